Source: an optimization exercise on an open RTL-to-GDS flow (aim: small area). Production flows keep margins and buffers that such runs may drop.
Where RTL was checked, it was by simulation tests only, not by an equivalence proof against the original.
Runs are listed by start time; runs that overlapped did not see each other's results, and the first one shown may already differ from the original design.
The series may have gaps, and a smaller design here may also do less where the tests do not look.
Only the layout flow was run in runs 4 to 6, 9 to 12, 14 and 16; the RTL was not checked for function there.

==> flow/design.v <==
module pcodec (
  input  wire        clk,
  input  wire        rst,
  input  wire        start,
  input  wire [7:0]  op,
  input  wire [19:0] a_len,
  input  wire [19:0] out_cap,
  output wire        busy,
  output wire        done,
  output wire        fatal,
  output wire [3:0]  err,
  output wire [19:0] err_off,
  output wire [19:0] out_len,
  output wire        in_re,
  output wire [19:0] in_addr,
  input  wire [7:0]  in_rdata,
  output wire        out_we,
  output wire [19:0] out_addr,
  output reg  [7:0]  out_wdata
);
  localparam [4:0] S_IDLE = 5'd0,  S_DONE = 5'd1,
                   C_INIT = 5'd2,  C_SC   = 5'd3,  C_EW   = 5'd4,  C_RA   = 5'd5,
                   C_RB   = 5'd6,  C_CD   = 5'd7,  C_HC   = 5'd8,  C_SB   = 5'd9,
                   C_OPN  = 5'd10,
                   D_INIT = 5'd11, D_SECT = 5'd12, D_H0   = 5'd13, D_H1   = 5'd14,
                   D_H2   = 5'd15, D_H3   = 5'd16, D_DC   = 5'd17, D_I0   = 5'd18,
                   D_I1   = 5'd19, D_I2   = 5'd20, D_I3   = 5'd21, D_I4   = 5'd22,
                   D_EM   = 5'd23, D_ERR  = 5'd24;
  localparam [1:0] M_SPLIT = 2'd0, M_END = 2'd1, M_CODE = 2'd2;
  reg [4:0]  st;
  reg [4:0]  ph;
  reg [19:0] N, CAP, RP, OP, HD, RC;
  reg        ob;           
  reg [7:0]  B, D;
  reg [2:0]  idx;
  reg [1:0]  mode;
  reg [3:0]  errc;
  reg [1:0]  errk;
  reg        wp, dopen, brkf, bad, stype, strad, canc, rcs, czf, fail;
  reg        rp_cy, op_cy, hd_cy, rc_cy;
  reg        ca_cy, ca_hz, ca_d0, ca_d1;
  reg        cb_cy, cb_nz;
  reg        dl_c1, dl_c2, k_lt, k_eq;
  wire p0    = (ph == 5'd0);
  wire p1    = (ph == 5'd1);
  wire plast = (ph == 5'd19);
  wire idle  = (st == S_IDLE) | (st == S_DONE);
  wire go    = idle & start;
  assign busy = ~idle;
  assign done = (st == S_DONE);
  wire olt = cb_cy & ~ob & cb_nz;        
  wire ole = cb_cy & ~ob;                
  wire ee  = ca_cy & ~ca_hz & ~ca_d0 & ~ca_d1;    
  wire rc_hz   = ~|RC[15:4];
  wire rc_z    = rc_hz & (RC[3:0] == 4'd0);
  wire rc_one  = rc_hz & (RC[3:0] == 4'd1);
  wire rc_lt11 = rc_hz & (RC[3:0] < 4'd11);
  wire rc_lt12 = rc_hz & (RC[3:0] < 4'd12);
  wire rc_max  = &RC[15:0];
  wire       cmode = (st == C_SC);
  wire [7:0] ax    = cmode ? in_rdata : B;
  wire [7:0] ay    = cmode ? ~D : D;
  wire [7:0] sum   = ax + ay + {7'd0, cmode};
  wire       mm    = (sum != B);
  wire       brk   = mm | rc_max;
  wire cat_new  = rc_z;
  wire cat_sec  = rc_one;
  wire cat_run  = ~rc_z & ~rc_one;
  wire cat_cb   = cat_run & brk & ~rc_lt12;       
  wire cat_lb   = cat_run & brk & rc_lt12;        
  wire cat_m    = cat_run & ~brk;                 
  wire wp_sc    = cat_new | cat_sec | cat_lb | (cat_m & rc_lt11);
  reg rp_clr, rp_k, rp_ci;
  always @(*) begin
    rp_clr = 1'b0; rp_k = 1'b0; rp_ci = 1'b0;
    case (st)
      C_INIT, D_INIT: rp_clr = 1'b1;
      C_SC, C_SB, D_H0, D_H1, D_H2, D_I1, D_I4: rp_ci = 1'b1;
      C_RA: begin rp_k = ~RC[1]; rp_ci = ~brkf; end
      C_RB: rp_k = RC[1];
      D_DC: rp_ci = ~ee;
      D_I0: rp_k = p1;                       
      D_I2: rp_k = ~p0;                      
      D_I3: begin rp_k = p1; rp_ci = 1'b1; end    
      default: ;
    endcase
  end
  wire rp_c  = p0 ? rp_ci : rp_cy;
  wire rp_s  = RP[0] ^ rp_k ^ rp_c;
  wire rp_co = (RP[0] & rp_k) | (RP[0] & rp_c) | (rp_k & rp_c);
  wire rp_nb = ~rp_clr & rp_s;
  reg op_clr, op_rp, op_k, op_ci, op_ext;
  always @(*) begin
    op_clr = 1'b0; op_rp = 1'b0; op_k = 1'b0; op_ci = 1'b0; op_ext = 1'b0;
    case (st)
      C_INIT, D_INIT: op_clr = 1'b1;
      C_SC: begin
        if (wp) op_ci = 1'b1;
        else if (!dopen) begin op_ci = 1'b1; op_k = p1; end
      end
      C_EW, C_CD, D_EM: op_ci = 1'b1;
      C_SB, C_OPN: begin op_ci = 1'b1; op_k = p1; end
      C_HC: if (mode == M_SPLIT && idx == 3'd2) begin op_ci = 1'b1; op_k = p1; end
      C_RB: begin
        op_ext = 1'b1;
        if (strad | canc) op_k = p1 | (ph >= 5'd4);               
        else              op_k = p0 | (ph == 5'd2) | (ph >= 5'd4);  
      end
      D_DC: op_ci = wp;
      D_ERR: begin
        op_rp = 1'b1;
        case (errk)
          2'd1: op_k = 1'b1;       
          2'd2: op_k = ~p0;        
          default: op_k = ~p1;     
        endcase
      end
      default: ;
    endcase
  end
  wire op_b  = op_rp ? RP[0] : OP[0];
  wire op_c  = p0 ? op_ci : op_cy;
  wire op_s  = op_b ^ op_k ^ op_c;
  wire op_co = (op_b & op_k) | (op_b & op_c) | (op_k & op_c);
  wire op_nb = ~op_clr & op_s;
  reg hd_cp, hd_rp, hd_k, hd_ci;
  always @(*) begin
    hd_cp = 1'b0; hd_rp = 1'b0; hd_k = 1'b0; hd_ci = 1'b0;
    case (st)
      C_SC: hd_cp = ~dopen;
      C_SB, C_OPN: hd_cp = 1'b1;
      C_HC: begin
        if (idx == 3'd2) hd_cp = (mode == M_SPLIT);
        else hd_ci = 1'b1;
      end
      C_RB: hd_k = strad & ~p0 & (ph != 5'd16);                  
      D_H3: begin
        hd_rp = 1'b1;
        hd_k  = (ph < 5'd8) ? B[0] : (ph < 5'd16) ? D[0] : 1'b0;
      end
      default: ;
    endcase
  end
  wire hd_b  = hd_rp ? RP[0] : HD[0];
  wire hd_c  = p0 ? hd_ci : hd_cy;
  wire hd_s  = hd_b ^ hd_k ^ hd_c;
  wire hd_co = (hd_b & hd_k) | (hd_b & hd_c) | (hd_k & hd_c);
  wire hd_nb = hd_cp ? OP[0] : hd_s;
  reg rc_k, rc_ci, rc_set, rc_ld;
  reg rc_lb;
  always @(*) begin
    rc_k = 1'b0; rc_ci = 1'b0; rc_set = 1'b0; rc_ld = 1'b0; rc_lb = 1'b0;
    case (st)
      C_INIT, C_SB: begin rc_set = 1'b1; rc_lb = 1'b0; end
      C_SC: begin
        if (p1) begin
          if (cat_new | cat_lb) begin rc_set = 1'b1; rc_lb = 1'b1; end
          else if (cat_sec | cat_m) rc_ci = 1'b1;
        end else if (rcs) rc_set = 1'b1;
      end
      D_I2: begin rc_ld = 1'b1; rc_lb = (ph >= 5'd1) & (ph <= 5'd8) & B[0]; end
      D_I3: begin
        rc_ld = 1'b1;
        rc_lb = ((ph >= 5'd1) & (ph <= 5'd8)) ? RC[0] :
                ((ph >= 5'd9) & (ph <= 5'd16)) ? D[0] : 1'b0;
      end
      D_EM: rc_k = 1'b1;
      default: ;
    endcase
  end
  wire rc_c  = p1 ? rc_ci : rc_cy;
  wire rc_s  = RC[0] ^ rc_k ^ rc_c;
  wire rc_co = (RC[0] & rc_k) | (RC[0] & rc_c) | (rc_k & rc_c);
  wire rc_hi = (ph >= 5'd17) | p0;            
  wire rc_nb = rc_hi ? 1'b0 :
               rc_set ? (p1 & rc_lb) :
               rc_ld ? rc_lb : rc_s;
  wire ca_selN = (st[4:0] < D_SECT) | (st == D_SECT) | (st == D_H0) | (st == D_INIT);
  wire ca_x  = ca_selN ? N[0] : hd_nb;
  wire ca_c  = p0 ? 1'b1 : ca_cy;
  wire ca_d  = ca_x ^ ~rp_nb ^ ca_c;
  wire ca_co = (ca_x & ~rp_nb) | (ca_x & ca_c) | (~rp_nb & ca_c);
  wire ca_neg_f = ~ca_co;
  wire ca_hz_f  = ca_hz | ca_d;
  wire eq0_f    = ~ca_neg_f & ~ca_hz_f & ~ca_d0 & ~ca_d1;
  wire lt2_f    = ca_neg_f | (~ca_hz_f & ~ca_d1);
  wire lt3_f    = ca_neg_f | (~ca_hz_f & ~(ca_d0 & ca_d1));
  wire cb_h3 = (st == D_H3);
  wire cb_x  = cb_h3 ? N[0] : CAP[0];
  wire cb_y  = cb_h3 ? hd_nb : op_nb;
  wire cb_c  = p0 ? 1'b1 : cb_cy;
  wire cb_d  = cb_x ^ ~cb_y ^ cb_c;
  wire cb_co = (cb_x & ~cb_y) | (cb_x & cb_c) | (~cb_y & cb_c);
  wire ob_nx = op_clr ? 1'b0 : (ob ^ op_ext ^ op_co);
  wire cb_y20 = cb_h3 ? hd_co : ob_nx;
  wire gt_f  = ~cb_co | cb_y20;
  wire ole_f = ~gt_f;
  wire dl_k11 = (st == C_HC) & (mode == M_CODE);
  wire dl_kb  = (ph == 5'd2) | (ph >= 5'd4) | (~dl_k11 & (ph == 5'd3));
  wire dl_a   = p0 ? 1'b1 : dl_c1;
  wire dl_s1  = op_nb ^ ~HD[0] ^ dl_a;
  wire dl_n1  = (op_nb & ~HD[0]) | (op_nb & dl_a) | (~HD[0] & dl_a);
  wire dl_b   = p0 ? 1'b1 : dl_c2;
  wire dl_s2  = dl_s1 ^ dl_kb ^ dl_b;
  wire dl_n2  = (dl_s1 & dl_kb) | (dl_s1 & dl_b) | (dl_kb & dl_b);
  wire kc     = (st == C_RA) ? (p0 | p1 | (ph == 5'd3)) : (ph < 5'd16);
  wire klt_in = p0 ? 1'b0 : k_lt;
  wire keq_in = p0 ? 1'b1 : k_eq;
  wire klt_nx = (~dl_s2 & kc) | (~(dl_s2 ^ kc) & klt_in);
  wire keq_nx = keq_in & ~(dl_s2 ^ kc);
  wire offv = ~errc[3] & (errc[2] | (errc[1] & errc[0])) & ~(errc[2] & errc[1] & errc[0]);
  assign fatal   = done & (|errc);
  assign err     = errc & {4{done}};
  assign err_off = OP & {20{done & offv}};
  assign out_len = OP & {20{done & ~(|errc)}};
  assign in_addr = RP;
  assign in_re   = p0 & ((st == C_SC) | (st == C_RB) | (st == C_SB) |
                         (st == D_H0) | (st == D_H1) | (st == D_H2) |
                         (st == D_I0) | (st == D_I1) | (st == D_I2) |
                         (st == D_I3) | (st == D_I4) | ((st == D_DC) & ~ee));
  assign out_addr = (st == C_HC) ? HD : OP;
  reg wr_en, wr_chk_le;
  always @(*) begin
    wr_en = 1'b0; wr_chk_le = 1'b0;
    case (st)
      C_SC, D_DC: wr_en = wp;
      C_EW, C_CD, D_EM: wr_en = 1'b1;
      C_HC: begin wr_en = 1'b1; wr_chk_le = 1'b1; end
      default: ;
    endcase
  end
  assign out_we = p0 & wr_en & (wr_chk_le ? ole : olt);
  always @(*) begin
    case (st)
      C_SC, C_EW: out_wdata = D;
      C_CD: begin
        case (idx)
          3'd0: out_wdata = 8'h01;
          3'd1: out_wdata = 8'h05;
          3'd4: out_wdata = D;
          3'd5: out_wdata = RC[8:1];
          3'd6: out_wdata = RC[16:9];
          3'd7: out_wdata = B;
          default: out_wdata = 8'h00;
        endcase
      end
      C_HC: begin
        case (idx)
          3'd1: out_wdata = B | {8{mode == M_SPLIT}};
          3'd2: out_wdata = D | {8{mode == M_SPLIT}};
          default: out_wdata = 8'h00;
        endcase
      end
      default: out_wdata = B;
    endcase
  end
  wire hc0sh = (st == C_HC) & (idx == 3'd0) & (mode != M_SPLIT);
  always @(posedge clk) begin
    N   <= go ? a_len   : {N[0], N[19:1]};
    CAP <= go ? out_cap : {CAP[0], CAP[19:1]};
    RP  <= {rp_nb, RP[19:1]};
    HD  <= {hd_nb, HD[19:1]};
    RC  <= {rc_nb, RC[19:1]};
    if (!idle) OP <= {op_nb, OP[19:1]};
    rp_cy <= rp_co;
    op_cy <= op_co;
    hd_cy <= hd_co;
    rc_cy <= rc_co;
    ca_cy <= ca_co;
    ca_hz <= (p0 | p1) ? 1'b0 : ca_hz_f;
    if (p0) ca_d0 <= ca_d;
    if (p1) ca_d1 <= ca_d;
    cb_cy <= cb_co;
    cb_nz <= p0 ? cb_d : (cb_nz | cb_d);
    dl_c1 <= dl_n1;
    dl_c2 <= dl_n2;
    k_lt  <= klt_nx;
    k_eq  <= keq_nx;
    if (plast && !idle) ob <= ob_nx;
    ph <= (go | plast) ? 5'd0 : ph + 5'd1;
    case (st)
      C_SC: if (p1) begin
              D <= in_rdata;
              if (cat_sec) B <= sum;
            end
      C_RB, C_SB, D_H2, D_I2, D_I4: if (p1) D <= in_rdata;
      D_H1, D_I1, D_I3: if (p1) B <= in_rdata;
      D_DC: if (p1 && wp) B <= in_rdata;
      D_EM: if (p1) B <= sum;
      default: ;
    endcase
    if (((st == D_H3) && ph < 5'd8) || ((st == D_I2) && ph >= 5'd1 && ph <= 5'd8) ||
        (hc0sh && ph < 5'd8))
      B <= {dl_s2, B[7:1]};
    if (((st == D_H3) && ph >= 5'd8 && ph < 5'd16) || ((st == D_I3) && ph >= 5'd9 && ph <= 5'd16) ||
        (hc0sh && ph >= 5'd8 && ph < 5'd16))
      D <= {dl_s2, D[7:1]};
    if (p0) fail <= wr_en & ~(wr_chk_le ? ole : olt);
    if (st == C_SC && p1) begin
      wp   <= wp_sc;
      rcs  <= cat_new | cat_lb;
      brkf <= cat_cb;
    end
    if (st == D_DC && p0) wp <= ~ee;
    if (st == D_H0 && p1) begin
      bad   <= (in_rdata > 8'd1);
      stype <= in_rdata[0];
    end
    if (st == D_I0 && p1) bad <= (in_rdata != 8'd0);
    if ((st == D_I4 || st == D_EM) && p1) czf <= (st == D_I4) ? rc_z : rc_one;
    if (rst) begin
      st <= S_IDLE;
      errc <= 4'd0;
    end else if (idle) begin
      if (start) begin
        if (op == 8'h01) begin st <= C_INIT; errc <= 4'd0; end
        else if (op == 8'h02) begin st <= D_INIT; errc <= 4'd0; end
        else begin st <= S_DONE; errc <= 4'd8; end
      end
    end else if (plast) begin
      case (st)
        C_INIT: begin
          wp <= 1'b0; dopen <= 1'b0;
          st <= eq0_f ? C_OPN : C_SC;
        end
        C_OPN: begin
          dopen <= 1'b1;
          st <= C_HC; idx <= 3'd0; mode <= M_END;
        end
        C_SC: begin
          dopen <= 1'b1;
          if (brkf) st <= C_RA;
          else if (eq0_f) begin
            if (!wp) st <= C_RA;
            else if (dopen & keq_nx) begin st <= C_HC; idx <= 3'd0; mode <= M_SPLIT; end
            else st <= C_EW;
          end else if (wp & dopen & keq_nx) begin
            st <= C_HC; idx <= 3'd0; mode <= M_SPLIT;
          end
        end
        C_EW: begin
          st <= C_HC; idx <= 3'd0; mode <= M_END;
        end
        C_RA: begin
          strad <= klt_nx;
          canc  <= keq_nx;
          st <= C_RB;
        end
        C_RB: begin
          dopen <= ~canc;
          st <= C_CD; idx <= 3'd0;
        end
        C_CD: begin
          idx <= idx + 3'd1;
          if (fail) begin st <= S_DONE; errc <= 4'd7; end
          else if (idx == 3'd7) begin
            if (dopen) begin st <= C_HC; idx <= 3'd0; mode <= M_CODE; end
            else if (eq0_f) st <= S_DONE;
            else st <= C_SB;
          end
        end
        C_HC: begin
          idx <= idx + 3'd1;
          if (idx == 3'd2) begin
            case (mode)
              M_SPLIT: st <= eq0_f ? C_EW : C_SC;
              M_END: begin
                dopen <= 1'b0;
                st <= S_DONE;
                if (!ole_f) errc <= 4'd7;
              end
              default: begin
                dopen <= 1'b0;
                st <= eq0_f ? S_DONE : C_SB;
              end
            endcase
          end
        end
        C_SB: begin
          wp <= 1'b1; dopen <= 1'b1;
          st <= eq0_f ? C_EW : C_SC;
        end
        D_INIT, D_SECT: st <= eq0_f ? S_DONE : D_H0;
        D_H0: begin
          if (lt2_f) begin st <= D_ERR; errc <= 4'd5; errk <= 2'd1; end
          else if (bad) begin st <= D_ERR; errc <= 4'd3; errk <= 2'd1; end
          else st <= D_H1;
        end
        D_H1: st <= D_H2;
        D_H2: st <= D_H3;
        D_H3: begin
          wp <= 1'b0;
          if (gt_f) begin st <= D_ERR; errc <= 4'd5; errk <= 2'd3; end
          else if (eq0_f) st <= D_SECT;
          else st <= stype ? D_I0 : D_DC;
        end
        D_DC: begin
          if (fail) begin st <= S_DONE; errc <= 4'd7; end
          else if (!wp) st <= D_SECT;
        end
        D_I0: begin
          if (bad) begin st <= D_ERR; errc <= 4'd4; errk <= 2'd2; end
          else if (lt3_f) begin st <= D_ERR; errc <= 4'd6; errk <= 2'd2; end
          else st <= D_I1;
        end
        D_I1: st <= D_I2;
        D_I2: st <= D_I3;
        D_I3: st <= D_I4;
        D_I4: begin
          if (czf) st <= eq0_f ? D_SECT : D_I0;
          else st <= D_EM;
        end
        D_EM: begin
          if (fail) begin st <= S_DONE; errc <= 4'd7; end
          else if (czf) st <= eq0_f ? D_SECT : D_I0;
        end
        D_ERR: st <= S_DONE;
        default: st <= S_IDLE;
      endcase
    end
  end
endmodule
==> flow/run.sh <==
#!/bin/bash
# synth_recipe.tcl (not shown) runs the flow's synth.tcl, then flattens the netlist and writes it again
# the make line also repeats each setting of config.mk as NAME=value (left out here)
make -C /OpenROAD-flow-scripts/flow DESIGN_CONFIG=/design/flow/config.mk WORK_HOME=/design/flow/orfs CLKGATE_MAP_FILE= SYNTH_SCRIPT=/design/flow/synth_recipe.tcl finish
==> flow/config.mk <==
export PLATFORM = sky130hd
export DESIGN_NAME = pcodec
export DESIGN_NICKNAME = pcodec
export VERILOG_FILES = /design/flow/design.v
export SDC_FILE = /design/flow/constraint.sdc
export NUM_CORES = 4
export LEC_CHECK = 0
export CAP_MARGIN = 20
export CORE_MARGIN = 2
export CORE_UTILIZATION = 40
export SLEW_MARGIN = 20
==> flow/constraint.sdc <==
create_clock -name core_clock -period 10.0 [get_ports {clk}]
set_input_delay 2.0000 -clock core_clock [delete_from_list [all_inputs] [get_ports {clk}]]
set_output_delay 2.0000 -clock core_clock [all_outputs]
set_load 0.01 [all_outputs]
==> summary.txt, run 1 <==
Floorplan
  – Io pins: 156
  – Die width: 159.8 um
  – Initial core utilization: 41.09%
  – Die height: 159.8 um
  – Core footprint: 0.02361 mm2
  – Row count: between 50 and 60
  – DIE AREA: 0.02552 mm2

Logic synthesis
  – Post-Syn Area: 0.009703 mm2
  – Syn_nets: 1,141
  – Post-synth top flop: dfxtp_1
  – Share of the yosys chip area belonging to registers: 43.22%
  – Synth Area per Inst: between 9 and 10 um2
  – Yosys reg bits: between 150 and 200
  – Cells after Synth: 1,055
  – Ys async rst share: 0%
  – Number of flops mapped to enable cells by yosys: 55
  – Yosys Warn Count: 1
  – Synth unique cells: 85

Setup path
  – R2r worst-path depth: 16
  – CP arrival: around 6.6 ns
  – Critical R2R Capture: idx[2]
  – WP data required: about 10 ns
  – RR Startpoint: st[0]
  – Worst Setup EP: RC[19]
  – Setup crit start: in_rdata[0]
  – Worst Setup Start Kind: input port
  – Reg2Reg Setup Slack: 3.76 ns
  – Crit end category: flip-flop
  – CP Class: in -> reg
  – Crit Path Max Fanout: 9

Global route
  – First-pass GRT wire length: 46,420 um
  – Total GRT Usage: between 20% and 30%
  – Total global routing overflow: 0
  – Initial antenna violation count: 0
  – Vias in the first global route: between 8,000 and 9,000
  – Pin count of the biggest net entering global routing: 50

Routing
  – Post-DR wirelength/cell: 19.43 um
  – DR vias: 8,437
  – 1st-iter DRT viols: roughly 780
  – DR pass1 iterations: 7
  – Detail Route Antenna Nets: 0
  – # DRC: 0
  – Routed WL: 29,200 um
  – DR vias/cell: 5.613

Run
  – Max_cap viols: 0

CTS
  – Max H-tree Level: 4
  – CTS sink count: ~180
  – Clock-pin slew on the worst setup and hold paths: 0.07 ns
  – Post-CTS Hold Buffers: 0
  – CTS Buf Count: 17
  – Post-CTS Setup Repair Bufs: 0
  – Root Buffer: clkbuf_16
  – CTS resizes: 0
  – CTS tree: built
  – Later-pin clock latency in the skew report: 0.44 ns
  – Max Root-Sink Buffers: 2

Status
  – Outcome: no timing/DRC/antenna violations

STA
  – Setup TNS: 0 ns
  – Min setup slack post-route: approximately 3.7 ns
  – RSZ-0062 raised after global routing: false
  – Final worst-path cycle share: 62.56%
  – Clk_skew: 0.01356 ns
  – Maximum clock rate: ~0.16 GHz
  – Final min period: 6.256 ns
  – Final Setup Violations: 0
  – Slew @ Worst Pin: around 1.0 ns
  – Final count of pins violating max slew: 0
  – Max-slew headroom: 31.63%
  – Final hold vios: 0

Final layout
  – Antenna cells: 0
  – Fillers: between 2,000 and 2,500
  – Area Growth Syn to Fin: 24.69%
  – Fraction of layout cells with a size suffix above 1: 10.30%
  – Final cell count without fillers: ~1,500
  – Final nets: 1,257

Placement
  – Pre-CTS WS: 3.404 ns
  – DP Cell Count: around 1,500
  – Post-DP HPWL: 21,200 um
  – Port bufs: 155
  – Final GP Congestion: 0.8912

Hold path
  – Worst Hold Class: reg -> reg
[cells in the final DEF (no fill, tap or decap), drive strengths merged, types with 13 or more instances in the layout]
| master | synthesis | final |
|---|---|---|
| clkbuf | 52 | 18 |
| mux2 | 59 | 59 |
| o21ai | 40 | 40 |
| xnor2 | 21 | 21 |
| nor2 | 80 | 80 |
| nor4 | 13 | 13 |
| nand2 | 140 | 140 |
| dfxtp | 127 | 127 |
| ha | 18 | 18 |
| nand3 | 24 | 24 |
| a21oi | 59 | 59 |
| edfxtp | 55 | 55 |
| nor3 | 25 | 25 |
| clkdlybuf4s50 | 0 | 155 |
| nor2b | 17 | 17 |
| inv | 36 | 42 |
| nand2b | 15 | 15 |
| and2 | 45 | 45 |
[Yosys cell counts (5+ instances only)]
| master | instances | share of area (%) |
|---|---|---|
| nand2_1 | 140 | 5.4 |
| dfxtp_1 | 127 | 26 |
| nor2_1 | 80 | 3.1 |
| a21oi_1 | 58 | 3.0 |
| mux2_2 | 58 | 6.7 |
| edfxtp_1 | 55 | 17 |
| clkbuf_1 | 52 | 2.0 |
| and2_1 | 45 | 2.9 |
| o21ai_0 | 37 | 1.9 |
| inv_1 | 36 | 1.4 |
| nand3_1 | 24 | 1.2 |
| nor3_1 | 24 | 1.2 |
| xnor2_1 | 21 | 1.9 |
| ha_1 | 18 | 2.3 |
| nor2b_1 | 17 | 1.1 |
| nand2b_1 | 15 | 0.97 |
| nor4_1 | 12 | 0.77 |
| o22ai_1 | 12 | 0.77 |
| a21o_1 | 11 | 0.85 |
| a31oi_1 | 10 | 0.64 |
| and3_1 | 10 | 0.64 |
| o32ai_1 | 10 | 0.90 |
| a211oi_1 | 9 | 0.70 |
| fa_1 | 9 | 1.9 |
| a221o_1 | 8 | 0.83 |
| buf_1 | 8 | 0.31 |
| buf_2 | 8 | 0.41 |
| nand4_1 | 8 | 0.52 |
| a222oi_1 | 7 | 0.72 |
| a22oi_1 | 7 | 0.54 |
| xor2_1 | 7 | 0.63 |
| mux2i_1 | 6 | 0.62 |
| o31ai_1 | 6 | 0.46 |
| or4_1 | 6 | 0.46 |
| or2_2 | 5 | 0.32 |
[logic make-up after synthesis]
group	after synthesis	synth area share, %
compound gates	237	17.29
xor+xnor	28	2.527
fa+ha+maj	27	4.178
buf+inv	107	4.359
flops	182	43.22
mux	65	7.466
simple gates	409	20.95
[per-layer routing]
metal / global-route usage (%) / part of all wire (%) / vias up
li1: - / - / 4029
met1: 30.79 / 44 / 3970
met2: 37.13 / 46 / 373
met3: 3.922 / 7.1 / 65
met4: 9.463 / 3.1 / 0
met5: 0 / 0 / -
[registers in the layout (all words and copies together) (netlist names), 2 cells and up]
| signal | flops |
|---|---|
| N | 20 |
| D | 8 |
| RP | 20 |
| HD | 20 |
| B | 8 |
| CAP | 20 |
| errc | 4 |
| idx | 3 |
| RC | 20 |
| ph | 5 |
| mode | 2 |
| errk | 2 |
| st | 5 |
| OP | 20 |
[worst min-delay path by stage]
stage | endpoint | cells past startpoint | from | slack [ns]
3_3_place_gp | RC[17] | 0 | RC[18] | 0.31
6_report | RC[17] | 0 | RC[18] | 0.34
3_5_place_dp | RC[17] | 0 | RC[18] | 0.32
4_1_cts | RC[17] | 0 | RC[18] | 0.34
5_1_grt | HD[11] | 0 | HD[12] | 0.35
2_1_floorplan | RC[16] | 0 | RC[17] | 0.31
[layout make-up]
type	instances	area, um2	share of cell area, %
tap	319	399.1	3.299
clock buffer	18	439.2	3.630
multi-input combinational	766	5102	42.17
timing repair buffer	167	1642	13.57
sequential	182	4194	34.66
inverter	37	138.9	1.148
clock inverter	14	183.9	1.520
[worst max-delay path: stages]
cell             delay (ns)
clkdlybuf4s50_1        0.65
nor4b_4                0.48
nor2_1                 0.11
fa_1                   0.41
xor2_1                 0.19
xor2_1                 0.15
a2111oi_0              0.38
o2111a_1               0.25
o2111a_1               0.24
and3_1                 0.23
a31oi_1                0.12
fa_1                   0.51
a21o_1                 0.18
a22oi_1                0.11
o21ai_0                0.10
a311oi_1               0.23
a21o_1                 0.12
o221a_2                0.17
[per-stage QoR]
step	area, um2	hold WS, ns	util, %
after CTS	12090	0.3412	51.22
final	12100	0.3409	51.24
after floorplan	9703	0.3096	-
after detailed placement	11470	0.3183	48.58
after global placement	11470	0.3149	48.58
after global routing	12100	0.3486	51.24
Power of run 1 is not shown: the default activity estimate is doubtful for this run.
==> inputs of run 2 (changes only) <==
==> flow/design.v (replaced) <==
module pcodec (
  input  wire        clk,
  input  wire        rst,
  input  wire        start,
  input  wire [7:0]  op,
  input  wire [19:0] a_len,
  input  wire [19:0] out_cap,
  output wire        busy,
  output wire        done,
  output wire        fatal,
  output wire [3:0]  err,
  output wire [19:0] err_off,
  output wire [19:0] out_len,
  output wire        in_re,
  output wire [19:0] in_addr,
  input  wire [7:0]  in_rdata,
  output wire        out_we,
  output wire [19:0] out_addr,
  output reg  [7:0]  out_wdata
);
  localparam integer G  = 2;           
  localparam integer P  = 20 / G;      
  localparam integer BD = 8 / G;       
  localparam [4:0]   PL = P - 1;
  localparam [4:0] S_IDLE = 5'd0,  S_DONE = 5'd1,
                   C_INIT = 5'd2,  C_SC   = 5'd3,  C_EW   = 5'd4,  C_RA   = 5'd5,
                   C_RB   = 5'd6,  C_CD   = 5'd7,  C_HC   = 5'd8,  C_SB   = 5'd9,
                   C_OPN  = 5'd10, C_SW   = 5'd11,
                   D_INIT = 5'd12, D_SECT = 5'd13, D_H0   = 5'd14, D_H1   = 5'd15,
                   D_H2   = 5'd16, D_H3   = 5'd17, D_DC   = 5'd18, D_I0   = 5'd19,
                   D_I1   = 5'd20, D_I2   = 5'd21, D_I3   = 5'd22, D_I4   = 5'd23,
                   D_EM   = 5'd24, D_ERR  = 5'd25;
  localparam [1:0] M_SPLIT = 2'd0, M_END = 2'd1, M_CODE = 2'd2;
  function [G-1:0] dig;
    input [19:0] k;
    input [4:0]  p;
    begin
      dig = k >> (p * G);
    end
  endfunction
  reg [4:0]  st;
  reg [4:0]  ph;
  reg [19:0] N, CAP, RP, OP, HD, RC;
  reg        ob;           
  reg [7:0]  B, D;
  reg [2:0]  idx;
  reg [1:0]  mode;
  reg [3:0]  errc;
  reg [1:0]  errk;
  reg        wp, dopen, brkf, bad, stype, strad, canc, rcs, czf, fail;
  reg        rp_cy, op_cy, hd_cy, rc_cy;
  reg        ca_cy, ca_hz, ca_d0, ca_d1;
  reg        cb_cy, cb_nz;
  reg        dl_c1, dl_c2, k_lt, k_eq;
  wire p0    = (ph == 5'd0);
  wire p1    = (ph == 5'd1);
  wire plast = (ph == PL);
  wire idle  = (st == S_IDLE) | (st == S_DONE);
  wire go    = idle & start;
  assign busy = ~idle;
  assign done = (st == S_DONE);
  wire olt = cb_cy & ~ob & cb_nz;                 
  wire ee  = ca_cy & ~ca_hz & ~ca_d0 & ~ca_d1;    
  wire rc_hz   = ~|RC[15:4];
  wire rc_z    = rc_hz & (RC[3:0] == 4'd0);
  wire rc_one  = rc_hz & (RC[3:0] == 4'd1);
  wire rc_lt11 = rc_hz & (RC[3:0] < 4'd11);
  wire rc_lt12 = rc_hz & (RC[3:0] < 4'd12);
  wire rc_max  = &RC[15:0];
  wire       cmode = (st == C_SC);
  wire [7:0] ax    = cmode ? in_rdata : B;
  wire [7:0] ay    = cmode ? ~D : D;
  wire [7:0] sum   = ax + ay + {7'd0, cmode};
  wire       mm    = (sum != B);
  wire       brk   = mm | rc_max;
  wire cat_new  = rc_z;
  wire cat_sec  = rc_one;
  wire cat_run  = ~rc_z & ~rc_one;
  wire cat_cb   = cat_run & brk & ~rc_lt12;       
  wire cat_lb   = cat_run & brk & rc_lt12;        
  wire cat_m    = cat_run & ~brk;                 
  wire wp_sc    = cat_new | cat_sec | cat_lb | (cat_m & rc_lt11);
  wire [G-1:0] rcd = RC[2*G-1:G];                 
  reg         rp_clr, rp_ci;
  reg [G-1:0] rp_k;
  always @(*) begin
    rp_clr = 1'b0; rp_k = {G{1'b0}}; rp_ci = 1'b0;
    case (st)
      C_INIT, D_INIT: rp_clr = 1'b1;
      C_SC, C_SB, D_H0, D_H1, D_H2, D_I1, D_I4: rp_ci = 1'b1;
      C_RA: begin rp_k = ~rcd; rp_ci = ~brkf; end
      C_RB: rp_k = rcd;
      D_DC: rp_ci = ~ee;
      D_I0: rp_k = dig(20'h00002, ph);
      D_I2: rp_k = dig(20'hFFFFE, ph);
      D_I3: begin rp_k = dig(20'h00002, ph); rp_ci = 1'b1; end
      default: ;
    endcase
  end
  wire         rp_c = p0 ? rp_ci : rp_cy;
  wire [G:0]   rp_t = {1'b0, RP[G-1:0]} + {1'b0, rp_k} + {{G{1'b0}}, rp_c};
  wire [G-1:0] rp_nd = rp_clr ? {G{1'b0}} : rp_t[G-1:0];
  reg         op_clr, op_rp, op_hd, op_ci, op_ext;
  reg [G-1:0] op_k;
  always @(*) begin
    op_clr = 1'b0; op_rp = 1'b0; op_hd = 1'b0; op_k = {G{1'b0}}; op_ci = 1'b0; op_ext = 1'b0;
    case (st)
      C_INIT, D_INIT: op_clr = 1'b1;
      C_SC: begin
        if (wp) op_ci = 1'b1;
        else if (!dopen) begin op_ci = 1'b1; op_k = dig(20'h00002, ph); end
      end
      C_CD: begin
        if (idx == 3'd7 && dopen) op_hd = 1'b1;
        else op_ci = 1'b1;
      end
      C_EW, C_SW: op_hd = 1'b1;
      D_EM: op_ci = 1'b1;
      C_SB: begin op_ci = 1'b1; op_k = dig(20'h00002, ph); end
      C_HC: begin
        if (idx != 3'd2) op_ci = 1'b1;
        else begin
          op_hd = 1'b1;
          if (mode == M_SPLIT) begin op_ci = 1'b1; op_k = dig(20'h00002, ph); end
        end
      end
      C_RB: begin
        op_ext = 1'b1;
        op_k = (strad | canc) ? dig(20'hFFFF2, ph) : dig(20'hFFFF5, ph);
      end
      D_DC: op_ci = wp;
      D_ERR: begin
        op_rp = 1'b1;
        case (errk)
          2'd1: op_k = dig(20'hFFFFF, ph);
          2'd2: op_k = dig(20'hFFFFE, ph);
          default: op_k = dig(20'hFFFFD, ph);
        endcase
      end
      default: ;
    endcase
  end
  wire [G-1:0] op_b = op_rp ? RP[G-1:0] : op_hd ? HD[G-1:0] : OP[G-1:0];
  wire         op_c = p0 ? op_ci : op_cy;
  wire [G:0]   op_t = {1'b0, op_b} + {1'b0, op_k} + {{G{1'b0}}, op_c};
  wire [G-1:0] op_nd = op_clr ? {G{1'b0}} : op_t[G-1:0];
  wire         op_co = op_t[G];
  reg         hd_op, hd_rp, hd_ci;
  reg [G-1:0] hd_k;
  always @(*) begin
    hd_op = 1'b0; hd_rp = 1'b0; hd_k = {G{1'b0}}; hd_ci = 1'b0;
    case (st)
      C_SC: hd_op = ~dopen;
      C_SB, C_SW: hd_op = 1'b1;
      C_OPN: begin hd_op = 1'b1; hd_ci = 1'b1; hd_k = dig(20'h00002, ph); end
      C_EW: begin hd_op = 1'b1; hd_ci = 1'b1; end
      C_CD: if (idx == 3'd7 && dopen) begin hd_op = 1'b1; hd_ci = 1'b1; end
      C_RB: hd_k = strad ? dig(20'hEFFFE, ph) : {G{1'b0}};
      D_H3: begin
        hd_rp = 1'b1;
        hd_k  = (ph < BD) ? B[G-1:0] : (ph < 2*BD) ? D[G-1:0] : {G{1'b0}};
      end
      default: ;
    endcase
  end
  wire [G-1:0] hd_b = hd_rp ? RP[G-1:0] : hd_op ? OP[G-1:0] : HD[G-1:0];
  wire         hd_c = p0 ? hd_ci : hd_cy;
  wire [G:0]   hd_t = {1'b0, hd_b} + {1'b0, hd_k} + {{G{1'b0}}, hd_c};
  wire [G-1:0] hd_nd = hd_t[G-1:0];
  wire         hd_co = hd_t[G];
  reg         rc_ci, rc_set, rc_ld, rc_dec;
  reg [G-1:0] rc_ldd;
  always @(*) begin
    rc_ci = 1'b0; rc_set = 1'b0; rc_ld = 1'b0; rc_dec = 1'b0; rc_ldd = {G{1'b0}};
    case (st)
      C_INIT, C_SB: rc_ld = 1'b1;
      C_SC: begin
        if (p1) begin
          if (cat_new | cat_lb) rc_set = 1'b1;
          else if (cat_sec | cat_m) rc_ci = 1'b1;
        end else if (rcs) rc_ld = 1'b1;
      end
      D_I2: begin rc_ld = 1'b1; rc_ldd = (ph >= 5'd1 && ph <= BD) ? B[G-1:0] : {G{1'b0}}; end
      D_I3: begin
        rc_ld = 1'b1;
        rc_ldd = (ph >= 5'd1 && ph <= BD) ? RC[G-1:0] :
                 (ph >= BD + 1 && ph <= 2*BD) ? D[G-1:0] : {G{1'b0}};
      end
      D_EM: rc_dec = 1'b1;
      default: ;
    endcase
  end
  wire         rc_c = p1 ? rc_ci : rc_cy;
  wire [G:0]   rc_t = {1'b0, RC[G-1:0]} + {1'b0, {G{rc_dec}}} + {{G{1'b0}}, rc_c};
  wire         rc_hi = (ph > 16 / G) | p0;           
  wire [G-1:0] rc_nd = rc_hi  ? {G{1'b0}} :
                       rc_set ? {{(G-1){1'b0}}, 1'b1} :
                       rc_ld  ? rc_ldd : rc_t[G-1:0];
  wire         ca_selN = (st < D_SECT) | (st == D_SECT) | (st == D_H0);
  wire [G-1:0] ca_x = ca_selN ? N[G-1:0] : hd_nd;
  wire         ca_c = p0 ? 1'b1 : ca_cy;
  wire [G:0]   ca_t = {1'b0, ca_x} + {1'b0, ~rp_nd} + {{G{1'b0}}, ca_c};
  wire [G-1:0] ca_d = ca_t[G-1:0];
  wire         ca_co = ca_t[G];
  wire         ca_dz = p0 ? ((G > 2) ? |(ca_d >> 2) : 1'b0) : |ca_d;
  wire ca_neg_f = ~ca_co;
  wire ca_hz_f  = ca_hz | ca_dz;
  wire eq0_f    = ~ca_neg_f & ~ca_hz_f & ~ca_d0 & ~ca_d1;
  wire lt2_f    = ca_neg_f | (~ca_hz_f & ~ca_d1);
  wire lt3_f    = ca_neg_f | (~ca_hz_f & ~(ca_d0 & ca_d1));
  wire         cb_h3 = (st == D_H3);
  wire [G-1:0] cb_x = cb_h3 ? N[G-1:0] : CAP[G-1:0];
  wire [G-1:0] cb_y = cb_h3 ? hd_nd : op_nd;
  wire         cb_c = p0 ? 1'b1 : cb_cy;
  wire [G:0]   cb_t = {1'b0, cb_x} + {1'b0, ~cb_y} + {{G{1'b0}}, cb_c};
  wire         cb_co = cb_t[G];
  wire         cb_dz = |cb_t[G-1:0];
  wire ob_nx  = op_clr ? 1'b0 : (ob ^ op_ext ^ op_co);
  wire cb_y20 = cb_h3 ? hd_co : ob_nx;
  wire gt_f   = ~cb_co | cb_y20;
  wire ole_f  = ~gt_f;
  wire         hcm   = (st == C_HC);
  wire [G-1:0] dl_av = hcm ? HD[G-1:0] : op_nd;
  wire [G-1:0] dl_bv = hcm ? OP[G-1:0] : HD[G-1:0];
  wire [G-1:0] dl_kd = (hcm && mode == M_CODE) ? dig(20'hFFFF4, ph) : dig(20'hFFFFC, ph);
  wire         dl_a  = p0 ? 1'b1 : dl_c1;
  wire [G:0]   dl_t1 = {1'b0, dl_av} + {1'b0, ~dl_bv} + {{G{1'b0}}, dl_a};
  wire         dl_b  = p0 ? 1'b1 : dl_c2;
  wire [G:0]   dl_t2 = {1'b0, dl_t1[G-1:0]} + {1'b0, dl_kd} + {{G{1'b0}}, dl_b};
  wire [G-1:0] dl_d  = dl_t2[G-1:0];
  wire [G-1:0] kcd   = (st == C_RA) ? dig(20'h0000B, ph) : dig(20'h0FFFF, ph);
  wire         klt_in = p0 ? 1'b0 : k_lt;
  wire         keq_in = p0 ? 1'b1 : k_eq;
  wire         klt_nx = (dl_d < kcd) | ((dl_d == kcd) & klt_in);
  wire         keq_nx = keq_in & (dl_d == kcd);
  wire offv = ~errc[3] & (errc[2] | (errc[1] & errc[0])) & ~(errc[2] & errc[1] & errc[0]);
  assign fatal    = done & (|errc);
  assign err      = errc & {4{done}};
  assign err_off  = OP & {20{done & offv}};
  assign out_len  = OP & {20{done & ~(|errc)}};
  assign in_addr  = RP;
  assign out_addr = OP;
  assign in_re    = p0 & ((st == C_SC) | (st == C_RB) | (st == C_SB) |
                          (st == D_H0) | (st == D_H1) | (st == D_H2) |
                          (st == D_I0) | (st == D_I1) | (st == D_I2) |
                          (st == D_I3) | (st == D_I4) | ((st == D_DC) & ~ee));
  reg wr_en;
  always @(*) begin
    case (st)
      C_SC, D_DC: wr_en = wp;
      C_EW, C_CD, C_HC, D_EM: wr_en = 1'b1;
      default: wr_en = 1'b0;
    endcase
  end
  assign out_we = p0 & wr_en & olt;
  always @(*) begin
    case (st)
      C_SC, C_EW: out_wdata = D;
      C_CD: begin
        case (idx)
          3'd0: out_wdata = 8'h01;
          3'd1: out_wdata = 8'h05;
          3'd4: out_wdata = D;
          3'd5: out_wdata = RC[G+7:G];
          3'd6: out_wdata = RC[G+15:G+8];
          3'd7: out_wdata = B;
          default: out_wdata = 8'h00;
        endcase
      end
      C_HC: begin
        case (idx)
          3'd1: out_wdata = B | {8{mode == M_SPLIT}};
          3'd2: out_wdata = D | {8{mode == M_SPLIT}};
          default: out_wdata = 8'h00;
        endcase
      end
      default: out_wdata = B;
    endcase
  end
  wire hc0sh = hcm & (idx == 3'd0) & (mode != M_SPLIT);
  wire [G-1:0] sh_in = dl_d;
  always @(posedge clk) begin
    N   <= go ? a_len   : {N[G-1:0], N[19:G]};
    CAP <= go ? out_cap : {CAP[G-1:0], CAP[19:G]};
    RP  <= {rp_nd, RP[19:G]};
    HD  <= {hd_nd, HD[19:G]};
    RC  <= {rc_nd, RC[19:G]};
    if (!idle) OP <= {op_nd, OP[19:G]};
    rp_cy <= rp_t[G];
    op_cy <= op_co;
    hd_cy <= hd_co;
    rc_cy <= rc_t[G];
    ca_cy <= ca_co;
    ca_hz <= p0 ? ca_dz : ca_hz_f;
    if (p0) begin ca_d0 <= ca_d[0]; ca_d1 <= ca_d[1]; end
    cb_cy <= cb_co;
    cb_nz <= p0 ? cb_dz : (cb_nz | cb_dz);
    dl_c1 <= dl_t1[G];
    dl_c2 <= dl_t2[G];
    k_lt  <= klt_nx;
    k_eq  <= keq_nx;
    if (plast && !idle) ob <= ob_nx;
    ph <= (go | plast) ? 5'd0 : ph + 5'd1;
    case (st)
      C_SC: if (p1) begin
              D <= in_rdata;
              if (cat_sec) B <= sum;
            end
      C_RB, C_SB, D_H2, D_I2, D_I4: if (p1) D <= in_rdata;
      D_H1, D_I1, D_I3: if (p1) B <= in_rdata;
      D_DC: if (p1 && wp) B <= in_rdata;
      D_EM: if (p1) B <= sum;
      default: ;
    endcase
    if (((st == D_H3) && ph < BD) || ((st == D_I2) && ph >= 5'd1 && ph <= BD) ||
        (hc0sh && ph < BD))
      B <= {sh_in, B[7:G]};
    if (((st == D_H3) && ph >= BD && ph < 2*BD) || ((st == D_I3) && ph >= BD + 1 && ph <= 2*BD) ||
        (hc0sh && ph >= BD && ph < 2*BD))
      D <= {sh_in, D[7:G]};
    if (p0) fail <= wr_en & ~olt;
    if (st == C_SC && p1) begin
      wp   <= wp_sc;
      rcs  <= cat_new | cat_lb;
      brkf <= cat_cb;
    end
    if (st == D_DC && p0) wp <= ~ee;
    if (st == D_H0 && p1) begin
      bad   <= (in_rdata > 8'd1);
      stype <= in_rdata[0];
    end
    if (st == D_I0 && p1) bad <= (in_rdata != 8'd0);
    if ((st == D_I4 || st == D_EM) && p1) czf <= (st == D_I4) ? rc_z : rc_one;
    if (rst) begin
      st <= S_IDLE;
      errc <= 4'd0;
    end else if (idle) begin
      if (start) begin
        if (op == 8'h01) begin st <= C_INIT; errc <= 4'd0; end
        else if (op == 8'h02) begin st <= D_INIT; errc <= 4'd0; end
        else begin st <= S_DONE; errc <= 4'd8; end
      end
    end else if (plast) begin
      case (st)
        C_INIT: begin
          wp <= 1'b0; dopen <= 1'b0;
          st <= eq0_f ? C_OPN : C_SC;
        end
        C_OPN: begin
          st <= C_HC; idx <= 3'd0; mode <= M_END;
        end
        C_SC: begin
          dopen <= 1'b1;
          if (brkf) st <= C_RA;
          else if (eq0_f) begin
            if (!wp) st <= C_RA;
            else if (dopen & keq_nx) st <= C_SW;
            else st <= C_EW;
          end else if (wp & dopen & keq_nx)
            st <= C_SW;
        end
        C_SW: begin
          st <= C_HC; idx <= 3'd0; mode <= M_SPLIT;
        end
        C_EW: begin
          st <= C_HC; idx <= 3'd0; mode <= M_END;
        end
        C_RA: begin
          strad <= klt_nx;
          canc  <= keq_nx;
          st <= C_RB;
        end
        C_RB: begin
          dopen <= ~canc;
          st <= C_CD; idx <= 3'd0;
        end
        C_CD: begin
          idx <= idx + 3'd1;
          if (fail) begin st <= S_DONE; errc <= 4'd7; end
          else if (idx == 3'd7) begin
            if (dopen) begin st <= C_HC; idx <= 3'd0; mode <= M_CODE; end
            else if (eq0_f) st <= S_DONE;
            else st <= C_SB;
          end
        end
        C_HC: begin
          idx <= idx + 3'd1;
          if (idx == 3'd2) begin
            case (mode)
              M_SPLIT: st <= eq0_f ? C_EW : C_SC;
              M_END: begin
                dopen <= 1'b0;
                st <= S_DONE;
                if (!ole_f) errc <= 4'd7;
              end
              default: begin
                dopen <= 1'b0;
                st <= eq0_f ? S_DONE : C_SB;
              end
            endcase
          end
        end
        C_SB: begin
          wp <= 1'b1; dopen <= 1'b1;
          st <= eq0_f ? C_EW : C_SC;
        end
        D_INIT, D_SECT: st <= eq0_f ? S_DONE : D_H0;
        D_H0: begin
          if (lt2_f) begin st <= D_ERR; errc <= 4'd5; errk <= 2'd1; end
          else if (bad) begin st <= D_ERR; errc <= 4'd3; errk <= 2'd1; end
          else st <= D_H1;
        end
        D_H1: st <= D_H2;
        D_H2: st <= D_H3;
        D_H3: begin
          wp <= 1'b0;
          if (gt_f) begin st <= D_ERR; errc <= 4'd5; errk <= 2'd3; end
          else if (eq0_f) st <= D_SECT;
          else st <= stype ? D_I0 : D_DC;
        end
        D_DC: begin
          if (fail) begin st <= S_DONE; errc <= 4'd7; end
          else if (!wp) st <= D_SECT;
        end
        D_I0: begin
          if (bad) begin st <= D_ERR; errc <= 4'd4; errk <= 2'd2; end
          else if (lt3_f) begin st <= D_ERR; errc <= 4'd6; errk <= 2'd2; end
          else st <= D_I1;
        end
        D_I1: st <= D_I2;
        D_I2: st <= D_I3;
        D_I3: st <= D_I4;
        D_I4: begin
          if (czf) st <= eq0_f ? D_SECT : D_I0;
          else st <= D_EM;
        end
        D_EM: begin
          if (fail) begin st <= S_DONE; errc <= 4'd7; end
          else if (czf) st <= eq0_f ? D_SECT : D_I0;
        end
        D_ERR: st <= S_DONE;
        default: st <= S_IDLE;
      endcase
    end
  end
endmodule
--- a/flow/config.mk
+++ b/flow/config.mk
@@ -5,6 +5,7 @@
 export SDC_FILE = /design/flow/constraint.sdc
 export NUM_CORES = 4
 export LEC_CHECK = 0
+export ABC_AREA = 1
 export CAP_MARGIN = 20
 export CORE_MARGIN = 2
 export CORE_UTILIZATION = 40
==> summary.txt, run 2 <==
Logic synthesis
  – Share of the yosys chip area belonging to registers: 44.65% (+1.4 points)
  – Yosys Warn Count: 1 (unchanged)
  – Post-synth top area share: 27.06% (+0.86 points)
  – Synth Area per Inst: 7.713 um2 (-16%)
  – Post-synth top area cell: dfxtp_1
  – Number of flops mapped to enable cells by yosys: 55 (unchanged)
  – Synth cell count leaders: nand2_1 (301), inv_1 (166), nor2_1 (144)
  – Yosys reg bits: 182 (unchanged)
  – Top cells by area, synth: dfxtp_1 (27%), edfxtp_1 (18%), nand2_1 (12%)
  – Cell with the most instances after synthesis: nand2_1
  – Synth unique cells: 59 (-31%)
  – Ys async rst share: 0% (unchanged)
  – Post-Syn Area: 0.009394 mm2 (-3.2%)
  – Cells after Synth: 1,218 (+15%)
  – Syn_nets: 1,310 (+15%)
  – Post-synth top flop: dfxtp_1

Setup path
  – Crit end category: flip-flop
  – Critical-path top delay cell: nor2_1
  – WP data required: 10.30 ns (-0.08 ns)
  – Most used cell, CP: inv_1
  – Slowest Stage Delay on Critical Path: 0.59 ns (-0.06 ns)
  – Worst Setup Start Kind: flip-flop
  – CP arrival: 7.05 ns (+0.42 ns)
  – CP Class: reg -> reg
  – Crit Path Max Fanout: 14 (+5)

Final layout
  – Fillers: 2,341 (+5.3%)
  – Final nets: 1,459 (+16%)
  – Fraction of layout cells with a size suffix above 1: 6.014% (-4.3 points)
  – Area Growth Syn to Fin: 26.35%
  – Antenna cells: 0 (unchanged)
  – Most frequent cells in the layout: nand2_1 (301), inv_1 (166), clkdlybuf4s50_1 (155), nor2_1 (144), dfxtp_1 (127)
  – Most common cell after layout, fill and taps aside: nand2_1

STA
  – Max-slew headroom: 32.97% (+1.3 points)
  – Final hold vios: 0 (unchanged)
  – Final worst-path cycle share: 67.55% (+5.0 points)
  – RSZ-0062 raised after global routing: false
  – Final hold slack: 0.3291 ns (-0.01179 ns)
  – Final count of pins violating max slew: 0 (unchanged)
  – Final min period: 6.755 ns (+0.4996 ns)
  – Setup TNS: 0 ns (unchanged)
  – Final Setup Violations: 0 (unchanged)
  – Maximum clock rate: 0.1480 GHz (-7.4%)
  – Clk_skew: 0.01674 ns (+0.003184 ns)
  – Slew @ Worst Pin: 0.9963 ns (-0.02542 ns)

Placement
  – Port bufs: 155 (unchanged)
  – Final GP Congestion: 0.9460 (+6.1%)
  – Post-DP HPWL: 23,330 um (+10%)

CTS
  – Post-CTS Setup Repair Bufs: 0 (unchanged)
  – CTS tree: built
  – CTS resizes: 0 (unchanged)
  – Root Buffer: clkbuf_16
  – CTS Buf Count: 17 (unchanged)
  – Max Root-Sink Buffers: 2 (unchanged)
  – CTS sink count: 182 (unchanged)
  – Clock-pin slew on the worst setup and hold paths: 0.08 ns (about the same)
  – Max H-tree Level: 4 (unchanged)
  – Post-CTS Hold Buffers: 0 (unchanged)
  – Later-pin clock latency in the skew report: 0.43 ns (about the same)

Floorplan
  – Die height: 157.3 um (-1.6%)
  – Core footprint: 0.02326 mm2 (-1.5%)
  – Io pins: 156 (unchanged)
  – Die width: 157.3 um (-1.6%)
  – DIE AREA: 0.02473 mm2 (-3.1%)
  – Row count: 56 (unchanged)
  – Initial core utilization: 40.38% (-0.71 points)

Routing
  – DR vias/cell: 5.217 (-7.1%)
  – Detail Route Antenna Nets: 0 (unchanged)
  – Routed WL: 30,280 um (+3.7%)
  – # DRC: 0 (unchanged)
  – DR pass1 iterations: 6 (-1)
  – 1st-iter DRT viols: 866 (+12%)
  – DR vias: 8,864 (+5.1%)
  – Post-DR wirelength/cell: 17.82 um (-8.3%)

Status
  – Outcome: no timing/DRC/antenna violations

Global route
  – Total GRT Usage: 24.42% (+1.4 points)
  – Vias in the first global route: 8,211 (+1.8%)
  – Initial antenna violation count: 0 (unchanged)
  – Pin count of the biggest net entering global routing: 43 (-14%)
  – First-pass GRT wire length: 46,040 um (-0.82%)
  – Total global routing overflow: 0 (unchanged)

Hold path
  – Worst Hold Class: reg -> reg

Run
  – Max_cap viols: 0 (unchanged)
## run 2: routing by layer
layer | up-vias | routed length, um | global-route usage (%)
li1 | 4296 | - | -
met1 | 4066 | 13460 | 34.18
met2 | 433 | 13240 | 36.62
met3 | 69 | 2735 | 6.415
met4 | 0 | 833 | 8.182
met5 | - | 0 | 0
## run 2: cell type report
type,count,area (um2),share of cell area [%]
clock buffers,17,425.4,3.584
multi-input cells,829,4403,37.10
repair buffers,159,1582,13.32
flip-flops and latches,182,4194,35.34
inverters,178,671.9,5.661
clock inverters,15,193.9,1.634
well taps,319,399.1,3.363
## run 2: kinds of logic (layout without fill, tap and decap cells)
logic type               after synthesis  in the layout  synth area share [%]
AO/OA/AOI/OAI                        213            213                 13.51
XOR/XNOR                              15             15                 1.625
adder cells (fa/ha/maj)               33             33                 5.754
buffers and inverters                207            369                 8.484
flip-flops                           182            182                 44.65
multiplexers                           1              1                0.1066
AND/OR/NAND/NOR                      567            567                 25.88
## run 2: path summary, 6_finish.rpt
check                             from      to  slack [ns]  cells after the start
worst max-delay path             st[1]   st[3]        3.24                     30
worst min-delay path            HD[15]  HD[13]        0.33                      0
worst max register to register   st[1]   st[3]        3.24                     30
worst min register to register  HD[15]  HD[13]        0.33                      0
## run 2: metrics by stage
stage / utilization (%) / instance area (um2) / worst slack, ns / instances
after global routing: 51.02 / 11870 / 2.611 / 1699
after floorplan: - / 9394 / 4.740 / 1218
after global placement: 48.36 / 11250 / 3.501 / 1667
final: 51.02 / 11870 / 3.245 / 1699
after CTS: 51.02 / 11870 / 3.364 / 1699
after detailed placement: 48.36 / 11250 / 3.385 / 1667
## run 2: worst max-delay path: cells and delay by family (launching register included)
family                   cells  cell delay [ns]
buffers and inverters        7             0.97
AND/OR/NAND/NOR             10             1.64
AO/OA/AOI/OAI                8             1.36
flip-flops                   1             0.39
adder cells (fa/ha/maj)      5             2.26
Power of run 2 is not shown: the default activity estimate is doubtful for this run.
==> inputs of run 3 (changes only) <==
==> flow/flow/run.sh (new file) <==
#!/bin/bash
set -euo pipefail
export BUFFER_PORTS_ARGS="-buffer_cell sky130_fd_sc_hd__buf_1"
bash standard.sh finish > standard_flow.log 2>&1
==> flow/standard.sh (new file) <==
#!/bin/bash
# synth_recipe.tcl (not shown) runs the flow's synth.tcl, then flattens the netlist and writes it again
# the make line also repeats each setting of config.mk as NAME=value (left out here)
make -C /OpenROAD-flow-scripts/flow DESIGN_CONFIG=/design/flow/config.mk WORK_HOME=/design/flow/orfs CLKGATE_MAP_FILE= SYNTH_SCRIPT=/design/flow/synth_recipe.tcl "${@:-finish}"
removed: flow/run.sh
==> summary.txt, run 3 <==
Final layout
  – Most frequent cells in the layout: nand2_1 (301), inv_1 (166), buf_1 (155), nor2_1 (144), dfxtp_1 (127)
  – Antenna cells: 0 (unchanged)
  – Area Growth Syn to Fin: 16.18%
  – Most common cell after layout, fill and taps aside: nand2_1
  – Design area: 0.01091 mm2 (-8.0%)
  – Fillers: 2,399 (+2.5%)
  – Final nets: 1,460 (+0.069%)
  – Fraction of layout cells with a size suffix above 1: 6.083% (+0.068 points)

Routing
  – # DRC: 0 (unchanged)
  – Routed WL: 28,840 um (-4.7%)
  – Detail Route Antenna Nets: 0 (unchanged)
  – DR vias/cell: 5.214 (about the same)
  – DR pass1 iterations: 6 (unchanged)
  – 1st-iter DRT viols: 853 (-1.5%)
  – Post-DR wirelength/cell: 16.97 um (-4.8%)
  – DR vias: 8,863 (-0.011%)

CTS
  – Clock-pin slew on the worst setup and hold paths: 0.08 ns (about the same)
  – CTS resizes: 0 (unchanged)
  – Max H-tree Level: 4 (unchanged)
  – CTS tree: built
  – Later-pin clock latency in the skew report: 0.44 ns (about the same)
  – Root Buffer: clkbuf_16
  – CTS Buf Count: 17 (unchanged)
  – Max Root-Sink Buffers: 2 (unchanged)
  – Post-CTS Hold Buffers: 0 (unchanged)
  – Post-CTS Setup Repair Bufs: 0 (unchanged)
  – CTS sink count: 182 (unchanged)

Global route
  – Total global routing overflow: 0 (unchanged)
  – First-pass GRT wire length: 44,070 um (-4.3%)
  – Total GRT Usage: 23.22% (-1.2 points)
  – Vias in the first global route: 8,023 (-2.3%)
  – Initial antenna violation count: 0 (unchanged)
  – Pin count of the biggest net entering global routing: 42 (-2.3%)

Logic synthesis
  – Post-synth top flop: dfxtp_1
  – Top cells by area, synth: dfxtp_1 (27%), edfxtp_1 (18%), nand2_1 (12%)
  – Post-Syn Area: 0.009394 mm2 (unchanged)
  – Ys async rst share: 0% (unchanged)
  – Syn_nets: 1,310 (unchanged)
  – Synth cell count leaders: nand2_1 (301), inv_1 (166), nor2_1 (144)
  – Post-synth top area share: 27.06% (unchanged)
  – Number of flops mapped to enable cells by yosys: 55 (unchanged)
  – Yosys reg bits: 182 (unchanged)
  – Post-synth top area cell: dfxtp_1
  – Share of the yosys chip area belonging to registers: 44.65% (unchanged)
  – Cells after Synth: 1,218 (unchanged)
  – Synth unique cells: 59 (unchanged)
  – Cell with the most instances after synthesis: nand2_1
  – Synth Area per Inst: 7.713 um2 (unchanged)
  – Yosys Warn Count: 1 (unchanged)

Setup path
  – Count of buffer and inverter cells on the critical path: 7 (unchanged)
  – Slowest Stage Delay on Critical Path: 0.59 ns (about the same)
  – Setup crit start: st[1]
  – Worst Setup Start Kind: flip-flop
  – RR Startpoint: st[1]
  – CP arrival: 7.09 ns (+0.04 ns)
  – WP data required: 10.36 ns (+0.06 ns)
  – Critical-path top delay cell: nor2_1
  – Most used cell, CP: inv_1
  – CP Class: reg -> reg
  – Worst path top cell family by delay: adder cells
  – Crit end category: flip-flop
  – Crit Path Max Fanout: 14 (unchanged)

Floorplan
  – Row count: 56 (unchanged)
  – Initial core utilization: 40.38% (unchanged)
  – DIE AREA: 0.02473 mm2 (unchanged)
  – Die height: 157.3 um (unchanged)
  – Core footprint: 0.02326 mm2 (unchanged)
  – Die width: 157.3 um (unchanged)
  – Io pins: 156 (unchanged)

STA
  – Slew @ Worst Pin: 0.8432 ns (-0.1531 ns)
  – Final hold vios: 0 (unchanged)
  – Final worst-path cycle share: 67.29% (-0.26 points)
  – Max-slew headroom: 43.41% (+10 points)
  – Final min period: 6.729 ns (-0.02599 ns)
  – Clk_skew: 0.01385 ns (-0.002886 ns)
  – Final hold slack: 0.3260 ns (-0.003104 ns)
  – Final count of pins violating max slew: 0 (unchanged)
  – Min setup slack post-route: 3.271 ns (+0.02599 ns)
  – Maximum clock rate: 0.1486 GHz (+0.39%)
  – RSZ-0062 raised after global routing: false
  – Setup TNS: 0 ns (unchanged)
  – Final Setup Violations: 0 (unchanged)

Placement
  – Final GP Congestion: 1.006 (+6.4%)
  – Pre-CTS WS: 3.423 ns (+0.03747 ns)
  – Area after detailed placement: 0.01029 mm2 (-8.6%)
  – Port bufs: 155 (unchanged)
  – Post-DP HPWL: 21,960 um (-5.9%)

Hold path
  – HP Start: HD[17]
  – Worst Hold Class: reg -> reg

Status
  – Outcome: no timing/DRC/antenna violations

Run
  – Max_cap viols: 0 (unchanged)
[run 3: area by class of cell]
type	count	area (um2)	share of cell area [%]
Clock buffer	17	425.4	3.898
Multi-Input combinational cell	829	4403	40.34
Clock inverter	15	201.4	1.846
Sequential cell	182	4194	38.43
Tap cell	319	399.1	3.657
Timing Repair Buffer	160	619.3	5.675
Inverter	178	671.9	6.156
[run 3: cell families (layout without fill, tap and decap cells)]
kind of cell | count (synthesis) | in the layout | share of synthesized area [%]
XOR/XNOR | 15 | 15 | 1.625
flip-flops | 182 | 182 | 44.65
multiplexers | 1 | 1 | 0.1066
buffers and inverters | 207 | 370 | 8.484
AO/OA/AOI/OAI | 213 | 213 | 13.51
AND/OR/NAND/NOR | 567 | 567 | 25.88
adder cells (fa/ha/maj) | 33 | 33 | 5.754
[run 3: layer usage]
layer,part of all wire [%],global-route usage [%]
met1,44,32.94
met5,0,0
met2,44,34.77
met4,3.0,8.182
met3,8.6,5.204
[run 3: path summary, 6_finish.rpt]
kind,to,slack [ns],cells past startpoint
setup / recovery,st[4],3.27,28
hold / removal,HD[15],0.33,0
hold reg to reg,HD[15],0.33,0
setup reg to reg,st[4],3.27,28
[run 3: metrics by stage]
| stage | instances | utilization [%] |
|---|---|---|
| 2_1_floorplan | 1218 | - |
| 3_3_place_gp | 1668 | 44.22 |
| 3_5_place_dp | 1668 | 44.22 |
| 4_1_cts | 1700 | 46.92 |
| 5_1_grt | 1700 | 46.92 |
| 6_report | 1700 | 46.92 |
Power of run 3 is not shown: the default activity estimate is doubtful for this run.
==> inputs of run 4 (changes only) <==
--- a/flow/design.v
+++ b/flow/design.v
@@ -21,7 +21,8 @@
   localparam integer G  = 2;           
   localparam integer P  = 20 / G;      
   localparam integer BD = 8 / G;       
-  localparam [4:0]   PL = P - 1;
+  localparam integer PW = (P > 8) ? 4 : (P > 4) ? 3 : 2;
+  localparam [PW-1:0] PL = P - 1;
   localparam [4:0] S_IDLE = 5'd0,  S_DONE = 5'd1,
                    C_INIT = 5'd2,  C_SC   = 5'd3,  C_EW   = 5'd4,  C_RA   = 5'd5,
                    C_RB   = 5'd6,  C_CD   = 5'd7,  C_HC   = 5'd8,  C_SB   = 5'd9,
@@ -33,27 +34,26 @@
   localparam [1:0] M_SPLIT = 2'd0, M_END = 2'd1, M_CODE = 2'd2;
   function [G-1:0] dig;
     input [19:0] k;
-    input [4:0]  p;
+    input [PW-1:0] p;
     begin
       dig = k >> (p * G);
     end
   endfunction
   reg [4:0]  st;
-  reg [4:0]  ph;
+  reg [PW-1:0] ph;
   reg [19:0] N, CAP, RP, OP, HD, RC;
   reg        ob;           
   reg [7:0]  B, D;
   reg [2:0]  idx;
   reg [1:0]  mode;
   reg [3:0]  errc;
-  reg [1:0]  errk;
-  reg        wp, dopen, brkf, bad, stype, strad, canc, rcs, czf, fail;
+  reg        wp, dopen, brkf, bad, stype, strad, canc, rcs, czf;
   reg        rp_cy, op_cy, hd_cy, rc_cy;
   reg        ca_cy, ca_hz, ca_d0, ca_d1;
   reg        cb_cy, cb_nz;
   reg        dl_c1, dl_c2, k_lt, k_eq;
-  wire p0    = (ph == 5'd0);
-  wire p1    = (ph == 5'd1);
+  wire p0    = (ph == 0);
+  wire p1    = (ph == 1);
   wire plast = (ph == PL);
   wire idle  = (st == S_IDLE) | (st == S_DONE);
   wire go    = idle & start;
@@ -131,11 +131,7 @@
       D_DC: op_ci = wp;
       D_ERR: begin
         op_rp = 1'b1;
-        case (errk)
-          2'd1: op_k = dig(20'hFFFFF, ph);
-          2'd2: op_k = dig(20'hFFFFE, ph);
-          default: op_k = dig(20'hFFFFD, ph);
-        endcase
+        op_k = (errc[2] & ~errc[0]) ? dig(20'hFFFFE, ph) : dig(20'hFFFFD, ph);
       end
       default: ;
     endcase
@@ -180,10 +176,10 @@
           else if (cat_sec | cat_m) rc_ci = 1'b1;
         end else if (rcs) rc_ld = 1'b1;
       end
-      D_I2: begin rc_ld = 1'b1; rc_ldd = (ph >= 5'd1 && ph <= BD) ? B[G-1:0] : {G{1'b0}}; end
+      D_I2: begin rc_ld = 1'b1; rc_ldd = (ph >= 1 && ph <= BD) ? B[G-1:0] : {G{1'b0}}; end
       D_I3: begin
         rc_ld = 1'b1;
-        rc_ldd = (ph >= 5'd1 && ph <= BD) ? RC[G-1:0] :
+        rc_ldd = (ph >= 1 && ph <= BD) ? RC[G-1:0] :
                  (ph >= BD + 1 && ph <= 2*BD) ? D[G-1:0] : {G{1'b0}};
       end
       D_EM: rc_dec = 1'b1;
@@ -241,7 +237,7 @@
   assign in_addr  = RP;
   assign out_addr = OP;
   assign in_re    = p0 & ((st == C_SC) | (st == C_RB) | (st == C_SB) |
-                          (st == D_H0) | (st == D_H1) | (st == D_H2) |
+                          (st == D_H0) | (((st == D_H1) | (st == D_H2)) & ~(|errc)) |
                           (st == D_I0) | (st == D_I1) | (st == D_I2) |
                           (st == D_I3) | (st == D_I4) | ((st == D_DC) & ~ee));
   reg wr_en;
@@ -300,7 +296,7 @@
     k_lt  <= klt_nx;
     k_eq  <= keq_nx;
     if (plast && !idle) ob <= ob_nx;
-    ph <= (go | plast) ? 5'd0 : ph + 5'd1;
+    ph <= (go | plast) ? {PW{1'b0}} : ph + 1'b1;
     case (st)
       C_SC: if (p1) begin
               D <= in_rdata;
@@ -312,13 +308,12 @@
       D_EM: if (p1) B <= sum;
       default: ;
     endcase
-    if (((st == D_H3) && ph < BD) || ((st == D_I2) && ph >= 5'd1 && ph <= BD) ||
+    if (((st == D_H3) && ph < BD) || ((st == D_I2) && ph >= 1 && ph <= BD) ||
         (hc0sh && ph < BD))
       B <= {sh_in, B[7:G]};
     if (((st == D_H3) && ph >= BD && ph < 2*BD) || ((st == D_I3) && ph >= BD + 1 && ph <= 2*BD) ||
         (hc0sh && ph >= BD && ph < 2*BD))
       D <= {sh_in, D[7:G]};
-    if (p0) fail <= wr_en & ~olt;
     if (st == C_SC && p1) begin
       wp   <= wp_sc;
       rcs  <= cat_new | cat_lb;
@@ -340,6 +335,9 @@
         else if (op == 8'h02) begin st <= D_INIT; errc <= 4'd0; end
         else begin st <= S_DONE; errc <= 4'd8; end
       end
+    end else if (p0 && wr_en && !olt && ((st == C_CD) || (st == D_DC) || (st == D_EM))) begin
+      st <= S_DONE;
+      errc <= 4'd7;
     end else if (plast) begin
       case (st)
         C_INIT: begin
@@ -376,8 +374,7 @@
         end
         C_CD: begin
           idx <= idx + 3'd1;
-          if (fail) begin st <= S_DONE; errc <= 4'd7; end
-          else if (idx == 3'd7) begin
+          if (idx == 3'd7) begin
             if (dopen) begin st <= C_HC; idx <= 3'd0; mode <= M_CODE; end
             else if (eq0_f) st <= S_DONE;
             else st <= C_SB;
@@ -406,25 +403,24 @@
         end
         D_INIT, D_SECT: st <= eq0_f ? S_DONE : D_H0;
         D_H0: begin
-          if (lt2_f) begin st <= D_ERR; errc <= 4'd5; errk <= 2'd1; end
-          else if (bad) begin st <= D_ERR; errc <= 4'd3; errk <= 2'd1; end
-          else st <= D_H1;
+          if (lt2_f) errc <= 4'd5;
+          else if (bad) errc <= 4'd3;
+          st <= D_H1;
         end
         D_H1: st <= D_H2;
-        D_H2: st <= D_H3;
+        D_H2: st <= (|errc) ? D_ERR : D_H3;
         D_H3: begin
           wp <= 1'b0;
-          if (gt_f) begin st <= D_ERR; errc <= 4'd5; errk <= 2'd3; end
+          if (gt_f) begin st <= D_ERR; errc <= 4'd5; end
           else if (eq0_f) st <= D_SECT;
           else st <= stype ? D_I0 : D_DC;
         end
         D_DC: begin
-          if (fail) begin st <= S_DONE; errc <= 4'd7; end
-          else if (!wp) st <= D_SECT;
+          if (!wp) st <= D_SECT;
         end
         D_I0: begin
-          if (bad) begin st <= D_ERR; errc <= 4'd4; errk <= 2'd2; end
-          else if (lt3_f) begin st <= D_ERR; errc <= 4'd6; errk <= 2'd2; end
+          if (bad) begin st <= D_ERR; errc <= 4'd4; end
+          else if (lt3_f) begin st <= D_ERR; errc <= 4'd6; end
           else st <= D_I1;
         end
         D_I1: st <= D_I2;
@@ -435,8 +431,7 @@
           else st <= D_EM;
         end
         D_EM: begin
-          if (fail) begin st <= S_DONE; errc <= 4'd7; end
-          else if (czf) st <= eq0_f ? D_SECT : D_I0;
+          if (czf) st <= eq0_f ? D_SECT : D_I0;
         end
         D_ERR: st <= S_DONE;
         default: st <= S_IDLE;
==> flow/flow/run.sh (replaced) <==
#!/bin/bash
set -euo pipefail
export BUFFER_PORTS_ARGS="-buffer_cell sky130_fd_sc_hd__buf_1"
export CTS_ARGS="-sink_clustering_enable -repair_clock_nets -dont_use_dummy_load -buf_list {sky130_fd_sc_hd__clkbuf_2 sky130_fd_sc_hd__clkbuf_4 sky130_fd_sc_hd__clkbuf_8}"
bash standard.sh finish > standard_flow.log 2>&1
==> summary.txt, run 4 <==
Final layout
  – Final nets: 1,441 (-1.3%)
  – Most common cell after layout, fill and taps aside: nand2_1
  – Fraction of layout cells with a size suffix above 1: 4.532% (-1.6 points)
  – Area Growth Syn to Fin: 12.20%
  – Antenna cells: 0 (unchanged)
  – Most frequent cells in the layout: nand2_1 (312), inv_1 (165), buf_1 (155), nor2_1 (138), dfxtp_1 (126)

Floorplan
  – Row count: 55 (-1.8%)
  – Core footprint: 0.02250 mm2 (-3.3%)
  – Die height: 155.1 um (-1.3%)
  – Initial core utilization: 40.61% (+0.22 points)
  – Io pins: 156 (unchanged)
  – DIE AREA: 0.02407 mm2 (-2.7%)
  – Die width: 155.1 um (-1.3%)

STA
  – Final worst-path cycle share: 64.73% (-2.6 points)
  – RSZ-0062 raised after global routing: false
  – Final min period: 6.473 ns (-0.2563 ns)
  – Max-slew headroom: 39.30% (-4.1 points)
  – Final count of pins violating max slew: 0 (unchanged)
  – Slew @ Worst Pin: 0.9010 ns (+0.05777 ns)
  – Maximum clock rate: 0.1545 GHz (+4.0%)
  – Clk_skew: 0.04469 ns (+0.03084 ns)
  – Final Setup Violations: 0 (unchanged)
  – Final hold vios: 0 (unchanged)
  – Setup TNS: 0 ns (unchanged)

Routing
  – Detail Route Antenna Nets: 0 (unchanged)
  – Post-DR wirelength/cell: 16.75 um (-1.2%)
  – DR pass1 iterations: 6 (unchanged)
  – Routed WL: 27,330 um (-5.3%)
  – 1st-iter DRT viols: 740 (-13%)
  – # DRC: 0 (unchanged)
  – DR vias: 8,516 (-3.9%)
  – DR vias/cell: 5.221 (+0.15%)

Global route
  – Total global routing overflow: 0 (unchanged)
  – Total GRT Usage: 22.83% (-0.38 points)
  – Initial antenna violation count: 0 (unchanged)
  – Vias in the first global route: 7,811 (-2.6%)
  – Pin count of the biggest net entering global routing: 43 (+2.4%)
  – First-pass GRT wire length: 42,750 um (-3.0%)

Logic synthesis
  – Synth unique cells: 58 (-1.7%)
  – Yosys reg bits: 178 (-2.2%)
  – Post-synth top area cell: dfxtp_1
  – Synth Area per Inst: 7.659 um2 (-0.69%)
  – Number of flops mapped to enable cells by yosys: 52 (-5.5%)
  – Top cells by area, synth: dfxtp_1 (28%), edfxtp_1 (17%), nand2_1 (13%)
  – Share of the yosys chip area belonging to registers: 44.69% (+0.048 points)
  – Post-synth top flop: dfxtp_1
  – Post-synth top area share: 27.61% (+0.54 points)
  – Cells after Synth: 1,193 (-2.1%)
  – Yosys Warn Count: 1 (unchanged)
  – Syn_nets: 1,286 (-1.8%)
  – Ys async rst share: 0% (unchanged)
  – Synth cell count leaders: nand2_1 (312), inv_1 (165), nor2_1 (139)
  – Cell with the most instances after synthesis: nand2_1
  – Post-Syn Area: 0.009138 mm2 (-2.7%)

Setup path
  – Critical-path top delay cell: nor2_2
  – CP arrival: 6.82 ns (-0.27 ns)
  – Crit Path Max Fanout: 18 (+4)
  – Slowest Stage Delay on Critical Path: 0.69 ns (+0.10 ns)
  – CP Class: reg -> reg
  – Crit end category: flip-flop
  – Most used cell, CP: nand2_1
  – WP data required: 10.34 ns (-0.02 ns)
  – Worst Setup Start Kind: flip-flop

Placement
  – Port bufs: 155 (unchanged)
  – Post-DP HPWL: 21,330 um (-2.9%)
  – Final GP Congestion: 0.9570 (-4.9%)

CTS
  – CTS Buf Count: 17 (unchanged)
  – CTS resizes: 0 (unchanged)
  – Max Root-Sink Buffers: 2 (unchanged)
  – Post-CTS Setup Repair Bufs: 0 (unchanged)
  – CTS sink count: 178 (-2.2%)
  – Max H-tree Level: 4 (unchanged)
  – Post-CTS Hold Buffers: 0 (unchanged)
  – Root Buffer: clkbuf_8
  – CTS tree: built
  – Later-pin clock latency in the skew report: 0.46 ns (+0.02 ns)
  – Clock-pin slew on the worst setup and hold paths: 0.10 ns (+0.02 ns)

Hold path
  – Worst Hold Class: reg -> reg

Status
  – Outcome: no timing/DRC/antenna violations

Run
  – Max_cap viols: 0 (unchanged)
==> run 4: cell types whose count changed after synthesis, moves of 4 or more <==
cell | before | now
nand3_1 | 45 | 38
buf_2 | 7 | 3
nand2_1 | 301 | 312
nor3_1 | 9 | 18
nand2_2 | 8 | 2
a21oi_1 | 51 | 37
o22ai_1 | 9 | 15
nand3_2 | 6 | 1
o21ai_0 | 86 | 91
o211ai_1 | 11 | 7
nor2_1 | 144 | 139
==> run 4: through the flow <==
step / setup slack (ns) / cell area, um2 / std cells / hold WS, ns / utilization [%]
detailed placement: 3.755 / 10020 / 1614 / 0.3121 / 44.52
CTS: 3.726 / 10250 / 1631 / 0.3163 / 45.56
global placement: 3.855 / 10020 / 1614 / 0.3113 / 44.52
finish: 3.527 / 10250 / 1631 / 0.3100 / 45.56
global route: 3.090 / 10250 / 1631 / 0.3240 / 45.56
floorplan: 4.785 / 9138 / 1193 / 0.3096 / -
==> run 4: critical path: cells and delay by family, from the launching register on <==
kind | cells | cell delay (ns)
simple gates | 14 | 2.35
fa+ha+maj | 5 | 2.22
compound gates | 6 | 1.23
flops | 1 | 0.40
buf+inv | 2 | 0.18
==> run 4: cells by family after synthesis <==
group / synth area share (%)
buffers and inverters: 8.544
multiplexers: 0.1095
XOR/XNOR: 1.671
AND/OR/NAND/NOR: 25.33
adder cells (fa/ha/maj): 6.052
AO/OA/AOI/OAI: 13.60
flip-flops: 44.69
==> run 4: path summary, 6_finish.rpt <==
kind                            startpoint  endpoint  cells after the start  slack, ns
worst min-delay path                HD[15]    HD[13]                      0       0.31
worst max register to register       st[1]     st[4]                     27       3.53
worst max-delay path                 st[1]     st[4]                     27       3.53
worst min register to register      HD[15]    HD[13]                      0       0.31
==> run 4: final cells by class <==
type | instances | area [um2]
inverters | 178 | 668.1
clock buffers | 17 | 234.0
well taps | 285 | 356.6
fillers | 2306 | 12250
repair buffers | 162 | 634.4
multi-input cells | 811 | 4275
flip-flops and latches | 178 | 4084
==> run 4: metal layers <==
| layer | GRT usage [%] | up-vias | share of wire [%] |
|---|---|---|---|
| li1 | - | 4196 | - |
| met1 | 32.00 | 3874 | 46 |
| met5 | 0 | - | 0 |
| met2 | 33.21 | 383 | 42 |
| met3 | 5.961 | 63 | 8.6 |
| met4 | 9.965 | 0 | 3.4 |
Power of run 4 is not shown: the default activity estimate is doubtful for this run.
==> inputs of run 5 (changes only) <==
--- a/flow/design.v
+++ b/flow/design.v
@@ -67,11 +67,11 @@
   wire rc_lt11 = rc_hz & (RC[3:0] < 4'd11);
   wire rc_lt12 = rc_hz & (RC[3:0] < 4'd12);
   wire rc_max  = &RC[15:0];
-  wire       cmode = (st == C_SC);
-  wire [7:0] ax    = cmode ? in_rdata : B;
-  wire [7:0] ay    = cmode ? ~D : D;
-  wire [7:0] sum   = ax + ay + {7'd0, cmode};
-  wire       mm    = (sum != B);
+  wire       sec   = (st == C_SC) & rc_one;
+  wire [7:0] ax    = sec ? in_rdata : D;
+  wire [7:0] ay    = B ^ {8{sec}};
+  wire [7:0] sum   = ax + ay + {7'd0, sec};
+  wire       mm    = (sum != in_rdata);
   wire       brk   = mm | rc_max;
   wire cat_new  = rc_z;
   wire cat_sec  = rc_one;
@@ -176,11 +176,11 @@
           else if (cat_sec | cat_m) rc_ci = 1'b1;
         end else if (rcs) rc_ld = 1'b1;
       end
-      D_I2: begin rc_ld = 1'b1; rc_ldd = (ph >= 1 && ph <= BD) ? B[G-1:0] : {G{1'b0}}; end
+      D_I2: begin rc_ld = 1'b1; rc_ldd = (ph >= 1 && ph <= BD) ? D[G-1:0] : {G{1'b0}}; end
       D_I3: begin
         rc_ld = 1'b1;
         rc_ldd = (ph >= 1 && ph <= BD) ? RC[G-1:0] :
-                 (ph >= BD + 1 && ph <= 2*BD) ? D[G-1:0] : {G{1'b0}};
+                 (ph >= BD + 1 && ph <= 2*BD) ? B[G-1:0] : {G{1'b0}};
       end
       D_EM: rc_dec = 1'b1;
       default: ;
@@ -249,32 +249,21 @@
     endcase
   end
   assign out_we = p0 & wr_en & olt;
-  always @(*) begin
-    case (st)
-      C_SC, C_EW: out_wdata = D;
-      C_CD: begin
-        case (idx)
-          3'd0: out_wdata = 8'h01;
-          3'd1: out_wdata = 8'h05;
-          3'd4: out_wdata = D;
-          3'd5: out_wdata = RC[G+7:G];
-          3'd6: out_wdata = RC[G+15:G+8];
-          3'd7: out_wdata = B;
-          default: out_wdata = 8'h00;
-        endcase
-      end
-      C_HC: begin
-        case (idx)
-          3'd1: out_wdata = B | {8{mode == M_SPLIT}};
-          3'd2: out_wdata = D | {8{mode == M_SPLIT}};
-          default: out_wdata = 8'h00;
-        endcase
-      end
-      default: out_wdata = B;
-    endcase
+  wire wd_cd  = (st == C_CD);
+  wire wd_hc  = (st == C_HC);
+  wire wd_cst = (wd_cd & ~idx[2]) | (wd_hc & ((idx == 3'd0) | (mode == M_SPLIT)));
+  wire wd_b   = (wd_cd & (idx == 3'd7)) | (wd_hc & (idx == 3'd2));
+  wire wd_ff  = wd_hc & (idx != 3'd0);
+  wire wd_one = wd_cd & (idx[2:1] == 2'd0);
+  wire wd_five = wd_cd & (idx == 3'd1);
+  wire [7:0] wd_k = {{5{wd_ff}}, wd_ff | wd_five, wd_ff, wd_ff | wd_one};
+  always @(*) begin
+    if (wd_cst) out_wdata = wd_k;
+    else if (wd_b) out_wdata = B;
+    else out_wdata = D;
   end
   wire hc0sh = hcm & (idx == 3'd0) & (mode != M_SPLIT);
-  wire [G-1:0] sh_in = dl_d;
+  wire [G-1:0] sh_in = (st == C_CD) ? RC[G-1:0] : dl_d;
   always @(posedge clk) begin
     N   <= go ? a_len   : {N[G-1:0], N[19:G]};
     CAP <= go ? out_cap : {CAP[G-1:0], CAP[19:G]};
@@ -300,19 +289,22 @@
     case (st)
       C_SC: if (p1) begin
               D <= in_rdata;
+              if (cat_new | cat_lb) B <= in_rdata;
               if (cat_sec) B <= sum;
             end
-      C_RB, C_SB, D_H2, D_I2, D_I4: if (p1) D <= in_rdata;
-      D_H1, D_I1, D_I3: if (p1) B <= in_rdata;
-      D_DC: if (p1 && wp) B <= in_rdata;
-      D_EM: if (p1) B <= sum;
+      C_RB, C_SB, D_H2, D_I1, D_I3: if (p1) D <= in_rdata;
+      D_H1, D_I2, D_I4: if (p1) B <= in_rdata;
+      D_DC: if (p1 && wp) D <= in_rdata;
+      D_EM: if (p1) D <= sum;
       default: ;
     endcase
-    if (((st == D_H3) && ph < BD) || ((st == D_I2) && ph >= 1 && ph <= BD) ||
-        (hc0sh && ph < BD))
-      B <= {sh_in, B[7:G]};
-    if (((st == D_H3) && ph >= BD && ph < 2*BD) || ((st == D_I3) && ph >= BD + 1 && ph <= 2*BD) ||
+    if (((st == D_H3) && ph < BD) || ((st == D_I3) && ph >= BD + 1 && ph <= 2*BD) ||
         (hc0sh && ph >= BD && ph < 2*BD))
+      B <= {sh_in, B[7:G]};
+    if (((st == D_H3) && ph >= BD && ph < 2*BD) || ((st == D_I2) && ph >= 1 && ph <= BD) ||
+        (hc0sh && ph < BD) ||
+        ((st == C_CD) && (((idx == 3'd4) && ph >= 1 && ph <= BD) ||
+                          ((idx == 3'd5) && ph >= BD + 1 && ph <= 2*BD))))
       D <= {sh_in, D[7:G]};
     if (st == C_SC && p1) begin
       wp   <= wp_sc;
==> flow/flow/run.sh (replaced) <==
#!/bin/bash
set -euo pipefail
export BUFFER_PORTS_ARGS="-buffer_cell sky130_fd_sc_hd__buf_1"
export CTS_ARGS="-sink_clustering_enable -repair_clock_nets -dont_use_dummy_load -sink_clustering_size 16 -buf_list {sky130_fd_sc_hd__clkbuf_4 sky130_fd_sc_hd__clkbuf_8}"
bash standard.sh finish > standard_flow.log 2>&1
==> summary.txt, run 5 <==
Final layout
  – Area Growth Syn to Fin: 12.61%
  – Most common cell after layout, fill and taps aside: nand2_1
  – Antenna cells: 0 (unchanged)
  – Area occupied by multi-input gates: 0.004124 mm2 (-3.5%)
  – Most frequent cells in the layout: nand2_1 (282), nor2_1 (162), buf_1 (155), inv_1 (150), dfxtp_1 (126)
  – Fillers: 2,236 (-3.0%)
  – Final nets: 1,404 (-2.6%)
  – Register area: 0.004084 mm2 (unchanged)
  – Fraction of layout cells with a size suffix above 1: 3.972% (-0.56 points)

Logic synthesis
  – Synth cell count leaders: nand2_1 (282), nor2_1 (163), inv_1 (150)
  – Number of flops mapped to enable cells by yosys: 52 (unchanged)
  – Cells after Synth: 1,153 (-3.4%)
  – Ys async rst share: 0% (unchanged)
  – Share of the yosys chip area belonging to registers: 45.90% (+1.2 points)
  – Post-synth top area cell: dfxtp_1
  – Yosys Warn Count: 1 (unchanged)
  – Post-synth top area share: 28.35% (+0.75 points)
  – Yosys reg bits: 178 (unchanged)
  – Syn_nets: 1,246 (-3.1%)
  – Synth unique cells: 55 (-5.2%)
  – Synth Area per Inst: 7.717 um2 (+0.75%)
  – Post-synth top flop: dfxtp_1
  – Top cells by area, synth: dfxtp_1 (28%), edfxtp_1 (18%), nand2_1 (12%)
  – Cell with the most instances after synthesis: nand2_1
  – Post-Syn Area: 0.008897 mm2 (-2.6%)

Setup path
  – Reg2Reg Setup Slack: 3.70 ns (+0.18 ns)
  – WP data required: 10.35 ns (about the same)
  – Crit end category: flip-flop
  – CP arrival: 6.64 ns (-0.18 ns)
  – RR Startpoint: st[4]
  – Worst Setup Start Kind: flip-flop
  – CP Class: reg -> reg
  – Crit Path Max Fanout: 11 (-7)
  – Critical R2R Capture: st[2]
  – R2r worst-path depth: 25 (-7.4%)

STA
  – Final hold vios: 0 (unchanged)
  – Final worst-path cycle share: 62.95% (-1.8 points)
  – RSZ-0062 raised after global routing: false
  – Final min period: 6.295 ns (-0.1780 ns)
  – Setup TNS: 0 ns (unchanged)
  – Final count of pins violating max slew: 0 (unchanged)
  – Max-slew headroom: 33.10% (-6.2 points)
  – Final Setup Violations: 0 (unchanged)
  – Slew @ Worst Pin: 0.9929 ns (+0.09199 ns)
  – Maximum clock rate: 0.1589 GHz (+2.8%)
  – Clk_skew: 0.02434 ns (-0.02035 ns)

CTS
  – CTS Buf Count: 17 (unchanged)
  – Max H-tree Level: 4 (unchanged)
  – Clock-pin slew on the worst setup and hold paths: 0.09 ns (about the same)
  – Later-pin clock latency in the skew report: 0.46 ns (about the same)
  – Root Buffer: clkbuf_8
  – Max Root-Sink Buffers: 2 (unchanged)
  – Post-CTS Setup Repair Bufs: 0 (unchanged)
  – Post-CTS Hold Buffers: 0 (unchanged)
  – CTS resizes: 0 (unchanged)
  – CTS tree: built
  – CTS sink count: 178 (unchanged)

Floorplan
  – Io pins: 156 (unchanged)
  – Die width: 153.1 um (-1.3%)
  – DIE AREA: 0.02345 mm2 (-2.6%)
  – Row count: 54 (-1.8%)
  – Core footprint: 0.02182 mm2 (-3.0%)
  – Die height: 153.1 um (-1.3%)
  – Initial core utilization: 40.77% (+0.16 points)

Run
  – Max_cap viols: 0 (unchanged)

Hold path
  – HP Start: RC[19]
  – Worst Hold Class: reg -> reg
  – Hold path depth: 0 (unchanged)
  – Worst Hold End: RC[17]

Routing
  – # DRC: 0 (unchanged)
  – Post-DR wirelength/cell: 16.52 um (-1.4%)
  – Detail Route Antenna Nets: 0 (unchanged)
  – Routed WL: 26,240 um (-4.0%)
  – DR vias: 8,173 (-4.0%)
  – 1st-iter DRT viols: 717 (-3.1%)
  – DR pass1 iterations: 5 (-1)
  – DR vias/cell: 5.143 (-1.5%)

Placement
  – Final GP Congestion: 0.9994 (+4.4%)
  – Port bufs: 155 (unchanged)
  – Post-DP HPWL: 20,610 um (-3.4%)

Global route
  – Vias in the first global route: 7,994 (+2.3%)
  – Total GRT Usage: 22.90% (+0.063 points)
  – First-pass GRT wire length: 42,690 um (-0.13%)
  – Initial antenna violation count: 0 (unchanged)
  – Total global routing overflow: 0 (unchanged)
  – Pin count of the biggest net entering global routing: 43 (unchanged)

Status
  – Outcome: no timing/DRC/antenna violations
==> run 5: logic make-up after synthesis <==
logic type	synth area share, %
fa+ha+maj	6.216
xor+xnor	1.280
buf+inv	7.777
flops	45.90
simple gates	25.86
compound gates	12.97
==> run 5: worst max path at each step <==
| stage | to | slack, ns | depth (start not counted) | startpoint |
|---|---|---|---|---|
| final | st[2] | 3.70 | 25 | st[4] |
| after global routing | st[2] | 3.00 | 27 | st[4] |
| after CTS | st[2] | 3.73 | 27 | st[4] |
| after detailed placement | st[2] | 3.77 | 27 | st[4] |
| after global placement | RC[19] | 3.71 | 22 | in_rdata[1] |
| after floorplan | st[2] | 4.86 | 26 | idx[0] |
==> run 5: routing by layer <==
| metal | vias to the layer above | track usage [%] | share of wire (%) |
|---|---|---|---|
| li1 | 4054 | - | - |
| met1 | 3738 | 32.59 | 47 |
| met2 | 345 | 34.99 | 44 |
| met3 | 36 | 4.281 | 7.2 |
| met4 | 0 | 7.892 | 2.1 |
| met5 | - | 0 | 0 |
==> run 5: final cells by class <==
cell class	instances	area share, %
multi-input combinational	793	41.16
sequential	178	40.76
timing repair buffer	161	6.256
inverter	160	5.994
tap	280	3.497
clock buffer	17	2.335
==> run 5: metrics by stage <==
step | utilization [%] | setup WS [ns] | cells | cell area [um2] | hold slack, ns
5_1_grt | 45.91 | 3.000 | 1589 | 10020 | 0.3107
3_3_place_gp | 44.84 | 3.710 | 1572 | 9786 | 0.3103
3_5_place_dp | 44.84 | 3.773 | 1572 | 9786 | 0.3132
4_1_cts | 45.91 | 3.729 | 1589 | 10020 | 0.3088
2_1_floorplan | - | 4.857 | 1153 | 8897 | 0.3096
6_report | 45.91 | 3.705 | 1589 | 10020 | 0.3082
==> run 5: critical path: stages (launching register included) <==
cell and delay, ns:
dfxtp_1 0.55, inv_2 0.20, nand3_4 0.16, inv_1 0.06
nand2_1 0.28, inv_2 0.18, o21ai_0 0.27, nand2_1 0.11
o32ai_1 0.43, fa_1 0.50, nor2_1 0.20, nand2_1 0.07
o21ai_0 0.12, fa_1 0.47, fa_1 0.42, fa_1 0.48
ha_1 0.32, nand2_1 0.10, nor2_1 0.08, nand2_1 0.10
nor2_1 0.07, nor4_1 0.24, nor3_1 0.09, o21ai_2 0.35
a21oi_1 0.11, a221oi_1 0.25
Power of run 5 is not shown: the default activity estimate is doubtful for this run.
==> inputs of run 6 (changes only) <==
--- a/flow/design.v
+++ b/flow/design.v
@@ -25,13 +25,13 @@
   localparam [PW-1:0] PL = P - 1;
   localparam [4:0] S_IDLE = 5'd0,  S_DONE = 5'd1,
                    C_INIT = 5'd2,  C_SC   = 5'd3,  C_EW   = 5'd4,  C_RA   = 5'd5,
-                   C_RB   = 5'd6,  C_CD   = 5'd7,  C_HC   = 5'd8,  C_SB   = 5'd9,
+                   C_RB   = 5'd6,  C_CD   = 5'd7,  C_HS   = 5'd8,  C_SB   = 5'd9,
                    C_OPN  = 5'd10, C_SW   = 5'd11,
                    D_INIT = 5'd12, D_SECT = 5'd13, D_H0   = 5'd14, D_H1   = 5'd15,
                    D_H2   = 5'd16, D_H3   = 5'd17, D_DC   = 5'd18, D_I0   = 5'd19,
                    D_I1   = 5'd20, D_I2   = 5'd21, D_I3   = 5'd22, D_I4   = 5'd23,
-                   D_EM   = 5'd24, D_ERR  = 5'd25;
-  localparam [1:0] M_SPLIT = 2'd0, M_END = 2'd1, M_CODE = 2'd2;
+                   D_EM   = 5'd24, D_ERR  = 5'd25,
+                   C_HE   = 5'd26, C_HK   = 5'd27;
   function [G-1:0] dig;
     input [19:0] k;
     input [PW-1:0] p;
@@ -45,13 +45,16 @@
   reg        ob;           
   reg [7:0]  B, D;
   reg [2:0]  idx;
-  reg [1:0]  mode;
   reg [3:0]  errc;
-  reg        wp, dopen, brkf, bad, stype, strad, canc, rcs, czf;
+  reg        wp, dopen;
+  reg        f1;    
+  reg        f2;    
+  reg        f3;    
   reg        rp_cy, op_cy, hd_cy, rc_cy;
   reg        ca_cy, ca_hz, ca_d0, ca_d1;
   reg        cb_cy, cb_nz;
   reg        dl_c1, dl_c2, k_lt, k_eq;
+  wire hcm   = (st == C_HS) | (st == C_HE) | (st == C_HK);    
   wire p0    = (ph == 0);
   wire p1    = (ph == 1);
   wire plast = (ph == PL);
@@ -88,7 +91,7 @@
     case (st)
       C_INIT, D_INIT: rp_clr = 1'b1;
       C_SC, C_SB, D_H0, D_H1, D_H2, D_I1, D_I4: rp_ci = 1'b1;
-      C_RA: begin rp_k = ~rcd; rp_ci = ~brkf; end
+      C_RA: begin rp_k = ~rcd; rp_ci = ~f1; end
       C_RB: rp_k = rcd;
       D_DC: rp_ci = ~ee;
       D_I0: rp_k = dig(20'h00002, ph);
@@ -117,16 +120,16 @@
       C_EW, C_SW: op_hd = 1'b1;
       D_EM: op_ci = 1'b1;
       C_SB: begin op_ci = 1'b1; op_k = dig(20'h00002, ph); end
-      C_HC: begin
+      C_HS, C_HE, C_HK: begin
         if (idx != 3'd2) op_ci = 1'b1;
         else begin
           op_hd = 1'b1;
-          if (mode == M_SPLIT) begin op_ci = 1'b1; op_k = dig(20'h00002, ph); end
+          if (st == C_HS) begin op_ci = 1'b1; op_k = dig(20'h00002, ph); end
         end
       end
       C_RB: begin
         op_ext = 1'b1;
-        op_k = (strad | canc) ? dig(20'hFFFF2, ph) : dig(20'hFFFF5, ph);
+        op_k = (f2 | f3) ? dig(20'hFFFF2, ph) : dig(20'hFFFF5, ph);
       end
       D_DC: op_ci = wp;
       D_ERR: begin
@@ -151,7 +154,7 @@
       C_OPN: begin hd_op = 1'b1; hd_ci = 1'b1; hd_k = dig(20'h00002, ph); end
       C_EW: begin hd_op = 1'b1; hd_ci = 1'b1; end
       C_CD: if (idx == 3'd7 && dopen) begin hd_op = 1'b1; hd_ci = 1'b1; end
-      C_RB: hd_k = strad ? dig(20'hEFFFE, ph) : {G{1'b0}};
+      C_RB: hd_k = f2 ? dig(20'hEFFFE, ph) : {G{1'b0}};
       D_H3: begin
         hd_rp = 1'b1;
         hd_k  = (ph < BD) ? B[G-1:0] : (ph < 2*BD) ? D[G-1:0] : {G{1'b0}};
@@ -174,7 +177,7 @@
         if (p1) begin
           if (cat_new | cat_lb) rc_set = 1'b1;
           else if (cat_sec | cat_m) rc_ci = 1'b1;
-        end else if (rcs) rc_ld = 1'b1;
+        end else if (f3) rc_ld = 1'b1;
       end
       D_I2: begin rc_ld = 1'b1; rc_ldd = (ph >= 1 && ph <= BD) ? D[G-1:0] : {G{1'b0}}; end
       D_I3: begin
@@ -192,7 +195,7 @@
   wire [G-1:0] rc_nd = rc_hi  ? {G{1'b0}} :
                        rc_set ? {{(G-1){1'b0}}, 1'b1} :
                        rc_ld  ? rc_ldd : rc_t[G-1:0];
-  wire         ca_selN = (st < D_SECT) | (st == D_SECT) | (st == D_H0);
+  wire         ca_selN = (st < D_H3) | (st > D_EM);
   wire [G-1:0] ca_x = ca_selN ? N[G-1:0] : hd_nd;
   wire         ca_c = p0 ? 1'b1 : ca_cy;
   wire [G:0]   ca_t = {1'b0, ca_x} + {1'b0, ~rp_nd} + {{G{1'b0}}, ca_c};
@@ -215,10 +218,9 @@
   wire cb_y20 = cb_h3 ? hd_co : ob_nx;
   wire gt_f   = ~cb_co | cb_y20;
   wire ole_f  = ~gt_f;
-  wire         hcm   = (st == C_HC);
   wire [G-1:0] dl_av = hcm ? HD[G-1:0] : op_nd;
   wire [G-1:0] dl_bv = hcm ? OP[G-1:0] : HD[G-1:0];
-  wire [G-1:0] dl_kd = (hcm && mode == M_CODE) ? dig(20'hFFFF4, ph) : dig(20'hFFFFC, ph);
+  wire [G-1:0] dl_kd = (st == C_HK) ? dig(20'hFFFF4, ph) : dig(20'hFFFFC, ph);
   wire         dl_a  = p0 ? 1'b1 : dl_c1;
   wire [G:0]   dl_t1 = {1'b0, dl_av} + {1'b0, ~dl_bv} + {{G{1'b0}}, dl_a};
   wire         dl_b  = p0 ? 1'b1 : dl_c2;
@@ -244,14 +246,14 @@
   always @(*) begin
     case (st)
       C_SC, D_DC: wr_en = wp;
-      C_EW, C_CD, C_HC, D_EM: wr_en = 1'b1;
+      C_EW, C_CD, C_HS, C_HE, C_HK, D_EM: wr_en = 1'b1;
       default: wr_en = 1'b0;
     endcase
   end
   assign out_we = p0 & wr_en & olt;
   wire wd_cd  = (st == C_CD);
-  wire wd_hc  = (st == C_HC);
-  wire wd_cst = (wd_cd & ~idx[2]) | (wd_hc & ((idx == 3'd0) | (mode == M_SPLIT)));
+  wire wd_hc  = hcm;
+  wire wd_cst = (wd_cd & ~idx[2]) | (wd_hc & ((idx == 3'd0) | (st == C_HS)));
   wire wd_b   = (wd_cd & (idx == 3'd7)) | (wd_hc & (idx == 3'd2));
   wire wd_ff  = wd_hc & (idx != 3'd0);
   wire wd_one = wd_cd & (idx[2:1] == 2'd0);
@@ -262,7 +264,7 @@
     else if (wd_b) out_wdata = B;
     else out_wdata = D;
   end
-  wire hc0sh = hcm & (idx == 3'd0) & (mode != M_SPLIT);
+  wire hc0sh = hcm & (idx == 3'd0) & (st != C_HS);
   wire [G-1:0] sh_in = (st == C_CD) ? RC[G-1:0] : dl_d;
   always @(posedge clk) begin
     N   <= go ? a_len   : {N[G-1:0], N[19:G]};
@@ -308,16 +310,16 @@
       D <= {sh_in, D[7:G]};
     if (st == C_SC && p1) begin
       wp   <= wp_sc;
-      rcs  <= cat_new | cat_lb;
-      brkf <= cat_cb;
+      f3  <= cat_new | cat_lb;
+      f1 <= cat_cb;
     end
     if (st == D_DC && p0) wp <= ~ee;
     if (st == D_H0 && p1) begin
-      bad   <= (in_rdata > 8'd1);
-      stype <= in_rdata[0];
+      f1   <= (in_rdata > 8'd1);
+      f2 <= in_rdata[0];
     end
-    if (st == D_I0 && p1) bad <= (in_rdata != 8'd0);
-    if ((st == D_I4 || st == D_EM) && p1) czf <= (st == D_I4) ? rc_z : rc_one;
+    if (st == D_I0 && p1) f1 <= (in_rdata != 8'd0);
+    if ((st == D_I4 || st == D_EM) && p1) f3 <= (st == D_I4) ? rc_z : rc_one;
     if (rst) begin
       st <= S_IDLE;
       errc <= 4'd0;
@@ -337,11 +339,11 @@
           st <= eq0_f ? C_OPN : C_SC;
         end
         C_OPN: begin
-          st <= C_HC; idx <= 3'd0; mode <= M_END;
+          st <= C_HE; idx <= 3'd0;
         end
         C_SC: begin
           dopen <= 1'b1;
-          if (brkf) st <= C_RA;
+          if (f1) st <= C_RA;
           else if (eq0_f) begin
             if (!wp) st <= C_RA;
             else if (dopen & keq_nx) st <= C_SW;
@@ -350,43 +352,45 @@
             st <= C_SW;
         end
         C_SW: begin
-          st <= C_HC; idx <= 3'd0; mode <= M_SPLIT;
+          st <= C_HS; idx <= 3'd0;
         end
         C_EW: begin
-          st <= C_HC; idx <= 3'd0; mode <= M_END;
+          st <= C_HE; idx <= 3'd0;
         end
         C_RA: begin
-          strad <= klt_nx;
-          canc  <= keq_nx;
+          f2 <= klt_nx;
+          f3  <= keq_nx;
           st <= C_RB;
         end
         C_RB: begin
-          dopen <= ~canc;
+          dopen <= ~f3;
           st <= C_CD; idx <= 3'd0;
         end
         C_CD: begin
           idx <= idx + 3'd1;
           if (idx == 3'd7) begin
-            if (dopen) begin st <= C_HC; idx <= 3'd0; mode <= M_CODE; end
+            if (dopen) begin st <= C_HK; idx <= 3'd0; end
             else if (eq0_f) st <= S_DONE;
             else st <= C_SB;
           end
         end
-        C_HC: begin
+        C_HS: begin
+          idx <= idx + 3'd1;
+          if (idx == 3'd2) st <= eq0_f ? C_EW : C_SC;
+        end
+        C_HE: begin
+          idx <= idx + 3'd1;
+          if (idx == 3'd2) begin
+            dopen <= 1'b0;
+            st <= S_DONE;
+            if (!ole_f) errc <= 4'd7;
+          end
+        end
+        C_HK: begin
           idx <= idx + 3'd1;
           if (idx == 3'd2) begin
-            case (mode)
-              M_SPLIT: st <= eq0_f ? C_EW : C_SC;
-              M_END: begin
-                dopen <= 1'b0;
-                st <= S_DONE;
-                if (!ole_f) errc <= 4'd7;
-              end
-              default: begin
-                dopen <= 1'b0;
-                st <= eq0_f ? S_DONE : C_SB;
-              end
-            endcase
+            dopen <= 1'b0;
+            st <= eq0_f ? S_DONE : C_SB;
           end
         end
         C_SB: begin
@@ -396,7 +400,7 @@
         D_INIT, D_SECT: st <= eq0_f ? S_DONE : D_H0;
         D_H0: begin
           if (lt2_f) errc <= 4'd5;
-          else if (bad) errc <= 4'd3;
+          else if (f1) errc <= 4'd3;
           st <= D_H1;
         end
         D_H1: st <= D_H2;
@@ -405,13 +409,13 @@
           wp <= 1'b0;
           if (gt_f) begin st <= D_ERR; errc <= 4'd5; end
           else if (eq0_f) st <= D_SECT;
-          else st <= stype ? D_I0 : D_DC;
+          else st <= f2 ? D_I0 : D_DC;
         end
         D_DC: begin
           if (!wp) st <= D_SECT;
         end
         D_I0: begin
-          if (bad) begin st <= D_ERR; errc <= 4'd4; end
+          if (f1) begin st <= D_ERR; errc <= 4'd4; end
           else if (lt3_f) begin st <= D_ERR; errc <= 4'd6; end
           else st <= D_I1;
         end
@@ -419,11 +423,11 @@
         D_I2: st <= D_I3;
         D_I3: st <= D_I4;
         D_I4: begin
-          if (czf) st <= eq0_f ? D_SECT : D_I0;
+          if (f3) st <= eq0_f ? D_SECT : D_I0;
           else st <= D_EM;
         end
         D_EM: begin
-          if (czf) st <= eq0_f ? D_SECT : D_I0;
+          if (f3) st <= eq0_f ? D_SECT : D_I0;
         end
         D_ERR: st <= S_DONE;
         default: st <= S_IDLE;
==> flow/flow/run.sh (replaced) <==
#!/bin/bash
set -euo pipefail
export BUFFER_PORTS_ARGS="-buffer_cell sky130_fd_sc_hd__buf_1"
export CTS_ARGS="-sink_clustering_enable -repair_clock_nets -dont_use_dummy_load -buf_list {sky130_fd_sc_hd__clkbuf_4 sky130_fd_sc_hd__clkbuf_8}"
bash standard.sh finish > standard_flow.log 2>&1
==> summary.txt, run 6 <==
Logic synthesis
  – Top cells by area, synth: dfxtp_1 (29%), edfxtp_1 (15%), nand2_1 (12%)
  – Post-synth top flop: dfxtp_1
  – Synth Area per Inst: 7.503 um2 (-2.8%)
  – Number of flops mapped to enable cells by yosys: 44 (-15%)
  – Post-synthesis xor/xnor area fraction: 1.381% (+0.10 points)
  – Largest family of logic cells by synthesized area: simple AND/OR/NAND/NOR gates
  – Syn_nets: 1,276 (+2.4%)
  – Post-synth top area cell: dfxtp_1
  – Mux contribution to synthesized area: 0% (unchanged)
  – Yosys reg bits: 172 (-3.4%)
  – Synth unique cells: 53 (-3.6%)
  – Post-synth top area share: 28.87% (+0.52 points)
  – Post-Syn Area: 0.008876 mm2 (-0.24%)
  – Share of the yosys chip area belonging to registers: 43.76% (-2.1 points)
  – Yosys Warn Count: 1 (unchanged)
  – Post-synthesis simple-gate area fraction: 26.80% (+0.94 points)
  – Ys async rst share: 0% (unchanged)
  – Synth cell count leaders: nand2_1 (285), nor2_1 (173), inv_1 (166)
  – Cells after Synth: 1,183 (+2.6%)
  – Cell with the most instances after synthesis: nand2_1
  – Adder-cell share of the synthesized area: 6.231% (+0.015 points)
  – Compound-Gate Fraction of Synth Area: 13.31% (+0.34 points)

Setup path
  – Most used cell, CP: nor2_1
  – Count of buffer and inverter cells on the critical path: 3 (unchanged)
  – Critical-path top delay cell: nor2_1
  – Worst Setup Start Kind: flip-flop
  – Slowest Stage Delay on Critical Path: 0.63 ns (+0.08 ns)
  – Crit end category: flip-flop
  – Crit Path Max Fanout: 11 (unchanged)
  – CP Class: reg -> reg
  – Worst path top cell family by delay: simple AND/OR/NAND/NOR gates
  – WP data required: 10.29 ns (-0.06 ns)
  – CP arrival: 7.13 ns (+0.49 ns)

CTS
  – Root Buffer: clkbuf_8
  – CTS sink count: 172 (-3.4%)
  – CTS resizes: 0 (unchanged)
  – CTS tree: built
  – Max H-tree Level: 4 (unchanged)
  – Later-pin clock latency in the skew report: 0.46 ns (about the same)
  – Post-CTS Hold Buffers: 0 (unchanged)
  – Post-CTS Setup Repair Bufs: 0 (unchanged)
  – Clock-pin slew on the worst setup and hold paths: 0.07 ns (-0.02 ns)
  – CTS Buf Count: 17 (unchanged)
  – Max Root-Sink Buffers: 2 (unchanged)

Routing
  – DR vias/cell: 5.213 (+1.4%)
  – Post-DR wirelength/cell: 17.13 um (+3.7%)
  – Detail Route Antenna Nets: 0 (unchanged)
  – DR vias: 8,440 (+3.3%)
  – 1st-iter DRT viols: 759 (+5.9%)
  – # DRC: 0 (unchanged)
  – Routed WL: 27,730 um (+5.7%)
  – DR pass1 iterations: 5 (unchanged)

Floorplan
  – DIE AREA: 0.02340 mm2 (-0.23%)
  – Row count: 54 (unchanged)
  – Initial core utilization: 40.67% (-0.097 points)
  – Die height: 153.0 um (-0.11%)
  – Io pins: 156 (unchanged)
  – Die width: 153.0 um (-0.11%)
  – Core footprint: 0.02182 mm2 (unchanged)

Global route
  – Vias in the first global route: 8,129 (+1.7%)
  – Total GRT Usage: 23.79% (+0.89 points)
  – First-pass GRT wire length: 44,020 um (+3.1%)
  – Total global routing overflow: 0 (unchanged)
  – Pin count of the biggest net entering global routing: 43 (unchanged)
  – Initial antenna violation count: 0 (unchanged)

STA
  – Final worst-path cycle share: 68.39% (+5.4 points)
  – Maximum clock rate: 0.1462 GHz (-8.0%)
  – Slew @ Worst Pin: 0.8275 ns (-0.1655 ns)
  – Final Setup Violations: 0 (unchanged)
  – Min setup slack post-route: 3.161 ns (-0.5444 ns)
  – Final count of pins violating max slew: 0 (unchanged)
  – Max-slew headroom: 44.33% (+11 points)
  – Final min period: 6.839 ns (+0.5444 ns)
  – Clk_skew: 0.03952 ns (+0.01518 ns)
  – Setup TNS: 0 ns (unchanged)
  – Final hold vios: 0 (unchanged)
  – RSZ-0062 raised after global routing: false

Final layout
  – Most common cell after layout, fill and taps aside: nand2_1
  – Area occupied by multi-input gates: 0.004235 mm2 (+2.7%)
  – Most frequent cells in the layout: nand2_1 (285), nor2_1 (173), inv_1 (166), buf_1 (155), dfxtp_1 (128)
  – Final cell count without fillers: 1,619 (+1.9%)
  – Final nets: 1,434 (+2.1%)
  – Area Growth Syn to Fin: 12.84%
  – Antenna cells: 0 (unchanged)
  – Register area: 0.003884 mm2 (-4.9%)
  – Fillers: 2,227 (-0.40%)
  – Fraction of layout cells with a size suffix above 1: 4.406% (+0.43 points)

Run
  – Max_cap viols: 0 (unchanged)

Placement
  – Pre-CTS WS: 3.260 ns (-0.5131 ns)
  – Final GP Congestion: 0.9489 (-5.1%)
  – DP Cell Count: 1,601 (+1.8%)
  – Post-DP HPWL: 21,750 um (+5.5%)
  – Port bufs: 155 (unchanged)

Hold path
  – Worst Hold Class: reg -> reg

Status
  – Outcome: no timing/DRC/antenna violations
[run 6: cell count changes after synthesis, sizes merged, moves of 4 or more]
cell    before  now
nand2      285  290
nor2       167  181
o21ai       88   94
nand4       11   15
inv        155  171
xnor2        4    8
nor3        24   14
edfxtp      52   44
[run 6: final cells by class]
| cell class | count | area share, % |
|---|---|---|
| Multi-Input combinational cell | 813 | 42.29 |
| Sequential cell | 172 | 38.78 |
| Timing Repair Buffer | 163 | 6.583 |
| Inverter | 174 | 6.521 |
| Tap cell | 280 | 3.498 |
| Clock buffer | 17 | 2.336 |
[run 6: final timing paths]
kind	start	to	slack, ns	cells after the start
worst max-delay path	st[4]	st[0]	3.16	29
worst min-delay path	HD[10]	HD[8]	0.31	0
worst max register to register	st[4]	st[0]	3.16	29
worst min register to register	HD[10]	HD[8]	0.31	0
[run 6: kinds of logic after synthesis]
group	after synthesis
simple gates	561
compound gates	204
buf+inv	198
flops	172
fa+ha+maj	34
xor+xnor	14
[run 6: metal layers]
layer,routed length [um],vias up,share of wire (%),global-route usage (%)
li1,-,4127,-,-
met1,12880,3892,46,33.21
met2,12050,371,43,36.69
met3,2171,50,7.8,5.529
met4,628,0,2.3,7.496
met5,0,-,0,0
[run 6: metrics by stage]
step / area [um2] / hold WS, ns / util [%]
after CTS: 10010 / 0.3104 / 45.87
after detailed placement: 9777 / 0.3121 / 44.80
after global placement: 9749 / 0.3108 / 44.67
final: 10020 / 0.3097 / 45.90
after floorplan: 8876 / 0.3096 / -
after global routing: 10020 / 0.3215 / 45.90
Power of run 6 is not shown: the default activity estimate is doubtful for this run.
==> inputs of run 7 (changes only) <==
--- a/flow/design.v
+++ b/flow/design.v
@@ -25,13 +25,13 @@
   localparam [PW-1:0] PL = P - 1;
   localparam [4:0] S_IDLE = 5'd0,  S_DONE = 5'd1,
                    C_INIT = 5'd2,  C_SC   = 5'd3,  C_EW   = 5'd4,  C_RA   = 5'd5,
-                   C_RB   = 5'd6,  C_CD   = 5'd7,  C_HS   = 5'd8,  C_SB   = 5'd9,
+                   C_RB   = 5'd6,  C_CD   = 5'd7,  C_HC   = 5'd8,  C_SB   = 5'd9,
                    C_OPN  = 5'd10, C_SW   = 5'd11,
                    D_INIT = 5'd12, D_SECT = 5'd13, D_H0   = 5'd14, D_H1   = 5'd15,
                    D_H2   = 5'd16, D_H3   = 5'd17, D_DC   = 5'd18, D_I0   = 5'd19,
                    D_I1   = 5'd20, D_I2   = 5'd21, D_I3   = 5'd22, D_I4   = 5'd23,
-                   D_EM   = 5'd24, D_ERR  = 5'd25,
-                   C_HE   = 5'd26, C_HK   = 5'd27;
+                   D_EM   = 5'd24, D_ERR  = 5'd25;
+  localparam [1:0] M_SPLIT = 2'd0, M_END = 2'd1, M_CODE = 2'd2;
   function [G-1:0] dig;
     input [19:0] k;
     input [PW-1:0] p;
@@ -45,8 +45,9 @@
   reg        ob;           
   reg [7:0]  B, D;
   reg [2:0]  idx;
+  reg [1:0]  mode;
   reg [3:0]  errc;
-  reg        wp, dopen;
+  reg        wp, dopen, canc;
   reg        f1;    
   reg        f2;    
   reg        f3;    
@@ -54,7 +55,6 @@
   reg        ca_cy, ca_hz, ca_d0, ca_d1;
   reg        cb_cy, cb_nz;
   reg        dl_c1, dl_c2, k_lt, k_eq;
-  wire hcm   = (st == C_HS) | (st == C_HE) | (st == C_HK);    
   wire p0    = (ph == 0);
   wire p1    = (ph == 1);
   wire plast = (ph == PL);
@@ -120,16 +120,16 @@
       C_EW, C_SW: op_hd = 1'b1;
       D_EM: op_ci = 1'b1;
       C_SB: begin op_ci = 1'b1; op_k = dig(20'h00002, ph); end
-      C_HS, C_HE, C_HK: begin
+      C_HC: begin
         if (idx != 3'd2) op_ci = 1'b1;
         else begin
           op_hd = 1'b1;
-          if (st == C_HS) begin op_ci = 1'b1; op_k = dig(20'h00002, ph); end
+          if (mode == M_SPLIT) begin op_ci = 1'b1; op_k = dig(20'h00002, ph); end
         end
       end
       C_RB: begin
         op_ext = 1'b1;
-        op_k = (f2 | f3) ? dig(20'hFFFF2, ph) : dig(20'hFFFF5, ph);
+        op_k = (f2 | canc) ? dig(20'hFFFF2, ph) : dig(20'hFFFF5, ph);
       end
       D_DC: op_ci = wp;
       D_ERR: begin
@@ -195,7 +195,7 @@
   wire [G-1:0] rc_nd = rc_hi  ? {G{1'b0}} :
                        rc_set ? {{(G-1){1'b0}}, 1'b1} :
                        rc_ld  ? rc_ldd : rc_t[G-1:0];
-  wire         ca_selN = (st < D_H3) | (st > D_EM);
+  wire         ca_selN = (st < D_SECT) | (st == D_SECT) | (st == D_H0);
   wire [G-1:0] ca_x = ca_selN ? N[G-1:0] : hd_nd;
   wire         ca_c = p0 ? 1'b1 : ca_cy;
   wire [G:0]   ca_t = {1'b0, ca_x} + {1'b0, ~rp_nd} + {{G{1'b0}}, ca_c};
@@ -218,9 +218,10 @@
   wire cb_y20 = cb_h3 ? hd_co : ob_nx;
   wire gt_f   = ~cb_co | cb_y20;
   wire ole_f  = ~gt_f;
+  wire         hcm   = (st == C_HC);
   wire [G-1:0] dl_av = hcm ? HD[G-1:0] : op_nd;
   wire [G-1:0] dl_bv = hcm ? OP[G-1:0] : HD[G-1:0];
-  wire [G-1:0] dl_kd = (st == C_HK) ? dig(20'hFFFF4, ph) : dig(20'hFFFFC, ph);
+  wire [G-1:0] dl_kd = (hcm && mode == M_CODE) ? dig(20'hFFFF4, ph) : dig(20'hFFFFC, ph);
   wire         dl_a  = p0 ? 1'b1 : dl_c1;
   wire [G:0]   dl_t1 = {1'b0, dl_av} + {1'b0, ~dl_bv} + {{G{1'b0}}, dl_a};
   wire         dl_b  = p0 ? 1'b1 : dl_c2;
@@ -246,14 +247,14 @@
   always @(*) begin
     case (st)
       C_SC, D_DC: wr_en = wp;
-      C_EW, C_CD, C_HS, C_HE, C_HK, D_EM: wr_en = 1'b1;
+      C_EW, C_CD, C_HC, D_EM: wr_en = 1'b1;
       default: wr_en = 1'b0;
     endcase
   end
   assign out_we = p0 & wr_en & olt;
   wire wd_cd  = (st == C_CD);
-  wire wd_hc  = hcm;
-  wire wd_cst = (wd_cd & ~idx[2]) | (wd_hc & ((idx == 3'd0) | (st == C_HS)));
+  wire wd_hc  = (st == C_HC);
+  wire wd_cst = (wd_cd & ~idx[2]) | (wd_hc & ((idx == 3'd0) | (mode == M_SPLIT)));
   wire wd_b   = (wd_cd & (idx == 3'd7)) | (wd_hc & (idx == 3'd2));
   wire wd_ff  = wd_hc & (idx != 3'd0);
   wire wd_one = wd_cd & (idx[2:1] == 2'd0);
@@ -264,7 +265,7 @@
     else if (wd_b) out_wdata = B;
     else out_wdata = D;
   end
-  wire hc0sh = hcm & (idx == 3'd0) & (st != C_HS);
+  wire hc0sh = hcm & (idx == 3'd0) & (mode != M_SPLIT);
   wire [G-1:0] sh_in = (st == C_CD) ? RC[G-1:0] : dl_d;
   always @(posedge clk) begin
     N   <= go ? a_len   : {N[G-1:0], N[19:G]};
@@ -339,7 +340,7 @@
           st <= eq0_f ? C_OPN : C_SC;
         end
         C_OPN: begin
-          st <= C_HE; idx <= 3'd0;
+          st <= C_HC; idx <= 3'd0; mode <= M_END;
         end
         C_SC: begin
           dopen <= 1'b1;
@@ -352,45 +353,43 @@
             st <= C_SW;
         end
         C_SW: begin
-          st <= C_HS; idx <= 3'd0;
+          st <= C_HC; idx <= 3'd0; mode <= M_SPLIT;
         end
         C_EW: begin
-          st <= C_HE; idx <= 3'd0;
+          st <= C_HC; idx <= 3'd0; mode <= M_END;
         end
         C_RA: begin
           f2 <= klt_nx;
-          f3  <= keq_nx;
+          canc  <= keq_nx;
           st <= C_RB;
         end
         C_RB: begin
-          dopen <= ~f3;
+          dopen <= ~canc;
           st <= C_CD; idx <= 3'd0;
         end
         C_CD: begin
           idx <= idx + 3'd1;
           if (idx == 3'd7) begin
-            if (dopen) begin st <= C_HK; idx <= 3'd0; end
+            if (dopen) begin st <= C_HC; idx <= 3'd0; mode <= M_CODE; end
             else if (eq0_f) st <= S_DONE;
             else st <= C_SB;
           end
         end
-        C_HS: begin
-          idx <= idx + 3'd1;
-          if (idx == 3'd2) st <= eq0_f ? C_EW : C_SC;
-        end
-        C_HE: begin
-          idx <= idx + 3'd1;
-          if (idx == 3'd2) begin
-            dopen <= 1'b0;
-            st <= S_DONE;
-            if (!ole_f) errc <= 4'd7;
-          end
-        end
-        C_HK: begin
+        C_HC: begin
           idx <= idx + 3'd1;
           if (idx == 3'd2) begin
-            dopen <= 1'b0;
-            st <= eq0_f ? S_DONE : C_SB;
+            case (mode)
+              M_SPLIT: st <= eq0_f ? C_EW : C_SC;
+              M_END: begin
+                dopen <= 1'b0;
+                st <= S_DONE;
+                if (!ole_f) errc <= 4'd7;
+              end
+              default: begin
+                dopen <= 1'b0;
+                st <= eq0_f ? S_DONE : C_SB;
+              end
+            endcase
           end
         end
         C_SB: begin
==> summary.txt, run 7 <==
Status
  – Outcome: no timing/DRC/antenna violations

Global route
  – First-pass GRT wire length: 42,670 um (-3.1%)
  – Initial antenna violation count: 0 (unchanged)
  – Total GRT Usage: 23.04% (-0.75 points)
  – Pin count of the biggest net entering global routing: 44 (+2.3%)
  – Vias in the first global route: 7,910 (-2.7%)
  – Total global routing overflow: 0 (unchanged)

Final layout
  – Most common cell after layout, fill and taps aside: nand2_1
  – Antenna cells: 0 (unchanged)
  – Final nets: 1,433 (-0.070%)
  – Fraction of layout cells with a size suffix above 1: 3.587% (-0.82 points)
  – Area Growth Syn to Fin: 12.21%
  – Most frequent cells in the layout: nand2_1 (295), nor2_1 (181), inv_1 (161), buf_1 (155), dfxtp_1 (127)

Routing
  – DR vias/cell: 5.166 (-0.90%)
  – Routed WL: 27,030 um (-2.5%)
  – 1st-iter DRT viols: 676 (-11%)
  – Detail Route Antenna Nets: 0 (unchanged)
  – # DRC: 0 (unchanged)
  – Post-DR wirelength/cell: 16.70 um (-2.5%)
  – DR vias: 8,359 (-0.96%)
  – DR pass1 iterations: 7 (+2)

CTS
  – Root Buffer: clkbuf_8
  – Max H-tree Level: 4 (unchanged)
  – Max Root-Sink Buffers: 2 (unchanged)
  – CTS resizes: 0 (unchanged)
  – Post-CTS Hold Buffers: 0 (unchanged)
  – Later-pin clock latency in the skew report: 0.48 ns (+0.02 ns)
  – Clock-pin slew on the worst setup and hold paths: 0.08 ns (about the same)
  – CTS sink count: 175 (+1.7%)
  – Post-CTS Setup Repair Bufs: 0 (unchanged)
  – CTS Buf Count: 17 (unchanged)
  – CTS tree: built

Setup path
  – Worst Setup EP: st[0]
  – Count of buffer and inverter cells on the critical path: 4 (+1)
  – Setup crit start: st[4]
  – R2r worst-path depth: 28 (-3.4%)
  – Critical-path top delay cell: nor2_1
  – RR Startpoint: st[4]
  – CP Class: reg -> reg
  – Critical path depth in cells: 28 (-3.4%)
  – Critical R2R Capture: st[0]
  – Reg2Reg Setup Slack: 3.22 ns (+0.06 ns)
  – Most used cell, CP: nor2_1
  – Worst path top cell family by delay: simple AND/OR/NAND/NOR gates
  – CP arrival: 7.15 ns (+0.02 ns)
  – Crit end category: flip-flop
  – WP data required: 10.37 ns (+0.08 ns)
  – Slowest Stage Delay on Critical Path: 0.74 ns (+0.11 ns)
  – Worst Setup Start Kind: flip-flop
  – Crit Path Max Fanout: 13 (+2)

Hold path
  – Worst Hold Class: reg -> reg

Logic synthesis
  – Syn_nets: 1,281 (+0.39%)
  – Share of the yosys chip area belonging to registers: 44.68% (+0.92 points)
  – Yosys reg bits: 175 (+1.7%)
  – Ys async rst share: 0% (unchanged)
  – Number of flops mapped to enable cells by yosys: 48 (+9.1%)
  – Cells after Synth: 1,188 (+0.42%)
  – Synth cell count leaders: nand2_1 (295), nor2_1 (181), inv_1 (161)
  – Synth Area per Inst: 7.506 um2 (about the same)
  – Post-synth top area cell: dfxtp_1
  – Post-synth top flop: dfxtp_1
  – Top cells by area, synth: dfxtp_1 (29%), edfxtp_1 (16%), nand2_1 (12%)
  – Cell with the most instances after synthesis: nand2_1
  – Synth unique cells: 52 (-1.9%)
  – Yosys Warn Count: 1 (unchanged)
  – Post-synth top area share: 28.51% (-0.36 points)
  – Post-Syn Area: 0.008917 mm2 (+0.47%)

Floorplan
  – Die width: 153.3 um (+0.23%)
  – Die height: 153.3 um (+0.23%)
  – Io pins: 156 (unchanged)
  – DIE AREA: 0.02350 mm2 (+0.45%)
  – Row count: 54 (unchanged)
  – Initial core utilization: 40.86% (+0.19 points)
  – Core footprint: 0.02182 mm2 (unchanged)

STA
  – Setup TNS: 0 ns (unchanged)
  – Final hold vios: 0 (unchanged)
  – Max-slew headroom: 23.87% (-20 points)
  – RSZ-0062 raised after global routing: false
  – Final min period: 6.776 ns (-0.06376 ns)
  – Final count of pins violating max slew: 0 (unchanged)
  – Maximum clock rate: 0.1476 GHz (+0.94%)
  – Final Setup Violations: 0 (unchanged)
  – Final worst-path cycle share: 67.76% (-0.64 points)
  – Slew @ Worst Pin: 1.113 ns (+0.2856 ns)
  – Clk_skew: 0.03906 ns (-0.0004565 ns)

Placement
  – Port bufs: 155 (unchanged)
  – Post-DP HPWL: 21,040 um (-3.2%)
  – Final GP Congestion: 0.9690 (+2.1%)

Run
  – Max_cap viols: 0 (unchanged)
-- run 7: cell count changes in the layout (fill, tap and decap cells not counted), moves of 4 or more --
| cell | change |
|---|---|
| a21oi_1 | +10 |
| nand2_1 | +10 |
| nor2_1 | +8 |
| o211ai_1 | -8 |
| inv_1 | -5 |
| nand3_1 | -5 |
| a31oi_1 | +4 |
| edfxtp_1 | +4 |
| nor2_2 | -4 |
-- run 7: final cells by class --
class | count | area, um2
fillers | 2271 | 11820
repair buffers | 160 | 619.3
flip-flops and latches | 175 | 3984
well taps | 280 | 350.3
multi-input cells | 817 | 4183
inverters | 169 | 635.6
clock buffers | 17 | 234.0
-- run 7: cell families (layout without fill, tap and decap cells) --
family | Yosys count | count (layout) | share of synthesized area [%]
AO/OA/AOI/OAI | 203 | 203 | 12.91
adder cells (fa/ha/maj) | 34 | 34 | 6.202
buffers and inverters | 196 | 346 | 8.419
flip-flops | 175 | 175 | 44.68
XOR/XNOR | 15 | 15 | 1.558
AND/OR/NAND/NOR | 565 | 565 | 26.24
-- run 7: how the worst min path moves through the flow --
stage / start / end / slack (ns) / cells after the start
after floorplan: HD[2] / HD[0] / 0.31 / 0
after global placement: HD[3] / HD[1] / 0.31 / 0
after detailed placement: HD[17] / HD[15] / 0.31 / 0
after CTS: HD[3] / HD[1] / 0.32 / 0
after global routing: HD[7] / HD[5] / 0.33 / 0
final: HD[3] / HD[1] / 0.32 / 0
-- run 7: routing by layer --
metal | global-route usage, % | routed length, um | vias to the layer above
met5 | 0 | 0 | -
met4 | 5.864 | 443 | 0
met3 | 5.160 | 2128 | 39
met2 | 35.67 | 11880 | 359
met1 | 32.67 | 12570 | 3847
li1 | - | - | 4114
-- run 7: stage by stage --
step | worst slack [ns] | std cells | util (%) | cell area (um2) | hold slack (ns)
final | 3.224 | 1618 | 45.85 | 10010 | 0.3179
after global routing | 2.810 | 1618 | 45.85 | 10010 | 0.3278
after CTS | 3.406 | 1618 | 45.85 | 10010 | 0.3152
after detailed placement | 3.424 | 1601 | 44.78 | 9772 | 0.3132
after global placement | 3.666 | 1601 | 44.78 | 9772 | 0.3111
after floorplan | 4.663 | 1188 | - | 8917 | 0.3096
Power of run 7 is not shown: the default activity estimate is doubtful for this run.
==> inputs of run 8 (changes only) <==
==> flow/flow/run.sh (replaced) <==
#!/bin/bash
set -euo pipefail
export BUFFER_PORTS_ARGS="-buffer_cell sky130_fd_sc_hd__buf_1"
export CTS_ARGS="-sink_clustering_enable -repair_clock_nets -dont_use_dummy_load -sink_clustering_size 50 -sink_clustering_max_diameter 200 -buf_list {sky130_fd_sc_hd__clkbuf_16}"
bash standard.sh finish > standard_flow.log 2>&1
==> summary.txt, run 8 <==
CTS
  – Root Buffer: clkbuf_16
  – Clock-pin slew on the worst setup and hold paths: 0.06 ns (-0.02 ns)
  – Post-CTS Hold Buffers: 0 (unchanged)
  – Post-CTS Setup Repair Bufs: 0 (unchanged)
  – Later-pin clock latency in the skew report: 0.44 ns (-0.04 ns)
  – Max H-tree Level: 4 (unchanged)
  – CTS Buf Count: 17 (unchanged)
  – Max Root-Sink Buffers: 2 (unchanged)
  – CTS tree: built
  – CTS sink count: 175 (unchanged)
  – CTS resizes: 0 (unchanged)

Setup path
  – Most used cell, CP: nand2_1
  – Critical-path top delay cell: nor2_1
  – Worst Setup Start Kind: flip-flop
  – CP arrival: 7.04 ns (-0.11 ns)
  – Crit Path Max Fanout: 13 (unchanged)
  – Crit end category: flip-flop
  – WP data required: 10.34 ns (-0.03 ns)
  – Slowest Stage Delay on Critical Path: 0.69 ns (-0.05 ns)
  – CP Class: reg -> reg

Global route
  – GRT Max-Usage Layer: met2
  – Grt met2 use: 34.93% (-0.74 points)
  – Initial antenna violation count: 0 (unchanged)
  – Pin count of the biggest net entering global routing: 44 (unchanged)
  – First-pass GRT wire length: 42,670 um (unchanged)
  – Total GRT Usage: 23.14% (+0.10 points)
  – Met1 Use GR: 32.56% (-0.11 points)
  – Global Route met3 Usage: 5.699% (+0.54 points)
  – Vias in the first global route: 7,944 (+0.43%)
  – Total global routing overflow: 0 (unchanged)

Floorplan
  – Io pins: 156 (unchanged)
  – Core footprint: 0.02182 mm2 (unchanged)
  – Die height: 153.3 um (unchanged)
  – Initial core utilization: 40.86% (unchanged)
  – DIE AREA: 0.02350 mm2 (unchanged)
  – Die width: 153.3 um (unchanged)
  – Row count: 54 (unchanged)

Run
  – Max_cap viols: 0 (unchanged)

Hold path
  – Worst Hold Class: reg -> reg

Logic synthesis
  – Cell with the most instances after synthesis: nand2_1
  – Post-Syn Area: 0.008917 mm2 (unchanged)
  – Yosys Warn Count: 1 (unchanged)
  – Synth cell count leaders: nand2_1 (295), nor2_1 (181), inv_1 (161)
  – Syn_nets: 1,281 (unchanged)
  – Post-synth top flop: dfxtp_1
  – Yosys reg bits: 175 (unchanged)
  – Number of flops mapped to enable cells by yosys: 48 (unchanged)
  – Ys async rst share: 0% (unchanged)
  – Synth unique cells: 52 (unchanged)
  – Share of the yosys chip area belonging to registers: 44.68% (unchanged)
  – Cells after Synth: 1,188 (unchanged)
  – Post-synth top area share: 28.51% (unchanged)
  – Synth Area per Inst: 7.506 um2 (unchanged)
  – Top cells by area, synth: dfxtp_1 (29%), edfxtp_1 (16%), nand2_1 (12%)
  – Post-synth top area cell: dfxtp_1

Routing
  – Routed WL: 27,100 um (+0.28%)
  – DR vias/cell: 5.124 (-0.81%)
  – DR pass1 iterations: 5 (-2)
  – DR vias: 8,291 (-0.81%)
  – Post-DR wirelength/cell: 16.75 um (+0.28%)
  – # DRC: 0 (unchanged)
  – Detail Route Antenna Nets: 0 (unchanged)
  – 1st-iter DRT viols: 716 (+5.9%)

Status
  – Outcome: no timing/DRC/antenna violations

Placement
  – Pre-CTS WS: 3.424 ns (unchanged)
  – Port bufs: 155 (unchanged)
  – DP Cell Count: 1,601 (unchanged)
  – Final GP Congestion: 0.9690 (unchanged)
  – Post-DP HPWL: 21,040 um (unchanged)

Final layout
  – Final cell count without fillers: 1,618 (unchanged)
  – Area Growth Syn to Fin: 14.35%
  – Final nets: 1,433 (unchanged)
  – Final core utilization: 46.73% (+0.88 points)
  – Most frequent cells in the layout: nand2_1 (295), nor2_1 (181), inv_1 (161), buf_1 (155), dfxtp_1 (127)
  – Antenna cells: 0 (unchanged)
  – Most common cell after layout, fill and taps aside: nand2_1
  – Fraction of layout cells with a size suffix above 1: 3.587% (unchanged)

STA
  – Setup TNS: 0 ns (unchanged)
  – Min setup slack post-route: 3.301 ns (+0.07628 ns)
  – Final Setup Violations: 0 (unchanged)
  – Slew @ Worst Pin: 1.067 ns (-0.04633 ns)
  – Final min period: 6.699 ns (-0.07628 ns)
  – Maximum clock rate: 0.1493 GHz (+1.1%)
  – Final worst-path cycle share: 66.99% (-0.76 points)
  – Clk_skew: 0.02707 ns (-0.01199 ns)
  – Final count of pins violating max slew: 0 (unchanged)
  – RSZ-0062 raised after global routing: false
  – Final hold vios: 0 (unchanged)
  – Max-slew headroom: 27.04% (+3.2 points)
[run 8: cell counts after synthesis]
No cell type changed its count.
[run 8: layer usage]
metal / up-vias / wire length, um
li1: 4114 / -
met1: 3794 / 12670
met2: 347 / 11740
met3: 36 / 2061
met4: 0 / 627
met5: - / 0
[run 8: logic make-up after synthesis]
logic type,share of synthesized area (%)
buffers and inverters,8.419
and+or+nand+nor,26.24
adders and majority gates,6.202
xor gates and xnor gates,1.558
AOI/OAI and AO/OA,12.91
DFF,44.68
[run 8: area by class of cell]
type	instances	area (um2)
fillers	2247	11630
multi-input cells	817	4183
flip-flops and latches	175	3984
inverters	169	635.6
repair buffers	160	619.3
clock buffers	17	425.4
well taps	280	350.3
[run 8: critical path, delay by kind of cell (launching register included)]
kind / cells / cell delay (ns)
simple gates: 13 / 2.47
fa+ha+maj: 5 / 2.15
compound gates: 7 / 0.92
buf+inv: 3 / 0.61
flops: 1 / 0.48
[run 8: worst paths after layout]
kind / depth (start not counted) / slack [ns] / start / endpoint
min: 0 / 0.32 / HD[3] / HD[1]
max reg2reg: 28 / 3.30 / st[4] / st[0]
min reg2reg: 0 / 0.32 / HD[3] / HD[1]
max: 28 / 3.30 / st[4] / st[0]
[run 8: stage by stage]
stage               hold WS (ns)  area [um2]
floorplan                 0.3096        8917
global placement          0.3111        9772
detailed placement        0.3132        9772
CTS                       0.3198       10200
global route              0.3342       10200
finish                    0.3174       10200
Power of run 8 is not shown: the default activity estimate is doubtful for this run.
==> inputs of run 9 (changes only) <==
--- a/flow/design.v
+++ b/flow/design.v
@@ -39,6 +39,35 @@
       dig = k >> (p * G);
     end
   endfunction
+  function [G:0] dadd;
+    input [G-1:0] a;
+    input [G-1:0] b;
+    input         ci;
+    integer i;
+    reg c;
+    begin
+      c = ci;
+      for (i = 0; i < G; i = i + 1) begin
+        dadd[i] = a[i] ^ b[i] ^ c;
+        c = (a[i] & b[i]) | (a[i] & c) | (b[i] & c);
+      end
+      dadd[G] = c;
+    end
+  endfunction
+  function [7:0] badd;
+    input [7:0] a;
+    input [7:0] b;
+    input       ci;
+    integer i;
+    reg c;
+    begin
+      c = ci;
+      for (i = 0; i < 8; i = i + 1) begin
+        badd[i] = a[i] ^ b[i] ^ c;
+        c = (a[i] & b[i]) | (a[i] & c) | (b[i] & c);
+      end
+    end
+  endfunction
   reg [4:0]  st;
   reg [PW-1:0] ph;
   reg [19:0] N, CAP, RP, OP, HD, RC;
@@ -70,10 +99,8 @@
   wire rc_lt11 = rc_hz & (RC[3:0] < 4'd11);
   wire rc_lt12 = rc_hz & (RC[3:0] < 4'd12);
   wire rc_max  = &RC[15:0];
-  wire       sec   = (st == C_SC) & rc_one;
-  wire [7:0] ax    = sec ? in_rdata : D;
-  wire [7:0] ay    = B ^ {8{sec}};
-  wire [7:0] sum   = ax + ay + {7'd0, sec};
+  wire       sec   = (st == C_SC) & f2 & ~p1;
+  wire [7:0] sum   = badd(D, B ^ {8{sec}}, sec);
   wire       mm    = (sum != in_rdata);
   wire       brk   = mm | rc_max;
   wire cat_new  = rc_z;
@@ -101,7 +128,7 @@
     endcase
   end
   wire         rp_c = p0 ? rp_ci : rp_cy;
-  wire [G:0]   rp_t = {1'b0, RP[G-1:0]} + {1'b0, rp_k} + {{G{1'b0}}, rp_c};
+  wire [G:0]   rp_t = dadd(RP[G-1:0], rp_k, rp_c);
   wire [G-1:0] rp_nd = rp_clr ? {G{1'b0}} : rp_t[G-1:0];
   reg         op_clr, op_rp, op_hd, op_ci, op_ext;
   reg [G-1:0] op_k;
@@ -141,7 +168,7 @@
   end
   wire [G-1:0] op_b = op_rp ? RP[G-1:0] : op_hd ? HD[G-1:0] : OP[G-1:0];
   wire         op_c = p0 ? op_ci : op_cy;
-  wire [G:0]   op_t = {1'b0, op_b} + {1'b0, op_k} + {{G{1'b0}}, op_c};
+  wire [G:0]   op_t = dadd(op_b, op_k, op_c);
   wire [G-1:0] op_nd = op_clr ? {G{1'b0}} : op_t[G-1:0];
   wire         op_co = op_t[G];
   reg         hd_op, hd_rp, hd_ci;
@@ -164,7 +191,7 @@
   end
   wire [G-1:0] hd_b = hd_rp ? RP[G-1:0] : hd_op ? OP[G-1:0] : HD[G-1:0];
   wire         hd_c = p0 ? hd_ci : hd_cy;
-  wire [G:0]   hd_t = {1'b0, hd_b} + {1'b0, hd_k} + {{G{1'b0}}, hd_c};
+  wire [G:0]   hd_t = dadd(hd_b, hd_k, hd_c);
   wire [G-1:0] hd_nd = hd_t[G-1:0];
   wire         hd_co = hd_t[G];
   reg         rc_ci, rc_set, rc_ld, rc_dec;
@@ -190,7 +217,7 @@
     endcase
   end
   wire         rc_c = p1 ? rc_ci : rc_cy;
-  wire [G:0]   rc_t = {1'b0, RC[G-1:0]} + {1'b0, {G{rc_dec}}} + {{G{1'b0}}, rc_c};
+  wire [G:0]   rc_t = dadd(RC[G-1:0], {G{rc_dec}}, rc_c);
   wire         rc_hi = (ph > 16 / G) | p0;           
   wire [G-1:0] rc_nd = rc_hi  ? {G{1'b0}} :
                        rc_set ? {{(G-1){1'b0}}, 1'b1} :
@@ -198,7 +225,7 @@
   wire         ca_selN = (st < D_SECT) | (st == D_SECT) | (st == D_H0);
   wire [G-1:0] ca_x = ca_selN ? N[G-1:0] : hd_nd;
   wire         ca_c = p0 ? 1'b1 : ca_cy;
-  wire [G:0]   ca_t = {1'b0, ca_x} + {1'b0, ~rp_nd} + {{G{1'b0}}, ca_c};
+  wire [G:0]   ca_t = dadd(ca_x, ~rp_nd, ca_c);
   wire [G-1:0] ca_d = ca_t[G-1:0];
   wire         ca_co = ca_t[G];
   wire         ca_dz = p0 ? ((G > 2) ? |(ca_d >> 2) : 1'b0) : |ca_d;
@@ -211,7 +238,7 @@
   wire [G-1:0] cb_x = cb_h3 ? N[G-1:0] : CAP[G-1:0];
   wire [G-1:0] cb_y = cb_h3 ? hd_nd : op_nd;
   wire         cb_c = p0 ? 1'b1 : cb_cy;
-  wire [G:0]   cb_t = {1'b0, cb_x} + {1'b0, ~cb_y} + {{G{1'b0}}, cb_c};
+  wire [G:0]   cb_t = dadd(cb_x, ~cb_y, cb_c);
   wire         cb_co = cb_t[G];
   wire         cb_dz = |cb_t[G-1:0];
   wire ob_nx  = op_clr ? 1'b0 : (ob ^ op_ext ^ op_co);
@@ -223,9 +250,9 @@
   wire [G-1:0] dl_bv = hcm ? OP[G-1:0] : HD[G-1:0];
   wire [G-1:0] dl_kd = (hcm && mode == M_CODE) ? dig(20'hFFFF4, ph) : dig(20'hFFFFC, ph);
   wire         dl_a  = p0 ? 1'b1 : dl_c1;
-  wire [G:0]   dl_t1 = {1'b0, dl_av} + {1'b0, ~dl_bv} + {{G{1'b0}}, dl_a};
+  wire [G:0]   dl_t1 = dadd(dl_av, ~dl_bv, dl_a);
   wire         dl_b  = p0 ? 1'b1 : dl_c2;
-  wire [G:0]   dl_t2 = {1'b0, dl_t1[G-1:0]} + {1'b0, dl_kd} + {{G{1'b0}}, dl_b};
+  wire [G:0]   dl_t2 = dadd(dl_t1[G-1:0], dl_kd, dl_b);
   wire [G-1:0] dl_d  = dl_t2[G-1:0];
   wire [G-1:0] kcd   = (st == C_RA) ? dig(20'h0000B, ph) : dig(20'h0FFFF, ph);
   wire         klt_in = p0 ? 1'b0 : k_lt;
@@ -293,8 +320,7 @@
       C_SC: if (p1) begin
               D <= in_rdata;
               if (cat_new | cat_lb) B <= in_rdata;
-              if (cat_sec) B <= sum;
-            end
+            end else if (f2 && ph == 2) B <= sum;
       C_RB, C_SB, D_H2, D_I1, D_I3: if (p1) D <= in_rdata;
       D_H1, D_I2, D_I4: if (p1) B <= in_rdata;
       D_DC: if (p1 && wp) D <= in_rdata;
@@ -313,6 +339,7 @@
       wp   <= wp_sc;
       f3  <= cat_new | cat_lb;
       f1 <= cat_cb;
+      f2 <= cat_sec;
     end
     if (st == D_DC && p0) wp <= ~ee;
     if (st == D_H0 && p1) begin
==> flow/flow/run.sh (replaced) <==
#!/bin/bash
set -euo pipefail
export BUFFER_PORTS_ARGS="-buffer_cell sky130_fd_sc_hd__buf_1"
export CTS_ARGS="-sink_clustering_enable -repair_clock_nets -dont_use_dummy_load -buf_list {sky130_fd_sc_hd__clkbuf_4 sky130_fd_sc_hd__clkbuf_8}"
bash standard.sh finish > standard_flow.log 2>&1
==> summary.txt, run 9 <==
STA
  – Final min period: 6.578 ns (-0.1216 ns)
  – Setup TNS: 0 ns (unchanged)
  – Maximum clock rate: 0.1520 GHz (+1.8%)
  – Clk_skew: 0.03698 ns (+0.009915 ns)
  – Final hold vios: 0 (unchanged)
  – Final count of pins violating max slew: 0 (unchanged)
  – RSZ-0062 raised after global routing: false
  – Slew @ Worst Pin: 1.112 ns (+0.04541 ns)
  – Final Setup Violations: 0 (unchanged)
  – Max-slew headroom: 25.85% (-1.2 points)
  – Final worst-path cycle share: 65.78% (-1.2 points)

Setup path
  – CP arrival: 6.92 ns (-0.12 ns)
  – Worst Setup Start Kind: flip-flop
  – Crit Path Max Fanout: 12 (-1)
  – Slowest Stage Delay on Critical Path: 0.55 ns (-0.14 ns)
  – Crit end category: flip-flop
  – WP data required: 10.34 ns (about the same)
  – CP Class: reg -> reg
  – Critical-path top delay cell: fa_1

CTS
  – Post-CTS Setup Repair Bufs: 0 (unchanged)
  – Max H-tree Level: 4 (unchanged)
  – CTS resizes: 0 (unchanged)
  – CTS sink count: 175 (unchanged)
  – Max Root-Sink Buffers: 2 (unchanged)
  – Later-pin clock latency in the skew report: 0.46 ns (+0.02 ns)
  – Root Buffer: clkbuf_8
  – CTS Buf Count: 17 (unchanged)
  – Clock-pin slew on the worst setup and hold paths: 0.08 ns (+0.02 ns)
  – CTS tree: built
  – Post-CTS Hold Buffers: 0 (unchanged)

Logic synthesis
  – Yosys Warn Count: 1 (unchanged)
  – Cells after Synth: 1,219 (+2.6%)
  – Top cells by area, synth: dfxtp_1 (28%), edfxtp_1 (16%), nand2_1 (14%)
  – Synth cell count leaders: nand2_1 (340), inv_1 (167), nor2_1 (163)
  – Synth Area per Inst: 7.409 um2 (-1.3%)
  – Post-Syn Area: 0.009031 mm2 (+1.3%)
  – Post-synth top flop: dfxtp_1
  – Synth unique cells: 44 (-15%)
  – Share of the yosys chip area belonging to registers: 44.11% (-0.56 points)
  – Yosys reg bits: 175 (unchanged)
  – Cell with the most instances after synthesis: nand2_1
  – Ys async rst share: 0% (unchanged)
  – Number of flops mapped to enable cells by yosys: 48 (unchanged)
  – Post-synth top area share: 28.15% (-0.36 points)
  – Post-synth top area cell: dfxtp_1
  – Syn_nets: 1,311 (+2.3%)

Routing
  – Routed length on met1: 12,310 um (-2.8%)
  – 1st-iter DRT viols: 811 (+13%)
  – # DRC: 0 (unchanged)
  – WL met2: 12,050 um (+2.7%)
  – Routed WL: 27,330 um (+0.84%)
  – Post-DR wirelength/cell: 16.56 um (-1.1%)
  – DR top layer: met4
  – Detail Route Antenna Nets: 0 (unchanged)
  – DR vias: 8,408 (+1.4%)
  – DR vias/cell: 5.096 (-0.56%)
  – WL met3: 2253 um (+9.3%)
  – DR pass1 iterations: 6 (+1)

Final layout
  – Most common cell after layout, fill and taps aside: nand2_1
  – Area Growth Syn to Fin: 11.93%
  – Final nets: 1,464 (+2.2%)
  – Fraction of layout cells with a size suffix above 1: 5.401% (+1.8 points)
  – Antenna cells: 0 (unchanged)
  – Most frequent cells in the layout: nand2_1 (340), inv_1 (167), nor2_1 (162), buf_1 (155), dfxtp_1 (127)

Placement
  – Final GP Congestion: 0.9794 (+1.1%)
  – Port bufs: 155 (unchanged)
  – Post-DP HPWL: 21,270 um (+1.1%)

Floorplan
  – DIE AREA: 0.02380 mm2 (+1.2%)
  – Die width: 154.3 um (+0.62%)
  – Die height: 154.3 um (+0.62%)
  – Row count: 54 (unchanged)
  – Core footprint: 0.02203 mm2 (+0.93%)
  – Initial core utilization: 41.00% (+0.14 points)
  – Io pins: 156 (unchanged)

Global route
  – Total GRT Usage: 23.23% (+0.095 points)
  – Initial antenna violation count: 0 (unchanged)
  – Total global routing overflow: 0 (unchanged)
  – Pin count of the biggest net entering global routing: 44 (unchanged)
  – First-pass GRT wire length: 43,210 um (+1.3%)
  – Vias in the first global route: 8,035 (+1.1%)

Hold path
  – Worst Hold Class: reg -> reg

Run
  – Max_cap viols: 0 (unchanged)

Status
  – Outcome: no timing/DRC/antenna violations
==> run 9: final timing paths <==
check | from | end | slack, ns | cells after the start
min | HD[3] | HD[1] | 0.33 | 0
max | st[4] | st[0] | 3.42 | 32
min reg2reg | HD[3] | HD[1] | 0.33 | 0
max reg2reg | st[4] | st[0] | 3.42 | 32
==> run 9: per-layer routing <==
| layer | vias up | global-route usage, % |
|---|---|---|
| met5 | - | 0 |
| met4 | 0 | 8.466 |
| met2 | 383 | 36.11 |
| met1 | 3834 | 31.67 |
| li1 | 4148 | - |
| met3 | 43 | 5.548 |
==> run 9: logic make-up (layout without fill, tap and decap cells) <==
logic type	after synthesis	after routing	share of synthesized area, %
and+or+nand+nor	621	621	29.26
buffers and inverters	208	359	8.950
xor gates and xnor gates	8	8	0.7759
DFF	175	175	44.11
adders and majority gates	33	33	6.401
AOI/OAI and AO/OA	174	174	10.50
==> run 9: worst max-delay path: cells and delay by family (launching register included) <==
kind            cells  cell delay, ns
simple gates       16            2.35
compound gates      4            0.64
fa+ha+maj           5            2.23
flops               1            0.46
buf+inv             7            0.80
==> run 9: final cells by class <==
type                            count  area, um2
Fill cell                        2289      11920
Sequential cell                   175       3984
Clock buffer                       17      234.0
Inverter                          183      686.9
Tap cell                          280      350.3
Timing Repair Buffer              159      611.8
Multi-Input combinational cell    836       4242
==> run 9: stage by stage <==
step	util (%)	hold WS [ns]	cells	setup slack (ns)	area (um2)
2_1_floorplan	-	0.3096	1219	4.484	9031
3_3_place_gp	44.83	0.3108	1633	3.700	9874
3_5_place_dp	44.83	0.3121	1633	3.491	9874
4_1_cts	45.89	0.3275	1650	3.505	10110
5_1_grt	45.89	0.3312	1650	2.972	10110
6_report	45.89	0.3252	1650	3.422	10110
Power of run 9 is not shown: the default activity estimate is doubtful for this run.
==> inputs of run 10 (changes only) <==
--- a/flow/design.v
+++ b/flow/design.v
@@ -99,8 +99,10 @@
   wire rc_lt11 = rc_hz & (RC[3:0] < 4'd11);
   wire rc_lt12 = rc_hz & (RC[3:0] < 4'd12);
   wire rc_max  = &RC[15:0];
-  wire       sec   = (st == C_SC) & f2 & ~p1;
-  wire [7:0] sum   = badd(D, B ^ {8{sec}}, sec);
+  wire       sec   = (st == C_SC) & rc_one;
+  wire [7:0] ax    = sec ? in_rdata : D;
+  wire [7:0] ay    = B ^ {8{sec}};
+  wire [7:0] sum   = badd(ax, ay, sec);
   wire       mm    = (sum != in_rdata);
   wire       brk   = mm | rc_max;
   wire cat_new  = rc_z;
@@ -320,7 +322,8 @@
       C_SC: if (p1) begin
               D <= in_rdata;
               if (cat_new | cat_lb) B <= in_rdata;
-            end else if (f2 && ph == 2) B <= sum;
+              if (cat_sec) B <= sum;
+            end
       C_RB, C_SB, D_H2, D_I1, D_I3: if (p1) D <= in_rdata;
       D_H1, D_I2, D_I4: if (p1) B <= in_rdata;
       D_DC: if (p1 && wp) D <= in_rdata;
@@ -339,7 +342,6 @@
       wp   <= wp_sc;
       f3  <= cat_new | cat_lb;
       f1 <= cat_cb;
-      f2 <= cat_sec;
     end
     if (st == D_DC && p0) wp <= ~ee;
     if (st == D_H0 && p1) begin
==> summary.txt, run 10 <==
Global route
  – Total global routing overflow: 0 (unchanged)
  – Vias in the first global route: 7,763 (-3.4%)
  – Initial antenna violation count: 1 (+1)
  – Grt met2 use: 35.58% (-0.53 points)
  – First-pass GRT wire length: 41,560 um (-3.8%)
  – Pin count of the biggest net entering global routing: 43 (-2.3%)
  – Global Route met3 Usage: 5.290% (-0.26 points)
  – GRT Max-Usage Layer: met2
  – Met1 Use GR: 30.58% (-1.1 points)
  – Total GRT Usage: 22.73% (-0.51 points)

STA
  – Setup TNS: 0 ns (unchanged)
  – RSZ-0062 raised after global routing: false
  – Clk_skew: 0.03192 ns (-0.005059 ns)
  – Final worst-path cycle share: 64.50% (-1.3 points)
  – Max-slew headroom: 42.39% (+17 points)
  – Final hold vios: 0 (unchanged)
  – Final min period: 6.450 ns (-0.1280 ns)
  – Maximum clock rate: 0.1550 GHz (+2.0%)
  – Final hold slack: 0.3218 ns (-0.003399 ns)
  – Slew @ Worst Pin: 0.8551 ns (-0.2571 ns)
  – Final Setup Violations: 0 (unchanged)
  – Final count of pins violating max slew: 0 (unchanged)
  – Min setup slack post-route: 3.550 ns (+0.1280 ns)

Setup path
  – Critical R2R Capture: st[0]
  – R2r worst-path depth: 30 (-6.3%)
  – Worst Setup Start Kind: input port
  – Worst path top cell family by delay: adder cells
  – Count of buffer and inverter cells on the critical path: 4 (-3)
  – CP Class: in -> reg
  – Crit Path Max Fanout: 6 (-6)
  – Slowest Stage Delay on Critical Path: 0.55 ns (about the same)
  – Crit end category: flip-flop
  – CP arrival: 6.79 ns (-0.13 ns)
  – WP data required: 10.34 ns (about the same)
  – Most used cell, CP: fa_1
  – RR Startpoint: st[1]
  – Reg2Reg Setup Slack: 3.74 ns (+0.32 ns)
  – Critical-path top delay cell: fa_1

Logic synthesis
  – Top cells by area, synth: dfxtp_1 (29%), edfxtp_1 (16%), nand2_1 (12%)
  – Syn_nets: 1,233 (-5.9%)
  – Yosys Warn Count: 1 (unchanged)
  – Post-Syn Area: 0.008850 mm2 (-2.0%)
  – Ys async rst share: 0% (unchanged)
  – Post-synth top flop: dfxtp_1
  – Cells after Synth: 1,142 (-6.3%)
  – Synth Area per Inst: 7.749 um2 (+4.6%)
  – Post-synth top area share: 28.73% (+0.58 points)
  – Synth cell count leaders: nand2_1 (289), nor2_1 (159), inv_1 (146)
  – Post-synth top area cell: dfxtp_1
  – Cell with the most instances after synthesis: nand2_1
  – Synth unique cells: 59 (+34%)
  – Yosys reg bits: 175 (unchanged)
  – Number of flops mapped to enable cells by yosys: 48 (unchanged)
  – Share of the yosys chip area belonging to registers: 45.02% (+0.90 points)

CTS
  – Post-CTS Setup Repair Bufs: 0 (unchanged)
  – Root Buffer: clkbuf_8
  – Clock-pin slew on the worst setup and hold paths: 0.10 ns (+0.02 ns)
  – Post-CTS Hold Buffers: 0 (unchanged)
  – Later-pin clock latency in the skew report: 0.46 ns (about the same)
  – Max Root-Sink Buffers: 2 (unchanged)
  – CTS Buf Count: 17 (unchanged)
  – CTS tree: built
  – CTS resizes: 0 (unchanged)
  – CTS sink count: 175 (unchanged)
  – Max H-tree Level: 4 (unchanged)

Routing
  – DR vias/cell: 5.096 (about the same)
  – Routed WL: 26,190 um (-4.2%)
  – Detail Route Antenna Nets: 0 (unchanged)
  – # DRC: 0 (unchanged)
  – 1st-iter DRT viols: 645 (-20%)
  – Post-DR wirelength/cell: 16.63 um (+0.40%)
  – DR pass1 iterations: 5 (-1)
  – DR vias: 8,026 (-4.5%)

Final layout
  – Most frequent cells in the layout: nand2_1 (289), nor2_1 (158), buf_1 (155), inv_1 (146), dfxtp_1 (127)
  – Fillers: 2,259 (-1.3%)
  – Final nets: 1,388 (-5.2%)
  – Area Growth Syn to Fin: 12.36%
  – Register area: 0.003984 mm2 (unchanged)
  – Antenna cells: 0 (unchanged)
  – Most common cell after layout, fill and taps aside: nand2_1
  – Area occupied by multi-input gates: 0.004130 mm2 (-2.6%)
  – Fraction of layout cells with a size suffix above 1: 6.023% (+0.62 points)
  – Final core utilization: 45.70% (-0.19 points)

Status
  – Outcome: no timing/DRC/antenna violations

Hold path
  – Hold path depth: 0 (unchanged)
  – HP Start: HD[15]
  – Worst Hold Class: reg -> reg
  – Worst Hold End: HD[13]

Floorplan
  – DIE AREA: 0.02333 mm2 (-2.0%)
  – Io pins: 156 (unchanged)
  – Initial core utilization: 40.68% (-0.32 points)
  – Row count: 54 (unchanged)
  – Die height: 152.7 um (-0.99%)
  – Die width: 152.7 um (-0.99%)
  – Core footprint: 0.02176 mm2 (-1.2%)

Run
  – Max_cap viols: 0 (unchanged)

Placement
  – Port bufs: 155 (unchanged)
  – Post-DP HPWL: 20,540 um (-3.4%)
  – Final GP Congestion: 1.004 (+2.5%)
  – Pre-CTS WS: 3.104 ns (-0.3867 ns)
==> run 10: area by class of cell <==
| cell class | instances | area share, % |
|---|---|---|
| repair buffers | 160 | 6.229 |
| clock buffers | 17 | 2.353 |
| well taps | 280 | 3.523 |
| inverters | 166 | 6.292 |
| flip-flops and latches | 175 | 40.07 |
| multi-input cells | 777 | 41.54 |
==> run 10: cells by family after synthesis <==
family | share of synthesized area, %
buf+inv | 8.342
simple gates | 26.95
compound gates | 11.52
xor+xnor | 1.668
fa+ha+maj | 6.390
mux | 0.1131
flops | 45.02
==> run 10: how the worst max path moves through the flow <==
stage | start | end | slack (ns) | depth (start not counted)
after floorplan | in_rdata[0] | RC[19] | 3.60 | 25
after global placement | in_rdata[0] | RC[19] | 3.19 | 26
after detailed placement | in_rdata[0] | RC[19] | 3.10 | 26
after CTS | in_rdata[0] | RC[19] | 3.56 | 26
after global routing | in_rdata[0] | RC[19] | 3.04 | 26
final | in_rdata[0] | RC[19] | 3.55 | 26
==> run 10: worst register-to-register path: cells and delay by family (launching register included) <==
| family | cells | cell delay (ns) |
|---|---|---|
| buffers and inverters | 5 | 0.51 |
| AND/OR/NAND/NOR | 18 | 2.64 |
| adder cells (fa/ha/maj) | 5 | 2.19 |
| flip-flops | 1 | 0.57 |
| AO/OA/AOI/OAI | 2 | 0.26 |
==> run 10: stage by stage <==
| step | instances | area [um2] |
|---|---|---|
| global placement | 1558 | 9709 |
| CTS | 1575 | 9943 |
| global route | 1575 | 9943 |
| detailed placement | 1558 | 9709 |
| finish | 1575 | 9943 |
| floorplan | 1142 | 8850 |
==> run 10: routing by layer <==
metal	share of wire [%]	up-vias
met5	0.042	-
met4	2.7	2
met3	7.7	58
met2	45	348
met1	44	3666
li1	-	3952
Power of run 10 is not shown: the default activity estimate is doubtful for this run.
==> inputs of run 11 (changes only) <==
--- a/flow/design.v
+++ b/flow/design.v
@@ -76,7 +76,7 @@
   reg [2:0]  idx;
   reg [1:0]  mode;
   reg [3:0]  errc;
-  reg        wp, dopen, canc;
+  reg        wp, canc;
   reg        f1;    
   reg        f2;    
   reg        f3;    
@@ -137,16 +137,16 @@
   always @(*) begin
     op_clr = 1'b0; op_rp = 1'b0; op_hd = 1'b0; op_k = {G{1'b0}}; op_ci = 1'b0; op_ext = 1'b0;
     case (st)
-      C_INIT, D_INIT: op_clr = 1'b1;
+      C_INIT: begin op_clr = 1'b1; op_ci = 1'b1; op_k = dig(20'h00002, ph); end   
+      D_INIT: op_clr = 1'b1;
       C_SC: begin
         if (wp) op_ci = 1'b1;
-        else if (!dopen) begin op_ci = 1'b1; op_k = dig(20'h00002, ph); end
       end
       C_CD: begin
-        if (idx == 3'd7 && dopen) op_hd = 1'b1;
+        if (idx == 3'd7 && !canc) op_hd = 1'b1;
         else op_ci = 1'b1;
       end
-      C_EW, C_SW: op_hd = 1'b1;
+      C_EW, C_SW, C_OPN: op_hd = 1'b1;
       D_EM: op_ci = 1'b1;
       C_SB: begin op_ci = 1'b1; op_k = dig(20'h00002, ph); end
       C_HC: begin
@@ -168,21 +168,21 @@
       default: ;
     endcase
   end
-  wire [G-1:0] op_b = op_rp ? RP[G-1:0] : op_hd ? HD[G-1:0] : OP[G-1:0];
+  wire [G-1:0] op_b = op_clr ? {G{1'b0}} : op_rp ? RP[G-1:0] : op_hd ? HD[G-1:0] : OP[G-1:0];
   wire         op_c = p0 ? op_ci : op_cy;
   wire [G:0]   op_t = dadd(op_b, op_k, op_c);
-  wire [G-1:0] op_nd = op_clr ? {G{1'b0}} : op_t[G-1:0];
+  wire [G-1:0] op_nd = op_t[G-1:0];
   wire         op_co = op_t[G];
-  reg         hd_op, hd_rp, hd_ci;
+  reg         hd_op, hd_rp, hd_ci, hd_clr;
   reg [G-1:0] hd_k;
   always @(*) begin
-    hd_op = 1'b0; hd_rp = 1'b0; hd_k = {G{1'b0}}; hd_ci = 1'b0;
+    hd_op = 1'b0; hd_rp = 1'b0; hd_k = {G{1'b0}}; hd_ci = 1'b0; hd_clr = 1'b0;
     case (st)
-      C_SC: hd_op = ~dopen;
+      C_INIT: hd_clr = 1'b1;
       C_SB, C_SW: hd_op = 1'b1;
-      C_OPN: begin hd_op = 1'b1; hd_ci = 1'b1; hd_k = dig(20'h00002, ph); end
+      C_OPN: hd_op = 1'b1;
       C_EW: begin hd_op = 1'b1; hd_ci = 1'b1; end
-      C_CD: if (idx == 3'd7 && dopen) begin hd_op = 1'b1; hd_ci = 1'b1; end
+      C_CD: if (idx == 3'd7 && !canc) begin hd_op = 1'b1; hd_ci = 1'b1; end
       C_RB: hd_k = f2 ? dig(20'hEFFFE, ph) : {G{1'b0}};
       D_H3: begin
         hd_rp = 1'b1;
@@ -194,7 +194,7 @@
   wire [G-1:0] hd_b = hd_rp ? RP[G-1:0] : hd_op ? OP[G-1:0] : HD[G-1:0];
   wire         hd_c = p0 ? hd_ci : hd_cy;
   wire [G:0]   hd_t = dadd(hd_b, hd_k, hd_c);
-  wire [G-1:0] hd_nd = hd_t[G-1:0];
+  wire [G-1:0] hd_nd = hd_clr ? {G{1'b0}} : hd_t[G-1:0];
   wire         hd_co = hd_t[G];
   reg         rc_ci, rc_set, rc_ld, rc_dec;
   reg [G-1:0] rc_ldd;
@@ -365,20 +365,19 @@
     end else if (plast) begin
       case (st)
         C_INIT: begin
-          wp <= 1'b0; dopen <= 1'b0;
+          wp <= 1'b0;
           st <= eq0_f ? C_OPN : C_SC;
         end
         C_OPN: begin
           st <= C_HC; idx <= 3'd0; mode <= M_END;
         end
         C_SC: begin
-          dopen <= 1'b1;
           if (f1) st <= C_RA;
           else if (eq0_f) begin
             if (!wp) st <= C_RA;
-            else if (dopen & keq_nx) st <= C_SW;
+            else if (keq_nx) st <= C_SW;
             else st <= C_EW;
-          end else if (wp & dopen & keq_nx)
+          end else if (wp & keq_nx)
             st <= C_SW;
         end
         C_SW: begin
@@ -393,13 +392,12 @@
           st <= C_RB;
         end
         C_RB: begin
-          dopen <= ~canc;
           st <= C_CD; idx <= 3'd0;
         end
         C_CD: begin
           idx <= idx + 3'd1;
           if (idx == 3'd7) begin
-            if (dopen) begin st <= C_HC; idx <= 3'd0; mode <= M_CODE; end
+            if (!canc) begin st <= C_HC; idx <= 3'd0; mode <= M_CODE; end
             else if (eq0_f) st <= S_DONE;
             else st <= C_SB;
           end
@@ -410,19 +408,17 @@
             case (mode)
               M_SPLIT: st <= eq0_f ? C_EW : C_SC;
               M_END: begin
-                dopen <= 1'b0;
                 st <= S_DONE;
                 if (!ole_f) errc <= 4'd7;
               end
               default: begin
-                dopen <= 1'b0;
                 st <= eq0_f ? S_DONE : C_SB;
               end
             endcase
           end
         end
         C_SB: begin
-          wp <= 1'b1; dopen <= 1'b1;
+          wp <= 1'b1;
           st <= eq0_f ? C_EW : C_SC;
         end
         D_INIT, D_SECT: st <= eq0_f ? S_DONE : D_H0;
==> summary.txt, run 11 <==
Status
  – Outcome: no timing/DRC/antenna violations

Routing
  – DR vias: 8,044 (+0.22%)
  – DR vias/cell: 5.137 (+0.80%)
  – Post-DR wirelength/cell: 16.66 um (+0.19%)
  – DR pass1 iterations: 5 (unchanged)
  – Routed WL: 26,090 um (-0.38%)
  – Detail Route Antenna Nets: 0 (unchanged)
  – 1st-iter DRT viols: 625 (-3.1%)
  – # DRC: 0 (unchanged)

Logic synthesis
  – Post-synth top flop: dfxtp_1
  – Synth unique cells: 59 (unchanged)
  – Post-Syn Area: 0.008816 mm2 (-0.38%)
  – Cells after Synth: 1,133 (-0.79%)
  – Syn_nets: 1,224 (-0.73%)
  – Yosys reg bits: 174 (-0.57%)
  – Cell with the most instances after synthesis: nand2_1
  – Post-synth top area cell: dfxtp_1
  – Top cells by area, synth: dfxtp_1 (29%), edfxtp_1 (16%), nand2_1 (12%)
  – Synth Area per Inst: 7.781 um2 (+0.41%)
  – Synth cell count leaders: nand2_1 (290), nor2_1 (160), inv_1 (150)
  – Yosys Warn Count: 1 (unchanged)
  – Post-synth top area share: 28.84% (+0.11 points)
  – Share of the yosys chip area belonging to registers: 44.85% (-0.17 points)
  – Number of flops mapped to enable cells by yosys: 47 (-2.1%)
  – Ys async rst share: 0% (unchanged)

STA
  – Setup TNS: 0 ns (unchanged)
  – Maximum clock rate: 0.1543 GHz (-0.49%)
  – Max-slew headroom: 44.74% (+2.3 points)
  – Slew @ Worst Pin: 0.8202 ns (-0.03488 ns)
  – Final Setup Violations: 0 (unchanged)
  – Final hold slack: 0.3137 ns (-0.008123 ns)
  – Final count of pins violating max slew: 0 (unchanged)
  – Clk_skew: 0.03602 ns (+0.004095 ns)
  – Final min period: 6.482 ns (+0.03175 ns)
  – Final hold vios: 0 (unchanged)
  – Final worst-path cycle share: 64.82% (+0.32 points)
  – RSZ-0062 raised after global routing: false

CTS
  – Clock-pin slew on the worst setup and hold paths: 0.09 ns (about the same)
  – Max H-tree Level: 4 (unchanged)
  – Max Root-Sink Buffers: 2 (unchanged)
  – CTS sink count: 174 (-0.57%)
  – CTS resizes: 0 (unchanged)
  – CTS tree: built
  – Post-CTS Setup Repair Bufs: 0 (unchanged)
  – Post-CTS Hold Buffers: 0 (unchanged)
  – Root Buffer: clkbuf_8
  – CTS Buf Count: 17 (unchanged)
  – Later-pin clock latency in the skew report: 0.47 ns (about the same)

Setup path
  – Slowest Stage Delay on Critical Path: 0.49 ns (-0.06 ns)
  – Reg2Reg Setup Slack: 3.53 ns (-0.21 ns)
  – Worst Setup Start Kind: input port
  – CP Class: in -> reg
  – Crit Path Max Fanout: 5 (-1)
  – Most used cell, CP: fa_1
  – Crit end category: flip-flop
  – R2r worst-path depth: 27 (-10%)
  – CP arrival: 6.83 ns (+0.04 ns)
  – Critical-path top delay cell: fa_1
  – WP data required: 10.35 ns (about the same)
  – Critical R2R Capture: RC[19]
  – RR Startpoint: st[4]

Global route
  – Vias in the first global route: 7,824 (+0.79%)
  – Pin count of the biggest net entering global routing: 44 (+2.3%)
  – Initial antenna violation count: 0 (-1)
  – Total global routing overflow: 0 (unchanged)
  – First-pass GRT wire length: 41,770 um (+0.50%)
  – Total GRT Usage: 22.62% (-0.11 points)

Final layout
  – Final nets: 1,379 (-0.65%)
  – Most common cell after layout, fill and taps aside: nand2_1
  – Register area: 0.003954 mm2 (-0.75%)
  – Area Growth Syn to Fin: 12.42% (about the same)
  – Fillers: 2,261 (+0.089%)
  – Most frequent cells in the layout: nand2_1 (290), nor2_1 (160), buf_1 (155), inv_1 (150), dfxtp_1 (127)
  – Area occupied by multi-input gates: 0.004128 mm2 (about the same)
  – Antenna cells: 0 (unchanged)
  – Fraction of layout cells with a size suffix above 1: 5.599% (-0.42 points)
  – Design area: 0.009911 mm2 (-0.33%)

Floorplan
  – DIE AREA: 0.02324 mm2 (-0.37%)
  – Row count: 54 (unchanged)
  – Die height: 152.5 um (-0.18%)
  – Die width: 152.5 um (-0.18%)
  – Io pins: 156 (unchanged)
  – Core footprint: 0.02176 mm2 (unchanged)
  – Initial core utilization: 40.52% (-0.16 points)

Placement
  – Area after detailed placement: 0.009677 mm2 (-0.34%)
  – Final GP Congestion: 0.9425 (-6.1%)
  – Post-DP HPWL: 19,860 um (-3.3%)
  – Port bufs: 155 (unchanged)

Hold path
  – Worst Hold Class: reg -> reg
  – Hold path depth: 0 (unchanged)
  – Worst Hold End: HD[8]
  – HP Start: HD[10]

Run
  – Max_cap viols: 0 (unchanged)
==> run 11: layout make-up <==
type	instances	area share (%)
Timing Repair Buffer	162	6.401
Inverter	162	6.161
Multi-Input combinational cell	771	41.65
Sequential cell	174	39.89
Clock buffer	17	2.361
Tap cell	280	3.535
==> run 11: worst max path at each step <==
stage,from,end,depth (start not counted)
CTS,st[4],RC[19],27
floorplan,in_rdata[0],RC[19],26
global route,st[4],RC[19],27
global placement,in_rdata[0],RC[19],27
detailed placement,in_rdata[0],RC[19],27
finish,in_rdata[0],RC[19],27
==> run 11: stage by stage <==
step	util [%]	cells	setup WS, ns
2_1_floorplan	-	1133	3.597
5_1_grt	45.55	1566	3.132
4_1_cts	45.55	1566	3.544
3_5_place_dp	44.48	1549	3.085
6_report	45.55	1566	3.518
3_3_place_gp	44.48	1549	3.224
==> run 11: kinds of logic (layout without fill, tap and decap cells) <==
logic type      Yosys count  count (layout)  share of synthesized area, %
fa+ha+maj                32              32                         6.415
xor+xnor                 16              16                         1.675
buf+inv                 188             341                         8.331
compound gates          164             164                         11.11
simple gates            557             557                         27.36
flops                   174             174                         44.85
mux                       2               2                        0.2554
==> run 11: layer usage <==
metal	up-vias	routed length, um	track usage (%)
li1	3929	-	-
met1	3762	12010	31.73
met2	302	11560	34.94
met3	51	1888	4.863
met4	0	635	7.363
met5	-	0	0
==> run 11: critical path: cells and delay by family <==
kind,cells,cell delay (ns)
compound gates,3,0.45
xor+xnor,1,0.16
buf+inv,4,0.35
fa+ha+maj,8,2.82
simple gates,11,1.05
Power of run 11 is not shown: the default activity estimate is doubtful for this run.
==> inputs of run 12 (changes only) <==
--- a/flow/design.v
+++ b/flow/design.v
@@ -75,8 +75,8 @@
   reg [7:0]  B, D;
   reg [2:0]  idx;
   reg [1:0]  mode;
-  reg [3:0]  errc;
-  reg        wp, canc;
+  reg [2:0]  errc;    
+  reg        wp;
   reg        f1;    
   reg        f2;    
   reg        f3;    
@@ -143,7 +143,7 @@
         if (wp) op_ci = 1'b1;
       end
       C_CD: begin
-        if (idx == 3'd7 && !canc) op_hd = 1'b1;
+        if (idx == 3'd7 && !f3) op_hd = 1'b1;
         else op_ci = 1'b1;
       end
       C_EW, C_SW, C_OPN: op_hd = 1'b1;
@@ -158,7 +158,7 @@
       end
       C_RB: begin
         op_ext = 1'b1;
-        op_k = (f2 | canc) ? dig(20'hFFFF2, ph) : dig(20'hFFFF5, ph);
+        op_k = (f2 | f3) ? dig(20'hFFFF2, ph) : dig(20'hFFFF5, ph);
       end
       D_DC: op_ci = wp;
       D_ERR: begin
@@ -182,7 +182,7 @@
       C_SB, C_SW: hd_op = 1'b1;
       C_OPN: hd_op = 1'b1;
       C_EW: begin hd_op = 1'b1; hd_ci = 1'b1; end
-      C_CD: if (idx == 3'd7 && !canc) begin hd_op = 1'b1; hd_ci = 1'b1; end
+      C_CD: if (idx == 3'd7 && !f3) begin hd_op = 1'b1; hd_ci = 1'b1; end
       C_RB: hd_k = f2 ? dig(20'hEFFFE, ph) : {G{1'b0}};
       D_H3: begin
         hd_rp = 1'b1;
@@ -261,9 +261,10 @@
   wire         keq_in = p0 ? 1'b1 : k_eq;
   wire         klt_nx = (dl_d < kcd) | ((dl_d == kcd) & klt_in);
   wire         keq_nx = keq_in & (dl_d == kcd);
-  wire offv = ~errc[3] & (errc[2] | (errc[1] & errc[0])) & ~(errc[2] & errc[1] & errc[0]);
+  wire e8   = (errc == 3'd1);
+  wire offv = (errc == 3'd3) | (errc == 3'd4) | (errc == 3'd5) | (errc == 3'd6);
   assign fatal    = done & (|errc);
-  assign err      = errc & {4{done}};
+  assign err      = {e8, errc[2:1], errc[0] & ~e8} & {4{done}};
   assign err_off  = OP & {20{done & offv}};
   assign out_len  = OP & {20{done & ~(|errc)}};
   assign in_addr  = RP;
@@ -352,16 +353,15 @@
     if ((st == D_I4 || st == D_EM) && p1) f3 <= (st == D_I4) ? rc_z : rc_one;
     if (rst) begin
       st <= S_IDLE;
-      errc <= 4'd0;
     end else if (idle) begin
       if (start) begin
-        if (op == 8'h01) begin st <= C_INIT; errc <= 4'd0; end
-        else if (op == 8'h02) begin st <= D_INIT; errc <= 4'd0; end
-        else begin st <= S_DONE; errc <= 4'd8; end
+        if (op == 8'h01) begin st <= C_INIT; errc <= 3'd0; end
+        else if (op == 8'h02) begin st <= D_INIT; errc <= 3'd0; end
+        else begin st <= S_DONE; errc <= 3'd1; end
       end
     end else if (p0 && wr_en && !olt && ((st == C_CD) || (st == D_DC) || (st == D_EM))) begin
       st <= S_DONE;
-      errc <= 4'd7;
+      errc <= 3'd7;
     end else if (plast) begin
       case (st)
         C_INIT: begin
@@ -388,7 +388,7 @@
         end
         C_RA: begin
           f2 <= klt_nx;
-          canc  <= keq_nx;
+          f3  <= keq_nx;
           st <= C_RB;
         end
         C_RB: begin
@@ -397,7 +397,7 @@
         C_CD: begin
           idx <= idx + 3'd1;
           if (idx == 3'd7) begin
-            if (!canc) begin st <= C_HC; idx <= 3'd0; mode <= M_CODE; end
+            if (!f3) begin st <= C_HC; idx <= 3'd0; mode <= M_CODE; end
             else if (eq0_f) st <= S_DONE;
             else st <= C_SB;
           end
@@ -409,7 +409,7 @@
               M_SPLIT: st <= eq0_f ? C_EW : C_SC;
               M_END: begin
                 st <= S_DONE;
-                if (!ole_f) errc <= 4'd7;
+                if (!ole_f) errc <= 3'd7;
               end
               default: begin
                 st <= eq0_f ? S_DONE : C_SB;
@@ -423,15 +423,15 @@
         end
         D_INIT, D_SECT: st <= eq0_f ? S_DONE : D_H0;
         D_H0: begin
-          if (lt2_f) errc <= 4'd5;
-          else if (f1) errc <= 4'd3;
+          if (lt2_f) errc <= 3'd5;
+          else if (f1) errc <= 3'd3;
           st <= D_H1;
         end
         D_H1: st <= D_H2;
         D_H2: st <= (|errc) ? D_ERR : D_H3;
         D_H3: begin
           wp <= 1'b0;
-          if (gt_f) begin st <= D_ERR; errc <= 4'd5; end
+          if (gt_f) begin st <= D_ERR; errc <= 3'd5; end
           else if (eq0_f) st <= D_SECT;
           else st <= f2 ? D_I0 : D_DC;
         end
@@ -439,8 +439,8 @@
           if (!wp) st <= D_SECT;
         end
         D_I0: begin
-          if (f1) begin st <= D_ERR; errc <= 4'd4; end
-          else if (lt3_f) begin st <= D_ERR; errc <= 4'd6; end
+          if (f1) begin st <= D_ERR; errc <= 3'd4; end
+          else if (lt3_f) begin st <= D_ERR; errc <= 3'd6; end
           else st <= D_I1;
         end
         D_I1: st <= D_I2;
==> summary.txt, run 12 <==
Final layout
  – Fraction of layout cells with a size suffix above 1: 7.110% (+1.5 points)
  – Final nets: 1,387 (+0.58%)
  – Final core utilization: 45.63% (+0.081 points)
  – Antenna cells: 0 (unchanged)
  – Most frequent cells in the layout: nand2_1 (283), nor2_1 (166), buf_1 (155), inv_1 (146), dfxtp_1 (124)
  – Area Growth Syn to Fin: 12.41% (about the same)
  – Most common cell after layout, fill and taps aside: nand2_1

Floorplan
  – Initial core utilization: 40.60% (+0.075 points)
  – DIE AREA: 0.02329 mm2 (+0.18%)
  – Io pins: 156 (unchanged)
  – Core footprint: 0.02176 mm2 (unchanged)
  – Die height: 152.6 um (about the same)
  – Row count: 54 (unchanged)
  – Die width: 152.6 um (about the same)

Logic synthesis
  – Share of the yosys chip area belonging to registers: 44.43% (-0.42 points)
  – Number of flops mapped to enable cells by yosys: 48 (+2.1%)
  – Synth cell count leaders: nand2_1 (283), nor2_1 (166), inv_1 (146)
  – Synth Area per Inst: 7.748 um2 (-0.43%)
  – Syn_nets: 1,231 (+0.57%)
  – Post-synth top area cell: dfxtp_1
  – Synth unique cells: 57 (-3.4%)
  – Cells after Synth: 1,140 (+0.62%)
  – Post-synth top area share: 28.11% (-0.73 points)
  – Ys async rst share: 0% (unchanged)
  – Post-Syn Area: 0.008832 mm2 (+0.18%)
  – Yosys reg bits: 172 (-1.1%)
  – Post-synth top flop: dfxtp_1
  – Cell with the most instances after synthesis: nand2_1
  – Yosys Warn Count: 1 (unchanged)
  – Top cells by area, synth: dfxtp_1 (28%), edfxtp_1 (16%), nand2_1 (12%)

STA
  – Final min period: 6.644 ns (+0.1619 ns)
  – Final Setup Violations: 0 (unchanged)
  – Maximum clock rate: 0.1505 GHz (-2.4%)
  – Final hold vios: 0 (unchanged)
  – Clk_skew: 0.02865 ns (-0.007366 ns)
  – Final count of pins violating max slew: 0 (unchanged)
  – Min setup slack post-route: 3.356 ns (-0.1619 ns)
  – Final worst-path cycle share: 66.44% (+1.6 points)
  – Max-slew headroom: 36.72% (-8.0 points)
  – Setup TNS: 0 ns (unchanged)
  – Final hold slack: 0.3028 ns (-0.01092 ns)
  – Slew @ Worst Pin: 0.9252 ns (+0.1050 ns)
  – RSZ-0062 raised after global routing: false

Routing
  – # DRC: 0 (unchanged)
  – Routed WL: 26,030 um (-0.23%)
  – DR pass1 iterations: 5 (unchanged)
  – Post-DR wirelength/cell: 16.54 um (-0.74%)
  – 1st-iter DRT viols: 687 (+9.9%)
  – Detail Route Antenna Nets: 0 (unchanged)
  – DR vias: 8,017 (-0.34%)
  – DR vias/cell: 5.093 (-0.84%)

Global route
  – Global Route met3 Usage: 6.086% (+1.2 points)
  – Initial antenna violation count: 0 (unchanged)
  – GRT Max-Usage Layer: met2
  – First-pass GRT wire length: 40,730 um (-2.5%)
  – Grt met2 use: 32.61% (-2.3 points)
  – Total GRT Usage: 22.19% (-0.43 points)
  – Pin count of the biggest net entering global routing: 43 (-2.3%)
  – Total global routing overflow: 0 (unchanged)
  – Met1 Use GR: 31.59% (-0.14 points)
  – Vias in the first global route: 7,266 (-7.1%)

Hold path
  – Worst Hold Class: reg -> reg
  – HP Start: HD[2]

Setup path
  – CP Class: in -> reg
  – Crit end category: flip-flop
  – Setup crit start: in_rdata[0]
  – CP arrival: 7.02 ns (+0.19 ns)
  – WP data required: 10.38 ns (+0.03 ns)
  – Worst Setup Start Kind: input port
  – Crit Path Max Fanout: 6 (+1)
  – RR Startpoint: st[4]

CTS
  – Post-CTS Setup Repair Bufs: 0 (unchanged)
  – CTS sink count: 172 (-1.1%)
  – Root Buffer: clkbuf_8
  – CTS resizes: 0 (unchanged)
  – Max Root-Sink Buffers: 2 (unchanged)
  – Max H-tree Level: 4 (unchanged)
  – CTS tree: built
  – Clock-pin slew on the worst setup and hold paths: 0.09 ns (about the same)
  – CTS Buf Count: 17 (unchanged)
  – Post-CTS Hold Buffers: 0 (unchanged)
  – Later-pin clock latency in the skew report: 0.45 ns (-0.02 ns)

Placement
  – Post-DP HPWL: 20,170 um (+1.6%)
  – Port bufs: 155 (unchanged)
  – Final GP Congestion: 1.010 (+7.2%)
  – Pre-CTS WS: 2.929 ns (-0.1563 ns)

Status
  – Outcome: no timing/DRC/antenna violations

Run
  – Max_cap viols: 0 (unchanged)
## run 12: cell type report
type                    instances  area (um2)
clock buffers                  17       234.0
fillers                      2267       11830
inverters                     166       626.9
multi-input cells             777        4159
flip-flops and latches        172        3924
well taps                     280       350.3
repair buffers                162       634.4
## run 12: worst paths after layout
check,depth (start not counted),slack [ns],end
setup / recovery,27,3.36,RC[19]
hold / removal,0,0.30,HD[0]
setup reg to reg,27,3.36,RC[19]
hold reg to reg,0,0.30,HD[0]
## run 12: cell families (layout without fill, tap and decap cells)
family	count (synthesis)	count (layout)	synth area share, %
and+or+nand+nor	558	558	27.94
buffers and inverters	191	345	8.556
AOI/OAI and AO/OA	173	173	11.25
DFF	172	172	44.43
adders and majority gates	32	32	6.403
xor gates and xnor gates	12	12	1.190
muxes	2	2	0.2408
## run 12: through the flow
stage               instance area, um2  instances
CTS                               9922       1574
global route                      9928       1574
detailed placement                9688       1557
finish                            9928       1574
global placement                  9688       1557
floorplan                         8832       1140
## run 12: critical path: stages
cell and delay, ns:
buf_1 0.16, inv_1 0.13, nand2_1 0.08, nand3_2 0.10
o21a_1 0.15, fa_1 0.17, inv_1 0.05, fa_1 0.37
fa_1 0.39, fa_1 0.40, fa_1 0.40, fa_1 0.53
inv_1 0.06, nand2_1 0.05, nand3_1 0.07, nor3_1 0.19
nand2_1 0.11, nor2_4 0.12, nand2_4 0.07, nand3b_4 0.09
nand3_2 0.07, o21ai_1 0.18, fa_1 0.19, inv_1 0.05
fa_1 0.44, o221a_2 0.26, nor3b_2 0.15
## run 12: metal layers
layer	vias to the layer above	share of wire, %	wire length (um)
li1	3949	-	-
met1	3685	46	11920
met2	339	43	11090
met3	44	9.1	2376
met4	0	2.5	643
met5	-	0	0
Power of run 12 is not shown: the default activity estimate is doubtful for this run.
==> inputs of run 13 (changes only) <==
--- a/flow/design.v
+++ b/flow/design.v
@@ -75,7 +75,7 @@
   reg [7:0]  B, D;
   reg [2:0]  idx;
   reg [1:0]  mode;
-  reg [2:0]  errc;    
+  reg [3:0]  errc;
   reg        wp;
   reg        f1;    
   reg        f2;    
@@ -261,10 +261,9 @@
   wire         keq_in = p0 ? 1'b1 : k_eq;
   wire         klt_nx = (dl_d < kcd) | ((dl_d == kcd) & klt_in);
   wire         keq_nx = keq_in & (dl_d == kcd);
-  wire e8   = (errc == 3'd1);
-  wire offv = (errc == 3'd3) | (errc == 3'd4) | (errc == 3'd5) | (errc == 3'd6);
+  wire offv = ~errc[3] & (errc[2] | (errc[1] & errc[0])) & ~(errc[2] & errc[1] & errc[0]);
   assign fatal    = done & (|errc);
-  assign err      = {e8, errc[2:1], errc[0] & ~e8} & {4{done}};
+  assign err      = errc & {4{done}};
   assign err_off  = OP & {20{done & offv}};
   assign out_len  = OP & {20{done & ~(|errc)}};
   assign in_addr  = RP;
@@ -353,15 +352,16 @@
     if ((st == D_I4 || st == D_EM) && p1) f3 <= (st == D_I4) ? rc_z : rc_one;
     if (rst) begin
       st <= S_IDLE;
+      errc <= 4'd0;
     end else if (idle) begin
       if (start) begin
-        if (op == 8'h01) begin st <= C_INIT; errc <= 3'd0; end
-        else if (op == 8'h02) begin st <= D_INIT; errc <= 3'd0; end
-        else begin st <= S_DONE; errc <= 3'd1; end
+        if (op == 8'h01) begin st <= C_INIT; errc <= 4'd0; end
+        else if (op == 8'h02) begin st <= D_INIT; errc <= 4'd0; end
+        else begin st <= S_DONE; errc <= 4'd8; end
       end
     end else if (p0 && wr_en && !olt && ((st == C_CD) || (st == D_DC) || (st == D_EM))) begin
       st <= S_DONE;
-      errc <= 3'd7;
+      errc <= 4'd7;
     end else if (plast) begin
       case (st)
         C_INIT: begin
@@ -409,7 +409,7 @@
               M_SPLIT: st <= eq0_f ? C_EW : C_SC;
               M_END: begin
                 st <= S_DONE;
-                if (!ole_f) errc <= 3'd7;
+                if (!ole_f) errc <= 4'd7;
               end
               default: begin
                 st <= eq0_f ? S_DONE : C_SB;
@@ -423,15 +423,15 @@
         end
         D_INIT, D_SECT: st <= eq0_f ? S_DONE : D_H0;
         D_H0: begin
-          if (lt2_f) errc <= 3'd5;
-          else if (f1) errc <= 3'd3;
+          if (lt2_f) errc <= 4'd5;
+          else if (f1) errc <= 4'd3;
           st <= D_H1;
         end
         D_H1: st <= D_H2;
         D_H2: st <= (|errc) ? D_ERR : D_H3;
         D_H3: begin
           wp <= 1'b0;
-          if (gt_f) begin st <= D_ERR; errc <= 3'd5; end
+          if (gt_f) begin st <= D_ERR; errc <= 4'd5; end
           else if (eq0_f) st <= D_SECT;
           else st <= f2 ? D_I0 : D_DC;
         end
@@ -439,8 +439,8 @@
           if (!wp) st <= D_SECT;
         end
         D_I0: begin
-          if (f1) begin st <= D_ERR; errc <= 3'd4; end
-          else if (lt3_f) begin st <= D_ERR; errc <= 3'd6; end
+          if (f1) begin st <= D_ERR; errc <= 4'd4; end
+          else if (lt3_f) begin st <= D_ERR; errc <= 4'd6; end
           else st <= D_I1;
         end
         D_I1: st <= D_I2;
==> summary.txt, run 13 <==
Status
  – Outcome: no timing/DRC/antenna violations

Routing
  – Post-DR wirelength/cell: 16.42 um (-0.74%)
  – Routed WL: 25,580 um (-1.7%)
  – Detail Route Antenna Nets: 0 (unchanged)
  – 1st-iter DRT viols: 596 (-13%)
  – DR pass1 iterations: 5 (unchanged)
  – DR vias: 7,932 (-1.1%)
  – DR vias/cell: 5.091 (about the same)
  – # DRC: 0 (unchanged)

Global route
  – Vias in the first global route: 7,430 (+2.3%)
  – Total GRT Usage: 21.79% (-0.40 points)
  – Pin count of the biggest net entering global routing: 41 (-4.7%)
  – Initial antenna violation count: 0 (unchanged)
  – First-pass GRT wire length: 39,550 um (-2.9%)
  – Total global routing overflow: 0 (unchanged)

Logic synthesis
  – Number of flops mapped to enable cells by yosys: 45 (-6.3%)
  – Post-synth top flop: dfxtp_1
  – Yosys reg bits: 173 (+0.58%)
  – Syn_nets: 1,217 (-1.1%)
  – Yosys Warn Count: 1 (unchanged)
  – Ys async rst share: 0% (unchanged)
  – Post-Syn Area: 0.008747 mm2 (-0.96%)
  – Synth cell count leaders: nand2_1 (288), nor2_1 (168), inv_1 (140)
  – Top cells by area, synth: dfxtp_1 (29%), edfxtp_1 (15%), nand2_1 (12%)
  – Synth unique cells: 58 (+1.8%)
  – Synth Area per Inst: 7.768 um2 (+0.27%)
  – Share of the yosys chip area belonging to registers: 44.74% (+0.32 points)
  – Post-synth top area share: 29.29% (+1.2 points)
  – Cells after Synth: 1,126 (-1.2%)
  – Cell with the most instances after synthesis: nand2_1
  – Post-synth top area cell: dfxtp_1

STA
  – Max-slew headroom: 37.02% (+0.29 points)
  – Final Setup Violations: 0 (unchanged)
  – RSZ-0062 raised after global routing: false
  – Slew @ Worst Pin: 0.9329 ns (+0.007715 ns)
  – Final hold vios: 0 (unchanged)
  – Final min period: 6.739 ns (+0.09588 ns)
  – Maximum clock rate: 0.1484 GHz (-1.4%)
  – Setup TNS: 0 ns (unchanged)
  – Final count of pins violating max slew: 0 (unchanged)
  – Final worst-path cycle share: 67.39% (+0.96 points)
  – Clk_skew: 0.04647 ns (+0.01782 ns)

CTS
  – CTS sink count: 173 (+0.58%)
  – Max Root-Sink Buffers: 2 (unchanged)
  – CTS Buf Count: 17 (unchanged)
  – CTS resizes: 0 (unchanged)
  – CTS tree: built
  – Clock-pin slew on the worst setup and hold paths: 0.10 ns (about the same)
  – Root Buffer: clkbuf_8
  – Post-CTS Setup Repair Bufs: 0 (unchanged)
  – Max H-tree Level: 4 (unchanged)
  – Post-CTS Hold Buffers: 0 (unchanged)
  – Later-pin clock latency in the skew report: 0.48 ns (+0.03 ns)

Final layout
  – Area Growth Syn to Fin: 12.54%
  – Most frequent cells in the layout: nand2_1 (288), nor2_1 (168), buf_1 (155), inv_1 (139), dfxtp_1 (128)
  – Register area: 0.003914 mm2 (-0.26%)
  – Fillers: 2,262 (-0.22%)
  – Area occupied by multi-input gates: 0.004138 mm2 (-0.51%)
  – Final cell count without fillers: 1,558 (-1.0%)
  – Final core utilization: 45.53% (-0.10 points)
  – Final nets: 1,371 (-1.2%)
  – Fraction of layout cells with a size suffix above 1: 5.947% (-1.2 points)
  – Antenna cells: 0 (unchanged)
  – Most common cell after layout, fill and taps aside: nand2_1

Hold path
  – Worst Hold Class: reg -> reg

Floorplan
  – Initial core utilization: 40.46% (-0.14 points)
  – Die width: 151.9 um (-0.47%)
  – Core footprint: 0.02162 mm2 (-0.62%)
  – Row count: 54 (unchanged)
  – DIE AREA: 0.02307 mm2 (-0.94%)
  – Die height: 151.9 um (-0.47%)
  – Io pins: 156 (unchanged)

Setup path
  – Worst Setup Start Kind: flip-flop
  – Most used cell, CP: fa_1
  – Critical-path top delay cell: dfxtp_1
  – Crit end category: flip-flop
  – Slowest Stage Delay on Critical Path: 0.66 ns (+0.13 ns)
  – WP data required: 10.34 ns (-0.04 ns)
  – Crit Path Max Fanout: 21 (+15)
  – CP Class: reg -> reg
  – CP arrival: 7.08 ns (+0.06 ns)

Run
  – Max_cap viols: 0 (unchanged)

Placement
  – Final GP Congestion: 0.9674 (-4.3%)
  – DP Cell Count: 1,540 (-1.1%)
  – Port bufs: 155 (unchanged)
  – Post-DP HPWL: 19,700 um (-2.3%)
==> run 13: cell count changes after synthesis, moves of 4 or more <==
cell     before  now
dfxtp_1     124  128
nor4_1        9    5
nand2_1     283  288
o21ai_0      77   62
or2_2         6   10
o31ai_1       2    6
inv_2        17   12
inv_1       146  140
==> run 13: worst paths after layout <==
kind / depth (start not counted) / slack, ns / end / from
max: 28 / 3.26 / RC[19] / st[0]
min: 0 / 0.33 / HD[8] / HD[10]
max reg2reg: 28 / 3.26 / RC[19] / st[0]
min reg2reg: 0 / 0.33 / HD[8] / HD[10]
==> run 13: critical path, delay by kind of cell (launching register included) <==
kind | cells | cell delay, ns
AO/OA/AOI/OAI | 4 | 0.76
buffers and inverters | 3 | 0.16
adder cells (fa/ha/maj) | 8 | 2.97
AND/OR/NAND/NOR | 13 | 2.01
flip-flops | 1 | 0.66
==> run 13: metrics by stage <==
step	worst slack (ns)	area (um2)	hold slack (ns)
global route	2.852	9844	0.3317
global placement	2.954	9595	0.3103
detailed placement	2.864	9595	0.3121
CTS	3.334	9829	0.3266
finish	3.261	9844	0.3262
floorplan	3.479	8747	0.3096
==> run 13: per-layer routing <==
layer | up-vias | track usage [%] | share of wire [%]
met3 | 49 | 4.906 | 7.4
met4 | 0 | 7.833 | 2.6
met1 | 3686 | 28.16 | 43
met2 | 292 | 35.99 | 47
li1 | 3905 | - | -
met5 | - | 0 | 0
==> run 13: layout make-up <==
class | count | share of cell area (%)
inverters | 153 | 5.834
repair buffers | 161 | 6.444
well taps | 280 | 3.559
multi-input cells | 774 | 42.03
flip-flops and latches | 173 | 39.76
clock buffers | 17 | 2.377
==> run 13: cell families (layout without fill, tap and decap cells) <==
family / after synthesis / in the layout / synth area share (%)
adders and majority gates: 32 / 32 / 6.465
buffers and inverters: 179 / 331 / 7.953
xor gates and xnor gates: 12 / 12 / 1.202
AOI/OAI and AO/OA: 169 / 169 / 11.92
DFF: 173 / 173 / 44.74
muxes: 2 / 2 / 0.2432
and+or+nand+nor: 559 / 559 / 27.48
Power of run 13 is not shown: the default activity estimate is doubtful for this run.
==> inputs of run 14 (changes only) <==
--- a/flow/design.v
+++ b/flow/design.v
@@ -208,11 +208,11 @@
           else if (cat_sec | cat_m) rc_ci = 1'b1;
         end else if (f3) rc_ld = 1'b1;
       end
-      D_I2: begin rc_ld = 1'b1; rc_ldd = (ph >= 1 && ph <= BD) ? D[G-1:0] : {G{1'b0}}; end
+      D_I2: begin rc_ld = 1'b1; rc_ldd = (ph >= 1 && ph <= BD) ? B[G-1:0] : {G{1'b0}}; end
       D_I3: begin
         rc_ld = 1'b1;
         rc_ldd = (ph >= 1 && ph <= BD) ? RC[G-1:0] :
-                 (ph >= BD + 1 && ph <= 2*BD) ? B[G-1:0] : {G{1'b0}};
+                 (ph >= BD + 1 && ph <= 2*BD) ? D[G-1:0] : {G{1'b0}};
       end
       D_EM: rc_dec = 1'b1;
       default: ;
@@ -284,7 +284,7 @@
   wire wd_cd  = (st == C_CD);
   wire wd_hc  = (st == C_HC);
   wire wd_cst = (wd_cd & ~idx[2]) | (wd_hc & ((idx == 3'd0) | (mode == M_SPLIT)));
-  wire wd_b   = (wd_cd & (idx == 3'd7)) | (wd_hc & (idx == 3'd2));
+  wire wd_b   = (wd_cd & (idx == 3'd7)) | (wd_hc & (idx == 3'd2)) | (st == D_EM);
   wire wd_ff  = wd_hc & (idx != 3'd0);
   wire wd_one = wd_cd & (idx[2:1] == 2'd0);
   wire wd_five = wd_cd & (idx == 3'd1);
@@ -324,16 +324,16 @@
               if (cat_new | cat_lb) B <= in_rdata;
               if (cat_sec) B <= sum;
             end
-      C_RB, C_SB, D_H2, D_I1, D_I3: if (p1) D <= in_rdata;
-      D_H1, D_I2, D_I4: if (p1) B <= in_rdata;
+      C_RB, C_SB, D_H2, D_I2, D_I4: if (p1) D <= in_rdata;
+      D_H1, D_I1, D_I3: if (p1) B <= in_rdata;
       D_DC: if (p1 && wp) D <= in_rdata;
-      D_EM: if (p1) D <= sum;
+      D_EM: if (p1) B <= sum;
       default: ;
     endcase
-    if (((st == D_H3) && ph < BD) || ((st == D_I3) && ph >= BD + 1 && ph <= 2*BD) ||
+    if (((st == D_H3) && ph < BD) || ((st == D_I2) && ph >= 1 && ph <= BD) ||
         (hc0sh && ph >= BD && ph < 2*BD))
       B <= {sh_in, B[7:G]};
-    if (((st == D_H3) && ph >= BD && ph < 2*BD) || ((st == D_I2) && ph >= 1 && ph <= BD) ||
+    if (((st == D_H3) && ph >= BD && ph < 2*BD) || ((st == D_I3) && ph >= BD + 1 && ph <= 2*BD) ||
         (hc0sh && ph < BD) ||
         ((st == C_CD) && (((idx == 3'd4) && ph >= 1 && ph <= BD) ||
                           ((idx == 3'd5) && ph >= BD + 1 && ph <= 2*BD))))
==> summary.txt, run 14 <==
Routing
  – Routed WL: 25,380 um (-0.77%)
  – 1st-iter DRT viols: 585 (-1.8%)
  – DR pass1 iterations: 5 (unchanged)
  – Post-DR wirelength/cell: 16.31 um (-0.64%)
  – DR vias/cell: 5.107 (+0.32%)
  – DR vias: 7,947 (+0.19%)
  – Detail Route Antenna Nets: 0 (unchanged)
  – # DRC: 0 (unchanged)

CTS
  – Max Root-Sink Buffers: 2 (unchanged)
  – CTS tree: built
  – Later-pin clock latency in the skew report: 0.46 ns (-0.02 ns)
  – CTS Buf Count: 17 (unchanged)
  – Clock-pin slew on the worst setup and hold paths: 0.09 ns (about the same)
  – Post-CTS Hold Buffers: 0 (unchanged)
  – Max H-tree Level: 4 (unchanged)
  – Root Buffer: clkbuf_8
  – Post-CTS Setup Repair Bufs: 0 (unchanged)
  – CTS resizes: 0 (unchanged)
  – CTS sink count: 173 (unchanged)

Final layout
  – Register area: 0.003914 mm2 (unchanged)
  – Final cell count without fillers: 1,556 (-0.13%)
  – Antenna cells: 0 (unchanged)
  – Final nets: 1,370 (-0.073%)
  – Fillers: 2,289 (+1.2%)
  – Area occupied by multi-input gates: 0.004174 mm2 (+0.88%)
  – Fraction of layout cells with a size suffix above 1: 7.053% (+1.1 points)
  – Most frequent cells in the layout: nand2_1 (284), nor2_1 (160), buf_1 (155), inv_1 (136), dfxtp_1 (128)
  – Area Growth Syn to Fin: 12.25%
  – Most common cell after layout, fill and taps aside: nand2_1

Placement
  – DP Cell Count: 1,539 (-0.065%)
  – Final GP Congestion: 0.9767 (+0.96%)
  – Post-DP HPWL: 19,510 um (-0.97%)
  – Port bufs: 155 (unchanged)

Global route
  – Total GRT Usage: 22.12% (+0.33 points)
  – Initial antenna violation count: 0 (unchanged)
  – First-pass GRT wire length: 41,140 um (+4.0%)
  – Vias in the first global route: 7,788 (+4.8%)
  – Pin count of the biggest net entering global routing: 45 (+9.8%)
  – Total global routing overflow: 0 (unchanged)

Run
  – Max_cap viols: 0 (unchanged)

Logic synthesis
  – Top cells by area, synth: dfxtp_1 (29%), edfxtp_1 (15%), nand2_1 (12%)
  – Post-synth top flop: dfxtp_1
  – Cells after Synth: 1,124 (-0.18%)
  – Ys async rst share: 0% (unchanged)
  – Cell with the most instances after synthesis: nand2_1
  – Post-synth top area cell: dfxtp_1
  – Yosys reg bits: 173 (unchanged)
  – Post-Syn Area: 0.008813 mm2 (+0.76%)
  – Syn_nets: 1,216 (-0.082%)
  – Synth Area per Inst: 7.841 um2 (+0.94%)
  – Number of flops mapped to enable cells by yosys: 45 (unchanged)
  – Post-synth top area share: 29.07% (-0.22 points)
  – Synth unique cells: 60 (+3.4%)
  – Share of the yosys chip area belonging to registers: 44.41% (-0.34 points)
  – Synth cell count leaders: nand2_1 (284), nor2_1 (160), inv_1 (137)
  – Yosys Warn Count: 1 (unchanged)

Setup path
  – CP Class: in -> reg
  – Worst Setup Start Kind: input port
  – CP arrival: 7.14 ns (+0.06 ns)
  – WP data required: 10.32 ns (-0.02 ns)
  – R2r worst-path depth: 25 (-11%)
  – Crit Path Max Fanout: 5 (-76%)
  – Reg2Reg Setup Slack: 3.18 ns (-0.08 ns)
  – Crit end category: flip-flop

STA
  – Final min period: 6.823 ns (+0.08377 ns)
  – Final hold slack: 0.3120 ns (-0.01413 ns)
  – Final count of pins violating max slew: 0 (unchanged)
  – Slew @ Worst Pin: 0.7959 ns (-0.1371 ns)
  – Clk_skew: 0.02649 ns (-0.01998 ns)
  – Final Setup Violations: 0 (unchanged)
  – RSZ-0062 raised after global routing: false
  – Setup TNS: 0 ns (unchanged)
  – Maximum clock rate: 0.1466 GHz (-1.2%)
  – Max-slew headroom: 46.49% (+9.5 points)
  – Final hold vios: 0 (unchanged)
  – Final worst-path cycle share: 68.23% (+0.84 points)

Status
  – Outcome: no timing/DRC/antenna violations

Floorplan
  – Initial core utilization: 40.51% (+0.054 points)
  – Core footprint: 0.02176 mm2 (+0.63%)
  – DIE AREA: 0.02324 mm2 (+0.74%)
  – Die width: 152.4 um (+0.37%)
  – Io pins: 156 (unchanged)
  – Row count: 54 (unchanged)
  – Die height: 152.4 um (+0.37%)

Hold path
  – Worst Hold Class: reg -> reg
  – Hold path depth: 0 (unchanged)
==> run 14: cell type report <==
cell class	count	share of cell area (%)
clock buffers	17	2.365
flip-flops and latches	173	39.56
multi-input cells	769	42.19
well taps	280	3.541
repair buffers	159	6.184
inverters	158	6.159
==> run 14: cell families (layout without fill, tap and decap cells) <==
| logic type | after synthesis | count (layout) | share of synthesized area (%) |
|---|---|---|---|
| AO/OA/AOI/OAI | 168 | 168 | 11.37 |
| XOR/XNOR | 11 | 11 | 1.093 |
| adder cells (fa/ha/maj) | 33 | 33 | 6.559 |
| buffers and inverters | 182 | 334 | 8.234 |
| flip-flops | 173 | 173 | 44.41 |
| multiplexers | 2 | 2 | 0.2413 |
| AND/OR/NAND/NOR | 555 | 555 | 28.09 |
==> run 14: through the flow <==
stage                     utilization [%]  setup WS, ns  instance area [um2]
after global routing                45.47         2.728                 9893
after global placement              44.40         2.941                 9659
final                               45.47         3.177                 9893
after detailed placement            44.40         2.766                 9659
after floorplan                         -         3.359                 8813
after CTS                           45.47         3.224                 9893
==> run 14: routing by layer <==
metal  track usage, %  routed length, um  share of wire, %
met1            29.80              11520                45
met2            35.22              11420                45
met3            4.949               1715               6.8
met4            7.760                727               2.9
met5                0                  0                 0
==> run 14: final timing paths <==
path                             startpoint     end
worst max-delay path            in_rdata[0]  RC[19]
worst min-delay path                  HD[9]   HD[7]
worst max register to register        st[0]  RC[19]
worst min register to register        HD[9]   HD[7]
==> run 14: critical path, cell delays in order <==
cell and delay (ns):
buf_1 0.14, inv_1 0.14, nand2_1 0.07, nand3_1 0.14, o21a_1 0.17, fa_1 0.17
inv_1 0.05, fa_1 0.38, fa_1 0.39, fa_1 0.41, fa_1 0.41, fa_1 0.47
xor2_1 0.17, a221oi_1 0.22, nand4_1 0.15, a21oi_2 0.15, nand3_1 0.12, nand2_1 0.10
nand4_1 0.11, nand2_1 0.10, fa_1 0.16, inv_1 0.05, fa_1 0.47, nor2_1 0.04
a221oi_1 0.26, nor3b_2 0.09
Power of run 14 is not shown: the default activity estimate is doubtful for this run.
==> inputs of run 15 (changes only) <==
--- a/flow/design.v
+++ b/flow/design.v
@@ -31,7 +31,6 @@
                    D_H2   = 5'd16, D_H3   = 5'd17, D_DC   = 5'd18, D_I0   = 5'd19,
                    D_I1   = 5'd20, D_I2   = 5'd21, D_I3   = 5'd22, D_I4   = 5'd23,
                    D_EM   = 5'd24, D_ERR  = 5'd25;
-  localparam [1:0] M_SPLIT = 2'd0, M_END = 2'd1, M_CODE = 2'd2;
   function [G-1:0] dig;
     input [19:0] k;
     input [PW-1:0] p;
@@ -74,7 +73,6 @@
   reg        ob;           
   reg [7:0]  B, D;
   reg [2:0]  idx;
-  reg [1:0]  mode;
   reg [3:0]  errc;
   reg        wp;
   reg        f1;    
@@ -153,7 +151,7 @@
         if (idx != 3'd2) op_ci = 1'b1;
         else begin
           op_hd = 1'b1;
-          if (mode == M_SPLIT) begin op_ci = 1'b1; op_k = dig(20'h00002, ph); end
+          if (f3) begin op_ci = 1'b1; op_k = dig(20'h00002, ph); end
         end
       end
       C_RB: begin
@@ -208,11 +206,11 @@
           else if (cat_sec | cat_m) rc_ci = 1'b1;
         end else if (f3) rc_ld = 1'b1;
       end
-      D_I2: begin rc_ld = 1'b1; rc_ldd = (ph >= 1 && ph <= BD) ? B[G-1:0] : {G{1'b0}}; end
+      D_I2: begin rc_ld = 1'b1; rc_ldd = (ph >= 1 && ph <= BD) ? D[G-1:0] : {G{1'b0}}; end
       D_I3: begin
         rc_ld = 1'b1;
         rc_ldd = (ph >= 1 && ph <= BD) ? RC[G-1:0] :
-                 (ph >= BD + 1 && ph <= 2*BD) ? D[G-1:0] : {G{1'b0}};
+                 (ph >= BD + 1 && ph <= 2*BD) ? B[G-1:0] : {G{1'b0}};
       end
       D_EM: rc_dec = 1'b1;
       default: ;
@@ -250,7 +248,7 @@
   wire         hcm   = (st == C_HC);
   wire [G-1:0] dl_av = hcm ? HD[G-1:0] : op_nd;
   wire [G-1:0] dl_bv = hcm ? OP[G-1:0] : HD[G-1:0];
-  wire [G-1:0] dl_kd = (hcm && mode == M_CODE) ? dig(20'hFFFF4, ph) : dig(20'hFFFFC, ph);
+  wire [G-1:0] dl_kd = (hcm && f2) ? dig(20'hFFFF4, ph) : dig(20'hFFFFC, ph);
   wire         dl_a  = p0 ? 1'b1 : dl_c1;
   wire [G:0]   dl_t1 = dadd(dl_av, ~dl_bv, dl_a);
   wire         dl_b  = p0 ? 1'b1 : dl_c2;
@@ -283,8 +281,8 @@
   assign out_we = p0 & wr_en & olt;
   wire wd_cd  = (st == C_CD);
   wire wd_hc  = (st == C_HC);
-  wire wd_cst = (wd_cd & ~idx[2]) | (wd_hc & ((idx == 3'd0) | (mode == M_SPLIT)));
-  wire wd_b   = (wd_cd & (idx == 3'd7)) | (wd_hc & (idx == 3'd2)) | (st == D_EM);
+  wire wd_cst = (wd_cd & ~idx[2]) | (wd_hc & ((idx == 3'd0) | (f3)));
+  wire wd_b   = (wd_cd & (idx == 3'd7)) | (wd_hc & (idx == 3'd2));
   wire wd_ff  = wd_hc & (idx != 3'd0);
   wire wd_one = wd_cd & (idx[2:1] == 2'd0);
   wire wd_five = wd_cd & (idx == 3'd1);
@@ -294,7 +292,7 @@
     else if (wd_b) out_wdata = B;
     else out_wdata = D;
   end
-  wire hc0sh = hcm & (idx == 3'd0) & (mode != M_SPLIT);
+  wire hc0sh = hcm & (idx == 3'd0) & (~f3);
   wire [G-1:0] sh_in = (st == C_CD) ? RC[G-1:0] : dl_d;
   always @(posedge clk) begin
     N   <= go ? a_len   : {N[G-1:0], N[19:G]};
@@ -324,16 +322,16 @@
               if (cat_new | cat_lb) B <= in_rdata;
               if (cat_sec) B <= sum;
             end
-      C_RB, C_SB, D_H2, D_I2, D_I4: if (p1) D <= in_rdata;
-      D_H1, D_I1, D_I3: if (p1) B <= in_rdata;
+      C_RB, C_SB, D_H2, D_I1, D_I3: if (p1) D <= in_rdata;
+      D_H1, D_I2, D_I4: if (p1) B <= in_rdata;
       D_DC: if (p1 && wp) D <= in_rdata;
-      D_EM: if (p1) B <= sum;
+      D_EM: if (p1) D <= sum;
       default: ;
     endcase
-    if (((st == D_H3) && ph < BD) || ((st == D_I2) && ph >= 1 && ph <= BD) ||
+    if (((st == D_H3) && ph < BD) || ((st == D_I3) && ph >= BD + 1 && ph <= 2*BD) ||
         (hc0sh && ph >= BD && ph < 2*BD))
       B <= {sh_in, B[7:G]};
-    if (((st == D_H3) && ph >= BD && ph < 2*BD) || ((st == D_I3) && ph >= BD + 1 && ph <= 2*BD) ||
+    if (((st == D_H3) && ph >= BD && ph < 2*BD) || ((st == D_I2) && ph >= 1 && ph <= BD) ||
         (hc0sh && ph < BD) ||
         ((st == C_CD) && (((idx == 3'd4) && ph >= 1 && ph <= BD) ||
                           ((idx == 3'd5) && ph >= BD + 1 && ph <= 2*BD))))
@@ -369,7 +367,7 @@
           st <= eq0_f ? C_OPN : C_SC;
         end
         C_OPN: begin
-          st <= C_HC; idx <= 3'd0; mode <= M_END;
+          st <= C_HC; idx <= 3'd0; f2 <= 1'b0; f3 <= 1'b0;
         end
         C_SC: begin
           if (f1) st <= C_RA;
@@ -381,10 +379,10 @@
             st <= C_SW;
         end
         C_SW: begin
-          st <= C_HC; idx <= 3'd0; mode <= M_SPLIT;
+          st <= C_HC; idx <= 3'd0; f2 <= 1'b0; f3 <= 1'b1;
         end
         C_EW: begin
-          st <= C_HC; idx <= 3'd0; mode <= M_END;
+          st <= C_HC; idx <= 3'd0; f2 <= 1'b0; f3 <= 1'b0;
         end
         C_RA: begin
           f2 <= klt_nx;
@@ -397,7 +395,7 @@
         C_CD: begin
           idx <= idx + 3'd1;
           if (idx == 3'd7) begin
-            if (!f3) begin st <= C_HC; idx <= 3'd0; mode <= M_CODE; end
+            if (!f3) begin st <= C_HC; idx <= 3'd0; f2 <= 1'b1; f3 <= 1'b0; end
             else if (eq0_f) st <= S_DONE;
             else st <= C_SB;
           end
@@ -405,16 +403,12 @@
         C_HC: begin
           idx <= idx + 3'd1;
           if (idx == 3'd2) begin
-            case (mode)
-              M_SPLIT: st <= eq0_f ? C_EW : C_SC;
-              M_END: begin
-                st <= S_DONE;
-                if (!ole_f) errc <= 4'd7;
-              end
-              default: begin
-                st <= eq0_f ? S_DONE : C_SB;
-              end
-            endcase
+            if (f3) st <= eq0_f ? C_EW : C_SC;
+            else if (!f2) begin
+              st <= S_DONE;
+              if (!ole_f) errc <= 4'd7;
+            end else
+              st <= eq0_f ? S_DONE : C_SB;
           end
         end
         C_SB: begin
==> summary.txt, run 15 <==
Logic synthesis
  – Yosys Warn Count: 1 (unchanged)
  – Synth Area per Inst: 7.536 um2 (-3.9%)
  – Top cells by area, synth: dfxtp_1 (29%), edfxtp_1 (15%), nand2_1 (13%)
  – Number of flops mapped to enable cells by yosys: 43 (-4.4%)
  – Synth cell count leaders: nand2_1 (294), nor2_1 (156), inv_1 (145)
  – Post-synth top flop: dfxtp_1
  – Post-synth top area cell: dfxtp_1
  – Cell with the most instances after synthesis: nand2_1
  – Yosys reg bits: 171 (-1.2%)
  – Post-Syn Area: 0.008697 mm2 (-1.3%)
  – Syn_nets: 1,245 (+2.4%)
  – Ys async rst share: 0% (unchanged)
  – Cells after Synth: 1,154 (+2.7%)
  – Synth unique cells: 55 (-8.3%)
  – Post-synth top area share: 29.46% (+0.39 points)
  – Share of the yosys chip area belonging to registers: 44.31% (-0.096 points)

Final layout
  – Most frequent cells in the layout: nand2_1 (294), nor2_1 (156), buf_1 (155), inv_1 (145), dfxtp_1 (128)
  – Fraction of layout cells with a size suffix above 1: 5.747% (-1.3 points)
  – Area Growth Syn to Fin: 12.67%
  – Fillers: 2,206 (-3.6%)
  – Register area: 0.003854 mm2 (-1.5%)
  – Antenna cells: 0 (unchanged)
  – Most common cell after layout, fill and taps aside: nand2_1
  – Final nets: 1,398 (+2.0%)
  – Area occupied by multi-input gates: 0.004074 mm2 (-2.4%)

STA
  – Max-slew headroom: 48.20% (+1.7 points)
  – Setup TNS: 0 ns (unchanged)
  – Maximum clock rate: 0.1495 GHz (+2.0%)
  – Clk_skew: 0.02537 ns (-0.001120 ns)
  – Final hold vios: 0 (unchanged)
  – Final worst-path cycle share: 66.87% (-1.4 points)
  – Final count of pins violating max slew: 0 (unchanged)
  – Final Setup Violations: 0 (unchanged)
  – RSZ-0062 raised after global routing: false
  – Final min period: 6.687 ns (-0.1361 ns)
  – Slew @ Worst Pin: 0.7689 ns (-0.02697 ns)

Global route
  – Pin count of the biggest net entering global routing: 44 (-2.2%)
  – First-pass GRT wire length: 39,870 um (-3.1%)
  – Total global routing overflow: 0 (unchanged)
  – Vias in the first global route: 7,431 (-4.6%)
  – Initial antenna violation count: 0 (unchanged)
  – Total GRT Usage: 22.66% (+0.54 points)

CTS
  – CTS Buf Count: 17 (unchanged)
  – Max H-tree Level: 4 (unchanged)
  – CTS sink count: 171 (-1.2%)
  – Max Root-Sink Buffers: 2 (unchanged)
  – CTS tree: built
  – Clock-pin slew on the worst setup and hold paths: 0.09 ns (about the same)
  – CTS resizes: 0 (unchanged)
  – Post-CTS Hold Buffers: 0 (unchanged)
  – Post-CTS Setup Repair Bufs: 0 (unchanged)
  – Later-pin clock latency in the skew report: 0.46 ns (about the same)
  – Root Buffer: clkbuf_8

Setup path
  – Worst Setup Start Kind: flip-flop
  – CP Class: reg -> reg
  – CP arrival: 7.08 ns (-0.06 ns)
  – Crit end category: flip-flop
  – WP data required: 10.39 ns (+0.07 ns)
  – Crit Path Max Fanout: 11 (+6)
  – Critical-path top delay cell: dfxtp_1
  – Slowest Stage Delay on Critical Path: 0.60 ns (+0.13 ns)
  – Reg2Reg Setup Slack: 3.31 ns (+0.14 ns)

Floorplan
  – Core footprint: 0.02115 mm2 (-2.8%)
  – Io pins: 156 (unchanged)
  – DIE AREA: 0.02294 mm2 (-1.3%)
  – Die width: 151.5 um (-0.64%)
  – Row count: 53 (-1.9%)
  – Initial core utilization: 41.11% (+0.60 points)
  – Die height: 151.5 um (-0.64%)

Routing
  – DR pass1 iterations: 5 (unchanged)
  – # DRC: 0 (unchanged)
  – Routed WL: 25,650 um (+1.1%)
  – Post-DR wirelength/cell: 16.23 um (-0.47%)
  – DR vias: 8,000 (+0.67%)
  – Detail Route Antenna Nets: 0 (unchanged)
  – 1st-iter DRT viols: 597 (+2.1%)
  – DR vias/cell: 5.063 (-0.86%)

Hold path
  – Worst Hold Class: reg -> reg

Placement
  – Post-DP HPWL: 19,800 um (+1.5%)
  – Port bufs: 155 (unchanged)
  – Final GP Congestion: 0.9013 (-7.7%)

Status
  – Outcome: no timing/DRC/antenna violations

Run
  – Max_cap viols: 0 (unchanged)
run 15: final cells by class:
type | instances | share of cell area, %
clock buffer | 17 | 2.388
tap | 275 | 3.511
multi-input combinational | 785 | 41.57
sequential | 171 | 39.33
inverter | 170 | 6.525
timing repair buffer | 162 | 6.678
run 15: worst max-delay path: cells and delay by family (launching register included):
family / cells / cell delay, ns
buf+inv: 6 / 0.76
fa+ha+maj: 5 / 2.34
flops: 1 / 0.60
compound gates: 6 / 0.66
simple gates: 15 / 2.30
run 15: stage by stage:
| step | utilization, % | instance area, um2 | std cells | hold slack, ns | setup slack, ns |
|---|---|---|---|---|---|
| 4_1_cts | 46.32 | 9799 | 1580 | 0.3309 | 3.403 |
| 3_3_place_gp | 45.09 | 9538 | 1562 | 0.3095 | 3.074 |
| 3_5_place_dp | 45.22 | 9565 | 1563 | 0.3121 | 2.955 |
| 5_1_grt | 46.32 | 9799 | 1580 | 0.3306 | 2.775 |
| 2_1_floorplan | - | 8697 | 1154 | 0.3096 | 3.483 |
| 6_report | 46.32 | 9799 | 1580 | 0.3237 | 3.313 |
run 15: routing by layer:
layer | track usage, % | share of wire, %
met1 | 31.96 | 46
met2 | 34.73 | 45
met3 | 5.060 | 7.3
met4 | 6.963 | 1.8
met5 | 0 | 0
run 15: cell families (layout without fill, tap and decap cells):
group	after synthesis	after routing	share of synthesized area, %
AND/OR/NAND/NOR	560	560	27.15
XOR/XNOR	15	15	1.511
buffers and inverters	198	349	8.848
adder cells (fa/ha/maj)	32	32	6.503
multiplexers	1	1	0.1295
flip-flops	171	171	44.31
AO/OA/AOI/OAI	177	177	11.55
run 15: worst paths after layout:
check | startpoint | endpoint | cells past startpoint
worst max-delay path | st[4] | st[1] | 32
worst min-delay path | HD[14] | HD[12] | 0
worst max register to register | st[4] | st[1] | 32
worst min register to register | HD[14] | HD[12] | 0
Power of run 15 is not shown: the default activity estimate is doubtful for this run.
==> inputs of run 16 (changes only) <==
--- a/flow/design.v
+++ b/flow/design.v
@@ -206,11 +206,11 @@
           else if (cat_sec | cat_m) rc_ci = 1'b1;
         end else if (f3) rc_ld = 1'b1;
       end
-      D_I2: begin rc_ld = 1'b1; rc_ldd = (ph >= 1 && ph <= BD) ? D[G-1:0] : {G{1'b0}}; end
+      D_I2: begin rc_ld = 1'b1; rc_ldd = (ph >= 1 && ph <= BD) ? B[G-1:0] : {G{1'b0}}; end
       D_I3: begin
         rc_ld = 1'b1;
         rc_ldd = (ph >= 1 && ph <= BD) ? RC[G-1:0] :
-                 (ph >= BD + 1 && ph <= 2*BD) ? B[G-1:0] : {G{1'b0}};
+                 (ph >= BD + 1 && ph <= 2*BD) ? D[G-1:0] : {G{1'b0}};
       end
       D_EM: rc_dec = 1'b1;
       default: ;
@@ -282,7 +282,7 @@
   wire wd_cd  = (st == C_CD);
   wire wd_hc  = (st == C_HC);
   wire wd_cst = (wd_cd & ~idx[2]) | (wd_hc & ((idx == 3'd0) | (f3)));
-  wire wd_b   = (wd_cd & (idx == 3'd7)) | (wd_hc & (idx == 3'd2));
+  wire wd_b   = (wd_cd & (idx == 3'd7)) | (wd_hc & (idx == 3'd2)) | (st == D_EM);
   wire wd_ff  = wd_hc & (idx != 3'd0);
   wire wd_one = wd_cd & (idx[2:1] == 2'd0);
   wire wd_five = wd_cd & (idx == 3'd1);
@@ -322,16 +322,16 @@
               if (cat_new | cat_lb) B <= in_rdata;
               if (cat_sec) B <= sum;
             end
-      C_RB, C_SB, D_H2, D_I1, D_I3: if (p1) D <= in_rdata;
-      D_H1, D_I2, D_I4: if (p1) B <= in_rdata;
+      C_RB, C_SB, D_H2, D_I2, D_I4: if (p1) D <= in_rdata;
+      D_H1, D_I1, D_I3: if (p1) B <= in_rdata;
       D_DC: if (p1 && wp) D <= in_rdata;
-      D_EM: if (p1) D <= sum;
+      D_EM: if (p1) B <= sum;
       default: ;
     endcase
-    if (((st == D_H3) && ph < BD) || ((st == D_I3) && ph >= BD + 1 && ph <= 2*BD) ||
+    if (((st == D_H3) && ph < BD) || ((st == D_I2) && ph >= 1 && ph <= BD) ||
         (hc0sh && ph >= BD && ph < 2*BD))
       B <= {sh_in, B[7:G]};
-    if (((st == D_H3) && ph >= BD && ph < 2*BD) || ((st == D_I2) && ph >= 1 && ph <= BD) ||
+    if (((st == D_H3) && ph >= BD && ph < 2*BD) || ((st == D_I3) && ph >= BD + 1 && ph <= 2*BD) ||
         (hc0sh && ph < BD) ||
         ((st == C_CD) && (((idx == 3'd4) && ph >= 1 && ph <= BD) ||
                           ((idx == 3'd5) && ph >= BD + 1 && ph <= 2*BD))))
==> summary.txt, run 16 <==
CTS
  – Max H-tree Level: 4 (unchanged)
  – CTS resizes: 0 (unchanged)
  – CTS sink count: 171 (unchanged)
  – Root Buffer: clkbuf_8
  – Post-CTS Hold Buffers: 0 (unchanged)
  – CTS tree: built
  – CTS Buf Count: 17 (unchanged)
  – Clock-pin slew on the worst setup and hold paths: 0.10 ns (about the same)
  – Post-CTS Setup Repair Bufs: 0 (unchanged)
  – Later-pin clock latency in the skew report: 0.46 ns (about the same)
  – Max Root-Sink Buffers: 2 (unchanged)

Setup path
  – Crit Path Max Fanout: 5 (-6)
  – Critical R2R Capture: st[1]
  – RR Startpoint: st[0]
  – Reg2Reg Setup Slack: 3.64 ns (+0.33 ns)
  – Crit end category: flip-flop
  – R2r worst-path depth: 28 (-13%)
  – Worst Setup Start Kind: input port
  – CP Class: in -> reg
  – Most used cell, CP: fa_1
  – Slowest Stage Delay on Critical Path: 0.47 ns (-0.13 ns)
  – WP data required: 10.32 ns (-0.07 ns)
  – Critical-path top delay cell: fa_1
  – CP arrival: 6.89 ns (-0.19 ns)

Logic synthesis
  – Cell with the most instances after synthesis: nand2_1
  – Synth Area per Inst: 7.843 um2 (+4.1%)
  – Synth unique cells: 62 (+13%)
  – Number of flops mapped to enable cells by yosys: 43 (unchanged)
  – Ys async rst share: 0% (unchanged)
  – Yosys Warn Count: 1 (unchanged)
  – Share of the yosys chip area belonging to registers: 43.79% (-0.52 points)
  – Post-synth top area cell: dfxtp_1
  – Synth cell count leaders: nand2_1 (279), nor2_1 (156), inv_1 (140)
  – Post-Syn Area: 0.008800 mm2 (+1.2%)
  – Yosys reg bits: 171 (unchanged)
  – Cells after Synth: 1,122 (-2.8%)
  – Post-synth top area share: 29.12% (-0.34 points)
  – Post-synth top flop: dfxtp_1
  – Syn_nets: 1,213 (-2.6%)
  – Top cells by area, synth: dfxtp_1 (29%), edfxtp_1 (15%), nand2_1 (12%)

Routing
  – DR pass1 iterations: 5 (unchanged)
  – Routed WL: 25,230 um (-1.6%)
  – Detail Route Antenna Nets: 0 (unchanged)
  – DR vias/cell: 5.082 (+0.38%)
  – 1st-iter DRT viols: 596 (-0.17%)
  – # DRC: 0 (unchanged)
  – Post-DR wirelength/cell: 16.23 um (about the same)
  – DR vias: 7,903 (-1.2%)

Floorplan
  – Io pins: 156 (unchanged)
  – DIE AREA: 0.02320 mm2 (+1.1%)
  – Core footprint: 0.02169 mm2 (+2.5%)
  – Die width: 152.3 um (+0.57%)
  – Initial core utilization: 40.57% (-0.54 points)
  – Die height: 152.3 um (+0.57%)
  – Row count: 54 (+1.9%)

Final layout
  – Final cell count without fillers: 1,555 (-1.6%)
  – Area Growth Syn to Fin: 12.37%
  – Area occupied by multi-input gates: 0.004212 mm2 (+3.4%)
  – Final core utilization: 45.59% (-0.73 points)
  – Final nets: 1,368 (-2.1%)
  – Fillers: 2,231 (+1.1%)
  – Most common cell after layout, fill and taps aside: nand2_1
  – Register area: 0.003854 mm2 (unchanged)
  – Most frequent cells in the layout: nand2_1 (279), nor2_1 (156), buf_1 (155), inv_1 (139), dfxtp_1 (128)
  – Antenna cells: 0 (unchanged)
  – Fraction of layout cells with a size suffix above 1: 7.608% (+1.9 points)
  – Design area: 0.009888 mm2 (+0.91%)

STA
  – Max-slew headroom: 42.49% (-5.7 points)
  – Final Setup Violations: 0 (unchanged)
  – Slew @ Worst Pin: 0.8536 ns (+0.08470 ns)
  – Maximum clock rate: 0.1521 GHz (+1.7%)
  – Final min period: 6.573 ns (-0.1142 ns)
  – RSZ-0062 raised after global routing: false
  – Final worst-path cycle share: 65.73% (-1.1 points)
  – Final hold vios: 0 (unchanged)
  – Clk_skew: 0.03695 ns (+0.01158 ns)
  – Setup TNS: 0 ns (unchanged)
  – Final count of pins violating max slew: 0 (unchanged)

Hold path
  – Worst Hold End: HD[16]
  – Worst Hold Class: reg -> reg
  – HP Start: HD[18]
  – Hold path depth: 0 (unchanged)

Global route
  – First-pass GRT wire length: 39,750 um (-0.30%)
  – Initial antenna violation count: 0 (unchanged)
  – Total GRT Usage: 21.56% (-1.1 points)
  – Total global routing overflow: 0 (unchanged)
  – Pin count of the biggest net entering global routing: 44 (unchanged)
  – Vias in the first global route: 7,374 (-0.77%)

Placement
  – Final GP Congestion: 0.9567 (+6.1%)
  – Area after detailed placement: 0.009639 mm2 (+0.77%)
  – Post-DP HPWL: 19,500 um (-1.5%)
  – Port bufs: 155 (unchanged)
  – DP Cell Count: 1,537 (-1.7%)

Run
  – Max_cap viols: 0 (unchanged)

Status
  – Outcome: no timing/DRC/antenna violations
-- run 16: how the worst max path moves through the flow --
| stage | start | end | slack (ns) | cells past startpoint |
|---|---|---|---|---|
| finish | in_rdata[0] | RC[19] | 3.43 | 27 |
| global route | st[0] | st[1] | 3.10 | 28 |
| CTS | in_rdata[0] | RC[19] | 3.51 | 27 |
| detailed placement | in_rdata[0] | RC[19] | 3.04 | 27 |
| global placement | in_rdata[0] | RC[19] | 3.19 | 27 |
| floorplan | in_rdata[0] | RC[19] | 3.61 | 26 |
-- run 16: stage by stage --
step	hold WS, ns	worst slack (ns)
6_report	0.3168	3.427
5_1_grt	0.3177	3.103
4_1_cts	0.3154	3.507
3_5_place_dp	0.3135	3.043
3_3_place_gp	0.3109	3.187
2_1_floorplan	0.3096	3.606
-- run 16: worst max-delay path: cells and delay by family --
kind | cells | cell delay (ns)
XOR/XNOR | 1 | 0.25
buffers and inverters | 5 | 0.44
AND/OR/NAND/NOR | 10 | 0.88
adder cells (fa/ha/maj) | 8 | 2.78
AO/OA/AOI/OAI | 3 | 0.55
-- run 16: area by class of cell --
class,count,share of cell area (%)
clock buffers,17,2.366
inverters,161,6.263
multi-input cells,767,42.59
flip-flops and latches,171,38.97
well taps,280,3.543
repair buffers,159,6.263
-- run 16: cell families after synthesis --
kind of cell             count (synthesis)  share of synthesized area, %
flip-flops                             171                         43.79
adder cells (fa/ha/maj)                 32                         6.427
multiplexers                             1                        0.1280
buffers and inverters                  184                         8.346
AO/OA/AOI/OAI                          170                         11.79
XOR/XNOR                                12                         1.194
AND/OR/NAND/NOR                        552                         28.32
-- run 16: routing by layer --
layer  track usage (%)  part of all wire [%]
met1             30.64                    47
met5                 0                     0
met3             4.750                   7.0
met4             6.854                   2.2
met2             32.78                    44
Power of run 16 is not shown: the default activity estimate is doubtful for this run.
==> inputs of run 17 (changes only) <==
--- a/flow/design.v
+++ b/flow/design.v
@@ -206,11 +206,11 @@
           else if (cat_sec | cat_m) rc_ci = 1'b1;
         end else if (f3) rc_ld = 1'b1;
       end
-      D_I2: begin rc_ld = 1'b1; rc_ldd = (ph >= 1 && ph <= BD) ? B[G-1:0] : {G{1'b0}}; end
+      D_I2: begin rc_ld = 1'b1; rc_ldd = (ph >= 1 && ph <= BD) ? D[G-1:0] : {G{1'b0}}; end
       D_I3: begin
         rc_ld = 1'b1;
         rc_ldd = (ph >= 1 && ph <= BD) ? RC[G-1:0] :
-                 (ph >= BD + 1 && ph <= 2*BD) ? D[G-1:0] : {G{1'b0}};
+                 (ph >= BD + 1 && ph <= 2*BD) ? B[G-1:0] : {G{1'b0}};
       end
       D_EM: rc_dec = 1'b1;
       default: ;
@@ -282,7 +282,7 @@
   wire wd_cd  = (st == C_CD);
   wire wd_hc  = (st == C_HC);
   wire wd_cst = (wd_cd & ~idx[2]) | (wd_hc & ((idx == 3'd0) | (f3)));
-  wire wd_b   = (wd_cd & (idx == 3'd7)) | (wd_hc & (idx == 3'd2)) | (st == D_EM);
+  wire wd_b   = (wd_cd & (idx == 3'd7)) | (wd_hc & (idx == 3'd2));
   wire wd_ff  = wd_hc & (idx != 3'd0);
   wire wd_one = wd_cd & (idx[2:1] == 2'd0);
   wire wd_five = wd_cd & (idx == 3'd1);
@@ -322,16 +322,16 @@
               if (cat_new | cat_lb) B <= in_rdata;
               if (cat_sec) B <= sum;
             end
-      C_RB, C_SB, D_H2, D_I2, D_I4: if (p1) D <= in_rdata;
-      D_H1, D_I1, D_I3: if (p1) B <= in_rdata;
+      C_RB, C_SB, D_H2, D_I1, D_I3: if (p1) D <= in_rdata;
+      D_H1, D_I2, D_I4: if (p1) B <= in_rdata;
       D_DC: if (p1 && wp) D <= in_rdata;
-      D_EM: if (p1) B <= sum;
+      D_EM: if (p1) D <= sum;
       default: ;
     endcase
-    if (((st == D_H3) && ph < BD) || ((st == D_I2) && ph >= 1 && ph <= BD) ||
+    if (((st == D_H3) && ph < BD) || ((st == D_I3) && ph >= BD + 1 && ph <= 2*BD) ||
         (hc0sh && ph >= BD && ph < 2*BD))
       B <= {sh_in, B[7:G]};
-    if (((st == D_H3) && ph >= BD && ph < 2*BD) || ((st == D_I3) && ph >= BD + 1 && ph <= 2*BD) ||
+    if (((st == D_H3) && ph >= BD && ph < 2*BD) || ((st == D_I2) && ph >= 1 && ph <= BD) ||
         (hc0sh && ph < BD) ||
         ((st == C_CD) && (((idx == 3'd4) && ph >= 1 && ph <= BD) ||
                           ((idx == 3'd5) && ph >= BD + 1 && ph <= 2*BD))))
==> flow/flow/run.sh (replaced) <==
#!/bin/bash
# The standard layout (standard.sh) with three changes:
#  - synthesis maps the logic with the ABC script in flow/abc_area.script
#    (ORFS's scripts folder is copied and only that file replaced; registers,
#    yosys passes, flattening and renaming are those of the standard synthesis),
#  - the port buffers that global placement inserts on every input and output
#    port use the smallest buffer cell,
#  - the clock tree is built from clkbuf_4/clkbuf_8 cells without dummy loads.
set -euo pipefail
rm -rf scripts_custom
cp -r "$FLOW_HOME/scripts" scripts_custom
cp flow/abc_area.script scripts_custom/abc_area.script
export BUFFER_PORTS_ARGS="-buffer_cell sky130_fd_sc_hd__buf_1"
export CTS_ARGS="-sink_clustering_enable -repair_clock_nets -dont_use_dummy_load -buf_list {sky130_fd_sc_hd__clkbuf_4 sky130_fd_sc_hd__clkbuf_8}"
bash standard.sh SCRIPTS_DIR="$PWD/scripts_custom" finish > standard_flow.log 2>&1
==> flow/flow/abc_area.script (new file) <==
strash
dch -f
amap
strash
dch -f
amap
topo
==> summary.txt, run 17 <==
Setup path
  – WP data required: 10.31 ns (about the same)
  – Critical-path top delay cell: nor4_1
  – Crit end category: flip-flop
  – Reg2Reg Setup Slack: 1.94 ns (-1.70 ns)
  – RR Startpoint: RC[6]
  – Slowest Stage Delay on Critical Path: 0.67 ns (+0.20 ns)
  – Critical R2R Capture: RC[19]
  – Setup crit start: RC[6]
  – Worst Setup EP: RC[19]
  – R2r worst-path depth: 28 (unchanged)
  – Most used cell, CP: fa_1
  – Worst Setup Start Kind: flip-flop
  – CP arrival: 8.36 ns (+1.47 ns)
  – Crit Path Max Fanout: 16 (+11)
  – CP Class: reg -> reg

CTS
  – CTS Buf Count: 17 (unchanged)
  – Clock-pin slew on the worst setup and hold paths: 0.07 ns (-0.03 ns)
  – Max Root-Sink Buffers: 2 (unchanged)
  – CTS tree: built
  – Max H-tree Level: 4 (unchanged)
  – CTS resizes: 0 (unchanged)
  – Post-CTS Setup Repair Bufs: 0 (unchanged)
  – CTS sink count: 171 (unchanged)
  – Later-pin clock latency in the skew report: 0.46 ns (about the same)
  – Root Buffer: clkbuf_8
  – Post-CTS Hold Buffers: 0 (unchanged)

Logic synthesis
  – Compound-Gate Fraction of Synth Area: 22.42% (+11 points)
  – Ys async rst share: 0% (unchanged)
  – Yosys reg bits: 171 (unchanged)
  – Post-synth top area cell: dfxtp_1
  – Adder-cell share of the synthesized area: 7.110% (+0.68 points)
  – Post-synth top area share: 32.22% (+3.1 points)
  – Number of flops mapped to enable cells by yosys: 43 (unchanged)
  – Post-synth top flop: dfxtp_1
  – Post-Syn Area: 0.007954 mm2 (-9.6%)
  – Synth Area per Inst: 9.018 um2 (+15%)
  – Largest family of logic cells by synthesized area: compound AO/OA/AOI/OAI gates
  – Share of the yosys chip area belonging to registers: 48.45% (+4.7 points)
  – Post-synthesis xor/xnor area fraction: 0% (-1.2 points)
  – Yosys Warn Count: 1 (unchanged)
  – Post-synthesis simple-gate area fraction: 15.60% (-13 points)
  – Synth cell count leaders: nor2_1 (142), clkinv_1 (136), dfxtp_1 (128)
  – Syn_nets: 973 (-20%)
  – Mux contribution to synthesized area: 0% (-0.13 points)
  – Synth unique cells: 45 (-27%)
  – Cell with the most instances after synthesis: nor2_1
  – Top cells by area, synth: dfxtp_1 (32%), edfxtp_1 (16%), nor2_1 (6.7%)
  – Cells after Synth: 882 (-21%)

STA
  – RSZ-0062 raised after global routing: false
  – Max-slew headroom: 29.05% (-13 points)
  – Clk_skew: 0.02759 ns (-0.009363 ns)
  – Final worst-path cycle share: 80.58% (+15 points)
  – Final Setup Violations: 0 (unchanged)
  – Slew @ Worst Pin: 1.037 ns (+0.1838 ns)
  – Final hold vios: 0 (unchanged)
  – Final count of pins violating max slew: 0 (unchanged)
  – Setup TNS: 0 ns (unchanged)
  – Maximum clock rate: 0.1241 GHz (-18%)
  – Final min period: 8.058 ns (+1.485 ns)

Status
  – Outcome: no timing/DRC/antenna violations

Floorplan
  – Core footprint: 0.01946 mm2 (-10%)
  – Row count: 51 (-5.6%)
  – Io pins: 156 (unchanged)
  – Die width: 145.0 um (-4.8%)
  – Die height: 145.0 um (-4.8%)
  – DIE AREA: 0.02103 mm2 (-9.4%)
  – Initial core utilization: 40.87% (+0.29 points)

Placement
  – Port bufs: 155 (unchanged)
  – Post-DP HPWL: 18,500 um (-5.1%)
  – Final GP Congestion: 0.9738 (+1.8%)

Hold path
  – Worst Hold Class: reg -> reg

Global route
  – Total global routing overflow: 0 (unchanged)
  – Vias in the first global route: 7,171 (-2.8%)
  – First-pass GRT wire length: 38,480 um (-3.2%)
  – Pin count of the biggest net entering global routing: 45 (+2.3%)
  – Total GRT Usage: 23.05% (+1.5 points)
  – Initial antenna violation count: 0 (unchanged)

Routing
  – Routed length on met1: 10,900 um (-8.4%)
  – WL met3: 1886 um (+7.5%)
  – DR pass1 iterations: 5 (unchanged)
  – Routed WL: 24,220 um (-4.0%)
  – Post-DR wirelength/cell: 18.17 um (+12%)
  – DR top layer: met4
  – # DRC: 0 (unchanged)
  – DR vias: 7,421 (-6.1%)
  – Detail Route Antenna Nets: 0 (unchanged)
  – DR vias/cell: 5.567 (+9.5%)
  – 1st-iter DRT viols: 611 (+2.5%)
  – WL met2: 10,680 um (-3.0%)

Final layout
  – Most common cell after layout, fill and taps aside: buf_1
  – Area Growth Syn to Fin: 15.84%
  – Final nets: 1,161 (-15%)
  – Most frequent cells in the layout: buf_1 (155), nor2_1 (142), clkinv_1 (136), dfxtp_1 (128), o21ai_0 (50)
  – Antenna cells: 0 (unchanged)
  – Fraction of layout cells with a size suffix above 1: 2.996% (-4.6 points)

Run
  – Max_cap viols: 0 (unchanged)
-- run 17: cell types whose count changed after synthesis, sizes merged, moves of 27 or more --
cell and delta:
nand3 -28, o21ai -37, inv -161, a22o +37, nor2 -31, o22ai +27, clkinv +136, nand2 -241
-- run 17: per-stage QoR --
stage	util, %	setup slack (ns)	hold slack, ns	cell area (um2)	std cells
after detailed placement	46.14	2.046	0.3121	8980	1316
final	47.34	1.942	0.3279	9214	1333
after global placement	46.14	2.337	0.3101	8980	1316
after global routing	47.34	1.340	0.3290	9214	1333
after CTS	47.34	2.042	0.3267	9214	1333
after floorplan	-	2.984	0.3096	7954	882
-- run 17: worst max-delay path, delay by kind of cell, from the launching register on --
family	cells	cell delay, ns
AND/OR/NAND/NOR	8	2.32
adder cells (fa/ha/maj)	8	3.01
flip-flops	1	0.31
AO/OA/AOI/OAI	8	1.96
buffers and inverters	4	0.34
-- run 17: area by class of cell --
type	count	area (um2)
Sequential cell	171	3854
Inverter	136	510.5
Clock buffer	17	234.0
Timing Repair Buffer	169	686.9
Tap cell	265	331.6
Fill cell	1957	10250
Multi-Input combinational cell	575	3597
-- run 17: routing by layer --
layer / up-vias / global-route usage [%]
met1: 3460 / 31.30
met3: 51 / 4.811
met5: - / 0
li1: 3555 / -
met4: 0 / 9.109
met2: 355 / 36.10
-- run 17: how the worst min path moves through the flow --
stage            from     end  cells past startpoint
4_1_cts         HD[2]   HD[0]                      0
2_1_floorplan   HD[2]   HD[0]                      0
3_3_place_gp   HD[18]  HD[16]                      0
5_1_grt         HD[2]   HD[0]                      0
6_report       RC[19]  RC[17]                      0
3_5_place_dp   HD[13]  HD[11]                      0
-- run 17: cells by family (layout without fill, tap and decap cells) --
kind of cell	Yosys count	count (layout)
AND/OR/NAND/NOR	282	282
AO/OA/AOI/OAI	261	261
buffers and inverters	136	322
adder cells (fa/ha/maj)	32	32
flip-flops	171	171
Power of run 17 is not shown: the default activity estimate is doubtful for this run.
==> inputs of run 18 (changes only) <==
--- a/flow/design.v
+++ b/flow/design.v
@@ -73,7 +73,7 @@
   reg        ob;           
   reg [7:0]  B, D;
   reg [2:0]  idx;
-  reg [3:0]  errc;
+  reg [2:0]  errc;    
   reg        wp;
   reg        f1;    
   reg        f2;    
@@ -259,9 +259,10 @@
   wire         keq_in = p0 ? 1'b1 : k_eq;
   wire         klt_nx = (dl_d < kcd) | ((dl_d == kcd) & klt_in);
   wire         keq_nx = keq_in & (dl_d == kcd);
-  wire offv = ~errc[3] & (errc[2] | (errc[1] & errc[0])) & ~(errc[2] & errc[1] & errc[0]);
+  wire e8   = (errc == 3'd1);
+  wire offv = (errc == 3'd3) | (errc == 3'd4) | (errc == 3'd5) | (errc == 3'd6);
   assign fatal    = done & (|errc);
-  assign err      = errc & {4{done}};
+  assign err      = {e8, errc[2:1], errc[0] & ~e8} & {4{done}};
   assign err_off  = OP & {20{done & offv}};
   assign out_len  = OP & {20{done & ~(|errc)}};
   assign in_addr  = RP;
@@ -350,16 +351,15 @@
     if ((st == D_I4 || st == D_EM) && p1) f3 <= (st == D_I4) ? rc_z : rc_one;
     if (rst) begin
       st <= S_IDLE;
-      errc <= 4'd0;
     end else if (idle) begin
       if (start) begin
-        if (op == 8'h01) begin st <= C_INIT; errc <= 4'd0; end
-        else if (op == 8'h02) begin st <= D_INIT; errc <= 4'd0; end
-        else begin st <= S_DONE; errc <= 4'd8; end
+        if (op == 8'h01) begin st <= C_INIT; errc <= 3'd0; end
+        else if (op == 8'h02) begin st <= D_INIT; errc <= 3'd0; end
+        else begin st <= S_DONE; errc <= 3'd1; end
       end
     end else if (p0 && wr_en && !olt && ((st == C_CD) || (st == D_DC) || (st == D_EM))) begin
       st <= S_DONE;
-      errc <= 4'd7;
+      errc <= 3'd7;
     end else if (plast) begin
       case (st)
         C_INIT: begin
@@ -406,7 +406,7 @@
             if (f3) st <= eq0_f ? C_EW : C_SC;
             else if (!f2) begin
               st <= S_DONE;
-              if (!ole_f) errc <= 4'd7;
+              if (!ole_f) errc <= 3'd7;
             end else
               st <= eq0_f ? S_DONE : C_SB;
           end
@@ -417,15 +417,15 @@
         end
         D_INIT, D_SECT: st <= eq0_f ? S_DONE : D_H0;
         D_H0: begin
-          if (lt2_f) errc <= 4'd5;
-          else if (f1) errc <= 4'd3;
+          if (lt2_f) errc <= 3'd5;
+          else if (f1) errc <= 3'd3;
           st <= D_H1;
         end
         D_H1: st <= D_H2;
         D_H2: st <= (|errc) ? D_ERR : D_H3;
         D_H3: begin
           wp <= 1'b0;
-          if (gt_f) begin st <= D_ERR; errc <= 4'd5; end
+          if (gt_f) begin st <= D_ERR; errc <= 3'd5; end
           else if (eq0_f) st <= D_SECT;
           else st <= f2 ? D_I0 : D_DC;
         end
@@ -433,8 +433,8 @@
           if (!wp) st <= D_SECT;
         end
         D_I0: begin
-          if (f1) begin st <= D_ERR; errc <= 4'd4; end
-          else if (lt3_f) begin st <= D_ERR; errc <= 4'd6; end
+          if (f1) begin st <= D_ERR; errc <= 3'd4; end
+          else if (lt3_f) begin st <= D_ERR; errc <= 3'd6; end
           else st <= D_I1;
         end
         D_I1: st <= D_I2;
==> flow/flow/abc_area.script (replaced) <==
strash
&get -n
&deepsyn -T 60
&put
dch -f
amap
topo
==> summary.txt, run 18 <==
Status
  – Outcome: no timing/DRC/antenna violations

Logic synthesis
  – Cell with the most instances after synthesis: nor2_1
  – Synth Area per Inst: 9.034 um2 (+0.18%)
  – Yosys reg bits: 170 (-0.58%)
  – Post-synth top area share: 31.73% (-0.49 points)
  – Post-Syn Area: 0.007824 mm2 (-1.6%)
  – Number of flops mapped to enable cells by yosys: 46 (+7.0%)
  – Yosys Warn Count: 1 (unchanged)
  – Synth cell count leaders: nor2_1 (160), clkinv_1 (145), dfxtp_1 (124)
  – Syn_nets: 957 (-1.6%)
  – Cells after Synth: 866 (-1.8%)
  – Post-synth top flop: dfxtp_1
  – Top cells by area, synth: dfxtp_1 (32%), edfxtp_1 (18%), nor2_1 (7.7%)
  – Synth unique cells: 50 (+11%)
  – Post-synth top area cell: dfxtp_1
  – Share of the yosys chip area belonging to registers: 49.38% (+0.93 points)
  – Ys async rst share: 0% (unchanged)

Setup path
  – Crit Path Max Fanout: 16 (unchanged)
  – Slowest Stage Delay on Critical Path: 0.58 ns (-0.09 ns)
  – Worst path top cell family by delay: adder cells
  – Most used cell, CP: fa_1
  – Worst Setup Start Kind: flip-flop
  – Critical-path top delay cell: a2111oi_0
  – WP data required: 10.36 ns (+0.05 ns)
  – CP Class: reg -> reg
  – CP arrival: 8.55 ns (+0.19 ns)
  – Crit end category: flip-flop
  – Count of buffer and inverter cells on the critical path: 7 (+3)

STA
  – Setup TNS: 0 ns (unchanged)
  – Slew @ Worst Pin: 1.024 ns (-0.01307 ns)
  – Clk_skew: 0.03889 ns (+0.01130 ns)
  – Final hold vios: 0 (unchanged)
  – Final worst-path cycle share: 81.87% (+1.3 points)
  – Final Setup Violations: 0 (unchanged)
  – Final min period: 8.187 ns (+0.1285 ns)
  – RSZ-0062 raised after global routing: false
  – Maximum clock rate: 0.1222 GHz (-1.6%)
  – Max-slew headroom: 31.19% (+2.1 points)
  – Final count of pins violating max slew: 0 (unchanged)

CTS
  – CTS Buf Count: 17 (unchanged)
  – Max H-tree Level: 4 (unchanged)
  – Post-CTS Hold Buffers: 0 (unchanged)
  – Clock-pin slew on the worst setup and hold paths: 0.09 ns (+0.02 ns)
  – CTS resizes: 0 (unchanged)
  – Max Root-Sink Buffers: 2 (unchanged)
  – Root Buffer: clkbuf_8
  – Post-CTS Setup Repair Bufs: 0 (unchanged)
  – CTS tree: built
  – CTS sink count: 170 (-0.58%)
  – Later-pin clock latency in the skew report: 0.46 ns (about the same)

Final layout
  – Most common cell after layout, fill and taps aside: nor2_1
  – Final nets: 1,145 (-1.4%)
  – Antenna cells: 0 (unchanged)
  – Area Growth Syn to Fin: 15.98%
  – Fraction of layout cells with a size suffix above 1: 2.947% (-0.049 points)
  – Fillers: 1,897 (-3.1%)
  – Most frequent cells in the layout: nor2_1 (160), buf_1 (155), clkinv_1 (145), dfxtp_1 (124), nand2_1 (51)

Routing
  – Post-DR wirelength/cell: 18.24 um (+0.41%)
  – 1st-iter DRT viols: 760 (+24%)
  – DR vias: 7,249 (-2.3%)
  – # DRC: 0 (unchanged)
  – Routed WL: 24,030 um (-0.80%)
  – DR vias/cell: 5.504 (-1.1%)
  – Detail Route Antenna Nets: 0 (unchanged)
  – DR pass1 iterations: 8 (+3)

Floorplan
  – Row count: 51 (unchanged)
  – Die height: 143.9 um (-0.80%)
  – Initial core utilization: 40.46% (-0.40 points)
  – Die width: 143.9 um (-0.80%)
  – DIE AREA: 0.02069 mm2 (-1.6%)
  – Io pins: 156 (unchanged)
  – Core footprint: 0.01933 mm2 (-0.66%)

Global route
  – Initial antenna violation count: 0 (unchanged)
  – Vias in the first global route: 6,798 (-5.2%)
  – First-pass GRT wire length: 37,350 um (-2.9%)
  – Pin count of the biggest net entering global routing: 45 (unchanged)
  – Total global routing overflow: 0 (unchanged)
  – Total GRT Usage: 23.76% (+0.71 points)

Run
  – Max_cap viols: 0 (unchanged)

Placement
  – Port bufs: 155 (unchanged)
  – Post-DP HPWL: 18,630 um (+0.71%)
  – Final GP Congestion: 1.009 (+3.6%)

Hold path
  – Worst Hold Class: reg -> reg
## run 18: changes by cell type in the layout (fill, tap and decap cells not counted), sizes merged, moves of 5 or more
cell | previous run | this run
a2111oi | 6 | 1
nand4 | 11 | 5
nor3 | 32 | 27
o32ai | 9 | 3
nor2 | 142 | 160
o22ai | 31 | 37
a21oi | 44 | 27
a22oi | 24 | 5
clkinv | 136 | 145
o21ai | 51 | 43
o221ai | 7 | 19
## run 18: metal layers
| layer | part of all wire (%) | vias up | global-route usage (%) |
|---|---|---|---|
| li1 | - | 3438 | - |
| met1 | 44 | 3369 | 33.69 |
| met2 | 43 | 398 | 34.86 |
| met3 | 10 | 44 | 6.564 |
| met4 | 2.3 | 0 | 8.153 |
| met5 | 0 | - | 0 |
## run 18: cell type report
| type | instances | area, um2 | area share (%) |
|---|---|---|---|
| flip-flops and latches | 170 | 3864 | 42.58 |
| multi-input cells | 551 | 3416 | 37.64 |
| clock buffers | 17 | 234.0 | 2.579 |
| well taps | 265 | 331.6 | 3.654 |
| repair buffers | 169 | 684.4 | 7.543 |
| inverters | 145 | 544.3 | 5.998 |
## run 18: kinds of logic after synthesis
family,count (synthesis),synth area share [%]
simple gates,297,16.57
compound gates,222,19.86
flops,170,49.38
buf+inv,145,6.957
fa+ha+maj,32,7.228
## run 18: worst paths after layout
kind / startpoint / to / slack, ns / depth (start not counted)
setup / recovery: RC[6] / RC[19] / 1.81 / 30
hold / removal: HD[18] / HD[16] / 0.31 / 0
setup reg to reg: RC[6] / RC[19] / 1.81 / 30
hold reg to reg: HD[18] / HD[16] / 0.31 / 0
## run 18: worst register-to-register path, delay by kind of cell, from the launching register on
kind / cells / cell delay, ns
adder cells (fa/ha/maj): 8 / 2.91
AO/OA/AOI/OAI: 5 / 1.43
AND/OR/NAND/NOR: 10 / 2.31
flip-flops: 1 / 0.32
buffers and inverters: 7 / 1.13
## run 18: per-stage QoR
stage          hold slack (ns)  cells  instance area, um2  utilization [%]  worst slack [ns]
6_report                0.3145   1317                9074            46.93             1.813
5_1_grt                 0.3240   1317                9074            46.93             1.301
4_1_cts                 0.3159   1317                9074            46.93             1.884
3_5_place_dp            0.3121   1300                8840            45.72             1.972
3_3_place_gp            0.3101   1299                8835            45.69             2.142
2_1_floorplan           0.3096    866                7824                -             2.529
Power of run 18 is not shown: the default activity estimate is doubtful for this run.
==> inputs of run 19 (changes only) <==
==> flow/design.v: back to that of run 15 <==
==> flow/flow/abc_area.script (replaced) <==
strash
&get -n
&deepsyn -T 60
&put
dch -f
amap
strash
dch -f
amap
topo
==> summary.txt, run 19 <==
Logic synthesis
  – Synth cell count leaders: nor2_1 (182), clkinv_1 (144), dfxtp_1 (128)
  – Share of the yosys chip area belonging to registers: 48.97% (-0.41 points)
  – Cells after Synth: 895 (+3.3%)
  – Top cells by area, synth: dfxtp_1 (33%), edfxtp_1 (16%), nor2_1 (8.7%)
  – Yosys reg bits: 171 (+0.59%)
  – Number of flops mapped to enable cells by yosys: 43 (-6.5%)
  – Syn_nets: 986 (+3.0%)
  – Post-synthesis xor/xnor area fraction: 0% (unchanged)
  – Post-synth top flop: dfxtp_1
  – Adder-cell share of the synthesized area: 7.187% (-0.041 points)
  – Synth unique cells: 41 (-18%)
  – Post-synth top area share: 32.56% (+0.84 points)
  – Compound-Gate Fraction of Synth Area: 20.02% (+0.16 points)
  – Ys async rst share: 0% (unchanged)
  – Post-synth top area cell: dfxtp_1
  – Synth Area per Inst: 8.792 um2 (-2.7%)
  – Cell with the most instances after synthesis: nor2_1
  – Yosys Warn Count: 1 (unchanged)
  – Largest family of logic cells by synthesized area: compound AO/OA/AOI/OAI gates
  – Post-Syn Area: 0.007869 mm2 (+0.58%)
  – Post-synthesis simple-gate area fraction: 16.95% (+0.38 points)
  – Mux contribution to synthesized area: 0% (unchanged)

Floorplan
  – Initial core utilization: 40.56% (+0.099 points)
  – Die width: 144.3 um (+0.28%)
  – DIE AREA: 0.02081 mm2 (+0.56%)
  – Row count: 51 (unchanged)
  – Die height: 144.3 um (+0.28%)
  – Core footprint: 0.01940 mm2 (+0.33%)
  – Io pins: 156 (unchanged)

STA
  – Max-slew headroom: 28.42% (-2.8 points)
  – Final count of pins violating max slew: 0 (unchanged)
  – Clk_skew: 0.02975 ns (-0.009146 ns)
  – Final min period: 8.327 ns (+0.1408 ns)
  – Final worst-path cycle share: 83.27% (+1.4 points)
  – RSZ-0062 raised after global routing: false
  – Maximum clock rate: 0.1201 GHz (-1.7%)
  – Setup TNS: 0 ns (unchanged)
  – Slew @ Worst Pin: 1.064 ns (+0.03956 ns)
  – Final Setup Violations: 0 (unchanged)
  – Final hold vios: 0 (unchanged)

Routing
  – DR vias: 7,232 (-0.23%)
  – 1st-iter DRT viols: 544 (-28%)
  – Detail Route Antenna Nets: 0 (unchanged)
  – Routed WL: 23,950 um (-0.33%)
  – # DRC: 0 (unchanged)
  – Post-DR wirelength/cell: 17.80 um (-2.4%)
  – DR vias/cell: 5.377 (-2.3%)
  – DR pass1 iterations: 5 (-3)

Global route
  – Total global routing overflow: 0 (unchanged)
  – Vias in the first global route: 6,882 (+1.2%)
  – Total GRT Usage: 23.40% (-0.36 points)
  – First-pass GRT wire length: 37,080 um (-0.72%)
  – Pin count of the biggest net entering global routing: 44 (-2.2%)
  – Initial antenna violation count: 0 (unchanged)

CTS
  – Max Root-Sink Buffers: 2 (unchanged)
  – Max H-tree Level: 4 (unchanged)
  – Post-CTS Setup Repair Bufs: 0 (unchanged)
  – CTS sink count: 171 (+0.59%)
  – Post-CTS Hold Buffers: 0 (unchanged)
  – Clock-pin slew on the worst setup and hold paths: 0.09 ns (about the same)
  – Root Buffer: clkbuf_8
  – Later-pin clock latency in the skew report: 0.45 ns (about the same)
  – CTS tree: built
  – CTS resizes: 0 (unchanged)
  – CTS Buf Count: 17 (unchanged)

Setup path
  – WP data required: 10.31 ns (-0.05 ns)
  – Count of buffer and inverter cells on the critical path: 5 (-2)
  – Critical-path top delay cell: a2111oi_0
  – CP arrival: 8.64 ns (+0.09 ns)
  – Crit Path Max Fanout: 16 (unchanged)
  – Slowest Stage Delay on Critical Path: 0.72 ns (+0.14 ns)
  – CP Class: reg -> reg
  – Most used cell, CP: fa_1
  – Worst path top cell family by delay: adder cells
  – Worst Setup Start Kind: flip-flop
  – Crit end category: flip-flop

Final layout
  – Fillers: 1,948 (+2.7%)
  – Most frequent cells in the layout: nor2_1 (182), buf_1 (155), clkinv_1 (144), dfxtp_1 (128), nand2_1 (55)
  – Most common cell after layout, fill and taps aside: nor2_1
  – Final nets: 1,173 (+2.4%)
  – Fraction of layout cells with a size suffix above 1: 2.778% (-0.17 points)
  – Antenna cells: 0 (unchanged)
  – Final core utilization: 46.98% (+0.052 points)
  – Area Growth Syn to Fin: 15.82%

Run
  – Max_cap viols: 0 (unchanged)

Status
  – Outcome: no timing/DRC/antenna violations

Placement
  – Final GP Congestion: 1.016 (+0.74%)
  – Port bufs: 155 (unchanged)
  – Post-DP HPWL: 18,760 um (+0.70%)

Hold path
  – Worst Hold Class: reg -> reg
[run 19: cell types whose count changed after synthesis, moves of 6 or more]
cell      delta
a22o_1      -36
o22ai_1      -7
a21oi_1     +18
o221ai_1     -6
nor2_1      +22
o22a_1      +36
nand3_1      -7
[run 19: final timing paths]
check,startpoint,end,slack [ns],depth (start not counted)
setup / recovery,RC[6],RC[19],1.67,28
hold / removal,HD[7],HD[5],0.30,0
setup reg to reg,RC[6],RC[19],1.67,28
hold reg to reg,HD[7],HD[5],0.30,0
[run 19: cell families (layout without fill, tap and decap cells)]
| family | count (synthesis) | count (layout) |
|---|---|---|
| AO/OA/AOI/OAI | 233 | 233 |
| adder cells (fa/ha/maj) | 32 | 32 |
| AND/OR/NAND/NOR | 315 | 315 |
| buffers and inverters | 144 | 329 |
| flip-flops | 171 | 171 |
[run 19: area by class of cell]
cell class | instances | area, um2 | area share [%]
flip-flops and latches | 171 | 3854 | 42.28
multi-input cells | 580 | 3475 | 38.12
clock buffers | 17 | 234.0 | 2.567
inverters | 144 | 540.5 | 5.931
well taps | 265 | 331.6 | 3.638
repair buffers | 168 | 679.4 | 7.455
[run 19: through the flow]
step,area (um2),worst slack (ns),hold slack [ns],cells
floorplan,7869,2.510,0.3096,895
global placement,8880,1.867,0.3100,1328
detailed placement,8880,1.885,0.3132,1328
CTS,9114,1.825,0.2971,1345
global route,9114,1.280,0.2952,1345
finish,9114,1.673,0.2974,1345
[run 19: per-layer routing]
| layer | global-route usage, % | wire [um] | up-vias |
|---|---|---|---|
| met5 | 0 | 0 | - |
| met4 | 9.913 | 775 | 0 |
| met3 | 4.305 | 1642 | 57 |
| met2 | 38.37 | 10990 | 344 |
| met1 | 30.49 | 10540 | 3339 |
| li1 | - | - | 3492 |
Power of run 19 is not shown: the default activity estimate is doubtful for this run.
==> inputs of run 20 (changes only) <==
==> flow/design.v: back to that of run 18 <==
==> flow/flow/abc_area.script (replaced) <==
strash
&get -n
&deepsyn -T 60
&put
dch -f
amap
topo
--- a/flow/config.mk
+++ b/flow/config.mk
@@ -6,7 +6,7 @@
 export NUM_CORES = 4
 export LEC_CHECK = 0
 export ABC_AREA = 1
-export CAP_MARGIN = 20
+export CAP_MARGIN = 5
 export CORE_MARGIN = 2
 export CORE_UTILIZATION = 40
-export SLEW_MARGIN = 20
+export SLEW_MARGIN = 5
==> summary.txt, run 20 <==
Logic synthesis
  – Share of the yosys chip area belonging to registers: 49.42% (+0.44 points)
  – Yosys Warn Count: 1 (unchanged)
  – Synth cell count leaders: nor2_1 (155), clkinv_1 (152), dfxtp_1 (124)
  – Synth unique cells: 44 (+7.3%)
  – Number of flops mapped to enable cells by yosys: 46 (+7.0%)
  – Post-synth top flop: dfxtp_1
  – Cell with the most instances after synthesis: nor2_1
  – Ys async rst share: 0% (unchanged)
  – Post-synth top area share: 31.75% (-0.82 points)
  – Synth Area per Inst: 9.123 um2 (+3.8%)
  – Top cells by area, synth: dfxtp_1 (32%), edfxtp_1 (18%), nor2_1 (7.4%)
  – Post-synth top area cell: dfxtp_1
  – Syn_nets: 948 (-3.9%)
  – Post-Syn Area: 0.007819 mm2 (-0.64%)
  – Yosys reg bits: 170 (-0.58%)
  – Cells after Synth: 857 (-4.2%)

Setup path
  – Reg2Reg Setup Slack: 1.36 ns (-0.31 ns)
  – R2r worst-path depth: 31 (+11%)
  – Critical R2R Capture: RC[19]
  – Worst Setup Start Kind: flip-flop
  – CP Class: reg -> reg
  – WP data required: 10.36 ns (+0.05 ns)
  – Worst path top cell family by delay: adder cells
  – CP arrival: 8.99 ns (+0.35 ns)
  – RR Startpoint: RC[14]
  – Crit Path Max Fanout: 16 (unchanged)
  – Count of buffer and inverter cells on the critical path: 5 (unchanged)
  – Crit end category: flip-flop
  – Critical-path top delay cell: nor2_1
  – Slowest Stage Delay on Critical Path: 0.80 ns (+0.08 ns)
  – Most used cell, CP: fa_1

STA
  – Setup TNS: 0 ns (unchanged)
  – Final hold vios: 0 (unchanged)
  – Slew @ Worst Pin: 1.079 ns (+0.01557 ns)
  – Final Setup Violations: 0 (unchanged)
  – Final worst-path cycle share: 86.37% (+3.1 points)
  – RSZ-0062 raised after global routing: false
  – Clk_skew: 0.03275 ns (+0.003000 ns)
  – Max-slew headroom: 27.59% (-0.83 points)
  – Final count of pins violating max slew: 0 (unchanged)
  – Final min period: 8.637 ns (+0.3094 ns)
  – Maximum clock rate: 0.1158 GHz (-3.6%)

Global route
  – Total GRT Usage: 23.40% (about the same)
  – First-pass GRT wire length: 36,860 um (-0.60%)
  – Initial antenna violation count: 0 (unchanged)
  – Vias in the first global route: 6,713 (-2.5%)
  – Pin count of the biggest net entering global routing: 44 (unchanged)
  – Total global routing overflow: 0 (unchanged)

CTS
  – Later-pin clock latency in the skew report: 0.46 ns (about the same)
  – CTS tree: built
  – Root Buffer: clkbuf_8
  – CTS Buf Count: 17 (unchanged)
  – CTS sink count: 170 (-0.58%)
  – Post-CTS Setup Repair Bufs: 0 (unchanged)
  – CTS resizes: 0 (unchanged)
  – Clock-pin slew on the worst setup and hold paths: 0.08 ns (about the same)
  – Post-CTS Hold Buffers: 0 (unchanged)
  – Max H-tree Level: 4 (unchanged)
  – Max Root-Sink Buffers: 2 (unchanged)

Routing
  – 1st-iter DRT viols: 750 (+38%)
  – DR pass1 iterations: 5 (unchanged)
  – Post-DR wirelength/cell: 18.17 um (+2.1%)
  – DR vias/cell: 5.556 (+3.3%)
  – DR vias: 7,245 (+0.18%)
  – Detail Route Antenna Nets: 0 (unchanged)
  – # DRC: 0 (unchanged)
  – Routed WL: 23,700 um (-1.0%)

Final layout
  – Final core utilization: 46.79% (-0.19 points)
  – Most frequent cells in the layout: nor2_1 (155), buf_1 (155), clkinv_1 (152), dfxtp_1 (124), edfxtp_1 (46)
  – Fillers: 1,904 (-2.3%)
  – Register area: 0.003864 mm2 (+0.26%)
  – Area Growth Syn to Fin: 15.71% (about the same)
  – Final nets: 1,132 (-3.5%)
  – Area occupied by multi-input gates: 0.003391 mm2 (-2.4%)
  – Fraction of layout cells with a size suffix above 1: 2.695% (-0.083 points)
  – Antenna cells: 0 (unchanged)

Floorplan
  – DIE AREA: 0.02068 mm2 (-0.62%)
  – Initial core utilization: 40.44% (-0.12 points)
  – Row count: 51 (unchanged)
  – Core footprint: 0.01933 mm2 (-0.33%)
  – Die height: 143.8 um (-0.31%)
  – Io pins: 156 (unchanged)
  – Die width: 143.8 um (-0.31%)

Placement
  – Port bufs: 155 (unchanged)
  – Final GP Congestion: 1.011 (-0.54%)
  – Post-DP HPWL: 18,490 um (-1.4%)

Status
  – Outcome: no timing/DRC/antenna violations

Run
  – Max_cap viols: 0 (unchanged)

Hold path
  – Hold path depth: 0 (unchanged)
  – Worst Hold End: HD[4]
  – HP Start: HD[6]
  – Worst Hold Class: reg -> reg
-- run 20: routing by layer --
metal  up-vias  track usage [%]  routed length (um)
li1       3407                -                   -
met1      3354            32.90               10670
met2       413            35.16               10040
met3        71            5.498                2230
met4         0            8.514                 762
met5         -                0                   0
-- run 20: layout make-up --
class | count | share of cell area, %
sequential | 170 | 42.71
multi-input combinational | 535 | 37.48
timing repair buffer | 165 | 7.260
inverter | 152 | 6.306
tap | 265 | 3.665
clock buffer | 17 | 2.586
-- run 20: how the worst max path moves through the flow --
stage / start / to / depth (start not counted)
finish: RC[14] / RC[19] / 31
global placement: RC[14] / RC[19] / 30
global route: RC[14] / RC[19] / 31
floorplan: RC[6] / RC[19] / 30
detailed placement: RC[14] / RC[19] / 31
CTS: RC[14] / RC[19] / 31
-- run 20: kinds of logic after synthesis --
logic type / Yosys count / synth area share, %
compound gates: 219 / 20.16
fa+ha+maj: 32 / 7.233
flops: 170 / 49.42
buf+inv: 152 / 7.297
simple gates: 284 / 15.89
-- run 20: through the flow --
step | setup WS, ns | instance area, um2 | hold slack [ns] | instances
finish | 1.363 | 9047 | 0.3054 | 1304
floorplan | 2.504 | 7819 | 0.3096 | 857
global route | 0.5990 | 9047 | 0.3167 | 1304
global placement | 1.783 | 8813 | 0.3104 | 1287
detailed placement | 1.495 | 8813 | 0.3121 | 1287
CTS | 1.418 | 9047 | 0.3087 | 1304
Power of run 20 is not shown: the default activity estimate is doubtful for this run.
==> inputs of run 21 (changes only) <==
==> flow/flow/abc_area.script (replaced) <==
strash
&get -n
&deepsyn -T 60
&put
dch -f
amap
strash
&get -n
&deepsyn -T 60
&put
dch -f
amap
topo
==> summary.txt, run 21 <==
Status
  – Outcome: no timing/DRC/antenna violations

Logic synthesis
  – Yosys Warn Count: 1 (unchanged)
  – Synth cell count leaders: nor2_1 (161), clkinv_1 (142), dfxtp_1 (124)
  – Post-synth top area share: 31.86% (+0.11 points)
  – Ys async rst share: 0% (unchanged)
  – Share of the yosys chip area belonging to registers: 49.59% (+0.17 points)
  – Post-synth top flop: dfxtp_1
  – Post-Syn Area: 0.007791 mm2 (-0.35%)
  – Yosys reg bits: 170 (unchanged)
  – Cells after Synth: 860 (+0.35%)
  – Number of flops mapped to enable cells by yosys: 46 (unchanged)
  – Post-synth top area cell: dfxtp_1
  – Top cells by area, synth: dfxtp_1 (32%), edfxtp_1 (18%), nor2_1 (7.8%)
  – Synth unique cells: 41 (-6.8%)
  – Cell with the most instances after synthesis: nor2_1
  – Synth Area per Inst: 9.060 um2 (-0.70%)
  – Syn_nets: 951 (+0.32%)

Global route
  – Initial antenna violation count: 0 (unchanged)
  – Pin count of the biggest net entering global routing: 44 (unchanged)
  – First-pass GRT wire length: 35,660 um (-3.3%)
  – Vias in the first global route: 6,536 (-2.6%)
  – Total global routing overflow: 0 (unchanged)
  – Total GRT Usage: 22.65% (-0.75 points)

Floorplan
  – Io pins: 156 (unchanged)
  – Initial core utilization: 40.43% (about the same)
  – Core footprint: 0.01927 mm2 (-0.33%)
  – Row count: 51 (unchanged)
  – Die height: 143.6 um (-0.17%)
  – Die width: 143.6 um (-0.17%)
  – DIE AREA: 0.02061 mm2 (-0.34%)

Routing
  – Post-DR wirelength/cell: 17.67 um (-2.8%)
  – DR vias/cell: 5.470 (-1.5%)
  – # DRC: 0 (unchanged)
  – DR vias: 7,133 (-1.5%)
  – 1st-iter DRT viols: 662 (-12%)
  – Routed WL: 23,040 um (-2.8%)
  – DR pass1 iterations: 7 (+2)
  – Detail Route Antenna Nets: 0 (unchanged)

STA
  – Slew @ Worst Pin: 1.098 ns (+0.01886 ns)
  – Final count of pins violating max slew: 0 (unchanged)
  – RSZ-0062 raised after global routing: false
  – Setup TNS: 0 ns (unchanged)
  – Final min period: 8.504 ns (-0.1327 ns)
  – Maximum clock rate: 0.1176 GHz (+1.6%)
  – Max-slew headroom: 26.33% (-1.3 points)
  – Final hold vios: 0 (unchanged)
  – Final worst-path cycle share: 85.04% (-1.3 points)
  – Clk_skew: 0.03444 ns (+0.001694 ns)
  – Final Setup Violations: 0 (unchanged)

CTS
  – CTS Buf Count: 17 (unchanged)
  – Root Buffer: clkbuf_8
  – CTS resizes: 0 (unchanged)
  – Clock-pin slew on the worst setup and hold paths: 0.10 ns (+0.02 ns)
  – Post-CTS Hold Buffers: 0 (unchanged)
  – Post-CTS Setup Repair Bufs: 0 (unchanged)
  – Max Root-Sink Buffers: 2 (unchanged)
  – Max H-tree Level: 4 (unchanged)
  – CTS sink count: 170 (unchanged)
  – Later-pin clock latency in the skew report: 0.46 ns (about the same)
  – CTS tree: built

Hold path
  – Hold path depth: 0 (unchanged)
  – Worst Hold Class: reg -> reg
  – Worst Hold End: HD[14]
  – HP Start: HD[16]

Setup path
  – Reg2Reg Setup Slack: 1.50 ns (+0.13 ns)
  – Setup crit start: st[0]
  – Critical-path top delay cell: nor2_1
  – Critical R2R Capture: RC[19]
  – R2r worst-path depth: 28 (-9.7%)
  – Slowest Stage Delay on Critical Path: 0.80 ns (about the same)
  – Worst Setup Start Kind: flip-flop
  – WP data required: 10.30 ns (-0.06 ns)
  – Crit end category: flip-flop
  – Most used cell, CP: fa_1
  – RR Startpoint: st[0]
  – Crit Path Max Fanout: 16 (unchanged)
  – CP Class: reg -> reg
  – CP arrival: 8.81 ns (-0.18 ns)

Final layout
  – Final cell count without fillers: 1,304 (unchanged)
  – Register area: 0.003864 mm2 (unchanged)
  – Fraction of layout cells with a size suffix above 1: 2.310% (-0.38 points)
  – Antenna cells: 0 (unchanged)
  – Area occupied by multi-input gates: 0.003395 mm2 (+0.11%)
  – Most frequent cells in the layout: nor2_1 (161), buf_1 (155), clkinv_1 (142), dfxtp_1 (124), nand2_1 (51)
  – Area Growth Syn to Fin: 15.40%
  – Most common cell after layout, fill and taps aside: nor2_1
  – Fillers: 1,932 (+1.5%)
  – Final nets: 1,132 (unchanged)

Placement
  – Port bufs: 155 (unchanged)
  – Post-DP HPWL: 17,940 um (-3.0%)
  – DP Cell Count: 1,287 (unchanged)
  – Final GP Congestion: 1.022 (+1.1%)

Run
  – Max_cap viols: 0 (unchanged)
run 21: cell count changes after synthesis, moves of 4 or more:
cell and delta:
o21ai_0 +8, nor2_1 +6, a21oi_1 -4, nand2_1 +7, nand4_1 +4, clkinv_1 -10
or2_0 -4, nand3_1 +6
run 21: stage by stage:
stage	cell area (um2)	setup slack, ns	hold WS (ns)	utilization [%]
floorplan	7791	2.611	0.3096	-
global placement	8757	1.916	0.3108	45.44
detailed placement	8757	1.685	0.3121	45.44
CTS	8991	1.660	0.3108	46.66
global route	8991	0.8817	0.3170	46.66
finish	8991	1.496	0.3064	46.66
run 21: cells by family (layout without fill, tap and decap cells):
| kind of cell | after synthesis | after routing | share of synthesized area (%) |
|---|---|---|---|
| simple gates | 303 | 303 | 16.94 |
| flops | 170 | 170 | 49.59 |
| fa+ha+maj | 32 | 32 | 7.259 |
| compound gates | 213 | 213 | 19.37 |
| buf+inv | 142 | 321 | 6.841 |
run 21: worst max path at each step:
stage,to,slack [ns],cells after the start
after global routing,RC[19],0.88,28
after detailed placement,RC[19],1.69,28
final,RC[19],1.50,28
after global placement,RC[19],1.92,30
after CTS,RC[19],1.66,28
after floorplan,RC[19],2.61,30
run 21: layer usage:
layer  GRT usage [%]  wire length [um]
met3           5.698              1922
met5               0                 0
met1           31.17             10430
met2           33.93              9834
met4           9.598               853
run 21: worst max-delay path, delay by kind of cell, from the launching register on:
kind                     cells  cell delay (ns)
adder cells (fa/ha/maj)      8             2.97
AND/OR/NAND/NOR              8             1.89
AO/OA/AOI/OAI                6             1.62
buffers and inverters        6             1.38
flip-flops                   1             0.51
run 21: final cells by class:
cell class,count,area share (%)
Timing Repair Buffer,162,7.055
Sequential cell,170,42.97
Clock buffer,17,2.602
Tap cell,265,3.688
Inverter,142,5.928
Multi-Input combinational cell,548,37.75
Power of run 21 is not shown: the default activity estimate is doubtful for this run.
==> inputs of run 22 (changes only) <==
--- a/flow/config.mk
+++ b/flow/config.mk
@@ -6,7 +6,7 @@
 export NUM_CORES = 4
 export LEC_CHECK = 0
 export ABC_AREA = 1
-export CAP_MARGIN = 5
+export CAP_MARGIN = 0
 export CORE_MARGIN = 2
 export CORE_UTILIZATION = 40
-export SLEW_MARGIN = 5
+export SLEW_MARGIN = 0
==> summary.txt, run 22 <==
Logic synthesis
  – Mux contribution to synthesized area: 0% (unchanged)
  – Yosys Warn Count: 1 (unchanged)
  – Post-Syn Area: 0.007791 mm2 (unchanged)
  – Share of the yosys chip area belonging to registers: 49.59% (unchanged)
  – Syn_nets: 951 (unchanged)
  – Post-synthesis xor/xnor area fraction: 0% (unchanged)
  – Largest family of logic cells by synthesized area: compound AO/OA/AOI/OAI gates
  – Cell with the most instances after synthesis: nor2_1
  – Cells after Synth: 860 (unchanged)
  – Post-synth top flop: dfxtp_1
  – Synth Area per Inst: 9.060 um2 (unchanged)
  – Post-synth top area share: 31.86% (unchanged)
  – Synth unique cells: 41 (unchanged)
  – Number of flops mapped to enable cells by yosys: 46 (unchanged)
  – Post-synthesis simple-gate area fraction: 16.94% (unchanged)
  – Adder-cell share of the synthesized area: 7.259% (unchanged)
  – Yosys reg bits: 170 (unchanged)
  – Synth cell count leaders: nor2_1 (161), clkinv_1 (142), dfxtp_1 (124)
  – Compound-Gate Fraction of Synth Area: 19.37% (unchanged)
  – Top cells by area, synth: dfxtp_1 (32%), edfxtp_1 (18%), nor2_1 (7.8%)
  – Ys async rst share: 0% (unchanged)
  – Post-synth top area cell: dfxtp_1

Run
  – Max_cap viols: 0 (unchanged)

Final layout
  – Fraction of layout cells with a size suffix above 1: 2.310% (unchanged)
  – Antenna cells: 0 (unchanged)
  – Fillers: 1,932 (unchanged)
  – Final nets: 1,132 (unchanged)
  – Most common cell after layout, fill and taps aside: nor2_1
  – Area Growth Syn to Fin: 15.40% (unchanged)
  – Most frequent cells in the layout: nor2_1 (161), buf_1 (155), clkinv_1 (142), dfxtp_1 (124), nand2_1 (51)

Floorplan
  – Row count: 51 (unchanged)
  – DIE AREA: 0.02061 mm2 (unchanged)
  – Initial core utilization: 40.43% (unchanged)
  – Core footprint: 0.01927 mm2 (unchanged)
  – Die width: 143.6 um (unchanged)
  – Die height: 143.6 um (unchanged)
  – Io pins: 156 (unchanged)

Routing
  – Post-DR wirelength/cell: 17.67 um (unchanged)
  – DR pass1 iterations: 7 (unchanged)
  – DR vias/cell: 5.470 (unchanged)
  – 1st-iter DRT viols: 662 (unchanged)
  – # DRC: 0 (unchanged)
  – Detail Route Antenna Nets: 0 (unchanged)
  – DR vias: 7,133 (unchanged)
  – Routed WL: 23,040 um (unchanged)

Setup path
  – RR Startpoint: st[0]
  – CP Class: reg -> reg
  – Slowest Stage Delay on Critical Path: 0.80 ns (about the same)
  – Most used cell, CP: fa_1
  – WP data required: 10.30 ns (about the same)
  – Reg2Reg Setup Slack: 1.50 ns (about the same)
  – Critical-path top delay cell: nor2_1
  – Critical path depth in cells: 28 (unchanged)
  – Crit end category: flip-flop
  – Worst path top cell family by delay: adder cells
  – Crit Path Max Fanout: 16 (unchanged)
  – Count of buffer and inverter cells on the critical path: 6 (unchanged)
  – R2r worst-path depth: 28 (unchanged)
  – Worst Setup Start Kind: flip-flop
  – CP arrival: 8.81 ns (about the same)
  – Critical R2R Capture: RC[19]

CTS
  – Later-pin clock latency in the skew report: 0.46 ns (about the same)
  – Clock-pin slew on the worst setup and hold paths: 0.10 ns (about the same)
  – Root Buffer: clkbuf_8
  – CTS sink count: 170 (unchanged)
  – Post-CTS Setup Repair Bufs: 0 (unchanged)
  – Max Root-Sink Buffers: 2 (unchanged)
  – Post-CTS Hold Buffers: 0 (unchanged)
  – CTS tree: built
  – CTS resizes: 0 (unchanged)
  – Max H-tree Level: 4 (unchanged)
  – CTS Buf Count: 17 (unchanged)

Global route
  – Vias in the first global route: 6,536 (unchanged)
  – First-pass GRT wire length: 35,660 um (unchanged)
  – Total GRT Usage: 22.65% (unchanged)
  – Initial antenna violation count: 0 (unchanged)
  – Total global routing overflow: 0 (unchanged)
  – Pin count of the biggest net entering global routing: 44 (unchanged)

STA
  – Max-slew headroom: 26.33% (unchanged)
  – Clk_skew: 0.03444 ns (unchanged)
  – Final min period: 8.504 ns (unchanged)
  – Setup TNS: 0 ns (unchanged)
  – Final count of pins violating max slew: 0 (unchanged)
  – Final Setup Violations: 0 (unchanged)
  – Final worst-path cycle share: 85.04% (unchanged)
  – Final hold vios: 0 (unchanged)
  – Maximum clock rate: 0.1176 GHz (unchanged)
  – RSZ-0062 raised after global routing: false
  – Slew @ Worst Pin: 1.098 ns (unchanged)

Hold path
  – Worst Hold End: HD[14]
  – Hold path depth: 0 (unchanged)
  – Worst Hold Class: reg -> reg
  – HP Start: HD[16]

Placement
  – Final GP Congestion: 1.022 (unchanged)
  – Post-DP HPWL: 17,940 um (unchanged)
  – Port bufs: 155 (unchanged)

Status
  – Outcome: no timing/DRC/antenna violations
[run 22: cell counts after synthesis]
No cell type changed its count.
[run 22: routing by layer]
metal  track usage [%]  share of wire, %  vias up
met2             33.93                43      370
met4             9.598               3.7        0
li1                  -                 -     3415
met1             31.17                45     3284
met3             5.698               8.3       64
met5                 0                 0        -
[run 22: how the worst max path moves through the flow]
stage / from / end / slack (ns)
6_report: st[0] / RC[19] / 1.50
5_1_grt: st[0] / RC[19] / 0.88
4_1_cts: st[0] / RC[19] / 1.66
3_5_place_dp: st[0] / RC[19] / 1.69
3_3_place_gp: RC[6] / RC[19] / 1.92
2_1_floorplan: RC[6] / RC[19] / 2.61
[run 22: cell families after synthesis]
kind of cell,count (synthesis)
AND/OR/NAND/NOR,303
flip-flops,170
buffers and inverters,142
adder cells (fa/ha/maj),32
AO/OA/AOI/OAI,213
[run 22: area by class of cell]
cell class              count  area [um2]  area share (%)
multi-input cells         548        3395           37.75
flip-flops and latches    170        3864           42.97
repair buffers            162       634.4           7.055
well taps                 265       331.6           3.688
clock buffers              17       234.0           2.602
inverters                 142       533.0           5.928
[run 22: metrics by stage]
step	setup WS, ns	hold slack, ns	cell area [um2]	std cells	utilization [%]
2_1_floorplan	2.611	0.3096	7791	860	-
5_1_grt	0.8817	0.3170	8991	1304	46.66
6_report	1.496	0.3064	8991	1304	46.66
3_5_place_dp	1.685	0.3121	8757	1287	45.44
4_1_cts	1.660	0.3108	8991	1304	46.66
3_3_place_gp	1.916	0.3108	8757	1287	45.44
[run 22: worst register-to-register path, delay by kind of cell, from the launching register on]
family / cells / cell delay, ns
AOI/OAI and AO/OA: 6 / 1.62
adders and majority gates: 8 / 2.97
and+or+nand+nor: 8 / 1.89
DFF: 1 / 0.51
buffers and inverters: 6 / 1.38
Power of run 22 is not shown: the default activity estimate is doubtful for this run.
==> inputs of run 23 (changes only) <==
--- a/flow/flow/run.sh
+++ b/flow/flow/run.sh
@@ -11,5 +11,5 @@
 cp -r "$FLOW_HOME/scripts" scripts_custom
 cp flow/abc_area.script scripts_custom/abc_area.script
 export BUFFER_PORTS_ARGS="-buffer_cell sky130_fd_sc_hd__buf_1"
-export CTS_ARGS="-sink_clustering_enable -repair_clock_nets -dont_use_dummy_load -buf_list {sky130_fd_sc_hd__clkbuf_4 sky130_fd_sc_hd__clkbuf_8}"
+export CTS_ARGS="-sink_clustering_enable -repair_clock_nets -dont_use_dummy_load -sink_buffer_max_cap_derate 1.0 -buf_list {sky130_fd_sc_hd__clkbuf_8 sky130_fd_sc_hd__clkbuf_16}"
 bash standard.sh SCRIPTS_DIR="$PWD/scripts_custom" finish > standard_flow.log 2>&1
--- a/flow/config.mk
+++ b/flow/config.mk
@@ -6,7 +6,7 @@
 export NUM_CORES = 4
 export LEC_CHECK = 0
 export ABC_AREA = 1
-export CAP_MARGIN = 0
+export CAP_MARGIN = 5
 export CORE_MARGIN = 2
 export CORE_UTILIZATION = 40
-export SLEW_MARGIN = 0
+export SLEW_MARGIN = 5
==> summary.txt, run 23 <==
CTS
  – Clock-pin slew on the worst setup and hold paths: 0.07 ns (-0.03 ns)
  – CTS resizes: 0 (unchanged)
  – Later-pin clock latency in the skew report: 0.54 ns (+0.08 ns)
  – Post-CTS Hold Buffers: 0 (unchanged)
  – Root Buffer: clkbuf_8
  – CTS Buf Count: 17 (unchanged)
  – CTS sink count: 170 (unchanged)
  – Max H-tree Level: 4 (unchanged)
  – Post-CTS Setup Repair Bufs: 0 (unchanged)
  – CTS tree: built
  – Max Root-Sink Buffers: 2 (unchanged)

Global route
  – Vias in the first global route: 6,502 (-0.52%)
  – Pin count of the biggest net entering global routing: 44 (unchanged)
  – Initial antenna violation count: 0 (unchanged)
  – Total global routing overflow: 0 (unchanged)
  – Total GRT Usage: 22.17% (-0.48 points)
  – First-pass GRT wire length: 35,080 um (-1.6%)

Final layout
  – Most frequent cells in the layout: nor2_1 (171), buf_1 (155), clkinv_1 (135), dfxtp_1 (124), nand2_1 (49)
  – Antenna cells: 0 (unchanged)
  – Area Growth Syn to Fin: 18.10%
  – Fraction of layout cells with a size suffix above 1: 2.697% (+0.39 points)
  – Final cell count without fillers: 1,303 (-0.077%)
  – Most common cell after layout, fill and taps aside: nor2_1
  – Final nets: 1,131 (-0.088%)

Floorplan
  – Core footprint: 0.01927 mm2 (unchanged)
  – Die height: 143.6 um (about the same)
  – DIE AREA: 0.02061 mm2 (about the same)
  – Io pins: 156 (unchanged)
  – Initial core utilization: 40.42% (about the same)
  – Die width: 143.6 um (about the same)
  – Row count: 51 (unchanged)

Logic synthesis
  – Ys async rst share: 0% (unchanged)
  – Post-Syn Area: 0.007790 mm2 (about the same)
  – Synth Area per Inst: 9.111 um2 (+0.57%)
  – Post-synth top area share: 31.87% (about the same)
  – Synth cell count leaders: nor2_1 (171), clkinv_1 (135), dfxtp_1 (124)
  – Syn_nets: 946 (-0.53%)
  – Number of flops mapped to enable cells by yosys: 46 (unchanged)
  – Yosys reg bits: 170 (unchanged)
  – Cells after Synth: 855 (-0.58%)
  – Post-synth top area cell: dfxtp_1
  – Share of the yosys chip area belonging to registers: 49.60% (about the same)
  – Top cells by area, synth: dfxtp_1 (32%), edfxtp_1 (18%), nor2_1 (8.2%)
  – Yosys Warn Count: 1 (unchanged)
  – Cell with the most instances after synthesis: nor2_1
  – Synth unique cells: 45 (+9.8%)
  – Post-synth top flop: dfxtp_1

Setup path
  – CP arrival: 9.02 ns (+0.21 ns)
  – Worst path top cell family by delay: adder cells
  – Critical-path top delay cell: nor2_1
  – Crit end category: flip-flop
  – WP data required: 10.45 ns (+0.15 ns)
  – Most used cell, CP: fa_1
  – Slowest Stage Delay on Critical Path: 0.79 ns (about the same)
  – Critical path depth in cells: 29 (+3.6%)
  – Count of buffer and inverter cells on the critical path: 5 (-1)
  – CP Class: reg -> reg
  – R2r worst-path depth: 29 (+3.6%)
  – Crit Path Max Fanout: 17 (+1)
  – Worst Setup Start Kind: flip-flop

Hold path
  – Worst Hold Class: reg -> reg
  – Hold path depth: 0 (unchanged)

STA
  – Clk_skew: 0.01866 ns (-0.01578 ns)
  – Setup TNS: 0 ns (unchanged)
  – RSZ-0062 raised after global routing: false
  – Final count of pins violating max slew: 0 (unchanged)
  – Final hold vios: 0 (unchanged)
  – Slew @ Worst Pin: 1.098 ns (-0.0001653 ns)
  – Max-slew headroom: 26.02% (-0.31 points)
  – Maximum clock rate: 0.1167 GHz (-0.72%)
  – Final min period: 8.566 ns (+0.06203 ns)
  – Final worst-path cycle share: 85.66% (+0.62 points)
  – Final Setup Violations: 0 (unchanged)

Placement
  – Post-DP HPWL: 17,320 um (-3.5%)
  – DP Cell Count: 1,286 (-0.078%)
  – Port bufs: 155 (unchanged)
  – Final GP Congestion: 0.9784 (-4.3%)

Routing
  – DR pass1 iterations: 5 (-2)
  – 1st-iter DRT viols: 649 (-2.0%)
  – # DRC: 0 (unchanged)
  – Routed WL: 22,500 um (-2.3%)
  – Post-DR wirelength/cell: 17.27 um (-2.3%)
  – DR vias: 7,141 (+0.11%)
  – Detail Route Antenna Nets: 0 (unchanged)
  – DR vias/cell: 5.480 (+0.19%)

Run
  – Max_cap viols: 0 (unchanged)

Status
  – Outcome: no timing/DRC/antenna violations
## run 23: cell types whose count changed in the layout (fill, tap and decap cells not counted), sizes merged, moves of 2 or more
cell,change
o22ai,+3
buf,+4
o32a,-2
o21ai,-7
nand3,-10
o221ai,+2
a211oi,-3
nand2,-2
clkinv,-7
nand4,-6
nor4b,+2
or2,+4
nor2,+10
## run 23: worst paths after layout
kind              startpoint      to  slack (ns)
setup / recovery      RC[14]  RC[19]        1.43
hold / removal        HD[13]  HD[11]        0.32
setup reg to reg      RC[14]  RC[19]        1.43
hold reg to reg       HD[13]  HD[11]        0.32
## run 23: cell families after synthesis
family,synth area share (%)
AOI/OAI and AO/OA,19.48
DFF,49.60
adders and majority gates,7.260
buffers and inverters,6.505
and+or+nand+nor,17.15
## run 23: area by class of cell
| type | count | area, um2 |
|---|---|---|
| fill | 1937 | 10070 |
| clock buffer | 17 | 414.1 |
| sequential | 170 | 3864 |
| tap | 265 | 331.6 |
| inverter | 135 | 506.7 |
| multi-input combinational | 550 | 3420 |
| timing repair buffer | 166 | 664.4 |
## run 23: worst reg2reg max path: cells and delay by family, from the launching register on
| family | cells | cell delay (ns) |
|---|---|---|
| compound gates | 8 | 1.77 |
| fa+ha+maj | 8 | 2.93 |
| buf+inv | 5 | 1.01 |
| flops | 1 | 0.32 |
| simple gates | 8 | 2.43 |
## run 23: per-stage QoR
| step | instance area, um2 | hold WS [ns] | utilization [%] | setup slack (ns) |
|---|---|---|---|---|
| 2_1_floorplan | 7790 | 0.3096 | - | 2.542 |
| 3_3_place_gp | 8786 | 0.3111 | 45.59 | 1.812 |
| 3_5_place_dp | 8786 | 0.3121 | 45.59 | 1.691 |
| 4_1_cts | 9200 | 0.3178 | 47.74 | 1.597 |
| 5_1_grt | 9200 | 0.3287 | 47.74 | 0.7317 |
| 6_report | 9200 | 0.3151 | 47.74 | 1.434 |
## run 23: layer usage
| layer | routed length (um) | track usage (%) | share of wire, % | vias up |
|---|---|---|---|---|
| met4 | 730 | 8.462 | 3.2 | 0 |
| met5 | 0 | 0 | 0 | - |
| met2 | 9582 | 32.36 | 43 | 370 |
| met3 | 2204 | 5.831 | 9.8 | 57 |
| li1 | - | - | - | 3400 |
| met1 | 9985 | 31.46 | 44 | 3314 |
Power of run 23 is not shown: the default activity estimate is doubtful for this run.
==> inputs of run 24 (changes only) <==
--- a/flow/flow/run.sh
+++ b/flow/flow/run.sh
@@ -11,5 +11,5 @@
 cp -r "$FLOW_HOME/scripts" scripts_custom
 cp flow/abc_area.script scripts_custom/abc_area.script
 export BUFFER_PORTS_ARGS="-buffer_cell sky130_fd_sc_hd__buf_1"
-export CTS_ARGS="-sink_clustering_enable -repair_clock_nets -dont_use_dummy_load -sink_buffer_max_cap_derate 1.0 -buf_list {sky130_fd_sc_hd__clkbuf_8 sky130_fd_sc_hd__clkbuf_16}"
+export CTS_ARGS="-sink_clustering_enable -repair_clock_nets -dont_use_dummy_load -sink_buffer_max_cap_derate 0.5 -buf_list {sky130_fd_sc_hd__clkbuf_8}"
 bash standard.sh SCRIPTS_DIR="$PWD/scripts_custom" finish > standard_flow.log 2>&1
==> summary.txt, run 24 <==
Status
  – Outcome: no timing/DRC/antenna violations

Final layout
  – Most frequent cells in the layout: nor2_1 (171), buf_1 (155), clkinv_1 (135), dfxtp_1 (124), nand2_1 (49)
  – Final cell count without fillers: 1,303 (unchanged)
  – Fillers: 1,967 (+1.5%)
  – Most common cell after layout, fill and taps aside: nor2_1
  – Antenna cells: 0 (unchanged)
  – Area Growth Syn to Fin: 15.79%
  – Fraction of layout cells with a size suffix above 1: 2.697% (unchanged)
  – Final nets: 1,131 (unchanged)

Logic synthesis
  – Yosys Warn Count: 1 (unchanged)
  – Number of flops mapped to enable cells by yosys: 46 (unchanged)
  – Syn_nets: 946 (unchanged)
  – Post-synth top area cell: dfxtp_1
  – Cells after Synth: 855 (unchanged)
  – Synth cell count leaders: nor2_1 (171), clkinv_1 (135), dfxtp_1 (124)
  – Synth unique cells: 45 (unchanged)
  – Cell with the most instances after synthesis: nor2_1
  – Post-synth top area share: 31.87% (unchanged)
  – Yosys reg bits: 170 (unchanged)
  – Synth Area per Inst: 9.111 um2 (unchanged)
  – Top cells by area, synth: dfxtp_1 (32%), edfxtp_1 (18%), nor2_1 (8.2%)
  – Share of the yosys chip area belonging to registers: 49.60% (unchanged)
  – Post-synth top flop: dfxtp_1
  – Post-Syn Area: 0.007790 mm2 (unchanged)
  – Ys async rst share: 0% (unchanged)

Routing
  – # DRC: 0 (unchanged)
  – DR vias: 7,152 (+0.15%)
  – DR pass1 iterations: 5 (unchanged)
  – Routed WL: 22,480 um (-0.10%)
  – Post-DR wirelength/cell: 17.25 um (-0.10%)
  – 1st-iter DRT viols: 690 (+6.3%)
  – DR vias/cell: 5.489 (+0.15%)
  – Detail Route Antenna Nets: 0 (unchanged)

Global route
  – Initial antenna violation count: 0 (unchanged)
  – Pin count of the biggest net entering global routing: 44 (unchanged)
  – Total GRT Usage: 22.19% (about the same)
  – Total global routing overflow: 0 (unchanged)
  – First-pass GRT wire length: 34,990 um (-0.26%)
  – Vias in the first global route: 6,502 (unchanged)

Setup path
  – Reg2Reg Setup Slack: 1.41 ns (-0.02 ns)
  – Critical R2R Capture: RC[19]
  – WP data required: 10.37 ns (-0.08 ns)
  – Slowest Stage Delay on Critical Path: 0.78 ns (about the same)
  – Crit Path Max Fanout: 17 (unchanged)
  – CP Class: reg -> reg
  – Most used cell, CP: fa_1
  – RR Startpoint: RC[14]
  – Worst Setup Start Kind: flip-flop
  – Critical-path top delay cell: nor2_1
  – CP arrival: 8.95 ns (-0.07 ns)
  – R2r worst-path depth: 29 (unchanged)
  – Crit end category: flip-flop

CTS
  – Max Root-Sink Buffers: 2 (unchanged)
  – Max H-tree Level: 4 (unchanged)
  – CTS sink count: 170 (unchanged)
  – Root Buffer: clkbuf_8
  – Post-CTS Setup Repair Bufs: 0 (unchanged)
  – Clock-pin slew on the worst setup and hold paths: 0.10 ns (+0.03 ns)
  – Post-CTS Hold Buffers: 0 (unchanged)
  – CTS tree: built
  – CTS resizes: 0 (unchanged)
  – Later-pin clock latency in the skew report: 0.46 ns (-0.08 ns)
  – CTS Buf Count: 17 (unchanged)

Placement
  – Pre-CTS WS: 1.691 ns (unchanged)
  – DP Cell Count: 1,286 (unchanged)
  – Final GP Congestion: 0.9784 (unchanged)
  – Post-DP HPWL: 17,320 um (unchanged)
  – Port bufs: 155 (unchanged)

Floorplan
  – Core footprint: 0.01927 mm2 (unchanged)
  – DIE AREA: 0.02061 mm2 (unchanged)
  – Io pins: 156 (unchanged)
  – Row count: 51 (unchanged)
  – Initial core utilization: 40.42% (unchanged)
  – Die height: 143.6 um (unchanged)
  – Die width: 143.6 um (unchanged)

STA
  – Final hold vios: 0 (unchanged)
  – Final hold slack: 0.3084 ns (-0.006752 ns)
  – Slew @ Worst Pin: 1.087 ns (-0.01103 ns)
  – Max-slew headroom: 26.76% (+0.74 points)
  – Final count of pins violating max slew: 0 (unchanged)
  – Maximum clock rate: 0.1165 GHz (-0.22%)
  – Min setup slack post-route: 1.415 ns (-0.01905 ns)
  – RSZ-0062 raised after global routing: false
  – Final worst-path cycle share: 85.85% (+0.19 points)
  – Final min period: 8.585 ns (+0.01905 ns)
  – Clk_skew: 0.03166 ns (+0.01300 ns)
  – Setup TNS: 0 ns (unchanged)
  – Final Setup Violations: 0 (unchanged)

Hold path
  – Hold path depth: 0 (unchanged)
  – HP Start: HD[13]
  – Worst Hold End: HD[11]
  – Worst Hold Class: reg -> reg

Run
  – Max_cap viols: 0 (unchanged)
run 24: cell counts after synthesis:
Identical to the previous run, type by type.
run 24: cell families (layout without fill, tap and decap cells):
kind of cell    count (synthesis)  count (layout)  synth area share [%]
compound gates                212             212                 19.48
flops                         170             170                 49.60
buf+inv                       135             318                 6.505
fa+ha+maj                      32              32                 7.260
simple gates                  306             306                 17.15
run 24: layer usage:
| metal | share of wire [%] | GRT usage (%) | up-vias |
|---|---|---|---|
| met3 | 9.5 | 5.898 | 46 |
| met2 | 43 | 32.33 | 374 |
| met4 | 2.8 | 8.204 | 0 |
| li1 | - | - | 3404 |
| met5 | 0 | 0 | - |
| met1 | 45 | 31.58 | 3328 |
run 24: area by class of cell:
class / instances / area (um2) / share of cell area [%]
clock buffer: 17 / 234.0 / 2.594
multi-input combinational: 550 / 3420 / 37.91
sequential: 170 / 3864 / 42.84
inverter: 135 / 506.7 / 5.618
timing repair buffer: 166 / 664.4 / 7.366
tap: 265 / 331.6 / 3.676
run 24: worst max path at each step:
stage / start / to / cells after the start
floorplan: RC[6] / RC[19] / 29
global placement: RC[14] / RC[19] / 29
detailed placement: RC[14] / RC[19] / 29
CTS: RC[14] / RC[19] / 29
global route: RC[14] / RC[19] / 29
finish: RC[14] / RC[19] / 29
run 24: worst max-delay path, delay by kind of cell (launching register included):
family	cells	cell delay, ns
simple gates	8	2.40
flops	1	0.33
buf+inv	5	1.01
fa+ha+maj	8	2.95
compound gates	8	1.79
run 24: per-stage QoR:
stage / util (%) / area, um2
floorplan: - / 7790
global placement: 45.59 / 8786
detailed placement: 45.59 / 8786
CTS: 46.81 / 9020
global route: 46.81 / 9020
finish: 46.81 / 9020
Power of run 24 is not shown: the default activity estimate is doubtful for this run.

-- afterwards: timing with drivers on the ports --
Ports are ideal in the flow. The routed layouts listed here were re-timed in OpenROAD. Step 1 (the two cells are an assumption about what drives the block):
set clk [get_ports {clk}]
set_driving_cell -lib_cell sky130_fd_sc_hd__clkbuf_16 $clk
set_driving_cell -lib_cell sky130_fd_sc_hd__buf_2 [delete_from_list [all_inputs] $clk]
Step 2, shift: input delay + t, output delay - t, t = (earliest + latest rising clock arrival at the registers) / 2. This alone moves slack from input paths to output paths. a / b / c = ideal / step 1 / step 2; a / b = the first two.
| run | t, ns | setup WS [ns] | worst setup path after step 2 | clock arrival spread, ns |
|---|---|---|---|---|
| run 1 | 0.477 | 3.744 / 3.738 / 3.260 | input to register | 0.015 / 0.015 |
| run 2 | 0.474 | 3.245 / 3.245 / 3.245 | register to register | 0.016 / 0.017 |
| run 3 | 0.478 | 3.271 / 3.271 / 3.271 | register to register | 0.014 / 0.014 |
| run 4 | 0.478 | 3.527 / 3.527 / 3.527 | register to register | 0.045 / 0.045 |
| run 5 | 0.484 | 3.705 / 3.705 / 3.705 | register to register | 0.026 / 0.026 |
| run 6 | 0.478 | 3.161 / 3.161 / 3.161 | register to register | 0.041 / 0.041 |
| run 7 | 0.498 | 3.224 / 3.224 / 3.224 | register to register | 0.043 / 0.043 |
| run 8 | 0.473 | 3.301 / 3.301 / 3.301 | register to register | 0.028 / 0.028 |
| run 9 | 0.487 | 3.422 / 3.422 / 3.422 | register to register | 0.038 / 0.039 |
| run 10 | 0.489 | 3.550 / 3.573 / 3.084 | input to register | 0.032 / 0.032 |
| run 11 | 0.491 | 3.518 / 3.532 / 3.049 | input to register | 0.037 / 0.036 |
| run 12 | 0.482 | 3.356 / 3.358 / 2.881 | input to register | 0.034 / 0.034 |
| run 13 | 0.504 | 3.261 / 3.261 / 2.817 | input to register | 0.047 / 0.047 |
| run 14 | 0.484 | 3.177 / 3.183 / 2.716 | input to register | 0.027 / 0.027 |
| run 15 | 0.495 | 3.313 / 3.313 / 2.941 | input to register | 0.027 / 0.027 |
| run 16 | 0.488 | 3.427 / 3.454 / 2.967 | input to register | 0.039 / 0.039 |
| run 17 | 0.486 | 1.942 / 1.942 / 1.942 | register to register | 0.031 / 0.030 |
| run 18 | 0.487 | 1.813 / 1.813 / 1.813 | register to register | 0.040 / 0.040 |
| run 19 | 0.477 | 1.673 / 1.673 / 1.673 | register to register | 0.030 / 0.030 |
| run 20 | 0.482 | 1.363 / 1.363 / 1.363 | register to register | 0.039 / 0.039 |
| run 21 | 0.484 | 1.496 / 1.496 / 1.496 | register to register | 0.036 / 0.035 |
| run 22 | 0.484 | 1.496 / 1.496 / 1.496 | register to register | 0.036 / 0.035 |
| run 23 | 0.575 | 1.434 / 1.434 / 1.434 | register to register | 0.019 / 0.019 |
| run 24 | 0.490 | 1.415 / 1.415 / 1.415 | register to register | 0.033 / 0.032 |
After both steps every run listed still meets setup and hold. The setup slack of run 1, which loses most, moves by -0.006 ns with the drivers and by -0.484 ns with both steps.
